Background: an optimization exercise with open tools, aiming at small area, a short achievable clock period and few clock cycles. Do not read the settings as production practice. At most, simulation tests tie the RTL to the original design; equivalence was not proved. The runs stand in the order in which they began. Some may have run side by side, so a run need not build on the results above it, and the first need not be the original design. Some runs may be left out. An edit can pass the tests and still lose a function that they never use. Only the layout flow was run in runs 2 to 4, 9 to 12, 16 to 18, 22, 27 and 28; the RTL was not checked for function there.

==> design/flow/design.v <==
module pxe_core (
    input  wire        clk,
    input  wire        rst,
    input  wire        cmd_valid,
    output wire        cmd_ready,
    input  wire [4:0]  cmd_op,
    input  wire [31:0] cmd_key,
    input  wire [15:0] cmd_height,
    input  wire [15:0] cmd_width,
    input  wire        in_valid,
    output wire        in_ready,
    input  wire [23:0] in_data,
    output wire        out_valid,
    input  wire        out_ready,
    output wire [23:0] out_data,
    output reg         mem_ren_a,
    output reg  [9:0]  mem_raddr_a,
    input  wire [31:0] mem_rdata_a,
    output reg         mem_ren_b,
    output reg  [9:0]  mem_raddr_b,
    input  wire [31:0] mem_rdata_b,
    output reg         mem_we,
    output reg  [9:0]  mem_waddr,
    output reg  [31:0] mem_wdata
);
    localparam [2:0] M_XOR  = 3'd1;
    localparam [2:0] M_MATH = 3'd3;
    localparam [2:0] M_SHUF = 3'd4;
    localparam [3:0] S_IDLE    = 4'd0,
                     S_RESEED  = 4'd1,
                     S_PIX_IN  = 4'd2,
                     S_DRAW    = 4'd3,
                     S_DRAW_W  = 4'd4,
                     S_TW_A    = 4'd5,
                     S_TW_B    = 4'd6,
                     S_TW_C    = 4'd7,
                     S_PACK    = 4'd8,
                     S_PIX_OUT = 4'd9;
    localparam [1:0] P_CP1 = 2'd0,    
                     P_CP2 = 2'd1,    
                     P_SMP = 2'd2;    
    reg [3:0]  state;
    reg [1:0]  phase;
    reg [2:0]  method;
    reg        dec;
    reg [31:0] key;
    reg [15:0] height, width;
    reg [15:0] row, col;
    reg [31:0] x;         
    reg [9:0]  idx;       
    reg [9:0]  mti;       
    reg [31:0] y;         
    reg [23:0] pix;
    reg [7:0]  res0, res1, res2;
    reg [1:0]  ch;
    reg [1:0]  j1;
    reg [1:0]  cp0, cp1, cp2;
    reg [23:0] out_reg;
    function [31:0] temper;
        input [31:0] v;
        reg [31:0] t;
        begin
            t = v ^ (v >> 11);
            t = t ^ ((t << 7)  & 32'h9D2C5680);
            t = t ^ ((t << 15) & 32'hEFC60000);
            t = t ^ (t >> 18);
            temper = t;
        end
    endfunction
    function [7:0] clip10;
        input signed [9:0] v;
        begin
            if (v < 0)
                clip10 = 8'd0;
            else if (v > 10'sd255)
                clip10 = 8'd255;
            else
                clip10 = v[7:0];
        end
    endfunction
    function [7:0] sel_byte;
        input [23:0] p;
        input [1:0]  k;
        begin
            case (k)
                2'd0:    sel_byte = p[7:0];
                2'd1:    sel_byte = p[15:8];
                default: sel_byte = p[23:16];
            endcase
        end
    endfunction
    wire [31:0] x_mix    = x ^ (x >> 30);
    wire [31:0] x_next   = 32'd1812433253 * x_mix + {22'd0, idx + 10'd1};
    wire [31:0] word     = temper(mem_rdata_a);
    wire [9:0]  idx_p1   = (idx == 10'd623) ? 10'd0 : idx + 10'd1;
    wire [9:0]  idx_p397 = (idx < 10'd227) ? idx + 10'd397 : idx - 10'd227;
    wire [31:0] tw_y1    = y >> 1;
    wire [31:0] tw_new   = mem_rdata_a ^ tw_y1 ^ (y[0] ? 32'h9908B0DF : 32'h0);
    wire        last_pix = (row == height - 16'd1) && (col == width - 16'd1);
    wire [7:0]  s_in     = sel_byte(pix, ch);
    wire [1:0]  cp_ch    = (ch == 2'd0) ? cp0 : (ch == 2'd1) ? cp1 : cp2;
    wire [7:0]  s_perm   = sel_byte(pix, cp_ch);
    wire [6:0]  nz_raw   = word[6:0];
    wire signed [9:0] nz = $signed({3'b000, nz_raw}) - 10'sd50;
    wire [7:0]  shuf_enc = clip10($signed({2'b00, s_perm}) + nz);
    wire [7:0]  shuf_dec = clip10($signed({2'b00, s_in}) - nz);
    wire [7:0]  smp_res  = (method == M_XOR) ? (s_in ^ word[7:0]) :
                           (dec ? shuf_dec : shuf_enc);
    wire [7:0]  k8 = key[7:0];
    wire [7:0]  m_enc0 = (in_data[7:0]   + k8) ^ k8;
    wire [7:0]  m_enc1 = (in_data[15:8]  + k8) ^ k8;
    wire [7:0]  m_enc2 = (in_data[23:16] + k8) ^ k8;
    wire [7:0]  m_dec0 = (in_data[7:0]   ^ k8) - k8;
    wire [7:0]  m_dec1 = (in_data[15:8]  ^ k8) - k8;
    wire [7:0]  m_dec2 = (in_data[23:16] ^ k8) - k8;
    reg [1:0] ci0, ci1, ci2;
    always @(*) begin
        ci0 = 2'd0; ci1 = 2'd0; ci2 = 2'd0;
        case (cp0) 2'd0: ci0 = 2'd0; 2'd1: ci1 = 2'd0; default: ci2 = 2'd0; endcase
        case (cp1) 2'd0: ci0 = 2'd1; 2'd1: ci1 = 2'd1; default: ci2 = 2'd1; endcase
        case (cp2) 2'd0: ci0 = 2'd2; 2'd1: ci1 = 2'd2; default: ci2 = 2'd2; endcase
    end
    wire [23:0] res_pix = {res2, res1, res0};
    assign cmd_ready = (state == S_IDLE);
    assign in_ready  = (state == S_PIX_IN);
    assign out_valid = (state == S_PIX_OUT);
    assign out_data  = out_reg;
    always @(*) begin
        mem_ren_a   = 1'b0;
        mem_raddr_a = 10'd0;
        mem_ren_b   = 1'b0;
        mem_raddr_b = 10'd0;
        mem_we      = 1'b0;
        mem_waddr   = 10'd0;
        mem_wdata   = 32'd0;
        case (state)
            S_RESEED: begin
                mem_we    = 1'b1;
                mem_waddr = idx;
                mem_wdata = x;
            end
            S_DRAW: begin
                if (mti != 10'd624) begin
                    mem_ren_a   = 1'b1;
                    mem_raddr_a = mti;
                end
            end
            S_TW_A: begin
                mem_ren_a   = 1'b1;
                mem_raddr_a = idx;
                mem_ren_b   = 1'b1;
                mem_raddr_b = idx_p1;
            end
            S_TW_B: begin
                mem_ren_a   = 1'b1;
                mem_raddr_a = idx_p397;
            end
            S_TW_C: begin
                mem_we    = 1'b1;
                mem_waddr = idx;
                mem_wdata = tw_new;
            end
            default: ;
        endcase
    end
    always @(posedge clk) begin
        if (rst) begin
            state <= S_IDLE;
        end else begin
            case (state)
                S_IDLE: begin
                    if (cmd_valid) begin
                        method <= cmd_op[2:0];
                        dec    <= cmd_op[4];
                        key    <= cmd_key;
                        height <= cmd_height;
                        width  <= cmd_width;
                        row    <= 16'd0;
                        col    <= 16'd0;
                        x      <= cmd_key;
                        idx    <= 10'd0;
                        phase  <= P_CP1;
                        if (cmd_height == 16'd0 || cmd_width == 16'd0)
                            state <= S_IDLE;
                        else if (cmd_op[2:0] == M_MATH)
                            state <= S_PIX_IN;
                        else
                            state <= S_RESEED;
                    end
                end
                S_RESEED: begin
                    x   <= x_next;
                    idx <= idx + 10'd1;
                    if (idx == 10'd623) begin
                        mti <= 10'd624;
                        if (method == M_SHUF)
                            state <= S_DRAW;
                        else
                            state <= S_PIX_IN;
                    end
                end
                S_PIX_IN: begin
                    if (in_valid) begin
                        pix <= in_data;
                        ch  <= 2'd0;
                        if (method == M_MATH) begin
                            if (dec)
                                out_reg <= {m_dec2, m_dec1, m_dec0};
                            else
                                out_reg <= {m_enc2, m_enc1, m_enc0};
                            state <= S_PIX_OUT;
                        end else begin
                            phase <= P_SMP;
                            state <= S_DRAW;
                        end
                    end
                end
                S_DRAW: begin
                    if (mti == 10'd624) begin
                        idx   <= 10'd0;
                        state <= S_TW_A;
                    end else begin
                        mti   <= mti + 10'd1;
                        state <= S_DRAW_W;
                    end
                end
                S_DRAW_W: begin
                    state <= S_DRAW;
                    case (phase)
                        P_CP1: begin
                            if (word[1:0] != 2'd3) begin
                                j1    <= word[1:0];
                                phase <= P_CP2;
                            end
                        end
                        P_CP2: begin
                            case ({j1, word[0]})
                                3'b000: begin cp0 <= 2'd1; cp1 <= 2'd2; cp2 <= 2'd0; end
                                3'b001: begin cp0 <= 2'd2; cp1 <= 2'd1; cp2 <= 2'd0; end
                                3'b010: begin cp0 <= 2'd2; cp1 <= 2'd0; cp2 <= 2'd1; end
                                3'b011: begin cp0 <= 2'd0; cp1 <= 2'd2; cp2 <= 2'd1; end
                                3'b100: begin cp0 <= 2'd1; cp1 <= 2'd0; cp2 <= 2'd2; end
                                default: begin cp0 <= 2'd0; cp1 <= 2'd1; cp2 <= 2'd2; end
                            endcase
                            state <= S_PIX_IN;
                        end
                        default: begin
                            if (method == M_XOR || nz_raw <= 7'd99) begin
                                case (ch)
                                    2'd0:    res0 <= smp_res;
                                    2'd1:    res1 <= smp_res;
                                    default: res2 <= smp_res;
                                endcase
                                if (ch == 2'd2)
                                    state <= S_PACK;
                                else
                                    ch <= ch + 2'd1;
                            end
                        end
                    endcase
                end
                S_TW_A: begin
                    state <= S_TW_B;
                end
                S_TW_B: begin
                    y     <= {mem_rdata_a[31], mem_rdata_b[30:0]};
                    state <= S_TW_C;
                end
                S_TW_C: begin
                    if (idx == 10'd623) begin
                        mti   <= 10'd0;
                        state <= S_DRAW;
                    end else begin
                        idx   <= idx + 10'd1;
                        state <= S_TW_A;
                    end
                end
                S_PACK: begin
                    if (method == M_SHUF && dec)
                        out_reg <= {sel_byte(res_pix, ci2), sel_byte(res_pix, ci1),
                                    sel_byte(res_pix, ci0)};
                    else
                        out_reg <= res_pix;
                    state <= S_PIX_OUT;
                end
                S_PIX_OUT: begin
                    if (out_ready) begin
                        if (last_pix) begin
                            state <= S_IDLE;
                        end else begin
                            if (col == width - 16'd1) begin
                                col <= 16'd0;
                                row <= row + 16'd1;
                            end else begin
                                col <= col + 16'd1;
                            end
                            state <= S_PIX_IN;
                        end
                    end
                end
                default: state <= S_IDLE;
            endcase
        end
    end
endmodule
==> design/flow/run.sh <==
#!/bin/bash
# synth_recipe.tcl (not shown) runs the flow's synth.tcl, then flattens the netlist and writes it again
# the make line also repeats each setting of config.mk as NAME=value (left out here)
make -C /OpenROAD-flow-scripts/flow DESIGN_CONFIG=/design/flow/config.mk WORK_HOME=/design/flow/orfs CLKGATE_MAP_FILE= SYNTH_SCRIPT=/design/flow/synth_recipe.tcl finish
==> design/flow/config.mk <==
export PLATFORM = sky130hd
export DESIGN_NAME = pxe_core
export DESIGN_NICKNAME = pxe_core
export VERILOG_FILES = /design/flow/design.v
export SDC_FILE = /design/flow/constraint.sdc
export NUM_CORES = 4
export LEC_CHECK = 0
export CAP_MARGIN = 20
export CORE_MARGIN = 2
export CORE_UTILIZATION = 40
export SLEW_MARGIN = 20
==> design/flow/constraint.sdc <==
create_clock -name core_clock -period 9.0 [get_ports {clk}]
set_input_delay 1.8000 -clock core_clock [delete_from_list [all_inputs] [get_ports {clk}]]
set_output_delay 1.8000 -clock core_clock [all_outputs]
set_load 0.01 [all_outputs]
==> report_table.html, run 1 <==
<table>
<tr><th>Metric</th><th>Value</th></tr>
<tr><th colspan="2">Outcome</th></tr>
<tr><td>Status</td><td>complete, no violations</td></tr>
<tr><th colspan="2">Placement</th></tr>
<tr><td>Placement Cell Area</td><td>27650 um2</td></tr>
<tr><td>HPWL after DPL</td><td>57330 um</td></tr>
<tr><td>Global placer's final weighted congestion</td><td>0.9436</td></tr>
<tr><td>Count of buffers inserted at the top-level ports</td><td>251</td></tr>
<tr><th colspan="2">Layout</th></tr>
<tr><td>Layout cell share with drive strength beyond 1</td><td>0.03497</td></tr>
<tr><td>Count of nets after finishing</td><td>3317</td></tr>
<tr><td>Leading cell type in the layout, fill and taps excluded</td><td>sky130_fd_sc_hd__inv_1</td></tr>
<tr><td>Final core occ</td><td>0.4764</td></tr>
<tr><td>Area delta synth-&gt;final</td><td>18.27%</td></tr>
<tr><td>Most frequent cells in the layout</td><td>366 x sky130_fd_sc_hd__inv_1, 303 x sky130_fd_sc_hd__ha_1, 251 x sky130_fd_sc_hd__clkdlybuf4s50_1</td></tr>
<tr><td>Area of the multi-input gates</td><td>15260 um2</td></tr>
<tr><td>Final Instance Area</td><td>28650 um2</td></tr>
<tr><td>Seq. cell area</td><td>7377 um2</td></tr>
<tr><td>Total of fill cells in the finished design</td><td>5660</td></tr>
<tr><th colspan="2">Timing</th></tr>
<tr><td>Final Hold Violating Endpoints</td><td>0</td></tr>
<tr><td>Tightest Pin Transition</td><td>1078 ps</td></tr>
<tr><td>Slew Viols, Final</td><td>0</td></tr>
<tr><td>Accumulated negative setup slack</td><td>0 ps</td></tr>
<tr><td>Skew final</td><td>16.53 ps</td></tr>
<tr><td>Final setup vio count</td><td>0</td></tr>
<tr><td>Setup repair after global routing missed its margin</td><td>false</td></tr>
<tr><td>Final period utilization</td><td>0.8436</td></tr>
<tr><td>F_max</td><td>131.7 MHz</td></tr>
<tr><td>Worst max-slew margin expressed relative to the limit</td><td>0.2761</td></tr>
<tr><td>Minimum clock period after layout</td><td>7593 ps</td></tr>
<tr><th colspan="2">Synthesis</th></tr>
<tr><td>Count of warnings emitted by yosys</td><td>1</td></tr>
<tr><td>Dominant register cell in the synthesized netlist</td><td>sky130_fd_sc_hd__edfxtp_1</td></tr>
<tr><td>Main area contributors after synthesis</td><td>sky130_fd_sc_hd__edfxtp_1 30%, sky130_fd_sc_hd__ha_1 16%, sky130_fd_sc_hd__fa_1 13%</td></tr>
<tr><td>Async set-reset flop share out of synthesis</td><td>0</td></tr>
<tr><td>Cell type contributing the most total cell area after synthesis</td><td>sky130_fd_sc_hd__edfxtp_1</td></tr>
<tr><td>Count of flip-flops with a built-in enable after synthesis</td><td>243</td></tr>
<tr><td>Synthesized netlist net count</td><td>3082</td></tr>
<tr><td>Share of the synthesized area in the top cell type</td><td>0.3013</td></tr>
<tr><td>Seq/Total Area, Yosys</td><td>0.3046</td></tr>
<tr><td>Count of state elements after synthesis</td><td>247</td></tr>
<tr><td>Cell count after synthesis</td><td>2459</td></tr>
<tr><td>Post-synthesis cell area</td><td>24220 um2</td></tr>
<tr><td>Synthesized area per cell</td><td>9.849 um2</td></tr>
<tr><td>Library cells used by synthesis</td><td>70</td></tr>
<tr><th colspan="2">Clock network</th></tr>
<tr><td>TritonCTS Buffers</td><td>30</td></tr>
<tr><td>CTS HTree Levels</td><td>1</td></tr>
<tr><td>Clock buffer depth</td><td>3</td></tr>
<tr><td>Cell chosen for the clock root</td><td>sky130_fd_sc_hd__clkbuf_16</td></tr>
<tr><td>Clock Latency Late Sink</td><td>600 ps</td></tr>
<tr><td>Post-CTS Setup Inserts</td><td>0</td></tr>
<tr><td>Number of hold buffers added after CTS</td><td>0</td></tr>
<tr><td>Clock transition time at the flip-flop clock pins of the worst setup and hold paths</td><td>60 ps</td></tr>
<tr><td>CTS-repair resized insts</td><td>0</td></tr>
<tr><td>Clock sink total</td><td>247</td></tr>
<tr><td>Clock tree from TritonCTS</td><td>done</td></tr>
<tr><th colspan="2">Route</th></tr>
<tr><td>Count of nets left with antenna violations after detail routing</td><td>0</td></tr>
<tr><td>Initial DRC Count</td><td>1446</td></tr>
<tr><td>Per-cell routed wire length</td><td>20.62 um</td></tr>
<tr><td>Detailed Route WL</td><td>72190 um</td></tr>
<tr><td>First-pass detailed-route iteration total</td><td>6</td></tr>
<tr><td>Post-route DRC violation count</td><td>0</td></tr>
<tr><td>DR vias</td><td>18800</td></tr>
<tr><td>Via-per-instance ratio</td><td>5.373</td></tr>
<tr><th colspan="2">Global routing</th></tr>
<tr><td>Total routing resource utilization after global routing</td><td>0.2280</td></tr>
<tr><td>Maximum number of pins on one net before global-route repair</td><td>45</td></tr>
<tr><td>Number of global-route vias before repair</td><td>18900</td></tr>
<tr><td>Wire length of the first global-routing pass</td><td>110600 um</td></tr>
<tr><td>Antenna violations before repair</td><td>3</td></tr>
<tr><td>Overall overflow remaining after global route</td><td>0</td></tr>
<tr><th colspan="2">Worst setup path</th></tr>
<tr><td>Worst Setup End Kind</td><td>flop</td></tr>
<tr><td>Data arrival time of the worst path</td><td>7930 ps</td></tr>
<tr><td>Startpoint kind of the worst setup timing path</td><td>flop</td></tr>
<tr><td>Path depth of the worst reg2reg path</td><td>27</td></tr>
<tr><td>Top fanout value on the critical path</td><td>5</td></tr>
<tr><td>Required time of the worst setup path</td><td>9340 ps</td></tr>
<tr><td>Critical setup path kind</td><td>reg -&gt; reg</td></tr>
<tr><th colspan="2">Die</th></tr>
<tr><td>I/O pin cnt</td><td>254</td></tr>
<tr><td>DIE HEIGHT</td><td>250.1 um</td></tr>
<tr><td>Number of rows in the core area</td><td>90</td></tr>
<tr><td>Die outline area</td><td>62530 um2</td></tr>
<tr><td>Area inside the core boundary</td><td>60130 um2</td></tr>
<tr><td>Die Span X</td><td>250.1 um</td></tr>
<tr><td>Initial Utilization</td><td>0.4028</td></tr>
<tr><th colspan="2">Run</th></tr>
<tr><td>Max_cap viols</td><td>0</td></tr>
<tr><th colspan="2">Min path</th></tr>
<tr><td>Worst hold path class</td><td>reg -&gt; reg</td></tr>
<tr><td>Hold Path Stages</td><td>0</td></tr>
</table>
-- worst max-delay path, stage by stage (launching register included) --
cell                       delay [ps]
sky130_fd_sc_hd__edfxtp_1         480
sky130_fd_sc_hd__xor2_1           270
sky130_fd_sc_hd__inv_1            130
sky130_fd_sc_hd__xnor2_1          160
sky130_fd_sc_hd__ha_1             190
sky130_fd_sc_hd__or2_2            300
sky130_fd_sc_hd__ha_1             280
sky130_fd_sc_hd__inv_1             60
sky130_fd_sc_hd__fa_1             540
sky130_fd_sc_hd__inv_1             50
sky130_fd_sc_hd__ha_1             210
sky130_fd_sc_hd__fa_1             560
sky130_fd_sc_hd__fa_1             450
sky130_fd_sc_hd__fa_1             550
sky130_fd_sc_hd__inv_1             60
sky130_fd_sc_hd__fa_1             540
sky130_fd_sc_hd__inv_1             40
sky130_fd_sc_hd__ha_1             340
sky130_fd_sc_hd__nand2_1           80
sky130_fd_sc_hd__nor2_1            50
sky130_fd_sc_hd__a211oi_1         240
sky130_fd_sc_hd__o311ai_0         200
sky130_fd_sc_hd__buf_4            190
sky130_fd_sc_hd__a31oi_1          380
sky130_fd_sc_hd__o311ai_0         240
sky130_fd_sc_hd__a31oi_1          410
sky130_fd_sc_hd__xnor2_1          210
sky130_fd_sc_hd__o21ai_0          110
-- synthesized netlist by cell type, types with 17 or more instances --
cell type and count:
sky130_fd_sc_hd__inv_1 367, sky130_fd_sc_hd__ha_1 303, sky130_fd_sc_hd__edfxtp_1 243, sky130_fd_sc_hd__xnor2_1 172, sky130_fd_sc_hd__nor2_1 170, sky130_fd_sc_hd__nand2_1 161
sky130_fd_sc_hd__fa_1 158, sky130_fd_sc_hd__o21ai_0 140, sky130_fd_sc_hd__xor2_1 103, sky130_fd_sc_hd__a21oi_1 101, sky130_fd_sc_hd__clkbuf_1 63, sky130_fd_sc_hd__nor3_1 41
sky130_fd_sc_hd__nand3_1 37, sky130_fd_sc_hd__mux2i_1 31, sky130_fd_sc_hd__a31oi_1 22, sky130_fd_sc_hd__nor4_1 21, sky130_fd_sc_hd__or3_1 21, sky130_fd_sc_hd__o221ai_1 20
sky130_fd_sc_hd__and3_1 19, sky130_fd_sc_hd__nor2b_1 19, sky130_fd_sc_hd__o21a_1 17
-- layout make-up --
cell class | count | share of cell area
diodes | 1 | 0.00008736
inverters | 368 | 0.04822
multi-input cells | 1775 | 0.5327
well taps | 782 | 0.03416
flip-flops and latches | 247 | 0.2575
repair buffers | 272 | 0.09321
clock buffers | 35 | 0.02721
clock inverters | 20 | 0.006901
-- through the flow --
stage	hold WS [ps]	setup WS [ps]	instances
final	518.6	1407	3500
after global placement	494.2	1416	3444
after floorplan	547.5	1862	2459
after global routing	543.4	987.9	3499
after CTS	522.4	1421	3499
after detailed placement	504.3	1466	3444
-- layer usage --
metal	up-vias	GRT usage	part of all wire
met1	9202	0.3178	0.46
met3	89	0.03606	0.061
met4	0	0.04448	0.019
met5	-	0	0
met2	586	0.3767	0.46
li1	8927	-	-
-- worst paths after layout --
check	endpoint	startpoint	slack, ps
max	x[31]$_DFFE_PP_	x[31]$_DFFE_PP_	1410
min	cp2[1]$_DFFE_PP_	j1[1]$_DFFE_PP_	520
max reg2reg	x[31]$_DFFE_PP_	x[31]$_DFFE_PP_	1410
min reg2reg	cp2[1]$_DFFE_PP_	j1[1]$_DFFE_PP_	520
-- kinds of logic (layout without fill, tap and decap cells) --
family | count (synthesis) | count (layout) | share of synthesized area
AND/OR/NAND/NOR | 559 | 559 | 0.1086
flip-flops | 247 | 247 | 0.3046
buffers and inverters | 437 | 695 | 0.06824
other | 0 | 1 | 0
adder cells (fa/ha/maj) | 463 | 463 | 0.2880
AO/OA/AOI/OAI | 443 | 443 | 0.1155
XOR/XNOR | 277 | 277 | 0.1013
multiplexers | 33 | 33 | 0.01374
Testbench counts, summed over its fixed seeds: cycles 286,470.
Power of run 1 is left out: the tool's default activity adds up to more than one toggle a clock period on the data nets, which glitch-free logic cannot reach.
==> run 2: changes to the inputs <==
==> design/flow/design.v (replaced) <==
module pxe_core (
    input  wire        clk,
    input  wire        rst,
    input  wire        cmd_valid,
    output wire        cmd_ready,
    input  wire [4:0]  cmd_op,
    input  wire [31:0] cmd_key,
    input  wire [15:0] cmd_height,
    input  wire [15:0] cmd_width,
    input  wire        in_valid,
    output wire        in_ready,
    input  wire [23:0] in_data,
    output wire        out_valid,
    input  wire        out_ready,
    output wire [23:0] out_data,
    output wire        mem_ren_a,
    output wire [9:0]  mem_raddr_a,
    input  wire [31:0] mem_rdata_a,
    output wire        mem_ren_b,
    output wire [9:0]  mem_raddr_b,
    input  wire [31:0] mem_rdata_b,
    output wire        mem_we,
    output wire [9:0]  mem_waddr,
    output wire [31:0] mem_wdata
);
    localparam [1:0] S_IDLE   = 2'd0,
                     S_RESEED = 2'd1,
                     S_DRAW   = 2'd2,
                     S_MATH   = 2'd3;
    localparam [1:0] P_J1  = 2'd0,    
                     P_J2  = 2'd1,    
                     P_SMP = 2'd2;    
    reg [1:0]  state;
    reg        shuf;        
    reg        dec;
    reg [31:0] x;           
    reg [9:0]  cnt;         
    reg [9:0]  ra, rb;      
    reg        msb;         
    reg        d_valid;     
    reg [15:0] wm1, col, row;
    reg [1:0]  phase;
    reg [1:0]  j1;
    reg [1:0]  cp0, cp1, cp2;
    reg [1:0]  bsel;        
    reg [23:0] out_reg;
    reg        out_v;
    wire [31:0] x_mix  = x ^ {30'd0, x[31:30]};
    wire [31:0] x_next = 32'd1812433253 * x_mix + {22'd0, cnt + 10'd1};
    wire [31:0] tw = mem_rdata_b ^ {1'b0, msb, mem_rdata_a[30:1]}
                     ^ (mem_rdata_a[0] ? 32'h9908B0DF : 32'h0);
    function [31:0] temper;
        input [31:0] v;
        reg [31:0] t;
        begin
            t = v ^ (v >> 11);
            t = t ^ ((t << 7)  & 32'h9D2C5680);
            t = t ^ ((t << 15) & 32'hEFC60000);
            t = t ^ (t >> 18);
            temper = t;
        end
    endfunction
    wire [31:0] word = temper(tw);
    wire [7:0]  w8   = word[7:0];
    function [7:0] sel_byte;
        input [23:0] p;
        input [1:0]  k;
        begin
            case (k)
                2'd0:    sel_byte = p[7:0];
                2'd1:    sel_byte = p[15:8];
                default: sel_byte = p[23:16];
            endcase
        end
    endfunction
    wire [1:0] cp_b  = (bsel == 2'd0) ? cp0 : (bsel == 2'd1) ? cp1 : cp2;
    wire [1:0] src   = (shuf && !dec) ? cp_b : bsel;    
    wire [1:0] dst   = (shuf && dec)  ? cp_b : bsel;    
    wire [7:0] s_in  = sel_byte(in_data, src);
    wire        acc_nz = (w8[6:0] <= 7'd99);
    wire signed [9:0] nz  = $signed({3'b000, w8[6:0]}) - 10'sd50;
    wire signed [9:0] sv  = $signed({2'b00, s_in});
    wire signed [9:0] sum = dec ? (sv - nz) : (sv + nz);
    wire [7:0]  clipped = sum[9] ? 8'd0 : (sum[8] ? 8'd255 : sum[7:0]);
    wire [7:0]  res     = shuf ? clipped : (s_in ^ w8);
    wire [7:0]  k8 = x[7:0];
    wire [7:0]  m_enc0 = (in_data[7:0]   + k8) ^ k8;
    wire [7:0]  m_enc1 = (in_data[15:8]  + k8) ^ k8;
    wire [7:0]  m_enc2 = (in_data[23:16] + k8) ^ k8;
    wire [7:0]  m_dec0 = (in_data[7:0]   ^ k8) - k8;
    wire [7:0]  m_dec1 = (in_data[15:8]  ^ k8) - k8;
    wire [7:0]  m_dec2 = (in_data[23:16] ^ k8) - k8;
    wire [23:0] m_res  = dec ? {m_dec2, m_dec1, m_dec0} : {m_enc2, m_enc1, m_enc0};
    wire out_free = !out_v || out_ready;
    wire in_draw  = (state == S_DRAW);
    wire smp_word = in_draw && (!shuf || (phase == P_SMP && acc_nz));
    wire advance  = d_valid && (!smp_word || (in_valid && out_free));
    wire put      = d_valid && smp_word && in_valid && out_free;    
    wire pix_done = (put && bsel == 2'd2) ||
                    ((state == S_MATH) && in_valid && out_free);
    wire last_pix = (row == 16'd0) && (col == 16'd0);
    wire issue    = ((state == S_RESEED) && (cnt == 10'd623)) ||
                    (in_draw && !(pix_done && last_pix) && (!d_valid || advance));
    assign cmd_ready = (state == S_IDLE);
    assign in_ready  = (in_draw && d_valid && smp_word && bsel == 2'd2 && out_free) ||
                       ((state == S_MATH) && out_free);
    assign out_valid = out_v;
    assign out_data  = out_reg;
    assign mem_ren_a   = issue;
    assign mem_raddr_a = ra;
    assign mem_ren_b   = issue;
    assign mem_raddr_b = rb;
    assign mem_we      = (state == S_RESEED) || (in_draw && d_valid);
    assign mem_waddr   = cnt;
    assign mem_wdata   = (state == S_RESEED) ? x : tw;
    always @(posedge clk) begin
        if (rst) begin
            state   <= S_IDLE;
            d_valid <= 1'b0;
            out_v   <= 1'b0;
        end else begin
            if (out_ready)
                out_v <= 1'b0;
            if (pix_done)
                out_v <= 1'b1;
            if (issue) begin
                ra <= (ra == 10'd623) ? 10'd0 : ra + 10'd1;
                rb <= (rb == 10'd623) ? 10'd0 : rb + 10'd1;
            end
            case (state)
                S_IDLE: begin
                    if (cmd_valid) begin
                        shuf  <= cmd_op[2];
                        dec   <= cmd_op[4];
                        x     <= cmd_key;
                        cnt   <= 10'd0;
                        ra    <= 10'd1;
                        rb    <= 10'd397;
                        phase <= P_J1;
                        bsel  <= 2'd0;
                        wm1   <= cmd_width - 16'd1;
                        col   <= cmd_width - 16'd1;
                        row   <= cmd_height - 16'd1;
                        if (cmd_height == 16'd0 || cmd_width == 16'd0)
                            state <= S_IDLE;
                        else if (cmd_op[1])
                            state <= S_MATH;
                        else
                            state <= S_RESEED;
                    end
                end
                S_RESEED: begin
                    x   <= x_next;
                    if (cnt == 10'd0)
                        msb <= x[31];
                    if (cnt == 10'd623) begin
                        cnt     <= 10'd0;
                        d_valid <= 1'b1;
                        state   <= S_DRAW;
                    end else begin
                        cnt <= cnt + 10'd1;
                    end
                end
                S_DRAW: begin
                    if (advance) begin
                        msb <= mem_rdata_a[31];
                        cnt <= (cnt == 10'd623) ? 10'd0 : cnt + 10'd1;
                        if (shuf) begin
                            case (phase)
                                P_J1: begin
                                    if (w8[1:0] != 2'd3) begin
                                        j1    <= w8[1:0];
                                        phase <= P_J2;
                                    end
                                end
                                P_J2: begin
                                    case ({j1, w8[0]})
                                        3'b000: begin cp0 <= 2'd1; cp1 <= 2'd2; cp2 <= 2'd0; end
                                        3'b001: begin cp0 <= 2'd2; cp1 <= 2'd1; cp2 <= 2'd0; end
                                        3'b010: begin cp0 <= 2'd2; cp1 <= 2'd0; cp2 <= 2'd1; end
                                        3'b011: begin cp0 <= 2'd0; cp1 <= 2'd2; cp2 <= 2'd1; end
                                        3'b100: begin cp0 <= 2'd1; cp1 <= 2'd0; cp2 <= 2'd2; end
                                        default: begin cp0 <= 2'd0; cp1 <= 2'd1; cp2 <= 2'd2; end
                                    endcase
                                    phase <= P_SMP;
                                end
                                default: ;
                            endcase
                        end
                    end
                    d_valid <= issue || (d_valid && !advance);
                    if (put) begin
                        case (dst)
                            2'd0:    out_reg[7:0]   <= res;
                            2'd1:    out_reg[15:8]  <= res;
                            default: out_reg[23:16] <= res;
                        endcase
                        bsel <= (bsel == 2'd2) ? 2'd0 : bsel + 2'd1;
                    end
                end
                S_MATH: begin
                    if (pix_done)
                        out_reg <= m_res;
                end
                default: state <= S_IDLE;
            endcase
            if (pix_done) begin
                if (last_pix) begin
                    state   <= S_IDLE;
                    d_valid <= 1'b0;
                end else if (col == 16'd0) begin
                    col <= wm1;
                    row <= row - 16'd1;
                end else begin
                    col <= col - 16'd1;
                end
            end
        end
    end
endmodule
==> report_table.html, run 2 <==
<table>
<tr><th>Metric</th><th>Value</th></tr>
<tr><th colspan="2">Clock network</th></tr>
<tr><td>Clock transition time at the flip-flop clock pins of the worst setup and hold paths</td><td>70 ps</td></tr>
<tr><td>Clock tree from TritonCTS</td><td>done</td></tr>
<tr><td>CTS-repair resized insts</td><td>0</td></tr>
<tr><td>Clock sink total</td><td>153</td></tr>
<tr><td>Number of hold buffers added after CTS</td><td>0</td></tr>
<tr><td>TritonCTS Buffers</td><td>17</td></tr>
<tr><td>Clock buffer depth</td><td>2</td></tr>
<tr><td>Cell chosen for the clock root</td><td>sky130_fd_sc_hd__clkbuf_16</td></tr>
<tr><td>Post-CTS Setup Inserts</td><td>0</td></tr>
<tr><td>CTS HTree Levels</td><td>4</td></tr>
<tr><td>Clock Latency Late Sink</td><td>500 ps</td></tr>
<tr><th colspan="2">Worst setup path</th></tr>
<tr><td>CP delay by family, top</td><td>buffers and inverters</td></tr>
<tr><td>Path depth of the worst reg2reg path</td><td>24</td></tr>
<tr><td>Critical setup path kind</td><td>in -&gt; out</td></tr>
<tr><td>Cell-by-cell listing of the critical path</td><td>clkdlybuf4s50_1, xor2_1, xnor3_1, xor2_1, xnor2_1, inv_1, ha_1, o311a_1, nor4_2, o41ai_4, a31oi_4, nor2_4, inv_1, clkdlybuf4s50_1</td></tr>
<tr><td>Number of logic stages on the critical path including buffering</td><td>14</td></tr>
<tr><td>R2r setup slk</td><td>1310 ps</td></tr>
<tr><td>Startpoint kind of the worst setup timing path</td><td>input pin</td></tr>
<tr><td>Largest incremental delay on the critical path</td><td>630 ps</td></tr>
<tr><td>Startpoint of the worst register-to-register path</td><td>x[10]$_DFFE_PP_</td></tr>
<tr><td>Required time of the worst setup path</td><td>7200 ps</td></tr>
<tr><td>Count of buffering cells on the critical path with inverters included</td><td>4</td></tr>
<tr><td>Data arrival time of the worst path</td><td>6670 ps</td></tr>
<tr><td>Capture instance of the worst register-to-register path</td><td>x[31]$_DFFE_PP_</td></tr>
<tr><td>Cell with the largest stage delay on the worst path</td><td>sky130_fd_sc_hd__clkdlybuf4s50_1</td></tr>
<tr><td>Top fanout value on the critical path</td><td>15</td></tr>
<tr><td>Worst Setup End Kind</td><td>output port</td></tr>
<tr><th colspan="2">Timing</th></tr>
<tr><td>Skew final</td><td>21.86 ps</td></tr>
<tr><td>Final period utilization</td><td>0.9408</td></tr>
<tr><td>Smallest hold slack</td><td>548.7 ps</td></tr>
<tr><td>Setup repair after global routing missed its margin</td><td>false</td></tr>
<tr><td>Minimum clock period after layout</td><td>8467 ps</td></tr>
<tr><td>F_max</td><td>118.1 MHz</td></tr>
<tr><td>Tightest Pin Transition</td><td>999.9 ps</td></tr>
<tr><td>Accumulated negative setup slack</td><td>0 ps</td></tr>
<tr><td>Final Hold Violating Endpoints</td><td>0</td></tr>
<tr><td>Slew Viols, Final</td><td>0</td></tr>
<tr><td>Worst max-slew margin expressed relative to the limit</td><td>0.3263</td></tr>
<tr><td>Final setup vio count</td><td>0</td></tr>
<tr><th colspan="2">Min path</th></tr>
<tr><td>Hold Startpoint</td><td>j1[1]$_DFFE_PP_</td></tr>
<tr><td>Hold EP</td><td>cp2[1]$_DFFE_PP_</td></tr>
<tr><td>Worst hold path class</td><td>reg -&gt; reg</td></tr>
<tr><td>Hold Path Stages</td><td>0</td></tr>
<tr><th colspan="2">Layout</th></tr>
<tr><td>Layout cell share with drive strength beyond 1</td><td>0.05023</td></tr>
<tr><td>Area delta synth-&gt;final</td><td>19.09%</td></tr>
<tr><td>Max reg flops</td><td>32</td></tr>
<tr><td>Most frequent cells in the layout</td><td>329 x sky130_fd_sc_hd__inv_1, 300 x sky130_fd_sc_hd__ha_1, 251 x sky130_fd_sc_hd__clkdlybuf4s50_1</td></tr>
<tr><td>Diode insertion count for antenna repair</td><td>0</td></tr>
<tr><td>Total of fill cells in the finished design</td><td>4857</td></tr>
<tr><td>Leading cell type in the layout, fill and taps excluded</td><td>sky130_fd_sc_hd__inv_1</td></tr>
<tr><td>Count of nets after finishing</td><td>3016</td></tr>
<tr><th colspan="2">Synthesis</th></tr>
<tr><td>Count leader, synth</td><td>sky130_fd_sc_hd__inv_1</td></tr>
<tr><td>Library cells used by synthesis</td><td>82</td></tr>
<tr><td>Synthesized area per cell</td><td>9.604 um2</td></tr>
<tr><td>Post-synthesis cell area</td><td>20700 um2</td></tr>
<tr><td>Main area contributors after synthesis</td><td>sky130_fd_sc_hd__edfxtp_1 22%, sky130_fd_sc_hd__ha_1 18%, sky130_fd_sc_hd__fa_1 15%</td></tr>
<tr><td>Share of the synthesized area in the top cell type</td><td>0.2162</td></tr>
<tr><td>Dominant register cell in the synthesized netlist</td><td>sky130_fd_sc_hd__edfxtp_1</td></tr>
<tr><td>Count of state elements after synthesis</td><td>153</td></tr>
<tr><td>Cell count after synthesis</td><td>2155</td></tr>
<tr><td>Most used standard cells in the synthesized netlist</td><td>330 x sky130_fd_sc_hd__inv_1, 301 x sky130_fd_sc_hd__ha_1, 157 x sky130_fd_sc_hd__fa_1, 149 x sky130_fd_sc_hd__edfxtp_1, 140 x sky130_fd_sc_hd__xnor2_1</td></tr>
<tr><td>Async set-reset flop share out of synthesis</td><td>0</td></tr>
<tr><td>Count of warnings emitted by yosys</td><td>1</td></tr>
<tr><td>Count of flip-flops with a built-in enable after synthesis</td><td>149</td></tr>
<tr><td>Cell type contributing the most total cell area after synthesis</td><td>sky130_fd_sc_hd__edfxtp_1</td></tr>
<tr><td>Seq/Total Area, Yosys</td><td>0.2201</td></tr>
<tr><td>Synthesized netlist net count</td><td>2775</td></tr>
<tr><th colspan="2">Route</th></tr>
<tr><td>Via-per-instance ratio</td><td>5.338</td></tr>
<tr><td>First-pass detailed-route iteration total</td><td>5</td></tr>
<tr><td>Detailed Route WL</td><td>60110 um</td></tr>
<tr><td>Post-route DRC violation count</td><td>0</td></tr>
<tr><td>Count of nets left with antenna violations after detail routing</td><td>0</td></tr>
<tr><td>DR vias</td><td>16490</td></tr>
<tr><td>Initial DRC Count</td><td>885</td></tr>
<tr><td>Per-cell routed wire length</td><td>19.46 um</td></tr>
<tr><th colspan="2">Die</th></tr>
<tr><td>Die outline area</td><td>53580 um2</td></tr>
<tr><td>Initial Utilization</td><td>0.4042</td></tr>
<tr><td>Die Span X</td><td>231.5 um</td></tr>
<tr><td>DIE HEIGHT</td><td>231.5 um</td></tr>
<tr><td>Area inside the core boundary</td><td>51200 um2</td></tr>
<tr><td>I/O pin cnt</td><td>254</td></tr>
<tr><td>Number of rows in the core area</td><td>83</td></tr>
<tr><th colspan="2">Outcome</th></tr>
<tr><td>Status</td><td>complete, no violations</td></tr>
<tr><th colspan="2">Placement</th></tr>
<tr><td>Global placer's final weighted congestion</td><td>0.9036</td></tr>
<tr><td>Count of buffers inserted at the top-level ports</td><td>251</td></tr>
<tr><td>HPWL after DPL</td><td>48130 um</td></tr>
<tr><th colspan="2">Run</th></tr>
<tr><td>Max_cap viols</td><td>0</td></tr>
<tr><th colspan="2">Global routing</th></tr>
<tr><td>Maximum number of pins on one net before global-route repair</td><td>55</td></tr>
<tr><td>Wire length of the first global-routing pass</td><td>92830 um</td></tr>
<tr><td>Antenna violations before repair</td><td>2</td></tr>
<tr><td>Total routing resource utilization after global routing</td><td>0.2258</td></tr>
<tr><td>Overall overflow remaining after global route</td><td>0</td></tr>
<tr><td>Number of global-route vias before repair</td><td>16700</td></tr>
</table>
## run 2: changes by cell type in the layout (fill, tap and decap cells not counted), moves of 32 or more
cell                       before  now
sky130_fd_sc_hd__o211ai_1      12   46
sky130_fd_sc_hd__xnor2_1      172  140
sky130_fd_sc_hd__edfxtp_1     243  149
sky130_fd_sc_hd__inv_1        366  329
sky130_fd_sc_hd__o21ai_0      140   84
sky130_fd_sc_hd__nand2_1      160  125
sky130_fd_sc_hd__nor2_1       168  114
## run 2: kinds of logic (layout without fill, tap and decap cells)
family                   count (synthesis)  in the layout  synth area share
AO/OA/AOI/OAI                          410            410            0.1297
XOR/XNOR                               241            241            0.1103
adder cells (fa/ha/maj)                458            458            0.3338
buffers and inverters                  386            640           0.07079
flip-flops                             153            153            0.2201
multiplexers                            61             61           0.03138
AND/OR/NAND/NOR                        446            446            0.1040
## run 2: routing by layer
metal  vias up  wire length (um)  part of all wire  track usage
li1       7944                 -                 -            -
met2       431             28400              0.47       0.3728
met5         -                27           0.00045            0
met4         4              1318             0.022      0.06633
met3        72              3724             0.062      0.04491
met1      8037             26640              0.44       0.2986
## run 2: worst max path at each step
stage	from	end	slack, ps
floorplan	x[1]$_DFFE_PP_	x[29]$_DFFE_PP_	1910
global placement	mem_rdata_b[29]	mem_ren_b	680
detailed placement	mem_rdata_a[30]	mem_ren_b	600
CTS	mem_rdata_a[30]	mem_ren_b	570
global route	mem_rdata_b[29]	mem_ren_a	290
finish	mem_rdata_a[30]	mem_ren_b	530
## run 2: stage by stage
step | worst slack (ps) | util | instance area (um2) | instances
after detailed placement | 600.8 | 0.4700 | 24060 | 3057
after CTS | 568.2 | 0.4813 | 24640 | 3089
after global routing | 288.9 | 0.4814 | 24650 | 3089
after floorplan | 1908 | - | 20700 | 2155
final | 533.1 | 0.4814 | 24650 | 3089
after global placement | 683.6 | 0.4700 | 24060 | 3057
## run 2: cell type report
type | count | area, um2 | area share
Inverter | 331 | 1242 | 0.05041
Timing Repair Buffer | 277 | 2708 | 0.1099
Sequential cell | 153 | 4554 | 0.1848
Tap cell | 680 | 850.8 | 0.03452
Clock inverter | 15 | 152.6 | 0.006194
Multi-Input combinational cell | 1616 | 14710 | 0.5970
Clock buffer | 17 | 425.4 | 0.01726
Power of run 2 is left out for the same reason.
==> run 3: changes to the inputs <==
--- a/design/flow/design.v
+++ b/design/flow/design.v
@@ -48,3 +48,7 @@
     wire [31:0] x_mix  = x ^ {30'd0, x[31:30]};
-    wire [31:0] x_next = 32'd1812433253 * x_mix + {22'd0, cnt + 10'd1};
+    wire [31:0] x_inv  = ~x_mix;
+    wire [31:0] x_next = x_mix + (x_mix << 2) + (x_inv << 5) + (x_inv << 7) + (x_mix << 9)
+                       + (x_mix << 11) + (x_inv << 15) + (x_mix << 19) + (x_inv << 26)
+                       + (x_inv << 28) + (x_mix << 31)
+                       + (32'h140080A1 + {22'd0, cnt});
     wire [31:0] tw = mem_rdata_b ^ {1'b0, msb, mem_rdata_a[30:1]}
@@ -63,3 +67,4 @@
     wire [31:0] word = temper(tw);
-    wire [7:0]  w8   = word[7:0];
+    reg  [7:0]  w8;         
+    reg         w_valid;
     function [7:0] sel_byte;
@@ -95,5 +100,6 @@
     wire in_draw  = (state == S_DRAW);
-    wire smp_word = in_draw && (!shuf || (phase == P_SMP && acc_nz));
-    wire advance  = d_valid && (!smp_word || (in_valid && out_free));
-    wire put      = d_valid && smp_word && in_valid && out_free;    
+    wire smp_word = !shuf || (phase == P_SMP && acc_nz);
+    wire consume  = w_valid && (!smp_word || (in_valid && out_free));
+    wire put      = w_valid && smp_word && in_valid && out_free;    
+    wire advance  = d_valid && (!w_valid || consume);
     wire pix_done = (put && bsel == 2'd2) ||
@@ -104,3 +110,3 @@
     assign cmd_ready = (state == S_IDLE);
-    assign in_ready  = (in_draw && d_valid && smp_word && bsel == 2'd2 && out_free) ||
+    assign in_ready  = (in_draw && w_valid && smp_word && bsel == 2'd2 && out_free) ||
                        ((state == S_MATH) && out_free);
@@ -119,2 +125,3 @@
             d_valid <= 1'b0;
+            w_valid <= 1'b0;
             out_v   <= 1'b0;
@@ -167,26 +174,28 @@
                         cnt <= (cnt == 10'd623) ? 10'd0 : cnt + 10'd1;
-                        if (shuf) begin
-                            case (phase)
-                                P_J1: begin
-                                    if (w8[1:0] != 2'd3) begin
-                                        j1    <= w8[1:0];
-                                        phase <= P_J2;
-                                    end
+                        w8  <= word[7:0];
+                    end
+                    d_valid <= issue || (d_valid && !advance);
+                    w_valid <= advance || (w_valid && !consume);
+                    if (consume && shuf) begin
+                        case (phase)
+                            P_J1: begin
+                                if (w8[1:0] != 2'd3) begin
+                                    j1    <= w8[1:0];
+                                    phase <= P_J2;
                                 end
-                                P_J2: begin
-                                    case ({j1, w8[0]})
-                                        3'b000: begin cp0 <= 2'd1; cp1 <= 2'd2; cp2 <= 2'd0; end
-                                        3'b001: begin cp0 <= 2'd2; cp1 <= 2'd1; cp2 <= 2'd0; end
-                                        3'b010: begin cp0 <= 2'd2; cp1 <= 2'd0; cp2 <= 2'd1; end
-                                        3'b011: begin cp0 <= 2'd0; cp1 <= 2'd2; cp2 <= 2'd1; end
-                                        3'b100: begin cp0 <= 2'd1; cp1 <= 2'd0; cp2 <= 2'd2; end
-                                        default: begin cp0 <= 2'd0; cp1 <= 2'd1; cp2 <= 2'd2; end
-                                    endcase
-                                    phase <= P_SMP;
-                                end
-                                default: ;
-                            endcase
-                        end
-                    end
-                    d_valid <= issue || (d_valid && !advance);
+                            end
+                            P_J2: begin
+                                case ({j1, w8[0]})
+                                    3'b000: begin cp0 <= 2'd1; cp1 <= 2'd2; cp2 <= 2'd0; end
+                                    3'b001: begin cp0 <= 2'd2; cp1 <= 2'd1; cp2 <= 2'd0; end
+                                    3'b010: begin cp0 <= 2'd2; cp1 <= 2'd0; cp2 <= 2'd1; end
+                                    3'b011: begin cp0 <= 2'd0; cp1 <= 2'd2; cp2 <= 2'd1; end
+                                    3'b100: begin cp0 <= 2'd1; cp1 <= 2'd0; cp2 <= 2'd2; end
+                                    default: begin cp0 <= 2'd0; cp1 <= 2'd1; cp2 <= 2'd2; end
+                                endcase
+                                phase <= P_SMP;
+                            end
+                            default: ;
+                        endcase
+                    end
                     if (put) begin
@@ -210,2 +219,3 @@
                     d_valid <= 1'b0;
+                    w_valid <= 1'b0;
                 end else if (col == 16'd0) begin
--- a/design/flow/config.mk
+++ b/design/flow/config.mk
@@ -10,2 +10,3 @@
 export CORE_UTILIZATION = 40
+export SETUP_SLACK_MARGIN = 4.0
 export SLEW_MARGIN = 20
==> report_table.html, run 3 <==
<table>
<tr><th>Metric</th><th>Value</th></tr>
<tr><th colspan="2">Route</th></tr>
<tr><td>Detailed Route WL</td><td>58930 um</td></tr>
<tr><td>Count of nets left with antenna violations after detail routing</td><td>0</td></tr>
<tr><td>DR vias</td><td>15760</td></tr>
<tr><td>Initial DRC Count</td><td>1034</td></tr>
<tr><td>First-pass detailed-route iteration total</td><td>5</td></tr>
<tr><td>Post-route DRC violation count</td><td>0</td></tr>
<tr><td>Per-cell routed wire length</td><td>20.05 um</td></tr>
<tr><td>Via-per-instance ratio</td><td>5.361</td></tr>
<tr><th colspan="2">Global routing</th></tr>
<tr><td>Overall overflow remaining after global route</td><td>0</td></tr>
<tr><td>Wire length of the first global-routing pass</td><td>89560 um</td></tr>
<tr><td>Antenna violations before repair</td><td>0</td></tr>
<tr><td>Total routing resource utilization after global routing</td><td>0.2472</td></tr>
<tr><td>Maximum number of pins on one net before global-route repair</td><td>62</td></tr>
<tr><td>Number of global-route vias before repair</td><td>15710</td></tr>
<tr><th colspan="2">Synthesis</th></tr>
<tr><td>Share of the synthesized area in the top cell type</td><td>0.2563</td></tr>
<tr><td>Count leader, synth</td><td>sky130_fd_sc_hd__inv_1</td></tr>
<tr><td>Post-synthesis adder-cell area fraction</td><td>0.2583</td></tr>
<tr><td>Library cells used by synthesis</td><td>74</td></tr>
<tr><td>Most used standard cells in the synthesized netlist</td><td>248 x sky130_fd_sc_hd__inv_1, 159 x sky130_fd_sc_hd__ha_1, 157 x sky130_fd_sc_hd__edfxtp_1, 143 x sky130_fd_sc_hd__xnor2_1, 138 x sky130_fd_sc_hd__fa_1</td></tr>
<tr><td>Compound-gate portion of the synthesized area</td><td>0.1417</td></tr>
<tr><td>Main area contributors after synthesis</td><td>sky130_fd_sc_hd__edfxtp_1 26%, sky130_fd_sc_hd__fa_1 15%, sky130_fd_sc_hd__ha_1 11%</td></tr>
<tr><td>Synthesized area per cell</td><td>9.419 um2</td></tr>
<tr><td>Cell count after synthesis</td><td>1953</td></tr>
<tr><td>Post-synthesis cell area</td><td>18400 um2</td></tr>
<tr><td>Synthesized netlist net count</td><td>2412</td></tr>
<tr><td>XOR/XNOR Fraction of Synth Area</td><td>0.1062</td></tr>
<tr><td>Count of warnings emitted by yosys</td><td>1</td></tr>
<tr><td>Async set-reset flop share out of synthesis</td><td>0</td></tr>
<tr><td>Count of flip-flops with a built-in enable after synthesis</td><td>157</td></tr>
<tr><td>Dominant register cell in the synthesized netlist</td><td>sky130_fd_sc_hd__edfxtp_1</td></tr>
<tr><td>Largest family of logic cells by synthesized area</td><td>adder cells</td></tr>
<tr><td>Count of state elements after synthesis</td><td>162</td></tr>
<tr><td>Post-synthesis simple-gate area fraction</td><td>0.1328</td></tr>
<tr><td>Cell type contributing the most total cell area after synthesis</td><td>sky130_fd_sc_hd__edfxtp_1</td></tr>
<tr><td>Seq/Total Area, Yosys</td><td>0.2617</td></tr>
<tr><td>Proportion of synthesized area in mux cells</td><td>0.03401</td></tr>
<tr><th colspan="2">Die</th></tr>
<tr><td>I/O pin cnt</td><td>254</td></tr>
<tr><td>Die outline area</td><td>47720 um2</td></tr>
<tr><td>Die Span X</td><td>218.4 um</td></tr>
<tr><td>Initial Utilization</td><td>0.4053</td></tr>
<tr><td>Area inside the core boundary</td><td>45380 um2</td></tr>
<tr><td>DIE HEIGHT</td><td>218.4 um</td></tr>
<tr><td>Number of rows in the core area</td><td>78</td></tr>
<tr><th colspan="2">Worst setup path</th></tr>
<tr><td>R2r setup slk</td><td>3620 ps</td></tr>
<tr><td>Worst Setup End Kind</td><td>flop</td></tr>
<tr><td>Data arrival time of the worst path</td><td>5630 ps</td></tr>
<tr><td>Startpoint kind of the worst setup timing path</td><td>flop</td></tr>
<tr><td>Startpoint of the worst register-to-register path</td><td>x[30]$_DFFE_PP_</td></tr>
<tr><td>Capture instance of the worst register-to-register path</td><td>x[30]$_DFFE_PP_</td></tr>
<tr><td>Critical setup path kind</td><td>reg -&gt; reg</td></tr>
<tr><td>Top fanout value on the critical path</td><td>5</td></tr>
<tr><td>Required time of the worst setup path</td><td>9250 ps</td></tr>
<tr><td>Path depth of the worst reg2reg path</td><td>17</td></tr>
<tr><th colspan="2">Clock network</th></tr>
<tr><td>Clock transition time at the flip-flop clock pins of the worst setup and hold paths</td><td>70 ps</td></tr>
<tr><td>Cell chosen for the clock root</td><td>sky130_fd_sc_hd__clkbuf_16</td></tr>
<tr><td>TritonCTS Buffers</td><td>17</td></tr>
<tr><td>CTS HTree Levels</td><td>4</td></tr>
<tr><td>Clock buffer depth</td><td>2</td></tr>
<tr><td>Clock Latency Late Sink</td><td>510 ps</td></tr>
<tr><td>Clock sink total</td><td>162</td></tr>
<tr><td>Clock tree from TritonCTS</td><td>done</td></tr>
<tr><th colspan="2">Layout</th></tr>
<tr><td>Diode insertion count for antenna repair</td><td>0</td></tr>
<tr><td>Final Instance Area</td><td>24850 um2</td></tr>
<tr><td>Layout cell share with drive strength beyond 1</td><td>0.1877</td></tr>
<tr><td>Area delta synth-&gt;final</td><td>35.10%</td></tr>
<tr><td>Most frequent cells in the layout</td><td>221 x sky130_fd_sc_hd__inv_1, 214 x sky130_fd_sc_hd__clkdlybuf4s50_1, 157 x sky130_fd_sc_hd__edfxtp_1</td></tr>
<tr><td>Count of nets after finishing</td><td>2785</td></tr>
<tr><td>Fin cells</td><td>2939</td></tr>
<tr><td>Leading cell type in the layout, fill and taps excluded</td><td>sky130_fd_sc_hd__inv_1</td></tr>
<tr><td>Max reg flops</td><td>32</td></tr>
<tr><th colspan="2">Timing</th></tr>
<tr><td>Worst max-slew margin expressed relative to the limit</td><td>0.2680</td></tr>
<tr><td>Setup repair after global routing missed its margin</td><td>true</td></tr>
<tr><td>Tightest Pin Transition</td><td>1090 ps</td></tr>
<tr><td>Skew final</td><td>11.17 ps</td></tr>
<tr><td>Final Hold Violating Endpoints</td><td>0</td></tr>
<tr><td>Smallest hold slack</td><td>502.7 ps</td></tr>
<tr><td>Final setup vio count</td><td>0</td></tr>
<tr><td>Final period utilization</td><td>0.5982</td></tr>
<tr><td>Accumulated negative setup slack</td><td>0 ps</td></tr>
<tr><td>Minimum clock period after layout</td><td>5384 ps</td></tr>
<tr><td>Slew Viols, Final</td><td>0</td></tr>
<tr><td>F_max</td><td>185.8 MHz</td></tr>
<tr><th colspan="2">Placement</th></tr>
<tr><td>Number of cells in the design after placement</td><td>2758</td></tr>
<tr><td>Placement Cell Area</td><td>21930 um2</td></tr>
<tr><td>HPWL after DPL</td><td>42970 um</td></tr>
<tr><td>Count of buffers inserted at the top-level ports</td><td>251</td></tr>
<tr><td>Global placer's final weighted congestion</td><td>0.9191</td></tr>
<tr><th colspan="2">Run</th></tr>
<tr><td>Max_cap viols</td><td>0</td></tr>
<tr><th colspan="2">Min path</th></tr>
<tr><td>Hold EP</td><td>cp2[1]$_DFFE_PP_</td></tr>
<tr><td>Hold Path Stages</td><td>0</td></tr>
<tr><td>Hold Startpoint</td><td>j1[1]$_DFFE_PP_</td></tr>
<tr><td>Worst hold path class</td><td>reg -&gt; reg</td></tr>
<tr><th colspan="2">Outcome</th></tr>
<tr><td>Status</td><td>complete, no violations</td></tr>
</table>
run 3: final cells by class:
| cell class | count | area (um2) |
|---|---|---|
| clock buffers | 17 | 425.4 |
| clock inverters | 15 | 120.1 |
| fillers | 4019 | 20530 |
| inverters | 249 | 1010 |
| multi-input cells | 1481 | 13870 |
| flip-flops and latches | 162 | 4815 |
| well taps | 600 | 750.7 |
| repair buffers | 414 | 3856 |
| repair inverters | 1 | 5.005 |
run 3: worst max-delay path: stages, from the launching register on:
cell,delay [ps]
sky130_fd_sc_hd__edfxtp_1,530
sky130_fd_sc_hd__xor2_4,290
sky130_fd_sc_hd__inv_4,80
sky130_fd_sc_hd__fa_1,500
sky130_fd_sc_hd__inv_1,50
sky130_fd_sc_hd__fa_1,490
sky130_fd_sc_hd__fa_1,430
sky130_fd_sc_hd__fa_2,590
sky130_fd_sc_hd__ha_4,220
sky130_fd_sc_hd__ha_4,260
sky130_fd_sc_hd__a21o_1,170
sky130_fd_sc_hd__a21oi_1,160
sky130_fd_sc_hd__nor2_1,100
sky130_fd_sc_hd__o21a_1,210
sky130_fd_sc_hd__a211o_4,350
sky130_fd_sc_hd__a2111oi_4,420
sky130_fd_sc_hd__nor4_1,90
sky130_fd_sc_hd__nand3b_1,170
run 3: through the flow:
step,setup WS [ps],utilization
global route,3464,0.5476
global placement,2616,0.4832
finish,3616,0.5476
floorplan,3800,-
detailed placement,2485,0.4832
CTS,3742,0.5315
run 3: routing by layer:
metal  share of wire  track usage  wire, um
met4           0.030      0.07846      1787
met5               0            0         0
met3           0.046      0.04468      2683
met1            0.43       0.3216     25520
met2            0.49       0.4156     28940
run 3: worst max-delay path by stage:
| stage | startpoint | to | slack, ps | cells past startpoint |
|---|---|---|---|---|
| finish | x[30]$_DFFE_PP_ | x[30]$_DFFE_PP_ | 3620 | 17 |
| detailed placement | x[2]$_DFFE_PP_ | x[31]$_DFFE_PP_ | 2490 | 16 |
| CTS | x[0]$_DFFE_PP_ | x[30]$_DFFE_PP_ | 3740 | 17 |
| floorplan | x[2]$_DFFE_PP_ | x[30]$_DFFE_PP_ | 3800 | 19 |
| global placement | x[2]$_DFFE_PP_ | x[31]$_DFFE_PP_ | 2620 | 17 |
| global route | x[30]$_DFFE_PP_ | x[30]$_DFFE_PP_ | 3460 | 17 |
run 3: timing repair:
action | 4_1_cts | 5_1_grt
pin swaps | 55 | 65
hold buffers | 0 | 0
gates cloned | 3 | 0
setup buffers | 106 | 40
resized for setup | 207 | 80
endpoints found under the setup margin | 69 | 44
run 3: logic make-up (layout without fill, tap and decap cells):
group / count (synthesis) / count (layout)
mux: 59 / 59
compound gates: 401 / 401
fa+ha+maj: 297 / 297
flops: 162 / 162
simple gates: 499 / 501
buf+inv: 312 / 696
xor+xnor: 223 / 223
Power of run 3 is left out for the same reason.
==> run 4: changes to the inputs <==
--- a/design/flow/config.mk
+++ b/design/flow/config.mk
@@ -10,3 +10,2 @@
 export CORE_UTILIZATION = 40
-export SETUP_SLACK_MARGIN = 4.0
 export SLEW_MARGIN = 20
==> report_table.html, run 4 <==
<table>
<tr><th>Metric</th><th>Value</th></tr>
<tr><th colspan="2">Outcome</th></tr>
<tr><td>Status</td><td>complete, no violations</td></tr>
<tr><th colspan="2">Die</th></tr>
<tr><td>Area inside the core boundary</td><td>45380 um2</td></tr>
<tr><td>Die Span X</td><td>218.4 um</td></tr>
<tr><td>DIE HEIGHT</td><td>218.4 um</td></tr>
<tr><td>Die outline area</td><td>47720 um2</td></tr>
<tr><td>Number of rows in the core area</td><td>78</td></tr>
<tr><td>I/O pin cnt</td><td>254</td></tr>
<tr><td>Initial Utilization</td><td>0.4053</td></tr>
<tr><th colspan="2">Route</th></tr>
<tr><td>Count of nets left with antenna violations after detail routing</td><td>0</td></tr>
<tr><td>Detailed Route WL</td><td>53670 um</td></tr>
<tr><td>Per-cell routed wire length</td><td>19.21 um</td></tr>
<tr><td>Via-per-instance ratio</td><td>5.360</td></tr>
<tr><td>Post-route DRC violation count</td><td>0</td></tr>
<tr><td>First-pass detailed-route iteration total</td><td>7</td></tr>
<tr><td>Initial DRC Count</td><td>896</td></tr>
<tr><td>DR vias</td><td>14980</td></tr>
<tr><th colspan="2">Timing</th></tr>
<tr><td>Setup repair after global routing missed its margin</td><td>false</td></tr>
<tr><td>Final Hold Violating Endpoints</td><td>0</td></tr>
<tr><td>Worst max-slew margin expressed relative to the limit</td><td>0.3338</td></tr>
<tr><td>Accumulated negative setup slack</td><td>0 ps</td></tr>
<tr><td>Final setup vio count</td><td>0</td></tr>
<tr><td>Crit path setup slack, layout</td><td>2083 ps</td></tr>
<tr><td>Minimum clock period after layout</td><td>6917 ps</td></tr>
<tr><td>Tightest Pin Transition</td><td>996.2 ps</td></tr>
<tr><td>Skew final</td><td>12.75 ps</td></tr>
<tr><td>Slew Viols, Final</td><td>0</td></tr>
<tr><td>F_max</td><td>144.6 MHz</td></tr>
<tr><td>Final period utilization</td><td>0.7686</td></tr>
<tr><th colspan="2">Synthesis</th></tr>
<tr><td>Cell count after synthesis</td><td>1953</td></tr>
<tr><td>Count of flip-flops with a built-in enable after synthesis</td><td>157</td></tr>
<tr><td>Synthesized netlist net count</td><td>2412</td></tr>
<tr><td>Cell type contributing the most total cell area after synthesis</td><td>sky130_fd_sc_hd__edfxtp_1</td></tr>
<tr><td>Library cells used by synthesis</td><td>74</td></tr>
<tr><td>Most used standard cells in the synthesized netlist</td><td>248 x sky130_fd_sc_hd__inv_1, 159 x sky130_fd_sc_hd__ha_1, 157 x sky130_fd_sc_hd__edfxtp_1, 143 x sky130_fd_sc_hd__xnor2_1, 138 x sky130_fd_sc_hd__fa_1</td></tr>
<tr><td>Post-synthesis cell area</td><td>18400 um2</td></tr>
<tr><td>Main area contributors after synthesis</td><td>sky130_fd_sc_hd__edfxtp_1 26%, sky130_fd_sc_hd__fa_1 15%, sky130_fd_sc_hd__ha_1 11%</td></tr>
<tr><td>Share of the synthesized area in the top cell type</td><td>0.2563</td></tr>
<tr><td>Synthesized area per cell</td><td>9.419 um2</td></tr>
<tr><td>Count of state elements after synthesis</td><td>162</td></tr>
<tr><td>Async set-reset flop share out of synthesis</td><td>0</td></tr>
<tr><td>Seq/Total Area, Yosys</td><td>0.2617</td></tr>
<tr><td>Count leader, synth</td><td>sky130_fd_sc_hd__inv_1</td></tr>
<tr><td>Dominant register cell in the synthesized netlist</td><td>sky130_fd_sc_hd__edfxtp_1</td></tr>
<tr><td>Count of warnings emitted by yosys</td><td>1</td></tr>
<tr><th colspan="2">Placement</th></tr>
<tr><td>Global placer's final weighted congestion</td><td>0.8890</td></tr>
<tr><td>HPWL after DPL</td><td>43080 um</td></tr>
<tr><td>Number of cells in the design after placement</td><td>2760</td></tr>
<tr><td>Count of buffers inserted at the top-level ports</td><td>251</td></tr>
<tr><td>Worst slack after detailed placement</td><td>2180 ps</td></tr>
<tr><th colspan="2">Worst setup path</th></tr>
<tr><td>Startpoint of the worst register-to-register path</td><td>x[4]$_DFFE_PP_</td></tr>
<tr><td>R2r setup slk</td><td>2080 ps</td></tr>
<tr><td>Worst Setup End Kind</td><td>flop</td></tr>
<tr><td>Largest incremental delay on the critical path</td><td>870 ps</td></tr>
<tr><td>Startpoint kind of the worst setup timing path</td><td>flop</td></tr>
<tr><td>Capture instance of the worst register-to-register path</td><td>x[30]$_DFFE_PP_</td></tr>
<tr><td>Data arrival time of the worst path</td><td>7150 ps</td></tr>
<tr><td>Cell with the largest stage delay on the worst path</td><td>sky130_fd_sc_hd__edfxtp_1</td></tr>
<tr><td>Library cell appearing most often on the critical path</td><td>sky130_fd_sc_hd__inv_1</td></tr>
<tr><td>Cell-by-cell listing of the critical path</td><td>inv_1, fa_1, inv_1, fa_1, inv_1, fa_1, inv_1, ha_1, ha_1, ha_1, a211oi_1, o21ai_0, nand2_1, o21ai_0, a211o_1, a2111oi_0, nor4_1, nand3b_1</td></tr>
<tr><td>Top fanout value on the critical path</td><td>14</td></tr>
<tr><td>Required time of the worst setup path</td><td>9230 ps</td></tr>
<tr><td>Critical setup path kind</td><td>reg -&gt; reg</td></tr>
<tr><td>Path depth of the worst reg2reg path</td><td>18</td></tr>
<tr><th colspan="2">Run</th></tr>
<tr><td>Max_cap viols</td><td>0</td></tr>
<tr><th colspan="2">Min path</th></tr>
<tr><td>Hold Path Stages</td><td>0</td></tr>
<tr><td>Worst hold path class</td><td>reg -&gt; reg</td></tr>
<tr><td>Hold EP</td><td>cp2[1]$_DFFE_PP_</td></tr>
<tr><td>Hold Startpoint</td><td>j1[1]$_DFFE_PP_</td></tr>
<tr><th colspan="2">Clock network</th></tr>
<tr><td>CTS HTree Levels</td><td>4</td></tr>
<tr><td>Clock sink total</td><td>162</td></tr>
<tr><td>Clock buffer depth</td><td>2</td></tr>
<tr><td>Clock Latency Late Sink</td><td>490 ps</td></tr>
<tr><td>Clock transition time at the flip-flop clock pins of the worst setup and hold paths</td><td>70 ps</td></tr>
<tr><td>Clock tree from TritonCTS</td><td>done</td></tr>
<tr><td>Cell chosen for the clock root</td><td>sky130_fd_sc_hd__clkbuf_16</td></tr>
<tr><td>Number of hold buffers added after CTS</td><td>0</td></tr>
<tr><td>TritonCTS Buffers</td><td>17</td></tr>
<tr><td>Post-CTS Setup Inserts</td><td>0</td></tr>
<tr><td>CTS-repair resized insts</td><td>0</td></tr>
<tr><th colspan="2">Layout</th></tr>
<tr><td>Leading cell type in the layout, fill and taps excluded</td><td>sky130_fd_sc_hd__clkdlybuf4s50_1</td></tr>
<tr><td>Layout cell share with drive strength beyond 1</td><td>0.04973</td></tr>
<tr><td>Fin cells</td><td>2794</td></tr>
<tr><td>Count of nets after finishing</td><td>2638</td></tr>
<tr><td>Area delta synth-&gt;final</td><td>20.60%</td></tr>
<tr><td>Max reg flops</td><td>32</td></tr>
<tr><td>Total of fill cells in the finished design</td><td>4276</td></tr>
<tr><td>Most frequent cells in the layout</td><td>251 x sky130_fd_sc_hd__clkdlybuf4s50_1, 247 x sky130_fd_sc_hd__inv_1, 158 x sky130_fd_sc_hd__ha_1</td></tr>
<tr><th colspan="2">Global routing</th></tr>
<tr><td>Maximum number of pins on one net before global-route repair</td><td>63</td></tr>
<tr><td>Antenna violations before repair</td><td>2</td></tr>
<tr><td>Overall overflow remaining after global route</td><td>0</td></tr>
<tr><td>Total routing resource utilization after global routing</td><td>0.2309</td></tr>
<tr><td>Wire length of the first global-routing pass</td><td>83970 um</td></tr>
<tr><td>Number of global-route vias before repair</td><td>14920</td></tr>
</table>
==> run 4: cell types whose count changed in the layout (fill, tap and decap cells not counted), sizes merged, moves of 4 or more <==
cell and delta:
inv +14, clkinvlp -16, dlymetal6s2s -4, buf -153, dlygate4sd2 -23, clkdlybuf4s50 +37
==> run 4: worst max-delay path by stage <==
stage / from / end / slack [ps] / depth (start not counted)
after detailed placement: x[4]$_DFFE_PP_ / x[30]$_DFFE_PP_ / 2180 / 17
after CTS: x[4]$_DFFE_PP_ / x[30]$_DFFE_PP_ / 2130 / 17
after floorplan: x[2]$_DFFE_PP_ / x[30]$_DFFE_PP_ / 3170 / 18
final: x[4]$_DFFE_PP_ / x[30]$_DFFE_PP_ / 2080 / 18
after global routing: x[4]$_DFFE_PP_ / x[30]$_DFFE_PP_ / 1590 / 18
after global placement: x[4]$_DFFE_PP_ / x[30]$_DFFE_PP_ / 2220 / 17
==> run 4: metal layers <==
| metal | vias up | share of wire | global-route usage |
|---|---|---|---|
| met5 | - | 0 | 0 |
| met4 | 0 | 0.041 | 0.1066 |
| met3 | 92 | 0.052 | 0.04607 |
| met2 | 368 | 0.48 | 0.3767 |
| met1 | 7291 | 0.43 | 0.2943 |
| li1 | 7224 | - | - |
==> run 4: kinds of logic (layout without fill, tap and decap cells) <==
logic type               count (synthesis)  count (layout)  share of synthesized area
other                                    0               2                          0
XOR/XNOR                               223             223                     0.1062
multiplexers                            59              59                    0.03401
AND/OR/NAND/NOR                        499             499                     0.1328
AO/OA/AOI/OAI                          401             401                     0.1417
flip-flops                             162             162                     0.2617
buffers and inverters                  312             551                    0.06516
adder cells (fa/ha/maj)                297             297                     0.2583
==> run 4: cell type report <==
class                           count  area, um2  share of cell area
Clock buffer                       19      452.9             0.02042
Antenna cell                        2      5.005           0.0002256
Inverter                          249      934.6             0.04213
Clock inverter                     13      141.4            0.006373
Tap cell                          600      750.7             0.03384
Sequential cell                   162       4815              0.2170
Timing Repair Buffer              270       2655              0.1197
Multi-Input combinational cell   1479      12430              0.5603
==> run 4: worst max-delay path, delay by kind of cell, from the launching register on <==
family	cells	cell delay, ps
compound gates	5	1950
fa+ha+maj	6	2620
buf+inv	4	700
flops	1	870
simple gates	3	510
==> run 4: through the flow <==
stage / cell area, um2 / util / hold slack [ps]
final: 22180 / 0.4888 / 536.8
after global placement: 21580 / 0.4755 / 492.4
after global routing: 22180 / 0.4888 / 544.3
after detailed placement: 21580 / 0.4755 / 519.2
after floorplan: 18400 / - / 478.0
after CTS: 22170 / 0.4886 / 537.0
Power of run 4 is left out for the same reason.
==> run 5: changes to the inputs <==
--- a/design/flow/design.v
+++ b/design/flow/design.v
@@ -37,5 +37,6 @@
     reg [9:0]  cnt;         
-    reg [9:0]  ra, rb;      
+    reg [9:0]  ra;          
     reg        msb;         
     reg        d_valid;     
+    reg        w_valid;     
     reg [15:0] wm1, col, row;
@@ -47,8 +48,340 @@
     reg        out_v;
-    wire [31:0] x_mix  = x ^ {30'd0, x[31:30]};
-    wire [31:0] x_inv  = ~x_mix;
-    wire [31:0] x_next = x_mix + (x_mix << 2) + (x_inv << 5) + (x_inv << 7) + (x_mix << 9)
-                       + (x_mix << 11) + (x_inv << 15) + (x_mix << 19) + (x_inv << 26)
-                       + (x_inv << 28) + (x_mix << 31)
-                       + (32'h140080A1 + {22'd0, cnt});
+    wire [31:0] x_mix = x ^ {30'd0, x[31:30]};
+    wire [31:0] x_inv = ~x_mix;
+    wire cs_s1 = 1'b1 ^ cnt[0] ^ x_mix[0];
+    wire cs_c2 = (1'b1 & cnt[0]) | (1'b1 & x_mix[0]) | (cnt[0] & x_mix[0]);
+    wire cs_s3 = cnt[1] ^ x_mix[1];
+    wire cs_c4 = cnt[1] & x_mix[1];
+    wire cs_s5 = cnt[2] ^ x_mix[2] ^ x_mix[0];
+    wire cs_c6 = (cnt[2] & x_mix[2]) | (cnt[2] & x_mix[0]) | (x_mix[2] & x_mix[0]);
+    wire cs_s7 = cnt[3] ^ x_mix[3] ^ x_mix[1];
+    wire cs_c8 = (cnt[3] & x_mix[3]) | (cnt[3] & x_mix[1]) | (x_mix[3] & x_mix[1]);
+    wire cs_s9 = cnt[4] ^ x_mix[4] ^ x_mix[2];
+    wire cs_c10 = (cnt[4] & x_mix[4]) | (cnt[4] & x_mix[2]) | (x_mix[4] & x_mix[2]);
+    wire cs_s11 = 1'b1 ^ cnt[5] ^ x_mix[5];
+    wire cs_c12 = (1'b1 & cnt[5]) | (1'b1 & x_mix[5]) | (cnt[5] & x_mix[5]);
+    wire cs_s13 = x_mix[3] ^ x_inv[0];
+    wire cs_c14 = x_mix[3] & x_inv[0];
+    wire cs_s15 = cnt[6] ^ x_mix[6] ^ x_mix[4];
+    wire cs_c16 = (cnt[6] & x_mix[6]) | (cnt[6] & x_mix[4]) | (x_mix[6] & x_mix[4]);
+    wire cs_s17 = 1'b1 ^ cnt[7] ^ x_mix[7];
+    wire cs_c18 = (1'b1 & cnt[7]) | (1'b1 & x_mix[7]) | (cnt[7] & x_mix[7]);
+    wire cs_s19 = x_mix[5] ^ x_inv[2] ^ x_inv[0];
+    wire cs_c20 = (x_mix[5] & x_inv[2]) | (x_mix[5] & x_inv[0]) | (x_inv[2] & x_inv[0]);
+    wire cs_s21 = cnt[8] ^ x_mix[8] ^ x_mix[6];
+    wire cs_c22 = (cnt[8] & x_mix[8]) | (cnt[8] & x_mix[6]) | (x_mix[8] & x_mix[6]);
+    wire cs_s23 = x_inv[3] ^ x_inv[1];
+    wire cs_c24 = x_inv[3] & x_inv[1];
+    wire cs_s25 = cnt[9] ^ x_mix[9] ^ x_mix[7];
+    wire cs_c26 = (cnt[9] & x_mix[9]) | (cnt[9] & x_mix[7]) | (x_mix[9] & x_mix[7]);
+    wire cs_s27 = x_mix[0] ^ x_inv[4] ^ x_inv[2];
+    wire cs_c28 = (x_mix[0] & x_inv[4]) | (x_mix[0] & x_inv[2]) | (x_inv[4] & x_inv[2]);
+    wire cs_s29 = x_mix[10] ^ x_mix[8] ^ x_mix[1];
+    wire cs_c30 = (x_mix[10] & x_mix[8]) | (x_mix[10] & x_mix[1]) | (x_mix[8] & x_mix[1]);
+    wire cs_s31 = x_inv[5] ^ x_inv[3];
+    wire cs_c32 = x_inv[5] & x_inv[3];
+    wire cs_s33 = x_mix[11] ^ x_mix[9] ^ x_mix[2];
+    wire cs_c34 = (x_mix[11] & x_mix[9]) | (x_mix[11] & x_mix[2]) | (x_mix[9] & x_mix[2]);
+    wire cs_s35 = x_mix[0] ^ x_inv[6] ^ x_inv[4];
+    wire cs_c36 = (x_mix[0] & x_inv[6]) | (x_mix[0] & x_inv[4]) | (x_inv[6] & x_inv[4]);
+    wire cs_s37 = x_mix[12] ^ x_mix[10] ^ x_mix[3];
+    wire cs_c38 = (x_mix[12] & x_mix[10]) | (x_mix[12] & x_mix[3]) | (x_mix[10] & x_mix[3]);
+    wire cs_s39 = x_mix[1] ^ x_inv[7] ^ x_inv[5];
+    wire cs_c40 = (x_mix[1] & x_inv[7]) | (x_mix[1] & x_inv[5]) | (x_inv[7] & x_inv[5]);
+    wire cs_s41 = x_mix[13] ^ x_mix[11] ^ x_mix[4];
+    wire cs_c42 = (x_mix[13] & x_mix[11]) | (x_mix[13] & x_mix[4]) | (x_mix[11] & x_mix[4]);
+    wire cs_s43 = x_mix[2] ^ x_inv[8] ^ x_inv[6];
+    wire cs_c44 = (x_mix[2] & x_inv[8]) | (x_mix[2] & x_inv[6]) | (x_inv[8] & x_inv[6]);
+    wire cs_s45 = x_mix[14] ^ x_mix[12] ^ x_mix[5];
+    wire cs_c46 = (x_mix[14] & x_mix[12]) | (x_mix[14] & x_mix[5]) | (x_mix[12] & x_mix[5]);
+    wire cs_s47 = x_mix[3] ^ x_inv[9] ^ x_inv[7];
+    wire cs_c48 = (x_mix[3] & x_inv[9]) | (x_mix[3] & x_inv[7]) | (x_inv[9] & x_inv[7]);
+    wire cs_s49 = 1'b1 ^ x_mix[15] ^ x_mix[13];
+    wire cs_c50 = (1'b1 & x_mix[15]) | (1'b1 & x_mix[13]) | (x_mix[15] & x_mix[13]);
+    wire cs_s51 = x_mix[6] ^ x_mix[4] ^ x_inv[10];
+    wire cs_c52 = (x_mix[6] & x_mix[4]) | (x_mix[6] & x_inv[10]) | (x_mix[4] & x_inv[10]);
+    wire cs_s53 = x_inv[8] ^ x_inv[0];
+    wire cs_c54 = x_inv[8] & x_inv[0];
+    wire cs_s55 = x_mix[16] ^ x_mix[14] ^ x_mix[7];
+    wire cs_c56 = (x_mix[16] & x_mix[14]) | (x_mix[16] & x_mix[7]) | (x_mix[14] & x_mix[7]);
+    wire cs_s57 = x_mix[5] ^ x_inv[11] ^ x_inv[9];
+    wire cs_c58 = (x_mix[5] & x_inv[11]) | (x_mix[5] & x_inv[9]) | (x_inv[11] & x_inv[9]);
+    wire cs_s59 = x_mix[17] ^ x_mix[15] ^ x_mix[8];
+    wire cs_c60 = (x_mix[17] & x_mix[15]) | (x_mix[17] & x_mix[8]) | (x_mix[15] & x_mix[8]);
+    wire cs_s61 = x_mix[6] ^ x_inv[12] ^ x_inv[10];
+    wire cs_c62 = (x_mix[6] & x_inv[12]) | (x_mix[6] & x_inv[10]) | (x_inv[12] & x_inv[10]);
+    wire cs_s63 = x_mix[18] ^ x_mix[16] ^ x_mix[9];
+    wire cs_c64 = (x_mix[18] & x_mix[16]) | (x_mix[18] & x_mix[9]) | (x_mix[16] & x_mix[9]);
+    wire cs_s65 = x_mix[7] ^ x_inv[13] ^ x_inv[11];
+    wire cs_c66 = (x_mix[7] & x_inv[13]) | (x_mix[7] & x_inv[11]) | (x_inv[13] & x_inv[11]);
+    wire cs_s67 = x_mix[19] ^ x_mix[17] ^ x_mix[10];
+    wire cs_c68 = (x_mix[19] & x_mix[17]) | (x_mix[19] & x_mix[10]) | (x_mix[17] & x_mix[10]);
+    wire cs_s69 = x_mix[8] ^ x_mix[0] ^ x_inv[14];
+    wire cs_c70 = (x_mix[8] & x_mix[0]) | (x_mix[8] & x_inv[14]) | (x_mix[0] & x_inv[14]);
+    wire cs_s71 = x_inv[12] ^ x_inv[4];
+    wire cs_c72 = x_inv[12] & x_inv[4];
+    wire cs_s73 = x_mix[20] ^ x_mix[18] ^ x_mix[11];
+    wire cs_c74 = (x_mix[20] & x_mix[18]) | (x_mix[20] & x_mix[11]) | (x_mix[18] & x_mix[11]);
+    wire cs_s75 = x_mix[9] ^ x_mix[1] ^ x_inv[15];
+    wire cs_c76 = (x_mix[9] & x_mix[1]) | (x_mix[9] & x_inv[15]) | (x_mix[1] & x_inv[15]);
+    wire cs_s77 = x_inv[13] ^ x_inv[5];
+    wire cs_c78 = x_inv[13] & x_inv[5];
+    wire cs_s79 = x_mix[21] ^ x_mix[19] ^ x_mix[12];
+    wire cs_c80 = (x_mix[21] & x_mix[19]) | (x_mix[21] & x_mix[12]) | (x_mix[19] & x_mix[12]);
+    wire cs_s81 = x_mix[10] ^ x_mix[2] ^ x_inv[16];
+    wire cs_c82 = (x_mix[10] & x_mix[2]) | (x_mix[10] & x_inv[16]) | (x_mix[2] & x_inv[16]);
+    wire cs_s83 = x_inv[14] ^ x_inv[6];
+    wire cs_c84 = x_inv[14] & x_inv[6];
+    wire cs_s85 = x_mix[22] ^ x_mix[20] ^ x_mix[13];
+    wire cs_c86 = (x_mix[22] & x_mix[20]) | (x_mix[22] & x_mix[13]) | (x_mix[20] & x_mix[13]);
+    wire cs_s87 = x_mix[11] ^ x_mix[3] ^ x_inv[17];
+    wire cs_c88 = (x_mix[11] & x_mix[3]) | (x_mix[11] & x_inv[17]) | (x_mix[3] & x_inv[17]);
+    wire cs_s89 = x_inv[15] ^ x_inv[7];
+    wire cs_c90 = x_inv[15] & x_inv[7];
+    wire cs_s91 = x_mix[23] ^ x_mix[21] ^ x_mix[14];
+    wire cs_c92 = (x_mix[23] & x_mix[21]) | (x_mix[23] & x_mix[14]) | (x_mix[21] & x_mix[14]);
+    wire cs_s93 = x_mix[12] ^ x_mix[4] ^ x_inv[18];
+    wire cs_c94 = (x_mix[12] & x_mix[4]) | (x_mix[12] & x_inv[18]) | (x_mix[4] & x_inv[18]);
+    wire cs_s95 = x_inv[16] ^ x_inv[8];
+    wire cs_c96 = x_inv[16] & x_inv[8];
+    wire cs_s97 = x_mix[24] ^ x_mix[22] ^ x_mix[15];
+    wire cs_c98 = (x_mix[24] & x_mix[22]) | (x_mix[24] & x_mix[15]) | (x_mix[22] & x_mix[15]);
+    wire cs_s99 = x_mix[13] ^ x_mix[5] ^ x_inv[19];
+    wire cs_c100 = (x_mix[13] & x_mix[5]) | (x_mix[13] & x_inv[19]) | (x_mix[5] & x_inv[19]);
+    wire cs_s101 = x_inv[17] ^ x_inv[9];
+    wire cs_c102 = x_inv[17] & x_inv[9];
+    wire cs_s103 = x_mix[25] ^ x_mix[23] ^ x_mix[16];
+    wire cs_c104 = (x_mix[25] & x_mix[23]) | (x_mix[25] & x_mix[16]) | (x_mix[23] & x_mix[16]);
+    wire cs_s105 = x_mix[14] ^ x_mix[6] ^ x_inv[20];
+    wire cs_c106 = (x_mix[14] & x_mix[6]) | (x_mix[14] & x_inv[20]) | (x_mix[6] & x_inv[20]);
+    wire cs_s107 = x_inv[18] ^ x_inv[10];
+    wire cs_c108 = x_inv[18] & x_inv[10];
+    wire cs_s109 = 1'b1 ^ x_mix[26] ^ x_mix[24];
+    wire cs_c110 = (1'b1 & x_mix[26]) | (1'b1 & x_mix[24]) | (x_mix[26] & x_mix[24]);
+    wire cs_s111 = x_mix[17] ^ x_mix[15] ^ x_mix[7];
+    wire cs_c112 = (x_mix[17] & x_mix[15]) | (x_mix[17] & x_mix[7]) | (x_mix[15] & x_mix[7]);
+    wire cs_s113 = x_inv[21] ^ x_inv[19] ^ x_inv[11];
+    wire cs_c114 = (x_inv[21] & x_inv[19]) | (x_inv[21] & x_inv[11]) | (x_inv[19] & x_inv[11]);
+    wire cs_s115 = x_mix[27] ^ x_mix[25] ^ x_mix[18];
+    wire cs_c116 = (x_mix[27] & x_mix[25]) | (x_mix[27] & x_mix[18]) | (x_mix[25] & x_mix[18]);
+    wire cs_s117 = x_mix[16] ^ x_mix[8] ^ x_inv[22];
+    wire cs_c118 = (x_mix[16] & x_mix[8]) | (x_mix[16] & x_inv[22]) | (x_mix[8] & x_inv[22]);
+    wire cs_s119 = x_inv[20] ^ x_inv[12] ^ x_inv[1];
+    wire cs_c120 = (x_inv[20] & x_inv[12]) | (x_inv[20] & x_inv[1]) | (x_inv[12] & x_inv[1]);
+    wire cs_s121 = 1'b1 ^ x_mix[28] ^ x_mix[26];
+    wire cs_c122 = (1'b1 & x_mix[28]) | (1'b1 & x_mix[26]) | (x_mix[28] & x_mix[26]);
+    wire cs_s123 = x_mix[19] ^ x_mix[17] ^ x_mix[9];
+    wire cs_c124 = (x_mix[19] & x_mix[17]) | (x_mix[19] & x_mix[9]) | (x_mix[17] & x_mix[9]);
+    wire cs_s125 = x_inv[23] ^ x_inv[21] ^ x_inv[13];
+    wire cs_c126 = (x_inv[23] & x_inv[21]) | (x_inv[23] & x_inv[13]) | (x_inv[21] & x_inv[13]);
+    wire cs_s127 = x_inv[2] ^ x_inv[0];
+    wire cs_c128 = x_inv[2] & x_inv[0];
+    wire cs_s129 = x_mix[29] ^ x_mix[27] ^ x_mix[20];
+    wire cs_c130 = (x_mix[29] & x_mix[27]) | (x_mix[29] & x_mix[20]) | (x_mix[27] & x_mix[20]);
+    wire cs_s131 = x_mix[18] ^ x_mix[10] ^ x_inv[24];
+    wire cs_c132 = (x_mix[18] & x_mix[10]) | (x_mix[18] & x_inv[24]) | (x_mix[10] & x_inv[24]);
+    wire cs_s133 = x_inv[22] ^ x_inv[14] ^ x_inv[3];
+    wire cs_c134 = (x_inv[22] & x_inv[14]) | (x_inv[22] & x_inv[3]) | (x_inv[14] & x_inv[3]);
+    wire cs_s135 = x_mix[30] ^ x_mix[28] ^ x_mix[21];
+    wire cs_c136 = (x_mix[30] & x_mix[28]) | (x_mix[30] & x_mix[21]) | (x_mix[28] & x_mix[21]);
+    wire cs_s137 = x_mix[19] ^ x_mix[11] ^ x_inv[25];
+    wire cs_c138 = (x_mix[19] & x_mix[11]) | (x_mix[19] & x_inv[25]) | (x_mix[11] & x_inv[25]);
+    wire cs_s139 = x_inv[23] ^ x_inv[15] ^ x_inv[4];
+    wire cs_c140 = (x_inv[23] & x_inv[15]) | (x_inv[23] & x_inv[4]) | (x_inv[15] & x_inv[4]);
+    wire cs_s141 = x_mix[31] ^ x_mix[29] ^ x_mix[22];
+    wire cs_s143 = x_mix[20] ^ x_mix[12] ^ x_mix[0];
+    wire cs_s145 = x_inv[26] ^ x_inv[24] ^ x_inv[16];
+    wire cs_s147 = x_inv[5] ^ x_inv[3];
+    wire cs_s149 = cs_c10 ^ cs_s13 ^ cs_s11;
+    wire cs_c150 = (cs_c10 & cs_s13) | (cs_c10 & cs_s11) | (cs_s13 & cs_s11);
+    wire cs_s151 = x_inv[1] ^ cs_c14 ^ cs_c12;
+    wire cs_c152 = (x_inv[1] & cs_c14) | (x_inv[1] & cs_c12) | (cs_c14 & cs_c12);
+    wire cs_s153 = cs_c16 ^ cs_s17 ^ cs_s19;
+    wire cs_c154 = (cs_c16 & cs_s17) | (cs_c16 & cs_s19) | (cs_s17 & cs_s19);
+    wire cs_s155 = cs_c18 ^ cs_s23 ^ cs_c20;
+    wire cs_c156 = (cs_c18 & cs_s23) | (cs_c18 & cs_c20) | (cs_s23 & cs_c20);
+    wire cs_s157 = cs_c24 ^ cs_c22 ^ cs_s25;
+    wire cs_c158 = (cs_c24 & cs_c22) | (cs_c24 & cs_s25) | (cs_c22 & cs_s25);
+    wire cs_s159 = cs_c26 ^ cs_s31 ^ cs_c28;
+    wire cs_c160 = (cs_c26 & cs_s31) | (cs_c26 & cs_c28) | (cs_s31 & cs_c28);
+    wire cs_s161 = cs_c32 ^ cs_c30 ^ cs_s33;
+    wire cs_c162 = (cs_c32 & cs_c30) | (cs_c32 & cs_s33) | (cs_c30 & cs_s33);
+    wire cs_s163 = cs_c34 ^ cs_c36 ^ cs_s37;
+    wire cs_c164 = (cs_c34 & cs_c36) | (cs_c34 & cs_s37) | (cs_c36 & cs_s37);
+    wire cs_s165 = cs_c38 ^ cs_c40 ^ cs_s41;
+    wire cs_c166 = (cs_c38 & cs_c40) | (cs_c38 & cs_s41) | (cs_c40 & cs_s41);
+    wire cs_s167 = cs_c42 ^ cs_c44 ^ cs_s45;
+    wire cs_c168 = (cs_c42 & cs_c44) | (cs_c42 & cs_s45) | (cs_c44 & cs_s45);
+    wire cs_s169 = cs_c46 ^ cs_s53 ^ cs_c48;
+    wire cs_c170 = (cs_c46 & cs_s53) | (cs_c46 & cs_c48) | (cs_s53 & cs_c48);
+    wire cs_s171 = cs_s49 ^ cs_s51;
+    wire cs_c172 = cs_s49 & cs_s51;
+    wire cs_s173 = x_inv[1] ^ cs_c54 ^ cs_c50;
+    wire cs_c174 = (x_inv[1] & cs_c54) | (x_inv[1] & cs_c50) | (cs_c54 & cs_c50);
+    wire cs_s175 = cs_c52 ^ cs_s55 ^ cs_s57;
+    wire cs_c176 = (cs_c52 & cs_s55) | (cs_c52 & cs_s57) | (cs_s55 & cs_s57);
+    wire cs_s177 = x_inv[2] ^ cs_c56 ^ cs_c58;
+    wire cs_c178 = (x_inv[2] & cs_c56) | (x_inv[2] & cs_c58) | (cs_c56 & cs_c58);
+    wire cs_s179 = cs_s59 ^ cs_s61;
+    wire cs_c180 = cs_s59 & cs_s61;
+    wire cs_s181 = x_inv[3] ^ cs_c60 ^ cs_c62;
+    wire cs_c182 = (x_inv[3] & cs_c60) | (x_inv[3] & cs_c62) | (cs_c60 & cs_c62);
+    wire cs_s183 = cs_s63 ^ cs_s65;
+    wire cs_c184 = cs_s63 & cs_s65;
+    wire cs_s185 = cs_c64 ^ cs_s71 ^ cs_c66;
+    wire cs_c186 = (cs_c64 & cs_s71) | (cs_c64 & cs_c66) | (cs_s71 & cs_c66);
+    wire cs_s187 = cs_s67 ^ cs_s69;
+    wire cs_c188 = cs_s67 & cs_s69;
+    wire cs_s189 = cs_c72 ^ cs_c68 ^ cs_s77;
+    wire cs_c190 = (cs_c72 & cs_c68) | (cs_c72 & cs_s77) | (cs_c68 & cs_s77);
+    wire cs_s191 = cs_c70 ^ cs_s73 ^ cs_s75;
+    wire cs_c192 = (cs_c70 & cs_s73) | (cs_c70 & cs_s75) | (cs_s73 & cs_s75);
+    wire cs_s193 = cs_c78 ^ cs_c74 ^ cs_s83;
+    wire cs_c194 = (cs_c78 & cs_c74) | (cs_c78 & cs_s83) | (cs_c74 & cs_s83);
+    wire cs_s195 = cs_c76 ^ cs_s79 ^ cs_s81;
+    wire cs_c196 = (cs_c76 & cs_s79) | (cs_c76 & cs_s81) | (cs_s79 & cs_s81);
+    wire cs_s197 = cs_c84 ^ cs_c80 ^ cs_s89;
+    wire cs_c198 = (cs_c84 & cs_c80) | (cs_c84 & cs_s89) | (cs_c80 & cs_s89);
+    wire cs_s199 = cs_c82 ^ cs_s85 ^ cs_s87;
+    wire cs_c200 = (cs_c82 & cs_s85) | (cs_c82 & cs_s87) | (cs_s85 & cs_s87);
+    wire cs_s201 = cs_c90 ^ cs_c86 ^ cs_s95;
+    wire cs_c202 = (cs_c90 & cs_c86) | (cs_c90 & cs_s95) | (cs_c86 & cs_s95);
+    wire cs_s203 = cs_c88 ^ cs_s91 ^ cs_s93;
+    wire cs_c204 = (cs_c88 & cs_s91) | (cs_c88 & cs_s93) | (cs_s91 & cs_s93);
+    wire cs_s205 = cs_c96 ^ cs_c92 ^ cs_s101;
+    wire cs_c206 = (cs_c96 & cs_c92) | (cs_c96 & cs_s101) | (cs_c92 & cs_s101);
+    wire cs_s207 = cs_c94 ^ cs_s97 ^ cs_s99;
+    wire cs_c208 = (cs_c94 & cs_s97) | (cs_c94 & cs_s99) | (cs_s97 & cs_s99);
+    wire cs_s209 = cs_c102 ^ cs_c98 ^ cs_s107;
+    wire cs_c210 = (cs_c102 & cs_c98) | (cs_c102 & cs_s107) | (cs_c98 & cs_s107);
+    wire cs_s211 = cs_c100 ^ cs_s103 ^ cs_s105;
+    wire cs_c212 = (cs_c100 & cs_s103) | (cs_c100 & cs_s105) | (cs_s103 & cs_s105);
+    wire cs_s213 = x_inv[0] ^ cs_c108 ^ cs_c104;
+    wire cs_c214 = (x_inv[0] & cs_c108) | (x_inv[0] & cs_c104) | (cs_c108 & cs_c104);
+    wire cs_s215 = cs_c106 ^ cs_s109 ^ cs_s111;
+    wire cs_c216 = (cs_c106 & cs_s109) | (cs_c106 & cs_s111) | (cs_s109 & cs_s111);
+    wire cs_s217 = cs_c110 ^ cs_c112 ^ cs_c114;
+    wire cs_c218 = (cs_c110 & cs_c112) | (cs_c110 & cs_c114) | (cs_c112 & cs_c114);
+    wire cs_s219 = cs_s115 ^ cs_s117 ^ cs_s119;
+    wire cs_c220 = (cs_s115 & cs_s117) | (cs_s115 & cs_s119) | (cs_s117 & cs_s119);
+    wire cs_s221 = cs_c116 ^ cs_s127 ^ cs_c118;
+    wire cs_c222 = (cs_c116 & cs_s127) | (cs_c116 & cs_c118) | (cs_s127 & cs_c118);
+    wire cs_s223 = cs_c120 ^ cs_s121 ^ cs_s123;
+    wire cs_c224 = (cs_c120 & cs_s121) | (cs_c120 & cs_s123) | (cs_s121 & cs_s123);
+    wire cs_s225 = x_inv[1] ^ cs_c128 ^ cs_c122;
+    wire cs_c226 = (x_inv[1] & cs_c128) | (x_inv[1] & cs_c122) | (cs_c128 & cs_c122);
+    wire cs_s227 = cs_c124 ^ cs_c126 ^ cs_s129;
+    wire cs_c228 = (cs_c124 & cs_c126) | (cs_c124 & cs_s129) | (cs_c126 & cs_s129);
+    wire cs_s229 = cs_s131 ^ cs_s133;
+    wire cs_c230 = cs_s131 & cs_s133;
+    wire cs_s231 = x_inv[2] ^ cs_c130 ^ cs_c132;
+    wire cs_c232 = (x_inv[2] & cs_c130) | (x_inv[2] & cs_c132) | (cs_c130 & cs_c132);
+    wire cs_s233 = cs_c134 ^ cs_s135 ^ cs_s137;
+    wire cs_c234 = (cs_c134 & cs_s135) | (cs_c134 & cs_s137) | (cs_s135 & cs_s137);
+    wire cs_s235 = cs_c136 ^ cs_s147 ^ cs_c138;
+    wire cs_s237 = cs_c140 ^ cs_s141 ^ cs_s143;
+    wire cs_s239 = cs_s15 ^ cs_s151 ^ cs_c150;
+    wire cs_c240 = (cs_s15 & cs_s151) | (cs_s15 & cs_c150) | (cs_s151 & cs_c150);
+    wire cs_s241 = cs_c152 ^ cs_s153;
+    wire cs_c242 = cs_c152 & cs_s153;
+    wire cs_s243 = cs_s21 ^ cs_c154 ^ cs_s155;
+    wire cs_c244 = (cs_s21 & cs_c154) | (cs_s21 & cs_s155) | (cs_c154 & cs_s155);
+    wire cs_s245 = cs_s27 ^ cs_c156 ^ cs_s157;
+    wire cs_c246 = (cs_s27 & cs_c156) | (cs_s27 & cs_s157) | (cs_c156 & cs_s157);
+    wire cs_s247 = cs_s29 ^ cs_c158 ^ cs_s159;
+    wire cs_c248 = (cs_s29 & cs_c158) | (cs_s29 & cs_s159) | (cs_c158 & cs_s159);
+    wire cs_s249 = cs_s35 ^ cs_c160 ^ cs_s161;
+    wire cs_c250 = (cs_s35 & cs_c160) | (cs_s35 & cs_s161) | (cs_c160 & cs_s161);
+    wire cs_s251 = cs_s39 ^ cs_c162 ^ cs_s163;
+    wire cs_c252 = (cs_s39 & cs_c162) | (cs_s39 & cs_s163) | (cs_c162 & cs_s163);
+    wire cs_s253 = cs_s43 ^ cs_c164 ^ cs_s165;
+    wire cs_c254 = (cs_s43 & cs_c164) | (cs_s43 & cs_s165) | (cs_c164 & cs_s165);
+    wire cs_s255 = cs_s47 ^ cs_c166 ^ cs_s167;
+    wire cs_c256 = (cs_s47 & cs_c166) | (cs_s47 & cs_s167) | (cs_c166 & cs_s167);
+    wire cs_s257 = cs_s171 ^ cs_c168 ^ cs_s169;
+    wire cs_c258 = (cs_s171 & cs_c168) | (cs_s171 & cs_s169) | (cs_c168 & cs_s169);
+    wire cs_s259 = cs_c172 ^ cs_s173 ^ cs_c170;
+    wire cs_c260 = (cs_c172 & cs_s173) | (cs_c172 & cs_c170) | (cs_s173 & cs_c170);
+    wire cs_s261 = cs_c174 ^ cs_s179 ^ cs_c176;
+    wire cs_c262 = (cs_c174 & cs_s179) | (cs_c174 & cs_c176) | (cs_s179 & cs_c176);
+    wire cs_s263 = cs_c180 ^ cs_s183 ^ cs_c178;
+    wire cs_c264 = (cs_c180 & cs_s183) | (cs_c180 & cs_c178) | (cs_s183 & cs_c178);
+    wire cs_s265 = cs_c184 ^ cs_s187 ^ cs_c182;
+    wire cs_c266 = (cs_c184 & cs_s187) | (cs_c184 & cs_c182) | (cs_s187 & cs_c182);
+    wire cs_s267 = cs_c188 ^ cs_s189 ^ cs_c186;
+    wire cs_c268 = (cs_c188 & cs_s189) | (cs_c188 & cs_c186) | (cs_s189 & cs_c186);
+    wire cs_s269 = cs_c190 ^ cs_s193 ^ cs_c192;
+    wire cs_c270 = (cs_c190 & cs_s193) | (cs_c190 & cs_c192) | (cs_s193 & cs_c192);
+    wire cs_s271 = cs_c194 ^ cs_s197 ^ cs_c196;
+    wire cs_c272 = (cs_c194 & cs_s197) | (cs_c194 & cs_c196) | (cs_s197 & cs_c196);
+    wire cs_s273 = cs_c198 ^ cs_s201 ^ cs_c200;
+    wire cs_c274 = (cs_c198 & cs_s201) | (cs_c198 & cs_c200) | (cs_s201 & cs_c200);
+    wire cs_s275 = cs_c202 ^ cs_s205 ^ cs_c204;
+    wire cs_c276 = (cs_c202 & cs_s205) | (cs_c202 & cs_c204) | (cs_s205 & cs_c204);
+    wire cs_s277 = cs_c206 ^ cs_s209 ^ cs_c208;
+    wire cs_c278 = (cs_c206 & cs_s209) | (cs_c206 & cs_c208) | (cs_s209 & cs_c208);
+    wire cs_s279 = cs_s113 ^ cs_c210 ^ cs_s213;
+    wire cs_c280 = (cs_s113 & cs_c210) | (cs_s113 & cs_s213) | (cs_c210 & cs_s213);
+    wire cs_s281 = cs_c212 ^ cs_s215;
+    wire cs_c282 = cs_c212 & cs_s215;
+    wire cs_s283 = cs_c214 ^ cs_c216 ^ cs_s217;
+    wire cs_c284 = (cs_c214 & cs_c216) | (cs_c214 & cs_s217) | (cs_c216 & cs_s217);
+    wire cs_s285 = cs_s125 ^ cs_c218 ^ cs_c220;
+    wire cs_c286 = (cs_s125 & cs_c218) | (cs_s125 & cs_c220) | (cs_c218 & cs_c220);
+    wire cs_s287 = cs_s221 ^ cs_s223;
+    wire cs_c288 = cs_s221 & cs_s223;
+    wire cs_s289 = cs_s225 ^ cs_s229 ^ cs_c222;
+    wire cs_c290 = (cs_s225 & cs_s229) | (cs_s225 & cs_c222) | (cs_s229 & cs_c222);
+    wire cs_s291 = cs_c224 ^ cs_s227;
+    wire cs_c292 = cs_c224 & cs_s227;
+    wire cs_s293 = cs_s139 ^ cs_c226 ^ cs_c230;
+    wire cs_c294 = (cs_s139 & cs_c226) | (cs_s139 & cs_c230) | (cs_c226 & cs_c230);
+    wire cs_s295 = cs_c228 ^ cs_s231 ^ cs_s233;
+    wire cs_c296 = (cs_c228 & cs_s231) | (cs_c228 & cs_s233) | (cs_s231 & cs_s233);
+    wire cs_s297 = cs_s145 ^ cs_c232 ^ cs_c234;
+    wire cs_s299 = cs_s235 ^ cs_s237;
+    wire cs_s301 = cs_s175 ^ cs_c258 ^ cs_s259;
+    wire cs_c302 = (cs_s175 & cs_c258) | (cs_s175 & cs_s259) | (cs_c258 & cs_s259);
+    wire cs_s303 = cs_s177 ^ cs_c260 ^ cs_s261;
+    wire cs_c304 = (cs_s177 & cs_c260) | (cs_s177 & cs_s261) | (cs_c260 & cs_s261);
+    wire cs_s305 = cs_s181 ^ cs_c262 ^ cs_s263;
+    wire cs_c306 = (cs_s181 & cs_c262) | (cs_s181 & cs_s263) | (cs_c262 & cs_s263);
+    wire cs_s307 = cs_s185 ^ cs_c264 ^ cs_s265;
+    wire cs_c308 = (cs_s185 & cs_c264) | (cs_s185 & cs_s265) | (cs_c264 & cs_s265);
+    wire cs_s309 = cs_s191 ^ cs_c266 ^ cs_s267;
+    wire cs_c310 = (cs_s191 & cs_c266) | (cs_s191 & cs_s267) | (cs_c266 & cs_s267);
+    wire cs_s311 = cs_s195 ^ cs_c268 ^ cs_s269;
+    wire cs_c312 = (cs_s195 & cs_c268) | (cs_s195 & cs_s269) | (cs_c268 & cs_s269);
+    wire cs_s313 = cs_s199 ^ cs_c270 ^ cs_s271;
+    wire cs_c314 = (cs_s199 & cs_c270) | (cs_s199 & cs_s271) | (cs_c270 & cs_s271);
+    wire cs_s315 = cs_s203 ^ cs_c272 ^ cs_s273;
+    wire cs_c316 = (cs_s203 & cs_c272) | (cs_s203 & cs_s273) | (cs_c272 & cs_s273);
+    wire cs_s317 = cs_s207 ^ cs_c274 ^ cs_s275;
+    wire cs_c318 = (cs_s207 & cs_c274) | (cs_s207 & cs_s275) | (cs_c274 & cs_s275);
+    wire cs_s319 = cs_s211 ^ cs_c276 ^ cs_s277;
+    wire cs_c320 = (cs_s211 & cs_c276) | (cs_s211 & cs_s277) | (cs_c276 & cs_s277);
+    wire cs_s321 = cs_s281 ^ cs_s279 ^ cs_c278;
+    wire cs_c322 = (cs_s281 & cs_s279) | (cs_s281 & cs_c278) | (cs_s279 & cs_c278);
+    wire cs_s323 = cs_s219 ^ cs_c282 ^ cs_c280;
+    wire cs_c324 = (cs_s219 & cs_c282) | (cs_s219 & cs_c280) | (cs_c282 & cs_c280);
+    wire cs_s325 = cs_s287 ^ cs_c284 ^ cs_s285;
+    wire cs_c326 = (cs_s287 & cs_c284) | (cs_s287 & cs_s285) | (cs_c284 & cs_s285);
+    wire cs_s327 = cs_c288 ^ cs_s291 ^ cs_c286;
+    wire cs_c328 = (cs_c288 & cs_s291) | (cs_c288 & cs_c286) | (cs_s291 & cs_c286);
+    wire cs_s329 = cs_c292 ^ cs_c290 ^ cs_s293;
+    wire cs_c330 = (cs_c292 & cs_c290) | (cs_c292 & cs_s293) | (cs_c290 & cs_s293);
+    wire cs_s331 = cs_c294 ^ cs_s299 ^ cs_c296;
+    wire cs_s333 = cs_s283 ^ cs_c322 ^ cs_s323;
+    wire cs_c334 = (cs_s283 & cs_c322) | (cs_s283 & cs_s323) | (cs_c322 & cs_s323);
+    wire cs_s335 = cs_c324 ^ cs_s325;
+    wire cs_c336 = cs_c324 & cs_s325;
+    wire cs_s337 = cs_s289 ^ cs_c326 ^ cs_s327;
+    wire cs_c338 = (cs_s289 & cs_c326) | (cs_s289 & cs_s327) | (cs_c326 & cs_s327);
+    wire cs_s339 = cs_s295 ^ cs_c328 ^ cs_s329;
+    wire cs_c340 = (cs_s295 & cs_c328) | (cs_s295 & cs_s329) | (cs_c328 & cs_s329);
+    wire cs_s341 = cs_s297 ^ cs_c330 ^ cs_s331;
+    wire [31:0] ms_a = {cs_c340, cs_c338, cs_c336, cs_c334, cs_s333, cs_c320, cs_c318, cs_c316, cs_c314, cs_c312, cs_c310, cs_c308, cs_c306, cs_c304, cs_c302, cs_s301, cs_c256, cs_c254, cs_c252, cs_c250, cs_c248, cs_c246, cs_c244, cs_c242, cs_c240, cs_s239, cs_s149, cs_c8, cs_c6, cs_c4, cs_s3, cs_s1};
+    wire [31:0] ms_b = {cs_s341, cs_s339, cs_s337, cs_s335, 1'b0, cs_s321, cs_s319, cs_s317, cs_s315, cs_s313, cs_s311, cs_s309, cs_s307, cs_s305, cs_s303, 1'b0, cs_s257, cs_s255, cs_s253, cs_s251, cs_s249, cs_s247, cs_s245, cs_s243, cs_s241, 1'b0, 1'b0, cs_s9, cs_s7, cs_s5, cs_c2, 1'b0};
+    wire [31:0] x_next = ms_a + ms_b;
+    wire [9:0]  rb = (ra >= 10'd228) ? ra - 10'd228 : ra + 10'd396;
     wire [31:0] tw = mem_rdata_b ^ {1'b0, msb, mem_rdata_a[30:1]}
@@ -66,5 +399,4 @@
     endfunction
-    wire [31:0] word = temper(tw);
-    reg  [7:0]  w8;         
-    reg         w_valid;
+    wire [31:0] word = temper(x);
+    wire [7:0]  w8   = word[7:0];
     function [7:0] sel_byte;
@@ -90,10 +422,9 @@
     wire [7:0]  res     = shuf ? clipped : (s_in ^ w8);
-    wire [7:0]  k8 = x[7:0];
-    wire [7:0]  m_enc0 = (in_data[7:0]   + k8) ^ k8;
-    wire [7:0]  m_enc1 = (in_data[15:8]  + k8) ^ k8;
-    wire [7:0]  m_enc2 = (in_data[23:16] + k8) ^ k8;
-    wire [7:0]  m_dec0 = (in_data[7:0]   ^ k8) - k8;
-    wire [7:0]  m_dec1 = (in_data[15:8]  ^ k8) - k8;
-    wire [7:0]  m_dec2 = (in_data[23:16] ^ k8) - k8;
-    wire [23:0] m_res  = dec ? {m_dec2, m_dec1, m_dec0} : {m_enc2, m_enc1, m_enc0};
+    wire [7:0]  k8  = x[7:0];
+    wire [7:0]  mka = dec ? k8 : 8'd0;
+    wire [7:0]  mkb = dec ? ~k8 : k8;
+    wire [7:0]  mkc = dec ? 8'd0 : k8;
+    wire [7:0]  m_r0 = (((in_data[7:0]   ^ mka) + mkb + {7'd0, dec}) ^ mkc);
+    wire [7:0]  m_r1 = (((in_data[15:8]  ^ mka) + mkb + {7'd0, dec}) ^ mkc);
+    wire [7:0]  m_r2 = (((in_data[23:16] ^ mka) + mkb + {7'd0, dec}) ^ mkc);
     wire out_free = !out_v || out_ready;
@@ -118,5 +449,5 @@
     assign mem_raddr_b = rb;
-    assign mem_we      = (state == S_RESEED) || (in_draw && d_valid);
+    assign mem_we      = (state == S_RESEED) || (in_draw && w_valid);
     assign mem_waddr   = cnt;
-    assign mem_wdata   = (state == S_RESEED) ? x : tw;
+    assign mem_wdata   = x;
     always @(posedge clk) begin
@@ -132,6 +463,4 @@
                 out_v <= 1'b1;
-            if (issue) begin
+            if (issue)
                 ra <= (ra == 10'd623) ? 10'd0 : ra + 10'd1;
-                rb <= (rb == 10'd623) ? 10'd0 : rb + 10'd1;
-            end
             case (state)
@@ -144,3 +473,2 @@
                         ra    <= 10'd1;
-                        rb    <= 10'd397;
                         phase <= P_J1;
@@ -163,3 +491,2 @@
                     if (cnt == 10'd623) begin
-                        cnt     <= 10'd0;
                         d_valid <= 1'b1;
@@ -173,4 +500,4 @@
                         msb <= mem_rdata_a[31];
+                        x   <= tw;
                         cnt <= (cnt == 10'd623) ? 10'd0 : cnt + 10'd1;
-                        w8  <= word[7:0];
                     end
@@ -211,3 +538,3 @@
                     if (pix_done)
-                        out_reg <= m_res;
+                        out_reg <= {m_r2, m_r1, m_r0};
                 end
--- a/design/flow/config.mk
+++ b/design/flow/config.mk
@@ -10,2 +10,3 @@
 export CORE_UTILIZATION = 40
+export SETUP_SLACK_MARGIN = 4.5
 export SLEW_MARGIN = 20
==> report_table.html, run 5 <==
<table>
<tr><th>Metric</th><th>Value</th></tr>
<tr><th colspan="2">Layout</th></tr>
<tr><td>Diode insertion count for antenna repair</td><td>0</td></tr>
<tr><td>Seq. cell area</td><td>4274 um2</td></tr>
<tr><td>Total of fill cells in the finished design</td><td>3670</td></tr>
<tr><td>Most frequent cells in the layout</td><td>242 x sky130_fd_sc_hd__inv_1, 240 x sky130_fd_sc_hd__clkdlybuf4s50_1, 152 x sky130_fd_sc_hd__buf_4</td></tr>
<tr><td>Layout cell share with drive strength beyond 1</td><td>0.1806</td></tr>
<tr><td>Count of nets after finishing</td><td>2617</td></tr>
<tr><td>Max reg flops</td><td>32</td></tr>
<tr><td>Area delta synth-&gt;final</td><td>36.26%</td></tr>
<tr><td>Leading cell type in the layout, fill and taps excluded</td><td>sky130_fd_sc_hd__inv_1</td></tr>
<tr><td>Area of the multi-input gates</td><td>12300 um2</td></tr>
<tr><th colspan="2">Worst setup path</th></tr>
<tr><td>Critical setup path kind</td><td>reg -&gt; out</td></tr>
<tr><td>Data arrival time of the worst path</td><td>3160 ps</td></tr>
<tr><td>Cell with the largest stage delay on the worst path</td><td>sky130_fd_sc_hd__edfxtp_1</td></tr>
<tr><td>Startpoint of the worst register-to-register path</td><td>x[8]$_DFFE_PP_</td></tr>
<tr><td>Largest incremental delay on the critical path</td><td>470 ps</td></tr>
<tr><td>Startpoint kind of the worst setup timing path</td><td>flop</td></tr>
<tr><td>Top fanout value on the critical path</td><td>7</td></tr>
<tr><td>Worst Setup End Kind</td><td>output port</td></tr>
<tr><td>Required time of the worst setup path</td><td>7200 ps</td></tr>
<tr><td>Cell-by-cell listing of the critical path</td><td>inv_4, ha_4, xnor3_2, buf_4, xor2_4, a2111oi_4, o211ai_2, buf_4, nor2_1, o21a_1, buf_2</td></tr>
<tr><td>End point of the critical path</td><td>in_ready</td></tr>
<tr><td>Launch point of the worst path</td><td>x[3]$_DFFE_PP_</td></tr>
<tr><td>Library cell appearing most often on the critical path</td><td>sky130_fd_sc_hd__buf_4</td></tr>
<tr><td>R2r setup slk</td><td>4110 ps</td></tr>
<tr><td>Capture instance of the worst register-to-register path</td><td>x[31]$_DFFE_PP_</td></tr>
<tr><td>Path depth of the worst reg2reg path</td><td>20</td></tr>
<tr><th colspan="2">Die</th></tr>
<tr><td>DIE HEIGHT</td><td>209.1 um</td></tr>
<tr><td>I/O pin cnt</td><td>254</td></tr>
<tr><td>Die Span X</td><td>209.1 um</td></tr>
<tr><td>Number of rows in the core area</td><td>75</td></tr>
<tr><td>Initial Utilization</td><td>0.4030</td></tr>
<tr><td>Die outline area</td><td>43730 um2</td></tr>
<tr><td>Area inside the core boundary</td><td>41760 um2</td></tr>
<tr><th colspan="2">Route</th></tr>
<tr><td>Per-cell routed wire length</td><td>19.28 um</td></tr>
<tr><td>Initial DRC Count</td><td>862</td></tr>
<tr><td>DR vias</td><td>14400</td></tr>
<tr><td>Post-route DRC violation count</td><td>0</td></tr>
<tr><td>First-pass detailed-route iteration total</td><td>5</td></tr>
<tr><td>Count of nets left with antenna violations after detail routing</td><td>0</td></tr>
<tr><td>Via-per-instance ratio</td><td>5.238</td></tr>
<tr><td>Detailed Route WL</td><td>52990 um</td></tr>
<tr><th colspan="2">Synthesis</th></tr>
<tr><td>Async set-reset flop share out of synthesis</td><td>0</td></tr>
<tr><td>Seq/Total Area, Yosys</td><td>0.2540</td></tr>
<tr><td>Most used standard cells in the synthesized netlist</td><td>276 x sky130_fd_sc_hd__inv_1, 152 x sky130_fd_sc_hd__xnor2_1, 139 x sky130_fd_sc_hd__edfxtp_1, 137 x sky130_fd_sc_hd__fa_1, 133 x sky130_fd_sc_hd__nor2_1</td></tr>
<tr><td>Synthesized area per cell</td><td>9.344 um2</td></tr>
<tr><td>Cell type contributing the most total cell area after synthesis</td><td>sky130_fd_sc_hd__edfxtp_1</td></tr>
<tr><td>Largest family of logic cells by synthesized area</td><td>adder cells</td></tr>
<tr><td>Post-synthesis adder-cell area fraction</td><td>0.2543</td></tr>
<tr><td>Compound-gate portion of the synthesized area</td><td>0.1345</td></tr>
<tr><td>Count of warnings emitted by yosys</td><td>1</td></tr>
<tr><td>Proportion of synthesized area in mux cells</td><td>0.01442</td></tr>
<tr><td>Count of state elements after synthesis</td><td>144</td></tr>
<tr><td>Cell count after synthesis</td><td>1801</td></tr>
<tr><td>Share of the synthesized area in the top cell type</td><td>0.2480</td></tr>
<tr><td>Main area contributors after synthesis</td><td>sky130_fd_sc_hd__edfxtp_1 25%, sky130_fd_sc_hd__fa_1 16%, sky130_fd_sc_hd__ha_1 9.1%</td></tr>
<tr><td>Library cells used by synthesis</td><td>88</td></tr>
<tr><td>XOR/XNOR Fraction of Synth Area</td><td>0.1388</td></tr>
<tr><td>Post-synthesis simple-gate area fraction</td><td>0.1291</td></tr>
<tr><td>Post-synthesis cell area</td><td>16830 um2</td></tr>
<tr><td>Count leader, synth</td><td>sky130_fd_sc_hd__inv_1</td></tr>
<tr><td>Dominant register cell in the synthesized netlist</td><td>sky130_fd_sc_hd__edfxtp_1</td></tr>
<tr><td>Synthesized netlist net count</td><td>2222</td></tr>
<tr><td>Count of flip-flops with a built-in enable after synthesis</td><td>139</td></tr>
<tr><th colspan="2">Global routing</th></tr>
<tr><td>Maximum number of pins on one net before global-route repair</td><td>71</td></tr>
<tr><td>Total routing resource utilization after global routing</td><td>0.2396</td></tr>
<tr><td>Antenna violations before repair</td><td>0</td></tr>
<tr><td>Number of global-route vias before repair</td><td>14380</td></tr>
<tr><td>Overall overflow remaining after global route</td><td>0</td></tr>
<tr><td>Wire length of the first global-routing pass</td><td>79860 um</td></tr>
<tr><th colspan="2">Clock network</th></tr>
<tr><td>TritonCTS Buffers</td><td>17</td></tr>
<tr><td>Clock tree from TritonCTS</td><td>done</td></tr>
<tr><td>Cell chosen for the clock root</td><td>sky130_fd_sc_hd__clkbuf_16</td></tr>
<tr><td>Clock sink total</td><td>144</td></tr>
<tr><td>Clock Latency Late Sink</td><td>460 ps</td></tr>
<tr><td>CTS HTree Levels</td><td>4</td></tr>
<tr><td>Clock transition time at the flip-flop clock pins of the worst setup and hold paths</td><td>70 ps</td></tr>
<tr><td>Clock buffer depth</td><td>2</td></tr>
<tr><th colspan="2">Timing</th></tr>
<tr><td>Worst max-slew margin expressed relative to the limit</td><td>0.4057</td></tr>
<tr><td>Final setup vio count</td><td>0</td></tr>
<tr><td>Final period utilization</td><td>0.5506</td></tr>
<tr><td>Slew Viols, Final</td><td>0</td></tr>
<tr><td>Crit path setup slack, layout</td><td>4044 ps</td></tr>
<tr><td>Final Hold Violating Endpoints</td><td>0</td></tr>
<tr><td>Tightest Pin Transition</td><td>884.8 ps</td></tr>
<tr><td>F_max</td><td>201.8 MHz</td></tr>
<tr><td>Skew final</td><td>16.68 ps</td></tr>
<tr><td>Setup repair after global routing missed its margin</td><td>true</td></tr>
<tr><td>Accumulated negative setup slack</td><td>0 ps</td></tr>
<tr><td>Minimum clock period after layout</td><td>4956 ps</td></tr>
<tr><th colspan="2">Run</th></tr>
<tr><td>Max_cap viols</td><td>0</td></tr>
<tr><th colspan="2">Min path</th></tr>
<tr><td>Hold Startpoint</td><td>j1[1]$_DFFE_PP_</td></tr>
<tr><td>Worst hold path class</td><td>reg -&gt; reg</td></tr>
<tr><th colspan="2">Placement</th></tr>
<tr><td>Worst slack after detailed placement</td><td>2940 ps</td></tr>
<tr><td>HPWL after DPL</td><td>38740 um</td></tr>
<tr><td>Global placer's final weighted congestion</td><td>0.8982</td></tr>
<tr><td>Count of buffers inserted at the top-level ports</td><td>251</td></tr>
<tr><th colspan="2">Outcome</th></tr>
<tr><td>Status</td><td>complete, no violations</td></tr>
</table>
-- run 5: changes by cell type after synthesis, moves of 15 or more --
cell	delta
sky130_fd_sc_hd__edfxtp_1	-18
sky130_fd_sc_hd__a22oi_1	+19
sky130_fd_sc_hd__a21oi_1	-16
sky130_fd_sc_hd__mux2_2	-23
sky130_fd_sc_hd__inv_1	+28
sky130_fd_sc_hd__a21o_1	+15
sky130_fd_sc_hd__nand2_1	-24
sky130_fd_sc_hd__ha_1	-37
-- run 5: how the worst min path moves through the flow --
stage	slack, ps	to	depth (start not counted)
6_report	520	cp2[1]$_DFFE_PP_	0
5_1_grt	550	cp2[1]$_DFFE_PP_	0
4_1_cts	510	cp2[1]$_DFFE_PP_	0
3_5_place_dp	500	cp2[1]$_DFFE_PP_	0
3_3_place_gp	490	cp2[1]$_DFFE_PP_	0
2_1_floorplan	480	w_valid$_SDFF_PP0_	2
-- run 5: cells by family after synthesis --
family,Yosys count
adder cells (fa/ha/maj),260
flip-flops,144
multiplexers,24
AO/OA/AOI/OAI,348
AND/OR/NAND/NOR,443
buffers and inverters,329
XOR/XNOR,253
-- run 5: metrics by stage --
stage | util | instance area [um2] | hold WS [ps] | std cells
2_1_floorplan | - | 17060 | 481.1 | 1801
3_3_place_gp | 0.4824 | 20140 | 492.6 | 2554
3_5_place_dp | 0.4824 | 20140 | 497.5 | 2554
4_1_cts | 0.5221 | 21800 | 512.6 | 2676
5_1_grt | 0.5491 | 22930 | 545.9 | 2748
6_report | 0.5491 | 22930 | 516.2 | 2748
-- run 5: critical path, delay by kind of cell (launching register included) --
family,cells,cell delay [ps]
AO/OA/AOI/OAI,3,800
XOR/XNOR,2,490
adder cells (fa/ha/maj),1,290
buffers and inverters,4,580
flip-flops,1,470
AND/OR/NAND/NOR,1,80
-- run 5: repair_timing --
item	CTS	global route
gates resized for setup	91	120
endpoints found under the setup margin	90	53
setup buffers	90	72
hold buffers	0	0
pin swaps	22	73
-- run 5: metal layers --
layer,wire (um),share of wire,track usage
met1,22560,0.43,0.3104
met2,25190,0.48,0.3943
met3,3364,0.063,0.04974
met4,1878,0.035,0.09212
met5,0,0,0
-- run 5: area by class of cell --
class,count,area share
multi-input cells,1328,0.5363
flip-flops and latches,144,0.1864
repair buffers,427,0.1734
inverters,278,0.04780
well taps,539,0.02941
clock buffers,19,0.01888
clock inverters,13,0.007857
Testbench counts for the RTL of run 5, summed over its fixed seeds: cycles 72,153.
Power of run 5 is not shown: the default activity estimate is doubtful for this run.
==> run 6: changes to the inputs <==
--- a/design/flow/config.mk
+++ b/design/flow/config.mk
@@ -10,3 +10,3 @@
 export CORE_UTILIZATION = 40
-export SETUP_SLACK_MARGIN = 4.5
+export SETUP_SLACK_MARGIN = 5.0
 export SLEW_MARGIN = 20
==> report_table.html, run 6 <==
<table>
<tr><th>Metric</th><th>Value</th></tr>
<tr><th colspan="2">Layout</th></tr>
<tr><td>Max reg flops</td><td>32</td></tr>
<tr><td>Most frequent cells in the layout</td><td>241 x sky130_fd_sc_hd__inv_1, 233 x sky130_fd_sc_hd__clkdlybuf4s50_1, 145 x sky130_fd_sc_hd__xnor2_1</td></tr>
<tr><td>Count of nets after finishing</td><td>2626</td></tr>
<tr><td>Leading cell type in the layout, fill and taps excluded</td><td>sky130_fd_sc_hd__inv_1</td></tr>
<tr><td>Diode insertion count for antenna repair</td><td>0</td></tr>
<tr><td>Area delta synth-&gt;final</td><td>37.27%</td></tr>
<tr><td>Layout cell share with drive strength beyond 1</td><td>0.1931</td></tr>
<tr><th colspan="2">Synthesis</th></tr>
<tr><td>Count of flip-flops with a built-in enable after synthesis</td><td>139</td></tr>
<tr><td>Synthesized area per cell</td><td>9.344 um2</td></tr>
<tr><td>Cell count after synthesis</td><td>1801</td></tr>
<tr><td>Main area contributors after synthesis</td><td>sky130_fd_sc_hd__edfxtp_1 25%, sky130_fd_sc_hd__fa_1 16%, sky130_fd_sc_hd__ha_1 9.1%</td></tr>
<tr><td>Library cells used by synthesis</td><td>88</td></tr>
<tr><td>Most used standard cells in the synthesized netlist</td><td>276 x sky130_fd_sc_hd__inv_1, 152 x sky130_fd_sc_hd__xnor2_1, 139 x sky130_fd_sc_hd__edfxtp_1, 137 x sky130_fd_sc_hd__fa_1, 133 x sky130_fd_sc_hd__nor2_1</td></tr>
<tr><td>Compound-gate portion of the synthesized area</td><td>0.1345</td></tr>
<tr><td>Synthesized netlist net count</td><td>2222</td></tr>
<tr><td>XOR/XNOR Fraction of Synth Area</td><td>0.1388</td></tr>
<tr><td>Async set-reset flop share out of synthesis</td><td>0</td></tr>
<tr><td>Post-synthesis adder-cell area fraction</td><td>0.2543</td></tr>
<tr><td>Share of the synthesized area in the top cell type</td><td>0.2480</td></tr>
<tr><td>Post-synthesis cell area</td><td>16830 um2</td></tr>
<tr><td>Count of warnings emitted by yosys</td><td>1</td></tr>
<tr><td>Largest family of logic cells by synthesized area</td><td>adder cells</td></tr>
<tr><td>Proportion of synthesized area in mux cells</td><td>0.01442</td></tr>
<tr><td>Post-synthesis simple-gate area fraction</td><td>0.1291</td></tr>
<tr><td>Count leader, synth</td><td>sky130_fd_sc_hd__inv_1</td></tr>
<tr><td>Dominant register cell in the synthesized netlist</td><td>sky130_fd_sc_hd__edfxtp_1</td></tr>
<tr><td>Cell type contributing the most total cell area after synthesis</td><td>sky130_fd_sc_hd__edfxtp_1</td></tr>
<tr><td>Seq/Total Area, Yosys</td><td>0.2540</td></tr>
<tr><td>Count of state elements after synthesis</td><td>144</td></tr>
<tr><th colspan="2">Timing</th></tr>
<tr><td>F_max</td><td>199.5 MHz</td></tr>
<tr><td>Minimum clock period after layout</td><td>5013 ps</td></tr>
<tr><td>Final setup vio count</td><td>0</td></tr>
<tr><td>Accumulated negative setup slack</td><td>0 ps</td></tr>
<tr><td>Slew Viols, Final</td><td>0</td></tr>
<tr><td>Tightest Pin Transition</td><td>827.9 ps</td></tr>
<tr><td>Setup repair after global routing missed its margin</td><td>true</td></tr>
<tr><td>Worst max-slew margin expressed relative to the limit</td><td>0.4467</td></tr>
<tr><td>Final Hold Violating Endpoints</td><td>0</td></tr>
<tr><td>Skew final</td><td>19.68 ps</td></tr>
<tr><td>Crit path setup slack, layout</td><td>3987 ps</td></tr>
<tr><td>Final period utilization</td><td>0.5570</td></tr>
<tr><th colspan="2">Global routing</th></tr>
<tr><td>Number of global-route vias before repair</td><td>14450</td></tr>
<tr><td>Antenna violations before repair</td><td>1</td></tr>
<tr><td>Wire length of the first global-routing pass</td><td>81100 um</td></tr>
<tr><td>Total routing resource utilization after global routing</td><td>0.2437</td></tr>
<tr><td>Maximum number of pins on one net before global-route repair</td><td>71</td></tr>
<tr><td>Overall overflow remaining after global route</td><td>0</td></tr>
<tr><th colspan="2">Run</th></tr>
<tr><td>Max_cap viols</td><td>0</td></tr>
<tr><th colspan="2">Worst setup path</th></tr>
<tr><td>R2r setup slk</td><td>3990 ps</td></tr>
<tr><td>Required time of the worst setup path</td><td>9170 ps</td></tr>
<tr><td>Worst Setup End Kind</td><td>flop</td></tr>
<tr><td>Startpoint of the worst register-to-register path</td><td>x[9]$_DFFE_PP_</td></tr>
<tr><td>Data arrival time of the worst path</td><td>5180 ps</td></tr>
<tr><td>Path depth of the worst reg2reg path</td><td>20</td></tr>
<tr><td>Capture instance of the worst register-to-register path</td><td>x[30]$_DFFE_PP_</td></tr>
<tr><td>Top fanout value on the critical path</td><td>4</td></tr>
<tr><td>Startpoint kind of the worst setup timing path</td><td>flop</td></tr>
<tr><td>Critical setup path kind</td><td>reg -&gt; reg</td></tr>
<tr><th colspan="2">Die</th></tr>
<tr><td>I/O pin cnt</td><td>254</td></tr>
<tr><td>DIE HEIGHT</td><td>209.1 um</td></tr>
<tr><td>Die outline area</td><td>43730 um2</td></tr>
<tr><td>Area inside the core boundary</td><td>41760 um2</td></tr>
<tr><td>Initial Utilization</td><td>0.4030</td></tr>
<tr><td>Number of rows in the core area</td><td>75</td></tr>
<tr><td>Die Span X</td><td>209.1 um</td></tr>
<tr><th colspan="2">Route</th></tr>
<tr><td>Count of nets left with antenna violations after detail routing</td><td>0</td></tr>
<tr><td>Initial DRC Count</td><td>930</td></tr>
<tr><td>Via-per-instance ratio</td><td>5.272</td></tr>
<tr><td>Detailed Route WL</td><td>53740 um</td></tr>
<tr><td>Per-cell routed wire length</td><td>19.50 um</td></tr>
<tr><td>Post-route DRC violation count</td><td>0</td></tr>
<tr><td>First-pass detailed-route iteration total</td><td>6</td></tr>
<tr><td>DR vias</td><td>14530</td></tr>
<tr><th colspan="2">Placement</th></tr>
<tr><td>Global placer's final weighted congestion</td><td>0.8681</td></tr>
<tr><td>Worst slack after detailed placement</td><td>2982 ps</td></tr>
<tr><td>HPWL after DPL</td><td>39060 um</td></tr>
<tr><td>Count of buffers inserted at the top-level ports</td><td>251</td></tr>
<tr><th colspan="2">Clock network</th></tr>
<tr><td>Clock buffer depth</td><td>2</td></tr>
<tr><td>Cell chosen for the clock root</td><td>sky130_fd_sc_hd__clkbuf_16</td></tr>
<tr><td>Number of hold buffers added after CTS</td><td>0</td></tr>
<tr><td>Clock sink total</td><td>144</td></tr>
<tr><td>CTS HTree Levels</td><td>4</td></tr>
<tr><td>Clock Latency Late Sink</td><td>470 ps</td></tr>
<tr><td>TritonCTS Buffers</td><td>17</td></tr>
<tr><td>Clock tree from TritonCTS</td><td>done</td></tr>
<tr><td>Clock transition time at the flip-flop clock pins of the worst setup and hold paths</td><td>70 ps</td></tr>
<tr><th colspan="2">Min path</th></tr>
<tr><td>Worst hold path class</td><td>reg -&gt; reg</td></tr>
<tr><td>Hold Startpoint</td><td>j1[1]$_DFFE_PP_</td></tr>
<tr><td>Hold Path Stages</td><td>0</td></tr>
<tr><td>Hold EP</td><td>cp2[1]$_DFFE_PP_</td></tr>
<tr><th colspan="2">Outcome</th></tr>
<tr><td>Status</td><td>complete, no violations</td></tr>
</table>
-- run 6: cell counts after synthesis --
Identical to the previous run, type by type.
-- run 6: repair_timing --
action                                  4_1_cts  5_1_grt
cloned                                        1        0
hold endpoints to repair                      0        0
setup buffers                               132       37
gates resized for setup                     171       71
pin swaps                                    57       67
endpoints found under the setup margin      166       60
-- run 6: through the flow --
| step | cell area (um2) | hold slack, ps | utilization | cells |
|---|---|---|---|---|
| 3_5_place_dp | 20380 | 504.9 | 0.4880 | 2555 |
| 4_1_cts | 22550 | 519.2 | 0.5399 | 2718 |
| 3_3_place_gp | 20380 | 491.8 | 0.4880 | 2555 |
| 6_report | 23100 | 531.7 | 0.5532 | 2755 |
| 5_1_grt | 23100 | 547.6 | 0.5532 | 2755 |
| 2_1_floorplan | 17300 | 481.1 | - | 1801 |
-- run 6: per-layer routing --
metal  vias to the layer above  share of wire  track usage
li1                       6874              -            -
met1                      7105           0.44       0.3208
met2                       467           0.47       0.3982
met3                        77          0.061      0.05290
met4                         2          0.029      0.08251
met5                         -        0.00030            0
-- run 6: cell type report --
cell class / instances / area, um2
Tap cell: 539 / 674.4
Inverter: 278 / 1097
Fill cell: 3673 / 18660
Clock buffer: 19 / 432.9
Timing Repair Buffer: 436 / 4075
Multi-Input combinational cell: 1328 / 12440
Clock inverter: 11 / 110.1
Sequential cell: 144 / 4274
-- run 6: kinds of logic after synthesis --
logic type / count (synthesis)
muxes: 24
DFF: 144
AOI/OAI and AO/OA: 348
buffers and inverters: 329
xor gates and xnor gates: 253
adders and majority gates: 260
and+or+nand+nor: 443
-- run 6: critical path, cell delays in order (launching register included) --
cell,delay (ps)
sky130_fd_sc_hd__edfxtp_1,480
sky130_fd_sc_hd__clkinvlp_4,210
sky130_fd_sc_hd__buf_6,150
sky130_fd_sc_hd__fa_1,510
sky130_fd_sc_hd__inv_2,50
sky130_fd_sc_hd__ha_4,200
sky130_fd_sc_hd__fa_1,470
sky130_fd_sc_hd__inv_1,50
sky130_fd_sc_hd__fa_1,510
sky130_fd_sc_hd__inv_2,50
sky130_fd_sc_hd__ha_4,210
sky130_fd_sc_hd__a21o_1,170
sky130_fd_sc_hd__a21o_1,230
sky130_fd_sc_hd__a21oi_4,170
sky130_fd_sc_hd__nor2_2,60
sky130_fd_sc_hd__a221oi_2,180
sky130_fd_sc_hd__buf_4,180
sky130_fd_sc_hd__o21ai_4,70
sky130_fd_sc_hd__a311oi_2,310
sky130_fd_sc_hd__xor2_1,290
sky130_fd_sc_hd__o221ai_1,160
-- run 6: worst max path at each step --
stage / start / endpoint / cells after the start
2_1_floorplan: x[3]$_DFFE_PP_ / mem_ren_b / 12
3_3_place_gp: out_ready / mem_ren_b / 6
3_5_place_dp: out_ready / mem_ren_b / 6
4_1_cts: x[2]$_DFFE_PP_ / mem_ren_a / 11
5_1_grt: x[9]$_DFFE_PP_ / x[30]$_DFFE_PP_ / 20
6_report: x[9]$_DFFE_PP_ / x[30]$_DFFE_PP_ / 20
Power of run 6 is left out: the tool's default activity adds up to more than one toggle a clock period on the data nets, which glitch-free logic cannot reach.
==> run 7: changes to the inputs <==
--- a/design/flow/config.mk
+++ b/design/flow/config.mk
@@ -10,3 +10,3 @@
 export CORE_UTILIZATION = 40
-export SETUP_SLACK_MARGIN = 5.0
+export SETUP_SLACK_MARGIN = 4.0
 export SLEW_MARGIN = 20
==> report_table.html, run 7 <==
<table>
<tr><th>Metric</th><th>Value</th></tr>
<tr><th colspan="2">Route</th></tr>
<tr><td>Detailed Route WL</td><td>51590 um</td></tr>
<tr><td>DR vias</td><td>14130</td></tr>
<tr><td>First-pass detailed-route iteration total</td><td>5</td></tr>
<tr><td>Post-route DRC violation count</td><td>0</td></tr>
<tr><td>Initial DRC Count</td><td>731</td></tr>
<tr><td>Count of nets left with antenna violations after detail routing</td><td>0</td></tr>
<tr><td>Per-cell routed wire length</td><td>19.16 um</td></tr>
<tr><td>Via-per-instance ratio</td><td>5.248</td></tr>
<tr><th colspan="2">Worst setup path</th></tr>
<tr><td>Startpoint of the worst register-to-register path</td><td>x[30]$_DFFE_PP_</td></tr>
<tr><td>R2r setup slk</td><td>3940 ps</td></tr>
<tr><td>Startpoint kind of the worst setup timing path</td><td>flop</td></tr>
<tr><td>Path depth of the worst reg2reg path</td><td>17</td></tr>
<tr><td>Capture instance of the worst register-to-register path</td><td>x[19]$_DFFE_PP_</td></tr>
<tr><td>Critical setup path kind</td><td>reg -&gt; reg</td></tr>
<tr><td>Data arrival time of the worst path</td><td>5230 ps</td></tr>
<tr><td>End point of the critical path</td><td>x[19]$_DFFE_PP_</td></tr>
<tr><td>Worst Setup End Kind</td><td>flop</td></tr>
<tr><td>Launch point of the worst path</td><td>x[30]$_DFFE_PP_</td></tr>
<tr><td>Top fanout value on the critical path</td><td>5</td></tr>
<tr><td>Required time of the worst setup path</td><td>9170 ps</td></tr>
<tr><th colspan="2">Timing</th></tr>
<tr><td>Minimum clock period after layout</td><td>5058 ps</td></tr>
<tr><td>Final Hold Violating Endpoints</td><td>0</td></tr>
<tr><td>Slew Viols, Final</td><td>0</td></tr>
<tr><td>Accumulated negative setup slack</td><td>0 ps</td></tr>
<tr><td>Tightest Pin Transition</td><td>933.5 ps</td></tr>
<tr><td>F_max</td><td>197.7 MHz</td></tr>
<tr><td>Final period utilization</td><td>0.5620</td></tr>
<tr><td>Skew final</td><td>14.66 ps</td></tr>
<tr><td>Final setup vio count</td><td>0</td></tr>
<tr><td>Setup repair after global routing missed its margin</td><td>true</td></tr>
<tr><td>Worst max-slew margin expressed relative to the limit</td><td>0.3777</td></tr>
<tr><th colspan="2">Die</th></tr>
<tr><td>Initial Utilization</td><td>0.4030</td></tr>
<tr><td>Number of rows in the core area</td><td>75</td></tr>
<tr><td>Die outline area</td><td>43730 um2</td></tr>
<tr><td>DIE HEIGHT</td><td>209.1 um</td></tr>
<tr><td>Area inside the core boundary</td><td>41760 um2</td></tr>
<tr><td>I/O pin cnt</td><td>254</td></tr>
<tr><td>Die Span X</td><td>209.1 um</td></tr>
<tr><th colspan="2">Clock network</th></tr>
<tr><td>Clock Latency Late Sink</td><td>460 ps</td></tr>
<tr><td>Clock transition time at the flip-flop clock pins of the worst setup and hold paths</td><td>60 ps</td></tr>
<tr><td>Clock sink total</td><td>144</td></tr>
<tr><td>Cell chosen for the clock root</td><td>sky130_fd_sc_hd__clkbuf_16</td></tr>
<tr><td>Clock buffer depth</td><td>2</td></tr>
<tr><td>Clock tree from TritonCTS</td><td>done</td></tr>
<tr><td>TritonCTS Buffers</td><td>17</td></tr>
<tr><td>Number of hold buffers added after CTS</td><td>0</td></tr>
<tr><td>CTS HTree Levels</td><td>4</td></tr>
<tr><th colspan="2">Synthesis</th></tr>
<tr><td>Count leader, synth</td><td>sky130_fd_sc_hd__inv_1</td></tr>
<tr><td>Count of warnings emitted by yosys</td><td>1</td></tr>
<tr><td>Post-synthesis cell area</td><td>16830 um2</td></tr>
<tr><td>Cell type contributing the most total cell area after synthesis</td><td>sky130_fd_sc_hd__edfxtp_1</td></tr>
<tr><td>Dominant register cell in the synthesized netlist</td><td>sky130_fd_sc_hd__edfxtp_1</td></tr>
<tr><td>Library cells used by synthesis</td><td>88</td></tr>
<tr><td>Main area contributors after synthesis</td><td>sky130_fd_sc_hd__edfxtp_1 25%, sky130_fd_sc_hd__fa_1 16%, sky130_fd_sc_hd__ha_1 9.1%</td></tr>
<tr><td>Synthesized netlist net count</td><td>2222</td></tr>
<tr><td>Share of the synthesized area in the top cell type</td><td>0.2480</td></tr>
<tr><td>Most used standard cells in the synthesized netlist</td><td>276 x sky130_fd_sc_hd__inv_1, 152 x sky130_fd_sc_hd__xnor2_1, 139 x sky130_fd_sc_hd__edfxtp_1, 137 x sky130_fd_sc_hd__fa_1, 133 x sky130_fd_sc_hd__nor2_1</td></tr>
<tr><td>Async set-reset flop share out of synthesis</td><td>0</td></tr>
<tr><td>Cell count after synthesis</td><td>1801</td></tr>
<tr><td>Synthesized area per cell</td><td>9.344 um2</td></tr>
<tr><td>Seq/Total Area, Yosys</td><td>0.2540</td></tr>
<tr><td>Count of state elements after synthesis</td><td>144</td></tr>
<tr><td>Count of flip-flops with a built-in enable after synthesis</td><td>139</td></tr>
<tr><th colspan="2">Placement</th></tr>
<tr><td>Global placer's final weighted congestion</td><td>0.8950</td></tr>
<tr><td>Placement Cell Area</td><td>19950 um2</td></tr>
<tr><td>Count of buffers inserted at the top-level ports</td><td>251</td></tr>
<tr><td>HPWL after DPL</td><td>38540 um</td></tr>
<tr><th colspan="2">Layout</th></tr>
<tr><td>Leading cell type in the layout, fill and taps excluded</td><td>sky130_fd_sc_hd__inv_1</td></tr>
<tr><td>Layout cell share with drive strength beyond 1</td><td>0.1379</td></tr>
<tr><td>Count of nets after finishing</td><td>2562</td></tr>
<tr><td>Area delta synth-&gt;final</td><td>30.94%</td></tr>
<tr><td>Most frequent cells in the layout</td><td>254 x sky130_fd_sc_hd__inv_1, 244 x sky130_fd_sc_hd__clkdlybuf4s50_1, 147 x sky130_fd_sc_hd__xnor2_1</td></tr>
<tr><td>Diode insertion count for antenna repair</td><td>0</td></tr>
<tr><td>Final Instance Area</td><td>22040 um2</td></tr>
<tr><td>Total of fill cells in the finished design</td><td>3700</td></tr>
<tr><td>Max reg flops</td><td>32</td></tr>
<tr><th colspan="2">Global routing</th></tr>
<tr><td>Maximum number of pins on one net before global-route repair</td><td>71</td></tr>
<tr><td>Total routing resource utilization after global routing</td><td>0.2345</td></tr>
<tr><td>Overall overflow remaining after global route</td><td>0</td></tr>
<tr><td>Antenna violations before repair</td><td>1</td></tr>
<tr><td>Number of global-route vias before repair</td><td>14010</td></tr>
<tr><td>Wire length of the first global-routing pass</td><td>78400 um</td></tr>
<tr><th colspan="2">Run</th></tr>
<tr><td>Max_cap viols</td><td>0</td></tr>
<tr><th colspan="2">Min path</th></tr>
<tr><td>Worst hold path class</td><td>reg -&gt; reg</td></tr>
<tr><th colspan="2">Outcome</th></tr>
<tr><td>Status</td><td>complete, no violations</td></tr>
</table>
[run 7: worst min-delay path by stage]
| stage | startpoint | to | cells after the start |
|---|---|---|---|
| final | j1[1]$_DFFE_PP_ | cp2[1]$_DFFE_PP_ | 0 |
| after global routing | j1[1]$_DFFE_PP_ | cp2[1]$_DFFE_PP_ | 0 |
| after CTS | j1[1]$_DFFE_PP_ | cp2[1]$_DFFE_PP_ | 0 |
| after detailed placement | j1[1]$_DFFE_PP_ | cp2[1]$_DFFE_PP_ | 0 |
| after global placement | j1[1]$_DFFE_PP_ | cp2[1]$_DFFE_PP_ | 0 |
| after floorplan | w_valid$_SDFF_PP0_ | w_valid$_SDFF_PP0_ | 2 |
[run 7: cells by family (layout without fill, tap and decap cells)]
family / count (synthesis) / in the layout / share of synthesized area
XOR/XNOR: 253 / 253 / 0.1388
AND/OR/NAND/NOR: 443 / 443 / 0.1291
multiplexers: 24 / 24 / 0.01442
flip-flops: 144 / 144 / 0.2540
adder cells (fa/ha/maj): 260 / 260 / 0.2543
buffers and inverters: 329 / 682 / 0.07487
AO/OA/AOI/OAI: 348 / 348 / 0.1345
[run 7: layer usage]
layer / global-route usage / routed length [um] / vias to the layer above / part of all wire
li1: - / - / 6740 / -
met1: 0.3136 / 22520 / 6862 / 0.44
met2: 0.3837 / 24270 / 452 / 0.47
met4: 0.07438 / 1385 / 2 / 0.027
met5: 0 / 13 / - / 0.00025
met3: 0.04584 / 3392 / 76 / 0.066
[run 7: per-stage QoR]
stage / instances / worst slack [ps] / utilization / hold slack [ps]
after floorplan: 1801 / 3827 / - / 481.2
after global placement: 2553 / 2647 / 0.4776 / 490.6
after detailed placement: 2553 / 2527 / 0.4776 / 490.7
after CTS: 2654 / 3872 / 0.5109 / 505.8
after global routing: 2693 / 3812 / 0.5277 / 536.8
final: 2693 / 3942 / 0.5277 / 504.7
[run 7: worst max-delay path, stage by stage, from the launching register on]
cell	delay, ps
sky130_fd_sc_hd__edfxtp_1	530
sky130_fd_sc_hd__xnor2_4	290
sky130_fd_sc_hd__buf_12	150
sky130_fd_sc_hd__inv_6	30
sky130_fd_sc_hd__fa_2	560
sky130_fd_sc_hd__inv_2	40
sky130_fd_sc_hd__fa_2	340
sky130_fd_sc_hd__fa_1	580
sky130_fd_sc_hd__ha_4	230
sky130_fd_sc_hd__a21o_1	210
sky130_fd_sc_hd__a21oi_4	190
sky130_fd_sc_hd__buf_4	140
sky130_fd_sc_hd__a31oi_4	100
sky130_fd_sc_hd__or4_4	510
sky130_fd_sc_hd__a31o_4	260
sky130_fd_sc_hd__a31oi_4	190
sky130_fd_sc_hd__xor2_2	290
sky130_fd_sc_hd__o221ai_2	130
[run 7: layout make-up]
class / instances / area (um2) / share of cell area
Multi-Input combinational cell: 1328 / 11960 / 0.5426
Sequential cell: 144 / 4274 / 0.1940
Timing Repair Buffer: 372 / 3493 / 0.1585
Inverter: 278 / 1089 / 0.04940
Tap cell: 539 / 674.4 / 0.03060
Clock buffer: 17 / 425.4 / 0.01931
Clock inverter: 15 / 123.9 / 0.005621
[run 7: repair_timing]
| item | 4_1_cts | 5_1_grt |
|---|---|---|
| pin swaps | 23 | 45 |
| setup endpoints to repair | 46 | 38 |
| resized for setup | 70 | 90 |
| setup buffers | 69 | 39 |
Power of run 7 is not shown: the default activity estimate is doubtful for this run.
==> run 8: changes to the inputs <==
--- a/design/flow/config.mk
+++ b/design/flow/config.mk
@@ -10,3 +10,3 @@
 export CORE_UTILIZATION = 40
-export SETUP_SLACK_MARGIN = 4.0
+export SETUP_SLACK_MARGIN = 3.5
 export SLEW_MARGIN = 20
==> report_table.html, run 8 <==
<table>
<tr><th>Metric</th><th>Value</th></tr>
<tr><th colspan="2">Clock network</th></tr>
<tr><td>Clock transition time at the flip-flop clock pins of the worst setup and hold paths</td><td>70 ps</td></tr>
<tr><td>Number of hold buffers added after CTS</td><td>0</td></tr>
<tr><td>Clock Latency Late Sink</td><td>470 ps</td></tr>
<tr><td>Clock buffer depth</td><td>2</td></tr>
<tr><td>TritonCTS Buffers</td><td>17</td></tr>
<tr><td>Cell chosen for the clock root</td><td>sky130_fd_sc_hd__clkbuf_16</td></tr>
<tr><td>Clock tree from TritonCTS</td><td>done</td></tr>
<tr><td>Clock sink total</td><td>144</td></tr>
<tr><td>CTS HTree Levels</td><td>4</td></tr>
<tr><th colspan="2">Layout</th></tr>
<tr><td>Leading cell type in the layout, fill and taps excluded</td><td>sky130_fd_sc_hd__inv_1</td></tr>
<tr><td>Layout cell share with drive strength beyond 1</td><td>0.08278</td></tr>
<tr><td>Area delta synth-&gt;final</td><td>25.58%</td></tr>
<tr><td>Count of nets after finishing</td><td>2510</td></tr>
<tr><td>Most frequent cells in the layout</td><td>267 x sky130_fd_sc_hd__inv_1, 250 x sky130_fd_sc_hd__clkdlybuf4s50_1, 149 x sky130_fd_sc_hd__xnor2_1</td></tr>
<tr><td>Max reg flops</td><td>32</td></tr>
<tr><th colspan="2">Worst setup path</th></tr>
<tr><td>Critical setup path kind</td><td>reg -&gt; out</td></tr>
<tr><td>Data arrival time of the worst path</td><td>3650 ps</td></tr>
<tr><td>Path depth of the worst reg2reg path</td><td>17</td></tr>
<tr><td>Startpoint kind of the worst setup timing path</td><td>flop</td></tr>
<tr><td>Worst Setup End Kind</td><td>output port</td></tr>
<tr><td>R2r setup slk</td><td>3660 ps</td></tr>
<tr><td>Startpoint of the worst register-to-register path</td><td>x[9]$_DFFE_PP_</td></tr>
<tr><td>Launch point of the worst path</td><td>x[20]$_DFFE_PP_</td></tr>
<tr><td>Top fanout value on the critical path</td><td>5</td></tr>
<tr><td>Required time of the worst setup path</td><td>7200 ps</td></tr>
<tr><td>Capture instance of the worst register-to-register path</td><td>x[19]$_DFFE_PP_</td></tr>
<tr><td>End point of the critical path</td><td>mem_ren_b</td></tr>
<tr><th colspan="2">Synthesis</th></tr>
<tr><td>Async set-reset flop share out of synthesis</td><td>0</td></tr>
<tr><td>Synthesized area per cell</td><td>9.344 um2</td></tr>
<tr><td>Count of flip-flops with a built-in enable after synthesis</td><td>139</td></tr>
<tr><td>Cell type contributing the most total cell area after synthesis</td><td>sky130_fd_sc_hd__edfxtp_1</td></tr>
<tr><td>Count of warnings emitted by yosys</td><td>1</td></tr>
<tr><td>Post-synthesis simple-gate area fraction</td><td>0.1291</td></tr>
<tr><td>XOR/XNOR Fraction of Synth Area</td><td>0.1388</td></tr>
<tr><td>Main area contributors after synthesis</td><td>sky130_fd_sc_hd__edfxtp_1 25%, sky130_fd_sc_hd__fa_1 16%, sky130_fd_sc_hd__ha_1 9.1%</td></tr>
<tr><td>Compound-gate portion of the synthesized area</td><td>0.1345</td></tr>
<tr><td>Proportion of synthesized area in mux cells</td><td>0.01442</td></tr>
<tr><td>Post-synthesis cell area</td><td>16830 um2</td></tr>
<tr><td>Synthesized netlist net count</td><td>2222</td></tr>
<tr><td>Dominant register cell in the synthesized netlist</td><td>sky130_fd_sc_hd__edfxtp_1</td></tr>
<tr><td>Most used standard cells in the synthesized netlist</td><td>276 x sky130_fd_sc_hd__inv_1, 152 x sky130_fd_sc_hd__xnor2_1, 139 x sky130_fd_sc_hd__edfxtp_1, 137 x sky130_fd_sc_hd__fa_1, 133 x sky130_fd_sc_hd__nor2_1</td></tr>
<tr><td>Seq/Total Area, Yosys</td><td>0.2540</td></tr>
<tr><td>Cell count after synthesis</td><td>1801</td></tr>
<tr><td>Library cells used by synthesis</td><td>88</td></tr>
<tr><td>Largest family of logic cells by synthesized area</td><td>adder cells</td></tr>
<tr><td>Post-synthesis adder-cell area fraction</td><td>0.2543</td></tr>
<tr><td>Share of the synthesized area in the top cell type</td><td>0.2480</td></tr>
<tr><td>Count of state elements after synthesis</td><td>144</td></tr>
<tr><td>Count leader, synth</td><td>sky130_fd_sc_hd__inv_1</td></tr>
<tr><th colspan="2">Timing</th></tr>
<tr><td>Skew final</td><td>19.49 ps</td></tr>
<tr><td>Final setup vio count</td><td>0</td></tr>
<tr><td>Slew Viols, Final</td><td>0</td></tr>
<tr><td>Worst max-slew margin expressed relative to the limit</td><td>0.3163</td></tr>
<tr><td>Tightest Pin Transition</td><td>1025 ps</td></tr>
<tr><td>Minimum clock period after layout</td><td>5452 ps</td></tr>
<tr><td>F_max</td><td>183.4 MHz</td></tr>
<tr><td>Setup repair after global routing missed its margin</td><td>true</td></tr>
<tr><td>Final period utilization</td><td>0.6058</td></tr>
<tr><td>Accumulated negative setup slack</td><td>0 ps</td></tr>
<tr><td>Final Hold Violating Endpoints</td><td>0</td></tr>
<tr><th colspan="2">Route</th></tr>
<tr><td>Detailed Route WL</td><td>49970 um</td></tr>
<tr><td>Via-per-instance ratio</td><td>5.238</td></tr>
<tr><td>Count of nets left with antenna violations after detail routing</td><td>0</td></tr>
<tr><td>Post-route DRC violation count</td><td>0</td></tr>
<tr><td>Top sig layer</td><td>met4</td></tr>
<tr><td>WL met2</td><td>23680 um</td></tr>
<tr><td>Wl on met1</td><td>21980 um</td></tr>
<tr><td>DR vias</td><td>13850</td></tr>
<tr><td>Per-cell routed wire length</td><td>18.90 um</td></tr>
<tr><td>First-pass detailed-route iteration total</td><td>5</td></tr>
<tr><td>Metal3 WL</td><td>2949 um</td></tr>
<tr><td>Initial DRC Count</td><td>1009</td></tr>
<tr><th colspan="2">Die</th></tr>
<tr><td>I/O pin cnt</td><td>254</td></tr>
<tr><td>Area inside the core boundary</td><td>41760 um2</td></tr>
<tr><td>DIE HEIGHT</td><td>209.1 um</td></tr>
<tr><td>Initial Utilization</td><td>0.4030</td></tr>
<tr><td>Die outline area</td><td>43730 um2</td></tr>
<tr><td>Die Span X</td><td>209.1 um</td></tr>
<tr><td>Number of rows in the core area</td><td>75</td></tr>
<tr><th colspan="2">Global routing</th></tr>
<tr><td>Antenna violations before repair</td><td>2</td></tr>
<tr><td>Total routing resource utilization after global routing</td><td>0.2286</td></tr>
<tr><td>Number of global-route vias before repair</td><td>13780</td></tr>
<tr><td>Wire length of the first global-routing pass</td><td>76560 um</td></tr>
<tr><td>Maximum number of pins on one net before global-route repair</td><td>71</td></tr>
<tr><td>Overall overflow remaining after global route</td><td>0</td></tr>
<tr><th colspan="2">Placement</th></tr>
<tr><td>Count of buffers inserted at the top-level ports</td><td>251</td></tr>
<tr><td>Global placer's final weighted congestion</td><td>0.9093</td></tr>
<tr><td>HPWL after DPL</td><td>38480 um</td></tr>
<tr><th colspan="2">Min path</th></tr>
<tr><td>Worst hold path class</td><td>reg -&gt; reg</td></tr>
<tr><th colspan="2">Run</th></tr>
<tr><td>Max_cap viols</td><td>0</td></tr>
<tr><th colspan="2">Outcome</th></tr>
<tr><td>Status</td><td>complete, no violations</td></tr>
</table>
-- run 8: worst max-delay path, cell delays in order (launching register included) --
cell and delay [ps]:
sky130_fd_sc_hd__edfxtp_1 470, sky130_fd_sc_hd__xnor3_2 510, sky130_fd_sc_hd__xnor2_2 240, sky130_fd_sc_hd__inv_2 100
sky130_fd_sc_hd__ha_1 220, sky130_fd_sc_hd__nor2b_1 160, sky130_fd_sc_hd__a2111oi_4 350, sky130_fd_sc_hd__o211ai_2 180
sky130_fd_sc_hd__a211oi_2 350, sky130_fd_sc_hd__o21ai_4 120, sky130_fd_sc_hd__clkdlybuf4s50_1 490
-- run 8: cells by family (layout without fill, tap and decap cells) --
kind of cell / after synthesis / in the layout
and+or+nand+nor: 443 / 443
AOI/OAI and AO/OA: 348 / 348
buffers and inverters: 329 / 630
adders and majority gates: 260 / 260
xor gates and xnor gates: 253 / 253
DFF: 144 / 144
muxes: 24 / 24
other: 0 / 3
-- run 8: final cells by class --
type	count	area, um2
Timing Repair Buffer	320	3049
Fill cell	3850	20620
Inverter	278	1066
Clock buffer	17	425.4
Antenna cell	3	7.507
Multi-Input combinational cell	1328	11470
Clock inverter	15	166.4
Tap cell	539	674.4
Sequential cell	144	4274
-- run 8: repair_timing --
| item | CTS | global route |
|---|---|---|
| setup buffers | 26 | 28 |
| gates resized for setup | 23 | 19 |
| pin swaps | 8 | 2 |
| endpoints found under the setup margin | 40 | 13 |
-- run 8: how the worst min path moves through the flow --
stage | startpoint | endpoint | slack [ps] | cells after the start
global route | j1[1]$_DFFE_PP_ | cp2[1]$_DFFE_PP_ | 540 | 0
finish | j1[1]$_DFFE_PP_ | cp2[1]$_DFFE_PP_ | 520 | 0
floorplan | w_valid$_SDFF_PP0_ | w_valid$_SDFF_PP0_ | 480 | 2
detailed placement | j1[1]$_DFFE_PP_ | cp2[1]$_DFFE_PP_ | 500 | 0
global placement | j1[1]$_DFFE_PP_ | cp2[1]$_DFFE_PP_ | 490 | 0
CTS | j1[1]$_DFFE_PP_ | cp2[1]$_DFFE_PP_ | 520 | 0
-- run 8: metal layers --
layer	track usage	vias up
li1	-	6635
met1	0.2999	6752
met2	0.3826	390
met3	0.04343	72
met4	0.07044	0
met5	0	-
-- run 8: through the flow --
step / setup slack, ps / cells / util / cell area [um2] / hold slack (ps)
global route: 3466 / 2642 / 0.5060 / 21130 / 544.6
finish: 3548 / 2644 / 0.5061 / 21130 / 516.6
detailed placement: 2590 / 2555 / 0.4775 / 19940 / 500.1
global placement: 2657 / 2555 / 0.4775 / 19940 / 490.5
floorplan: 3692 / 1801 / - / 16840 / 481.2
CTS: 3505 / 2613 / 0.4986 / 20820 / 516.7
Power of run 8 is not shown: the default activity estimate is doubtful for this run.
==> run 9: changes to the inputs <==
--- a/design/flow/design.v
+++ b/design/flow/design.v
@@ -37,3 +37,2 @@
     reg [9:0]  cnt;         
-    reg [9:0]  ra;          
     reg        msb;         
@@ -41,3 +40,3 @@
     reg        w_valid;     
-    reg [15:0] wm1, col, row;
+    reg [15:0] wid, col, row;    
     reg [1:0]  phase;
@@ -385,3 +384,6 @@
     wire [31:0] x_next = ms_a + ms_b;
-    wire [9:0]  rb = (ra >= 10'd228) ? ra - 10'd228 : ra + 10'd396;
+    wire [10:0] ra_s = {1'b0, cnt} + {9'd0, d_valid} + 11'd2;
+    wire [10:0] rb_s = {1'b0, cnt} + {9'd0, d_valid} + 11'd398;
+    wire [9:0]  ra   = (ra_s >= 11'd624) ? ra_s[9:0] - 10'd624 : ra_s[9:0];
+    wire [9:0]  rb   = (rb_s >= 11'd624) ? rb_s[9:0] - 10'd624 : rb_s[9:0];
     wire [31:0] tw = mem_rdata_b ^ {1'b0, msb, mem_rdata_a[30:1]}
@@ -417,14 +419,12 @@
     wire        acc_nz = (w8[6:0] <= 7'd99);
-    wire signed [9:0] nz  = $signed({3'b000, w8[6:0]}) - 10'sd50;
-    wire signed [9:0] sv  = $signed({2'b00, s_in});
-    wire signed [9:0] sum = dec ? (sv - nz) : (sv + nz);
-    wire [7:0]  clipped = sum[9] ? 8'd0 : (sum[8] ? 8'd255 : sum[7:0]);
+    wire [7:0]  s_inv   = s_in ^ {8{dec}};
+    wire [9:0]  sum     = {2'b00, s_inv} + {3'b000, w8[6:0]} - 10'd50;
+    wire [7:0]  clipped = (sum[9] ? 8'd0 : (sum[8] ? 8'd255 : sum[7:0])) ^ {8{dec}};
     wire [7:0]  res     = shuf ? clipped : (s_in ^ w8);
     wire [7:0]  k8  = x[7:0];
-    wire [7:0]  mka = dec ? k8 : 8'd0;
-    wire [7:0]  mkb = dec ? ~k8 : k8;
-    wire [7:0]  mkc = dec ? 8'd0 : k8;
-    wire [7:0]  m_r0 = (((in_data[7:0]   ^ mka) + mkb + {7'd0, dec}) ^ mkc);
-    wire [7:0]  m_r1 = (((in_data[15:8]  ^ mka) + mkb + {7'd0, dec}) ^ mkc);
-    wire [7:0]  m_r2 = (((in_data[23:16] ^ mka) + mkb + {7'd0, dec}) ^ mkc);
+    wire [7:0]  mka = dec ? ~k8 : 8'd0;
+    wire [7:0]  mkc = dec ? 8'hFF : k8;
+    wire [7:0]  m_r0 = ((in_data[7:0]   ^ mka) + k8) ^ mkc;
+    wire [7:0]  m_r1 = ((in_data[15:8]  ^ mka) + k8) ^ mkc;
+    wire [7:0]  m_r2 = ((in_data[23:16] ^ mka) + k8) ^ mkc;
     wire out_free = !out_v || out_ready;
@@ -437,3 +437,5 @@
                     ((state == S_MATH) && in_valid && out_free);
-    wire last_pix = (row == 16'd0) && (col == 16'd0);
+    wire last_col = (col == 16'd1);
+    wire last_pix = last_col && (row == 16'd1);
+    wire [15:0] cr_dec = (last_col ? row : col) - 16'd1;
     wire issue    = ((state == S_RESEED) && (cnt == 10'd623)) ||
@@ -463,4 +465,2 @@
                 out_v <= 1'b1;
-            if (issue)
-                ra <= (ra == 10'd623) ? 10'd0 : ra + 10'd1;
             case (state)
@@ -472,8 +472,7 @@
                         cnt   <= 10'd0;
-                        ra    <= 10'd1;
                         phase <= P_J1;
                         bsel  <= 2'd0;
-                        wm1   <= cmd_width - 16'd1;
-                        col   <= cmd_width - 16'd1;
-                        row   <= cmd_height - 16'd1;
+                        wid   <= cmd_width;
+                        col   <= cmd_width;
+                        row   <= cmd_height;
                         if (cmd_height == 16'd0 || cmd_width == 16'd0)
@@ -547,7 +546,7 @@
                     w_valid <= 1'b0;
-                end else if (col == 16'd0) begin
-                    col <= wm1;
-                    row <= row - 16'd1;
+                end else if (last_col) begin
+                    col <= wid;
+                    row <= cr_dec;
                 end else begin
-                    col <= col - 16'd1;
+                    col <= cr_dec;
                 end
--- a/design/flow/config.mk
+++ b/design/flow/config.mk
@@ -7,2 +7,3 @@
 export LEC_CHECK = 0
+export ABC_CLOCK_PERIOD_IN_PS = 4000
 export CAP_MARGIN = 20
@@ -10,3 +11,3 @@
 export CORE_UTILIZATION = 40
-export SETUP_SLACK_MARGIN = 3.5
+export SETUP_SLACK_MARGIN = 4.0
 export SLEW_MARGIN = 20
==> report_table.html, run 9 <==
<table>
<tr><th>Metric</th><th>Value</th></tr>
<tr><th colspan="2">Synthesis</th></tr>
<tr><td>Cell count after synthesis</td><td>1778</td></tr>
<tr><td>Main area contributors after synthesis</td><td>sky130_fd_sc_hd__edfxtp_1 24%, sky130_fd_sc_hd__fa_1 16%, sky130_fd_sc_hd__xnor2_1 7.8%</td></tr>
<tr><td>Synthesized area per cell</td><td>9.185 um2</td></tr>
<tr><td>Most used standard cells in the synthesized netlist</td><td>263 x sky130_fd_sc_hd__inv_1, 153 x sky130_fd_sc_hd__a21oi_1, 145 x sky130_fd_sc_hd__xnor2_1, 134 x sky130_fd_sc_hd__fa_1, 129 x sky130_fd_sc_hd__edfxtp_1</td></tr>
<tr><td>Dominant register cell in the synthesized netlist</td><td>sky130_fd_sc_hd__edfxtp_1</td></tr>
<tr><td>Count of state elements after synthesis</td><td>134</td></tr>
<tr><td>Count of warnings emitted by yosys</td><td>1</td></tr>
<tr><td>Async set-reset flop share out of synthesis</td><td>0</td></tr>
<tr><td>Cell type contributing the most total cell area after synthesis</td><td>sky130_fd_sc_hd__edfxtp_1</td></tr>
<tr><td>Post-synthesis cell area</td><td>16330 um2</td></tr>
<tr><td>Count of flip-flops with a built-in enable after synthesis</td><td>129</td></tr>
<tr><td>Seq/Total Area, Yosys</td><td>0.2433</td></tr>
<tr><td>Library cells used by synthesis</td><td>89</td></tr>
<tr><td>Count leader, synth</td><td>sky130_fd_sc_hd__inv_1</td></tr>
<tr><td>Share of the synthesized area in the top cell type</td><td>0.2372</td></tr>
<tr><td>Synthesized netlist net count</td><td>2168</td></tr>
<tr><th colspan="2">Timing</th></tr>
<tr><td>Accumulated negative setup slack</td><td>0 ps</td></tr>
<tr><td>Setup repair after global routing missed its margin</td><td>true</td></tr>
<tr><td>Worst max-slew margin expressed relative to the limit</td><td>0.4451</td></tr>
<tr><td>F_max</td><td>188.7 MHz</td></tr>
<tr><td>Final setup vio count</td><td>0</td></tr>
<tr><td>Final Hold Violating Endpoints</td><td>0</td></tr>
<tr><td>Minimum clock period after layout</td><td>5300 ps</td></tr>
<tr><td>Skew final</td><td>14.64 ps</td></tr>
<tr><td>Final period utilization</td><td>0.5888</td></tr>
<tr><td>Slew Viols, Final</td><td>0</td></tr>
<tr><td>Smallest hold slack</td><td>520.3 ps</td></tr>
<tr><td>Tightest Pin Transition</td><td>830.5 ps</td></tr>
<tr><th colspan="2">Global routing</th></tr>
<tr><td>Wire length of the first global-routing pass</td><td>83570 um</td></tr>
<tr><td>Total routing resource utilization after global routing</td><td>0.2592</td></tr>
<tr><td>Antenna violations before repair</td><td>1</td></tr>
<tr><td>Number of global-route vias before repair</td><td>14730</td></tr>
<tr><td>Overall overflow remaining after global route</td><td>0</td></tr>
<tr><td>Maximum number of pins on one net before global-route repair</td><td>69</td></tr>
<tr><th colspan="2">Die</th></tr>
<tr><td>DIE HEIGHT</td><td>206.1 um</td></tr>
<tr><td>Area inside the core boundary</td><td>40550 um2</td></tr>
<tr><td>Number of rows in the core area</td><td>74</td></tr>
<tr><td>I/O pin cnt</td><td>254</td></tr>
<tr><td>Die outline area</td><td>42460 um2</td></tr>
<tr><td>Initial Utilization</td><td>0.4027</td></tr>
<tr><td>Die Span X</td><td>206.1 um</td></tr>
<tr><th colspan="2">Clock network</th></tr>
<tr><td>Clock transition time at the flip-flop clock pins of the worst setup and hold paths</td><td>70 ps</td></tr>
<tr><td>Clock buffer depth</td><td>2</td></tr>
<tr><td>Cell chosen for the clock root</td><td>sky130_fd_sc_hd__clkbuf_16</td></tr>
<tr><td>Clock tree from TritonCTS</td><td>done</td></tr>
<tr><td>TritonCTS Buffers</td><td>17</td></tr>
<tr><td>Clock sink total</td><td>134</td></tr>
<tr><td>Clock Latency Late Sink</td><td>460 ps</td></tr>
<tr><td>CTS HTree Levels</td><td>4</td></tr>
<tr><th colspan="2">Worst setup path</th></tr>
<tr><td>Critical setup path kind</td><td>reg -&gt; out</td></tr>
<tr><td>Data arrival time of the worst path</td><td>3500 ps</td></tr>
<tr><td>Worst Setup End Kind</td><td>output port</td></tr>
<tr><td>Required time of the worst setup path</td><td>7200 ps</td></tr>
<tr><td>Top fanout value on the critical path</td><td>9</td></tr>
<tr><td>R2r setup slk</td><td>3940 ps</td></tr>
<tr><td>CP delay by family, top</td><td>buffers and inverters</td></tr>
<tr><td>Cell-by-cell listing of the critical path</td><td>ha_4, ha_4, buf_4, buf_4, nand3_1, xor2_4, buf_12, or4b_4, a31o_4, buf_6, buf_6, o21ai_2, a21oi_1, mux2i_1, buf_2</td></tr>
<tr><td>Startpoint of the worst register-to-register path</td><td>x[2]$_DFFE_PP_</td></tr>
<tr><td>Capture instance of the worst register-to-register path</td><td>x[30]$_DFFE_PP_</td></tr>
<tr><td>Largest incremental delay on the critical path</td><td>520 ps</td></tr>
<tr><td>Cell with the largest stage delay on the worst path</td><td>sky130_fd_sc_hd__or4b_4</td></tr>
<tr><td>Count of buffering cells on the critical path with inverters included</td><td>6</td></tr>
<tr><td>Startpoint kind of the worst setup timing path</td><td>flop</td></tr>
<tr><td>Path depth of the worst reg2reg path</td><td>17</td></tr>
<tr><th colspan="2">Layout</th></tr>
<tr><td>Most frequent cells in the layout</td><td>245 x sky130_fd_sc_hd__inv_1, 217 x sky130_fd_sc_hd__clkdlybuf4s50_1, 143 x sky130_fd_sc_hd__buf_4</td></tr>
<tr><td>Area delta synth-&gt;final</td><td>34.38%</td></tr>
<tr><td>Leading cell type in the layout, fill and taps excluded</td><td>sky130_fd_sc_hd__inv_1</td></tr>
<tr><td>Max reg flops</td><td>32</td></tr>
<tr><td>Layout cell share with drive strength beyond 1</td><td>0.1834</td></tr>
<tr><td>Count of nets after finishing</td><td>2526</td></tr>
<tr><th colspan="2">Min path</th></tr>
<tr><td>Hold Startpoint</td><td>j1[1]$_DFFE_PP_</td></tr>
<tr><td>Worst hold path class</td><td>reg -&gt; reg</td></tr>
<tr><td>Hold Path Stages</td><td>0</td></tr>
<tr><td>Hold EP</td><td>cp2[1]$_DFFE_PP_</td></tr>
<tr><th colspan="2">Placement</th></tr>
<tr><td>HPWL after DPL</td><td>39640 um</td></tr>
<tr><td>Global placer's final weighted congestion</td><td>0.8740</td></tr>
<tr><td>Count of buffers inserted at the top-level ports</td><td>251</td></tr>
<tr><th colspan="2">Route</th></tr>
<tr><td>Detailed Route WL</td><td>54650 um</td></tr>
<tr><td>Initial DRC Count</td><td>1119</td></tr>
<tr><td>Via-per-instance ratio</td><td>5.455</td></tr>
<tr><td>DR vias</td><td>14620</td></tr>
<tr><td>Per-cell routed wire length</td><td>20.39 um</td></tr>
<tr><td>First-pass detailed-route iteration total</td><td>5</td></tr>
<tr><td>Count of nets left with antenna violations after detail routing</td><td>0</td></tr>
<tr><td>Post-route DRC violation count</td><td>0</td></tr>
<tr><th colspan="2">Outcome</th></tr>
<tr><td>Status</td><td>complete, no violations</td></tr>
<tr><th colspan="2">Run</th></tr>
<tr><td>Max_cap viols</td><td>0</td></tr>
</table>
## run 9: cell types whose count changed in the layout (fill, tap and decap cells not counted), moves of 22 or more
| cell | previous run | this run |
|---|---|---|
| sky130_fd_sc_hd__nor2_1 | 133 | 109 |
| sky130_fd_sc_hd__inv_1 | 267 | 245 |
| sky130_fd_sc_hd__clkdlybuf4s50_1 | 250 | 217 |
| sky130_fd_sc_hd__a21o_1 | 38 | 15 |
| sky130_fd_sc_hd__a21oi_1 | 90 | 136 |
| sky130_fd_sc_hd__ha_1 | 119 | 76 |
| sky130_fd_sc_hd__o21ai_0 | 77 | 53 |
| sky130_fd_sc_hd__xor2_1 | 88 | 56 |
| sky130_fd_sc_hd__buf_4 | 67 | 143 |
## run 9: worst max path at each step
stage / cells past startpoint / end / slack (ps) / start
after floorplan: 19 / x[30]$_DFFE_PP_ / 4020 / x[1]$_DFFE_PP_
after global placement: 17 / out_reg[18]$_DFFE_PP_ / 2590 / in_data[1]
after detailed placement: 17 / x[30]$_DFFE_PP_ / 2540 / x[2]$_DFFE_PP_
after CTS: 14 / mem_raddr_a[6] / 3660 / cnt[0]$_DFFE_PP_
after global routing: 14 / mem_raddr_a[6] / 3540 / cnt[0]$_DFFE_PP_
final: 15 / mem_raddr_a[6] / 3700 / cnt[0]$_DFFE_PP_
## run 9: what timing repair did
item,in CTS,in global routing
hold endpoints to repair,0,0
hold buffers,0,0
gates cloned,1,0
endpoints found under the setup margin,57,48
gates resized for setup,192,110
setup buffers,93,46
pin swaps,45,53
## run 9: per-layer routing
layer	wire length (um)	global-route usage	vias to the layer above	share of wire
li1	-	-	6824	-
met2	26390	0.4329	529	0.48
met4	1639	0.08367	0	0.030
met5	0	0	-	0
met3	3203	0.03674	88	0.059
met1	23420	0.3466	7183	0.43
## run 9: kinds of logic (layout without fill, tap and decap cells)
kind of cell    count (synthesis)  after routing  share of synthesized area
other cells                     0              1                          0
fa+ha+maj                     228            228                     0.2363
xor+xnor                      212            212                     0.1195
flops                         134            134                     0.2433
buf+inv                       339            709                    0.08144
compound gates                411            411                     0.1623
simple gates                  407            407                     0.1268
mux                            47             47                    0.03034
## run 9: metrics by stage
stage	utilization	instances	instance area (um2)	setup slack, ps
2_1_floorplan	-	1778	16380	4020
3_5_place_dp	0.4780	2509	19390	2544
5_1_grt	0.5411	2681	21940	3544
6_report	0.5411	2681	21940	3700
4_1_cts	0.5248	2634	21280	3661
3_3_place_gp	0.4782	2509	19390	2588
## run 9: layout make-up
type	count	area, um2
fillers	3745	18610
multi-input cells	1305	11880
flip-flops and latches	134	3978
repair buffers	412	3766
inverters	266	1065
well taps	532	665.6
clock buffers	17	425.4
clock inverters	14	166.4
diodes	1	2.502
Power of run 9 is not shown: default switching activity piles up to over one toggle a cycle in this logic, so the estimate is an artifact.
==> run 10: changes to the inputs <==
--- a/design/flow/config.mk
+++ b/design/flow/config.mk
@@ -7,3 +7,2 @@
 export LEC_CHECK = 0
-export ABC_CLOCK_PERIOD_IN_PS = 4000
 export CAP_MARGIN = 20
==> report_table.html, run 10 <==
<table>
<tr><th>Metric</th><th>Value</th></tr>
<tr><th colspan="2">Outcome</th></tr>
<tr><td>Status</td><td>complete, no violations</td></tr>
<tr><th colspan="2">Global routing</th></tr>
<tr><td>Number of global-route vias before repair</td><td>14730</td></tr>
<tr><td>Wire length of the first global-routing pass</td><td>83570 um</td></tr>
<tr><td>Maximum number of pins on one net before global-route repair</td><td>69</td></tr>
<tr><td>Antenna violations before repair</td><td>1</td></tr>
<tr><td>Overall overflow remaining after global route</td><td>0</td></tr>
<tr><td>Total routing resource utilization after global routing</td><td>0.2592</td></tr>
<tr><th colspan="2">Route</th></tr>
<tr><td>Via-per-instance ratio</td><td>5.455</td></tr>
<tr><td>Per-cell routed wire length</td><td>20.39 um</td></tr>
<tr><td>WL met2</td><td>26390 um</td></tr>
<tr><td>First-pass detailed-route iteration total</td><td>5</td></tr>
<tr><td>Post-route DRC violation count</td><td>0</td></tr>
<tr><td>Initial DRC Count</td><td>1119</td></tr>
<tr><td>Count of nets left with antenna violations after detail routing</td><td>0</td></tr>
<tr><td>Top sig layer</td><td>met4</td></tr>
<tr><td>DR vias</td><td>14620</td></tr>
<tr><td>Metal3 WL</td><td>3203 um</td></tr>
<tr><td>Wl on met1</td><td>23420 um</td></tr>
<tr><td>Detailed Route WL</td><td>54650 um</td></tr>
<tr><th colspan="2">Worst setup path</th></tr>
<tr><td>Worst Setup End Kind</td><td>output port</td></tr>
<tr><td>Required time of the worst setup path</td><td>7200 ps</td></tr>
<tr><td>Critical setup path kind</td><td>reg -&gt; out</td></tr>
<tr><td>Top fanout value on the critical path</td><td>9</td></tr>
<tr><td>Startpoint kind of the worst setup timing path</td><td>flop</td></tr>
<tr><td>Data arrival time of the worst path</td><td>3500 ps</td></tr>
<tr><th colspan="2">Synthesis</th></tr>
<tr><td>Count leader, synth</td><td>sky130_fd_sc_hd__inv_1</td></tr>
<tr><td>Most used standard cells in the synthesized netlist</td><td>263 x sky130_fd_sc_hd__inv_1, 153 x sky130_fd_sc_hd__a21oi_1, 145 x sky130_fd_sc_hd__xnor2_1, 134 x sky130_fd_sc_hd__fa_1, 129 x sky130_fd_sc_hd__edfxtp_1</td></tr>
<tr><td>Count of flip-flops with a built-in enable after synthesis</td><td>129</td></tr>
<tr><td>Main area contributors after synthesis</td><td>sky130_fd_sc_hd__edfxtp_1 24%, sky130_fd_sc_hd__fa_1 16%, sky130_fd_sc_hd__xnor2_1 7.8%</td></tr>
<tr><td>Synthesized area per cell</td><td>9.185 um2</td></tr>
<tr><td>Dominant register cell in the synthesized netlist</td><td>sky130_fd_sc_hd__edfxtp_1</td></tr>
<tr><td>Cell type contributing the most total cell area after synthesis</td><td>sky130_fd_sc_hd__edfxtp_1</td></tr>
<tr><td>XOR/XNOR Fraction of Synth Area</td><td>0.1195</td></tr>
<tr><td>Count of state elements after synthesis</td><td>134</td></tr>
<tr><td>Compound-gate portion of the synthesized area</td><td>0.1623</td></tr>
<tr><td>Async set-reset flop share out of synthesis</td><td>0</td></tr>
<tr><td>Share of the synthesized area in the top cell type</td><td>0.2372</td></tr>
<tr><td>Library cells used by synthesis</td><td>89</td></tr>
<tr><td>Post-synthesis adder-cell area fraction</td><td>0.2363</td></tr>
<tr><td>Count of warnings emitted by yosys</td><td>1</td></tr>
<tr><td>Post-synthesis simple-gate area fraction</td><td>0.1268</td></tr>
<tr><td>Proportion of synthesized area in mux cells</td><td>0.03034</td></tr>
<tr><td>Seq/Total Area, Yosys</td><td>0.2433</td></tr>
<tr><td>Largest family of logic cells by synthesized area</td><td>adder cells</td></tr>
<tr><td>Synthesized netlist net count</td><td>2168</td></tr>
<tr><td>Post-synthesis cell area</td><td>16330 um2</td></tr>
<tr><td>Cell count after synthesis</td><td>1778</td></tr>
<tr><th colspan="2">Die</th></tr>
<tr><td>Die outline area</td><td>42460 um2</td></tr>
<tr><td>Number of rows in the core area</td><td>74</td></tr>
<tr><td>DIE HEIGHT</td><td>206.1 um</td></tr>
<tr><td>Initial Utilization</td><td>0.4027</td></tr>
<tr><td>Die Span X</td><td>206.1 um</td></tr>
<tr><td>I/O pin cnt</td><td>254</td></tr>
<tr><td>Area inside the core boundary</td><td>40550 um2</td></tr>
<tr><th colspan="2">Layout</th></tr>
<tr><td>Area of the multi-input gates</td><td>11880 um2</td></tr>
<tr><td>Layout cell share with drive strength beyond 1</td><td>0.1834</td></tr>
<tr><td>Leading cell type in the layout, fill and taps excluded</td><td>sky130_fd_sc_hd__inv_1</td></tr>
<tr><td>Most frequent cells in the layout</td><td>245 x sky130_fd_sc_hd__inv_1, 217 x sky130_fd_sc_hd__clkdlybuf4s50_1, 143 x sky130_fd_sc_hd__buf_4</td></tr>
<tr><td>Count of nets after finishing</td><td>2526</td></tr>
<tr><td>Seq. cell area</td><td>3978 um2</td></tr>
<tr><td>Total of fill cells in the finished design</td><td>3745</td></tr>
<tr><td>Area delta synth-&gt;final</td><td>34.38%</td></tr>
<tr><td>Max reg flops</td><td>32</td></tr>
<tr><td>Final core occ</td><td>0.5411</td></tr>
<tr><th colspan="2">Timing</th></tr>
<tr><td>Accumulated negative setup slack</td><td>0 ps</td></tr>
<tr><td>Crit path setup slack, layout</td><td>3700 ps</td></tr>
<tr><td>Final Hold Violating Endpoints</td><td>0</td></tr>
<tr><td>Setup repair after global routing missed its margin</td><td>true</td></tr>
<tr><td>Skew final</td><td>14.64 ps</td></tr>
<tr><td>Slew Viols, Final</td><td>0</td></tr>
<tr><td>Final setup vio count</td><td>0</td></tr>
<tr><td>Worst max-slew margin expressed relative to the limit</td><td>0.4451</td></tr>
<tr><td>Minimum clock period after layout</td><td>5300 ps</td></tr>
<tr><td>Tightest Pin Transition</td><td>830.5 ps</td></tr>
<tr><td>F_max</td><td>188.7 MHz</td></tr>
<tr><td>Smallest hold slack</td><td>520.3 ps</td></tr>
<tr><td>Final period utilization</td><td>0.5888</td></tr>
<tr><th colspan="2">Clock network</th></tr>
<tr><td>TritonCTS Buffers</td><td>17</td></tr>
<tr><td>CTS HTree Levels</td><td>4</td></tr>
<tr><td>Clock transition time at the flip-flop clock pins of the worst setup and hold paths</td><td>70 ps</td></tr>
<tr><td>Clock buffer depth</td><td>2</td></tr>
<tr><td>Number of hold buffers added after CTS</td><td>0</td></tr>
<tr><td>Clock Latency Late Sink</td><td>460 ps</td></tr>
<tr><td>Clock tree from TritonCTS</td><td>done</td></tr>
<tr><td>Cell chosen for the clock root</td><td>sky130_fd_sc_hd__clkbuf_16</td></tr>
<tr><td>Clock sink total</td><td>134</td></tr>
<tr><th colspan="2">Min path</th></tr>
<tr><td>Worst hold path class</td><td>reg -&gt; reg</td></tr>
<tr><th colspan="2">Placement</th></tr>
<tr><td>Global placer's final weighted congestion</td><td>0.8740</td></tr>
<tr><td>Count of buffers inserted at the top-level ports</td><td>251</td></tr>
<tr><td>HPWL after DPL</td><td>39640 um</td></tr>
<tr><td>Worst slack after detailed placement</td><td>2544 ps</td></tr>
<tr><th colspan="2">Run</th></tr>
<tr><td>Max_cap viols</td><td>0</td></tr>
</table>
## run 10: layout make-up
class / instances / area share
Multi-Input combinational cell: 1305 / 0.5412
Sequential cell: 134 / 0.1813
Timing Repair Buffer: 412 / 0.1716
Inverter: 266 / 0.04852
Tap cell: 532 / 0.03033
Clock buffer: 17 / 0.01939
Clock inverter: 14 / 0.007583
Antenna cell: 1 / 0.0001140
## run 10: kinds of logic (layout without fill, tap and decap cells)
logic type	after synthesis	count (layout)
AOI/OAI and AO/OA	411	411
other	0	1
buffers and inverters	339	709
muxes	47	47
adders and majority gates	228	228
DFF	134	134
and+or+nand+nor	407	407
xor gates and xnor gates	212	212
## run 10: repair_timing
item | in CTS | in global routing
setup buffers | 93 | 46
pin swaps | 45 | 53
gates cloned | 1 | 0
resized for setup | 192 | 110
endpoints found under the setup margin | 57 | 48
## run 10: critical path, stage by stage (launching register included)
cell                       delay (ps)
sky130_fd_sc_hd__edfxtp_1         430
sky130_fd_sc_hd__ha_4             190
sky130_fd_sc_hd__ha_4             190
sky130_fd_sc_hd__buf_4            130
sky130_fd_sc_hd__buf_4            110
sky130_fd_sc_hd__nand3_1          150
sky130_fd_sc_hd__xor2_4           220
sky130_fd_sc_hd__buf_12           160
sky130_fd_sc_hd__or4b_4           520
sky130_fd_sc_hd__a31o_4           250
sky130_fd_sc_hd__buf_6            120
sky130_fd_sc_hd__buf_6            100
sky130_fd_sc_hd__o21ai_2          100
sky130_fd_sc_hd__a21oi_1           80
sky130_fd_sc_hd__mux2i_1          130
sky130_fd_sc_hd__buf_2            140
## run 10: final timing paths
| path | start | cells past startpoint | to | slack [ps] |
|---|---|---|---|---|
| setup / recovery | cnt[0]$_DFFE_PP_ | 15 | mem_raddr_a[6] | 3700 |
| setup reg to reg | x[2]$_DFFE_PP_ | 17 | x[30]$_DFFE_PP_ | 3940 |
| hold reg to reg | j1[1]$_DFFE_PP_ | 0 | cp2[1]$_DFFE_PP_ | 520 |
| hold / removal | j1[1]$_DFFE_PP_ | 0 | cp2[1]$_DFFE_PP_ | 520 |
## run 10: per-stage QoR
stage                     std cells  instance area (um2)
after detailed placement       2509                19390
after CTS                      2634                21280
after floorplan                1778                16380
final                          2681                21940
after global placement         2509                19390
after global routing           2681                21940
## run 10: layer usage
metal,up-vias,GRT usage
met5,-,0
met3,88,0.03674
met2,529,0.4329
li1,6824,-
met4,0,0.08367
met1,7183,0.3466
Power of run 10 is left out for the same reason.
==> run 11: changes to the inputs <==
--- a/design/flow/config.mk
+++ b/design/flow/config.mk
@@ -9,3 +9,3 @@
 export CORE_MARGIN = 2
-export CORE_UTILIZATION = 40
+export CORE_UTILIZATION = 65
 export SETUP_SLACK_MARGIN = 4.0
==> report_table.html, run 11 <==
<table>
<tr><th>Metric</th><th>Value</th></tr>
<tr><th colspan="2">Outcome</th></tr>
<tr><td>Status</td><td>complete, no violations</td></tr>
<tr><th colspan="2">Synthesis</th></tr>
<tr><td>XOR/XNOR Fraction of Synth Area</td><td>0.1195</td></tr>
<tr><td>Main area contributors after synthesis</td><td>sky130_fd_sc_hd__edfxtp_1 24%, sky130_fd_sc_hd__fa_1 16%, sky130_fd_sc_hd__xnor2_1 7.8%</td></tr>
<tr><td>Seq/Total Area, Yosys</td><td>0.2433</td></tr>
<tr><td>Dominant register cell in the synthesized netlist</td><td>sky130_fd_sc_hd__edfxtp_1</td></tr>
<tr><td>Post-synthesis cell area</td><td>16330 um2</td></tr>
<tr><td>Proportion of synthesized area in mux cells</td><td>0.03034</td></tr>
<tr><td>Cell count after synthesis</td><td>1778</td></tr>
<tr><td>Compound-gate portion of the synthesized area</td><td>0.1623</td></tr>
<tr><td>Synthesized area per cell</td><td>9.185 um2</td></tr>
<tr><td>Post-synthesis adder-cell area fraction</td><td>0.2363</td></tr>
<tr><td>Cell type contributing the most total cell area after synthesis</td><td>sky130_fd_sc_hd__edfxtp_1</td></tr>
<tr><td>Count of flip-flops with a built-in enable after synthesis</td><td>129</td></tr>
<tr><td>Most used standard cells in the synthesized netlist</td><td>263 x sky130_fd_sc_hd__inv_1, 153 x sky130_fd_sc_hd__a21oi_1, 145 x sky130_fd_sc_hd__xnor2_1, 134 x sky130_fd_sc_hd__fa_1, 129 x sky130_fd_sc_hd__edfxtp_1</td></tr>
<tr><td>Library cells used by synthesis</td><td>89</td></tr>
<tr><td>Post-synthesis simple-gate area fraction</td><td>0.1268</td></tr>
<tr><td>Count leader, synth</td><td>sky130_fd_sc_hd__inv_1</td></tr>
<tr><td>Share of the synthesized area in the top cell type</td><td>0.2372</td></tr>
<tr><td>Count of warnings emitted by yosys</td><td>1</td></tr>
<tr><td>Synthesized netlist net count</td><td>2168</td></tr>
<tr><td>Largest family of logic cells by synthesized area</td><td>adder cells</td></tr>
<tr><td>Count of state elements after synthesis</td><td>134</td></tr>
<tr><td>Async set-reset flop share out of synthesis</td><td>0</td></tr>
<tr><th colspan="2">Worst setup path</th></tr>
<tr><td>Required time of the worst setup path</td><td>7200 ps</td></tr>
<tr><td>Critical setup path kind</td><td>reg -&gt; out</td></tr>
<tr><td>Startpoint of the worst register-to-register path</td><td>x[8]$_DFFE_PP_</td></tr>
<tr><td>Top fanout value on the critical path</td><td>6</td></tr>
<tr><td>Launch point of the worst path</td><td>cnt[0]$_DFFE_PP_</td></tr>
<tr><td>Startpoint kind of the worst setup timing path</td><td>flop</td></tr>
<tr><td>Worst Setup End Kind</td><td>output port</td></tr>
<tr><td>Data arrival time of the worst path</td><td>3870 ps</td></tr>
<tr><th colspan="2">Timing</th></tr>
<tr><td>Worst max-slew margin expressed relative to the limit</td><td>0.3254</td></tr>
<tr><td>Slew Viols, Final</td><td>0</td></tr>
<tr><td>Accumulated negative setup slack</td><td>0 ps</td></tr>
<tr><td>Tightest Pin Transition</td><td>1012 ps</td></tr>
<tr><td>Final setup vio count</td><td>0</td></tr>
<tr><td>Final Hold Violating Endpoints</td><td>0</td></tr>
<tr><td>Minimum clock period after layout</td><td>5671 ps</td></tr>
<tr><td>F_max</td><td>176.3 MHz</td></tr>
<tr><td>Skew final</td><td>15.34 ps</td></tr>
<tr><td>Final period utilization</td><td>0.6301</td></tr>
<tr><td>Setup repair after global routing missed its margin</td><td>true</td></tr>
<tr><th colspan="2">Route</th></tr>
<tr><td>Detailed Route WL</td><td>66100 um</td></tr>
<tr><td>First-pass detailed-route iteration total</td><td>12</td></tr>
<tr><td>DR vias</td><td>17110</td></tr>
<tr><td>Via-per-instance ratio</td><td>6.862</td></tr>
<tr><td>Per-cell routed wire length</td><td>26.50 um</td></tr>
<tr><td>Count of nets left with antenna violations after detail routing</td><td>0</td></tr>
<tr><td>Initial DRC Count</td><td>2387</td></tr>
<tr><td>Post-route DRC violation count</td><td>0</td></tr>
<tr><th colspan="2">Global routing</th></tr>
<tr><td>Antenna violations before repair</td><td>2</td></tr>
<tr><td>Maximum number of pins on one net before global-route repair</td><td>68</td></tr>
<tr><td>Wire length of the first global-routing pass</td><td>85360 um</td></tr>
<tr><td>Number of global-route vias before repair</td><td>15880</td></tr>
<tr><td>Total routing resource utilization after global routing</td><td>0.4211</td></tr>
<tr><td>Overall overflow remaining after global route</td><td>0</td></tr>
<tr><th colspan="2">Placement</th></tr>
<tr><td>Count of buffers inserted at the top-level ports</td><td>251</td></tr>
<tr><td>Global placer's final weighted congestion</td><td>0.9430</td></tr>
<tr><td>Number of cells in the design after placement</td><td>2305</td></tr>
<tr><td>HPWL after DPL</td><td>36950 um</td></tr>
<tr><th colspan="2">Clock network</th></tr>
<tr><td>Cell chosen for the clock root</td><td>sky130_fd_sc_hd__clkbuf_16</td></tr>
<tr><td>Clock tree from TritonCTS</td><td>done</td></tr>
<tr><td>Clock transition time at the flip-flop clock pins of the worst setup and hold paths</td><td>70 ps</td></tr>
<tr><td>TritonCTS Buffers</td><td>17</td></tr>
<tr><td>Clock sink total</td><td>134</td></tr>
<tr><td>Clock Latency Late Sink</td><td>440 ps</td></tr>
<tr><td>Clock buffer depth</td><td>2</td></tr>
<tr><td>CTS HTree Levels</td><td>4</td></tr>
<tr><th colspan="2">Layout</th></tr>
<tr><td>Total of fill cells in the finished design</td><td>1143</td></tr>
<tr><td>Leading cell type in the layout, fill and taps excluded</td><td>sky130_fd_sc_hd__inv_1</td></tr>
<tr><td>Count of nets after finishing</td><td>2540</td></tr>
<tr><td>Max reg flops</td><td>32</td></tr>
<tr><td>Layout cell share with drive strength beyond 1</td><td>0.1951</td></tr>
<tr><td>Most frequent cells in the layout</td><td>243 x sky130_fd_sc_hd__inv_1, 217 x sky130_fd_sc_hd__clkdlybuf4s50_1, 159 x sky130_fd_sc_hd__buf_4</td></tr>
<tr><td>Fin cells</td><td>2494</td></tr>
<tr><td>Final core occ</td><td>0.8797</td></tr>
<tr><td>Area delta synth-&gt;final</td><td>34.09%</td></tr>
<tr><th colspan="2">Die</th></tr>
<tr><td>Die Span X</td><td>162.5 um</td></tr>
<tr><td>Die outline area</td><td>26410 um2</td></tr>
<tr><td>I/O pin cnt</td><td>254</td></tr>
<tr><td>Initial Utilization</td><td>0.6561</td></tr>
<tr><td>DIE HEIGHT</td><td>162.5 um</td></tr>
<tr><td>Area inside the core boundary</td><td>24890 um2</td></tr>
<tr><td>Number of rows in the core area</td><td>58</td></tr>
<tr><th colspan="2">Run</th></tr>
<tr><td>Max_cap viols</td><td>0</td></tr>
<tr><th colspan="2">Min path</th></tr>
<tr><td>Worst hold path class</td><td>reg -&gt; reg</td></tr>
<tr><td>Hold Startpoint</td><td>out_v$_SDFFE_PP0P_</td></tr>
</table>
==> run 11: final timing paths <==
kind | to | slack (ps) | cells after the start
setup / recovery | mem_raddr_a[4] | 3330 | 14
setup reg to reg | x[30]$_DFFE_PP_ | 3600 | 21
hold / removal | out_v$_SDFFE_PP0P_ | 550 | 2
hold reg to reg | out_v$_SDFFE_PP0P_ | 550 | 2
==> run 11: metal layers <==
metal	track usage	part of all wire	vias to the layer above
met3	0.08607	0.14	588
met2	0.7019	0.45	1675
li1	-	-	6848
met4	0.2261	0.092	2
met1	0.5174	0.32	8000
met5	0	0.00017	-
==> run 11: area by class of cell <==
class	instances	area, um2	share of cell area
clock inverter	14	186.4	0.008514
antenna	1	2.502	0.0001143
sequential	134	3978	0.1816
tap	330	412.9	0.01886
timing repair buffer	426	3852	0.1759
inverter	266	1066	0.04868
clock buffer	18	429.2	0.01960
multi-input combinational	1305	11970	0.5467
==> run 11: timing repair <==
item | CTS | global route
endpoints found under the setup margin | 64 | 51
pin swaps | 56 | 57
hold buffers | 0 | 0
gates cloned | 1 | 0
setup buffers | 102 | 53
resized for setup | 194 | 121
==> run 11: kinds of logic (layout without fill, tap and decap cells) <==
group	Yosys count	after routing
simple gates	407	407
buf+inv	339	724
xor+xnor	212	212
mux	47	47
compound gates	411	411
other cells	0	1
fa+ha+maj	228	228
flops	134	134
==> run 11: stage by stage <==
step	cell area [um2]	hold slack, ps	setup WS, ps
after floorplan	16380	511.8	4020
after global placement	19120	514.6	2709
after detailed placement	19120	516.6	2594
after CTS	21120	550.5	3836
after global routing	21890	560.0	3407
final	21900	545.3	3329
==> run 11: critical path, stage by stage, from the launching register on <==
cell	delay, ps
sky130_fd_sc_hd__edfxtp_1	430
sky130_fd_sc_hd__ha_4	200
sky130_fd_sc_hd__buf_6	120
sky130_fd_sc_hd__nand2_2	120
sky130_fd_sc_hd__nor3_1	600
sky130_fd_sc_hd__or2_2	350
sky130_fd_sc_hd__xor2_2	250
sky130_fd_sc_hd__ha_2	260
sky130_fd_sc_hd__inv_2	70
sky130_fd_sc_hd__nor4b_4	350
sky130_fd_sc_hd__o21ai_4	110
sky130_fd_sc_hd__nand2_2	130
sky130_fd_sc_hd__buf_6	100
sky130_fd_sc_hd__xor2_1	170
sky130_fd_sc_hd__buf_2	160
Power of run 11 is left out for the same reason.
==> run 12: changes to the inputs <==
--- a/design/flow/design.v
+++ b/design/flow/design.v
@@ -25,6 +25,7 @@
 );
-    localparam [1:0] S_IDLE   = 2'd0,
-                     S_RESEED = 2'd1,
-                     S_DRAW   = 2'd2,
-                     S_MATH   = 2'd3;
+    localparam [2:0] S_IDLE   = 3'd0,
+                     S_RESEED = 3'd1,    
+                     S_DRAIN  = 3'd2,    
+                     S_DRAW   = 3'd3,
+                     S_MATH   = 3'd4;
     localparam [1:0] P_J1  = 2'd0,    
@@ -32,3 +33,4 @@
                      P_SMP = 2'd2;    
-    reg [1:0]  state;
+    localparam [9:0] N_PV = 10'd226;   
+    reg [2:0]  state;
     reg        shuf;        
@@ -38,8 +40,10 @@
     reg        msb;         
+    reg        msb0;        
+    reg        replay;      
     reg        d_valid;     
     reg        w_valid;     
+    reg [7:0]  w8;          
     reg [15:0] wid, col, row;    
     reg [1:0]  phase;
-    reg [1:0]  j1;
-    reg [1:0]  cp0, cp1, cp2;
+    reg [1:0]  cp0, cp1, cp2;    
     reg [1:0]  bsel;        
@@ -384,4 +388,5 @@
     wire [31:0] x_next = ms_a + ms_b;
-    wire [10:0] ra_s = {1'b0, cnt} + {9'd0, d_valid} + 11'd2;
-    wire [10:0] rb_s = {1'b0, cnt} + {9'd0, d_valid} + 11'd398;
+    wire        pv_win = (state == S_RESEED);
+    wire [10:0] ra_s = {1'b0, cnt} + (pv_win ? 11'd227 : {10'd0, d_valid} + 11'd2);
+    wire [10:0] rb_s = {1'b0, cnt} + (pv_win ? 11'd623 : {10'd0, d_valid} + 11'd398);
     wire [9:0]  ra   = (ra_s >= 11'd624) ? ra_s[9:0] - 10'd624 : ra_s[9:0];
@@ -401,4 +406,3 @@
     endfunction
-    wire [31:0] word = temper(x);
-    wire [7:0]  w8   = word[7:0];
+    wire [31:0] word = temper(tw);
     function [7:0] sel_byte;
@@ -418,3 +422,3 @@
     wire [7:0] s_in  = sel_byte(in_data, src);
-    wire        acc_nz = (w8[6:0] <= 7'd99);
+    wire        acc_nz  = (w8[6:0] <= 7'd99);
     wire [7:0]  s_inv   = s_in ^ {8{dec}};
@@ -431,3 +435,5 @@
     wire in_draw  = (state == S_DRAW);
-    wire smp_word = !shuf || (phase == P_SMP && acc_nz);
+    wire in_math  = (state == S_MATH);
+    wire silent   = replay && (cnt < N_PV);       
+    wire smp_word = !silent && (!shuf || (phase == P_SMP && acc_nz));
     wire consume  = w_valid && (!smp_word || (in_valid && out_free));
@@ -435,12 +441,13 @@
     wire advance  = d_valid && (!w_valid || consume);
-    wire pix_done = (put && bsel == 2'd2) ||
-                    ((state == S_MATH) && in_valid && out_free);
+    wire room     = !d_valid || advance;
     wire last_col = (col == 16'd1);
     wire last_pix = last_col && (row == 16'd1);
+    wire pix_done = (put && bsel == 2'd2) || (in_math && in_valid && out_free);
+    wire pv_step  = pv_win && (cnt >= 10'd398);   
+    wire issue    = !(pix_done && last_pix) && (pv_step || in_draw) && room;
+    wire step     = pv_win && (!pv_step || issue);    
     wire [15:0] cr_dec = (last_col ? row : col) - 16'd1;
-    wire issue    = ((state == S_RESEED) && (cnt == 10'd623)) ||
-                    (in_draw && !(pix_done && last_pix) && (!d_valid || advance));
     assign cmd_ready = (state == S_IDLE);
-    assign in_ready  = (in_draw && w_valid && smp_word && bsel == 2'd2 && out_free) ||
-                       ((state == S_MATH) && out_free);
+    assign in_ready  = (w_valid && smp_word && bsel == 2'd2 && out_free) ||
+                       (in_math && out_free);
     assign out_valid = out_v;
@@ -451,3 +458,3 @@
     assign mem_raddr_b = rb;
-    assign mem_we      = (state == S_RESEED) || (in_draw && w_valid);
+    assign mem_we      = pv_win || (in_draw && w_valid);
     assign mem_waddr   = cnt;
@@ -465,2 +472,38 @@
                 out_v <= 1'b1;
+            if (advance) begin
+                msb <= mem_rdata_a[31];
+                w8  <= word[7:0];
+            end
+            d_valid <= issue || (d_valid && !advance);
+            w_valid <= advance || (w_valid && !consume);
+            if (consume && !silent && shuf) begin
+                case (phase)
+                    P_J1: begin
+                        if (w8[1:0] != 2'd3) begin
+                            cp0   <= w8[1:0];    
+                            phase <= P_J2;
+                        end
+                    end
+                    P_J2: begin
+                        case ({cp0, w8[0]})
+                            3'b000: begin cp0 <= 2'd1; cp1 <= 2'd2; cp2 <= 2'd0; end
+                            3'b001: begin cp0 <= 2'd2; cp1 <= 2'd1; cp2 <= 2'd0; end
+                            3'b010: begin cp0 <= 2'd2; cp1 <= 2'd0; cp2 <= 2'd1; end
+                            3'b011: begin cp0 <= 2'd0; cp1 <= 2'd2; cp2 <= 2'd1; end
+                            3'b100: begin cp0 <= 2'd1; cp1 <= 2'd0; cp2 <= 2'd2; end
+                            default: begin cp0 <= 2'd0; cp1 <= 2'd1; cp2 <= 2'd2; end
+                        endcase
+                        phase <= P_SMP;
+                    end
+                    default: ;
+                endcase
+            end
+            if (put) begin
+                case (dst)
+                    2'd0:    out_reg[7:0]   <= res;
+                    2'd1:    out_reg[15:8]  <= res;
+                    default: out_reg[23:16] <= res;
+                endcase
+                bsel <= (bsel == 2'd2) ? 2'd0 : bsel + 2'd1;
+            end
             case (state)
@@ -468,11 +511,13 @@
                     if (cmd_valid) begin
-                        shuf  <= cmd_op[2];
-                        dec   <= cmd_op[4];
-                        x     <= cmd_key;
-                        cnt   <= 10'd0;
-                        phase <= P_J1;
-                        bsel  <= 2'd0;
-                        wid   <= cmd_width;
-                        col   <= cmd_width;
-                        row   <= cmd_height;
+                        shuf   <= cmd_op[2];
+                        dec    <= cmd_op[4];
+                        x      <= cmd_key;
+                        msb0   <= cmd_key[31];
+                        cnt    <= 10'd0;
+                        replay <= 1'b0;
+                        phase  <= P_J1;
+                        bsel   <= 2'd0;
+                        wid    <= cmd_width;
+                        col    <= cmd_width;
+                        row    <= cmd_height;
                         if (cmd_height == 16'd0 || cmd_width == 16'd0)
@@ -486,10 +531,17 @@
                 S_RESEED: begin
-                    x   <= x_next;
                     if (cnt == 10'd0)
                         msb <= x[31];
-                    if (cnt == 10'd623) begin
-                        d_valid <= 1'b1;
-                        state   <= S_DRAW;
-                    end else begin
-                        cnt <= cnt + 10'd1;
+                    if (step) begin
+                        x <= x_next;
+                        if (cnt == 10'd623)
+                            state <= S_DRAIN;    
+                        else
+                            cnt <= cnt + 10'd1;
+                    end
+                end
+                S_DRAIN: begin
+                    if (!d_valid && !w_valid) begin
+                        msb    <= msb0;
+                        replay <= 1'b1;
+                        state  <= S_DRAW;
                     end
@@ -498,37 +550,6 @@
                     if (advance) begin
-                        msb <= mem_rdata_a[31];
                         x   <= tw;
                         cnt <= (cnt == 10'd623) ? 10'd0 : cnt + 10'd1;
-                    end
-                    d_valid <= issue || (d_valid && !advance);
-                    w_valid <= advance || (w_valid && !consume);
-                    if (consume && shuf) begin
-                        case (phase)
-                            P_J1: begin
-                                if (w8[1:0] != 2'd3) begin
-                                    j1    <= w8[1:0];
-                                    phase <= P_J2;
-                                end
-                            end
-                            P_J2: begin
-                                case ({j1, w8[0]})
-                                    3'b000: begin cp0 <= 2'd1; cp1 <= 2'd2; cp2 <= 2'd0; end
-                                    3'b001: begin cp0 <= 2'd2; cp1 <= 2'd1; cp2 <= 2'd0; end
-                                    3'b010: begin cp0 <= 2'd2; cp1 <= 2'd0; cp2 <= 2'd1; end
-                                    3'b011: begin cp0 <= 2'd0; cp1 <= 2'd2; cp2 <= 2'd1; end
-                                    3'b100: begin cp0 <= 2'd1; cp1 <= 2'd0; cp2 <= 2'd2; end
-                                    default: begin cp0 <= 2'd0; cp1 <= 2'd1; cp2 <= 2'd2; end
-                                endcase
-                                phase <= P_SMP;
-                            end
-                            default: ;
-                        endcase
-                    end
-                    if (put) begin
-                        case (dst)
-                            2'd0:    out_reg[7:0]   <= res;
-                            2'd1:    out_reg[15:8]  <= res;
-                            default: out_reg[23:16] <= res;
-                        endcase
-                        bsel <= (bsel == 2'd2) ? 2'd0 : bsel + 2'd1;
+                        if (cnt == N_PV - 10'd1)
+                            replay <= 1'b0;
                     end
--- a/design/flow/config.mk
+++ b/design/flow/config.mk
@@ -9,3 +9,3 @@
 export CORE_MARGIN = 2
-export CORE_UTILIZATION = 65
+export CORE_UTILIZATION = 40
 export SETUP_SLACK_MARGIN = 4.0
==> report_table.html, run 12 <==
<table>
<tr><th>Metric</th><th>Value</th></tr>
<tr><th colspan="2">Route</th></tr>
<tr><td>Via-per-instance ratio</td><td>5.610</td></tr>
<tr><td>Count of nets left with antenna violations after detail routing</td><td>0</td></tr>
<tr><td>DR vias</td><td>15540</td></tr>
<tr><td>Per-cell routed wire length</td><td>21.11 um</td></tr>
<tr><td>Post-route DRC violation count</td><td>0</td></tr>
<tr><td>Detailed Route WL</td><td>58480 um</td></tr>
<tr><td>Initial DRC Count</td><td>1197</td></tr>
<tr><td>First-pass detailed-route iteration total</td><td>6</td></tr>
<tr><th colspan="2">Placement</th></tr>
<tr><td>Count of buffers inserted at the top-level ports</td><td>251</td></tr>
<tr><td>Global placer's final weighted congestion</td><td>0.9850</td></tr>
<tr><td>HPWL after DPL</td><td>43750 um</td></tr>
<tr><td>Number of cells in the design after placement</td><td>2606</td></tr>
<tr><td>Placement Cell Area</td><td>19790 um2</td></tr>
<tr><th colspan="2">Die</th></tr>
<tr><td>Area inside the core boundary</td><td>41020 um2</td></tr>
<tr><td>DIE HEIGHT</td><td>208.5 um</td></tr>
<tr><td>I/O pin cnt</td><td>254</td></tr>
<tr><td>Number of rows in the core area</td><td>74</td></tr>
<tr><td>Die Span X</td><td>208.5 um</td></tr>
<tr><td>Initial Utilization</td><td>0.4079</td></tr>
<tr><td>Die outline area</td><td>43480 um2</td></tr>
<tr><th colspan="2">Synthesis</th></tr>
<tr><td>Seq/Total Area, Yosys</td><td>0.2531</td></tr>
<tr><td>XOR/XNOR Fraction of Synth Area</td><td>0.1066</td></tr>
<tr><td>Cell type contributing the most total cell area after synthesis</td><td>sky130_fd_sc_hd__edfxtp_1</td></tr>
<tr><td>Dominant register cell in the synthesized netlist</td><td>sky130_fd_sc_hd__edfxtp_1</td></tr>
<tr><td>Count of state elements after synthesis</td><td>143</td></tr>
<tr><td>Count leader, synth</td><td>sky130_fd_sc_hd__inv_1</td></tr>
<tr><td>Main area contributors after synthesis</td><td>sky130_fd_sc_hd__edfxtp_1 25%, sky130_fd_sc_hd__fa_1 16%, sky130_fd_sc_hd__xnor2_1 7.1%</td></tr>
<tr><td>Post-synthesis cell area</td><td>16730 um2</td></tr>
<tr><td>Count of flip-flops with a built-in enable after synthesis</td><td>137</td></tr>
<tr><td>Share of the synthesized area in the top cell type</td><td>0.2459</td></tr>
<tr><td>Async set-reset flop share out of synthesis</td><td>0</td></tr>
<tr><td>Compound-gate portion of the synthesized area</td><td>0.1731</td></tr>
<tr><td>Synthesized netlist net count</td><td>2273</td></tr>
<tr><td>Proportion of synthesized area in mux cells</td><td>0.02274</td></tr>
<tr><td>Library cells used by synthesis</td><td>85</td></tr>
<tr><td>Most used standard cells in the synthesized netlist</td><td>255 x sky130_fd_sc_hd__inv_1, 156 x sky130_fd_sc_hd__nand2_1, 137 x sky130_fd_sc_hd__edfxtp_1, 136 x sky130_fd_sc_hd__xnor2_1, 134 x sky130_fd_sc_hd__fa_1</td></tr>
<tr><td>Cell count after synthesis</td><td>1887</td></tr>
<tr><td>Synthesized area per cell</td><td>8.866 um2</td></tr>
<tr><td>Post-synthesis simple-gate area fraction</td><td>0.1407</td></tr>
<tr><td>Post-synthesis adder-cell area fraction</td><td>0.2277</td></tr>
<tr><td>Largest family of logic cells by synthesized area</td><td>adder cells</td></tr>
<tr><td>Count of warnings emitted by yosys</td><td>1</td></tr>
<tr><th colspan="2">Global routing</th></tr>
<tr><td>Total routing resource utilization after global routing</td><td>0.2671</td></tr>
<tr><td>Antenna violations before repair</td><td>2</td></tr>
<tr><td>Number of global-route vias before repair</td><td>15360</td></tr>
<tr><td>Wire length of the first global-routing pass</td><td>88890 um</td></tr>
<tr><td>Overall overflow remaining after global route</td><td>0</td></tr>
<tr><td>Maximum number of pins on one net before global-route repair</td><td>56</td></tr>
<tr><th colspan="2">Min path</th></tr>
<tr><td>Hold Startpoint</td><td>wid[9]$_DFFE_PP_</td></tr>
<tr><td>Worst hold path class</td><td>reg -&gt; reg</td></tr>
<tr><td>Hold Path Stages</td><td>2</td></tr>
<tr><td>Hold EP</td><td>col[9]$_DFFE_PN_</td></tr>
<tr><th colspan="2">Timing</th></tr>
<tr><td>Worst max-slew margin expressed relative to the limit</td><td>0.2996</td></tr>
<tr><td>Slew Viols, Final</td><td>0</td></tr>
<tr><td>Setup repair after global routing missed its margin</td><td>true</td></tr>
<tr><td>Final Hold Violating Endpoints</td><td>0</td></tr>
<tr><td>Accumulated negative setup slack</td><td>0 ps</td></tr>
<tr><td>Minimum clock period after layout</td><td>5257 ps</td></tr>
<tr><td>Final setup vio count</td><td>0</td></tr>
<tr><td>Final period utilization</td><td>0.5841</td></tr>
<tr><td>Skew final</td><td>17.70 ps</td></tr>
<tr><td>F_max</td><td>190.2 MHz</td></tr>
<tr><td>Tightest Pin Transition</td><td>1051 ps</td></tr>
<tr><th colspan="2">Layout</th></tr>
<tr><td>Leading cell type in the layout, fill and taps excluded</td><td>sky130_fd_sc_hd__inv_1</td></tr>
<tr><td>Fin cells</td><td>2770</td></tr>
<tr><td>Max reg flops</td><td>32</td></tr>
<tr><td>Area delta synth-&gt;final</td><td>32.43%</td></tr>
<tr><td>Layout cell share with drive strength beyond 1</td><td>0.1708</td></tr>
<tr><td>Count of nets after finishing</td><td>2610</td></tr>
<tr><td>Most frequent cells in the layout</td><td>237 x sky130_fd_sc_hd__inv_1, 216 x sky130_fd_sc_hd__clkdlybuf4s50_1, 147 x sky130_fd_sc_hd__nand2_1</td></tr>
<tr><td>Final Instance Area</td><td>22160 um2</td></tr>
<tr><th colspan="2">Run</th></tr>
<tr><td>Max_cap viols</td><td>0</td></tr>
<tr><th colspan="2">Clock network</th></tr>
<tr><td>Clock transition time at the flip-flop clock pins of the worst setup and hold paths</td><td>70 ps</td></tr>
<tr><td>Cell chosen for the clock root</td><td>sky130_fd_sc_hd__clkbuf_16</td></tr>
<tr><td>Clock buffer depth</td><td>2</td></tr>
<tr><td>Clock Latency Late Sink</td><td>470 ps</td></tr>
<tr><td>Number of hold buffers added after CTS</td><td>0</td></tr>
<tr><td>CTS HTree Levels</td><td>4</td></tr>
<tr><td>TritonCTS Buffers</td><td>17</td></tr>
<tr><td>Clock tree from TritonCTS</td><td>done</td></tr>
<tr><td>Clock sink total</td><td>143</td></tr>
<tr><th colspan="2">Worst setup path</th></tr>
<tr><td>CP delay by family, top</td><td>simple AND/OR/NAND/NOR gates</td></tr>
<tr><td>Largest incremental delay on the critical path</td><td>350 ps</td></tr>
<tr><td>Startpoint kind of the worst setup timing path</td><td>flop</td></tr>
<tr><td>Count of buffering cells on the critical path with inverters included</td><td>5</td></tr>
<tr><td>Startpoint of the worst register-to-register path</td><td>x[12]$_DFFE_PP_</td></tr>
<tr><td>Data arrival time of the worst path</td><td>3460 ps</td></tr>
<tr><td>Required time of the worst setup path</td><td>7200 ps</td></tr>
<tr><td>Critical setup path kind</td><td>reg -&gt; out</td></tr>
<tr><td>Cell-by-cell listing of the critical path</td><td>nor2b_4, buf_6, nand2_8, nand2b_4, ha_4, inv_2, ha_4, nor3b_4, o21ba_4, o21bai_1, a21oi_2, buf_4, xnor2_4, nor4_2, o21ai_1, buf_4, mux2_4, buf_6</td></tr>
<tr><td>Top fanout value on the critical path</td><td>4</td></tr>
<tr><td>R2r setup slk</td><td>4070 ps</td></tr>
<tr><td>Capture instance of the worst register-to-register path</td><td>x[30]$_DFFE_PP_</td></tr>
<tr><td>Cell with the largest stage delay on the worst path</td><td>sky130_fd_sc_hd__dfxtp_4</td></tr>
<tr><td>Path depth of the worst reg2reg path</td><td>19</td></tr>
<tr><td>Worst Setup End Kind</td><td>output port</td></tr>
<tr><th colspan="2">Outcome</th></tr>
<tr><td>Status</td><td>complete, no violations</td></tr>
</table>
run 12: logic make-up (layout without fill, tap and decap cells):
group,Yosys count,count (layout)
DFF,143,143
AOI/OAI and AO/OA,456,456
other,0,1
adders and majority gates,224,224
muxes,37,37
and+or+nand+nor,489,489
xor gates and xnor gates,202,202
buffers and inverters,336,686
run 12: worst min-delay path, delay by kind of cell (launching register included):
family,cells,cell delay (ps)
flip-flops,1,320
AO/OA/AOI/OAI,2,110
run 12: worst max-delay path by stage:
| stage | startpoint | to | cells after the start |
|---|---|---|---|
| floorplan | in_data[10] | out_reg[13]$_DFFE_PN_ | 15 |
| global placement | x[3]$_DFFE_PP_ | x[22]$_DFFE_PP_ | 17 |
| detailed placement | x[3]$_DFFE_PP_ | x[22]$_DFFE_PP_ | 17 |
| CTS | state[0]$_SDFF_PP0_ | mem_raddr_b[5] | 18 |
| global route | state[0]$_SDFF_PP0_ | mem_raddr_b[8] | 20 |
| finish | state[0]$_SDFF_PP0_ | mem_raddr_b[5] | 18 |
run 12: layout make-up:
| cell class | instances | area, um2 |
|---|---|---|
| fillers | 3761 | 18860 |
| multi-input cells | 1408 | 12070 |
| flip-flops and latches | 143 | 4243 |
| repair buffers | 397 | 3536 |
| inverters | 257 | 1016 |
| well taps | 532 | 665.6 |
| clock buffers | 17 | 425.4 |
| clock inverters | 15 | 193.9 |
| diodes | 1 | 2.502 |
run 12: per-layer routing:
metal | vias up | GRT usage | wire (um)
li1 | 7174 | - | -
met1 | 7615 | 0.3465 | 24660
met2 | 654 | 0.4546 | 28130
met3 | 97 | 0.04226 | 3890
met4 | 0 | 0.08856 | 1792
met5 | - | 0 | 0
run 12: through the flow:
stage,hold WS [ps],util,worst slack (ps)
final,546.3,0.5401,3743
after detailed placement,522.0,0.4824,2456
after CTS,544.2,0.5286,3840
after global placement,532.4,0.4823,2551
after floorplan,507.6,-,4000
after global routing,559.3,0.5401,3664
run 12: timing repair:
item / 4_1_cts / 5_1_grt
gates cloned: 0 / 0
setup buffers: 89 / 42
pin swaps: 42 / 41
endpoints found under the setup margin: 60 / 51
gates resized for setup: 226 / 95
Power of run 12 is left out for the same reason.
==> run 13: changes to the inputs <==
--- a/design/flow/design.v
+++ b/design/flow/design.v
@@ -39,2 +39,3 @@
     reg [9:0]  cnt;         
+    reg [9:0]  ra;          
     reg        msb;         
@@ -389,6 +390,3 @@
     wire        pv_win = (state == S_RESEED);
-    wire [10:0] ra_s = {1'b0, cnt} + (pv_win ? 11'd227 : {10'd0, d_valid} + 11'd2);
-    wire [10:0] rb_s = {1'b0, cnt} + (pv_win ? 11'd623 : {10'd0, d_valid} + 11'd398);
-    wire [9:0]  ra   = (ra_s >= 11'd624) ? ra_s[9:0] - 10'd624 : ra_s[9:0];
-    wire [9:0]  rb   = (rb_s >= 11'd624) ? rb_s[9:0] - 10'd624 : rb_s[9:0];
+    wire [9:0]  rb = (ra >= 10'd228) ? ra - 10'd228 : ra + 10'd396;
     wire [31:0] tw = mem_rdata_b ^ {1'b0, msb, mem_rdata_a[30:1]}
@@ -477,2 +475,4 @@
             d_valid <= issue || (d_valid && !advance);
+            if (issue)
+                ra <= (ra == 10'd623) ? 10'd0 : ra + 10'd1;
             w_valid <= advance || (w_valid && !consume);
@@ -516,2 +516,3 @@
                         cnt    <= 10'd0;
+                        ra     <= 10'd1;
                         replay <= 1'b0;
@@ -544,2 +545,3 @@
                         msb    <= msb0;
+                        ra     <= 10'd1;
                         replay <= 1'b1;
==> report_table.html, run 13 <==
<table>
<tr><th>Metric</th><th>Value</th></tr>
<tr><th colspan="2">Clock network</th></tr>
<tr><td>Cell chosen for the clock root</td><td>sky130_fd_sc_hd__clkbuf_16</td></tr>
<tr><td>Clock Latency Late Sink</td><td>460 ps</td></tr>
<tr><td>TritonCTS Buffers</td><td>17</td></tr>
<tr><td>CTS HTree Levels</td><td>4</td></tr>
<tr><td>Clock transition time at the flip-flop clock pins of the worst setup and hold paths</td><td>80 ps</td></tr>
<tr><td>Clock tree from TritonCTS</td><td>done</td></tr>
<tr><td>Clock buffer depth</td><td>2</td></tr>
<tr><td>Clock sink total</td><td>153</td></tr>
<tr><th colspan="2">Synthesis</th></tr>
<tr><td>Async set-reset flop share out of synthesis</td><td>0</td></tr>
<tr><td>Library cells used by synthesis</td><td>86</td></tr>
<tr><td>Count of warnings emitted by yosys</td><td>1</td></tr>
<tr><td>Most used standard cells in the synthesized netlist</td><td>257 x sky130_fd_sc_hd__inv_1, 150 x sky130_fd_sc_hd__nand2_1, 147 x sky130_fd_sc_hd__edfxtp_1, 146 x sky130_fd_sc_hd__nor2_1, 143 x sky130_fd_sc_hd__a21oi_1</td></tr>
<tr><td>Count leader, synth</td><td>sky130_fd_sc_hd__inv_1</td></tr>
<tr><td>Cell count after synthesis</td><td>1874</td></tr>
<tr><td>Synthesized area per cell</td><td>8.973 um2</td></tr>
<tr><td>Dominant register cell in the synthesized netlist</td><td>sky130_fd_sc_hd__edfxtp_1</td></tr>
<tr><td>Main area contributors after synthesis</td><td>sky130_fd_sc_hd__edfxtp_1 26%, sky130_fd_sc_hd__fa_1 16%, sky130_fd_sc_hd__xnor2_1 7.2%</td></tr>
<tr><td>Synthesized netlist net count</td><td>2255</td></tr>
<tr><td>Post-synthesis cell area</td><td>16810 um2</td></tr>
<tr><td>Count of flip-flops with a built-in enable after synthesis</td><td>147</td></tr>
<tr><td>Count of state elements after synthesis</td><td>153</td></tr>
<tr><td>Cell type contributing the most total cell area after synthesis</td><td>sky130_fd_sc_hd__edfxtp_1</td></tr>
<tr><td>Share of the synthesized area in the top cell type</td><td>0.2625</td></tr>
<tr><td>Seq/Total Area, Yosys</td><td>0.2697</td></tr>
<tr><th colspan="2">Timing</th></tr>
<tr><td>Worst max-slew margin expressed relative to the limit</td><td>0.2622</td></tr>
<tr><td>Final setup vio count</td><td>0</td></tr>
<tr><td>Accumulated negative setup slack</td><td>0 ps</td></tr>
<tr><td>Minimum clock period after layout</td><td>5204 ps</td></tr>
<tr><td>F_max</td><td>192.2 MHz</td></tr>
<tr><td>Slew Viols, Final</td><td>0</td></tr>
<tr><td>Final period utilization</td><td>0.5782</td></tr>
<tr><td>Final Hold Violating Endpoints</td><td>0</td></tr>
<tr><td>Setup repair after global routing missed its margin</td><td>true</td></tr>
<tr><td>Crit path setup slack, layout</td><td>3796 ps</td></tr>
<tr><td>Skew final</td><td>21.46 ps</td></tr>
<tr><td>Tightest Pin Transition</td><td>1105 ps</td></tr>
<tr><td>Smallest hold slack</td><td>545.2 ps</td></tr>
<tr><th colspan="2">Global routing</th></tr>
<tr><td>Antenna violations before repair</td><td>0</td></tr>
<tr><td>Number of global-route vias before repair</td><td>14770</td></tr>
<tr><td>Maximum number of pins on one net before global-route repair</td><td>55</td></tr>
<tr><td>Wire length of the first global-routing pass</td><td>86130 um</td></tr>
<tr><td>Total routing resource utilization after global routing</td><td>0.2606</td></tr>
<tr><td>Overall overflow remaining after global route</td><td>0</td></tr>
<tr><th colspan="2">Route</th></tr>
<tr><td>First-pass detailed-route iteration total</td><td>5</td></tr>
<tr><td>Post-route DRC violation count</td><td>0</td></tr>
<tr><td>Detailed Route WL</td><td>57010 um</td></tr>
<tr><td>Initial DRC Count</td><td>1090</td></tr>
<tr><td>Per-cell routed wire length</td><td>21.18 um</td></tr>
<tr><td>Via-per-instance ratio</td><td>5.523</td></tr>
<tr><td>DR vias</td><td>14870</td></tr>
<tr><td>Count of nets left with antenna violations after detail routing</td><td>0</td></tr>
<tr><th colspan="2">Worst setup path</th></tr>
<tr><td>Critical setup path kind</td><td>reg -&gt; reg</td></tr>
<tr><td>Startpoint kind of the worst setup timing path</td><td>flop</td></tr>
<tr><td>Required time of the worst setup path</td><td>9170 ps</td></tr>
<tr><td>CP delay by family, top</td><td>adder cells</td></tr>
<tr><td>Cell-by-cell listing of the critical path</td><td>clkinvlp_4, fa_2, ha_4, fa_1, inv_2, fa_1, inv_2, ha_4, a21o_4, a221oi_4, and3_4, o311ai_4, a21boi_4, a221oi_4, o21ai_2, xnor2_2, o221ai_1</td></tr>
<tr><td>Data arrival time of the worst path</td><td>5380 ps</td></tr>
<tr><td>Cell with the largest stage delay on the worst path</td><td>sky130_fd_sc_hd__fa_2</td></tr>
<tr><td>Capture instance of the worst register-to-register path</td><td>x[31]$_DFFE_PP_</td></tr>
<tr><td>Count of buffering cells on the critical path with inverters included</td><td>3</td></tr>
<tr><td>Worst Setup End Kind</td><td>flop</td></tr>
<tr><td>Largest incremental delay on the critical path</td><td>620 ps</td></tr>
<tr><td>Startpoint of the worst register-to-register path</td><td>x[11]$_DFFE_PP_</td></tr>
<tr><td>R2r setup slk</td><td>3800 ps</td></tr>
<tr><td>Top fanout value on the critical path</td><td>4</td></tr>
<tr><td>Path depth of the worst reg2reg path</td><td>17</td></tr>
<tr><th colspan="2">Die</th></tr>
<tr><td>DIE HEIGHT</td><td>209.0 um</td></tr>
<tr><td>Initial Utilization</td><td>0.4027</td></tr>
<tr><td>Number of rows in the core area</td><td>75</td></tr>
<tr><td>Die Span X</td><td>209.0 um</td></tr>
<tr><td>I/O pin cnt</td><td>254</td></tr>
<tr><td>Area inside the core boundary</td><td>41760 um2</td></tr>
<tr><td>Die outline area</td><td>43690 um2</td></tr>
<tr><th colspan="2">Placement</th></tr>
<tr><td>Worst slack after detailed placement</td><td>2742 ps</td></tr>
<tr><td>HPWL after DPL</td><td>42100 um</td></tr>
<tr><td>Count of buffers inserted at the top-level ports</td><td>251</td></tr>
<tr><td>Global placer's final weighted congestion</td><td>0.9184</td></tr>
<tr><th colspan="2">Layout</th></tr>
<tr><td>Final core occ</td><td>0.5184</td></tr>
<tr><td>Diode insertion count for antenna repair</td><td>0</td></tr>
<tr><td>Count of nets after finishing</td><td>2521</td></tr>
<tr><td>Area delta synth-&gt;final</td><td>28.75%</td></tr>
<tr><td>Layout cell share with drive strength beyond 1</td><td>0.1249</td></tr>
<tr><td>Most frequent cells in the layout</td><td>236 x sky130_fd_sc_hd__inv_1, 227 x sky130_fd_sc_hd__clkdlybuf4s50_1, 147 x sky130_fd_sc_hd__edfxtp_1</td></tr>
<tr><td>Max reg flops</td><td>32</td></tr>
<tr><td>Leading cell type in the layout, fill and taps excluded</td><td>sky130_fd_sc_hd__inv_1</td></tr>
<tr><th colspan="2">Min path</th></tr>
<tr><td>Worst hold path class</td><td>reg -&gt; reg</td></tr>
<tr><td>Hold EP</td><td>col[10]$_DFFE_PN_</td></tr>
<tr><td>Hold Startpoint</td><td>wid[10]$_DFFE_PP_</td></tr>
<tr><td>Hold Path Stages</td><td>2</td></tr>
<tr><th colspan="2">Outcome</th></tr>
<tr><td>Status</td><td>complete, no violations</td></tr>
<tr><th colspan="2">Run</th></tr>
<tr><td>Max_cap viols</td><td>0</td></tr>
</table>
## run 13: cell count changes after synthesis, sizes merged, moves of 8 or more
cell	previous run	this run
nor2	127	147
a21oi	129	143
nor2b	11	25
or3	17	4
a21o	24	13
and3	8	19
edfxtp	137	147
nand2b	20	10
a22oi	11	2
a31oi	21	13
clkbuf	57	65
o22ai	17	9
## run 13: layer usage
layer / vias up / global-route usage / share of wire
met3: 104 / 0.05711 / 0.073
met1: 7251 / 0.3350 / 0.41
met5: - / 0 / 0
met2: 583 / 0.4277 / 0.48
li1: 6929 / - / -
met4: 0 / 0.1042 / 0.036
## run 13: worst max-delay path by stage
stage / startpoint / endpoint / slack (ps) / depth (start not counted)
floorplan: x[4]$_DFFE_PP_ / x[31]$_DFFE_PP_ / 4010 / 16
global placement: out_ready / mem_ren_a / 2750 / 9
detailed placement: out_ready / mem_ren_b / 2740 / 9
CTS: x[0]$_DFFE_PP_ / x[31]$_DFFE_PP_ / 3940 / 19
global route: x[11]$_DFFE_PP_ / x[31]$_DFFE_PP_ / 3680 / 17
finish: x[11]$_DFFE_PP_ / x[31]$_DFFE_PP_ / 3800 / 17
## run 13: logic make-up after synthesis
group	count (synthesis)	share of synthesized area
mux	37	0.02225
xor+xnor	201	0.1055
fa+ha+maj	219	0.2228
simple gates	497	0.1423
compound gates	425	0.1598
flops	153	0.2697
buf+inv	342	0.07768
## run 13: per-stage QoR
stage | cells | cell area [um2]
after floorplan | 1874 | 16900
after global placement | 2597 | 19890
after detailed placement | 2597 | 19890
after CTS | 2685 | 21260
after global routing | 2692 | 21650
final | 2692 | 21650
## run 13: worst register-to-register path: stages, from the launching register on
cell	delay, ps
sky130_fd_sc_hd__edfxtp_1	530
sky130_fd_sc_hd__clkinvlp_4	250
sky130_fd_sc_hd__fa_2	620
sky130_fd_sc_hd__ha_4	210
sky130_fd_sc_hd__fa_1	580
sky130_fd_sc_hd__inv_2	50
sky130_fd_sc_hd__fa_1	530
sky130_fd_sc_hd__inv_2	50
sky130_fd_sc_hd__ha_4	160
sky130_fd_sc_hd__a21o_4	240
sky130_fd_sc_hd__a221oi_4	370
sky130_fd_sc_hd__and3_4	260
sky130_fd_sc_hd__o311ai_4	110
sky130_fd_sc_hd__a21boi_4	190
sky130_fd_sc_hd__a221oi_4	310
sky130_fd_sc_hd__o21ai_2	140
sky130_fd_sc_hd__xnor2_2	210
sky130_fd_sc_hd__o221ai_1	130
## run 13: area by class of cell
cell class | instances | area [um2]
Timing Repair Buffer | 331 | 3158
Inverter | 258 | 1010
Multi-Input combinational cell | 1379 | 11700
Fill cell | 3799 | 20110
Sequential cell | 153 | 4536
Clock buffer | 19 | 432.9
Clock inverter | 13 | 143.9
Tap cell | 539 | 674.4
## run 13: repair_timing
action | 4_1_cts | 5_1_grt
gates cloned | 1 | 0
pin swaps | 35 | 47
gates resized for setup | 110 | 98
setup buffers | 55 | 7
hold buffers | 0 | 0
endpoints found under the setup margin | 44 | 43
Testbench counts for the RTL of run 13, summed over its fixed seeds: cycles 67,600.
Power of run 13 is left out for the same reason.
==> run 14: changes to the inputs <==
--- a/design/flow/config.mk
+++ b/design/flow/config.mk
@@ -7,2 +7,3 @@
 export LEC_CHECK = 0
+export ABC_AREA = 1
 export CAP_MARGIN = 20
==> report_table.html, run 14 <==
<table>
<tr><th>Metric</th><th>Value</th></tr>
<tr><th colspan="2">Synthesis</th></tr>
<tr><td>Synthesized netlist net count</td><td>2476</td></tr>
<tr><td>Seq/Total Area, Yosys</td><td>0.2705</td></tr>
<tr><td>Count leader, synth</td><td>sky130_fd_sc_hd__inv_1</td></tr>
<tr><td>Main area contributors after synthesis</td><td>sky130_fd_sc_hd__edfxtp_1 26%, sky130_fd_sc_hd__fa_1 16%, sky130_fd_sc_hd__inv_1 9.3%</td></tr>
<tr><td>Cell type contributing the most total cell area after synthesis</td><td>sky130_fd_sc_hd__edfxtp_1</td></tr>
<tr><td>Async set-reset flop share out of synthesis</td><td>0</td></tr>
<tr><td>Most used standard cells in the synthesized netlist</td><td>415 x sky130_fd_sc_hd__inv_1, 349 x sky130_fd_sc_hd__nand2_1, 149 x sky130_fd_sc_hd__a21oi_1, 147 x sky130_fd_sc_hd__edfxtp_1, 147 x sky130_fd_sc_hd__o21ai_0</td></tr>
<tr><td>Count of flip-flops with a built-in enable after synthesis</td><td>147</td></tr>
<tr><td>Post-synthesis cell area</td><td>16760 um2</td></tr>
<tr><td>Dominant register cell in the synthesized netlist</td><td>sky130_fd_sc_hd__edfxtp_1</td></tr>
<tr><td>Share of the synthesized area in the top cell type</td><td>0.2634</td></tr>
<tr><td>Count of state elements after synthesis</td><td>153</td></tr>
<tr><td>Cell count after synthesis</td><td>2095</td></tr>
<tr><td>Synthesized area per cell</td><td>8.001 um2</td></tr>
<tr><td>Count of warnings emitted by yosys</td><td>1</td></tr>
<tr><td>Library cells used by synthesis</td><td>65</td></tr>
<tr><th colspan="2">Min path</th></tr>
<tr><td>Hold Startpoint</td><td>msb0$_DFFE_PP_</td></tr>
<tr><td>Hold Path Stages</td><td>2</td></tr>
<tr><td>Hold EP</td><td>msb$_DFFE_PN_</td></tr>
<tr><td>Worst hold path class</td><td>reg -&gt; reg</td></tr>
<tr><th colspan="2">Layout</th></tr>
<tr><td>Seq. cell area</td><td>4534 um2</td></tr>
<tr><td>Leading cell type in the layout, fill and taps excluded</td><td>sky130_fd_sc_hd__inv_1</td></tr>
<tr><td>Area of the multi-input gates</td><td>10590 um2</td></tr>
<tr><td>Total of fill cells in the finished design</td><td>4002</td></tr>
<tr><td>Max reg flops</td><td>32</td></tr>
<tr><td>Final Instance Area</td><td>21220 um2</td></tr>
<tr><td>Final core occ</td><td>0.5162</td></tr>
<tr><td>Count of nets after finishing</td><td>2778</td></tr>
<tr><td>Layout cell share with drive strength beyond 1</td><td>0.08174</td></tr>
<tr><td>Area delta synth-&gt;final</td><td>26.61%</td></tr>
<tr><td>Most frequent cells in the layout</td><td>406 x sky130_fd_sc_hd__inv_1, 343 x sky130_fd_sc_hd__nand2_1, 241 x sky130_fd_sc_hd__clkdlybuf4s50_1</td></tr>
<tr><th colspan="2">Timing</th></tr>
<tr><td>Tightest Pin Transition</td><td>1013 ps</td></tr>
<tr><td>Setup repair after global routing missed its margin</td><td>true</td></tr>
<tr><td>F_max</td><td>201.9 MHz</td></tr>
<tr><td>Minimum clock period after layout</td><td>4954 ps</td></tr>
<tr><td>Final Hold Violating Endpoints</td><td>0</td></tr>
<tr><td>Smallest hold slack</td><td>532.3 ps</td></tr>
<tr><td>Final period utilization</td><td>0.5504</td></tr>
<tr><td>Final setup vio count</td><td>0</td></tr>
<tr><td>Worst max-slew margin expressed relative to the limit</td><td>0.3241</td></tr>
<tr><td>Slew Viols, Final</td><td>0</td></tr>
<tr><td>Accumulated negative setup slack</td><td>0 ps</td></tr>
<tr><td>Skew final</td><td>11.05 ps</td></tr>
<tr><th colspan="2">Worst setup path</th></tr>
<tr><td>Data arrival time of the worst path</td><td>3150 ps</td></tr>
<tr><td>Required time of the worst setup path</td><td>7200 ps</td></tr>
<tr><td>Capture instance of the worst register-to-register path</td><td>x[29]$_DFFE_PP_</td></tr>
<tr><td>Launch point of the worst path</td><td>out_ready</td></tr>
<tr><td>Worst Setup End Kind</td><td>output port</td></tr>
<tr><td>R2r setup slk</td><td>4110 ps</td></tr>
<tr><td>Largest incremental delay on the critical path</td><td>270 ps</td></tr>
<tr><td>Startpoint of the worst register-to-register path</td><td>x[31]$_DFFE_PP_</td></tr>
<tr><td>Top fanout value on the critical path</td><td>16</td></tr>
<tr><td>Startpoint kind of the worst setup timing path</td><td>input pin</td></tr>
<tr><td>Critical setup path kind</td><td>in -&gt; out</td></tr>
<tr><td>Path depth of the worst reg2reg path</td><td>16</td></tr>
<tr><td>Cell-by-cell listing of the critical path</td><td>dlygate4sd2_1, o21ai_4, nor2_4, buf_12, inv_12, nand2_8, nand2_4, nand3_4, inv_4, dlygate4sd2_1</td></tr>
<tr><td>Cell with the largest stage delay on the worst path</td><td>sky130_fd_sc_hd__dlygate4sd2_1</td></tr>
<tr><td>Library cell appearing most often on the critical path</td><td>sky130_fd_sc_hd__dlygate4sd2_1</td></tr>
<tr><th colspan="2">Die</th></tr>
<tr><td>I/O pin cnt</td><td>254</td></tr>
<tr><td>Initial Utilization</td><td>0.4077</td></tr>
<tr><td>Number of rows in the core area</td><td>74</td></tr>
<tr><td>DIE HEIGHT</td><td>208.7 um</td></tr>
<tr><td>Die Span X</td><td>208.7 um</td></tr>
<tr><td>Die outline area</td><td>43560 um2</td></tr>
<tr><td>Area inside the core boundary</td><td>41110 um2</td></tr>
<tr><th colspan="2">Clock network</th></tr>
<tr><td>Clock transition time at the flip-flop clock pins of the worst setup and hold paths</td><td>70 ps</td></tr>
<tr><td>CTS HTree Levels</td><td>4</td></tr>
<tr><td>Clock Latency Late Sink</td><td>460 ps</td></tr>
<tr><td>Number of hold buffers added after CTS</td><td>0</td></tr>
<tr><td>Clock tree from TritonCTS</td><td>done</td></tr>
<tr><td>Clock sink total</td><td>153</td></tr>
<tr><td>Cell chosen for the clock root</td><td>sky130_fd_sc_hd__clkbuf_16</td></tr>
<tr><td>TritonCTS Buffers</td><td>17</td></tr>
<tr><td>Clock buffer depth</td><td>2</td></tr>
<tr><th colspan="2">Global routing</th></tr>
<tr><td>Overall overflow remaining after global route</td><td>0</td></tr>
<tr><td>Total routing resource utilization after global routing</td><td>0.2601</td></tr>
<tr><td>Wire length of the first global-routing pass</td><td>87520 um</td></tr>
<tr><td>Number of global-route vias before repair</td><td>15320</td></tr>
<tr><td>Maximum number of pins on one net before global-route repair</td><td>64</td></tr>
<tr><td>Antenna violations before repair</td><td>1</td></tr>
<tr><th colspan="2">Placement</th></tr>
<tr><td>Placement Cell Area</td><td>19880 um2</td></tr>
<tr><td>HPWL after DPL</td><td>44020 um</td></tr>
<tr><td>Count of buffers inserted at the top-level ports</td><td>251</td></tr>
<tr><td>Global placer's final weighted congestion</td><td>0.9742</td></tr>
<tr><th colspan="2">Route</th></tr>
<tr><td>Per-cell routed wire length</td><td>19.12 um</td></tr>
<tr><td>Detailed Route WL</td><td>56260 um</td></tr>
<tr><td>Post-route DRC violation count</td><td>0</td></tr>
<tr><td>Count of nets left with antenna violations after detail routing</td><td>0</td></tr>
<tr><td>Initial DRC Count</td><td>1252</td></tr>
<tr><td>First-pass detailed-route iteration total</td><td>6</td></tr>
<tr><td>DR vias</td><td>15610</td></tr>
<tr><td>Via-per-instance ratio</td><td>5.302</td></tr>
<tr><th colspan="2">Run</th></tr>
<tr><td>Max_cap viols</td><td>0</td></tr>
<tr><th colspan="2">Outcome</th></tr>
<tr><td>Status</td><td>complete, no violations</td></tr>
</table>
## run 14: critical path, delay by kind of cell
family / cells / cell delay, ps
buf+inv: 5 / 830
simple gates: 4 / 290
compound gates: 1 / 200
## run 14: stage by stage
step                      setup WS [ps]  std cells
after floorplan                    4193       2095
after global placement             2779       2847
after detailed placement           2773       2847
after CTS                          4000       2896
after global routing               3950       2943
final                              4046       2943
## run 14: timing repair
item	in CTS	in global routing
gates cloned	1	0
setup buffers	16	46
pin swaps	5	5
gates resized for setup	26	41
endpoints found under the setup margin	37	42
## run 14: worst max-delay path by stage
| stage | slack (ps) | endpoint | cells after the start |
|---|---|---|---|
| 6_report | 4050 | mem_ren_b | 10 |
| 2_1_floorplan | 4190 | x[27]$_DFFE_PP_ | 19 |
| 4_1_cts | 4000 | out_reg[6]$_DFFE_PN_ | 20 |
| 3_5_place_dp | 2770 | mem_ren_a | 10 |
| 5_1_grt | 3950 | x[27]$_DFFE_PP_ | 21 |
| 3_3_place_gp | 2780 | mem_ren_a | 10 |
## run 14: kinds of logic (layout without fill, tap and decap cells)
family                     count (synthesis)  after routing  synth area share
AOI/OAI and AO/OA                        410            410            0.1394
adders and majority gates                219            219            0.2235
and+or+nand+nor                          698            698            0.1843
DFF                                      153            153            0.2705
buffers and inverters                    474            789            0.1085
muxes                                      1              1         0.0005972
other                                      0              1                 0
xor gates and xnor gates                 140            140           0.07316
## run 14: layout make-up
type	instances	share of cell area
Clock inverter	14	0.007901
Tap cell	532	0.03137
Clock buffer	18	0.02070
Timing Repair Buffer	328	0.1492
Multi-Input combinational cell	1468	0.4988
Antenna cell	1	0.0001179
Inverter	429	0.07824
Sequential cell	153	0.2137
## run 14: per-layer routing
layer  vias to the layer above  share of wire  global-route usage
met5                         -              0                   0
met4                         0          0.030             0.08744
met3                        89          0.068             0.04524
met2                       609           0.47              0.4263
met1                      7459           0.43              0.3488
li1                       7448              -                   -
Power of run 14 is not shown: the default activity estimate is doubtful for this run.
==> run 15: changes to the inputs <==
--- a/design/flow/config.mk
+++ b/design/flow/config.mk
@@ -11,3 +11,3 @@
 export CORE_UTILIZATION = 40
-export SETUP_SLACK_MARGIN = 4.0
+export SETUP_SLACK_MARGIN = 4.5
 export SLEW_MARGIN = 20
==> report_table.html, run 15 <==
<table>
<tr><th>Metric</th><th>Value</th></tr>
<tr><th colspan="2">Die</th></tr>
<tr><td>Initial Utilization</td><td>0.4077</td></tr>
<tr><td>DIE HEIGHT</td><td>208.7 um</td></tr>
<tr><td>Die Span X</td><td>208.7 um</td></tr>
<tr><td>I/O pin cnt</td><td>254</td></tr>
<tr><td>Number of rows in the core area</td><td>74</td></tr>
<tr><td>Area inside the core boundary</td><td>41110 um2</td></tr>
<tr><td>Die outline area</td><td>43560 um2</td></tr>
<tr><th colspan="2">Timing</th></tr>
<tr><td>Crit path setup slack, layout</td><td>4337 ps</td></tr>
<tr><td>F_max</td><td>214.5 MHz</td></tr>
<tr><td>Slew Viols, Final</td><td>0</td></tr>
<tr><td>Setup repair after global routing missed its margin</td><td>true</td></tr>
<tr><td>Final Hold Violating Endpoints</td><td>0</td></tr>
<tr><td>Skew final</td><td>20.28 ps</td></tr>
<tr><td>Minimum clock period after layout</td><td>4663 ps</td></tr>
<tr><td>Worst max-slew margin expressed relative to the limit</td><td>0.2735</td></tr>
<tr><td>Final setup vio count</td><td>0</td></tr>
<tr><td>Tightest Pin Transition</td><td>1090 ps</td></tr>
<tr><td>Final period utilization</td><td>0.5181</td></tr>
<tr><td>Accumulated negative setup slack</td><td>0 ps</td></tr>
<tr><th colspan="2">Placement</th></tr>
<tr><td>Global placer's final weighted congestion</td><td>0.9499</td></tr>
<tr><td>HPWL after DPL</td><td>44790 um</td></tr>
<tr><td>Worst slack after detailed placement</td><td>2748 ps</td></tr>
<tr><td>Count of buffers inserted at the top-level ports</td><td>251</td></tr>
<tr><th colspan="2">Route</th></tr>
<tr><td>Post-route DRC violation count</td><td>0</td></tr>
<tr><td>Via-per-instance ratio</td><td>5.407</td></tr>
<tr><td>Initial DRC Count</td><td>1287</td></tr>
<tr><td>First-pass detailed-route iteration total</td><td>5</td></tr>
<tr><td>Per-cell routed wire length</td><td>20.22 um</td></tr>
<tr><td>DR vias</td><td>16250</td></tr>
<tr><td>Detailed Route WL</td><td>60750 um</td></tr>
<tr><td>Count of nets left with antenna violations after detail routing</td><td>0</td></tr>
<tr><th colspan="2">Clock network</th></tr>
<tr><td>Clock Latency Late Sink</td><td>460 ps</td></tr>
<tr><td>Clock transition time at the flip-flop clock pins of the worst setup and hold paths</td><td>60 ps</td></tr>
<tr><td>CTS HTree Levels</td><td>4</td></tr>
<tr><td>TritonCTS Buffers</td><td>17</td></tr>
<tr><td>Clock buffer depth</td><td>2</td></tr>
<tr><td>Clock sink total</td><td>153</td></tr>
<tr><td>Number of hold buffers added after CTS</td><td>0</td></tr>
<tr><td>Clock tree from TritonCTS</td><td>done</td></tr>
<tr><td>Cell chosen for the clock root</td><td>sky130_fd_sc_hd__clkbuf_16</td></tr>
<tr><th colspan="2">Worst setup path</th></tr>
<tr><td>Startpoint kind of the worst setup timing path</td><td>flop</td></tr>
<tr><td>Critical setup path kind</td><td>reg -&gt; reg</td></tr>
<tr><td>Path depth of the worst reg2reg path</td><td>14</td></tr>
<tr><td>Capture instance of the worst register-to-register path</td><td>x[27]$_DFFE_PP_</td></tr>
<tr><td>R2r setup slk</td><td>4340 ps</td></tr>
<tr><td>Startpoint of the worst register-to-register path</td><td>x[11]$_DFFE_PP_</td></tr>
<tr><td>Required time of the worst setup path</td><td>9150 ps</td></tr>
<tr><td>Data arrival time of the worst path</td><td>4810 ps</td></tr>
<tr><td>Worst Setup End Kind</td><td>flop</td></tr>
<tr><td>Top fanout value on the critical path</td><td>5</td></tr>
<tr><th colspan="2">Layout</th></tr>
<tr><td>Layout cell share with drive strength beyond 1</td><td>0.1866</td></tr>
<tr><td>Leading cell type in the layout, fill and taps excluded</td><td>sky130_fd_sc_hd__inv_1</td></tr>
<tr><td>Total of fill cells in the finished design</td><td>3749</td></tr>
<tr><td>Most frequent cells in the layout</td><td>361 x sky130_fd_sc_hd__inv_1, 316 x sky130_fd_sc_hd__nand2_1, 219 x sky130_fd_sc_hd__clkdlybuf4s50_1</td></tr>
<tr><td>Area delta synth-&gt;final</td><td>36.14%</td></tr>
<tr><td>Count of nets after finishing</td><td>2839</td></tr>
<tr><td>Max reg flops</td><td>32</td></tr>
<tr><th colspan="2">Synthesis</th></tr>
<tr><td>Most used standard cells in the synthesized netlist</td><td>415 x sky130_fd_sc_hd__inv_1, 349 x sky130_fd_sc_hd__nand2_1, 149 x sky130_fd_sc_hd__a21oi_1, 147 x sky130_fd_sc_hd__edfxtp_1, 147 x sky130_fd_sc_hd__o21ai_0</td></tr>
<tr><td>Count of warnings emitted by yosys</td><td>1</td></tr>
<tr><td>Share of the synthesized area in the top cell type</td><td>0.2634</td></tr>
<tr><td>Post-synthesis cell area</td><td>16760 um2</td></tr>
<tr><td>Synthesized netlist net count</td><td>2476</td></tr>
<tr><td>Count leader, synth</td><td>sky130_fd_sc_hd__inv_1</td></tr>
<tr><td>Async set-reset flop share out of synthesis</td><td>0</td></tr>
<tr><td>Cell type contributing the most total cell area after synthesis</td><td>sky130_fd_sc_hd__edfxtp_1</td></tr>
<tr><td>Count of flip-flops with a built-in enable after synthesis</td><td>147</td></tr>
<tr><td>Library cells used by synthesis</td><td>65</td></tr>
<tr><td>Dominant register cell in the synthesized netlist</td><td>sky130_fd_sc_hd__edfxtp_1</td></tr>
<tr><td>Synthesized area per cell</td><td>8.001 um2</td></tr>
<tr><td>Seq/Total Area, Yosys</td><td>0.2705</td></tr>
<tr><td>Count of state elements after synthesis</td><td>153</td></tr>
<tr><td>Main area contributors after synthesis</td><td>sky130_fd_sc_hd__edfxtp_1 26%, sky130_fd_sc_hd__fa_1 16%, sky130_fd_sc_hd__inv_1 9.3%</td></tr>
<tr><td>Cell count after synthesis</td><td>2095</td></tr>
<tr><th colspan="2">Min path</th></tr>
<tr><td>Hold Startpoint</td><td>msb0$_DFFE_PP_</td></tr>
<tr><td>Hold Path Stages</td><td>2</td></tr>
<tr><td>Hold EP</td><td>msb$_DFFE_PN_</td></tr>
<tr><td>Worst hold path class</td><td>reg -&gt; reg</td></tr>
<tr><th colspan="2">Run</th></tr>
<tr><td>Max_cap viols</td><td>0</td></tr>
<tr><th colspan="2">Outcome</th></tr>
<tr><td>Status</td><td>complete, no violations</td></tr>
<tr><th colspan="2">Global routing</th></tr>
<tr><td>Overall overflow remaining after global route</td><td>0</td></tr>
<tr><td>Antenna violations before repair</td><td>2</td></tr>
<tr><td>Wire length of the first global-routing pass</td><td>91530 um</td></tr>
<tr><td>Total routing resource utilization after global routing</td><td>0.2740</td></tr>
<tr><td>Number of global-route vias before repair</td><td>15980</td></tr>
<tr><td>Maximum number of pins on one net before global-route repair</td><td>76</td></tr>
</table>
-- run 15: final cells by class --
type | count | area [um2] | share of cell area
repair buffers | 387 | 3689 | 0.1616
flip-flops and latches | 153 | 4534 | 0.1987
multi-input cells | 1470 | 11700 | 0.5126
well taps | 532 | 665.6 | 0.02917
diodes | 2 | 5.005 | 0.0002193
clock buffers | 21 | 450.4 | 0.01974
inverters | 429 | 1665 | 0.07298
clock inverters | 11 | 112.6 | 0.004935
-- run 15: worst max-delay path by stage --
stage	startpoint	to	slack (ps)	cells past startpoint
finish	x[11]$_DFFE_PP_	x[27]$_DFFE_PP_	4340	14
global route	x[21]$_DFFE_PP_	x[27]$_DFFE_PP_	4240	16
CTS	out_ready	mem_ren_b	4400	10
detailed placement	out_ready	mem_ren_b	2750	9
global placement	out_ready	mem_ren_a	2780	9
floorplan	out_ready	mem_ren_b	4500	8
-- run 15: through the flow --
stage / cell area [um2] / hold WS, ps / util / cells
floorplan: 16860 / 501.3 / - / 2095
global placement: 19920 / 514.3 / 0.4846 / 2845
detailed placement: 19920 / 530.0 / 0.4846 / 2845
CTS: 21920 / 547.2 / 0.5332 / 2965
global route: 22820 / 570.9 / 0.5550 / 3004
finish: 22820 / 544.1 / 0.5551 / 3005
-- run 15: timing repair --
item                                    4_1_cts  5_1_grt
hold endpoints to repair                      0        0
setup buffers                                86       38
pin swaps                                    90       87
endpoints found under the setup margin       55       54
resized for setup                           223      192
gates cloned                                  2        0
-- run 15: worst max-delay path, stage by stage, from the launching register on --
cell and delay (ps):
sky130_fd_sc_hd__edfxtp_1 490, sky130_fd_sc_hd__clkinvlp_4 230, sky130_fd_sc_hd__fa_1 470, sky130_fd_sc_hd__fa_1 480, sky130_fd_sc_hd__fa_1 540, sky130_fd_sc_hd__fa_1 610, sky130_fd_sc_hd__ha_4 260, sky130_fd_sc_hd__a21oi_2 190
sky130_fd_sc_hd__o21ai_1 150, sky130_fd_sc_hd__a21oi_4 170, sky130_fd_sc_hd__nand3_4 130, sky130_fd_sc_hd__a21o_1 200, sky130_fd_sc_hd__or2_4 240, sky130_fd_sc_hd__nand3_2 80, sky130_fd_sc_hd__o211ai_1 130
-- run 15: per-layer routing --
metal | vias to the layer above | global-route usage | share of wire
met1 | 7887 | 0.3594 | 0.42
met5 | - | 0 | 0
met2 | 664 | 0.4628 | 0.48
met4 | 0 | 0.1000 | 0.038
met3 | 113 | 0.03697 | 0.064
li1 | 7584 | - | -
-- run 15: cells by family (layout without fill, tap and decap cells) --
family | count (synthesis) | count (layout) | synth area share
AO/OA/AOI/OAI | 410 | 410 | 0.1394
XOR/XNOR | 140 | 140 | 0.07316
adder cells (fa/ha/maj) | 219 | 219 | 0.2235
buffers and inverters | 474 | 848 | 0.1085
flip-flops | 153 | 153 | 0.2705
multiplexers | 1 | 1 | 0.0005972
other | 0 | 2 | 0
AND/OR/NAND/NOR | 698 | 700 | 0.1843
Power of run 15 is left out: the tool's default activity adds up to more than one toggle a clock period on the data nets, which glitch-free logic cannot reach.
==> run 16: changes to the inputs <==
--- a/design/flow/design.v
+++ b/design/flow/design.v
@@ -25,7 +25,6 @@
 );
-    localparam [2:0] S_IDLE   = 3'd0,
-                     S_RESEED = 3'd1,    
-                     S_DRAIN  = 3'd2,    
-                     S_DRAW   = 3'd3,
-                     S_MATH   = 3'd4;
+    localparam [1:0] S_IDLE   = 2'd0,
+                     S_RESEED = 2'd1,    
+                     S_DRAW   = 2'd2,
+                     S_MATH   = 2'd3;
     localparam [1:0] P_J1  = 2'd0,    
@@ -33,4 +32,3 @@
                      P_SMP = 2'd2;    
-    localparam [9:0] N_PV = 10'd226;   
-    reg [2:0]  state;
+    reg [1:0]  state;
     reg        shuf;        
@@ -40,5 +38,6 @@
     reg [9:0]  ra;          
+    reg [9:0]  wk;          
     reg        msb;         
-    reg        msb0;        
-    reg        replay;      
+    reg        blk1;        
+    reg        regen;       
     reg        d_valid;     
@@ -389,6 +388,7 @@
     wire [31:0] x_next = ms_a + ms_b;
-    wire        pv_win = (state == S_RESEED);
+    wire        in_rs = (state == S_RESEED);
     wire [9:0]  rb = (ra >= 10'd228) ? ra - 10'd228 : ra + 10'd396;
-    wire [31:0] tw = mem_rdata_b ^ {1'b0, msb, mem_rdata_a[30:1]}
-                     ^ (mem_rdata_a[0] ? 32'h9908B0DF : 32'h0);
+    wire [31:0] op_a = regen ? x : mem_rdata_a;
+    wire [31:0] op_b = in_rs ? x : mem_rdata_b;
+    wire [31:0] tw   = op_b ^ {1'b0, msb, op_a[30:1]} ^ (op_a[0] ? 32'h9908B0DF : 32'h0);
     function [31:0] temper;
@@ -434,4 +434,3 @@
     wire in_math  = (state == S_MATH);
-    wire silent   = replay && (cnt < N_PV);       
-    wire smp_word = !silent && (!shuf || (phase == P_SMP && acc_nz));
+    wire smp_word = !shuf || (phase == P_SMP && acc_nz);
     wire consume  = w_valid && (!smp_word || (in_valid && out_free));
@@ -443,5 +442,8 @@
     wire pix_done = (put && bsel == 2'd2) || (in_math && in_valid && out_free);
-    wire pv_step  = pv_win && (cnt >= 10'd398);   
-    wire issue    = !(pix_done && last_pix) && (pv_step || in_draw) && room;
-    wire step     = pv_win && (!pv_step || issue);    
+    wire raw      = in_rs && (cnt <= 10'd396);      
+    wire reload   = d_valid && blk1 && (wk == 10'd395);
+    wire issue    = !(pix_done && last_pix) && room && !reload &&
+                    ((in_rs && cnt >= 10'd396) || in_draw);
+    wire step     = in_rs ? (cnt < 10'd396 || (cnt == 10'd396 ? issue : advance))
+                          : (regen && (cnt == 10'd396 || advance));
     wire [15:0] cr_dec = (last_col ? row : col) - 16'd1;
@@ -456,5 +458,5 @@
     assign mem_raddr_b = rb;
-    assign mem_we      = pv_win || (in_draw && w_valid);
-    assign mem_waddr   = cnt;
-    assign mem_wdata   = x;
+    assign mem_we      = raw || d_valid;
+    assign mem_waddr   = wk;
+    assign mem_wdata   = raw ? x : tw;
     always @(posedge clk) begin
@@ -471,4 +473,13 @@
             if (advance) begin
-                msb <= mem_rdata_a[31];
+                msb <= op_a[31];
                 w8  <= word[7:0];
+                wk  <= (wk == 10'd623) ? 10'd0 : wk + 10'd1;
+                if (wk == 10'd623)
+                    blk1 <= 1'b0;
+                if (wk == 10'd622)
+                    regen <= 1'b0;
+            end
+            if (step) begin
+                x   <= x_next;
+                cnt <= cnt + 10'd1;
             end
@@ -478,3 +489,3 @@
             w_valid <= advance || (w_valid && !consume);
-            if (consume && !silent && shuf) begin
+            if (consume && shuf) begin
                 case (phase)
@@ -514,6 +525,7 @@
                         x      <= cmd_key;
-                        msb0   <= cmd_key[31];
                         cnt    <= 10'd0;
                         ra     <= 10'd1;
-                        replay <= 1'b0;
+                        wk     <= 10'd0;
+                        blk1   <= 1'b1;
+                        regen  <= 1'b0;
                         phase  <= P_J1;
@@ -534,24 +546,12 @@
                         msb <= x[31];
-                    if (step) begin
-                        x <= x_next;
-                        if (cnt == 10'd623)
-                            state <= S_DRAIN;    
-                        else
-                            cnt <= cnt + 10'd1;
-                    end
-                end
-                S_DRAIN: begin
-                    if (!d_valid && !w_valid) begin
-                        msb    <= msb0;
-                        ra     <= 10'd1;
-                        replay <= 1'b1;
-                        state  <= S_DRAW;
-                    end
+                    if (raw && step)
+                        wk <= (cnt == 10'd396) ? 10'd0 : cnt + 10'd1;
+                    if (cnt == 10'd623 && advance)
+                        state <= S_DRAW;
                 end
                 S_DRAW: begin
-                    if (advance) begin
-                        x   <= tw;
-                        cnt <= (cnt == 10'd623) ? 10'd0 : cnt + 10'd1;
-                        if (cnt == N_PV - 10'd1)
-                            replay <= 1'b0;
+                    if (reload && advance) begin
+                        x     <= mem_rdata_a;
+                        cnt   <= 10'd396;
+                        regen <= 1'b1;
                     end
--- a/design/flow/config.mk
+++ b/design/flow/config.mk
@@ -11,3 +11,3 @@
 export CORE_UTILIZATION = 40
-export SETUP_SLACK_MARGIN = 4.5
+export SETUP_SLACK_MARGIN = 4.0
 export SLEW_MARGIN = 20
==> report_table.html, run 16 <==
<table>
<tr><th>Metric</th><th>Value</th></tr>
<tr><th colspan="2">Timing</th></tr>
<tr><td>Smallest hold slack</td><td>550.8 ps</td></tr>
<tr><td>Final period utilization</td><td>0.5572</td></tr>
<tr><td>Skew final</td><td>14.51 ps</td></tr>
<tr><td>Final Hold Violating Endpoints</td><td>0</td></tr>
<tr><td>Worst max-slew margin expressed relative to the limit</td><td>0.2747</td></tr>
<tr><td>Crit path setup slack, layout</td><td>3986 ps</td></tr>
<tr><td>Final setup vio count</td><td>0</td></tr>
<tr><td>F_max</td><td>199.4 MHz</td></tr>
<tr><td>Tightest Pin Transition</td><td>1087 ps</td></tr>
<tr><td>Minimum clock period after layout</td><td>5014 ps</td></tr>
<tr><td>Accumulated negative setup slack</td><td>0 ps</td></tr>
<tr><td>Slew Viols, Final</td><td>0</td></tr>
<tr><td>Setup repair after global routing missed its margin</td><td>true</td></tr>
<tr><th colspan="2">Route</th></tr>
<tr><td>Count of nets left with antenna violations after detail routing</td><td>0</td></tr>
<tr><td>Per-cell routed wire length</td><td>20.45 um</td></tr>
<tr><td>Detailed Route WL</td><td>69600 um</td></tr>
<tr><td>Initial DRC Count</td><td>1438</td></tr>
<tr><td>Via-per-instance ratio</td><td>5.441</td></tr>
<tr><td>Post-route DRC violation count</td><td>0</td></tr>
<tr><td>DR vias</td><td>18520</td></tr>
<tr><td>First-pass detailed-route iteration total</td><td>8</td></tr>
<tr><th colspan="2">Die</th></tr>
<tr><td>Die outline area</td><td>48430 um2</td></tr>
<tr><td>Initial Utilization</td><td>0.4028</td></tr>
<tr><td>DIE HEIGHT</td><td>220.1 um</td></tr>
<tr><td>Number of rows in the core area</td><td>79</td></tr>
<tr><td>Area inside the core boundary</td><td>46360 um2</td></tr>
<tr><td>Die Span X</td><td>220.1 um</td></tr>
<tr><td>I/O pin cnt</td><td>254</td></tr>
<tr><th colspan="2">Synthesis</th></tr>
<tr><td>Cell count after synthesis</td><td>2408</td></tr>
<tr><td>Most used standard cells in the synthesized netlist</td><td>479 x sky130_fd_sc_hd__nand2_1, 389 x sky130_fd_sc_hd__inv_1, 223 x sky130_fd_sc_hd__o21ai_0, 157 x sky130_fd_sc_hd__edfxtp_1, 155 x sky130_fd_sc_hd__nor2_1</td></tr>
<tr><td>Synthesized netlist net count</td><td>2790</td></tr>
<tr><td>Post-synthesis cell area</td><td>18670 um2</td></tr>
<tr><td>Count of state elements after synthesis</td><td>162</td></tr>
<tr><td>Library cells used by synthesis</td><td>63</td></tr>
<tr><td>Count leader, synth</td><td>sky130_fd_sc_hd__nand2_1</td></tr>
<tr><td>Cell type contributing the most total cell area after synthesis</td><td>sky130_fd_sc_hd__edfxtp_1</td></tr>
<tr><td>Share of the synthesized area in the top cell type</td><td>0.2525</td></tr>
<tr><td>Count of warnings emitted by yosys</td><td>1</td></tr>
<tr><td>Count of flip-flops with a built-in enable after synthesis</td><td>157</td></tr>
<tr><td>Seq/Total Area, Yosys</td><td>0.2578</td></tr>
<tr><td>Dominant register cell in the synthesized netlist</td><td>sky130_fd_sc_hd__edfxtp_1</td></tr>
<tr><td>Async set-reset flop share out of synthesis</td><td>0</td></tr>
<tr><td>Synthesized area per cell</td><td>7.755 um2</td></tr>
<tr><td>Main area contributors after synthesis</td><td>sky130_fd_sc_hd__edfxtp_1 25%, sky130_fd_sc_hd__fa_1 14%, sky130_fd_sc_hd__nand2_1 9.6%</td></tr>
<tr><th colspan="2">Layout</th></tr>
<tr><td>Leading cell type in the layout, fill and taps excluded</td><td>sky130_fd_sc_hd__nand2_1</td></tr>
<tr><td>Seq. cell area</td><td>4815 um2</td></tr>
<tr><td>Layout cell share with drive strength beyond 1</td><td>0.1485</td></tr>
<tr><td>Total of fill cells in the finished design</td><td>4327</td></tr>
<tr><td>Count of nets after finishing</td><td>3164</td></tr>
<tr><td>Area delta synth-&gt;final</td><td>29.86%</td></tr>
<tr><td>Area of the multi-input gates</td><td>12560 um2</td></tr>
<tr><td>Max reg flops</td><td>32</td></tr>
<tr><td>Most frequent cells in the layout</td><td>470 x sky130_fd_sc_hd__nand2_1, 364 x sky130_fd_sc_hd__inv_1, 192 x sky130_fd_sc_hd__clkdlybuf4s50_1</td></tr>
<tr><th colspan="2">Worst setup path</th></tr>
<tr><td>Top fanout value on the critical path</td><td>4</td></tr>
<tr><td>Cell with the largest stage delay on the worst path</td><td>sky130_fd_sc_hd__fa_1</td></tr>
<tr><td>Worst Setup End Kind</td><td>flop</td></tr>
<tr><td>Data arrival time of the worst path</td><td>5240 ps</td></tr>
<tr><td>Startpoint kind of the worst setup timing path</td><td>flop</td></tr>
<tr><td>Critical setup path kind</td><td>reg -&gt; reg</td></tr>
<tr><td>Largest incremental delay on the critical path</td><td>520 ps</td></tr>
<tr><td>Required time of the worst setup path</td><td>9220 ps</td></tr>
<tr><td>CP delay by family, top</td><td>adder cells</td></tr>
<tr><td>Cell-by-cell listing of the critical path</td><td>xnor2_2, buf_6, buf_12, fa_1, inv_1, fa_1, fa_1, fa_1, ha_1, nand2_1, nor2_1, nand2_1, or3_1, nand3_1, nand2_1, o21ai_1, nand2_1</td></tr>
<tr><td>Count of buffering cells on the critical path with inverters included</td><td>3</td></tr>
<tr><td>R2r setup slk</td><td>3990 ps</td></tr>
<tr><th colspan="2">Placement</th></tr>
<tr><td>Count of buffers inserted at the top-level ports</td><td>251</td></tr>
<tr><td>Global placer's final weighted congestion</td><td>0.9563</td></tr>
<tr><td>Worst slack after detailed placement</td><td>2809 ps</td></tr>
<tr><td>HPWL after DPL</td><td>52350 um</td></tr>
<tr><th colspan="2">Clock network</th></tr>
<tr><td>Clock transition time at the flip-flop clock pins of the worst setup and hold paths</td><td>70 ps</td></tr>
<tr><td>Cell chosen for the clock root</td><td>sky130_fd_sc_hd__clkbuf_16</td></tr>
<tr><td>CTS HTree Levels</td><td>4</td></tr>
<tr><td>Clock Latency Late Sink</td><td>480 ps</td></tr>
<tr><td>TritonCTS Buffers</td><td>17</td></tr>
<tr><td>Number of hold buffers added after CTS</td><td>0</td></tr>
<tr><td>Clock buffer depth</td><td>2</td></tr>
<tr><td>Clock sink total</td><td>162</td></tr>
<tr><td>Clock tree from TritonCTS</td><td>done</td></tr>
<tr><th colspan="2">Global routing</th></tr>
<tr><td>Antenna violations before repair</td><td>1</td></tr>
<tr><td>Maximum number of pins on one net before global-route repair</td><td>58</td></tr>
<tr><td>Overall overflow remaining after global route</td><td>0</td></tr>
<tr><td>Wire length of the first global-routing pass</td><td>103800 um</td></tr>
<tr><td>Number of global-route vias before repair</td><td>17830</td></tr>
<tr><td>Total routing resource utilization after global routing</td><td>0.2857</td></tr>
<tr><th colspan="2">Min path</th></tr>
<tr><td>Worst hold path class</td><td>reg -&gt; reg</td></tr>
<tr><th colspan="2">Outcome</th></tr>
<tr><td>Status</td><td>complete, no violations</td></tr>
<tr><th colspan="2">Run</th></tr>
<tr><td>Max_cap viols</td><td>0</td></tr>
</table>
run 16: final timing paths:
| kind | to | depth (start not counted) | from |
|---|---|---|---|
| min | col[8]$_DFFE_PN_ | 2 | wid[8]$_DFFE_PP_ |
| max | x[28]$_DFFE_PN_ | 17 | x[31]$_DFFE_PN_ |
| max reg2reg | x[28]$_DFFE_PN_ | 17 | x[31]$_DFFE_PN_ |
| min reg2reg | col[8]$_DFFE_PN_ | 2 | wid[8]$_DFFE_PP_ |
run 16: cell families after synthesis:
logic type,after synthesis,share of synthesized area
adders and majority gates,220,0.2013
DFF,162,0.2578
buffers and inverters,482,0.1027
AOI/OAI and AO/OA,517,0.1557
muxes,6,0.003216
and+or+nand+nor,844,0.1958
xor gates and xnor gates,177,0.08342
run 16: per-stage QoR:
step | area (um2) | instances | util
global placement | 21710 | 3209 | 0.4682
global route | 24240 | 3402 | 0.5230
finish | 24250 | 3404 | 0.5231
detailed placement | 21710 | 3209 | 0.4682
CTS | 23620 | 3361 | 0.5095
floorplan | 18680 | 2408 | -
run 16: layer usage:
layer	wire [um]	global-route usage
met1	28500	0.3647
met2	32580	0.4677
met3	5024	0.04872
met4	3504	0.1409
met5	0	0
run 16: timing repair:
| action | 4_1_cts | 5_1_grt |
|---|---|---|
| pin swaps | 37 | 34 |
| cloned | 2 | 2 |
| setup endpoints to repair | 80 | 72 |
| resized for setup | 199 | 141 |
| setup buffers | 118 | 39 |
run 16: tightest hold or removal path, cell delays in order, from the launching register on:
cell and delay [ps]:
sky130_fd_sc_hd__edfxtp_1 330, sky130_fd_sc_hd__nand2_1 50, sky130_fd_sc_hd__o211ai_1 60
run 16: cell type report:
| type | count | area share |
|---|---|---|
| Antenna cell | 2 | 0.0002064 |
| Timing Repair Buffer | 426 | 0.1601 |
| Multi-Input combinational cell | 1765 | 0.5180 |
| Tap cell | 607 | 0.03132 |
| Timing Repair inverter | 1 | 0.0003096 |
| Clock buffer | 17 | 0.01754 |
| Clock inverter | 15 | 0.006604 |
| Sequential cell | 162 | 0.1985 |
| Inverter | 409 | 0.06739 |
Power of run 16 is left out for the same reason.
==> run 17: changes to the inputs <==
--- a/design/flow/config.mk
+++ b/design/flow/config.mk
@@ -11,3 +11,3 @@
 export CORE_UTILIZATION = 40
-export SETUP_SLACK_MARGIN = 4.0
+export SETUP_SLACK_MARGIN = 3.0
 export SLEW_MARGIN = 20
==> report_table.html, run 17 <==
<table>
<tr><th>Metric</th><th>Value</th></tr>
<tr><th colspan="2">Outcome</th></tr>
<tr><td>Status</td><td>complete, no violations</td></tr>
<tr><th colspan="2">Timing</th></tr>
<tr><td>Worst max-slew margin expressed relative to the limit</td><td>0.3556</td></tr>
<tr><td>Crit path setup slack, layout</td><td>3136 ps</td></tr>
<tr><td>Accumulated negative setup slack</td><td>0 ps</td></tr>
<tr><td>Skew final</td><td>17.65 ps</td></tr>
<tr><td>Slew Viols, Final</td><td>0</td></tr>
<tr><td>Tightest Pin Transition</td><td>966.7 ps</td></tr>
<tr><td>Setup repair after global routing missed its margin</td><td>false</td></tr>
<tr><td>Final period utilization</td><td>0.6515</td></tr>
<tr><td>Final setup vio count</td><td>0</td></tr>
<tr><td>F_max</td><td>170.5 MHz</td></tr>
<tr><td>Minimum clock period after layout</td><td>5864 ps</td></tr>
<tr><td>Smallest hold slack</td><td>553.5 ps</td></tr>
<tr><td>Final Hold Violating Endpoints</td><td>0</td></tr>
<tr><th colspan="2">Synthesis</th></tr>
<tr><td>Main area contributors after synthesis</td><td>sky130_fd_sc_hd__edfxtp_1 25%, sky130_fd_sc_hd__fa_1 14%, sky130_fd_sc_hd__nand2_1 9.6%</td></tr>
<tr><td>Cell type contributing the most total cell area after synthesis</td><td>sky130_fd_sc_hd__edfxtp_1</td></tr>
<tr><td>Share of the synthesized area in the top cell type</td><td>0.2525</td></tr>
<tr><td>Count of state elements after synthesis</td><td>162</td></tr>
<tr><td>Synthesized netlist net count</td><td>2790</td></tr>
<tr><td>Library cells used by synthesis</td><td>63</td></tr>
<tr><td>Count of flip-flops with a built-in enable after synthesis</td><td>157</td></tr>
<tr><td>Dominant register cell in the synthesized netlist</td><td>sky130_fd_sc_hd__edfxtp_1</td></tr>
<tr><td>Seq/Total Area, Yosys</td><td>0.2578</td></tr>
<tr><td>Cell count after synthesis</td><td>2408</td></tr>
<tr><td>Synthesized area per cell</td><td>7.755 um2</td></tr>
<tr><td>Most used standard cells in the synthesized netlist</td><td>479 x sky130_fd_sc_hd__nand2_1, 389 x sky130_fd_sc_hd__inv_1, 223 x sky130_fd_sc_hd__o21ai_0, 157 x sky130_fd_sc_hd__edfxtp_1, 155 x sky130_fd_sc_hd__nor2_1</td></tr>
<tr><td>Post-synthesis cell area</td><td>18670 um2</td></tr>
<tr><td>Async set-reset flop share out of synthesis</td><td>0</td></tr>
<tr><td>Count of warnings emitted by yosys</td><td>1</td></tr>
<tr><td>Count leader, synth</td><td>sky130_fd_sc_hd__nand2_1</td></tr>
<tr><th colspan="2">Die</th></tr>
<tr><td>DIE HEIGHT</td><td>220.1 um</td></tr>
<tr><td>Area inside the core boundary</td><td>46360 um2</td></tr>
<tr><td>Number of rows in the core area</td><td>79</td></tr>
<tr><td>I/O pin cnt</td><td>254</td></tr>
<tr><td>Die Span X</td><td>220.1 um</td></tr>
<tr><td>Initial Utilization</td><td>0.4028</td></tr>
<tr><td>Die outline area</td><td>48430 um2</td></tr>
<tr><th colspan="2">Worst setup path</th></tr>
<tr><td>Largest incremental delay on the critical path</td><td>620 ps</td></tr>
<tr><td>Critical setup path kind</td><td>in -&gt; out</td></tr>
<tr><td>R2r setup slk</td><td>3360 ps</td></tr>
<tr><td>Capture instance of the worst register-to-register path</td><td>x[26]$_DFFE_PN_</td></tr>
<tr><td>CP delay by family, top</td><td>buffers and inverters</td></tr>
<tr><td>Required time of the worst setup path</td><td>7200 ps</td></tr>
<tr><td>Data arrival time of the worst path</td><td>4060 ps</td></tr>
<tr><td>Cell-by-cell listing of the critical path</td><td>clkdlybuf4s50_1, nor2_1, a21oi_4, buf_12, xnor2_1, xor2_1, nand2_1, o21ai_0, clkdlybuf4s50_1</td></tr>
<tr><td>Count of buffering cells on the critical path with inverters included</td><td>3</td></tr>
<tr><td>Cell with the largest stage delay on the worst path</td><td>sky130_fd_sc_hd__clkdlybuf4s50_1</td></tr>
<tr><td>Path depth of the worst reg2reg path</td><td>19</td></tr>
<tr><td>Startpoint of the worst register-to-register path</td><td>x[0]$_DFFE_PN_</td></tr>
<tr><td>Worst Setup End Kind</td><td>output port</td></tr>
<tr><td>Top fanout value on the critical path</td><td>11</td></tr>
<tr><td>Startpoint kind of the worst setup timing path</td><td>input pin</td></tr>
<tr><td>Library cell appearing most often on the critical path</td><td>sky130_fd_sc_hd__clkdlybuf4s50_1</td></tr>
<tr><th colspan="2">Global routing</th></tr>
<tr><td>Total routing resource utilization after global routing</td><td>0.2724</td></tr>
<tr><td>Maximum number of pins on one net before global-route repair</td><td>71</td></tr>
<tr><td>Number of global-route vias before repair</td><td>17140</td></tr>
<tr><td>Antenna violations before repair</td><td>1</td></tr>
<tr><td>Overall overflow remaining after global route</td><td>0</td></tr>
<tr><td>Wire length of the first global-routing pass</td><td>99080 um</td></tr>
<tr><th colspan="2">Min path</th></tr>
<tr><td>Hold EP</td><td>cp2[1]$_DFFE_PP_</td></tr>
<tr><td>Hold Startpoint</td><td>cp0[1]$_DFFE_PP_</td></tr>
<tr><td>Worst hold path class</td><td>reg -&gt; reg</td></tr>
<tr><td>Hold Path Stages</td><td>0</td></tr>
<tr><th colspan="2">Layout</th></tr>
<tr><td>Area delta synth-&gt;final</td><td>20.15%</td></tr>
<tr><td>Max reg flops</td><td>32</td></tr>
<tr><td>Diode insertion count for antenna repair</td><td>0</td></tr>
<tr><td>Seq. cell area</td><td>4815 um2</td></tr>
<tr><td>Count of nets after finishing</td><td>3011</td></tr>
<tr><td>Total of fill cells in the finished design</td><td>4491</td></tr>
<tr><td>Layout cell share with drive strength beyond 1</td><td>0.04656</td></tr>
<tr><td>Leading cell type in the layout, fill and taps excluded</td><td>sky130_fd_sc_hd__nand2_1</td></tr>
<tr><td>Area of the multi-input gates</td><td>11970 um2</td></tr>
<tr><td>Most frequent cells in the layout</td><td>479 x sky130_fd_sc_hd__nand2_1, 388 x sky130_fd_sc_hd__inv_1, 250 x sky130_fd_sc_hd__clkdlybuf4s50_1</td></tr>
<tr><td>Fin cells</td><td>3249</td></tr>
<tr><th colspan="2">Placement</th></tr>
<tr><td>Global placer's final weighted congestion</td><td>0.9968</td></tr>
<tr><td>Count of buffers inserted at the top-level ports</td><td>251</td></tr>
<tr><td>HPWL after DPL</td><td>51860 um</td></tr>
<tr><td>Number of cells in the design after placement</td><td>3208</td></tr>
<tr><td>Worst slack after detailed placement</td><td>2842 ps</td></tr>
<tr><th colspan="2">Route</th></tr>
<tr><td>Initial DRC Count</td><td>1536</td></tr>
<tr><td>DR vias</td><td>17580</td></tr>
<tr><td>Per-cell routed wire length</td><td>20.18 um</td></tr>
<tr><td>Post-route DRC violation count</td><td>0</td></tr>
<tr><td>Count of nets left with antenna violations after detail routing</td><td>0</td></tr>
<tr><td>Via-per-instance ratio</td><td>5.412</td></tr>
<tr><td>First-pass detailed-route iteration total</td><td>6</td></tr>
<tr><td>Detailed Route WL</td><td>65580 um</td></tr>
<tr><th colspan="2">Clock network</th></tr>
<tr><td>Clock Latency Late Sink</td><td>470 ps</td></tr>
<tr><td>Clock tree from TritonCTS</td><td>done</td></tr>
<tr><td>Clock sink total</td><td>162</td></tr>
<tr><td>Cell chosen for the clock root</td><td>sky130_fd_sc_hd__clkbuf_16</td></tr>
<tr><td>TritonCTS Buffers</td><td>17</td></tr>
<tr><td>Clock transition time at the flip-flop clock pins of the worst setup and hold paths</td><td>70 ps</td></tr>
<tr><td>CTS HTree Levels</td><td>4</td></tr>
<tr><td>Clock buffer depth</td><td>2</td></tr>
<tr><th colspan="2">Run</th></tr>
<tr><td>Max_cap viols</td><td>0</td></tr>
</table>
-- run 17: per-stage QoR --
step	util	instance area, um2
after global routing	0.4840	22440
after detailed placement	0.4681	21700
after floorplan	-	18670
after global placement	0.4681	21700
after CTS	0.4831	22400
final	0.4840	22440
-- run 17: worst max-delay path by stage --
stage	start	endpoint	slack (ps)	cells past startpoint
2_1_floorplan	rst	cp0[0]$_DFFE_PP_	3830	3
3_3_place_gp	mem_rdata_a[0]	mem_wdata[19]	2840	8
3_5_place_dp	mem_rdata_a[0]	mem_wdata[19]	2840	8
4_1_cts	x[5]$_DFFE_PN_	x[27]$_DFFE_PN_	3010	18
5_1_grt	mem_rdata_a[0]	mem_wdata[7]	3010	10
6_report	mem_rdata_a[0]	mem_wdata[0]	3140	9
-- run 17: repair_timing --
action,4_1_cts,5_1_grt
endpoints found under the setup margin,8,15
setup buffers,6,2
hold buffers,0,0
gates resized for setup,3,4
pin swaps,0,2
-- run 17: metal layers --
metal / share of wire / up-vias / global-route usage
li1: - / 8360 / -
met1: 0.42 / 8375 / 0.3556
met2: 0.46 / 728 / 0.4481
met3: 0.070 / 119 / 0.04210
met4: 0.043 / 2 / 0.1168
met5: 0.00020 / - / 0
-- run 17: area by class of cell --
cell class	count	area share
clock buffer	17	0.01896
clock inverter	15	0.008866
inverter	409	0.06931
multi-input combinational	1764	0.5334
sequential	162	0.2146
tap	607	0.03385
timing repair buffer	275	0.1210
-- run 17: logic make-up after synthesis --
group                    share of synthesized area
XOR/XNOR                                   0.08342
AO/OA/AOI/OAI                               0.1557
buffers and inverters                       0.1027
adder cells (fa/ha/maj)                     0.2013
AND/OR/NAND/NOR                             0.1958
multiplexers                              0.003216
flip-flops                                  0.2578
-- run 17: worst reg2reg max path, cell delays in order (launching register included) --
cell and delay [ps]:
sky130_fd_sc_hd__edfxtp_1 580, sky130_fd_sc_hd__inv_1 280, sky130_fd_sc_hd__nand2_1 90, sky130_fd_sc_hd__nand2_1 60, sky130_fd_sc_hd__buf_4 260, sky130_fd_sc_hd__inv_1 130, sky130_fd_sc_hd__fa_1 490, sky130_fd_sc_hd__inv_1 60
sky130_fd_sc_hd__fa_1 460, sky130_fd_sc_hd__fa_1 480, sky130_fd_sc_hd__ha_1 400, sky130_fd_sc_hd__nand2_1 120, sky130_fd_sc_hd__inv_1 110, sky130_fd_sc_hd__nand3_1 70, sky130_fd_sc_hd__o21ai_0 460, sky130_fd_sc_hd__a21oi_1 290
sky130_fd_sc_hd__o31ai_1 340, sky130_fd_sc_hd__xor2_1 550, sky130_fd_sc_hd__o21ai_1 160, sky130_fd_sc_hd__nand2_1 90
Power of run 17 is left out for the same reason.
==> run 18: changes to the inputs <==
--- a/design/flow/config.mk
+++ b/design/flow/config.mk
@@ -11,3 +11,3 @@
 export CORE_UTILIZATION = 40
-export SETUP_SLACK_MARGIN = 3.0
+export SETUP_SLACK_MARGIN = 3.5
 export SLEW_MARGIN = 20
==> report_table.html, run 18 <==
<table>
<tr><th>Metric</th><th>Value</th></tr>
<tr><th colspan="2">Outcome</th></tr>
<tr><td>Status</td><td>complete, no violations</td></tr>
<tr><th colspan="2">Synthesis</th></tr>
<tr><td>Cell type contributing the most total cell area after synthesis</td><td>sky130_fd_sc_hd__edfxtp_1</td></tr>
<tr><td>Count of flip-flops with a built-in enable after synthesis</td><td>157</td></tr>
<tr><td>Async set-reset flop share out of synthesis</td><td>0</td></tr>
<tr><td>Synthesized area per cell</td><td>7.755 um2</td></tr>
<tr><td>Share of the synthesized area in the top cell type</td><td>0.2525</td></tr>
<tr><td>Seq/Total Area, Yosys</td><td>0.2578</td></tr>
<tr><td>Count of warnings emitted by yosys</td><td>1</td></tr>
<tr><td>Count of state elements after synthesis</td><td>162</td></tr>
<tr><td>Synthesized netlist net count</td><td>2790</td></tr>
<tr><td>Dominant register cell in the synthesized netlist</td><td>sky130_fd_sc_hd__edfxtp_1</td></tr>
<tr><td>Main area contributors after synthesis</td><td>sky130_fd_sc_hd__edfxtp_1 25%, sky130_fd_sc_hd__fa_1 14%, sky130_fd_sc_hd__nand2_1 9.6%</td></tr>
<tr><td>Cell count after synthesis</td><td>2408</td></tr>
<tr><td>Library cells used by synthesis</td><td>63</td></tr>
<tr><td>Most used standard cells in the synthesized netlist</td><td>479 x sky130_fd_sc_hd__nand2_1, 389 x sky130_fd_sc_hd__inv_1, 223 x sky130_fd_sc_hd__o21ai_0, 157 x sky130_fd_sc_hd__edfxtp_1, 155 x sky130_fd_sc_hd__nor2_1</td></tr>
<tr><td>Count leader, synth</td><td>sky130_fd_sc_hd__nand2_1</td></tr>
<tr><td>Post-synthesis cell area</td><td>18670 um2</td></tr>
<tr><th colspan="2">Min path</th></tr>
<tr><td>Hold Startpoint</td><td>wid[4]$_DFFE_PP_</td></tr>
<tr><td>Worst hold path class</td><td>reg -&gt; reg</td></tr>
<tr><th colspan="2">Timing</th></tr>
<tr><td>Setup repair after global routing missed its margin</td><td>true</td></tr>
<tr><td>Crit path setup slack, layout</td><td>3532 ps</td></tr>
<tr><td>Smallest hold slack</td><td>547.4 ps</td></tr>
<tr><td>Accumulated negative setup slack</td><td>0 ps</td></tr>
<tr><td>Skew final</td><td>16.02 ps</td></tr>
<tr><td>Worst max-slew margin expressed relative to the limit</td><td>0.3473</td></tr>
<tr><td>Slew Viols, Final</td><td>0</td></tr>
<tr><td>F_max</td><td>182.9 MHz</td></tr>
<tr><td>Tightest Pin Transition</td><td>979.1 ps</td></tr>
<tr><td>Final Hold Violating Endpoints</td><td>0</td></tr>
<tr><td>Final period utilization</td><td>0.6075</td></tr>
<tr><td>Final setup vio count</td><td>0</td></tr>
<tr><td>Minimum clock period after layout</td><td>5468 ps</td></tr>
<tr><th colspan="2">Route</th></tr>
<tr><td>Detailed Route WL</td><td>66250 um</td></tr>
<tr><td>Post-route DRC violation count</td><td>0</td></tr>
<tr><td>First-pass detailed-route iteration total</td><td>5</td></tr>
<tr><td>Count of nets left with antenna violations after detail routing</td><td>0</td></tr>
<tr><td>Per-cell routed wire length</td><td>20.11 um</td></tr>
<tr><td>DR vias</td><td>17870</td></tr>
<tr><td>Via-per-instance ratio</td><td>5.424</td></tr>
<tr><td>Initial DRC Count</td><td>1600</td></tr>
<tr><th colspan="2">Die</th></tr>
<tr><td>Number of rows in the core area</td><td>79</td></tr>
<tr><td>Initial Utilization</td><td>0.4028</td></tr>
<tr><td>I/O pin cnt</td><td>254</td></tr>
<tr><td>Die outline area</td><td>48430 um2</td></tr>
<tr><td>Area inside the core boundary</td><td>46360 um2</td></tr>
<tr><td>Die Span X</td><td>220.1 um</td></tr>
<tr><td>DIE HEIGHT</td><td>220.1 um</td></tr>
<tr><th colspan="2">Worst setup path</th></tr>
<tr><td>Startpoint of the worst register-to-register path</td><td>x[6]$_DFFE_PN_</td></tr>
<tr><td>Critical setup path kind</td><td>reg -&gt; reg</td></tr>
<tr><td>Startpoint kind of the worst setup timing path</td><td>flop</td></tr>
<tr><td>Top fanout value on the critical path</td><td>9</td></tr>
<tr><td>Worst Setup End Kind</td><td>flop</td></tr>
<tr><td>Required time of the worst setup path</td><td>9350 ps</td></tr>
<tr><td>Data arrival time of the worst path</td><td>5810 ps</td></tr>
<tr><td>Launch point of the worst path</td><td>x[6]$_DFFE_PN_</td></tr>
<tr><th colspan="2">Clock network</th></tr>
<tr><td>CTS HTree Levels</td><td>4</td></tr>
<tr><td>Clock Latency Late Sink</td><td>470 ps</td></tr>
<tr><td>Cell chosen for the clock root</td><td>sky130_fd_sc_hd__clkbuf_16</td></tr>
<tr><td>Clock transition time at the flip-flop clock pins of the worst setup and hold paths</td><td>80 ps</td></tr>
<tr><td>Number of hold buffers added after CTS</td><td>0</td></tr>
<tr><td>TritonCTS Buffers</td><td>17</td></tr>
<tr><td>Clock buffer depth</td><td>2</td></tr>
<tr><td>Clock tree from TritonCTS</td><td>done</td></tr>
<tr><td>Clock sink total</td><td>162</td></tr>
<tr><th colspan="2">Global routing</th></tr>
<tr><td>Maximum number of pins on one net before global-route repair</td><td>71</td></tr>
<tr><td>Wire length of the first global-routing pass</td><td>99440 um</td></tr>
<tr><td>Number of global-route vias before repair</td><td>17270</td></tr>
<tr><td>Antenna violations before repair</td><td>1</td></tr>
<tr><td>Overall overflow remaining after global route</td><td>0</td></tr>
<tr><td>Total routing resource utilization after global routing</td><td>0.2734</td></tr>
<tr><th colspan="2">Layout</th></tr>
<tr><td>Diode insertion count for antenna repair</td><td>0</td></tr>
<tr><td>Layout cell share with drive strength beyond 1</td><td>0.07589</td></tr>
<tr><td>Max reg flops</td><td>32</td></tr>
<tr><td>Area delta synth-&gt;final</td><td>22.68%</td></tr>
<tr><td>Most frequent cells in the layout</td><td>478 x sky130_fd_sc_hd__nand2_1, 381 x sky130_fd_sc_hd__inv_1, 233 x sky130_fd_sc_hd__clkdlybuf4s50_1</td></tr>
<tr><td>Count of nets after finishing</td><td>3057</td></tr>
<tr><td>Leading cell type in the layout, fill and taps excluded</td><td>sky130_fd_sc_hd__nand2_1</td></tr>
<tr><th colspan="2">Run</th></tr>
<tr><td>Max_cap viols</td><td>0</td></tr>
<tr><th colspan="2">Placement</th></tr>
<tr><td>HPWL after DPL</td><td>51860 um</td></tr>
<tr><td>Count of buffers inserted at the top-level ports</td><td>251</td></tr>
<tr><td>Global placer's final weighted congestion</td><td>0.9968</td></tr>
<tr><td>Worst slack after detailed placement</td><td>2842 ps</td></tr>
</table>
[run 18: cell counts after synthesis]
No cell type changed its count.
[run 18: layout make-up]
class,count,area [um2]
fill,4472,23450
multi-input combinational,1764,12090
sequential,162,4815
timing repair buffer,321,3038
inverter,409,1580
tap,607,759.5
clock buffer,17,425.4
clock inverter,15,198.9
[run 18: final timing paths]
kind	end	slack [ps]	cells past startpoint
worst max-delay path	x[30]$_DFFE_PN_	3530	15
worst min-delay path	col[4]$_DFFE_PN_	550	2
worst max register to register	x[30]$_DFFE_PN_	3530	15
worst min register to register	col[4]$_DFFE_PN_	550	2
[run 18: critical path, stage by stage, from the launching register on]
cell and delay, ps:
sky130_fd_sc_hd__edfxtp_1 350, sky130_fd_sc_hd__buf_4 210, sky130_fd_sc_hd__inv_1 560, sky130_fd_sc_hd__ha_1 390, sky130_fd_sc_hd__fa_1 600, sky130_fd_sc_hd__fa_1 450, sky130_fd_sc_hd__fa_1 490, sky130_fd_sc_hd__ha_1 370
sky130_fd_sc_hd__a21oi_1 220, sky130_fd_sc_hd__o21ai_0 190, sky130_fd_sc_hd__o21bai_1 200, sky130_fd_sc_hd__a21oi_1 400, sky130_fd_sc_hd__o21ai_0 170, sky130_fd_sc_hd__xor2_1 540, sky130_fd_sc_hd__o21ai_1 110, sky130_fd_sc_hd__nand2_1 80
[run 18: kinds of logic (layout without fill, tap and decap cells)]
group                    after synthesis  count (layout)  synth area share
multiplexers                           6               6          0.003216
buffers and inverters                482             762            0.1027
adder cells (fa/ha/maj)              220             220            0.2013
AND/OR/NAND/NOR                      844             844            0.1958
AO/OA/AOI/OAI                        517             517            0.1557
XOR/XNOR                             177             177           0.08342
flip-flops                           162             162            0.2578
[run 18: metrics by stage]
step,area [um2],instances,utilization
after CTS,22600,3264,0.4875
after global routing,22910,3295,0.4942
after global placement,21700,3208,0.4681
after detailed placement,21700,3208,0.4681
after floorplan,18670,2408,-
final,22910,3295,0.4942
[run 18: metal layers]
layer / track usage / share of wire
met1: 0.3558 / 0.42
met5: 0 / 0.00020
met3: 0.04030 / 0.072
met2: 0.4513 / 0.47
met4: 0.1204 / 0.044
[run 18: what timing repair did]
| item | CTS | global route |
|---|---|---|
| pin swaps | 6 | 8 |
| setup buffers | 24 | 30 |
| endpoints found under the setup margin | 43 | 52 |
| resized for setup | 37 | 43 |
Power of run 18 is left out for the same reason.
==> run 19: changes to the inputs <==
--- a/design/flow/design.v
+++ b/design/flow/design.v
@@ -390,5 +390,7 @@
     wire [9:0]  rb = (ra >= 10'd228) ? ra - 10'd228 : ra + 10'd396;
-    wire [31:0] op_a = regen ? x : mem_rdata_a;
+    wire        raw  = in_rs && (cnt <= 10'd396);
+    wire [31:0] op_a = regen ? x : (raw ? 32'd0 : mem_rdata_a);
     wire [31:0] op_b = in_rs ? x : mem_rdata_b;
-    wire [31:0] tw   = op_b ^ {1'b0, msb, op_a[30:1]} ^ (op_a[0] ? 32'h9908B0DF : 32'h0);
+    wire [31:0] tw   = op_b ^ {1'b0, msb && !raw, op_a[30:1]}
+                       ^ (op_a[0] ? 32'h9908B0DF : 32'h0);
     function [31:0] temper;
@@ -442,3 +444,2 @@
     wire pix_done = (put && bsel == 2'd2) || (in_math && in_valid && out_free);
-    wire raw      = in_rs && (cnt <= 10'd396);      
     wire reload   = d_valid && blk1 && (wk == 10'd395);
@@ -460,3 +461,3 @@
     assign mem_waddr   = wk;
-    assign mem_wdata   = raw ? x : tw;
+    assign mem_wdata   = tw;
     always @(posedge clk) begin
--- a/design/flow/config.mk
+++ b/design/flow/config.mk
@@ -11,3 +11,3 @@
 export CORE_UTILIZATION = 40
-export SETUP_SLACK_MARGIN = 3.5
+export SETUP_SLACK_MARGIN = 4.0
 export SLEW_MARGIN = 20
==> report_table.html, run 19 <==
<table>
<tr><th>Metric</th><th>Value</th></tr>
<tr><th colspan="2">Synthesis</th></tr>
<tr><td>Post-synthesis cell area</td><td>19210 um2</td></tr>
<tr><td>Synthesized area per cell</td><td>7.506 um2</td></tr>
<tr><td>Count of state elements after synthesis</td><td>162</td></tr>
<tr><td>Async set-reset flop share out of synthesis</td><td>0</td></tr>
<tr><td>Library cells used by synthesis</td><td>60</td></tr>
<tr><td>Dominant register cell in the synthesized netlist</td><td>sky130_fd_sc_hd__edfxtp_1</td></tr>
<tr><td>Most used standard cells in the synthesized netlist</td><td>543 x sky130_fd_sc_hd__nand2_1, 421 x sky130_fd_sc_hd__inv_1, 196 x sky130_fd_sc_hd__o21ai_0, 186 x sky130_fd_sc_hd__nand3_1, 176 x sky130_fd_sc_hd__nor2_1</td></tr>
<tr><td>Count of warnings emitted by yosys</td><td>1</td></tr>
<tr><td>Count of flip-flops with a built-in enable after synthesis</td><td>157</td></tr>
<tr><td>Main area contributors after synthesis</td><td>sky130_fd_sc_hd__edfxtp_1 25%, sky130_fd_sc_hd__fa_1 14%, sky130_fd_sc_hd__nand2_1 11%</td></tr>
<tr><td>Share of the synthesized area in the top cell type</td><td>0.2454</td></tr>
<tr><td>Seq/Total Area, Yosys</td><td>0.2506</td></tr>
<tr><td>Cell type contributing the most total cell area after synthesis</td><td>sky130_fd_sc_hd__edfxtp_1</td></tr>
<tr><td>Synthesized netlist net count</td><td>2942</td></tr>
<tr><td>Cell count after synthesis</td><td>2560</td></tr>
<tr><td>Count leader, synth</td><td>sky130_fd_sc_hd__nand2_1</td></tr>
<tr><th colspan="2">Worst setup path</th></tr>
<tr><td>Largest incremental delay on the critical path</td><td>430 ps</td></tr>
<tr><td>Required time of the worst setup path</td><td>7200 ps</td></tr>
<tr><td>Count of buffering cells on the critical path with inverters included</td><td>2</td></tr>
<tr><td>Path depth of the worst reg2reg path</td><td>19</td></tr>
<tr><td>Startpoint of the worst register-to-register path</td><td>x[11]$_DFFE_PN_</td></tr>
<tr><td>Critical setup path kind</td><td>in -&gt; out</td></tr>
<tr><td>Data arrival time of the worst path</td><td>3200 ps</td></tr>
<tr><td>Worst Setup End Kind</td><td>output port</td></tr>
<tr><td>CP delay by family, top</td><td>buffers and inverters</td></tr>
<tr><td>R2r setup slk</td><td>4130 ps</td></tr>
<tr><td>Startpoint kind of the worst setup timing path</td><td>input pin</td></tr>
<tr><td>Cell with the largest stage delay on the worst path</td><td>sky130_fd_sc_hd__clkdlybuf4s50_1</td></tr>
<tr><td>Capture instance of the worst register-to-register path</td><td>x[31]$_DFFE_PN_</td></tr>
<tr><td>Cell-by-cell listing of the critical path</td><td>clkdlybuf4s50_1, or2_2, o21ai_2, xnor2_2, clkdlybuf4s15_1</td></tr>
<tr><td>Top fanout value on the critical path</td><td>2</td></tr>
<tr><th colspan="2">Layout</th></tr>
<tr><td>Area delta synth-&gt;final</td><td>26.25%</td></tr>
<tr><td>Area of the multi-input gates</td><td>12880 um2</td></tr>
<tr><td>Total of fill cells in the finished design</td><td>4543</td></tr>
<tr><td>Count of nets after finishing</td><td>3259</td></tr>
<tr><td>Seq. cell area</td><td>4815 um2</td></tr>
<tr><td>Max reg flops</td><td>32</td></tr>
<tr><td>Final core occ</td><td>0.5102</td></tr>
<tr><td>Leading cell type in the layout, fill and taps excluded</td><td>sky130_fd_sc_hd__nand2_1</td></tr>
<tr><td>Most frequent cells in the layout</td><td>522 x sky130_fd_sc_hd__nand2_1, 404 x sky130_fd_sc_hd__inv_1, 197 x sky130_fd_sc_hd__clkdlybuf4s50_1</td></tr>
<tr><td>Final Instance Area</td><td>24260 um2</td></tr>
<tr><td>Layout cell share with drive strength beyond 1</td><td>0.1364</td></tr>
<tr><th colspan="2">Timing</th></tr>
<tr><td>Setup repair after global routing missed its margin</td><td>true</td></tr>
<tr><td>Minimum clock period after layout</td><td>5000 ps</td></tr>
<tr><td>Crit path setup slack, layout</td><td>4000 ps</td></tr>
<tr><td>Accumulated negative setup slack</td><td>0 ps</td></tr>
<tr><td>Final period utilization</td><td>0.5556</td></tr>
<tr><td>Tightest Pin Transition</td><td>842.2 ps</td></tr>
<tr><td>Final setup vio count</td><td>0</td></tr>
<tr><td>Final Hold Violating Endpoints</td><td>0</td></tr>
<tr><td>Skew final</td><td>21.36 ps</td></tr>
<tr><td>Worst max-slew margin expressed relative to the limit</td><td>0.4385</td></tr>
<tr><td>F_max</td><td>200.0 MHz</td></tr>
<tr><td>Slew Viols, Final</td><td>0</td></tr>
<tr><th colspan="2">Clock network</th></tr>
<tr><td>Clock sink total</td><td>162</td></tr>
<tr><td>TritonCTS Buffers</td><td>17</td></tr>
<tr><td>CTS HTree Levels</td><td>4</td></tr>
<tr><td>Clock tree from TritonCTS</td><td>done</td></tr>
<tr><td>Clock buffer depth</td><td>2</td></tr>
<tr><td>Clock Latency Late Sink</td><td>500 ps</td></tr>
<tr><td>Clock transition time at the flip-flop clock pins of the worst setup and hold paths</td><td>80 ps</td></tr>
<tr><td>Cell chosen for the clock root</td><td>sky130_fd_sc_hd__clkbuf_16</td></tr>
<tr><th colspan="2">Die</th></tr>
<tr><td>DIE HEIGHT</td><td>223.2 um</td></tr>
<tr><td>Die Span X</td><td>223.2 um</td></tr>
<tr><td>Die outline area</td><td>49800 um2</td></tr>
<tr><td>Initial Utilization</td><td>0.4041</td></tr>
<tr><td>Area inside the core boundary</td><td>47550 um2</td></tr>
<tr><td>I/O pin cnt</td><td>254</td></tr>
<tr><td>Number of rows in the core area</td><td>80</td></tr>
<tr><th colspan="2">Global routing</th></tr>
<tr><td>Total routing resource utilization after global routing</td><td>0.2912</td></tr>
<tr><td>Maximum number of pins on one net before global-route repair</td><td>67</td></tr>
<tr><td>Overall overflow remaining after global route</td><td>0</td></tr>
<tr><td>Number of global-route vias before repair</td><td>18480</td></tr>
<tr><td>Antenna violations before repair</td><td>1</td></tr>
<tr><td>Wire length of the first global-routing pass</td><td>109300 um</td></tr>
<tr><th colspan="2">Route</th></tr>
<tr><td>DR vias</td><td>19140</td></tr>
<tr><td>Count of nets left with antenna violations after detail routing</td><td>0</td></tr>
<tr><td>Initial DRC Count</td><td>1684</td></tr>
<tr><td>Via-per-instance ratio</td><td>5.460</td></tr>
<tr><td>Post-route DRC violation count</td><td>0</td></tr>
<tr><td>First-pass detailed-route iteration total</td><td>6</td></tr>
<tr><td>Per-cell routed wire length</td><td>20.70 um</td></tr>
<tr><td>Detailed Route WL</td><td>72540 um</td></tr>
<tr><th colspan="2">Min path</th></tr>
<tr><td>Worst hold path class</td><td>reg -&gt; reg</td></tr>
<tr><td>Hold Path Stages</td><td>2</td></tr>
<tr><td>Hold Startpoint</td><td>wid[8]$_DFFE_PP_</td></tr>
<tr><td>Hold EP</td><td>col[8]$_DFFE_PN_</td></tr>
<tr><th colspan="2">Run</th></tr>
<tr><td>Max_cap viols</td><td>0</td></tr>
<tr><th colspan="2">Placement</th></tr>
<tr><td>Worst slack after detailed placement</td><td>2509 ps</td></tr>
<tr><td>Count of buffers inserted at the top-level ports</td><td>251</td></tr>
<tr><td>Placement Cell Area</td><td>22270 um2</td></tr>
<tr><td>HPWL after DPL</td><td>54470 um</td></tr>
<tr><td>Global placer's final weighted congestion</td><td>0.9522</td></tr>
<tr><th colspan="2">Outcome</th></tr>
<tr><td>Status</td><td>complete, no violations</td></tr>
</table>
==> run 19: worst max path at each step <==
stage	startpoint	slack, ps	cells after the start	to
4_1_cts	mem_rdata_b[24]	3860	6	mem_wdata[24]
2_1_floorplan	x[1]$_DFFE_PN_	4050	20	x[31]$_DFFE_PN_
5_1_grt	x[11]$_DFFE_PN_	3970	22	x[24]$_DFFE_PN_
3_3_place_gp	out_ready	2550	10	mem_ren_b
3_5_place_dp	out_ready	2510	10	mem_ren_b
6_report	mem_rdata_b[9]	4000	5	mem_wdata[9]
==> run 19: logic make-up (layout without fill, tap and decap cells) <==
logic type / after synthesis / count (layout) / synth area share
muxes: 4 / 4 / 0.002084
and+or+nand+nor: 1053 / 1054 / 0.2418
buffers and inverters: 517 / 845 / 0.1068
DFF: 162 / 162 / 0.2506
adders and majority gates: 220 / 220 / 0.1956
other: 0 / 1 / 0
xor gates and xnor gates: 137 / 137 / 0.06635
AOI/OAI and AO/OA: 467 / 467 / 0.1368
==> run 19: per-stage QoR <==
stage / cells / hold slack (ps)
2_1_floorplan: 2560 / 496.8
3_3_place_gp: 3370 / 540.7
3_5_place_dp: 3370 / 539.5
4_1_cts: 3468 / 558.2
6_report: 3505 / 562.9
5_1_grt: 3505 / 595.5
==> run 19: what timing repair did <==
item | CTS | global route
endpoints found under the setup margin | 77 | 65
setup buffers | 65 | 34
gates cloned | 2 | 1
hold buffers | 0 | 0
gates resized for setup | 135 | 141
pin swaps | 24 | 29
==> run 19: worst register-to-register path, cell delays in order (launching register included) <==
cell and delay, ps:
sky130_fd_sc_hd__edfxtp_1 540, sky130_fd_sc_hd__clkinvlp_4 140, sky130_fd_sc_hd__buf_4 200, sky130_fd_sc_hd__fa_1 530
sky130_fd_sc_hd__inv_1 60, sky130_fd_sc_hd__fa_1 410, sky130_fd_sc_hd__inv_1 90, sky130_fd_sc_hd__fa_1 430
sky130_fd_sc_hd__fa_1 520, sky130_fd_sc_hd__ha_1 310, sky130_fd_sc_hd__nand2_1 200, sky130_fd_sc_hd__o21ai_0 180
sky130_fd_sc_hd__a21oi_1 260, sky130_fd_sc_hd__nor2_2 70, sky130_fd_sc_hd__a211oi_2 160, sky130_fd_sc_hd__inv_1 70
sky130_fd_sc_hd__a21oi_2 170, sky130_fd_sc_hd__xnor2_1 100, sky130_fd_sc_hd__o21ai_1 120, sky130_fd_sc_hd__nand2_1 70
==> run 19: final cells by class <==
cell class              instances  share of cell area
multi-input cells            1882              0.5309
flip-flops and latches        162              0.1985
repair buffers                374              0.1447
inverters                     440             0.07035
well taps                     615             0.03172
clock buffers                  18             0.01769
clock inverters                13            0.006086
diodes                          1           0.0001032
==> run 19: routing by layer <==
| layer | track usage | part of all wire | up-vias |
|---|---|---|---|
| met5 | 0 | 0 | - |
| met3 | 0.04636 | 0.079 | 163 |
| met2 | 0.4724 | 0.46 | 872 |
| li1 | - | - | 8967 |
| met4 | 0.1364 | 0.046 | 0 |
| met1 | 0.3818 | 0.41 | 9136 |
Testbench counts for the RTL of run 19, summed over its fixed seeds: cycles 57,653.
Power of run 19 is left out for the same reason.
==> run 20: changes to the inputs <==
--- a/design/flow/config.mk
+++ b/design/flow/config.mk
@@ -8,3 +8,3 @@
 export ABC_AREA = 1
-export CAP_MARGIN = 20
+export CAP_MARGIN = 0
 export CORE_MARGIN = 2
@@ -12,2 +12,2 @@
 export SETUP_SLACK_MARGIN = 4.0
-export SLEW_MARGIN = 20
+export SLEW_MARGIN = 0
==> report_table.html, run 20 <==
<table>
<tr><th>Metric</th><th>Value</th></tr>
<tr><th colspan="2">Outcome</th></tr>
<tr><td>Status</td><td>complete, no violations</td></tr>
<tr><th colspan="2">Timing</th></tr>
<tr><td>Final period utilization</td><td>0.5571</td></tr>
<tr><td>Minimum clock period after layout</td><td>5014 ps</td></tr>
<tr><td>Setup repair after global routing missed its margin</td><td>true</td></tr>
<tr><td>Accumulated negative setup slack</td><td>0 ps</td></tr>
<tr><td>Final Hold Violating Endpoints</td><td>0</td></tr>
<tr><td>Final setup vio count</td><td>0</td></tr>
<tr><td>F_max</td><td>199.5 MHz</td></tr>
<tr><td>Slew Viols, Final</td><td>0</td></tr>
<tr><td>Skew final</td><td>21.48 ps</td></tr>
<tr><td>Worst max-slew margin expressed relative to the limit</td><td>0.05516</td></tr>
<tr><td>Tightest Pin Transition</td><td>1417 ps</td></tr>
<tr><td>Smallest hold slack</td><td>556.3 ps</td></tr>
<tr><th colspan="2">Route</th></tr>
<tr><td>Via-per-instance ratio</td><td>5.472</td></tr>
<tr><td>Count of nets left with antenna violations after detail routing</td><td>0</td></tr>
<tr><td>Initial DRC Count</td><td>1792</td></tr>
<tr><td>Per-cell routed wire length</td><td>20.71 um</td></tr>
<tr><td>Post-route DRC violation count</td><td>0</td></tr>
<tr><td>Detailed Route WL</td><td>72600 um</td></tr>
<tr><td>DR vias</td><td>19180</td></tr>
<tr><td>First-pass detailed-route iteration total</td><td>5</td></tr>
<tr><th colspan="2">Min path</th></tr>
<tr><td>Hold EP</td><td>col[8]$_DFFE_PN_</td></tr>
<tr><td>Hold Path Stages</td><td>2</td></tr>
<tr><td>Hold Startpoint</td><td>wid[8]$_DFFE_PP_</td></tr>
<tr><td>Worst hold path class</td><td>reg -&gt; reg</td></tr>
<tr><th colspan="2">Synthesis</th></tr>
<tr><td>Count of state elements after synthesis</td><td>162</td></tr>
<tr><td>Library cells used by synthesis</td><td>60</td></tr>
<tr><td>Count leader, synth</td><td>sky130_fd_sc_hd__nand2_1</td></tr>
<tr><td>Post-synthesis cell area</td><td>19210 um2</td></tr>
<tr><td>Async set-reset flop share out of synthesis</td><td>0</td></tr>
<tr><td>Main area contributors after synthesis</td><td>sky130_fd_sc_hd__edfxtp_1 25%, sky130_fd_sc_hd__fa_1 14%, sky130_fd_sc_hd__nand2_1 11%</td></tr>
<tr><td>Cell count after synthesis</td><td>2560</td></tr>
<tr><td>Synthesized area per cell</td><td>7.506 um2</td></tr>
<tr><td>Synthesized netlist net count</td><td>2942</td></tr>
<tr><td>Dominant register cell in the synthesized netlist</td><td>sky130_fd_sc_hd__edfxtp_1</td></tr>
<tr><td>Share of the synthesized area in the top cell type</td><td>0.2454</td></tr>
<tr><td>Cell type contributing the most total cell area after synthesis</td><td>sky130_fd_sc_hd__edfxtp_1</td></tr>
<tr><td>Count of flip-flops with a built-in enable after synthesis</td><td>157</td></tr>
<tr><td>Count of warnings emitted by yosys</td><td>1</td></tr>
<tr><td>Most used standard cells in the synthesized netlist</td><td>543 x sky130_fd_sc_hd__nand2_1, 421 x sky130_fd_sc_hd__inv_1, 196 x sky130_fd_sc_hd__o21ai_0, 186 x sky130_fd_sc_hd__nand3_1, 176 x sky130_fd_sc_hd__nor2_1</td></tr>
<tr><td>Seq/Total Area, Yosys</td><td>0.2506</td></tr>
<tr><th colspan="2">Worst setup path</th></tr>
<tr><td>Capture instance of the worst register-to-register path</td><td>x[31]$_DFFE_PN_</td></tr>
<tr><td>Cell with the largest stage delay on the worst path</td><td>sky130_fd_sc_hd__clkdlybuf4s50_1</td></tr>
<tr><td>Path depth of the worst reg2reg path</td><td>19</td></tr>
<tr><td>Largest incremental delay on the critical path</td><td>420 ps</td></tr>
<tr><td>Startpoint of the worst register-to-register path</td><td>x[11]$_DFFE_PN_</td></tr>
<tr><td>Startpoint kind of the worst setup timing path</td><td>input pin</td></tr>
<tr><td>Required time of the worst setup path</td><td>7200 ps</td></tr>
<tr><td>CP delay by family, top</td><td>buffers and inverters</td></tr>
<tr><td>R2r setup slk</td><td>4130 ps</td></tr>
<tr><td>Count of buffering cells on the critical path with inverters included</td><td>2</td></tr>
<tr><td>Top fanout value on the critical path</td><td>2</td></tr>
<tr><td>Worst Setup End Kind</td><td>output port</td></tr>
<tr><td>Data arrival time of the worst path</td><td>3210 ps</td></tr>
<tr><td>Cell-by-cell listing of the critical path</td><td>clkdlybuf4s50_1, or2_2, o21ai_2, xnor2_2, clkdlybuf4s15_1</td></tr>
<tr><td>Critical setup path kind</td><td>in -&gt; out</td></tr>
<tr><th colspan="2">Global routing</th></tr>
<tr><td>Maximum number of pins on one net before global-route repair</td><td>67</td></tr>
<tr><td>Number of global-route vias before repair</td><td>18480</td></tr>
<tr><td>Wire length of the first global-routing pass</td><td>109300 um</td></tr>
<tr><td>Antenna violations before repair</td><td>1</td></tr>
<tr><td>GRT Max-Usage Layer</td><td>met2</td></tr>
<tr><td>Met1 layer usage reported by global route</td><td>0.3818</td></tr>
<tr><td>GR Util met2</td><td>0.4724</td></tr>
<tr><td>Overall overflow remaining after global route</td><td>0</td></tr>
<tr><td>GR Util met3</td><td>0.04636</td></tr>
<tr><td>Total routing resource utilization after global routing</td><td>0.2912</td></tr>
<tr><th colspan="2">Layout</th></tr>
<tr><td>Final core occ</td><td>0.5099</td></tr>
<tr><td>Most frequent cells in the layout</td><td>522 x sky130_fd_sc_hd__nand2_1, 403 x sky130_fd_sc_hd__inv_1, 195 x sky130_fd_sc_hd__clkdlybuf4s50_1</td></tr>
<tr><td>Count of nets after finishing</td><td>3259</td></tr>
<tr><td>Leading cell type in the layout, fill and taps excluded</td><td>sky130_fd_sc_hd__nand2_1</td></tr>
<tr><td>Max reg flops</td><td>32</td></tr>
<tr><td>Layout cell share with drive strength beyond 1</td><td>0.1360</td></tr>
<tr><td>Area delta synth-&gt;final</td><td>26.18%</td></tr>
<tr><th colspan="2">Die</th></tr>
<tr><td>DIE HEIGHT</td><td>223.2 um</td></tr>
<tr><td>Number of rows in the core area</td><td>80</td></tr>
<tr><td>Die Span X</td><td>223.2 um</td></tr>
<tr><td>I/O pin cnt</td><td>254</td></tr>
<tr><td>Area inside the core boundary</td><td>47550 um2</td></tr>
<tr><td>Die outline area</td><td>49800 um2</td></tr>
<tr><td>Initial Utilization</td><td>0.4041</td></tr>
<tr><th colspan="2">Clock network</th></tr>
<tr><td>Number of hold buffers added after CTS</td><td>0</td></tr>
<tr><td>Clock buffer depth</td><td>2</td></tr>
<tr><td>CTS HTree Levels</td><td>4</td></tr>
<tr><td>Clock tree from TritonCTS</td><td>done</td></tr>
<tr><td>Clock sink total</td><td>162</td></tr>
<tr><td>Cell chosen for the clock root</td><td>sky130_fd_sc_hd__clkbuf_16</td></tr>
<tr><td>Clock Latency Late Sink</td><td>500 ps</td></tr>
<tr><td>Clock transition time at the flip-flop clock pins of the worst setup and hold paths</td><td>80 ps</td></tr>
<tr><td>TritonCTS Buffers</td><td>17</td></tr>
<tr><th colspan="2">Run</th></tr>
<tr><td>Max_cap viols</td><td>0</td></tr>
<tr><th colspan="2">Placement</th></tr>
<tr><td>Global placer's final weighted congestion</td><td>0.9522</td></tr>
<tr><td>Count of buffers inserted at the top-level ports</td><td>251</td></tr>
<tr><td>HPWL after DPL</td><td>54470 um</td></tr>
</table>
-- run 20: cell counts after synthesis --
No cell type changed its count.
-- run 20: worst min-delay path, delay by kind of cell, from the launching register on --
family | cells | cell delay, ps
flip-flops | 1 | 320
AND/OR/NAND/NOR | 1 | 50
AO/OA/AOI/OAI | 1 | 70
-- run 20: worst max-delay path by stage --
stage                    startpoint               to  slack, ps  cells past startpoint
finish               mem_rdata_b[9]     mem_wdata[9]       3990                      5
global route        x[11]$_DFFE_PN_  x[24]$_DFFE_PN_       3970                     22
CTS                 mem_rdata_b[24]    mem_wdata[24]       3860                      6
detailed placement        out_ready        mem_ren_b       2510                     10
global placement          out_ready        mem_ren_b       2550                     10
floorplan            x[1]$_DFFE_PN_  x[31]$_DFFE_PN_       4050                     20
-- run 20: cells by family (layout without fill, tap and decap cells) --
family          count (synthesis)  in the layout  synth area share
compound gates                467            467            0.1368
xor+xnor                      137            137           0.06635
fa+ha+maj                     220            220            0.1956
buf+inv                       517            845            0.1068
flops                         162            162            0.2506
mux                             4              4          0.002084
other cells                     0              1                 0
simple gates                 1053           1054            0.2418
-- run 20: timing repair --
action,in CTS,in global routing
endpoints found under the setup margin,77,66
pin swaps,24,35
setup buffers,65,35
gates resized for setup,135,147
gates cloned,2,1
-- run 20: cell type report --
type                       count  area [um2]
sequential                   162        4815
fill                        4536       23300
antenna                        1       2.502
multi-input combinational   1882       12860
timing repair buffer         374        3510
inverter                     440        1707
tap                          615       769.5
clock buffer                  18       429.2
clock inverter                13       147.6
-- run 20: stage by stage --
step	instances	setup WS (ps)	cell area, um2
final	3505	3986	24240
after global routing	3505	3969	24240
after CTS	3468	3861	23600
after detailed placement	3370	2509	22270
after global placement	3370	2548	22270
after floorplan	2560	4050	19220
-- run 20: per-layer routing --
layer | vias to the layer above | wire length, um
met2 | 904 | 33490
met3 | 176 | 5683
met4 | 0 | 3494
met1 | 9125 | 29930
li1 | 8973 | -
met5 | - | 0
Power of run 20 is left out for the same reason.
==> run 21: changes to the inputs <==
--- a/design/flow/design.v
+++ b/design/flow/design.v
@@ -38,3 +38,2 @@
     reg [9:0]  ra;          
-    reg [9:0]  wk;          
     reg        msb;         
@@ -444,3 +443,3 @@
     wire pix_done = (put && bsel == 2'd2) || (in_math && in_valid && out_free);
-    wire reload   = d_valid && blk1 && (wk == 10'd395);
+    wire reload   = d_valid && blk1 && (ra == 10'd397);
     wire issue    = !(pix_done && last_pix) && room && !reload &&
@@ -460,3 +459,3 @@
     assign mem_we      = raw || d_valid;
-    assign mem_waddr   = wk;
+    assign mem_waddr   = raw ? cnt : (ra >= 10'd2 ? ra - 10'd2 : ra + 10'd622);
     assign mem_wdata   = tw;
@@ -476,6 +475,5 @@
                 w8  <= word[7:0];
-                wk  <= (wk == 10'd623) ? 10'd0 : wk + 10'd1;
-                if (wk == 10'd623)
+                if (ra == 10'd1)         
                     blk1 <= 1'b0;
-                if (wk == 10'd622)
+                if (ra == 10'd0)         
                     regen <= 1'b0;
@@ -528,3 +526,2 @@
                         ra     <= 10'd1;
-                        wk     <= 10'd0;
                         blk1   <= 1'b1;
@@ -547,4 +544,2 @@
                         msb <= x[31];
-                    if (raw && step)
-                        wk <= (cnt == 10'd396) ? 10'd0 : cnt + 10'd1;
                     if (cnt == 10'd623 && advance)
--- a/design/flow/config.mk
+++ b/design/flow/config.mk
@@ -8,3 +8,3 @@
 export ABC_AREA = 1
-export CAP_MARGIN = 0
+export CAP_MARGIN = 20
 export CORE_MARGIN = 2
@@ -12,2 +12,2 @@
 export SETUP_SLACK_MARGIN = 4.0
-export SLEW_MARGIN = 0
+export SLEW_MARGIN = 20
==> report_table.html, run 21 <==
<table>
<tr><th>Metric</th><th>Value</th></tr>
<tr><th colspan="2">Timing</th></tr>
<tr><td>Slew Viols, Final</td><td>0</td></tr>
<tr><td>Final Hold Violating Endpoints</td><td>0</td></tr>
<tr><td>Tightest Pin Transition</td><td>1079 ps</td></tr>
<tr><td>Accumulated negative setup slack</td><td>0 ps</td></tr>
<tr><td>Worst max-slew margin expressed relative to the limit</td><td>0.2799</td></tr>
<tr><td>Skew final</td><td>17.06 ps</td></tr>
<tr><td>Setup repair after global routing missed its margin</td><td>true</td></tr>
<tr><td>Final period utilization</td><td>0.5628</td></tr>
<tr><td>Minimum clock period after layout</td><td>5066 ps</td></tr>
<tr><td>F_max</td><td>197.4 MHz</td></tr>
<tr><td>Final setup vio count</td><td>0</td></tr>
<tr><th colspan="2">Die</th></tr>
<tr><td>Die outline area</td><td>48250 um2</td></tr>
<tr><td>Area inside the core boundary</td><td>46260 um2</td></tr>
<tr><td>Initial Utilization</td><td>0.4022</td></tr>
<tr><td>DIE HEIGHT</td><td>219.7 um</td></tr>
<tr><td>Number of rows in the core area</td><td>79</td></tr>
<tr><td>Die Span X</td><td>219.7 um</td></tr>
<tr><td>I/O pin cnt</td><td>254</td></tr>
<tr><th colspan="2">Worst setup path</th></tr>
<tr><td>Required time of the worst setup path</td><td>7200 ps</td></tr>
<tr><td>Path depth of the worst reg2reg path</td><td>22</td></tr>
<tr><td>Top fanout value on the critical path</td><td>2</td></tr>
<tr><td>Startpoint kind of the worst setup timing path</td><td>input pin</td></tr>
<tr><td>Worst Setup End Kind</td><td>output port</td></tr>
<tr><td>Critical setup path kind</td><td>in -&gt; out</td></tr>
<tr><td>Data arrival time of the worst path</td><td>3270 ps</td></tr>
<tr><th colspan="2">Synthesis</th></tr>
<tr><td>Synthesized area per cell</td><td>7.511 um2</td></tr>
<tr><td>Count of state elements after synthesis</td><td>152</td></tr>
<tr><td>Count of flip-flops with a built-in enable after synthesis</td><td>147</td></tr>
<tr><td>Seq/Total Area, Yosys</td><td>0.2427</td></tr>
<tr><td>Count of warnings emitted by yosys</td><td>1</td></tr>
<tr><td>Most used standard cells in the synthesized netlist</td><td>508 x sky130_fd_sc_hd__nand2_1, 429 x sky130_fd_sc_hd__inv_1, 185 x sky130_fd_sc_hd__o21ai_0, 168 x sky130_fd_sc_hd__nor2_1, 148 x sky130_fd_sc_hd__nand3_1</td></tr>
<tr><td>Share of the synthesized area in the top cell type</td><td>0.2373</td></tr>
<tr><td>Count leader, synth</td><td>sky130_fd_sc_hd__nand2_1</td></tr>
<tr><td>Post-synthesis cell area</td><td>18600 um2</td></tr>
<tr><td>Dominant register cell in the synthesized netlist</td><td>sky130_fd_sc_hd__edfxtp_1</td></tr>
<tr><td>Cell type contributing the most total cell area after synthesis</td><td>sky130_fd_sc_hd__edfxtp_1</td></tr>
<tr><td>Main area contributors after synthesis</td><td>sky130_fd_sc_hd__edfxtp_1 24%, sky130_fd_sc_hd__fa_1 14%, sky130_fd_sc_hd__nand2_1 10%</td></tr>
<tr><td>Cell count after synthesis</td><td>2477</td></tr>
<tr><td>Synthesized netlist net count</td><td>2862</td></tr>
<tr><td>Library cells used by synthesis</td><td>59</td></tr>
<tr><td>Async set-reset flop share out of synthesis</td><td>0</td></tr>
<tr><th colspan="2">Global routing</th></tr>
<tr><td>Antenna violations before repair</td><td>1</td></tr>
<tr><td>Maximum number of pins on one net before global-route repair</td><td>70</td></tr>
<tr><td>Number of global-route vias before repair</td><td>17490</td></tr>
<tr><td>Overall overflow remaining after global route</td><td>0</td></tr>
<tr><td>Wire length of the first global-routing pass</td><td>105000 um</td></tr>
<tr><td>Total routing resource utilization after global routing</td><td>0.2939</td></tr>
<tr><th colspan="2">Route</th></tr>
<tr><td>Initial DRC Count</td><td>2116</td></tr>
<tr><td>Post-route DRC violation count</td><td>0</td></tr>
<tr><td>Detailed Route WL</td><td>72190 um</td></tr>
<tr><td>Per-cell routed wire length</td><td>21.08 um</td></tr>
<tr><td>Count of nets left with antenna violations after detail routing</td><td>0</td></tr>
<tr><td>DR vias</td><td>18780</td></tr>
<tr><td>Via-per-instance ratio</td><td>5.482</td></tr>
<tr><td>First-pass detailed-route iteration total</td><td>7</td></tr>
<tr><th colspan="2">Placement</th></tr>
<tr><td>HPWL after DPL</td><td>53120 um</td></tr>
<tr><td>Global placer's final weighted congestion</td><td>0.9559</td></tr>
<tr><td>Count of buffers inserted at the top-level ports</td><td>251</td></tr>
<tr><th colspan="2">Layout</th></tr>
<tr><td>Final core occ</td><td>0.5141</td></tr>
<tr><td>Most frequent cells in the layout</td><td>494 x sky130_fd_sc_hd__nand2_1, 407 x sky130_fd_sc_hd__inv_1, 199 x sky130_fd_sc_hd__clkdlybuf4s50_1</td></tr>
<tr><td>Max reg flops</td><td>32</td></tr>
<tr><td>Diode insertion count for antenna repair</td><td>0</td></tr>
<tr><td>Leading cell type in the layout, fill and taps excluded</td><td>sky130_fd_sc_hd__nand2_1</td></tr>
<tr><td>Area delta synth-&gt;final</td><td>27.82%</td></tr>
<tr><td>Total of fill cells in the finished design</td><td>4508</td></tr>
<tr><td>Count of nets after finishing</td><td>3190</td></tr>
<tr><td>Layout cell share with drive strength beyond 1</td><td>0.1313</td></tr>
<tr><th colspan="2">Clock network</th></tr>
<tr><td>Cell chosen for the clock root</td><td>sky130_fd_sc_hd__clkbuf_16</td></tr>
<tr><td>Clock sink total</td><td>152</td></tr>
<tr><td>Clock Latency Late Sink</td><td>490 ps</td></tr>
<tr><td>Clock tree from TritonCTS</td><td>done</td></tr>
<tr><td>TritonCTS Buffers</td><td>17</td></tr>
<tr><td>CTS HTree Levels</td><td>4</td></tr>
<tr><td>Clock transition time at the flip-flop clock pins of the worst setup and hold paths</td><td>60 ps</td></tr>
<tr><td>Clock buffer depth</td><td>2</td></tr>
<tr><td>Number of hold buffers added after CTS</td><td>0</td></tr>
<tr><th colspan="2">Outcome</th></tr>
<tr><td>Status</td><td>complete, no violations</td></tr>
<tr><th colspan="2">Min path</th></tr>
<tr><td>Hold Path Stages</td><td>2</td></tr>
<tr><td>Worst hold path class</td><td>reg -&gt; reg</td></tr>
<tr><th colspan="2">Run</th></tr>
<tr><td>Max_cap viols</td><td>0</td></tr>
</table>
## run 21: timing repair
action,CTS,global route
gates cloned,2,2
endpoints found under the setup margin,88,70
pin swaps,27,23
resized for setup,137,102
setup buffers,87,33
## run 21: metrics by stage
stage / setup slack [ps] / hold WS (ps) / cell area, um2 / cells
after global placement: 2579 / 512.6 / 21570 / 3269
after floorplan: 4060 / 485.1 / 18600 / 2477
after global routing: 3916 / 584.2 / 23780 / 3425
after CTS: 3726 / 535.5 / 23150 / 3390
final: 3934 / 532.6 / 23780 / 3425
after detailed placement: 2540 / 519.9 / 21570 / 3269
## run 21: worst paths after layout
kind	start	to	slack (ps)
max	mem_rdata_a[28]	mem_wdata[27]	3930
min	wid[12]$_DFFE_PP_	col[12]$_DFFE_PN_	530
max reg2reg	x[30]$_DFFE_PN_	x[25]$_DFFE_PN_	4110
min reg2reg	wid[12]$_DFFE_PP_	col[12]$_DFFE_PN_	530
## run 21: critical path: stages
cell,delay (ps)
sky130_fd_sc_hd__clkdlybuf4s50_1,480
sky130_fd_sc_hd__nand3_1,80
sky130_fd_sc_hd__o21ai_1,170
sky130_fd_sc_hd__xor2_2,280
sky130_fd_sc_hd__xor2_1,210
sky130_fd_sc_hd__clkdlybuf4s15_2,250
## run 21: layer usage
metal  global-route usage  wire length (um)  vias to the layer above
met5                    0                16                        -
met4               0.1204              3074                        2
met3              0.05963              6964                      141
met2               0.4657             32420                      937
met1               0.3923             29720                     8943
li1                     -                 -                     8752
## run 21: cell families after synthesis
logic type,synth area share
fa+ha+maj,0.2040
simple gates,0.2209
flops,0.2427
mux,0.001614
buf+inv,0.1153
compound gates,0.1479
xor+xnor,0.06766
## run 21: area by class of cell
class / instances / area [um2] / area share
timing repair buffer: 388 / 3637 / 0.1530
tap: 607 / 759.5 / 0.03194
inverter: 452 / 1770 / 0.07445
sequential: 152 / 4514 / 0.1898
clock inverter: 11 / 145.1 / 0.006103
multi-input combinational: 1794 / 12490 / 0.5254
clock buffer: 21 / 460.4 / 0.01936
Testbench counts for the RTL of run 21, summed over its fixed seeds: cycles 57,653.
Power of run 21 is left out for the same reason.
==> run 22: changes to the inputs <==
--- a/design/flow/design.v
+++ b/design/flow/design.v
@@ -43,3 +43,4 @@
     reg        w_valid;     
-    reg [7:0]  w8;          
+    reg [31:0] wreg;        
+    reg        raw_pend;    
     reg [15:0] wid, col, row;    
@@ -405,3 +406,4 @@
     endfunction
-    wire [31:0] word = temper(tw);
+    wire [31:0] word = temper(wreg);
+    wire [7:0]  w8   = word[7:0];
     function [7:0] sel_byte;
@@ -458,5 +460,7 @@
     assign mem_raddr_b = rb;
-    assign mem_we      = raw || d_valid;
-    assign mem_waddr   = raw ? cnt : (ra >= 10'd2 ? ra - 10'd2 : ra + 10'd622);
-    assign mem_wdata   = tw;
+    wire [9:0]  w_sub = {9'd0, d_valid} + 10'd2;    
+    assign mem_we      = raw_pend || w_valid;
+    assign mem_waddr   = raw_pend ? cnt - 10'd1 :
+                         (ra >= w_sub ? ra - w_sub : ra + 10'd624 - w_sub);
+    assign mem_wdata   = wreg;
     always @(posedge clk) begin
@@ -467,3 +471,7 @@
             out_v   <= 1'b0;
+            raw_pend <= 1'b0;
         end else begin
+            raw_pend <= raw && step;
+            if (raw && step)
+                wreg <= tw;
             if (out_ready)
@@ -474,3 +482,3 @@
                 msb <= op_a[31];
-                w8  <= word[7:0];
+                wreg <= tw;
                 if (ra == 10'd1)         
==> report_table.html, run 22 <==
<table>
<tr><th>Metric</th><th>Value</th></tr>
<tr><th colspan="2">Worst setup path</th></tr>
<tr><td>Critical setup path kind</td><td>in -&gt; reg</td></tr>
<tr><td>Capture instance of the worst register-to-register path</td><td>x[24]$_DFFE_PN_</td></tr>
<tr><td>Path depth of the worst reg2reg path</td><td>21</td></tr>
<tr><td>Largest incremental delay on the critical path</td><td>210 ps</td></tr>
<tr><td>Top fanout value on the critical path</td><td>3</td></tr>
<tr><td>Startpoint kind of the worst setup timing path</td><td>input pin</td></tr>
<tr><td>Library cell appearing most often on the critical path</td><td>sky130_fd_sc_hd__buf_4</td></tr>
<tr><td>Cell with the largest stage delay on the worst path</td><td>sky130_fd_sc_hd__o21ai_4</td></tr>
<tr><td>Required time of the worst setup path</td><td>9430 ps</td></tr>
<tr><td>Worst Setup End Kind</td><td>flop</td></tr>
<tr><td>Startpoint of the worst register-to-register path</td><td>x[30]$_DFFE_PN_</td></tr>
<tr><td>Data arrival time of the worst path</td><td>5350 ps</td></tr>
<tr><td>R2r setup slk</td><td>4160 ps</td></tr>
<tr><th colspan="2">Outcome</th></tr>
<tr><td>Status</td><td>complete, no violations</td></tr>
<tr><th colspan="2">Route</th></tr>
<tr><td>Count of nets left with antenna violations after detail routing</td><td>0</td></tr>
<tr><td>First-pass detailed-route iteration total</td><td>6</td></tr>
<tr><td>Detailed Route WL</td><td>69160 um</td></tr>
<tr><td>Post-route DRC violation count</td><td>0</td></tr>
<tr><td>DR vias</td><td>18680</td></tr>
<tr><td>Initial DRC Count</td><td>1869</td></tr>
<tr><td>Per-cell routed wire length</td><td>20.02 um</td></tr>
<tr><td>Via-per-instance ratio</td><td>5.407</td></tr>
<tr><th colspan="2">Timing</th></tr>
<tr><td>Final Hold Violating Endpoints</td><td>0</td></tr>
<tr><td>Setup repair after global routing missed its margin</td><td>true</td></tr>
<tr><td>F_max</td><td>203.1 MHz</td></tr>
<tr><td>Final period utilization</td><td>0.5470</td></tr>
<tr><td>Minimum clock period after layout</td><td>4923 ps</td></tr>
<tr><td>Final setup vio count</td><td>0</td></tr>
<tr><td>Accumulated negative setup slack</td><td>0 ps</td></tr>
<tr><td>Tightest Pin Transition</td><td>1083 ps</td></tr>
<tr><td>Skew final</td><td>12.42 ps</td></tr>
<tr><td>Worst max-slew margin expressed relative to the limit</td><td>0.2771</td></tr>
<tr><td>Slew Viols, Final</td><td>0</td></tr>
<tr><th colspan="2">Die</th></tr>
<tr><td>Die Span X</td><td>223.6 um</td></tr>
<tr><td>Area inside the core boundary</td><td>47650 um2</td></tr>
<tr><td>Die outline area</td><td>50010 um2</td></tr>
<tr><td>I/O pin cnt</td><td>254</td></tr>
<tr><td>Initial Utilization</td><td>0.4050</td></tr>
<tr><td>Number of rows in the core area</td><td>80</td></tr>
<tr><td>DIE HEIGHT</td><td>223.6 um</td></tr>
<tr><th colspan="2">Synthesis</th></tr>
<tr><td>Synthesized area per cell</td><td>7.790 um2</td></tr>
<tr><td>Seq/Total Area, Yosys</td><td>0.2724</td></tr>
<tr><td>Post-synthesis cell area</td><td>19290 um2</td></tr>
<tr><td>Most used standard cells in the synthesized netlist</td><td>464 x sky130_fd_sc_hd__inv_1, 418 x sky130_fd_sc_hd__nand2_1, 235 x sky130_fd_sc_hd__o21ai_0, 171 x sky130_fd_sc_hd__edfxtp_1, 165 x sky130_fd_sc_hd__nor2_1</td></tr>
<tr><td>Main area contributors after synthesis</td><td>sky130_fd_sc_hd__edfxtp_1 27%, sky130_fd_sc_hd__fa_1 14%, sky130_fd_sc_hd__inv_1 9.0%</td></tr>
<tr><td>Async set-reset flop share out of synthesis</td><td>0</td></tr>
<tr><td>Synthesized netlist net count</td><td>2873</td></tr>
<tr><td>Count of flip-flops with a built-in enable after synthesis</td><td>171</td></tr>
<tr><td>Library cells used by synthesis</td><td>62</td></tr>
<tr><td>Count of state elements after synthesis</td><td>177</td></tr>
<tr><td>Cell type contributing the most total cell area after synthesis</td><td>sky130_fd_sc_hd__edfxtp_1</td></tr>
<tr><td>Share of the synthesized area in the top cell type</td><td>0.2661</td></tr>
<tr><td>Count leader, synth</td><td>sky130_fd_sc_hd__inv_1</td></tr>
<tr><td>Count of warnings emitted by yosys</td><td>1</td></tr>
<tr><td>Dominant register cell in the synthesized netlist</td><td>sky130_fd_sc_hd__edfxtp_1</td></tr>
<tr><td>Cell count after synthesis</td><td>2477</td></tr>
<tr><th colspan="2">Clock network</th></tr>
<tr><td>TritonCTS Buffers</td><td>17</td></tr>
<tr><td>Cell chosen for the clock root</td><td>sky130_fd_sc_hd__clkbuf_16</td></tr>
<tr><td>Number of hold buffers added after CTS</td><td>0</td></tr>
<tr><td>Clock transition time at the flip-flop clock pins of the worst setup and hold paths</td><td>80 ps</td></tr>
<tr><td>Clock tree from TritonCTS</td><td>done</td></tr>
<tr><td>Clock Latency Late Sink</td><td>480 ps</td></tr>
<tr><td>CTS HTree Levels</td><td>4</td></tr>
<tr><td>Clock sink total</td><td>177</td></tr>
<tr><td>Clock buffer depth</td><td>2</td></tr>
<tr><th colspan="2">Min path</th></tr>
<tr><td>Hold EP</td><td>state[0]$_SDFF_PP0_</td></tr>
<tr><td>Hold Path Stages</td><td>2</td></tr>
<tr><td>Worst hold path class</td><td>reg -&gt; reg</td></tr>
<tr><td>Hold Startpoint</td><td>state[0]$_SDFF_PP0_</td></tr>
<tr><th colspan="2">Layout</th></tr>
<tr><td>Count of nets after finishing</td><td>3216</td></tr>
<tr><td>Total of fill cells in the finished design</td><td>4537</td></tr>
<tr><td>Leading cell type in the layout, fill and taps excluded</td><td>sky130_fd_sc_hd__inv_1</td></tr>
<tr><td>Fin cells</td><td>3454</td></tr>
<tr><td>Most frequent cells in the layout</td><td>444 x sky130_fd_sc_hd__inv_1, 411 x sky130_fd_sc_hd__nand2_1, 234 x sky130_fd_sc_hd__clkdlybuf4s50_1</td></tr>
<tr><td>Layout cell share with drive strength beyond 1</td><td>0.1059</td></tr>
<tr><td>Area delta synth-&gt;final</td><td>27.02%</td></tr>
<tr><th colspan="2">Run</th></tr>
<tr><td>Max_cap viols</td><td>0</td></tr>
<tr><th colspan="2">Global routing</th></tr>
<tr><td>Maximum number of pins on one net before global-route repair</td><td>74</td></tr>
<tr><td>Antenna violations before repair</td><td>3</td></tr>
<tr><td>Total routing resource utilization after global routing</td><td>0.2749</td></tr>
<tr><td>Overall overflow remaining after global route</td><td>0</td></tr>
<tr><td>Wire length of the first global-routing pass</td><td>104200 um</td></tr>
<tr><td>Number of global-route vias before repair</td><td>17720</td></tr>
<tr><th colspan="2">Placement</th></tr>
<tr><td>Count of buffers inserted at the top-level ports</td><td>251</td></tr>
<tr><td>Number of cells in the design after placement</td><td>3287</td></tr>
<tr><td>HPWL after DPL</td><td>53490 um</td></tr>
<tr><td>Global placer's final weighted congestion</td><td>0.9677</td></tr>
</table>
run 22: how the worst max path moves through the flow:
stage,startpoint,end,slack (ps)
floorplan,out_ready,wreg[0]$_DFFE_PP_,4000
global placement,in_data[9],out_reg[5]$_DFFE_PN_,3090
detailed placement,in_data[9],out_reg[21]$_DFFE_PN_,2980
CTS,in_valid,mem_ren_b,3970
global route,x[30]$_DFFE_PN_,x[30]$_DFFE_PN_,3990
finish,out_ready,d_valid$_SDFF_PP0_,4080
run 22: critical path, delay by kind of cell:
kind	cells	cell delay, ps
buf+inv	26	3080
simple gates	3	240
compound gates	1	210
run 22: layout make-up:
class | count | area [um2] | share of cell area
Timing Repair Buffer | 397 | 3726 | 0.1520
Multi-Input combinational cell | 1752 | 12270 | 0.5006
Antenna cell | 6 | 15.01 | 0.0006126
Inverter | 475 | 1839 | 0.07505
Sequential cell | 177 | 5255 | 0.2144
Tap cell | 615 | 769.5 | 0.03140
Clock inverter | 15 | 210.2 | 0.008577
Clock buffer | 17 | 425.4 | 0.01736
run 22: cells by family (layout without fill, tap and decap cells):
family	count (synthesis)	in the layout	synth area share
buffers and inverters	549	904	0.1116
adders and majority gates	234	234	0.2039
other	0	6	0
and+or+nand+nor	822	823	0.1828
muxes	9	9	0.004669
xor gates and xnor gates	172	172	0.07846
DFF	177	177	0.2724
AOI/OAI and AO/OA	514	514	0.1462
run 22: repair_timing:
action                     in CTS  in global routing
pin swaps                       4                 20
gates resized for setup        50                 75
setup endpoints to repair      61                 56
setup buffers                  59                 68
gates cloned                    0                  1
run 22: per-layer routing:
metal  track usage  part of all wire
met1        0.3785              0.42
met2        0.4396              0.46
met3       0.03948             0.079
met4        0.1039             0.037
met5             0           0.00019
run 22: through the flow:
step                      hold WS, ps  utilization  setup WS (ps)  area [um2]
after floorplan                 477.4            -           4005       19290
after global placement          509.5       0.4696           3088       22370
after detailed placement        518.6       0.4696           2977       22370
after CTS                       532.2       0.4963           3966       23650
after global routing            561.6       0.5142           3986       24500
final                           535.6       0.5144           4077       24510
Power of run 22 is left out for the same reason.
==> run 23: changes to the inputs <==
--- a/design/flow/design.v
+++ b/design/flow/design.v
@@ -43,4 +43,3 @@
     reg        w_valid;     
-    reg [31:0] wreg;        
-    reg        raw_pend;    
+    reg [7:0]  w8;          
     reg [15:0] wid, col, row;    
@@ -406,4 +405,3 @@
     endfunction
-    wire [31:0] word = temper(wreg);
-    wire [7:0]  w8   = word[7:0];
+    wire [31:0] word = temper(tw);
     function [7:0] sel_byte;
@@ -460,7 +458,5 @@
     assign mem_raddr_b = rb;
-    wire [9:0]  w_sub = {9'd0, d_valid} + 10'd2;    
-    assign mem_we      = raw_pend || w_valid;
-    assign mem_waddr   = raw_pend ? cnt - 10'd1 :
-                         (ra >= w_sub ? ra - w_sub : ra + 10'd624 - w_sub);
-    assign mem_wdata   = wreg;
+    assign mem_we      = raw || d_valid;
+    assign mem_waddr   = raw ? cnt : (ra >= 10'd2 ? ra - 10'd2 : ra + 10'd622);
+    assign mem_wdata   = tw;
     always @(posedge clk) begin
@@ -471,7 +467,3 @@
             out_v   <= 1'b0;
-            raw_pend <= 1'b0;
         end else begin
-            raw_pend <= raw && step;
-            if (raw && step)
-                wreg <= tw;
             if (out_ready)
@@ -482,3 +474,3 @@
                 msb <= op_a[31];
-                wreg <= tw;
+                w8  <= word[7:0];
                 if (ra == 10'd1)         
==> design/flow/flow/run.sh (new file) <==
#!/bin/bash
# The standard layout, with the port buffers made of the smallest buffer
# cell instead of the delay buffer that buffer_ports picks by default.
set -e
export BUFFER_PORTS_ARGS="-buffer_cell sky130_fd_sc_hd__buf_1"
bash standard.sh > standard.log 2>&1
==> design/flow/standard.sh (new file) <==
#!/bin/bash
# synth_recipe.tcl (not shown) runs the flow's synth.tcl, then flattens the netlist and writes it again
# the make line also repeats each setting of config.mk as NAME=value (left out here)
make -C /OpenROAD-flow-scripts/flow DESIGN_CONFIG=/design/flow/config.mk WORK_HOME=/design/flow/orfs CLKGATE_MAP_FILE= SYNTH_SCRIPT=/design/flow/synth_recipe.tcl "${@:-finish}"
removed: design/flow/run.sh
==> report_table.html, run 23 <==
<table>
<tr><th>Metric</th><th>Value</th></tr>
<tr><th colspan="2">Timing</th></tr>
<tr><td>Tightest Pin Transition</td><td>1066 ps</td></tr>
<tr><td>Accumulated negative setup slack</td><td>0 ps</td></tr>
<tr><td>Minimum clock period after layout</td><td>4919 ps</td></tr>
<tr><td>Slew Viols, Final</td><td>0</td></tr>
<tr><td>Final Hold Violating Endpoints</td><td>0</td></tr>
<tr><td>Skew final</td><td>11.32 ps</td></tr>
<tr><td>Final setup vio count</td><td>0</td></tr>
<tr><td>F_max</td><td>203.3 MHz</td></tr>
<tr><td>Final period utilization</td><td>0.5466</td></tr>
<tr><td>Worst max-slew margin expressed relative to the limit</td><td>0.2888</td></tr>
<tr><td>Setup repair after global routing missed its margin</td><td>true</td></tr>
<tr><th colspan="2">Clock network</th></tr>
<tr><td>CTS HTree Levels</td><td>4</td></tr>
<tr><td>Clock sink total</td><td>152</td></tr>
<tr><td>TritonCTS Buffers</td><td>17</td></tr>
<tr><td>Clock tree from TritonCTS</td><td>done</td></tr>
<tr><td>Number of hold buffers added after CTS</td><td>0</td></tr>
<tr><td>Cell chosen for the clock root</td><td>sky130_fd_sc_hd__clkbuf_16</td></tr>
<tr><td>Clock Latency Late Sink</td><td>500 ps</td></tr>
<tr><td>Clock buffer depth</td><td>2</td></tr>
<tr><td>Clock transition time at the flip-flop clock pins of the worst setup and hold paths</td><td>60 ps</td></tr>
<tr><th colspan="2">Worst setup path</th></tr>
<tr><td>Path depth of the worst reg2reg path</td><td>20</td></tr>
<tr><td>Startpoint kind of the worst setup timing path</td><td>input pin</td></tr>
<tr><td>Largest incremental delay on the critical path</td><td>290 ps</td></tr>
<tr><td>Data arrival time of the worst path</td><td>3120 ps</td></tr>
<tr><td>Cell with the largest stage delay on the worst path</td><td>sky130_fd_sc_hd__bufinv_8</td></tr>
<tr><td>CP delay by family, top</td><td>buffers and inverters</td></tr>
<tr><td>Required time of the worst setup path</td><td>7200 ps</td></tr>
<tr><td>Number of logic stages on the critical path including buffering</td><td>7</td></tr>
<tr><td>Critical setup path kind</td><td>in -&gt; out</td></tr>
<tr><td>Cell-by-cell listing of the critical path</td><td>buf_1, nand3_2, o21ai_4, bufinv_8, buf_12, xor2_1, buf_1</td></tr>
<tr><td>Worst Setup End Kind</td><td>output port</td></tr>
<tr><td>Top fanout value on the critical path</td><td>13</td></tr>
<tr><td>Count of buffering cells on the critical path with inverters included</td><td>4</td></tr>
<tr><td>Library cell appearing most often on the critical path</td><td>sky130_fd_sc_hd__buf_1</td></tr>
<tr><th colspan="2">Placement</th></tr>
<tr><td>HPWL after DPL</td><td>52250 um</td></tr>
<tr><td>Count of buffers inserted at the top-level ports</td><td>251</td></tr>
<tr><td>Global placer's final weighted congestion</td><td>0.9573</td></tr>
<tr><th colspan="2">Synthesis</th></tr>
<tr><td>Synthesized area per cell</td><td>7.511 um2</td></tr>
<tr><td>Cell type contributing the most total cell area after synthesis</td><td>sky130_fd_sc_hd__edfxtp_1</td></tr>
<tr><td>Async set-reset flop share out of synthesis</td><td>0</td></tr>
<tr><td>Count of flip-flops with a built-in enable after synthesis</td><td>147</td></tr>
<tr><td>Dominant register cell in the synthesized netlist</td><td>sky130_fd_sc_hd__edfxtp_1</td></tr>
<tr><td>Count of state elements after synthesis</td><td>152</td></tr>
<tr><td>Library cells used by synthesis</td><td>59</td></tr>
<tr><td>Cell count after synthesis</td><td>2477</td></tr>
<tr><td>Post-synthesis cell area</td><td>18600 um2</td></tr>
<tr><td>Synthesized netlist net count</td><td>2862</td></tr>
<tr><td>Count of warnings emitted by yosys</td><td>1</td></tr>
<tr><td>Main area contributors after synthesis</td><td>sky130_fd_sc_hd__edfxtp_1 24%, sky130_fd_sc_hd__fa_1 14%, sky130_fd_sc_hd__nand2_1 10%</td></tr>
<tr><td>Most used standard cells in the synthesized netlist</td><td>508 x sky130_fd_sc_hd__nand2_1, 429 x sky130_fd_sc_hd__inv_1, 185 x sky130_fd_sc_hd__o21ai_0, 168 x sky130_fd_sc_hd__nor2_1, 148 x sky130_fd_sc_hd__nand3_1</td></tr>
<tr><td>Seq/Total Area, Yosys</td><td>0.2427</td></tr>
<tr><td>Count leader, synth</td><td>sky130_fd_sc_hd__nand2_1</td></tr>
<tr><td>Share of the synthesized area in the top cell type</td><td>0.2373</td></tr>
<tr><th colspan="2">Outcome</th></tr>
<tr><td>Status</td><td>complete, no violations</td></tr>
<tr><th colspan="2">Route</th></tr>
<tr><td>Count of nets left with antenna violations after detail routing</td><td>0</td></tr>
<tr><td>WL met2</td><td>30830 um</td></tr>
<tr><td>Wl on met1</td><td>29760 um</td></tr>
<tr><td>Top sig layer</td><td>met5</td></tr>
<tr><td>Detailed Route WL</td><td>69110 um</td></tr>
<tr><td>DR vias</td><td>18360</td></tr>
<tr><td>Per-cell routed wire length</td><td>20.27 um</td></tr>
<tr><td>Via-per-instance ratio</td><td>5.387</td></tr>
<tr><td>Metal3 WL</td><td>5867 um</td></tr>
<tr><td>First-pass detailed-route iteration total</td><td>6</td></tr>
<tr><td>Initial DRC Count</td><td>1829</td></tr>
<tr><td>Post-route DRC violation count</td><td>0</td></tr>
<tr><th colspan="2">Die</th></tr>
<tr><td>Die outline area</td><td>48250 um2</td></tr>
<tr><td>I/O pin cnt</td><td>254</td></tr>
<tr><td>Area inside the core boundary</td><td>46260 um2</td></tr>
<tr><td>DIE HEIGHT</td><td>219.7 um</td></tr>
<tr><td>Initial Utilization</td><td>0.4022</td></tr>
<tr><td>Die Span X</td><td>219.7 um</td></tr>
<tr><td>Number of rows in the core area</td><td>79</td></tr>
<tr><th colspan="2">Global routing</th></tr>
<tr><td>Wire length of the first global-routing pass</td><td>102100 um</td></tr>
<tr><td>Total routing resource utilization after global routing</td><td>0.2845</td></tr>
<tr><td>Maximum number of pins on one net before global-route repair</td><td>68</td></tr>
<tr><td>Number of global-route vias before repair</td><td>17160</td></tr>
<tr><td>Overall overflow remaining after global route</td><td>0</td></tr>
<tr><td>Antenna violations before repair</td><td>2</td></tr>
<tr><th colspan="2">Layout</th></tr>
<tr><td>Area delta synth-&gt;final</td><td>17.04%</td></tr>
<tr><td>Most frequent cells in the layout</td><td>499 x sky130_fd_sc_hd__nand2_1, 406 x sky130_fd_sc_hd__inv_1, 249 x sky130_fd_sc_hd__buf_1</td></tr>
<tr><td>Leading cell type in the layout, fill and taps excluded</td><td>sky130_fd_sc_hd__nand2_1</td></tr>
<tr><td>Layout cell share with drive strength beyond 1</td><td>0.1053</td></tr>
<tr><td>Max reg flops</td><td>32</td></tr>
<tr><td>Count of nets after finishing</td><td>3173</td></tr>
<tr><th colspan="2">Min path</th></tr>
<tr><td>Hold Path Stages</td><td>2</td></tr>
<tr><td>Worst hold path class</td><td>reg -&gt; reg</td></tr>
<tr><th colspan="2">Run</th></tr>
<tr><td>Max_cap viols</td><td>0</td></tr>
</table>
-- run 23: cell types whose count changed after synthesis, moves of 18 or more --
| cell | before | now |
|---|---|---|
| sky130_fd_sc_hd__nand2_1 | 418 | 508 |
| sky130_fd_sc_hd__edfxtp_1 | 171 | 147 |
| sky130_fd_sc_hd__o21bai_1 | 25 | 5 |
| sky130_fd_sc_hd__o21ai_0 | 235 | 185 |
| sky130_fd_sc_hd__o211ai_1 | 14 | 32 |
| sky130_fd_sc_hd__xor2_1 | 129 | 90 |
| sky130_fd_sc_hd__inv_1 | 464 | 429 |
-- run 23: tightest hold or removal path, stage by stage (launching register included) --
cell,delay (ps)
sky130_fd_sc_hd__dfxtp_1,350
sky130_fd_sc_hd__inv_1,80
sky130_fd_sc_hd__a21oi_1,60
-- run 23: cell families after synthesis --
kind of cell / count (synthesis) / synth area share
xor+xnor: 136 / 0.06766
compound gates: 480 / 0.1479
flops: 152 / 0.2427
fa+ha+maj: 223 / 0.2040
buf+inv: 534 / 0.1153
mux: 3 / 0.001614
simple gates: 949 / 0.2209
-- run 23: metrics by stage --
stage | setup WS (ps) | std cells | util | instance area [um2] | hold WS [ps]
after floorplan | 4060 | 2477 | - | 18600 | 485.1
after global placement | 3228 | 3270 | 0.4326 | 20010 | 513.7
after detailed placement | 3127 | 3270 | 0.4326 | 20010 | 518.7
after CTS | 4002 | 3359 | 0.4575 | 21160 | 530.5
after global routing | 3963 | 3408 | 0.4707 | 21770 | 565.6
final | 4081 | 3409 | 0.4707 | 21770 | 534.3
-- run 23: final timing paths --
| kind | slack [ps] | startpoint | to |
|---|---|---|---|
| worst min register to register | 530 | d_valid$_SDFF_PP0_ | w_valid$_SDFF_PP0_ |
| worst max-delay path | 4080 | mem_rdata_a[0] | mem_wdata[27] |
| worst min-delay path | 530 | d_valid$_SDFF_PP0_ | w_valid$_SDFF_PP0_ |
| worst max register to register | 4190 | x[14]$_DFFE_PN_ | x[30]$_DFFE_PN_ |
-- run 23: area by class of cell --
class / count / area (um2)
repair buffers: 372 / 1957
clock inverters: 13 / 98.84
well taps: 607 / 759.5
clock buffers: 19 / 432.9
repair inverters: 1 / 6.256
fillers: 4754 / 24480
flip-flops and latches: 152 / 4514
diodes: 1 / 2.502
inverters: 452 / 1779
multi-input cells: 1792 / 12220
-- run 23: what timing repair did --
item                                    in CTS  in global routing
setup buffers                               55                 48
endpoints found under the setup margin      66                 56
pin swaps                                    3                 14
cloned                                       2                  1
resized for setup                           41                 49
-- run 23: per-layer routing --
metal / GRT usage / vias up
met3: 0.04417 / 112
met1: 0.3919 / 8696
met2: 0.4487 / 837
li1: - / 8717
met5: 0 / -
met4: 0.1119 / 2
Testbench counts for the RTL of run 23, summed over its fixed seeds: cycles 57,653.
Power of run 23 is left out for the same reason.
==> run 24: changes to the inputs <==
--- a/design/flow/config.mk
+++ b/design/flow/config.mk
@@ -11,3 +11,3 @@
 export CORE_UTILIZATION = 40
-export SETUP_SLACK_MARGIN = 4.0
+export SETUP_SLACK_MARGIN = 4.5
 export SLEW_MARGIN = 20
==> report_table.html, run 24 <==
<table>
<tr><th>Metric</th><th>Value</th></tr>
<tr><th colspan="2">Outcome</th></tr>
<tr><td>Status</td><td>complete, no violations</td></tr>
<tr><th colspan="2">Synthesis</th></tr>
<tr><td>Dominant register cell in the synthesized netlist</td><td>sky130_fd_sc_hd__edfxtp_1</td></tr>
<tr><td>Post-synthesis cell area</td><td>18600 um2</td></tr>
<tr><td>Synthesized netlist net count</td><td>2862</td></tr>
<tr><td>Async set-reset flop share out of synthesis</td><td>0</td></tr>
<tr><td>Synthesized area per cell</td><td>7.511 um2</td></tr>
<tr><td>Count of warnings emitted by yosys</td><td>1</td></tr>
<tr><td>Seq/Total Area, Yosys</td><td>0.2427</td></tr>
<tr><td>Count of flip-flops with a built-in enable after synthesis</td><td>147</td></tr>
<tr><td>Share of the synthesized area in the top cell type</td><td>0.2373</td></tr>
<tr><td>Cell type contributing the most total cell area after synthesis</td><td>sky130_fd_sc_hd__edfxtp_1</td></tr>
<tr><td>Cell count after synthesis</td><td>2477</td></tr>
<tr><td>Count leader, synth</td><td>sky130_fd_sc_hd__nand2_1</td></tr>
<tr><td>Most used standard cells in the synthesized netlist</td><td>508 x sky130_fd_sc_hd__nand2_1, 429 x sky130_fd_sc_hd__inv_1, 185 x sky130_fd_sc_hd__o21ai_0, 168 x sky130_fd_sc_hd__nor2_1, 148 x sky130_fd_sc_hd__nand3_1</td></tr>
<tr><td>Main area contributors after synthesis</td><td>sky130_fd_sc_hd__edfxtp_1 24%, sky130_fd_sc_hd__fa_1 14%, sky130_fd_sc_hd__nand2_1 10%</td></tr>
<tr><td>Library cells used by synthesis</td><td>59</td></tr>
<tr><td>Count of state elements after synthesis</td><td>152</td></tr>
<tr><th colspan="2">Layout</th></tr>
<tr><td>Total of fill cells in the finished design</td><td>4438</td></tr>
<tr><td>Area delta synth-&gt;final</td><td>30.92%</td></tr>
<tr><td>Area of the multi-input gates</td><td>13540 um2</td></tr>
<tr><td>Count of nets after finishing</td><td>3292</td></tr>
<tr><td>Max reg flops</td><td>32</td></tr>
<tr><td>Layout cell share with drive strength beyond 1</td><td>0.2295</td></tr>
<tr><td>Leading cell type in the layout, fill and taps excluded</td><td>sky130_fd_sc_hd__nand2_1</td></tr>
<tr><td>Most frequent cells in the layout</td><td>465 x sky130_fd_sc_hd__nand2_1, 377 x sky130_fd_sc_hd__inv_1, 207 x sky130_fd_sc_hd__buf_4</td></tr>
<tr><td>Diode insertion count for antenna repair</td><td>0</td></tr>
<tr><td>Seq. cell area</td><td>4514 um2</td></tr>
<tr><th colspan="2">Route</th></tr>
<tr><td>Post-route DRC violation count</td><td>0</td></tr>
<tr><td>Wl on met1</td><td>30460 um</td></tr>
<tr><td>Count of nets left with antenna violations after detail routing</td><td>0</td></tr>
<tr><td>Via-per-instance ratio</td><td>5.501</td></tr>
<tr><td>Per-cell routed wire length</td><td>21.33 um</td></tr>
<tr><td>Initial DRC Count</td><td>1771</td></tr>
<tr><td>Metal3 WL</td><td>7283 um</td></tr>
<tr><td>First-pass detailed-route iteration total</td><td>6</td></tr>
<tr><td>Top sig layer</td><td>met5</td></tr>
<tr><td>DR vias</td><td>19400</td></tr>
<tr><td>Detailed Route WL</td><td>75240 um</td></tr>
<tr><td>WL met2</td><td>34170 um</td></tr>
<tr><th colspan="2">Clock network</th></tr>
<tr><td>CTS HTree Levels</td><td>4</td></tr>
<tr><td>Number of hold buffers added after CTS</td><td>0</td></tr>
<tr><td>Clock tree from TritonCTS</td><td>done</td></tr>
<tr><td>Cell chosen for the clock root</td><td>sky130_fd_sc_hd__clkbuf_16</td></tr>
<tr><td>Clock transition time at the flip-flop clock pins of the worst setup and hold paths</td><td>70 ps</td></tr>
<tr><td>Clock buffer depth</td><td>2</td></tr>
<tr><td>Clock Latency Late Sink</td><td>500 ps</td></tr>
<tr><td>Clock sink total</td><td>152</td></tr>
<tr><td>TritonCTS Buffers</td><td>17</td></tr>
<tr><th colspan="2">Worst setup path</th></tr>
<tr><td>Critical setup path kind</td><td>reg -&gt; reg</td></tr>
<tr><td>Top fanout value on the critical path</td><td>4</td></tr>
<tr><td>Data arrival time of the worst path</td><td>5070 ps</td></tr>
<tr><td>Required time of the worst setup path</td><td>9240 ps</td></tr>
<tr><td>Startpoint kind of the worst setup timing path</td><td>flop</td></tr>
<tr><td>Worst Setup End Kind</td><td>flop</td></tr>
<tr><th colspan="2">Timing</th></tr>
<tr><td>Minimum clock period after layout</td><td>4829 ps</td></tr>
<tr><td>Final setup vio count</td><td>0</td></tr>
<tr><td>Setup repair after global routing missed its margin</td><td>true</td></tr>
<tr><td>Worst max-slew margin expressed relative to the limit</td><td>0.3241</td></tr>
<tr><td>F_max</td><td>207.1 MHz</td></tr>
<tr><td>Final period utilization</td><td>0.5366</td></tr>
<tr><td>Accumulated negative setup slack</td><td>0 ps</td></tr>
<tr><td>Final Hold Violating Endpoints</td><td>0</td></tr>
<tr><td>Slew Viols, Final</td><td>0</td></tr>
<tr><td>Tightest Pin Transition</td><td>1012 ps</td></tr>
<tr><td>Skew final</td><td>14.84 ps</td></tr>
<tr><th colspan="2">Placement</th></tr>
<tr><td>Count of buffers inserted at the top-level ports</td><td>251</td></tr>
<tr><td>HPWL after DPL</td><td>53600 um</td></tr>
<tr><td>Global placer's final weighted congestion</td><td>0.9621</td></tr>
<tr><th colspan="2">Min path</th></tr>
<tr><td>Worst hold path class</td><td>reg -&gt; reg</td></tr>
<tr><th colspan="2">Global routing</th></tr>
<tr><td>Wire length of the first global-routing pass</td><td>108100 um</td></tr>
<tr><td>Overall overflow remaining after global route</td><td>0</td></tr>
<tr><td>Total routing resource utilization after global routing</td><td>0.3020</td></tr>
<tr><td>Number of global-route vias before repair</td><td>18050</td></tr>
<tr><td>Antenna violations before repair</td><td>4</td></tr>
<tr><td>Maximum number of pins on one net before global-route repair</td><td>58</td></tr>
<tr><th colspan="2">Die</th></tr>
<tr><td>Die Span X</td><td>219.7 um</td></tr>
<tr><td>Initial Utilization</td><td>0.4022</td></tr>
<tr><td>I/O pin cnt</td><td>254</td></tr>
<tr><td>Area inside the core boundary</td><td>46260 um2</td></tr>
<tr><td>Number of rows in the core area</td><td>79</td></tr>
<tr><td>Die outline area</td><td>48250 um2</td></tr>
<tr><td>DIE HEIGHT</td><td>219.7 um</td></tr>
<tr><th colspan="2">Run</th></tr>
<tr><td>Max_cap viols</td><td>0</td></tr>
</table>
[run 24: routing by layer]
metal  up-vias  global-route usage
li1       8956                   -
met1      9216              0.3935
met2      1018              0.4731
met3       206             0.07605
met4         6              0.1353
met5         -                   0
[run 24: final timing paths]
check                         from               end  slack (ps)  cells after the start
setup / recovery   x[31]$_DFFE_PN_   x[30]$_DFFE_PN_        4170                     18
hold / removal    wid[6]$_DFFE_PP_  col[6]$_DFFE_PN_         540                      2
setup reg to reg   x[31]$_DFFE_PN_   x[30]$_DFFE_PN_        4170                     18
hold reg to reg   wid[6]$_DFFE_PP_  col[6]$_DFFE_PN_         540                      2
[run 24: timing repair]
item,4_1_cts,5_1_grt
gates resized for setup,244,245
endpoints found under the setup margin,101,95
cloned,6,4
pin swaps,69,99
setup buffers,145,70
[run 24: cell type report]
class / instances / share of cell area
multi-input cells: 1797 / 0.5558
flip-flops and latches: 152 / 0.1853
repair buffers: 485 / 0.1287
inverters: 452 / 0.07346
well taps: 607 / 0.03118
clock buffers: 17 / 0.01747
clock inverters: 15 / 0.006987
repair inverters: 2 / 0.0009761
[run 24: critical path, cell delays in order (launching register included)]
cell and delay (ps):
sky130_fd_sc_hd__edfxtp_1 500, sky130_fd_sc_hd__xnor2_4 230, sky130_fd_sc_hd__buf_12 150, sky130_fd_sc_hd__fa_2 510
sky130_fd_sc_hd__inv_1 50, sky130_fd_sc_hd__fa_1 360, sky130_fd_sc_hd__inv_1 80, sky130_fd_sc_hd__fa_1 450
sky130_fd_sc_hd__fa_2 380, sky130_fd_sc_hd__fa_2 570, sky130_fd_sc_hd__ha_4 220, sky130_fd_sc_hd__a21oi_1 280
sky130_fd_sc_hd__inv_1 90, sky130_fd_sc_hd__a31oi_1 210, sky130_fd_sc_hd__o21ai_2 100, sky130_fd_sc_hd__inv_1 70
sky130_fd_sc_hd__nor2_1 40, sky130_fd_sc_hd__o21ai_1 190, sky130_fd_sc_hd__nand2_1 80
[run 24: stage by stage]
| step | setup WS (ps) | hold slack, ps | util | instances | area, um2 |
|---|---|---|---|---|---|
| 5_1_grt | 4038 | 558.0 | 0.5265 | 3527 | 24360 |
| 2_1_floorplan | 4514 | 485.1 | - | 2477 | 18650 |
| 4_1_cts | 4321 | 542.4 | 0.4948 | 3453 | 22890 |
| 3_3_place_gp | 3375 | 517.3 | 0.4332 | 3270 | 20040 |
| 6_report | 4171 | 544.2 | 0.5265 | 3527 | 24360 |
| 3_5_place_dp | 3362 | 527.0 | 0.4332 | 3270 | 20040 |
[run 24: logic make-up (layout without fill, tap and decap cells)]
group	after synthesis	in the layout	synth area share
adders and majority gates	223	223	0.2040
and+or+nand+nor	949	955	0.2209
DFF	152	152	0.2427
muxes	3	3	0.001614
buffers and inverters	534	971	0.1153
AOI/OAI and AO/OA	480	480	0.1479
xor gates and xnor gates	136	136	0.06766
Power of run 24 is left out for the same reason.
==> run 25: changes to the inputs <==
--- a/design/flow/config.mk
+++ b/design/flow/config.mk
@@ -11,3 +11,4 @@
 export CORE_UTILIZATION = 40
-export SETUP_SLACK_MARGIN = 4.5
+export SETUP_SLACK_MARGIN = 4.0
 export SLEW_MARGIN = 20
+export TNS_END_PERCENT = 10
==> report_table.html, run 25 <==
<table>
<tr><th>Metric</th><th>Value</th></tr>
<tr><th colspan="2">Clock network</th></tr>
<tr><td>Clock buffer depth</td><td>2</td></tr>
<tr><td>Clock tree from TritonCTS</td><td>done</td></tr>
<tr><td>TritonCTS Buffers</td><td>17</td></tr>
<tr><td>Clock Latency Late Sink</td><td>500 ps</td></tr>
<tr><td>Clock transition time at the flip-flop clock pins of the worst setup and hold paths</td><td>70 ps</td></tr>
<tr><td>CTS HTree Levels</td><td>4</td></tr>
<tr><td>Number of hold buffers added after CTS</td><td>0</td></tr>
<tr><td>Clock sink total</td><td>152</td></tr>
<tr><td>Cell chosen for the clock root</td><td>sky130_fd_sc_hd__clkbuf_16</td></tr>
<tr><th colspan="2">Layout</th></tr>
<tr><td>Count of nets after finishing</td><td>3165</td></tr>
<tr><td>Most frequent cells in the layout</td><td>501 x sky130_fd_sc_hd__nand2_1, 408 x sky130_fd_sc_hd__inv_1, 250 x sky130_fd_sc_hd__buf_1</td></tr>
<tr><td>Layout cell share with drive strength beyond 1</td><td>0.1006</td></tr>
<tr><td>Final Instance Area</td><td>21650 um2</td></tr>
<tr><td>Max reg flops</td><td>32</td></tr>
<tr><td>Leading cell type in the layout, fill and taps excluded</td><td>sky130_fd_sc_hd__nand2_1</td></tr>
<tr><td>Area delta synth-&gt;final</td><td>16.39%</td></tr>
<tr><th colspan="2">Placement</th></tr>
<tr><td>Placement Cell Area</td><td>20010 um2</td></tr>
<tr><td>Count of buffers inserted at the top-level ports</td><td>251</td></tr>
<tr><td>HPWL after DPL</td><td>52250 um</td></tr>
<tr><td>Global placer's final weighted congestion</td><td>0.9573</td></tr>
<tr><th colspan="2">Synthesis</th></tr>
<tr><td>Seq/Total Area, Yosys</td><td>0.2427</td></tr>
<tr><td>Main area contributors after synthesis</td><td>sky130_fd_sc_hd__edfxtp_1 24%, sky130_fd_sc_hd__fa_1 14%, sky130_fd_sc_hd__nand2_1 10%</td></tr>
<tr><td>Post-synthesis cell area</td><td>18600 um2</td></tr>
<tr><td>Synthesized area per cell</td><td>7.511 um2</td></tr>
<tr><td>Library cells used by synthesis</td><td>59</td></tr>
<tr><td>Async set-reset flop share out of synthesis</td><td>0</td></tr>
<tr><td>Synthesized netlist net count</td><td>2862</td></tr>
<tr><td>Count leader, synth</td><td>sky130_fd_sc_hd__nand2_1</td></tr>
<tr><td>Share of the synthesized area in the top cell type</td><td>0.2373</td></tr>
<tr><td>Most used standard cells in the synthesized netlist</td><td>508 x sky130_fd_sc_hd__nand2_1, 429 x sky130_fd_sc_hd__inv_1, 185 x sky130_fd_sc_hd__o21ai_0, 168 x sky130_fd_sc_hd__nor2_1, 148 x sky130_fd_sc_hd__nand3_1</td></tr>
<tr><td>Cell count after synthesis</td><td>2477</td></tr>
<tr><td>Count of warnings emitted by yosys</td><td>1</td></tr>
<tr><td>Count of state elements after synthesis</td><td>152</td></tr>
<tr><td>Cell type contributing the most total cell area after synthesis</td><td>sky130_fd_sc_hd__edfxtp_1</td></tr>
<tr><td>Dominant register cell in the synthesized netlist</td><td>sky130_fd_sc_hd__edfxtp_1</td></tr>
<tr><td>Count of flip-flops with a built-in enable after synthesis</td><td>147</td></tr>
<tr><th colspan="2">Timing</th></tr>
<tr><td>Final Hold Violating Endpoints</td><td>0</td></tr>
<tr><td>Tightest Pin Transition</td><td>1029 ps</td></tr>
<tr><td>Final setup vio count</td><td>0</td></tr>
<tr><td>Final period utilization</td><td>0.5488</td></tr>
<tr><td>Slew Viols, Final</td><td>0</td></tr>
<tr><td>F_max</td><td>202.5 MHz</td></tr>
<tr><td>Setup repair after global routing missed its margin</td><td>true</td></tr>
<tr><td>Accumulated negative setup slack</td><td>0 ps</td></tr>
<tr><td>Skew final</td><td>12.42 ps</td></tr>
<tr><td>Worst max-slew margin expressed relative to the limit</td><td>0.3132</td></tr>
<tr><td>Minimum clock period after layout</td><td>4939 ps</td></tr>
<tr><th colspan="2">Worst setup path</th></tr>
<tr><td>Top fanout value on the critical path</td><td>39</td></tr>
<tr><td>Critical setup path kind</td><td>in -&gt; out</td></tr>
<tr><td>Cell-by-cell listing of the critical path</td><td>buf_1, o21ai_4, nor2_2, buf_12, inv_6, nand2_4, nand2_2, nand2_2, inv_2, buf_1</td></tr>
<tr><td>Startpoint kind of the worst setup timing path</td><td>input pin</td></tr>
<tr><td>Largest incremental delay on the critical path</td><td>170 ps</td></tr>
<tr><td>Cell with the largest stage delay on the worst path</td><td>sky130_fd_sc_hd__o21ai_4</td></tr>
<tr><td>Startpoint of the worst register-to-register path</td><td>x[30]$_DFFE_PN_</td></tr>
<tr><td>Worst Setup End Kind</td><td>output port</td></tr>
<tr><td>Path depth of the worst reg2reg path</td><td>22</td></tr>
<tr><td>Data arrival time of the worst path</td><td>3140 ps</td></tr>
<tr><td>Required time of the worst setup path</td><td>7200 ps</td></tr>
<tr><td>Capture instance of the worst register-to-register path</td><td>x[30]$_DFFE_PN_</td></tr>
<tr><td>R2r setup slk</td><td>4150 ps</td></tr>
<tr><th colspan="2">Global routing</th></tr>
<tr><td>Antenna violations before repair</td><td>2</td></tr>
<tr><td>GR Util met3</td><td>0.04403</td></tr>
<tr><td>Overall overflow remaining after global route</td><td>0</td></tr>
<tr><td>Wire length of the first global-routing pass</td><td>102000 um</td></tr>
<tr><td>Met1 layer usage reported by global route</td><td>0.3920</td></tr>
<tr><td>GR Util met2</td><td>0.4484</td></tr>
<tr><td>Maximum number of pins on one net before global-route repair</td><td>68</td></tr>
<tr><td>GRT Max-Usage Layer</td><td>met2</td></tr>
<tr><td>Total routing resource utilization after global routing</td><td>0.2845</td></tr>
<tr><td>Number of global-route vias before repair</td><td>17140</td></tr>
<tr><th colspan="2">Route</th></tr>
<tr><td>Initial DRC Count</td><td>1795</td></tr>
<tr><td>Via-per-instance ratio</td><td>5.375</td></tr>
<tr><td>Per-cell routed wire length</td><td>20.26 um</td></tr>
<tr><td>First-pass detailed-route iteration total</td><td>6</td></tr>
<tr><td>DR vias</td><td>18280</td></tr>
<tr><td>Detailed Route WL</td><td>68910 um</td></tr>
<tr><td>Post-route DRC violation count</td><td>0</td></tr>
<tr><td>Count of nets left with antenna violations after detail routing</td><td>0</td></tr>
<tr><th colspan="2">Die</th></tr>
<tr><td>Die outline area</td><td>48250 um2</td></tr>
<tr><td>Number of rows in the core area</td><td>79</td></tr>
<tr><td>Area inside the core boundary</td><td>46260 um2</td></tr>
<tr><td>DIE HEIGHT</td><td>219.7 um</td></tr>
<tr><td>Die Span X</td><td>219.7 um</td></tr>
<tr><td>Initial Utilization</td><td>0.4022</td></tr>
<tr><td>I/O pin cnt</td><td>254</td></tr>
<tr><th colspan="2">Min path</th></tr>
<tr><td>Hold Startpoint</td><td>d_valid$_SDFF_PP0_</td></tr>
<tr><td>Hold Path Stages</td><td>2</td></tr>
<tr><td>Worst hold path class</td><td>reg -&gt; reg</td></tr>
<tr><td>Hold EP</td><td>w_valid$_SDFF_PP0_</td></tr>
<tr><th colspan="2">Run</th></tr>
<tr><td>Max_cap viols</td><td>0</td></tr>
<tr><th colspan="2">Outcome</th></tr>
<tr><td>Status</td><td>complete, no violations</td></tr>
</table>
-- run 25: layout make-up --
type | instances | area (um2)
clock buffer | 19 | 432.9
timing repair buffer | 365 | 1886
clock inverter | 13 | 98.84
antenna | 1 | 2.502
sequential | 152 | 4514
tap | 607 | 759.5
fill | 4765 | 24610
multi-input combinational | 1792 | 12180
inverter | 452 | 1777
-- run 25: how the worst max path moves through the flow --
stage / slack, ps / from / end / cells after the start
final: 4060 / out_ready / mem_ren_a / 10
after detailed placement: 3130 / x[30]$_DFFE_PN_ / x[25]$_DFFE_PN_ / 21
after global routing: 3940 / x[14]$_DFFE_PN_ / x[30]$_DFFE_PN_ / 20
after floorplan: 4060 / rst / cp0[0]$_DFFE_PP_ / 3
after global placement: 3230 / x[30]$_DFFE_PN_ / x[25]$_DFFE_PN_ / 21
after CTS: 3920 / cnt[0]$_DFFE_PN_ / mem_wdata[15] / 12
-- run 25: through the flow --
step | hold WS [ps] | instances | util | setup slack, ps
after floorplan | 485.1 | 2477 | - | 4060
after global placement | 513.7 | 3270 | 0.4326 | 3228
after detailed placement | 518.7 | 3270 | 0.4326 | 3127
after CTS | 530.5 | 3358 | 0.4571 | 3919
after global routing | 565.6 | 3400 | 0.4680 | 3942
final | 536.6 | 3401 | 0.4681 | 4061
-- run 25: critical path: cells and delay by family --
kind	cells	cell delay, ps
compound gates	1	170
buf+inv	5	720
simple gates	4	430
-- run 25: kinds of logic (layout without fill, tap and decap cells) --
group / count (synthesis) / in the layout / synth area share
muxes: 3 / 3 / 0.001614
xor gates and xnor gates: 136 / 136 / 0.06766
DFF: 152 / 152 / 0.2427
other: 0 / 1 / 0
adders and majority gates: 223 / 223 / 0.2040
buffers and inverters: 534 / 849 / 0.1153
AOI/OAI and AO/OA: 480 / 480 / 0.1479
and+or+nand+nor: 949 / 950 / 0.2209
-- run 25: repair_timing --
action,4_1_cts,5_1_grt
hold endpoints to repair,0,0
gates cloned,1,0
setup endpoints to repair,66,60
gates resized for setup,37,39
setup buffers,55,42
pin swaps,3,6
-- run 25: routing by layer --
metal | part of all wire | vias to the layer above
li1 | - | 8716
met1 | 0.44 | 8661
met2 | 0.45 | 784
met3 | 0.080 | 119
met4 | 0.038 | 2
met5 | 0.00020 | -
Power of run 25 is left out for the same reason.
==> run 26: changes to the inputs <==
--- a/design/flow/config.mk
+++ b/design/flow/config.mk
@@ -10,5 +10,4 @@
 export CORE_MARGIN = 2
-export CORE_UTILIZATION = 40
+export CORE_UTILIZATION = 50
 export SETUP_SLACK_MARGIN = 4.0
 export SLEW_MARGIN = 20
-export TNS_END_PERCENT = 10
==> report_table.html, run 26 <==
<table>
<tr><th>Metric</th><th>Value</th></tr>
<tr><th colspan="2">Worst setup path</th></tr>
<tr><td>Top fanout value on the critical path</td><td>4</td></tr>
<tr><td>Required time of the worst setup path</td><td>9200 ps</td></tr>
<tr><td>Worst Setup End Kind</td><td>flop</td></tr>
<tr><td>Data arrival time of the worst path</td><td>5130 ps</td></tr>
<tr><td>Cell with the largest stage delay on the worst path</td><td>sky130_fd_sc_hd__fa_1</td></tr>
<tr><td>Startpoint kind of the worst setup timing path</td><td>flop</td></tr>
<tr><td>Largest incremental delay on the critical path</td><td>560 ps</td></tr>
<tr><td>Cell-by-cell listing of the critical path</td><td>clkinvlp_4, buf_4, buf_4, fa_1, fa_1, fa_1, fa_1, inv_1, ha_1, inv_1, nor3_2, a21oi_1, o221ai_2, a21oi_2, xnor2_1, o21ai_0, nand2_1</td></tr>
<tr><td>Library cell appearing most often on the critical path</td><td>sky130_fd_sc_hd__fa_1</td></tr>
<tr><td>Critical setup path kind</td><td>reg -&gt; reg</td></tr>
<tr><th colspan="2">Die</th></tr>
<tr><td>Initial Utilization</td><td>0.5082</td></tr>
<tr><td>Number of rows in the core area</td><td>70</td></tr>
<tr><td>Area inside the core boundary</td><td>36610 um2</td></tr>
<tr><td>DIE HEIGHT</td><td>196.9 um</td></tr>
<tr><td>Die Span X</td><td>196.9 um</td></tr>
<tr><td>Die outline area</td><td>38770 um2</td></tr>
<tr><td>I/O pin cnt</td><td>254</td></tr>
<tr><th colspan="2">Timing</th></tr>
<tr><td>F_max</td><td>202.7 MHz</td></tr>
<tr><td>Minimum clock period after layout</td><td>4934 ps</td></tr>
<tr><td>Setup repair after global routing missed its margin</td><td>true</td></tr>
<tr><td>Final period utilization</td><td>0.5482</td></tr>
<tr><td>Worst max-slew margin expressed relative to the limit</td><td>0.3876</td></tr>
<tr><td>Final setup vio count</td><td>0</td></tr>
<tr><td>Skew final</td><td>12.04 ps</td></tr>
<tr><td>Tightest Pin Transition</td><td>917.6 ps</td></tr>
<tr><td>Final Hold Violating Endpoints</td><td>0</td></tr>
<tr><td>Accumulated negative setup slack</td><td>0 ps</td></tr>
<tr><td>Slew Viols, Final</td><td>0</td></tr>
<tr><th colspan="2">Clock network</th></tr>
<tr><td>Clock buffer depth</td><td>2</td></tr>
<tr><td>TritonCTS Buffers</td><td>17</td></tr>
<tr><td>Number of hold buffers added after CTS</td><td>0</td></tr>
<tr><td>Clock tree from TritonCTS</td><td>done</td></tr>
<tr><td>Clock sink total</td><td>152</td></tr>
<tr><td>CTS HTree Levels</td><td>4</td></tr>
<tr><td>Cell chosen for the clock root</td><td>sky130_fd_sc_hd__clkbuf_16</td></tr>
<tr><td>Clock transition time at the flip-flop clock pins of the worst setup and hold paths</td><td>80 ps</td></tr>
<tr><td>Clock Latency Late Sink</td><td>460 ps</td></tr>
<tr><th colspan="2">Synthesis</th></tr>
<tr><td>Library cells used by synthesis</td><td>59</td></tr>
<tr><td>Count of warnings emitted by yosys</td><td>1</td></tr>
<tr><td>Seq/Total Area, Yosys</td><td>0.2427</td></tr>
<tr><td>Dominant register cell in the synthesized netlist</td><td>sky130_fd_sc_hd__edfxtp_1</td></tr>
<tr><td>Synthesized netlist net count</td><td>2862</td></tr>
<tr><td>Most used standard cells in the synthesized netlist</td><td>508 x sky130_fd_sc_hd__nand2_1, 429 x sky130_fd_sc_hd__inv_1, 185 x sky130_fd_sc_hd__o21ai_0, 168 x sky130_fd_sc_hd__nor2_1, 148 x sky130_fd_sc_hd__nand3_1</td></tr>
<tr><td>Main area contributors after synthesis</td><td>sky130_fd_sc_hd__edfxtp_1 24%, sky130_fd_sc_hd__fa_1 14%, sky130_fd_sc_hd__nand2_1 10%</td></tr>
<tr><td>Share of the synthesized area in the top cell type</td><td>0.2373</td></tr>
<tr><td>Post-synthesis cell area</td><td>18600 um2</td></tr>
<tr><td>Cell type contributing the most total cell area after synthesis</td><td>sky130_fd_sc_hd__edfxtp_1</td></tr>
<tr><td>Cell count after synthesis</td><td>2477</td></tr>
<tr><td>Count of flip-flops with a built-in enable after synthesis</td><td>147</td></tr>
<tr><td>Count of state elements after synthesis</td><td>152</td></tr>
<tr><td>Synthesized area per cell</td><td>7.511 um2</td></tr>
<tr><td>Count leader, synth</td><td>sky130_fd_sc_hd__nand2_1</td></tr>
<tr><td>Async set-reset flop share out of synthesis</td><td>0</td></tr>
<tr><th colspan="2">Layout</th></tr>
<tr><td>Leading cell type in the layout, fill and taps excluded</td><td>sky130_fd_sc_hd__nand2_1</td></tr>
<tr><td>Fin cells</td><td>3263</td></tr>
<tr><td>Most frequent cells in the layout</td><td>501 x sky130_fd_sc_hd__nand2_1, 406 x sky130_fd_sc_hd__inv_1, 250 x sky130_fd_sc_hd__buf_1</td></tr>
<tr><td>Max reg flops</td><td>32</td></tr>
<tr><td>Diode insertion count for antenna repair</td><td>0</td></tr>
<tr><td>Final core occ</td><td>0.5920</td></tr>
<tr><td>Layout cell share with drive strength beyond 1</td><td>0.1077</td></tr>
<tr><td>Count of nets after finishing</td><td>3167</td></tr>
<tr><td>Area delta synth-&gt;final</td><td>16.50%</td></tr>
<tr><th colspan="2">Outcome</th></tr>
<tr><td>Status</td><td>complete, no violations</td></tr>
<tr><th colspan="2">Global routing</th></tr>
<tr><td>Maximum number of pins on one net before global-route repair</td><td>64</td></tr>
<tr><td>Total routing resource utilization after global routing</td><td>0.3464</td></tr>
<tr><td>Overall overflow remaining after global route</td><td>0</td></tr>
<tr><td>Wire length of the first global-routing pass</td><td>100600 um</td></tr>
<tr><td>Antenna violations before repair</td><td>1</td></tr>
<tr><td>Number of global-route vias before repair</td><td>17310</td></tr>
<tr><th colspan="2">Route</th></tr>
<tr><td>Count of nets left with antenna violations after detail routing</td><td>0</td></tr>
<tr><td>Detailed Route WL</td><td>67400 um</td></tr>
<tr><td>Via-per-instance ratio</td><td>5.642</td></tr>
<tr><td>DR vias</td><td>18410</td></tr>
<tr><td>Initial DRC Count</td><td>1904</td></tr>
<tr><td>Post-route DRC violation count</td><td>0</td></tr>
<tr><td>First-pass detailed-route iteration total</td><td>6</td></tr>
<tr><td>Per-cell routed wire length</td><td>20.66 um</td></tr>
<tr><th colspan="2">Placement</th></tr>
<tr><td>Global placer's final weighted congestion</td><td>0.9806</td></tr>
<tr><td>Count of buffers inserted at the top-level ports</td><td>251</td></tr>
<tr><td>HPWL after DPL</td><td>51100 um</td></tr>
<tr><td>Number of cells in the design after placement</td><td>3130</td></tr>
<tr><th colspan="2">Min path</th></tr>
<tr><td>Worst hold path class</td><td>reg -&gt; reg</td></tr>
<tr><th colspan="2">Run</th></tr>
<tr><td>Max_cap viols</td><td>0</td></tr>
</table>
run 26: changes by cell type in the layout (fill, tap and decap cells not counted), sizes merged:
cell	change
clkinvlp	-1
bufinv	+1
inv	-2
clkinv	+4
diode	-1
run 26: timing repair:
item,in CTS,in global routing
resized for setup,46,68
pin swaps,3,16
gates cloned,0,3
setup buffers,50,48
setup endpoints to repair,56,56
run 26: worst paths after layout:
| path | startpoint | end | slack [ps] | cells past startpoint |
|---|---|---|---|---|
| worst max-delay path | x[11]$_DFFE_PN_ | x[31]$_DFFE_PN_ | 4070 | 17 |
| worst min-delay path | wid[12]$_DFFE_PP_ | col[12]$_DFFE_PN_ | 540 | 2 |
| worst max register to register | x[11]$_DFFE_PN_ | x[31]$_DFFE_PN_ | 4070 | 17 |
| worst min register to register | wid[12]$_DFFE_PP_ | col[12]$_DFFE_PN_ | 540 | 2 |
run 26: worst max-delay path: cells and delay by family (launching register included):
| family | cells | cell delay (ps) |
|---|---|---|
| fa+ha+maj | 5 | 2400 |
| buf+inv | 5 | 830 |
| compound gates | 4 | 770 |
| flops | 1 | 400 |
| simple gates | 2 | 170 |
| xor+xnor | 1 | 100 |
run 26: per-layer routing:
| metal | track usage | part of all wire | up-vias |
|---|---|---|---|
| li1 | - | - | 8714 |
| met1 | 0.4674 | 0.42 | 8649 |
| met2 | 0.5364 | 0.44 | 912 |
| met3 | 0.09942 | 0.11 | 133 |
| met4 | 0.1139 | 0.032 | 2 |
| met5 | 0 | 0.00018 | - |
run 26: metrics by stage:
step,area [um2],hold WS [ps],setup slack (ps)
2_1_floorplan,18600,485.1,4060
3_3_place_gp,19820,522.3,3004
3_5_place_dp,19820,526.0,2948
4_1_cts,20970,544.1,3976
5_1_grt,21670,562.4,3946
6_report,21670,539.9,4066
run 26: layout make-up:
type | count | area (um2)
tap | 468 | 585.6
fill | 3528 | 14940
timing repair buffer | 366 | 1914
clock inverter | 14 | 143.9
timing repair inverter | 1 | 5.005
multi-input combinational | 1792 | 12300
clock buffer | 18 | 429.2
inverter | 452 | 1787
sequential | 152 | 4514
run 26: logic make-up after synthesis:
| kind of cell | count (synthesis) | share of synthesized area |
|---|---|---|
| and+or+nand+nor | 949 | 0.2209 |
| buffers and inverters | 534 | 0.1153 |
| AOI/OAI and AO/OA | 480 | 0.1479 |
| adders and majority gates | 223 | 0.2040 |
| DFF | 152 | 0.2427 |
| xor gates and xnor gates | 136 | 0.06766 |
| muxes | 3 | 0.001614 |
Power of run 26 is left out for the same reason.
==> run 27: changes to the inputs <==
==> design/flow/design.v (replaced) <==
module pxe_core (
    input  wire        clk,
    input  wire        rst,
    input  wire        cmd_valid,
    output wire        cmd_ready,
    input  wire [4:0]  cmd_op,
    input  wire [31:0] cmd_key,
    input  wire [15:0] cmd_height,
    input  wire [15:0] cmd_width,
    input  wire        in_valid,
    output wire        in_ready,
    input  wire [23:0] in_data,
    output wire        out_valid,
    input  wire        out_ready,
    output wire [23:0] out_data,
    output wire        mem_ren_a,
    output wire [9:0]  mem_raddr_a,
    input  wire [31:0] mem_rdata_a,
    output wire        mem_ren_b,
    output wire [9:0]  mem_raddr_b,
    input  wire [31:0] mem_rdata_b,
    output wire        mem_we,
    output wire [9:0]  mem_waddr,
    output wire [31:0] mem_wdata
);
    localparam [1:0] S_IDLE   = 2'd0,
                     S_RESEED = 2'd1,    
                     S_DRAW   = 2'd2,
                     S_MATH   = 2'd3;
    localparam [1:0] P_J1  = 2'd0,    
                     P_J2  = 2'd1,    
                     P_SMP = 2'd2;    
    reg [1:0]  state;
    reg        shuf;        
    reg        dec;
    reg [31:0] x;           
    reg [9:0]  cnt;         
    reg [9:0]  ra;          
    reg        msb;         
    reg        blk1;        
    reg        regen;       
    reg        d_valid;     
    reg        w_valid;     
    reg [7:0]  w8;          
    reg [15:0] wid, col, row;    
    reg [1:0]  phase;
    reg [1:0]  cp0, cp1, cp2;    
    reg [1:0]  bsel;        
    reg [23:0] out_reg;
    reg        out_v;
    wire [31:0] x_mix = x ^ {30'd0, x[31:30]};
    wire [31:0] x_inv = ~x_mix;
    wire [5:0] ms_hi = x_inv[5:0] + {x_inv[3:0], 2'd0} + {x_mix[0:0], 5'd0} + 6'd5;
    wire cs_s1 = 1'b1 ^ x_mix[15] ^ x_mix[13];
    wire cs_c2 = (1'b1 & x_mix[15]) | (1'b1 & x_mix[13]) | (x_mix[15] & x_mix[13]);
    wire cs_s3 = x_mix[16] ^ x_mix[14] ^ x_mix[7];
    wire cs_c4 = (x_mix[16] & x_mix[14]) | (x_mix[16] & x_mix[7]) | (x_mix[14] & x_mix[7]);
    wire cs_s5 = x_mix[17] ^ x_mix[15] ^ x_mix[8];
    wire cs_c6 = (x_mix[17] & x_mix[15]) | (x_mix[17] & x_mix[8]) | (x_mix[15] & x_mix[8]);
    wire cs_s7 = x_mix[18] ^ x_mix[16] ^ x_mix[9];
    wire cs_c8 = (x_mix[18] & x_mix[16]) | (x_mix[18] & x_mix[9]) | (x_mix[16] & x_mix[9]);
    wire cs_s9 = x_mix[19] ^ x_mix[17] ^ x_mix[10];
    wire cs_c10 = (x_mix[19] & x_mix[17]) | (x_mix[19] & x_mix[10]) | (x_mix[17] & x_mix[10]);
    wire cs_s11 = x_mix[8] ^ x_mix[0];
    wire cs_c12 = x_mix[8] & x_mix[0];
    wire cs_s13 = x_mix[20] ^ x_mix[18] ^ x_mix[11];
    wire cs_c14 = (x_mix[20] & x_mix[18]) | (x_mix[20] & x_mix[11]) | (x_mix[18] & x_mix[11]);
    wire cs_s15 = x_mix[9] ^ x_mix[1] ^ x_inv[15];
    wire cs_c16 = (x_mix[9] & x_mix[1]) | (x_mix[9] & x_inv[15]) | (x_mix[1] & x_inv[15]);
    wire cs_s17 = x_mix[21] ^ x_mix[19] ^ x_mix[12];
    wire cs_c18 = (x_mix[21] & x_mix[19]) | (x_mix[21] & x_mix[12]) | (x_mix[19] & x_mix[12]);
    wire cs_s19 = x_mix[10] ^ x_mix[2] ^ x_inv[16];
    wire cs_c20 = (x_mix[10] & x_mix[2]) | (x_mix[10] & x_inv[16]) | (x_mix[2] & x_inv[16]);
    wire cs_s21 = x_mix[22] ^ x_mix[20] ^ x_mix[13];
    wire cs_c22 = (x_mix[22] & x_mix[20]) | (x_mix[22] & x_mix[13]) | (x_mix[20] & x_mix[13]);
    wire cs_s23 = x_mix[11] ^ x_mix[3] ^ x_inv[17];
    wire cs_c24 = (x_mix[11] & x_mix[3]) | (x_mix[11] & x_inv[17]) | (x_mix[3] & x_inv[17]);
    wire cs_s25 = x_mix[23] ^ x_mix[21] ^ x_mix[14];
    wire cs_c26 = (x_mix[23] & x_mix[21]) | (x_mix[23] & x_mix[14]) | (x_mix[21] & x_mix[14]);
    wire cs_s27 = x_mix[12] ^ x_mix[4] ^ x_inv[18];
    wire cs_c28 = (x_mix[12] & x_mix[4]) | (x_mix[12] & x_inv[18]) | (x_mix[4] & x_inv[18]);
    wire cs_s29 = x_mix[24] ^ x_mix[22] ^ x_mix[15];
    wire cs_c30 = (x_mix[24] & x_mix[22]) | (x_mix[24] & x_mix[15]) | (x_mix[22] & x_mix[15]);
    wire cs_s31 = x_mix[13] ^ x_mix[5] ^ x_inv[19];
    wire cs_c32 = (x_mix[13] & x_mix[5]) | (x_mix[13] & x_inv[19]) | (x_mix[5] & x_inv[19]);
    wire cs_s33 = x_mix[25] ^ x_mix[23] ^ x_mix[16];
    wire cs_c34 = (x_mix[25] & x_mix[23]) | (x_mix[25] & x_mix[16]) | (x_mix[23] & x_mix[16]);
    wire cs_s35 = x_mix[14] ^ x_mix[6] ^ x_inv[20];
    wire cs_c36 = (x_mix[14] & x_mix[6]) | (x_mix[14] & x_inv[20]) | (x_mix[6] & x_inv[20]);
    wire cs_s37 = x_mix[26] ^ x_mix[24] ^ x_mix[17];
    wire cs_c38 = (x_mix[26] & x_mix[24]) | (x_mix[26] & x_mix[17]) | (x_mix[24] & x_mix[17]);
    wire cs_s39 = x_mix[15] ^ x_mix[7] ^ x_inv[21];
    wire cs_c40 = (x_mix[15] & x_mix[7]) | (x_mix[15] & x_inv[21]) | (x_mix[7] & x_inv[21]);
    wire cs_s41 = x_inv[19] ^ x_inv[11];
    wire cs_c42 = x_inv[19] & x_inv[11];
    wire cs_s43 = x_mix[27] ^ x_mix[25] ^ x_mix[18];
    wire cs_c44 = (x_mix[27] & x_mix[25]) | (x_mix[27] & x_mix[18]) | (x_mix[25] & x_mix[18]);
    wire cs_s45 = x_mix[16] ^ x_mix[8] ^ x_inv[22];
    wire cs_c46 = (x_mix[16] & x_mix[8]) | (x_mix[16] & x_inv[22]) | (x_mix[8] & x_inv[22]);
    wire cs_s47 = x_inv[20] ^ x_inv[12] ^ ms_hi[1];
    wire cs_c48 = (x_inv[20] & x_inv[12]) | (x_inv[20] & ms_hi[1]) | (x_inv[12] & ms_hi[1]);
    wire cs_s49 = x_mix[28] ^ x_mix[26] ^ x_mix[19];
    wire cs_c50 = (x_mix[28] & x_mix[26]) | (x_mix[28] & x_mix[19]) | (x_mix[26] & x_mix[19]);
    wire cs_s51 = x_mix[17] ^ x_mix[9] ^ x_inv[23];
    wire cs_c52 = (x_mix[17] & x_mix[9]) | (x_mix[17] & x_inv[23]) | (x_mix[9] & x_inv[23]);
    wire cs_s53 = x_inv[21] ^ x_inv[13] ^ ms_hi[2];
    wire cs_c54 = (x_inv[21] & x_inv[13]) | (x_inv[21] & ms_hi[2]) | (x_inv[13] & ms_hi[2]);
    wire cs_s55 = x_mix[29] ^ x_mix[27] ^ x_mix[20];
    wire cs_c56 = (x_mix[29] & x_mix[27]) | (x_mix[29] & x_mix[20]) | (x_mix[27] & x_mix[20]);
    wire cs_s57 = x_mix[18] ^ x_mix[10] ^ x_inv[24];
    wire cs_c58 = (x_mix[18] & x_mix[10]) | (x_mix[18] & x_inv[24]) | (x_mix[10] & x_inv[24]);
    wire cs_s59 = x_inv[22] ^ x_inv[14] ^ ms_hi[3];
    wire cs_c60 = (x_inv[22] & x_inv[14]) | (x_inv[22] & ms_hi[3]) | (x_inv[14] & ms_hi[3]);
    wire cs_s61 = x_mix[30] ^ x_mix[28] ^ x_mix[21];
    wire cs_c62 = (x_mix[30] & x_mix[28]) | (x_mix[30] & x_mix[21]) | (x_mix[28] & x_mix[21]);
    wire cs_s63 = x_mix[19] ^ x_mix[11] ^ x_inv[25];
    wire cs_c64 = (x_mix[19] & x_mix[11]) | (x_mix[19] & x_inv[25]) | (x_mix[11] & x_inv[25]);
    wire cs_s65 = x_inv[23] ^ x_inv[15] ^ ms_hi[4];
    wire cs_c66 = (x_inv[23] & x_inv[15]) | (x_inv[23] & ms_hi[4]) | (x_inv[15] & ms_hi[4]);
    wire cs_s67 = x_mix[31] ^ x_mix[29] ^ x_mix[22];
    wire cs_s69 = x_mix[20] ^ x_mix[12] ^ x_inv[26];
    wire cs_s71 = x_inv[24] ^ x_inv[16] ^ ms_hi[5];
    wire cs_s73 = 1'b1 ^ cnt[5];
    wire cs_c74 = 1'b1 & cnt[5];
    wire cs_s75 = cnt[6] ^ x_mix[6];
    wire cs_c76 = cnt[6] & x_mix[6];
    wire cs_s77 = 1'b1 ^ cnt[7] ^ x_mix[7];
    wire cs_c78 = (1'b1 & cnt[7]) | (1'b1 & x_mix[7]) | (cnt[7] & x_mix[7]);
    wire cs_s79 = x_mix[5] ^ x_inv[2];
    wire cs_c80 = x_mix[5] & x_inv[2];
    wire cs_s81 = cnt[8] ^ x_mix[8] ^ x_mix[6];
    wire cs_c82 = (cnt[8] & x_mix[8]) | (cnt[8] & x_mix[6]) | (x_mix[8] & x_mix[6]);
    wire cs_s83 = x_inv[3] ^ x_inv[1];
    wire cs_c84 = x_inv[3] & x_inv[1];
    wire cs_s85 = cnt[9] ^ x_mix[9] ^ x_mix[7];
    wire cs_c86 = (cnt[9] & x_mix[9]) | (cnt[9] & x_mix[7]) | (x_mix[9] & x_mix[7]);
    wire cs_s87 = x_mix[0] ^ x_inv[4] ^ x_inv[2];
    wire cs_c88 = (x_mix[0] & x_inv[4]) | (x_mix[0] & x_inv[2]) | (x_inv[4] & x_inv[2]);
    wire cs_s89 = x_mix[10] ^ x_mix[8] ^ x_mix[1];
    wire cs_c90 = (x_mix[10] & x_mix[8]) | (x_mix[10] & x_mix[1]) | (x_mix[8] & x_mix[1]);
    wire cs_s91 = x_inv[5] ^ x_inv[3];
    wire cs_c92 = x_inv[5] & x_inv[3];
    wire cs_s93 = x_mix[11] ^ x_mix[9] ^ x_mix[2];
    wire cs_c94 = (x_mix[11] & x_mix[9]) | (x_mix[11] & x_mix[2]) | (x_mix[9] & x_mix[2]);
    wire cs_s95 = x_mix[0] ^ x_inv[6] ^ x_inv[4];
    wire cs_c96 = (x_mix[0] & x_inv[6]) | (x_mix[0] & x_inv[4]) | (x_inv[6] & x_inv[4]);
    wire cs_s97 = x_mix[12] ^ x_mix[10] ^ x_mix[3];
    wire cs_c98 = (x_mix[12] & x_mix[10]) | (x_mix[12] & x_mix[3]) | (x_mix[10] & x_mix[3]);
    wire cs_s99 = x_mix[1] ^ x_inv[7] ^ x_inv[5];
    wire cs_c100 = (x_mix[1] & x_inv[7]) | (x_mix[1] & x_inv[5]) | (x_inv[7] & x_inv[5]);
    wire cs_s101 = x_mix[13] ^ x_mix[11] ^ x_mix[4];
    wire cs_c102 = (x_mix[13] & x_mix[11]) | (x_mix[13] & x_mix[4]) | (x_mix[11] & x_mix[4]);
    wire cs_s103 = x_mix[2] ^ x_inv[8] ^ x_inv[6];
    wire cs_c104 = (x_mix[2] & x_inv[8]) | (x_mix[2] & x_inv[6]) | (x_inv[8] & x_inv[6]);
    wire cs_s105 = x_mix[14] ^ x_mix[12] ^ x_mix[5];
    wire cs_c106 = (x_mix[14] & x_mix[12]) | (x_mix[14] & x_mix[5]) | (x_mix[12] & x_mix[5]);
    wire cs_s107 = x_mix[3] ^ x_inv[9] ^ x_inv[7];
    wire cs_c108 = (x_mix[3] & x_inv[9]) | (x_mix[3] & x_inv[7]) | (x_inv[9] & x_inv[7]);
    wire cs_s109 = x_mix[6] ^ x_mix[4] ^ x_inv[10];
    wire cs_c110 = (x_mix[6] & x_mix[4]) | (x_mix[6] & x_inv[10]) | (x_mix[4] & x_inv[10]);
    wire cs_s111 = x_inv[8] ^ x_inv[0] ^ cs_s1;
    wire cs_c112 = (x_inv[8] & x_inv[0]) | (x_inv[8] & cs_s1) | (x_inv[0] & cs_s1);
    wire cs_s113 = x_mix[5] ^ x_inv[11] ^ x_inv[9];
    wire cs_c114 = (x_mix[5] & x_inv[11]) | (x_mix[5] & x_inv[9]) | (x_inv[11] & x_inv[9]);
    wire cs_s115 = x_inv[1] ^ cs_c2 ^ cs_s3;
    wire cs_c116 = (x_inv[1] & cs_c2) | (x_inv[1] & cs_s3) | (cs_c2 & cs_s3);
    wire cs_s117 = x_mix[6] ^ x_inv[12] ^ x_inv[10];
    wire cs_c118 = (x_mix[6] & x_inv[12]) | (x_mix[6] & x_inv[10]) | (x_inv[12] & x_inv[10]);
    wire cs_s119 = x_inv[2] ^ cs_c4 ^ cs_s5;
    wire cs_c120 = (x_inv[2] & cs_c4) | (x_inv[2] & cs_s5) | (cs_c4 & cs_s5);
    wire cs_s121 = x_mix[7] ^ x_inv[13] ^ x_inv[11];
    wire cs_c122 = (x_mix[7] & x_inv[13]) | (x_mix[7] & x_inv[11]) | (x_inv[13] & x_inv[11]);
    wire cs_s123 = x_inv[3] ^ cs_c6 ^ cs_s7;
    wire cs_c124 = (x_inv[3] & cs_c6) | (x_inv[3] & cs_s7) | (cs_c6 & cs_s7);
    wire cs_s125 = x_inv[14] ^ x_inv[12] ^ x_inv[4];
    wire cs_c126 = (x_inv[14] & x_inv[12]) | (x_inv[14] & x_inv[4]) | (x_inv[12] & x_inv[4]);
    wire cs_s127 = cs_s11 ^ cs_c8 ^ cs_s9;
    wire cs_c128 = (cs_s11 & cs_c8) | (cs_s11 & cs_s9) | (cs_c8 & cs_s9);
    wire cs_s129 = x_inv[13] ^ x_inv[5] ^ cs_c12;
    wire cs_c130 = (x_inv[13] & x_inv[5]) | (x_inv[13] & cs_c12) | (x_inv[5] & cs_c12);
    wire cs_s131 = cs_c10 ^ cs_s13 ^ cs_s15;
    wire cs_c132 = (cs_c10 & cs_s13) | (cs_c10 & cs_s15) | (cs_s13 & cs_s15);
    wire cs_s133 = x_inv[14] ^ x_inv[6] ^ cs_c14;
    wire cs_c134 = (x_inv[14] & x_inv[6]) | (x_inv[14] & cs_c14) | (x_inv[6] & cs_c14);
    wire cs_s135 = cs_s17 ^ cs_c16 ^ cs_s19;
    wire cs_c136 = (cs_s17 & cs_c16) | (cs_s17 & cs_s19) | (cs_c16 & cs_s19);
    wire cs_s137 = x_inv[15] ^ x_inv[7] ^ cs_c18;
    wire cs_c138 = (x_inv[15] & x_inv[7]) | (x_inv[15] & cs_c18) | (x_inv[7] & cs_c18);
    wire cs_s139 = cs_s21 ^ cs_c20 ^ cs_s23;
    wire cs_c140 = (cs_s21 & cs_c20) | (cs_s21 & cs_s23) | (cs_c20 & cs_s23);
    wire cs_s141 = x_inv[16] ^ x_inv[8] ^ cs_c22;
    wire cs_c142 = (x_inv[16] & x_inv[8]) | (x_inv[16] & cs_c22) | (x_inv[8] & cs_c22);
    wire cs_s143 = cs_s25 ^ cs_c24 ^ cs_s27;
    wire cs_c144 = (cs_s25 & cs_c24) | (cs_s25 & cs_s27) | (cs_c24 & cs_s27);
    wire cs_s145 = x_inv[17] ^ x_inv[9] ^ cs_c26;
    wire cs_c146 = (x_inv[17] & x_inv[9]) | (x_inv[17] & cs_c26) | (x_inv[9] & cs_c26);
    wire cs_s147 = cs_s29 ^ cs_c28 ^ cs_s31;
    wire cs_c148 = (cs_s29 & cs_c28) | (cs_s29 & cs_s31) | (cs_c28 & cs_s31);
    wire cs_s149 = x_inv[18] ^ x_inv[10] ^ cs_c30;
    wire cs_c150 = (x_inv[18] & x_inv[10]) | (x_inv[18] & cs_c30) | (x_inv[10] & cs_c30);
    wire cs_s151 = cs_s33 ^ cs_c32 ^ cs_s35;
    wire cs_c152 = (cs_s33 & cs_c32) | (cs_s33 & cs_s35) | (cs_c32 & cs_s35);
    wire cs_s153 = cs_s41 ^ cs_c34 ^ cs_s37;
    wire cs_c154 = (cs_s41 & cs_c34) | (cs_s41 & cs_s37) | (cs_c34 & cs_s37);
    wire cs_s155 = cs_c36 ^ cs_s39 ^ ms_hi[0];
    wire cs_c156 = (cs_c36 & cs_s39) | (cs_c36 & ms_hi[0]) | (cs_s39 & ms_hi[0]);
    wire cs_s157 = cs_c42 ^ cs_c38 ^ cs_s43;
    wire cs_c158 = (cs_c42 & cs_c38) | (cs_c42 & cs_s43) | (cs_c38 & cs_s43);
    wire cs_s159 = cs_c40 ^ cs_s45 ^ cs_s47;
    wire cs_c160 = (cs_c40 & cs_s45) | (cs_c40 & cs_s47) | (cs_s45 & cs_s47);
    wire cs_s161 = cs_c44 ^ cs_s49 ^ cs_c46;
    wire cs_c162 = (cs_c44 & cs_s49) | (cs_c44 & cs_c46) | (cs_s49 & cs_c46);
    wire cs_s163 = cs_s51 ^ cs_c48 ^ cs_s53;
    wire cs_c164 = (cs_s51 & cs_c48) | (cs_s51 & cs_s53) | (cs_c48 & cs_s53);
    wire cs_s165 = cs_c50 ^ cs_s55 ^ cs_c52;
    wire cs_c166 = (cs_c50 & cs_s55) | (cs_c50 & cs_c52) | (cs_s55 & cs_c52);
    wire cs_s167 = cs_s57 ^ cs_c54 ^ cs_s59;
    wire cs_c168 = (cs_s57 & cs_c54) | (cs_s57 & cs_s59) | (cs_c54 & cs_s59);
    wire cs_s169 = cs_c56 ^ cs_s61 ^ cs_c58;
    wire cs_c170 = (cs_c56 & cs_s61) | (cs_c56 & cs_c58) | (cs_s61 & cs_c58);
    wire cs_s171 = cs_s63 ^ cs_c60 ^ cs_s65;
    wire cs_c172 = (cs_s63 & cs_c60) | (cs_s63 & cs_s65) | (cs_c60 & cs_s65);
    wire cs_s173 = cs_c62 ^ cs_s67 ^ cs_c64;
    wire cs_s175 = cs_s69 ^ cs_c66 ^ cs_s71;
    wire cs_s177 = x_mix[5] ^ x_mix[3];
    wire cs_c178 = x_mix[5] & x_mix[3];
    wire cs_s179 = cs_c74 ^ x_mix[4] ^ x_inv[1];
    wire cs_c180 = (cs_c74 & x_mix[4]) | (cs_c74 & x_inv[1]) | (x_mix[4] & x_inv[1]);
    wire cs_s181 = x_inv[0] ^ cs_c76 ^ cs_s79;
    wire cs_c182 = (x_inv[0] & cs_c76) | (x_inv[0] & cs_s79) | (cs_c76 & cs_s79);
    wire cs_s183 = cs_c80 ^ cs_s83 ^ cs_c78;
    wire cs_c184 = (cs_c80 & cs_s83) | (cs_c80 & cs_c78) | (cs_s83 & cs_c78);
    wire cs_s185 = cs_c84 ^ cs_c82 ^ cs_s85;
    wire cs_c186 = (cs_c84 & cs_c82) | (cs_c84 & cs_s85) | (cs_c82 & cs_s85);
    wire cs_s187 = cs_s91 ^ cs_c86 ^ cs_s89;
    wire cs_c188 = (cs_s91 & cs_c86) | (cs_s91 & cs_s89) | (cs_c86 & cs_s89);
    wire cs_s189 = cs_c92 ^ cs_c90 ^ cs_s93;
    wire cs_c190 = (cs_c92 & cs_c90) | (cs_c92 & cs_s93) | (cs_c90 & cs_s93);
    wire cs_s191 = cs_c94 ^ cs_s97 ^ cs_c96;
    wire cs_c192 = (cs_c94 & cs_s97) | (cs_c94 & cs_c96) | (cs_s97 & cs_c96);
    wire cs_s193 = cs_c98 ^ cs_s101 ^ cs_c100;
    wire cs_c194 = (cs_c98 & cs_s101) | (cs_c98 & cs_c100) | (cs_s101 & cs_c100);
    wire cs_s195 = cs_c102 ^ cs_s105 ^ cs_c104;
    wire cs_c196 = (cs_c102 & cs_s105) | (cs_c102 & cs_c104) | (cs_s105 & cs_c104);
    wire cs_s197 = cs_c106 ^ cs_c108 ^ cs_s109;
    wire cs_c198 = (cs_c106 & cs_c108) | (cs_c106 & cs_s109) | (cs_c108 & cs_s109);
    wire cs_s199 = cs_c110 ^ cs_s113 ^ cs_c112;
    wire cs_c200 = (cs_c110 & cs_s113) | (cs_c110 & cs_c112) | (cs_s113 & cs_c112);
    wire cs_s201 = cs_c114 ^ cs_s117 ^ cs_c116;
    wire cs_c202 = (cs_c114 & cs_s117) | (cs_c114 & cs_c116) | (cs_s117 & cs_c116);
    wire cs_s203 = cs_c118 ^ cs_s121 ^ cs_c120;
    wire cs_c204 = (cs_c118 & cs_s121) | (cs_c118 & cs_c120) | (cs_s121 & cs_c120);
    wire cs_s205 = cs_c122 ^ cs_s125 ^ cs_c124;
    wire cs_c206 = (cs_c122 & cs_s125) | (cs_c122 & cs_c124) | (cs_s125 & cs_c124);
    wire cs_s207 = cs_c126 ^ cs_s129 ^ cs_c128;
    wire cs_c208 = (cs_c126 & cs_s129) | (cs_c126 & cs_c128) | (cs_s129 & cs_c128);
    wire cs_s209 = cs_c130 ^ cs_s133 ^ cs_c132;
    wire cs_c210 = (cs_c130 & cs_s133) | (cs_c130 & cs_c132) | (cs_s133 & cs_c132);
    wire cs_s211 = cs_c134 ^ cs_s137 ^ cs_c136;
    wire cs_c212 = (cs_c134 & cs_s137) | (cs_c134 & cs_c136) | (cs_s137 & cs_c136);
    wire cs_s213 = cs_c138 ^ cs_s141 ^ cs_c140;
    wire cs_c214 = (cs_c138 & cs_s141) | (cs_c138 & cs_c140) | (cs_s141 & cs_c140);
    wire cs_s215 = cs_c142 ^ cs_s145 ^ cs_c144;
    wire cs_c216 = (cs_c142 & cs_s145) | (cs_c142 & cs_c144) | (cs_s145 & cs_c144);
    wire cs_s217 = cs_c146 ^ cs_s149 ^ cs_c148;
    wire cs_c218 = (cs_c146 & cs_s149) | (cs_c146 & cs_c148) | (cs_s149 & cs_c148);
    wire cs_s219 = cs_c150 ^ cs_s153 ^ cs_c152;
    wire cs_c220 = (cs_c150 & cs_s153) | (cs_c150 & cs_c152) | (cs_s153 & cs_c152);
    wire cs_s221 = cs_c154 ^ cs_s157 ^ cs_c156;
    wire cs_c222 = (cs_c154 & cs_s157) | (cs_c154 & cs_c156) | (cs_s157 & cs_c156);
    wire cs_s223 = cs_c158 ^ cs_s161 ^ cs_c160;
    wire cs_c224 = (cs_c158 & cs_s161) | (cs_c158 & cs_c160) | (cs_s161 & cs_c160);
    wire cs_s225 = cs_c162 ^ cs_s165 ^ cs_c164;
    wire cs_c226 = (cs_c162 & cs_s165) | (cs_c162 & cs_c164) | (cs_s165 & cs_c164);
    wire cs_s227 = cs_c166 ^ cs_s169 ^ cs_c168;
    wire cs_c228 = (cs_c166 & cs_s169) | (cs_c166 & cs_c168) | (cs_s169 & cs_c168);
    wire cs_s229 = cs_c170 ^ cs_s173 ^ cs_c172;
    wire cs_s231 = 1'b1 ^ cnt[0];
    wire cs_c232 = 1'b1 & cnt[0];
    wire cs_s233 = cnt[1] ^ x_mix[1];
    wire cs_c234 = cnt[1] & x_mix[1];
    wire cs_s235 = cnt[2] ^ x_mix[2] ^ x_mix[0];
    wire cs_c236 = (cnt[2] & x_mix[2]) | (cnt[2] & x_mix[0]) | (x_mix[2] & x_mix[0]);
    wire cs_s237 = cnt[3] ^ x_mix[3] ^ x_mix[1];
    wire cs_c238 = (cnt[3] & x_mix[3]) | (cnt[3] & x_mix[1]) | (x_mix[3] & x_mix[1]);
    wire cs_s239 = cnt[4] ^ x_mix[4] ^ x_mix[2];
    wire cs_c240 = (cnt[4] & x_mix[4]) | (cnt[4] & x_mix[2]) | (x_mix[4] & x_mix[2]);
    wire cs_s241 = cs_s73 ^ x_inv[0] ^ cs_s177;
    wire cs_c242 = (cs_s73 & x_inv[0]) | (cs_s73 & cs_s177) | (x_inv[0] & cs_s177);
    wire cs_s243 = cs_c178 ^ cs_s75 ^ cs_s179;
    wire cs_c244 = (cs_c178 & cs_s75) | (cs_c178 & cs_s179) | (cs_s75 & cs_s179);
    wire cs_s245 = cs_s77 ^ cs_c180 ^ cs_s181;
    wire cs_c246 = (cs_s77 & cs_c180) | (cs_s77 & cs_s181) | (cs_c180 & cs_s181);
    wire cs_s247 = cs_s81 ^ cs_c182 ^ cs_s183;
    wire cs_c248 = (cs_s81 & cs_c182) | (cs_s81 & cs_s183) | (cs_c182 & cs_s183);
    wire cs_s249 = cs_s87 ^ cs_c184 ^ cs_s185;
    wire cs_c250 = (cs_s87 & cs_c184) | (cs_s87 & cs_s185) | (cs_c184 & cs_s185);
    wire cs_s251 = cs_c88 ^ cs_c186 ^ cs_s187;
    wire cs_c252 = (cs_c88 & cs_c186) | (cs_c88 & cs_s187) | (cs_c186 & cs_s187);
    wire cs_s253 = cs_s95 ^ cs_c188 ^ cs_s189;
    wire cs_c254 = (cs_s95 & cs_c188) | (cs_s95 & cs_s189) | (cs_c188 & cs_s189);
    wire cs_s255 = cs_s99 ^ cs_c190 ^ cs_s191;
    wire cs_c256 = (cs_s99 & cs_c190) | (cs_s99 & cs_s191) | (cs_c190 & cs_s191);
    wire cs_s257 = cs_s103 ^ cs_c192 ^ cs_s193;
    wire cs_c258 = (cs_s103 & cs_c192) | (cs_s103 & cs_s193) | (cs_c192 & cs_s193);
    wire cs_s259 = cs_s107 ^ cs_c194 ^ cs_s195;
    wire cs_c260 = (cs_s107 & cs_c194) | (cs_s107 & cs_s195) | (cs_c194 & cs_s195);
    wire cs_s261 = cs_s111 ^ cs_c196 ^ cs_s197;
    wire cs_c262 = (cs_s111 & cs_c196) | (cs_s111 & cs_s197) | (cs_c196 & cs_s197);
    wire cs_s263 = cs_s115 ^ cs_c198 ^ cs_s199;
    wire cs_c264 = (cs_s115 & cs_c198) | (cs_s115 & cs_s199) | (cs_c198 & cs_s199);
    wire cs_s265 = cs_s119 ^ cs_c200 ^ cs_s201;
    wire cs_c266 = (cs_s119 & cs_c200) | (cs_s119 & cs_s201) | (cs_c200 & cs_s201);
    wire cs_s267 = cs_s123 ^ cs_c202 ^ cs_s203;
    wire cs_c268 = (cs_s123 & cs_c202) | (cs_s123 & cs_s203) | (cs_c202 & cs_s203);
    wire cs_s269 = cs_s127 ^ cs_c204 ^ cs_s205;
    wire cs_c270 = (cs_s127 & cs_c204) | (cs_s127 & cs_s205) | (cs_c204 & cs_s205);
    wire cs_s271 = cs_s131 ^ cs_c206 ^ cs_s207;
    wire cs_c272 = (cs_s131 & cs_c206) | (cs_s131 & cs_s207) | (cs_c206 & cs_s207);
    wire cs_s273 = cs_s135 ^ cs_c208 ^ cs_s209;
    wire cs_c274 = (cs_s135 & cs_c208) | (cs_s135 & cs_s209) | (cs_c208 & cs_s209);
    wire cs_s275 = cs_s139 ^ cs_c210 ^ cs_s211;
    wire cs_c276 = (cs_s139 & cs_c210) | (cs_s139 & cs_s211) | (cs_c210 & cs_s211);
    wire cs_s277 = cs_s143 ^ cs_c212 ^ cs_s213;
    wire cs_c278 = (cs_s143 & cs_c212) | (cs_s143 & cs_s213) | (cs_c212 & cs_s213);
    wire cs_s279 = cs_s147 ^ cs_c214 ^ cs_s215;
    wire cs_c280 = (cs_s147 & cs_c214) | (cs_s147 & cs_s215) | (cs_c214 & cs_s215);
    wire cs_s281 = cs_s151 ^ cs_c216 ^ cs_s217;
    wire cs_c282 = (cs_s151 & cs_c216) | (cs_s151 & cs_s217) | (cs_c216 & cs_s217);
    wire cs_s283 = cs_s155 ^ cs_c218 ^ cs_s219;
    wire cs_c284 = (cs_s155 & cs_c218) | (cs_s155 & cs_s219) | (cs_c218 & cs_s219);
    wire cs_s285 = cs_c220 ^ cs_s221 ^ cs_s159;
    wire cs_c286 = (cs_c220 & cs_s221) | (cs_c220 & cs_s159) | (cs_s221 & cs_s159);
    wire cs_s287 = cs_c222 ^ cs_s163 ^ cs_s223;
    wire cs_c288 = (cs_c222 & cs_s163) | (cs_c222 & cs_s223) | (cs_s163 & cs_s223);
    wire cs_s289 = cs_s167 ^ cs_c224 ^ cs_s225;
    wire cs_c290 = (cs_s167 & cs_c224) | (cs_s167 & cs_s225) | (cs_c224 & cs_s225);
    wire cs_s291 = cs_s171 ^ cs_c226 ^ cs_s227;
    wire cs_c292 = (cs_s171 & cs_c226) | (cs_s171 & cs_s227) | (cs_c226 & cs_s227);
    wire cs_s293 = cs_s175 ^ cs_c228 ^ cs_s229;
    wire [31:0] ms_a = {cs_s293, cs_s291, cs_s289, cs_s287, cs_s285, cs_s283, cs_s281, cs_s279, cs_s277, cs_s275, cs_s273, cs_s271, cs_s269, cs_s267, cs_s265, cs_s263, cs_s261, cs_s259, cs_s257, cs_s255, cs_s253, cs_s251, cs_s249, cs_s247, cs_s245, cs_s243, cs_s241, cs_s239, cs_s237, cs_s235, cs_s233, x_mix[0]};
    wire [31:0] ms_b = {cs_c292, cs_c290, cs_c288, cs_c286, cs_c284, cs_c282, cs_c280, cs_c278, cs_c276, cs_c274, cs_c272, cs_c270, cs_c268, cs_c266, cs_c264, cs_c262, cs_c260, cs_c258, cs_c256, cs_c254, cs_c252, cs_c250, cs_c248, cs_c246, cs_c244, cs_c242, cs_c240, cs_c238, cs_c236, cs_c234, cs_c232, cs_s231};
    wire [31:0] x_next = ms_a + ms_b;
    wire        in_rs = (state == S_RESEED);
    wire [9:0]  rb = (ra >= 10'd228) ? ra - 10'd228 : ra + 10'd396;
    wire        raw  = in_rs && (cnt <= 10'd396);
    wire [31:0] op_a = regen ? x : (raw ? 32'd0 : mem_rdata_a);
    wire [31:0] op_b = in_rs ? x : mem_rdata_b;
    wire [31:0] tw   = op_b ^ {1'b0, msb && !raw, op_a[30:1]}
                       ^ (op_a[0] ? 32'h9908B0DF : 32'h0);
    function [31:0] temper;
        input [31:0] v;
        reg [31:0] t;
        begin
            t = v ^ (v >> 11);
            t = t ^ ((t << 7)  & 32'h9D2C5680);
            t = t ^ ((t << 15) & 32'hEFC60000);
            t = t ^ (t >> 18);
            temper = t;
        end
    endfunction
    wire [31:0] word = temper(tw);
    function [7:0] sel_byte;
        input [23:0] p;
        input [1:0]  k;
        begin
            case (k)
                2'd0:    sel_byte = p[7:0];
                2'd1:    sel_byte = p[15:8];
                default: sel_byte = p[23:16];
            endcase
        end
    endfunction
    wire [1:0] cp_b  = (bsel == 2'd0) ? cp0 : (bsel == 2'd1) ? cp1 : cp2;
    wire [1:0] src   = (shuf && !dec) ? cp_b : bsel;    
    wire [1:0] dst   = (shuf && dec)  ? cp_b : bsel;    
    wire [7:0] s_in  = sel_byte(in_data, src);
    wire        acc_nz  = (w8[6:0] <= 7'd99);
    wire [7:0]  s_inv   = s_in ^ {8{dec}};
    wire [9:0]  sum     = {2'b00, s_inv} + {3'b000, w8[6:0]} - 10'd50;
    wire [7:0]  clipped = (sum[9] ? 8'd0 : (sum[8] ? 8'd255 : sum[7:0])) ^ {8{dec}};
    wire [7:0]  res     = shuf ? clipped : (s_in ^ w8);
    wire [7:0]  k8  = x[7:0];
    wire [7:0]  mka = dec ? ~k8 : 8'd0;
    wire [7:0]  mkc = dec ? 8'hFF : k8;
    wire [7:0]  m_r0 = ((in_data[7:0]   ^ mka) + k8) ^ mkc;
    wire [7:0]  m_r1 = ((in_data[15:8]  ^ mka) + k8) ^ mkc;
    wire [7:0]  m_r2 = ((in_data[23:16] ^ mka) + k8) ^ mkc;
    wire out_free = !out_v || out_ready;
    wire in_draw  = (state == S_DRAW);
    wire in_math  = (state == S_MATH);
    wire smp_word = !shuf || (phase == P_SMP && acc_nz);
    wire consume  = w_valid && (!smp_word || (in_valid && out_free));
    wire put      = w_valid && smp_word && in_valid && out_free;    
    wire advance  = d_valid && (!w_valid || consume);
    wire room     = !d_valid || advance;
    wire last_col = (col == 16'd1);
    wire last_pix = last_col && (row == 16'd1);
    wire pix_done = (put && bsel == 2'd2) || (in_math && in_valid && out_free);
    wire reload   = d_valid && blk1 && (ra == 10'd397);
    wire issue    = !(pix_done && last_pix) && room && !reload &&
                    ((in_rs && cnt >= 10'd396) || in_draw);
    wire step     = in_rs ? (cnt < 10'd396 || (cnt == 10'd396 ? issue : advance))
                          : (regen && (cnt == 10'd396 || advance));
    wire [15:0] cr_dec = (last_col ? row : col) - 16'd1;
    assign cmd_ready = (state == S_IDLE);
    assign in_ready  = (w_valid && smp_word && bsel == 2'd2 && out_free) ||
                       (in_math && out_free);
    assign out_valid = out_v;
    assign out_data  = out_reg;
    assign mem_ren_a   = issue;
    assign mem_raddr_a = ra;
    assign mem_ren_b   = issue;
    assign mem_raddr_b = rb;
    assign mem_we      = raw || d_valid;
    assign mem_waddr   = raw ? cnt : (ra >= 10'd2 ? ra - 10'd2 : ra + 10'd622);
    assign mem_wdata   = tw;
    always @(posedge clk) begin
        if (rst) begin
            state   <= S_IDLE;
            d_valid <= 1'b0;
            w_valid <= 1'b0;
            out_v   <= 1'b0;
        end else begin
            if (out_ready)
                out_v <= 1'b0;
            if (pix_done)
                out_v <= 1'b1;
            if (advance) begin
                msb <= op_a[31];
                w8  <= word[7:0];
                if (ra == 10'd1)         
                    blk1 <= 1'b0;
                if (ra == 10'd0)         
                    regen <= 1'b0;
            end
            if (step) begin
                x   <= x_next;
                cnt <= cnt + 10'd1;
            end
            d_valid <= issue || (d_valid && !advance);
            if (issue)
                ra <= (ra == 10'd623) ? 10'd0 : ra + 10'd1;
            w_valid <= advance || (w_valid && !consume);
            if (consume && shuf) begin
                case (phase)
                    P_J1: begin
                        if (w8[1:0] != 2'd3) begin
                            cp0   <= w8[1:0];    
                            phase <= P_J2;
                        end
                    end
                    P_J2: begin
                        case ({cp0, w8[0]})
                            3'b000: begin cp0 <= 2'd1; cp1 <= 2'd2; cp2 <= 2'd0; end
                            3'b001: begin cp0 <= 2'd2; cp1 <= 2'd1; cp2 <= 2'd0; end
                            3'b010: begin cp0 <= 2'd2; cp1 <= 2'd0; cp2 <= 2'd1; end
                            3'b011: begin cp0 <= 2'd0; cp1 <= 2'd2; cp2 <= 2'd1; end
                            3'b100: begin cp0 <= 2'd1; cp1 <= 2'd0; cp2 <= 2'd2; end
                            default: begin cp0 <= 2'd0; cp1 <= 2'd1; cp2 <= 2'd2; end
                        endcase
                        phase <= P_SMP;
                    end
                    default: ;
                endcase
            end
            if (put) begin
                case (dst)
                    2'd0:    out_reg[7:0]   <= res;
                    2'd1:    out_reg[15:8]  <= res;
                    default: out_reg[23:16] <= res;
                endcase
                bsel <= (bsel == 2'd2) ? 2'd0 : bsel + 2'd1;
            end
            case (state)
                S_IDLE: begin
                    if (cmd_valid) begin
                        shuf   <= cmd_op[2];
                        dec    <= cmd_op[4];
                        x      <= cmd_key;
                        cnt    <= 10'd0;
                        ra     <= 10'd1;
                        blk1   <= 1'b1;
                        regen  <= 1'b0;
                        phase  <= P_J1;
                        bsel   <= 2'd0;
                        wid    <= cmd_width;
                        col    <= cmd_width;
                        row    <= cmd_height;
                        if (cmd_height == 16'd0 || cmd_width == 16'd0)
                            state <= S_IDLE;
                        else if (cmd_op[1])
                            state <= S_MATH;
                        else
                            state <= S_RESEED;
                    end
                end
                S_RESEED: begin
                    if (cnt == 10'd0)
                        msb <= x[31];
                    if (cnt == 10'd623 && advance)
                        state <= S_DRAW;
                end
                S_DRAW: begin
                    if (reload && advance) begin
                        x     <= mem_rdata_a;
                        cnt   <= 10'd396;
                        regen <= 1'b1;
                    end
                end
                S_MATH: begin
                    if (pix_done)
                        out_reg <= {m_r2, m_r1, m_r0};
                end
                default: state <= S_IDLE;
            endcase
            if (pix_done) begin
                if (last_pix) begin
                    state   <= S_IDLE;
                    d_valid <= 1'b0;
                    w_valid <= 1'b0;
                end else if (last_col) begin
                    col <= wid;
                    row <= cr_dec;
                end else begin
                    col <= cr_dec;
                end
            end
        end
    end
endmodule
--- a/design/flow/config.mk
+++ b/design/flow/config.mk
@@ -10,3 +10,3 @@
 export CORE_MARGIN = 2
-export CORE_UTILIZATION = 50
+export CORE_UTILIZATION = 40
 export SETUP_SLACK_MARGIN = 4.0
==> report_table.html, run 27 <==
<table>
<tr><th>Metric</th><th>Value</th></tr>
<tr><th colspan="2">Worst setup path</th></tr>
<tr><td>CP delay by family, top</td><td>adder cells</td></tr>
<tr><td>Cell-by-cell listing of the critical path</td><td>xnor2_2, buf_6, clkinvlp_4, buf_8, ha_1, inv_2, ha_4, xnor2_2, fa_1, inv_1, fa_2, inv_2, fa_1, fa_2, inv_1, ha_4, nand4_1, inv_2, a21oi_2, nand2_2, a31oi_4, xor2_1, o21ai_1, nand2_1</td></tr>
<tr><td>Data arrival time of the worst path</td><td>5440 ps</td></tr>
<tr><td>Startpoint kind of the worst setup timing path</td><td>flop</td></tr>
<tr><td>Required time of the worst setup path</td><td>9260 ps</td></tr>
<tr><td>Count of buffering cells on the critical path with inverters included</td><td>8</td></tr>
<tr><td>Library cell appearing most often on the critical path</td><td>sky130_fd_sc_hd__inv_2</td></tr>
<tr><td>Path depth of the worst reg2reg path</td><td>24</td></tr>
<tr><td>Top fanout value on the critical path</td><td>3</td></tr>
<tr><td>Critical setup path kind</td><td>reg -&gt; reg</td></tr>
<tr><td>Worst Setup End Kind</td><td>flop</td></tr>
<tr><td>Number of logic stages on the critical path including buffering</td><td>24</td></tr>
<tr><td>Largest incremental delay on the critical path</td><td>530 ps</td></tr>
<tr><td>Cell with the largest stage delay on the worst path</td><td>sky130_fd_sc_hd__fa_2</td></tr>
<tr><th colspan="2">Timing</th></tr>
<tr><td>Final Hold Violating Endpoints</td><td>0</td></tr>
<tr><td>F_max</td><td>193.0 MHz</td></tr>
<tr><td>Skew final</td><td>19.87 ps</td></tr>
<tr><td>Smallest hold slack</td><td>533.9 ps</td></tr>
<tr><td>Tightest Pin Transition</td><td>1120 ps</td></tr>
<tr><td>Accumulated negative setup slack</td><td>0 ps</td></tr>
<tr><td>Final setup vio count</td><td>0</td></tr>
<tr><td>Worst max-slew margin expressed relative to the limit</td><td>0.2528</td></tr>
<tr><td>Setup repair after global routing missed its margin</td><td>true</td></tr>
<tr><td>Minimum clock period after layout</td><td>5181 ps</td></tr>
<tr><td>Final period utilization</td><td>0.5757</td></tr>
<tr><td>Slew Viols, Final</td><td>0</td></tr>
<tr><th colspan="2">Clock network</th></tr>
<tr><td>Cell chosen for the clock root</td><td>sky130_fd_sc_hd__clkbuf_16</td></tr>
<tr><td>Clock transition time at the flip-flop clock pins of the worst setup and hold paths</td><td>80 ps</td></tr>
<tr><td>Clock sink total</td><td>152</td></tr>
<tr><td>TritonCTS Buffers</td><td>17</td></tr>
<tr><td>Clock Latency Late Sink</td><td>510 ps</td></tr>
<tr><td>Clock tree from TritonCTS</td><td>done</td></tr>
<tr><td>Clock buffer depth</td><td>2</td></tr>
<tr><td>CTS HTree Levels</td><td>4</td></tr>
<tr><th colspan="2">Synthesis</th></tr>
<tr><td>Count of flip-flops with a built-in enable after synthesis</td><td>147</td></tr>
<tr><td>Share of the synthesized area in the top cell type</td><td>0.2364</td></tr>
<tr><td>Most used standard cells in the synthesized netlist</td><td>581 x sky130_fd_sc_hd__nand2_1, 441 x sky130_fd_sc_hd__inv_1, 200 x sky130_fd_sc_hd__nand3_1, 179 x sky130_fd_sc_hd__nor2_1, 173 x sky130_fd_sc_hd__o21ai_0</td></tr>
<tr><td>Count of warnings emitted by yosys</td><td>1</td></tr>
<tr><td>Synthesized area per cell</td><td>7.242 um2</td></tr>
<tr><td>Dominant register cell in the synthesized netlist</td><td>sky130_fd_sc_hd__edfxtp_1</td></tr>
<tr><td>Async set-reset flop share out of synthesis</td><td>0</td></tr>
<tr><td>Post-synthesis cell area</td><td>18670 um2</td></tr>
<tr><td>Count leader, synth</td><td>sky130_fd_sc_hd__nand2_1</td></tr>
<tr><td>Synthesized netlist net count</td><td>2952</td></tr>
<tr><td>Cell type contributing the most total cell area after synthesis</td><td>sky130_fd_sc_hd__edfxtp_1</td></tr>
<tr><td>Library cells used by synthesis</td><td>65</td></tr>
<tr><td>Cell count after synthesis</td><td>2578</td></tr>
<tr><td>Seq/Total Area, Yosys</td><td>0.2418</td></tr>
<tr><td>Count of state elements after synthesis</td><td>152</td></tr>
<tr><td>Main area contributors after synthesis</td><td>sky130_fd_sc_hd__edfxtp_1 24%, sky130_fd_sc_hd__fa_1 14%, sky130_fd_sc_hd__nand2_1 12%</td></tr>
<tr><th colspan="2">Layout</th></tr>
<tr><td>Most frequent cells in the layout</td><td>571 x sky130_fd_sc_hd__nand2_1, 422 x sky130_fd_sc_hd__inv_1, 251 x sky130_fd_sc_hd__buf_1</td></tr>
<tr><td>Layout cell share with drive strength beyond 1</td><td>0.09792</td></tr>
<tr><td>Count of nets after finishing</td><td>3241</td></tr>
<tr><td>Total of fill cells in the finished design</td><td>4758</td></tr>
<tr><td>Area of the multi-input gates</td><td>12500 um2</td></tr>
<tr><td>Area delta synth-&gt;final</td><td>17.02%</td></tr>
<tr><td>Fin cells</td><td>3488</td></tr>
<tr><td>Max reg flops</td><td>32</td></tr>
<tr><td>Leading cell type in the layout, fill and taps excluded</td><td>sky130_fd_sc_hd__nand2_1</td></tr>
<tr><td>Seq. cell area</td><td>4514 um2</td></tr>
<tr><th colspan="2">Route</th></tr>
<tr><td>First-pass detailed-route iteration total</td><td>6</td></tr>
<tr><td>Count of nets left with antenna violations after detail routing</td><td>0</td></tr>
<tr><td>Detailed Route WL</td><td>72310 um</td></tr>
<tr><td>Per-cell routed wire length</td><td>20.73 um</td></tr>
<tr><td>Post-route DRC violation count</td><td>0</td></tr>
<tr><td>Initial DRC Count</td><td>1778</td></tr>
<tr><td>Via-per-instance ratio</td><td>5.509</td></tr>
<tr><td>DR vias</td><td>19220</td></tr>
<tr><th colspan="2">Min path</th></tr>
<tr><td>Hold Path Stages</td><td>2</td></tr>
<tr><td>Worst hold path class</td><td>reg -&gt; reg</td></tr>
<tr><th colspan="2">Global routing</th></tr>
<tr><td>Overall overflow remaining after global route</td><td>0</td></tr>
<tr><td>Wire length of the first global-routing pass</td><td>106700 um</td></tr>
<tr><td>Antenna violations before repair</td><td>4</td></tr>
<tr><td>Total routing resource utilization after global routing</td><td>0.2987</td></tr>
<tr><td>Number of global-route vias before repair</td><td>18190</td></tr>
<tr><td>Maximum number of pins on one net before global-route repair</td><td>73</td></tr>
<tr><th colspan="2">Placement</th></tr>
<tr><td>HPWL after DPL</td><td>54580 um</td></tr>
<tr><td>Count of buffers inserted at the top-level ports</td><td>251</td></tr>
<tr><td>Global placer's final weighted congestion</td><td>0.9464</td></tr>
<tr><td>Number of cells in the design after placement</td><td>3379</td></tr>
<tr><th colspan="2">Outcome</th></tr>
<tr><td>Status</td><td>complete, no violations</td></tr>
<tr><th colspan="2">Die</th></tr>
<tr><td>Area inside the core boundary</td><td>46360 um2</td></tr>
<tr><td>I/O pin cnt</td><td>254</td></tr>
<tr><td>Initial Utilization</td><td>0.4027</td></tr>
<tr><td>Die outline area</td><td>48420 um2</td></tr>
<tr><td>DIE HEIGHT</td><td>220.0 um</td></tr>
<tr><td>Number of rows in the core area</td><td>79</td></tr>
<tr><td>Die Span X</td><td>220.0 um</td></tr>
<tr><th colspan="2">Run</th></tr>
<tr><td>Max_cap viols</td><td>0</td></tr>
</table>
run 27: cell types whose count changed after synthesis, sizes merged, moves of 20 or more:
| cell | change |
|---|---|
| nand2 | +70 |
| nand3 | +44 |
| o21ai | -40 |
| xor2 | -30 |
| or2 | +23 |
| a21oi | +20 |
run 27: path summary, 6_finish.rpt:
kind | from | end | slack [ps]
worst max-delay path | x[30]$_DFFE_PN_ | x[31]$_DFFE_PN_ | 3820
worst min-delay path | d_valid$_SDFF_PP0_ | w_valid$_SDFF_PP0_ | 530
worst max register to register | x[30]$_DFFE_PN_ | x[31]$_DFFE_PN_ | 3820
worst min register to register | d_valid$_SDFF_PP0_ | w_valid$_SDFF_PP0_ | 530
run 27: logic make-up after synthesis:
group / share of synthesized area
buffers and inverters: 0.1120
AND/OR/NAND/NOR: 0.2536
flip-flops: 0.2418
multiplexers: 0.003217
XOR/XNOR: 0.05254
AO/OA/AOI/OAI: 0.1425
adder cells (fa/ha/maj): 0.1943
run 27: final cells by class:
type,count,area share
sequential,152,0.2066
clock inverter,15,0.008648
antenna,1,0.0001145
inverter,461,0.08144
clock buffer,17,0.01947
tap,607,0.03476
timing repair buffer,345,0.07686
multi-input combinational,1890,0.5721
run 27: routing by layer:
layer	vias to the layer above	global-route usage	wire (um)
li1	9007	-	-
met1	9136	0.3923	29710
met2	923	0.4661	32270
met3	143	0.08019	7479
met4	6	0.1197	2823
met5	-	0	34
run 27: what timing repair did:
action	4_1_cts	5_1_grt
setup buffers	48	27
setup endpoints to repair	70	50
hold buffers	0	0
gates cloned	1	0
pin swaps	7	22
resized for setup	37	70
run 27: through the flow:
stage          setup slack, ps  utilization  instance area, um2
6_report                  3819       0.4713               21850
5_1_grt                   3715       0.4712               21840
4_1_cts                   3884       0.4607               21360
3_5_place_dp              3012       0.4357               20200
3_3_place_gp              3124       0.4354               20190
2_1_floorplan             3819            -               18690
run 27: worst register-to-register path, delay by kind of cell, from the launching register on:
kind,cells,cell delay [ps]
adder cells (fa/ha/maj),7,2410
buffers and inverters,8,830
AO/OA/AOI/OAI,3,490
flip-flops,1,480
XOR/XNOR,3,470
AND/OR/NAND/NOR,3,250
Power of run 27 is left out for the same reason.
==> run 28: too many edits to list; what changed since run 27 <==
design/flow/design.v: 531 -> 553 lines; modules unchanged: 0
  pxe_core: edited, 531 -> 553 lines, shown in part
==> module pxe_core as of run 28, first 54 of 553 lines <==
module pxe_core (
    input  wire        clk,
    input  wire        rst,
    input  wire        cmd_valid,
    output wire        cmd_ready,
    input  wire [4:0]  cmd_op,
    input  wire [31:0] cmd_key,
    input  wire [15:0] cmd_height,
    input  wire [15:0] cmd_width,
    input  wire        in_valid,
    output wire        in_ready,
    input  wire [23:0] in_data,
    output wire        out_valid,
    input  wire        out_ready,
    output wire [23:0] out_data,
    output wire        mem_ren_a,
    output wire [9:0]  mem_raddr_a,
    input  wire [31:0] mem_rdata_a,
    output wire        mem_ren_b,
    output wire [9:0]  mem_raddr_b,
    input  wire [31:0] mem_rdata_b,
    output wire        mem_we,
    output wire [9:0]  mem_waddr,
    output wire [31:0] mem_wdata
);
    localparam [1:0] S_IDLE   = 2'd0,
                     S_RESEED = 2'd1,    
                     S_DRAW   = 2'd2,
                     S_MATH   = 2'd3;
    localparam [1:0] P_J1  = 2'd0,    
                     P_J2  = 2'd1,    
                     P_SMP = 2'd2;    
    reg [1:0]  state;
    reg        shuf;        
    reg        dec;
    reg [31:0] x;           
    reg [9:0]  cnt;         
    reg [9:0]  ra;          
    reg        msb;         
    reg        blk1;        
    reg        regen;       
    reg        d_valid;     
    reg        w_valid;     
    reg [7:0]  w8;          
    reg [15:0] wid, col, row;    
    reg [1:0]  phase;
    reg [1:0]  cp0, cp1, cp2;    
    reg [1:0]  bsel;        
    reg [23:0] out_reg;
    reg        out_v;
    wire [31:0] x_mix = x ^ {30'd0, x[31:30]};
    wire [31:0] x_inv = ~x_mix;
    wire [5:0] ms_hi = x_inv[5:0] + {x_inv[3:0], 2'd0} + {x_mix[0:0], 5'd0} + 6'd5;
    wire cs_s1 = 1'b1 ^ cnt[0] ^ x_mix[0];
==> report_table.html, run 28 <==
<table>
<tr><th>Metric</th><th>Value</th></tr>
<tr><th colspan="2">Die</th></tr>
<tr><td>Die Span X</td><td>219.6 um</td></tr>
<tr><td>Area inside the core boundary</td><td>46260 um2</td></tr>
<tr><td>DIE HEIGHT</td><td>219.6 um</td></tr>
<tr><td>Die outline area</td><td>48230 um2</td></tr>
<tr><td>Initial Utilization</td><td>0.4020</td></tr>
<tr><td>Number of rows in the core area</td><td>79</td></tr>
<tr><td>I/O pin cnt</td><td>254</td></tr>
<tr><th colspan="2">Worst setup path</th></tr>
<tr><td>Path depth of the worst reg2reg path</td><td>21</td></tr>
<tr><td>Cell with the largest stage delay on the worst path</td><td>sky130_fd_sc_hd__fa_1</td></tr>
<tr><td>Launch point of the worst path</td><td>x[0]$_DFFE_PN_</td></tr>
<tr><td>End point of the critical path</td><td>x[30]$_DFFE_PN_</td></tr>
<tr><td>Top fanout value on the critical path</td><td>3</td></tr>
<tr><td>Largest incremental delay on the critical path</td><td>530 ps</td></tr>
<tr><td>Library cell appearing most often on the critical path</td><td>sky130_fd_sc_hd__inv_2</td></tr>
<tr><td>Critical setup path kind</td><td>reg -&gt; reg</td></tr>
<tr><td>Startpoint of the worst register-to-register path</td><td>x[0]$_DFFE_PN_</td></tr>
<tr><td>Required time of the worst setup path</td><td>9230 ps</td></tr>
<tr><td>Capture instance of the worst register-to-register path</td><td>x[30]$_DFFE_PN_</td></tr>
<tr><td>R2r setup slk</td><td>3870 ps</td></tr>
<tr><td>Worst Setup End Kind</td><td>flop</td></tr>
<tr><td>Cell-by-cell listing of the critical path</td><td>xnor2_4, inv_2, ha_4, ha_4, inv_2, fa_1, inv_2, fa_2, fa_1, inv_1, fa_1, inv_2, ha_4, inv_4, nor3_4, nor3b_4, nand2_1, o21ai_2, xor2_2, o21ai_1, nand2_1</td></tr>
<tr><td>Startpoint kind of the worst setup timing path</td><td>flop</td></tr>
<tr><td>Data arrival time of the worst path</td><td>5370 ps</td></tr>
<tr><th colspan="2">Placement</th></tr>
<tr><td>Global placer's final weighted congestion</td><td>0.9557</td></tr>
<tr><td>Placement Cell Area</td><td>20140 um2</td></tr>
<tr><td>Count of buffers inserted at the top-level ports</td><td>251</td></tr>
<tr><td>HPWL after DPL</td><td>52980 um</td></tr>
<tr><th colspan="2">Timing</th></tr>
<tr><td>Minimum clock period after layout</td><td>5134 ps</td></tr>
<tr><td>Accumulated negative setup slack</td><td>0 ps</td></tr>
<tr><td>Final Hold Violating Endpoints</td><td>0</td></tr>
<tr><td>Setup repair after global routing missed its margin</td><td>true</td></tr>
<tr><td>Skew final</td><td>15.43 ps</td></tr>
<tr><td>Final period utilization</td><td>0.5704</td></tr>
<tr><td>Slew Viols, Final</td><td>0</td></tr>
<tr><td>Final setup vio count</td><td>0</td></tr>
<tr><td>F_max</td><td>194.8 MHz</td></tr>
<tr><td>Tightest Pin Transition</td><td>1126 ps</td></tr>
<tr><td>Worst max-slew margin expressed relative to the limit</td><td>0.2485</td></tr>
<tr><th colspan="2">Synthesis</th></tr>
<tr><td>Count of warnings emitted by yosys</td><td>1</td></tr>
<tr><td>Count of flip-flops with a built-in enable after synthesis</td><td>147</td></tr>
<tr><td>Synthesized netlist net count</td><td>2872</td></tr>
<tr><td>Most used standard cells in the synthesized netlist</td><td>491 x sky130_fd_sc_hd__nand2_1, 431 x sky130_fd_sc_hd__inv_1, 202 x sky130_fd_sc_hd__o21ai_0, 178 x sky130_fd_sc_hd__nor2_1, 150 x sky130_fd_sc_hd__nand3_1</td></tr>
<tr><td>Post-synthesis cell area</td><td>18600 um2</td></tr>
<tr><td>Dominant register cell in the synthesized netlist</td><td>sky130_fd_sc_hd__edfxtp_1</td></tr>
<tr><td>Count leader, synth</td><td>sky130_fd_sc_hd__nand2_1</td></tr>
<tr><td>Synthesized area per cell</td><td>7.469 um2</td></tr>
<tr><td>Count of state elements after synthesis</td><td>152</td></tr>
<tr><td>Cell count after synthesis</td><td>2490</td></tr>
<tr><td>Share of the synthesized area in the top cell type</td><td>0.2374</td></tr>
<tr><td>Seq/Total Area, Yosys</td><td>0.2428</td></tr>
<tr><td>Cell type contributing the most total cell area after synthesis</td><td>sky130_fd_sc_hd__edfxtp_1</td></tr>
<tr><td>Async set-reset flop share out of synthesis</td><td>0</td></tr>
<tr><td>Main area contributors after synthesis</td><td>sky130_fd_sc_hd__edfxtp_1 24%, sky130_fd_sc_hd__fa_1 14%, sky130_fd_sc_hd__nand2_1 9.9%</td></tr>
<tr><td>Library cells used by synthesis</td><td>63</td></tr>
<tr><th colspan="2">Route</th></tr>
<tr><td>Post-route DRC violation count</td><td>0</td></tr>
<tr><td>First-pass detailed-route iteration total</td><td>6</td></tr>
<tr><td>DR vias</td><td>18490</td></tr>
<tr><td>Count of nets left with antenna violations after detail routing</td><td>0</td></tr>
<tr><td>Top sig layer</td><td>met5</td></tr>
<tr><td>Via-per-instance ratio</td><td>5.447</td></tr>
<tr><td>Wl on met1</td><td>30240 um</td></tr>
<tr><td>WL met2</td><td>31500 um</td></tr>
<tr><td>Detailed Route WL</td><td>69860 um</td></tr>
<tr><td>Initial DRC Count</td><td>1585</td></tr>
<tr><td>Per-cell routed wire length</td><td>20.58 um</td></tr>
<tr><td>Metal3 WL</td><td>5526 um</td></tr>
<tr><th colspan="2">Outcome</th></tr>
<tr><td>Status</td><td>complete, no violations</td></tr>
<tr><th colspan="2">Global routing</th></tr>
<tr><td>Maximum number of pins on one net before global-route repair</td><td>76</td></tr>
<tr><td>Overall overflow remaining after global route</td><td>0</td></tr>
<tr><td>Total routing resource utilization after global routing</td><td>0.2900</td></tr>
<tr><td>Antenna violations before repair</td><td>6</td></tr>
<tr><td>Wire length of the first global-routing pass</td><td>103800 um</td></tr>
<tr><td>Number of global-route vias before repair</td><td>17490</td></tr>
<tr><th colspan="2">Run</th></tr>
<tr><td>Max_cap viols</td><td>0</td></tr>
<tr><th colspan="2">Layout</th></tr>
<tr><td>Leading cell type in the layout, fill and taps excluded</td><td>sky130_fd_sc_hd__nand2_1</td></tr>
<tr><td>Final Instance Area</td><td>21590 um2</td></tr>
<tr><td>Max reg flops</td><td>32</td></tr>
<tr><td>Most frequent cells in the layout</td><td>489 x sky130_fd_sc_hd__nand2_1, 411 x sky130_fd_sc_hd__inv_1, 251 x sky130_fd_sc_hd__buf_1</td></tr>
<tr><td>Count of nets after finishing</td><td>3152</td></tr>
<tr><td>Total of fill cells in the finished design</td><td>4740</td></tr>
<tr><td>Final core occ</td><td>0.4666</td></tr>
<tr><td>Layout cell share with drive strength beyond 1</td><td>0.1013</td></tr>
<tr><td>Area delta synth-&gt;final</td><td>16.07%</td></tr>
<tr><th colspan="2">Min path</th></tr>
<tr><td>Hold Startpoint</td><td>wid[1]$_DFFE_PP_</td></tr>
<tr><td>Worst hold path class</td><td>reg -&gt; reg</td></tr>
<tr><th colspan="2">Clock network</th></tr>
<tr><td>TritonCTS Buffers</td><td>17</td></tr>
<tr><td>Clock Latency Late Sink</td><td>500 ps</td></tr>
<tr><td>Clock tree from TritonCTS</td><td>done</td></tr>
<tr><td>Clock buffer depth</td><td>2</td></tr>
<tr><td>CTS HTree Levels</td><td>4</td></tr>
<tr><td>Clock sink total</td><td>152</td></tr>
<tr><td>Clock transition time at the flip-flop clock pins of the worst setup and hold paths</td><td>80 ps</td></tr>
<tr><td>Cell chosen for the clock root</td><td>sky130_fd_sc_hd__clkbuf_16</td></tr>
<tr><td>Number of hold buffers added after CTS</td><td>0</td></tr>
</table>
run 28: cell count changes after synthesis, moves of 12 or more:
| cell | delta |
|---|---|
| sky130_fd_sc_hd__nand2_1 | -90 |
| sky130_fd_sc_hd__nand3_1 | -50 |
| sky130_fd_sc_hd__o21ai_0 | +29 |
| sky130_fd_sc_hd__a21oi_1 | -23 |
| sky130_fd_sc_hd__a22oi_1 | +19 |
| sky130_fd_sc_hd__clkbuf_1 | -16 |
| sky130_fd_sc_hd__a21o_1 | +13 |
| sky130_fd_sc_hd__xor2_1 | +13 |
| sky130_fd_sc_hd__buf_2 | +12 |
run 28: cells by family (layout without fill, tap and decap cells):
kind of cell / after synthesis / count (layout) / synth area share
compound gates: 491 / 492 / 0.1517
other cells: 0 / 5 / 0
simple gates: 976 / 977 / 0.2330
flops: 152 / 152 / 0.2428
fa+ha+maj: 220 / 220 / 0.2013
xor+xnor: 118 / 118 / 0.05679
buf+inv: 530 / 821 / 0.1129
mux: 3 / 3 / 0.001615
run 28: final cells by class:
cell class,instances,area (um2),share of cell area
Multi-Input combinational cell,1810,12350,0.5721
Clock buffer,17,425.4,0.01971
Sequential cell,152,4514,0.2091
Tap cell,607,759.5,0.03518
Timing Repair Buffer,336,1620,0.07506
Antenna cell,5,12.51,0.0005796
Clock inverter,15,151.4,0.007014
Inverter,453,1754,0.08127
run 28: routing by layer:
metal	vias up	GRT usage
met5	-	0
li1	8720	-
met1	8842	0.3943
met2	815	0.4568
met3	114	0.04610
met4	2	0.1260
run 28: worst min-delay path by stage:
stage	slack, ps	endpoint	cells past startpoint
finish	540	col[1]$_DFFE_PN_	2
global route	580	col[1]$_DFFE_PN_	2
CTS	550	col[7]$_DFFE_PN_	2
detailed placement	530	col[1]$_DFFE_PN_	2
global placement	530	col[7]$_DFFE_PN_	2
floorplan	490	w_valid$_SDFF_PP0_	2
run 28: per-stage QoR:
stage | std cells | hold WS (ps) | setup WS [ps]
finish | 3395 | 544.5 | 3866
global route | 3394 | 577.2 | 3771
CTS | 3374 | 548.7 | 3825
detailed placement | 3290 | 533.0 | 2972
global placement | 3290 | 525.6 | 3044
floorplan | 2490 | 491.7 | 4012
run 28: worst max-delay path, delay by kind of cell, from the launching register on:
kind | cells | cell delay (ps)
compound gates | 2 | 320
fa+ha+maj | 7 | 2710
buf+inv | 6 | 340
flops | 1 | 480
simple gates | 4 | 580
xor+xnor | 2 | 430
run 28: what timing repair did:
| item | 4_1_cts | 5_1_grt |
|---|---|---|
| pin swaps | 18 | 6 |
| setup buffers | 50 | 16 |
| gates cloned | 2 | 0 |
| resized for setup | 40 | 35 |
| setup endpoints to repair | 72 | 56 |
Power of run 28 is left out for the same reason.
==> run 29: changes to the inputs <==
==> design/flow/design.v: back to that of run 21 <==
--- a/design/flow/config.mk
+++ b/design/flow/config.mk
@@ -11,3 +11,3 @@
 export CORE_UTILIZATION = 40
-export SETUP_SLACK_MARGIN = 4.0
+export SETUP_SLACK_MARGIN = 4.2
 export SLEW_MARGIN = 20
==> report_table.html, run 29 <==
<table>
<tr><th>Metric</th><th>Value</th></tr>
<tr><th colspan="2">Synthesis</th></tr>
<tr><td>Most used standard cells in the synthesized netlist</td><td>508 x sky130_fd_sc_hd__nand2_1, 429 x sky130_fd_sc_hd__inv_1, 185 x sky130_fd_sc_hd__o21ai_0, 168 x sky130_fd_sc_hd__nor2_1, 148 x sky130_fd_sc_hd__nand3_1</td></tr>
<tr><td>Count of flip-flops with a built-in enable after synthesis</td><td>147</td></tr>
<tr><td>Count of state elements after synthesis</td><td>152</td></tr>
<tr><td>Synthesized netlist net count</td><td>2862</td></tr>
<tr><td>Share of the synthesized area in the top cell type</td><td>0.2373</td></tr>
<tr><td>Synthesized area per cell</td><td>7.511 um2</td></tr>
<tr><td>Cell type contributing the most total cell area after synthesis</td><td>sky130_fd_sc_hd__edfxtp_1</td></tr>
<tr><td>Async set-reset flop share out of synthesis</td><td>0</td></tr>
<tr><td>Cell count after synthesis</td><td>2477</td></tr>
<tr><td>Post-synthesis cell area</td><td>18600 um2</td></tr>
<tr><td>Count leader, synth</td><td>sky130_fd_sc_hd__nand2_1</td></tr>
<tr><td>Main area contributors after synthesis</td><td>sky130_fd_sc_hd__edfxtp_1 24%, sky130_fd_sc_hd__fa_1 14%, sky130_fd_sc_hd__nand2_1 10%</td></tr>
<tr><td>Library cells used by synthesis</td><td>59</td></tr>
<tr><td>Seq/Total Area, Yosys</td><td>0.2427</td></tr>
<tr><td>Count of warnings emitted by yosys</td><td>1</td></tr>
<tr><td>Dominant register cell in the synthesized netlist</td><td>sky130_fd_sc_hd__edfxtp_1</td></tr>
<tr><th colspan="2">Clock network</th></tr>
<tr><td>CTS HTree Levels</td><td>4</td></tr>
<tr><td>TritonCTS Buffers</td><td>17</td></tr>
<tr><td>Number of hold buffers added after CTS</td><td>0</td></tr>
<tr><td>Clock transition time at the flip-flop clock pins of the worst setup and hold paths</td><td>60 ps</td></tr>
<tr><td>Clock Latency Late Sink</td><td>500 ps</td></tr>
<tr><td>Clock buffer depth</td><td>2</td></tr>
<tr><td>Cell chosen for the clock root</td><td>sky130_fd_sc_hd__clkbuf_16</td></tr>
<tr><td>Clock sink total</td><td>152</td></tr>
<tr><td>Clock tree from TritonCTS</td><td>done</td></tr>
<tr><th colspan="2">Placement</th></tr>
<tr><td>Global placer's final weighted congestion</td><td>0.9552</td></tr>
<tr><td>Number of cells in the design after placement</td><td>3272</td></tr>
<tr><td>Count of buffers inserted at the top-level ports</td><td>251</td></tr>
<tr><td>HPWL after DPL</td><td>53500 um</td></tr>
<tr><th colspan="2">Route</th></tr>
<tr><td>Post-route DRC violation count</td><td>0</td></tr>
<tr><td>Metal3 WL</td><td>6601 um</td></tr>
<tr><td>DR vias</td><td>18900</td></tr>
<tr><td>Count of nets left with antenna violations after detail routing</td><td>0</td></tr>
<tr><td>Via-per-instance ratio</td><td>5.508</td></tr>
<tr><td>Initial DRC Count</td><td>2018</td></tr>
<tr><td>First-pass detailed-route iteration total</td><td>6</td></tr>
<tr><td>Detailed Route WL</td><td>72550 um</td></tr>
<tr><td>Wl on met1</td><td>30360 um</td></tr>
<tr><td>WL met2</td><td>32890 um</td></tr>
<tr><td>Per-cell routed wire length</td><td>21.14 um</td></tr>
<tr><td>Top sig layer</td><td>met5</td></tr>
<tr><th colspan="2">Timing</th></tr>
<tr><td>Setup repair after global routing missed its margin</td><td>true</td></tr>
<tr><td>Slew Viols, Final</td><td>0</td></tr>
<tr><td>Final setup vio count</td><td>0</td></tr>
<tr><td>Minimum clock period after layout</td><td>4800 ps</td></tr>
<tr><td>Worst max-slew margin expressed relative to the limit</td><td>0.3427</td></tr>
<tr><td>Tightest Pin Transition</td><td>985.9 ps</td></tr>
<tr><td>Skew final</td><td>21.68 ps</td></tr>
<tr><td>Accumulated negative setup slack</td><td>0 ps</td></tr>
<tr><td>Final Hold Violating Endpoints</td><td>0</td></tr>
<tr><td>F_max</td><td>208.3 MHz</td></tr>
<tr><td>Final period utilization</td><td>0.5334</td></tr>
<tr><th colspan="2">Run</th></tr>
<tr><td>Max_cap viols</td><td>0</td></tr>
<tr><th colspan="2">Layout</th></tr>
<tr><td>Count of nets after finishing</td><td>3195</td></tr>
<tr><td>Area delta synth-&gt;final</td><td>21.39%</td></tr>
<tr><td>Most frequent cells in the layout</td><td>487 x sky130_fd_sc_hd__nand2_1, 395 x sky130_fd_sc_hd__inv_1, 241 x sky130_fd_sc_hd__buf_1</td></tr>
<tr><td>Max reg flops</td><td>32</td></tr>
<tr><td>Layout cell share with drive strength beyond 1</td><td>0.1435</td></tr>
<tr><td>Fin cells</td><td>3431</td></tr>
<tr><td>Leading cell type in the layout, fill and taps excluded</td><td>sky130_fd_sc_hd__nand2_1</td></tr>
<tr><th colspan="2">Die</th></tr>
<tr><td>DIE HEIGHT</td><td>219.7 um</td></tr>
<tr><td>Number of rows in the core area</td><td>79</td></tr>
<tr><td>I/O pin cnt</td><td>254</td></tr>
<tr><td>Initial Utilization</td><td>0.4022</td></tr>
<tr><td>Die outline area</td><td>48250 um2</td></tr>
<tr><td>Area inside the core boundary</td><td>46260 um2</td></tr>
<tr><td>Die Span X</td><td>219.7 um</td></tr>
<tr><th colspan="2">Global routing</th></tr>
<tr><td>Overall overflow remaining after global route</td><td>0</td></tr>
<tr><td>Maximum number of pins on one net before global-route repair</td><td>64</td></tr>
<tr><td>Wire length of the first global-routing pass</td><td>106400 um</td></tr>
<tr><td>Antenna violations before repair</td><td>4</td></tr>
<tr><td>Total routing resource utilization after global routing</td><td>0.2974</td></tr>
<tr><td>Number of global-route vias before repair</td><td>17670</td></tr>
<tr><th colspan="2">Worst setup path</th></tr>
<tr><td>Data arrival time of the worst path</td><td>3000 ps</td></tr>
<tr><td>Worst Setup End Kind</td><td>output port</td></tr>
<tr><td>Critical setup path kind</td><td>in -&gt; out</td></tr>
<tr><td>Required time of the worst setup path</td><td>7200 ps</td></tr>
<tr><td>Library cell appearing most often on the critical path</td><td>sky130_fd_sc_hd__buf_1</td></tr>
<tr><td>Largest incremental delay on the critical path</td><td>320 ps</td></tr>
<tr><td>Top fanout value on the critical path</td><td>5</td></tr>
<tr><td>Cell with the largest stage delay on the worst path</td><td>sky130_fd_sc_hd__xor2_1</td></tr>
<tr><td>Cell-by-cell listing of the critical path</td><td>buf_1, nand3_1, o21ai_4, buf_4, xor2_1, buf_1</td></tr>
<tr><td>Startpoint kind of the worst setup timing path</td><td>input pin</td></tr>
<tr><th colspan="2">Min path</th></tr>
<tr><td>Worst hold path class</td><td>reg -&gt; reg</td></tr>
<tr><th colspan="2">Outcome</th></tr>
<tr><td>Status</td><td>complete, no violations</td></tr>
</table>
## run 29: changes by cell type after synthesis, moves of 5 or more
cell / before / now
sky130_fd_sc_hd__or2_2: 30 / 7
sky130_fd_sc_hd__a22oi_1: 35 / 15
sky130_fd_sc_hd__nand2_1: 491 / 508
sky130_fd_sc_hd__o21ai_0: 202 / 185
sky130_fd_sc_hd__o21ai_2: 3 / 17
sky130_fd_sc_hd__a21o_1: 16 / 4
sky130_fd_sc_hd__xor2_1: 79 / 90
sky130_fd_sc_hd__nor2_1: 178 / 168
sky130_fd_sc_hd__o211ai_1: 22 / 32
sky130_fd_sc_hd__o21ai_1: 19 / 29
sky130_fd_sc_hd__nand2_2: 15 / 8
sky130_fd_sc_hd__buf_6: 4 / 9
sky130_fd_sc_hd__o31ai_1: 7 / 2
sky130_fd_sc_hd__xor2_2: 1 / 6
## run 29: routing by layer
layer  global-route usage  vias up
met4               0.1058        6
met2               0.4759      895
met3              0.05977      142
met1               0.3994     9091
li1                     -     8764
met5                    0        -
## run 29: per-stage QoR
stage               worst slack (ps)  hold WS, ps  instance area [um2]    util
floorplan                       4240        485.1                18610       -
global placement                3228        513.6                20020  0.4328
detailed placement              3245        518.9                20020  0.4328
CTS                             4155        533.8                21630  0.4675
global route                    4099        559.2                22580  0.4882
finish                          4200        533.1                22580  0.4882
## run 29: path summary, 6_finish.rpt
path	start	to	slack (ps)	cells past startpoint
setup / recovery	mem_rdata_a[0]	mem_wdata[31]	4200	6
hold / removal	wid[12]$_DFFE_PP_	col[12]$_DFFE_PN_	530	2
setup reg to reg	x[7]$_DFFE_PN_	x[22]$_DFFE_PN_	4270	21
hold reg to reg	wid[12]$_DFFE_PP_	col[12]$_DFFE_PN_	530	2
## run 29: kinds of logic (layout without fill, tap and decap cells)
| family | after synthesis | after routing | share of synthesized area |
|---|---|---|---|
| AND/OR/NAND/NOR | 949 | 952 | 0.2209 |
| buffers and inverters | 534 | 877 | 0.1153 |
| AO/OA/AOI/OAI | 480 | 480 | 0.1479 |
| adder cells (fa/ha/maj) | 223 | 223 | 0.2040 |
| flip-flops | 152 | 152 | 0.2427 |
| XOR/XNOR | 136 | 136 | 0.06766 |
| multiplexers | 3 | 3 | 0.001614 |
| other | 0 | 1 | 0 |
## run 29: timing repair
action	CTS	global route
endpoints found under the setup margin	79	76
pin swaps	5	62
gates resized for setup	82	138
setup buffers	71	48
gates cloned	4	3
## run 29: final cells by class
cell class                      count  area (um2)
Antenna cell                        1       2.502
Clock buffer                       19       442.9
Clock inverter                     13       145.1
Fill cell                        4636       23680
Inverter                          452        1788
Multi-Input combinational cell   1794       12690
Sequential cell                   152        4514
Tap cell                          607       759.5
Timing Repair Buffer              391        2230
Timing Repair inverter              2       13.76
## run 29: critical path: cells and delay by family
| kind | cells | cell delay, ps |
|---|---|---|
| AOI/OAI and AO/OA | 1 | 190 |
| and+or+nand+nor | 1 | 140 |
| buffers and inverters | 3 | 550 |
| xor gates and xnor gates | 1 | 320 |
Testbench counts for the RTL of run 29, summed over its fixed seeds: cycles 57,653.
Power of run 29 is left out for the same reason.
==> run 30: changes to the inputs <==
--- a/design/flow/config.mk
+++ b/design/flow/config.mk
@@ -11,3 +11,4 @@
 export CORE_UTILIZATION = 40
-export SETUP_SLACK_MARGIN = 4.2
+export CTS_BUF_LIST = sky130_fd_sc_hd__clkbuf_4 sky130_fd_sc_hd__clkbuf_8
+export SETUP_SLACK_MARGIN = 4.0
 export SLEW_MARGIN = 20
==> report_table.html, run 30 <==
<table>
<tr><th>Metric</th><th>Value</th></tr>
<tr><th colspan="2">Route</th></tr>
<tr><td>Initial DRC Count</td><td>1863</td></tr>
<tr><td>Post-route DRC violation count</td><td>0</td></tr>
<tr><td>Detailed Route WL</td><td>69320 um</td></tr>
<tr><td>Count of nets left with antenna violations after detail routing</td><td>0</td></tr>
<tr><td>DR vias</td><td>18390</td></tr>
<tr><td>Via-per-instance ratio</td><td>5.411</td></tr>
<tr><td>Per-cell routed wire length</td><td>20.40 um</td></tr>
<tr><td>First-pass detailed-route iteration total</td><td>5</td></tr>
<tr><th colspan="2">Layout</th></tr>
<tr><td>Count of nets after finishing</td><td>3163</td></tr>
<tr><td>Diode insertion count for antenna repair</td><td>0</td></tr>
<tr><td>Layout cell share with drive strength beyond 1</td><td>0.1039</td></tr>
<tr><td>Max reg flops</td><td>32</td></tr>
<tr><td>Most frequent cells in the layout</td><td>499 x sky130_fd_sc_hd__nand2_1, 409 x sky130_fd_sc_hd__inv_1, 248 x sky130_fd_sc_hd__buf_1</td></tr>
<tr><td>Area delta synth-&gt;final</td><td>15.87%</td></tr>
<tr><td>Total of fill cells in the finished design</td><td>4768</td></tr>
<tr><td>Leading cell type in the layout, fill and taps excluded</td><td>sky130_fd_sc_hd__nand2_1</td></tr>
<tr><td>Final Instance Area</td><td>21560 um2</td></tr>
<tr><th colspan="2">Die</th></tr>
<tr><td>I/O pin cnt</td><td>254</td></tr>
<tr><td>Number of rows in the core area</td><td>79</td></tr>
<tr><td>DIE HEIGHT</td><td>219.7 um</td></tr>
<tr><td>Die Span X</td><td>219.7 um</td></tr>
<tr><td>Area inside the core boundary</td><td>46260 um2</td></tr>
<tr><td>Die outline area</td><td>48250 um2</td></tr>
<tr><td>Initial Utilization</td><td>0.4022</td></tr>
<tr><th colspan="2">Global routing</th></tr>
<tr><td>Wire length of the first global-routing pass</td><td>102300 um</td></tr>
<tr><td>Maximum number of pins on one net before global-route repair</td><td>68</td></tr>
<tr><td>Number of global-route vias before repair</td><td>17220</td></tr>
<tr><td>Antenna violations before repair</td><td>1</td></tr>
<tr><td>Overall overflow remaining after global route</td><td>0</td></tr>
<tr><td>Total routing resource utilization after global routing</td><td>0.2860</td></tr>
<tr><th colspan="2">Worst setup path</th></tr>
<tr><td>Startpoint of the worst register-to-register path</td><td>x[30]$_DFFE_PN_</td></tr>
<tr><td>CP delay by family, top</td><td>buffers and inverters</td></tr>
<tr><td>Startpoint kind of the worst setup timing path</td><td>input pin</td></tr>
<tr><td>Worst Setup End Kind</td><td>output port</td></tr>
<tr><td>Number of logic stages on the critical path including buffering</td><td>7</td></tr>
<tr><td>Capture instance of the worst register-to-register path</td><td>x[30]$_DFFE_PN_</td></tr>
<tr><td>Library cell appearing most often on the critical path</td><td>sky130_fd_sc_hd__buf_1</td></tr>
<tr><td>Count of buffering cells on the critical path with inverters included</td><td>4</td></tr>
<tr><td>Required time of the worst setup path</td><td>7200 ps</td></tr>
<tr><td>End point of the critical path</td><td>mem_wdata[12]</td></tr>
<tr><td>R2r setup slk</td><td>4110 ps</td></tr>
<tr><td>Cell with the largest stage delay on the worst path</td><td>sky130_fd_sc_hd__bufinv_8</td></tr>
<tr><td>Largest incremental delay on the critical path</td><td>290 ps</td></tr>
<tr><td>Critical setup path kind</td><td>in -&gt; out</td></tr>
<tr><td>Launch point of the worst path</td><td>mem_rdata_a[0]</td></tr>
<tr><td>Cell-by-cell listing of the critical path</td><td>buf_1, nand3_1, o21ai_4, bufinv_8, buf_12, xor2_1, buf_1</td></tr>
<tr><td>Path depth of the worst reg2reg path</td><td>23</td></tr>
<tr><td>Top fanout value on the critical path</td><td>13</td></tr>
<tr><td>Data arrival time of the worst path</td><td>3130 ps</td></tr>
<tr><th colspan="2">Placement</th></tr>
<tr><td>HPWL after DPL</td><td>52250 um</td></tr>
<tr><td>Global placer's final weighted congestion</td><td>0.9573</td></tr>
<tr><td>Count of buffers inserted at the top-level ports</td><td>251</td></tr>
<tr><td>Placement Cell Area</td><td>20010 um2</td></tr>
<tr><th colspan="2">Clock network</th></tr>
<tr><td>Clock tree from TritonCTS</td><td>done</td></tr>
<tr><td>Clock Latency Late Sink</td><td>580 ps</td></tr>
<tr><td>Clock sink total</td><td>152</td></tr>
<tr><td>CTS HTree Levels</td><td>4</td></tr>
<tr><td>TritonCTS Buffers</td><td>17</td></tr>
<tr><td>Clock transition time at the flip-flop clock pins of the worst setup and hold paths</td><td>90 ps</td></tr>
<tr><td>Cell chosen for the clock root</td><td>sky130_fd_sc_hd__clkbuf_8</td></tr>
<tr><td>Number of hold buffers added after CTS</td><td>0</td></tr>
<tr><td>Clock buffer depth</td><td>2</td></tr>
<tr><th colspan="2">Synthesis</th></tr>
<tr><td>Post-synthesis cell area</td><td>18600 um2</td></tr>
<tr><td>Dominant register cell in the synthesized netlist</td><td>sky130_fd_sc_hd__edfxtp_1</td></tr>
<tr><td>Library cells used by synthesis</td><td>59</td></tr>
<tr><td>Synthesized area per cell</td><td>7.511 um2</td></tr>
<tr><td>Async set-reset flop share out of synthesis</td><td>0</td></tr>
<tr><td>Cell type contributing the most total cell area after synthesis</td><td>sky130_fd_sc_hd__edfxtp_1</td></tr>
<tr><td>Count of flip-flops with a built-in enable after synthesis</td><td>147</td></tr>
<tr><td>Count of warnings emitted by yosys</td><td>1</td></tr>
<tr><td>Synthesized netlist net count</td><td>2862</td></tr>
<tr><td>Main area contributors after synthesis</td><td>sky130_fd_sc_hd__edfxtp_1 24%, sky130_fd_sc_hd__fa_1 14%, sky130_fd_sc_hd__nand2_1 10%</td></tr>
<tr><td>Cell count after synthesis</td><td>2477</td></tr>
<tr><td>Share of the synthesized area in the top cell type</td><td>0.2373</td></tr>
<tr><td>Count leader, synth</td><td>sky130_fd_sc_hd__nand2_1</td></tr>
<tr><td>Count of state elements after synthesis</td><td>152</td></tr>
<tr><td>Seq/Total Area, Yosys</td><td>0.2427</td></tr>
<tr><td>Most used standard cells in the synthesized netlist</td><td>508 x sky130_fd_sc_hd__nand2_1, 429 x sky130_fd_sc_hd__inv_1, 185 x sky130_fd_sc_hd__o21ai_0, 168 x sky130_fd_sc_hd__nor2_1, 148 x sky130_fd_sc_hd__nand3_1</td></tr>
<tr><th colspan="2">Run</th></tr>
<tr><td>Max_cap viols</td><td>0</td></tr>
<tr><th colspan="2">Timing</th></tr>
<tr><td>Slew Viols, Final</td><td>0</td></tr>
<tr><td>Setup repair after global routing missed its margin</td><td>true</td></tr>
<tr><td>Accumulated negative setup slack</td><td>0 ps</td></tr>
<tr><td>Tightest Pin Transition</td><td>1052 ps</td></tr>
<tr><td>Minimum clock period after layout</td><td>4925 ps</td></tr>
<tr><td>F_max</td><td>203.0 MHz</td></tr>
<tr><td>Final period utilization</td><td>0.5472</td></tr>
<tr><td>Skew final</td><td>17.63 ps</td></tr>
<tr><td>Final setup vio count</td><td>0</td></tr>
<tr><td>Worst max-slew margin expressed relative to the limit</td><td>0.2980</td></tr>
<tr><td>Final Hold Violating Endpoints</td><td>0</td></tr>
<tr><th colspan="2">Outcome</th></tr>
<tr><td>Status</td><td>complete, no violations</td></tr>
<tr><th colspan="2">Min path</th></tr>
<tr><td>Worst hold path class</td><td>reg -&gt; reg</td></tr>
</table>
[run 30: cell types whose count changed in the layout (fill, tap and decap cells not counted), sizes merged]
cell	change
buf	-24
clkbuf	-5
clkinv	-4
inv	+4
bufbuf	-1
bufinv	-1
diode	-1
nand2	-1
[run 30: through the flow]
step	utilization	setup WS [ps]	hold WS [ps]	instances
detailed placement	0.4326	3127	518.7	3270
global placement	0.4326	3228	513.7	3270
CTS	0.4529	3987	534.5	3353
global route	0.4660	3940	569.6	3398
finish	0.4660	4075	538.2	3398
floorplan	-	4060	485.1	2477
[run 30: worst register-to-register path, stage by stage, from the launching register on]
cell and delay [ps]:
sky130_fd_sc_hd__edfxtp_1 480, sky130_fd_sc_hd__buf_4 200, sky130_fd_sc_hd__nand2_2 110, sky130_fd_sc_hd__nand2_8 90, sky130_fd_sc_hd__buf_4 150, sky130_fd_sc_hd__fa_1 490, sky130_fd_sc_hd__inv_1 50, sky130_fd_sc_hd__ha_1 310
sky130_fd_sc_hd__fa_1 510, sky130_fd_sc_hd__inv_1 50, sky130_fd_sc_hd__fa_1 540, sky130_fd_sc_hd__inv_1 70, sky130_fd_sc_hd__ha_4 240, sky130_fd_sc_hd__a21o_1 190, sky130_fd_sc_hd__a31oi_1 140, sky130_fd_sc_hd__o31ai_1 90
sky130_fd_sc_hd__a21oi_1 170, sky130_fd_sc_hd__nand2_2 120, sky130_fd_sc_hd__a21oi_2 200, sky130_fd_sc_hd__o21ai_1 110, sky130_fd_sc_hd__inv_1 70, sky130_fd_sc_hd__nor2_1 30, sky130_fd_sc_hd__o21ai_1 150, sky130_fd_sc_hd__nand2_1 80
[run 30: worst min-delay path by stage]
stage / startpoint / end / slack [ps] / depth (start not counted)
after global routing: d_valid$_SDFF_PP0_ / w_valid$_SDFF_PP0_ / 570 / 2
after floorplan: d_valid$_SDFF_PP0_ / w_valid$_SDFF_PP0_ / 490 / 2
final: d_valid$_SDFF_PP0_ / w_valid$_SDFF_PP0_ / 540 / 2
after CTS: d_valid$_SDFF_PP0_ / w_valid$_SDFF_PP0_ / 530 / 2
after global placement: wid[12]$_DFFE_PP_ / col[12]$_DFFE_PN_ / 510 / 2
after detailed placement: d_valid$_SDFF_PP0_ / w_valid$_SDFF_PP0_ / 520 / 2
[run 30: layout make-up]
cell class / count / area (um2) / area share
multi-input cells: 1793 / 12270 / 0.5690
repair buffers: 361 / 1884 / 0.08742
clock buffers: 19 / 249.0 / 0.01155
inverters: 452 / 1778 / 0.08248
repair inverters: 1 / 6.256 / 0.0002902
well taps: 607 / 759.5 / 0.03523
flip-flops and latches: 152 / 4514 / 0.2094
clock inverters: 13 / 98.84 / 0.004586
[run 30: repair_timing]
| action | CTS | global route |
|---|---|---|
| setup buffers | 48 | 44 |
| pin swaps | 3 | 16 |
| gates resized for setup | 44 | 53 |
| cloned | 3 | 1 |
| setup endpoints to repair | 69 | 52 |
[run 30: logic make-up (layout without fill, tap and decap cells)]
family,after synthesis,after routing,synth area share
flops,152,152,0.2427
fa+ha+maj,223,223,0.2040
buf+inv,534,846,0.1153
simple gates,949,951,0.2209
xor+xnor,136,136,0.06766
compound gates,480,480,0.1479
mux,3,3,0.001614
[run 30: layer usage]
metal,part of all wire,GRT usage,up-vias
met5,0.00017,0,-
li1,-,-,8693
met3,0.087,0.05148,112
met2,0.45,0.4519,858
met4,0.035,0.1092,2
met1,0.43,0.3898,8723
Power of run 30 is left out for the same reason.
==> run 31: changes to the inputs <==
--- a/design/flow/config.mk
+++ b/design/flow/config.mk
@@ -9,5 +9,6 @@
 export CAP_MARGIN = 20
+export CELL_PAD_IN_SITES_DETAIL_PLACEMENT = 0
+export CELL_PAD_IN_SITES_GLOBAL_PLACEMENT = 0
 export CORE_MARGIN = 2
 export CORE_UTILIZATION = 40
-export CTS_BUF_LIST = sky130_fd_sc_hd__clkbuf_4 sky130_fd_sc_hd__clkbuf_8
 export SETUP_SLACK_MARGIN = 4.0
==> report_table.html, run 31 <==
<table>
<tr><th>Metric</th><th>Value</th></tr>
<tr><th colspan="2">Outcome</th></tr>
<tr><td>Status</td><td>complete, no violations</td></tr>
<tr><th colspan="2">Timing</th></tr>
<tr><td>F_max</td><td>203.3 MHz</td></tr>
<tr><td>Final Hold Violating Endpoints</td><td>0</td></tr>
<tr><td>Tightest Pin Transition</td><td>1066 ps</td></tr>
<tr><td>Final setup vio count</td><td>0</td></tr>
<tr><td>Worst max-slew margin expressed relative to the limit</td><td>0.2888</td></tr>
<tr><td>Setup repair after global routing missed its margin</td><td>true</td></tr>
<tr><td>Skew final</td><td>11.32 ps</td></tr>
<tr><td>Accumulated negative setup slack</td><td>0 ps</td></tr>
<tr><td>Slew Viols, Final</td><td>0</td></tr>
<tr><td>Final period utilization</td><td>0.5466</td></tr>
<tr><td>Minimum clock period after layout</td><td>4919 ps</td></tr>
<tr><th colspan="2">Route</th></tr>
<tr><td>Initial DRC Count</td><td>1829</td></tr>
<tr><td>Count of nets left with antenna violations after detail routing</td><td>0</td></tr>
<tr><td>Via-per-instance ratio</td><td>5.387</td></tr>
<tr><td>Per-cell routed wire length</td><td>20.27 um</td></tr>
<tr><td>WL met2</td><td>30830 um</td></tr>
<tr><td>First-pass detailed-route iteration total</td><td>6</td></tr>
<tr><td>Wl on met1</td><td>29760 um</td></tr>
<tr><td>Top sig layer</td><td>met5</td></tr>
<tr><td>DR vias</td><td>18360</td></tr>
<tr><td>Post-route DRC violation count</td><td>0</td></tr>
<tr><td>Detailed Route WL</td><td>69110 um</td></tr>
<tr><td>Metal3 WL</td><td>5867 um</td></tr>
<tr><th colspan="2">Clock network</th></tr>
<tr><td>Clock buffer depth</td><td>2</td></tr>
<tr><td>Clock tree from TritonCTS</td><td>done</td></tr>
<tr><td>CTS HTree Levels</td><td>4</td></tr>
<tr><td>Cell chosen for the clock root</td><td>sky130_fd_sc_hd__clkbuf_16</td></tr>
<tr><td>Clock sink total</td><td>152</td></tr>
<tr><td>Clock Latency Late Sink</td><td>500 ps</td></tr>
<tr><td>Clock transition time at the flip-flop clock pins of the worst setup and hold paths</td><td>60 ps</td></tr>
<tr><td>Number of hold buffers added after CTS</td><td>0</td></tr>
<tr><td>TritonCTS Buffers</td><td>17</td></tr>
<tr><th colspan="2">Synthesis</th></tr>
<tr><td>Post-synthesis cell area</td><td>18600 um2</td></tr>
<tr><td>Count of state elements after synthesis</td><td>152</td></tr>
<tr><td>Synthesized area per cell</td><td>7.511 um2</td></tr>
<tr><td>Count of warnings emitted by yosys</td><td>1</td></tr>
<tr><td>Count of flip-flops with a built-in enable after synthesis</td><td>147</td></tr>
<tr><td>Synthesized netlist net count</td><td>2862</td></tr>
<tr><td>Cell type contributing the most total cell area after synthesis</td><td>sky130_fd_sc_hd__edfxtp_1</td></tr>
<tr><td>Seq/Total Area, Yosys</td><td>0.2427</td></tr>
<tr><td>Most used standard cells in the synthesized netlist</td><td>508 x sky130_fd_sc_hd__nand2_1, 429 x sky130_fd_sc_hd__inv_1, 185 x sky130_fd_sc_hd__o21ai_0, 168 x sky130_fd_sc_hd__nor2_1, 148 x sky130_fd_sc_hd__nand3_1</td></tr>
<tr><td>Share of the synthesized area in the top cell type</td><td>0.2373</td></tr>
<tr><td>Async set-reset flop share out of synthesis</td><td>0</td></tr>
<tr><td>Library cells used by synthesis</td><td>59</td></tr>
<tr><td>Dominant register cell in the synthesized netlist</td><td>sky130_fd_sc_hd__edfxtp_1</td></tr>
<tr><td>Count leader, synth</td><td>sky130_fd_sc_hd__nand2_1</td></tr>
<tr><td>Cell count after synthesis</td><td>2477</td></tr>
<tr><td>Main area contributors after synthesis</td><td>sky130_fd_sc_hd__edfxtp_1 24%, sky130_fd_sc_hd__fa_1 14%, sky130_fd_sc_hd__nand2_1 10%</td></tr>
<tr><th colspan="2">Placement</th></tr>
<tr><td>Global placer's final weighted congestion</td><td>0.9573</td></tr>
<tr><td>Count of buffers inserted at the top-level ports</td><td>251</td></tr>
<tr><td>HPWL after DPL</td><td>52250 um</td></tr>
<tr><th colspan="2">Layout</th></tr>
<tr><td>Seq. cell area</td><td>4514 um2</td></tr>
<tr><td>Area of the multi-input gates</td><td>12220 um2</td></tr>
<tr><td>Most frequent cells in the layout</td><td>499 x sky130_fd_sc_hd__nand2_1, 406 x sky130_fd_sc_hd__inv_1, 249 x sky130_fd_sc_hd__buf_1</td></tr>
<tr><td>Count of nets after finishing</td><td>3173</td></tr>
<tr><td>Leading cell type in the layout, fill and taps excluded</td><td>sky130_fd_sc_hd__nand2_1</td></tr>
<tr><td>Layout cell share with drive strength beyond 1</td><td>0.1053</td></tr>
<tr><td>Area delta synth-&gt;final</td><td>17.04%</td></tr>
<tr><td>Max reg flops</td><td>32</td></tr>
<tr><td>Total of fill cells in the finished design</td><td>4754</td></tr>
<tr><th colspan="2">Worst setup path</th></tr>
<tr><td>Data arrival time of the worst path</td><td>3120 ps</td></tr>
<tr><td>Top fanout value on the critical path</td><td>13</td></tr>
<tr><td>Path depth of the worst reg2reg path</td><td>20</td></tr>
<tr><td>Capture instance of the worst register-to-register path</td><td>x[30]$_DFFE_PN_</td></tr>
<tr><td>Worst Setup End Kind</td><td>output port</td></tr>
<tr><td>R2r setup slk</td><td>4190 ps</td></tr>
<tr><td>Required time of the worst setup path</td><td>7200 ps</td></tr>
<tr><td>Critical setup path kind</td><td>in -&gt; out</td></tr>
<tr><td>Startpoint of the worst register-to-register path</td><td>x[14]$_DFFE_PN_</td></tr>
<tr><td>Startpoint kind of the worst setup timing path</td><td>input pin</td></tr>
<tr><th colspan="2">Min path</th></tr>
<tr><td>Worst hold path class</td><td>reg -&gt; reg</td></tr>
<tr><td>Hold EP</td><td>w_valid$_SDFF_PP0_</td></tr>
<tr><td>Hold Startpoint</td><td>d_valid$_SDFF_PP0_</td></tr>
<tr><td>Hold Path Stages</td><td>2</td></tr>
<tr><th colspan="2">Die</th></tr>
<tr><td>Die outline area</td><td>48250 um2</td></tr>
<tr><td>Area inside the core boundary</td><td>46260 um2</td></tr>
<tr><td>Number of rows in the core area</td><td>79</td></tr>
<tr><td>Initial Utilization</td><td>0.4022</td></tr>
<tr><td>I/O pin cnt</td><td>254</td></tr>
<tr><td>DIE HEIGHT</td><td>219.7 um</td></tr>
<tr><td>Die Span X</td><td>219.7 um</td></tr>
<tr><th colspan="2">Global routing</th></tr>
<tr><td>Wire length of the first global-routing pass</td><td>102100 um</td></tr>
<tr><td>Antenna violations before repair</td><td>2</td></tr>
<tr><td>Total routing resource utilization after global routing</td><td>0.2845</td></tr>
<tr><td>Overall overflow remaining after global route</td><td>0</td></tr>
<tr><td>Maximum number of pins on one net before global-route repair</td><td>68</td></tr>
<tr><td>Number of global-route vias before repair</td><td>17160</td></tr>
<tr><th colspan="2">Run</th></tr>
<tr><td>Max_cap viols</td><td>0</td></tr>
</table>
run 31: cell types whose count changed in the layout (fill, tap and decap cells not counted), sizes merged:
cell	delta
diode	+1
nand2	-1
buf	+12
clkinvlp	+1
inv	-1
clkbuf	-1
run 31: cell families (layout without fill, tap and decap cells):
group,Yosys count,after routing,share of synthesized area
buf+inv,534,857,0.1153
flops,152,152,0.2427
other cells,0,1,0
compound gates,480,480,0.1479
mux,3,3,0.001614
fa+ha+maj,223,223,0.2040
xor+xnor,136,136,0.06766
simple gates,949,950,0.2209
run 31: per-stage QoR:
step                instances    util  worst slack, ps  area (um2)  hold WS, ps
detailed placement       3270  0.4326             3127       20010        518.7
finish                   3409  0.4707             4081       21770        534.3
floorplan                2477       -             4060       18600        485.1
global placement         3270  0.4326             3228       20010        513.7
CTS                      3359  0.4575             4002       21160        530.5
global route             3408  0.4707             3963       21770        565.6
run 31: critical path: stages:
cell	delay (ps)
sky130_fd_sc_hd__buf_1	170
sky130_fd_sc_hd__nand3_2	120
sky130_fd_sc_hd__o21ai_4	220
sky130_fd_sc_hd__bufinv_8	290
sky130_fd_sc_hd__buf_12	130
sky130_fd_sc_hd__xor2_1	180
sky130_fd_sc_hd__buf_1	190
run 31: worst max-delay path by stage:
stage | startpoint | endpoint | slack (ps) | cells after the start
after floorplan | rst | cp0[0]$_DFFE_PP_ | 4060 | 3
after global placement | x[30]$_DFFE_PN_ | x[25]$_DFFE_PN_ | 3230 | 21
after detailed placement | x[30]$_DFFE_PN_ | x[25]$_DFFE_PN_ | 3130 | 21
after CTS | x[8]$_DFFE_PN_ | x[30]$_DFFE_PN_ | 4000 | 20
after global routing | x[10]$_DFFE_PN_ | x[25]$_DFFE_PN_ | 3960 | 20
final | mem_rdata_a[0] | mem_wdata[27] | 4080 | 7
run 31: repair_timing:
action,4_1_cts,5_1_grt
gates resized for setup,41,49
pin swaps,3,14
setup endpoints to repair,66,56
setup buffers,55,48
gates cloned,2,1
run 31: per-layer routing:
| metal | vias up | GRT usage |
|---|---|---|
| met3 | 112 | 0.04417 |
| met4 | 2 | 0.1119 |
| li1 | 8717 | - |
| met1 | 8696 | 0.3919 |
| met2 | 837 | 0.4487 |
| met5 | - | 0 |
run 31: cell type report:
class                   instances  area share
multi-input cells            1792      0.5614
repair buffers                372     0.08987
diodes                          1   0.0001149
well taps                     607     0.03488
repair inverters                1   0.0002873
clock inverters                13    0.004539
clock buffers                  19     0.01988
flip-flops and latches        152      0.2073
inverters                     452     0.08171
Power of run 31 is left out for the same reason.
==> run 32: changes to the inputs <==
--- a/design/flow/config.mk
+++ b/design/flow/config.mk
@@ -9,7 +9,5 @@
 export CAP_MARGIN = 20
-export CELL_PAD_IN_SITES_DETAIL_PLACEMENT = 0
-export CELL_PAD_IN_SITES_GLOBAL_PLACEMENT = 0
 export CORE_MARGIN = 2
 export CORE_UTILIZATION = 40
-export SETUP_SLACK_MARGIN = 4.0
+export SETUP_SLACK_MARGIN = 3.8
 export SLEW_MARGIN = 20
==> report_table.html, run 32 <==
<table>
<tr><th>Metric</th><th>Value</th></tr>
<tr><th colspan="2">Outcome</th></tr>
<tr><td>Status</td><td>complete, no violations</td></tr>
<tr><th colspan="2">Timing</th></tr>
<tr><td>Setup repair after global routing missed its margin</td><td>true</td></tr>
<tr><td>Tightest Pin Transition</td><td>1029 ps</td></tr>
<tr><td>Final period utilization</td><td>0.5655</td></tr>
<tr><td>Slew Viols, Final</td><td>0</td></tr>
<tr><td>Minimum clock period after layout</td><td>5089 ps</td></tr>
<tr><td>Final setup vio count</td><td>0</td></tr>
<tr><td>F_max</td><td>196.5 MHz</td></tr>
<tr><td>Skew final</td><td>13.25 ps</td></tr>
<tr><td>Final Hold Violating Endpoints</td><td>0</td></tr>
<tr><td>Accumulated negative setup slack</td><td>0 ps</td></tr>
<tr><td>Smallest hold slack</td><td>538.5 ps</td></tr>
<tr><td>Worst max-slew margin expressed relative to the limit</td><td>0.3133</td></tr>
<tr><th colspan="2">Synthesis</th></tr>
<tr><td>Share of the synthesized area in the top cell type</td><td>0.2373</td></tr>
<tr><td>Seq/Total Area, Yosys</td><td>0.2427</td></tr>
<tr><td>Cell type contributing the most total cell area after synthesis</td><td>sky130_fd_sc_hd__edfxtp_1</td></tr>
<tr><td>Synthesized netlist net count</td><td>2862</td></tr>
<tr><td>Main area contributors after synthesis</td><td>sky130_fd_sc_hd__edfxtp_1 24%, sky130_fd_sc_hd__fa_1 14%, sky130_fd_sc_hd__nand2_1 10%</td></tr>
<tr><td>Count of state elements after synthesis</td><td>152</td></tr>
<tr><td>XOR/XNOR Fraction of Synth Area</td><td>0.06766</td></tr>
<tr><td>Async set-reset flop share out of synthesis</td><td>0</td></tr>
<tr><td>Largest family of logic cells by synthesized area</td><td>simple AND/OR/NAND/NOR gates</td></tr>
<tr><td>Post-synthesis cell area</td><td>18600 um2</td></tr>
<tr><td>Count of warnings emitted by yosys</td><td>1</td></tr>
<tr><td>Count leader, synth</td><td>sky130_fd_sc_hd__nand2_1</td></tr>
<tr><td>Dominant register cell in the synthesized netlist</td><td>sky130_fd_sc_hd__edfxtp_1</td></tr>
<tr><td>Count of flip-flops with a built-in enable after synthesis</td><td>147</td></tr>
<tr><td>Synthesized area per cell</td><td>7.511 um2</td></tr>
<tr><td>Proportion of synthesized area in mux cells</td><td>0.001614</td></tr>
<tr><td>Library cells used by synthesis</td><td>59</td></tr>
<tr><td>Post-synthesis simple-gate area fraction</td><td>0.2209</td></tr>
<tr><td>Post-synthesis adder-cell area fraction</td><td>0.2040</td></tr>
<tr><td>Cell count after synthesis</td><td>2477</td></tr>
<tr><td>Most used standard cells in the synthesized netlist</td><td>508 x sky130_fd_sc_hd__nand2_1, 429 x sky130_fd_sc_hd__inv_1, 185 x sky130_fd_sc_hd__o21ai_0, 168 x sky130_fd_sc_hd__nor2_1, 148 x sky130_fd_sc_hd__nand3_1</td></tr>
<tr><td>Compound-gate portion of the synthesized area</td><td>0.1479</td></tr>
<tr><th colspan="2">Die</th></tr>
<tr><td>Die outline area</td><td>48250 um2</td></tr>
<tr><td>Die Span X</td><td>219.7 um</td></tr>
<tr><td>Initial Utilization</td><td>0.4022</td></tr>
<tr><td>DIE HEIGHT</td><td>219.7 um</td></tr>
<tr><td>I/O pin cnt</td><td>254</td></tr>
<tr><td>Number of rows in the core area</td><td>79</td></tr>
<tr><td>Area inside the core boundary</td><td>46260 um2</td></tr>
<tr><th colspan="2">Clock network</th></tr>
<tr><td>Clock buffer depth</td><td>2</td></tr>
<tr><td>Clock Latency Late Sink</td><td>500 ps</td></tr>
<tr><td>TritonCTS Buffers</td><td>17</td></tr>
<tr><td>Clock tree from TritonCTS</td><td>done</td></tr>
<tr><td>Clock transition time at the flip-flop clock pins of the worst setup and hold paths</td><td>70 ps</td></tr>
<tr><td>Clock sink total</td><td>152</td></tr>
<tr><td>Number of hold buffers added after CTS</td><td>0</td></tr>
<tr><td>Cell chosen for the clock root</td><td>sky130_fd_sc_hd__clkbuf_16</td></tr>
<tr><td>CTS HTree Levels</td><td>4</td></tr>
<tr><th colspan="2">Route</th></tr>
<tr><td>DR vias</td><td>18240</td></tr>
<tr><td>First-pass detailed-route iteration total</td><td>6</td></tr>
<tr><td>Via-per-instance ratio</td><td>5.403</td></tr>
<tr><td>Post-route DRC violation count</td><td>0</td></tr>
<tr><td>Detailed Route WL</td><td>68250 um</td></tr>
<tr><td>Initial DRC Count</td><td>1912</td></tr>
<tr><td>Count of nets left with antenna violations after detail routing</td><td>0</td></tr>
<tr><td>Per-cell routed wire length</td><td>20.22 um</td></tr>
<tr><th colspan="2">Layout</th></tr>
<tr><td>Area of the multi-input gates</td><td>12080 um2</td></tr>
<tr><td>Layout cell share with drive strength beyond 1</td><td>0.08421</td></tr>
<tr><td>Most frequent cells in the layout</td><td>503 x sky130_fd_sc_hd__nand2_1, 413 x sky130_fd_sc_hd__inv_1, 251 x sky130_fd_sc_hd__buf_1</td></tr>
<tr><td>Final Instance Area</td><td>21290 um2</td></tr>
<tr><td>Area delta synth-&gt;final</td><td>14.43%</td></tr>
<tr><td>Seq. cell area</td><td>4514 um2</td></tr>
<tr><td>Total of fill cells in the finished design</td><td>4807</td></tr>
<tr><td>Fin cells</td><td>3376</td></tr>
<tr><td>Leading cell type in the layout, fill and taps excluded</td><td>sky130_fd_sc_hd__nand2_1</td></tr>
<tr><td>Max reg flops</td><td>32</td></tr>
<tr><td>Count of nets after finishing</td><td>3139</td></tr>
<tr><th colspan="2">Placement</th></tr>
<tr><td>Placement Cell Area</td><td>20010 um2</td></tr>
<tr><td>HPWL after DPL</td><td>52250 um</td></tr>
<tr><td>Number of cells in the design after placement</td><td>3270</td></tr>
<tr><td>Global placer's final weighted congestion</td><td>0.9573</td></tr>
<tr><td>Count of buffers inserted at the top-level ports</td><td>251</td></tr>
<tr><th colspan="2">Global routing</th></tr>
<tr><td>Number of global-route vias before repair</td><td>16980</td></tr>
<tr><td>Wire length of the first global-routing pass</td><td>100700 um</td></tr>
<tr><td>Maximum number of pins on one net before global-route repair</td><td>68</td></tr>
<tr><td>Total routing resource utilization after global routing</td><td>0.2803</td></tr>
<tr><td>Overall overflow remaining after global route</td><td>0</td></tr>
<tr><td>Antenna violations before repair</td><td>4</td></tr>
<tr><th colspan="2">Worst setup path</th></tr>
<tr><td>Required time of the worst setup path</td><td>7200 ps</td></tr>
<tr><td>Critical setup path kind</td><td>reg -&gt; out</td></tr>
<tr><td>Top fanout value on the critical path</td><td>49</td></tr>
<tr><td>Data arrival time of the worst path</td><td>3290 ps</td></tr>
<tr><td>Startpoint kind of the worst setup timing path</td><td>flop</td></tr>
<tr><td>Worst Setup End Kind</td><td>output port</td></tr>
<tr><th colspan="2">Min path</th></tr>
<tr><td>Worst hold path class</td><td>reg -&gt; reg</td></tr>
<tr><th colspan="2">Run</th></tr>
<tr><td>Max_cap viols</td><td>0</td></tr>
</table>
run 32: cell counts after synthesis:
No cell type changed its count.
run 32: critical path, stage by stage, from the launching register on:
cell                       delay [ps]
sky130_fd_sc_hd__edfxtp_1         550
sky130_fd_sc_hd__inv_2            310
sky130_fd_sc_hd__buf_4            570
sky130_fd_sc_hd__nand3_1          170
sky130_fd_sc_hd__o21ai_2          330
sky130_fd_sc_hd__clkinv_4         120
sky130_fd_sc_hd__buf_12           190
sky130_fd_sc_hd__xor2_1           320
sky130_fd_sc_hd__buf_1            200
run 32: per-stage QoR:
step | utilization | setup WS [ps]
floorplan | - | 4060
global placement | 0.4326 | 3228
detailed placement | 0.4326 | 3127
CTS | 0.4479 | 3804
global route | 0.4601 | 3761
finish | 0.4602 | 3911
run 32: cell type report:
cell class                      instances  area share
Multi-Input combinational cell       1792      0.5674
Clock buffer                           19     0.02034
Inverter                              452     0.08229
Antenna cell                            2   0.0002351
Tap cell                              607     0.03568
Timing Repair Buffer                  339     0.07741
Clock inverter                         13    0.004643
Sequential cell                       152      0.2121
run 32: path summary, 6_finish.rpt:
kind	slack (ps)	to	startpoint	cells past startpoint
setup / recovery	3910	mem_wdata[15]	regen$_DFFE_PN_	8
hold / removal	540	w_valid$_SDFF_PP0_	d_valid$_SDFF_PP0_	2
setup reg to reg	3980	x[30]$_DFFE_PN_	x[30]$_DFFE_PN_	22
hold reg to reg	540	w_valid$_SDFF_PP0_	d_valid$_SDFF_PP0_	2
run 32: what timing repair did:
action / in CTS / in global routing
gates resized for setup: 18 / 30
gates cloned: 0 / 1
pin swaps: 0 / 4
endpoints found under the setup margin: 50 / 50
setup buffers: 14 / 57
run 32: kinds of logic after synthesis:
logic type	count (synthesis)
buffers and inverters	534
adders and majority gates	223
DFF	152
and+or+nand+nor	949
xor gates and xnor gates	136
AOI/OAI and AO/OA	480
muxes	3
run 32: layer usage:
layer,vias up,global-route usage,routed length (um)
met3,108,0.04541,5670
li1,8656,-,-
met2,791,0.4441,30780
met1,8683,0.3861,29530
met4,4,0.1022,2246
met5,-,0,29
Power of run 32 is left out for the same reason.
==> run 33: changes to the inputs <==
--- a/design/flow/config.mk
+++ b/design/flow/config.mk
@@ -11,3 +11,4 @@
 export CORE_UTILIZATION = 40
-export SETUP_SLACK_MARGIN = 3.8
+export GPL_TIMING_DRIVEN = 0
+export SETUP_SLACK_MARGIN = 4.0
 export SLEW_MARGIN = 20
==> report_table.html, run 33 <==
<table>
<tr><th>Metric</th><th>Value</th></tr>
<tr><th colspan="2">Layout</th></tr>
<tr><td>Total of fill cells in the finished design</td><td>4732</td></tr>
<tr><td>Max reg flops</td><td>32</td></tr>
<tr><td>Layout cell share with drive strength beyond 1</td><td>0.1076</td></tr>
<tr><td>Area delta synth-&gt;final</td><td>17.97%</td></tr>
<tr><td>Area of the multi-input gates</td><td>12200 um2</td></tr>
<tr><td>Diode insertion count for antenna repair</td><td>0</td></tr>
<tr><td>Leading cell type in the layout, fill and taps excluded</td><td>sky130_fd_sc_hd__nand2_1</td></tr>
<tr><td>Seq. cell area</td><td>4514 um2</td></tr>
<tr><td>Count of nets after finishing</td><td>3215</td></tr>
<tr><td>Most frequent cells in the layout</td><td>503 x sky130_fd_sc_hd__nand2_1, 410 x sky130_fd_sc_hd__inv_1, 249 x sky130_fd_sc_hd__buf_1</td></tr>
<tr><th colspan="2">Route</th></tr>
<tr><td>DR vias</td><td>19060</td></tr>
<tr><td>Post-route DRC violation count</td><td>0</td></tr>
<tr><td>Initial DRC Count</td><td>2122</td></tr>
<tr><td>First-pass detailed-route iteration total</td><td>6</td></tr>
<tr><td>Count of nets left with antenna violations after detail routing</td><td>0</td></tr>
<tr><td>Detailed Route WL</td><td>73560 um</td></tr>
<tr><td>Via-per-instance ratio</td><td>5.525</td></tr>
<tr><td>Per-cell routed wire length</td><td>21.32 um</td></tr>
<tr><th colspan="2">Timing</th></tr>
<tr><td>Setup repair after global routing missed its margin</td><td>true</td></tr>
<tr><td>Accumulated negative setup slack</td><td>0 ps</td></tr>
<tr><td>Final Hold Violating Endpoints</td><td>0</td></tr>
<tr><td>Tightest Pin Transition</td><td>1084 ps</td></tr>
<tr><td>Slew Viols, Final</td><td>0</td></tr>
<tr><td>F_max</td><td>198.5 MHz</td></tr>
<tr><td>Worst max-slew margin expressed relative to the limit</td><td>0.2772</td></tr>
<tr><td>Minimum clock period after layout</td><td>5039 ps</td></tr>
<tr><td>Final period utilization</td><td>0.5599</td></tr>
<tr><td>Final setup vio count</td><td>0</td></tr>
<tr><td>Skew final</td><td>15.31 ps</td></tr>
<tr><th colspan="2">Synthesis</th></tr>
<tr><td>Proportion of synthesized area in mux cells</td><td>0.001614</td></tr>
<tr><td>Synthesized area per cell</td><td>7.511 um2</td></tr>
<tr><td>Count of flip-flops with a built-in enable after synthesis</td><td>147</td></tr>
<tr><td>Count of warnings emitted by yosys</td><td>1</td></tr>
<tr><td>XOR/XNOR Fraction of Synth Area</td><td>0.06766</td></tr>
<tr><td>Most used standard cells in the synthesized netlist</td><td>508 x sky130_fd_sc_hd__nand2_1, 429 x sky130_fd_sc_hd__inv_1, 185 x sky130_fd_sc_hd__o21ai_0, 168 x sky130_fd_sc_hd__nor2_1, 148 x sky130_fd_sc_hd__nand3_1</td></tr>
<tr><td>Cell count after synthesis</td><td>2477</td></tr>
<tr><td>Post-synthesis adder-cell area fraction</td><td>0.2040</td></tr>
<tr><td>Async set-reset flop share out of synthesis</td><td>0</td></tr>
<tr><td>Post-synthesis simple-gate area fraction</td><td>0.2209</td></tr>
<tr><td>Largest family of logic cells by synthesized area</td><td>simple AND/OR/NAND/NOR gates</td></tr>
<tr><td>Count leader, synth</td><td>sky130_fd_sc_hd__nand2_1</td></tr>
<tr><td>Compound-gate portion of the synthesized area</td><td>0.1479</td></tr>
<tr><td>Post-synthesis cell area</td><td>18600 um2</td></tr>
<tr><td>Cell type contributing the most total cell area after synthesis</td><td>sky130_fd_sc_hd__edfxtp_1</td></tr>
<tr><td>Main area contributors after synthesis</td><td>sky130_fd_sc_hd__edfxtp_1 24%, sky130_fd_sc_hd__fa_1 14%, sky130_fd_sc_hd__nand2_1 10%</td></tr>
<tr><td>Count of state elements after synthesis</td><td>152</td></tr>
<tr><td>Share of the synthesized area in the top cell type</td><td>0.2373</td></tr>
<tr><td>Synthesized netlist net count</td><td>2862</td></tr>
<tr><td>Library cells used by synthesis</td><td>59</td></tr>
<tr><td>Seq/Total Area, Yosys</td><td>0.2427</td></tr>
<tr><td>Dominant register cell in the synthesized netlist</td><td>sky130_fd_sc_hd__edfxtp_1</td></tr>
<tr><th colspan="2">Global routing</th></tr>
<tr><td>Maximum number of pins on one net before global-route repair</td><td>93</td></tr>
<tr><td>Antenna violations before repair</td><td>2</td></tr>
<tr><td>Overall overflow remaining after global route</td><td>0</td></tr>
<tr><td>Total routing resource utilization after global routing</td><td>0.3043</td></tr>
<tr><td>Wire length of the first global-routing pass</td><td>107800 um</td></tr>
<tr><td>Number of global-route vias before repair</td><td>17890</td></tr>
<tr><th colspan="2">Worst setup path</th></tr>
<tr><td>Cell with the largest stage delay on the worst path</td><td>sky130_fd_sc_hd__fa_1</td></tr>
<tr><td>Library cell appearing most often on the critical path</td><td>sky130_fd_sc_hd__fa_1</td></tr>
<tr><td>Startpoint kind of the worst setup timing path</td><td>flop</td></tr>
<tr><td>Data arrival time of the worst path</td><td>5290 ps</td></tr>
<tr><td>Largest incremental delay on the critical path</td><td>510 ps</td></tr>
<tr><td>Cell-by-cell listing of the critical path</td><td>buf_4, xnor2_4, buf_8, clkinvlp_4, fa_1, fa_1, fa_1, fa_1, inv_1, ha_1, inv_1, nor3_2, nand2_1, o221ai_1, a21oi_1, xnor2_1, o21ai_1, nand2_1</td></tr>
<tr><td>Worst Setup End Kind</td><td>flop</td></tr>
<tr><td>Critical setup path kind</td><td>reg -&gt; reg</td></tr>
<tr><td>Required time of the worst setup path</td><td>9250 ps</td></tr>
<tr><td>Top fanout value on the critical path</td><td>10</td></tr>
<tr><th colspan="2">Die</th></tr>
<tr><td>Number of rows in the core area</td><td>79</td></tr>
<tr><td>Initial Utilization</td><td>0.4022</td></tr>
<tr><td>I/O pin cnt</td><td>254</td></tr>
<tr><td>Area inside the core boundary</td><td>46260 um2</td></tr>
<tr><td>Die outline area</td><td>48250 um2</td></tr>
<tr><td>Die Span X</td><td>219.7 um</td></tr>
<tr><td>DIE HEIGHT</td><td>219.7 um</td></tr>
<tr><th colspan="2">Clock network</th></tr>
<tr><td>Clock tree from TritonCTS</td><td>done</td></tr>
<tr><td>Clock transition time at the flip-flop clock pins of the worst setup and hold paths</td><td>70 ps</td></tr>
<tr><td>Clock Latency Late Sink</td><td>510 ps</td></tr>
<tr><td>TritonCTS Buffers</td><td>17</td></tr>
<tr><td>CTS HTree Levels</td><td>4</td></tr>
<tr><td>Clock sink total</td><td>152</td></tr>
<tr><td>Clock buffer depth</td><td>2</td></tr>
<tr><td>Cell chosen for the clock root</td><td>sky130_fd_sc_hd__clkbuf_16</td></tr>
<tr><th colspan="2">Placement</th></tr>
<tr><td>HPWL after DPL</td><td>58230 um</td></tr>
<tr><td>Global placer's final weighted congestion</td><td>0.9935</td></tr>
<tr><td>Count of buffers inserted at the top-level ports</td><td>251</td></tr>
<tr><th colspan="2">Min path</th></tr>
<tr><td>Worst hold path class</td><td>reg -&gt; reg</td></tr>
<tr><th colspan="2">Run</th></tr>
<tr><td>Max_cap viols</td><td>0</td></tr>
<tr><th colspan="2">Outcome</th></tr>
<tr><td>Status</td><td>complete, no violations</td></tr>
</table>
-- run 33: final timing paths --
kind / from / end / slack, ps / cells after the start
hold / removal: d_valid$_SDFF_PP0_ / w_valid$_SDFF_PP0_ / 550 / 2
setup reg to reg: x[1]$_DFFE_PN_ / x[31]$_DFFE_PN_ / 3960 / 18
setup / recovery: x[1]$_DFFE_PN_ / x[31]$_DFFE_PN_ / 3960 / 18
hold reg to reg: d_valid$_SDFF_PP0_ / w_valid$_SDFF_PP0_ / 550 / 2
-- run 33: cell families after synthesis --
family,Yosys count
compound gates,480
simple gates,949
flops,152
xor+xnor,136
fa+ha+maj,223
buf+inv,534
mux,3
-- run 33: cell type report --
cell class,count,share of cell area
multi-input cells,1791,0.5557
clock inverters,10,0.004276
well taps,607,0.03460
repair buffers,334,0.07736
flip-flops and latches,152,0.2057
inverters,452,0.08050
plain buffers,82,0.02121
clock buffers,22,0.02069
-- run 33: stage by stage --
stage                     utilization  setup WS, ps  hold WS [ps]  std cells  cell area, um2
after floorplan                     -          4060         485.1       2477           18600
after global placement         0.4390          2115         521.0       3335           20310
after detailed placement       0.4403          3039         529.5       3337           20370
after CTS                      0.4627          3825         540.1       3410           21400
after global routing           0.4744          3906         594.0       3450           21950
final                          0.4744          3961         547.5       3450           21950
-- run 33: layer usage --
metal / vias up / part of all wire / track usage
li1: 8804 / - / -
met1: 8995 / 0.40 / 0.3994
met2: 1067 / 0.44 / 0.4735
met3: 191 / 0.11 / 0.07633
met4: 4 / 0.047 / 0.1356
met5: - / 0.00033 / 0
-- run 33: critical path: cells and delay by family, from the launching register on --
| family | cells | cell delay [ps] |
|---|---|---|
| buf+inv | 5 | 700 |
| flops | 1 | 390 |
| compound gates | 3 | 500 |
| xor+xnor | 2 | 520 |
| simple gates | 3 | 360 |
| fa+ha+maj | 5 | 2310 |
-- run 33: repair_timing --
| item | CTS | global route |
|---|---|---|
| setup buffers | 41 | 40 |
| resized for setup | 36 | 65 |
| pin swaps | 3 | 6 |
| hold buffers | 0 | 0 |
| endpoints found under the setup margin | 39 | 48 |
Power of run 33 is left out for the same reason.
==> run 34: changes to the inputs <==
--- a/design/flow/config.mk
+++ b/design/flow/config.mk
@@ -11,3 +11,3 @@
 export CORE_UTILIZATION = 40
-export GPL_TIMING_DRIVEN = 0
+export PLACE_DENSITY = 0.75
 export SETUP_SLACK_MARGIN = 4.0
==> report_table.html, run 34 <==
<table>
<tr><th>Metric</th><th>Value</th></tr>
<tr><th colspan="2">Worst setup path</th></tr>
<tr><td>End point of the critical path</td><td>mem_wdata[19]</td></tr>
<tr><td>Required time of the worst setup path</td><td>7200 ps</td></tr>
<tr><td>R2r setup slk</td><td>4120 ps</td></tr>
<tr><td>Startpoint kind of the worst setup timing path</td><td>input pin</td></tr>
<tr><td>Launch point of the worst path</td><td>mem_rdata_a[0]</td></tr>
<tr><td>Data arrival time of the worst path</td><td>3160 ps</td></tr>
<tr><td>Path depth of the worst reg2reg path</td><td>19</td></tr>
<tr><td>Critical setup path kind</td><td>in -&gt; out</td></tr>
<tr><td>Startpoint of the worst register-to-register path</td><td>x[30]$_DFFE_PN_</td></tr>
<tr><td>Capture instance of the worst register-to-register path</td><td>x[31]$_DFFE_PN_</td></tr>
<tr><td>Worst Setup End Kind</td><td>output port</td></tr>
<tr><td>Top fanout value on the critical path</td><td>13</td></tr>
<tr><th colspan="2">Run</th></tr>
<tr><td>Max_cap viols</td><td>0</td></tr>
<tr><th colspan="2">Clock network</th></tr>
<tr><td>Clock Latency Late Sink</td><td>480 ps</td></tr>
<tr><td>Clock sink total</td><td>152</td></tr>
<tr><td>CTS HTree Levels</td><td>4</td></tr>
<tr><td>Clock buffer depth</td><td>2</td></tr>
<tr><td>Number of hold buffers added after CTS</td><td>0</td></tr>
<tr><td>TritonCTS Buffers</td><td>17</td></tr>
<tr><td>Clock tree from TritonCTS</td><td>done</td></tr>
<tr><td>Cell chosen for the clock root</td><td>sky130_fd_sc_hd__clkbuf_16</td></tr>
<tr><td>Clock transition time at the flip-flop clock pins of the worst setup and hold paths</td><td>80 ps</td></tr>
<tr><th colspan="2">Synthesis</th></tr>
<tr><td>Dominant register cell in the synthesized netlist</td><td>sky130_fd_sc_hd__edfxtp_1</td></tr>
<tr><td>Synthesized netlist net count</td><td>2862</td></tr>
<tr><td>Cell type contributing the most total cell area after synthesis</td><td>sky130_fd_sc_hd__edfxtp_1</td></tr>
<tr><td>Async set-reset flop share out of synthesis</td><td>0</td></tr>
<tr><td>Main area contributors after synthesis</td><td>sky130_fd_sc_hd__edfxtp_1 24%, sky130_fd_sc_hd__fa_1 14%, sky130_fd_sc_hd__nand2_1 10%</td></tr>
<tr><td>Post-synthesis cell area</td><td>18600 um2</td></tr>
<tr><td>Count of warnings emitted by yosys</td><td>1</td></tr>
<tr><td>Synthesized area per cell</td><td>7.511 um2</td></tr>
<tr><td>Share of the synthesized area in the top cell type</td><td>0.2373</td></tr>
<tr><td>Library cells used by synthesis</td><td>59</td></tr>
<tr><td>Count of flip-flops with a built-in enable after synthesis</td><td>147</td></tr>
<tr><td>Seq/Total Area, Yosys</td><td>0.2427</td></tr>
<tr><td>Most used standard cells in the synthesized netlist</td><td>508 x sky130_fd_sc_hd__nand2_1, 429 x sky130_fd_sc_hd__inv_1, 185 x sky130_fd_sc_hd__o21ai_0, 168 x sky130_fd_sc_hd__nor2_1, 148 x sky130_fd_sc_hd__nand3_1</td></tr>
<tr><td>Count leader, synth</td><td>sky130_fd_sc_hd__nand2_1</td></tr>
<tr><td>Count of state elements after synthesis</td><td>152</td></tr>
<tr><td>Cell count after synthesis</td><td>2477</td></tr>
<tr><th colspan="2">Route</th></tr>
<tr><td>Per-cell routed wire length</td><td>19.92 um</td></tr>
<tr><td>Via-per-instance ratio</td><td>5.510</td></tr>
<tr><td>Detailed Route WL</td><td>67240 um</td></tr>
<tr><td>First-pass detailed-route iteration total</td><td>8</td></tr>
<tr><td>Post-route DRC violation count</td><td>0</td></tr>
<tr><td>Initial DRC Count</td><td>2020</td></tr>
<tr><td>DR vias</td><td>18600</td></tr>
<tr><td>Count of nets left with antenna violations after detail routing</td><td>0</td></tr>
<tr><th colspan="2">Die</th></tr>
<tr><td>Number of rows in the core area</td><td>79</td></tr>
<tr><td>DIE HEIGHT</td><td>219.7 um</td></tr>
<tr><td>I/O pin cnt</td><td>254</td></tr>
<tr><td>Die Span X</td><td>219.7 um</td></tr>
<tr><td>Area inside the core boundary</td><td>46260 um2</td></tr>
<tr><td>Die outline area</td><td>48250 um2</td></tr>
<tr><td>Initial Utilization</td><td>0.4022</td></tr>
<tr><th colspan="2">Timing</th></tr>
<tr><td>Skew final</td><td>24.07 ps</td></tr>
<tr><td>Setup repair after global routing missed its margin</td><td>true</td></tr>
<tr><td>Worst max-slew margin expressed relative to the limit</td><td>0.3233</td></tr>
<tr><td>Final Hold Violating Endpoints</td><td>0</td></tr>
<tr><td>Final setup vio count</td><td>0</td></tr>
<tr><td>Crit path setup slack, layout</td><td>4038 ps</td></tr>
<tr><td>F_max</td><td>201.5 MHz</td></tr>
<tr><td>Minimum clock period after layout</td><td>4962 ps</td></tr>
<tr><td>Final period utilization</td><td>0.5513</td></tr>
<tr><td>Tightest Pin Transition</td><td>1014 ps</td></tr>
<tr><td>Accumulated negative setup slack</td><td>0 ps</td></tr>
<tr><td>Slew Viols, Final</td><td>0</td></tr>
<tr><th colspan="2">Outcome</th></tr>
<tr><td>Status</td><td>complete, no violations</td></tr>
<tr><th colspan="2">Layout</th></tr>
<tr><td>Most frequent cells in the layout</td><td>502 x sky130_fd_sc_hd__nand2_1, 410 x sky130_fd_sc_hd__inv_1, 249 x sky130_fd_sc_hd__buf_1</td></tr>
<tr><td>Seq. cell area</td><td>4514 um2</td></tr>
<tr><td>Layout cell share with drive strength beyond 1</td><td>0.09631</td></tr>
<tr><td>Max reg flops</td><td>32</td></tr>
<tr><td>Final core occ</td><td>0.4654</td></tr>
<tr><td>Leading cell type in the layout, fill and taps excluded</td><td>sky130_fd_sc_hd__nand2_1</td></tr>
<tr><td>Area of the multi-input gates</td><td>12280 um2</td></tr>
<tr><td>Area delta synth-&gt;final</td><td>15.72%</td></tr>
<tr><td>Total of fill cells in the finished design</td><td>4573</td></tr>
<tr><td>Count of nets after finishing</td><td>3134</td></tr>
<tr><th colspan="2">Placement</th></tr>
<tr><td>Worst slack after detailed placement</td><td>3293 ps</td></tr>
<tr><td>Global placer's final weighted congestion</td><td>1.019</td></tr>
<tr><td>Count of buffers inserted at the top-level ports</td><td>251</td></tr>
<tr><td>HPWL after DPL</td><td>51280 um</td></tr>
<tr><th colspan="2">Min path</th></tr>
<tr><td>Hold Startpoint</td><td>wid[12]$_DFFE_PP_</td></tr>
<tr><td>Worst hold path class</td><td>reg -&gt; reg</td></tr>
<tr><th colspan="2">Global routing</th></tr>
<tr><td>Maximum number of pins on one net before global-route repair</td><td>66</td></tr>
<tr><td>Antenna violations before repair</td><td>12</td></tr>
<tr><td>Total routing resource utilization after global routing</td><td>0.2729</td></tr>
<tr><td>Overall overflow remaining after global route</td><td>0</td></tr>
<tr><td>Wire length of the first global-routing pass</td><td>98190 um</td></tr>
<tr><td>Number of global-route vias before repair</td><td>16670</td></tr>
</table>
-- run 34: cell counts after synthesis --
No cell type changed its count.
-- run 34: stage by stage --
| stage | hold slack, ps | instances | cell area (um2) |
|---|---|---|---|
| CTS | 552.5 | 3336 | 21020 |
| global placement | 518.7 | 3271 | 20010 |
| detailed placement | 532.0 | 3271 | 20010 |
| floorplan | 485.1 | 2477 | 18600 |
| finish | 557.7 | 3376 | 21530 |
| global route | 570.9 | 3373 | 21520 |
-- run 34: layout make-up --
type                            instances  area share
Multi-Input combinational cell       1792      0.5702
Timing Repair inverter                  1   0.0002906
Clock buffer                           17     0.01976
Tap cell                              607     0.03528
Sequential cell                       152      0.2097
Antenna cell                            7   0.0008136
Inverter                              452     0.08194
Timing Repair Buffer                  333     0.07398
Clock inverter                         15    0.008078
-- run 34: cells by family after synthesis --
| group | Yosys count | share of synthesized area |
|---|---|---|
| compound gates | 480 | 0.1479 |
| xor+xnor | 136 | 0.06766 |
| fa+ha+maj | 223 | 0.2040 |
| buf+inv | 534 | 0.1153 |
| flops | 152 | 0.2427 |
| mux | 3 | 0.001614 |
| simple gates | 949 | 0.2209 |
-- run 34: critical path, cell delays in order --
cell and delay [ps]:
sky130_fd_sc_hd__buf_2 190, sky130_fd_sc_hd__nand3_1 150, sky130_fd_sc_hd__o21ai_4 270, sky130_fd_sc_hd__clkinv_4 210, sky130_fd_sc_hd__xor2_2 280, sky130_fd_sc_hd__buf_1 270
-- run 34: routing by layer --
metal | track usage | routed length [um] | vias up | part of all wire
met5 | 0 | 76 | - | 0.0011
met4 | 0.1199 | 3227 | 10 | 0.048
met3 | 0.07716 | 8612 | 150 | 0.13
met2 | 0.4098 | 28820 | 1110 | 0.43
met1 | 0.3659 | 26500 | 8681 | 0.39
li1 | - | - | 8650 | -
-- run 34: how the worst min path moves through the flow --
stage,to,slack [ps],depth (start not counted)
3_3_place_gp,col[6]$_DFFE_PN_,520,2
6_report,col[12]$_DFFE_PN_,560,2
2_1_floorplan,w_valid$_SDFF_PP0_,490,2
5_1_grt,col[12]$_DFFE_PN_,570,2
3_5_place_dp,col[12]$_DFFE_PN_,530,2
4_1_cts,col[12]$_DFFE_PN_,550,2
-- run 34: what timing repair did --
action / CTS / global route
pin swaps: 3 / 8
gates cloned: 0 / 2
gates resized for setup: 40 / 57
setup endpoints to repair: 53 / 51
setup buffers: 33 / 30
Power of run 34 is left out for the same reason.
==> run 35: changes to the inputs <==
==> design/flow/design.v (replaced) <==
module pxe_core (
    input  wire        clk,
    input  wire        rst,
    input  wire        cmd_valid,
    output wire        cmd_ready,
    input  wire [4:0]  cmd_op,
    input  wire [31:0] cmd_key,
    input  wire [15:0] cmd_height,
    input  wire [15:0] cmd_width,
    input  wire        in_valid,
    output wire        in_ready,
    input  wire [23:0] in_data,
    output wire        out_valid,
    input  wire        out_ready,
    output wire [23:0] out_data,
    output wire        mem_ren_a,
    output wire [9:0]  mem_raddr_a,
    input  wire [31:0] mem_rdata_a,
    output wire        mem_ren_b,
    output wire [9:0]  mem_raddr_b,
    input  wire [31:0] mem_rdata_b,
    output wire        mem_we,
    output wire [9:0]  mem_waddr,
    output wire [31:0] mem_wdata
);
    localparam [1:0] S_IDLE   = 2'd0,
                     S_RESEED = 2'd1,    
                     S_DRAW   = 2'd2,
                     S_MATH   = 2'd3;
    localparam [1:0] P_J1  = 2'd0,    
                     P_J2  = 2'd1,    
                     P_SMP = 2'd2;    
    reg [1:0]  state;
    reg        shuf;        
    reg        dec;
    reg [31:0] x;           
    reg [9:0]  cnt;         
    reg [9:0]  ra;          
    reg        msb;         
    reg        blk1;        
    reg        regen;       
    reg        d_valid;     
    reg        w_valid;     
    reg [7:0]  w8;          
    reg [15:0] wid, col, row;    
    reg [1:0]  phase;
    reg [1:0]  cp0, cp1, cp2;    
    reg [1:0]  bsel;        
    reg [23:0] out_reg;
    reg        out_v;
    wire [31:0] x_mix = x ^ {30'd0, x[31:30]};
    wire [31:0] x_inv = ~x_mix;
    wire [1:0]  ms_ml = x[1:0] ^ x[31:30];
    wire [31:0] ms_lo = ms_ml[1] ? (ms_ml[0] ? 32'h44169C2F : 32'hD80F12CA)
                                 : (ms_ml[0] ? 32'h6C078965 : 32'h0);
    wire cs_s1 = 1'b1 ^ x[28] ^ x[26];
    wire cs_c2 = (1'b1 & x[28]) | (1'b1 & x[26]) | (x[28] & x[26]);
    wire cs_s3 = x[29] ^ x[27] ^ x[20];
    wire cs_c4 = (x[29] & x[27]) | (x[29] & x[20]) | (x[27] & x[20]);
    wire cs_s5 = 1'b1 ^ x[30] ^ x[28];
    wire cs_c6 = (1'b1 & x[30]) | (1'b1 & x[28]) | (x[30] & x[28]);
    wire cs_s7 = x[21] ^ x[19] ^ x[11];
    wire cs_c8 = (x[21] & x[19]) | (x[21] & x[11]) | (x[19] & x[11]);
    wire cs_s9 = x[31] ^ x[29] ^ x[22];
    wire cs_s11 = x[20] ^ x[12] ^ x_inv[26];
    wire cs_s13 = 1'b1 ^ x[9];
    wire cs_c14 = 1'b1 & x[9];
    wire cs_s15 = x[13] ^ x[11];
    wire cs_c16 = x[13] & x[11];
    wire cs_s17 = x[14] ^ x[12] ^ x[5];
    wire cs_c18 = (x[14] & x[12]) | (x[14] & x[5]) | (x[12] & x[5]);
    wire cs_s19 = x[15] ^ x[13] ^ x[6];
    wire cs_c20 = (x[15] & x[13]) | (x[15] & x[6]) | (x[13] & x[6]);
    wire cs_s21 = x[16] ^ x[14] ^ x[7];
    wire cs_c22 = (x[16] & x[14]) | (x[16] & x[7]) | (x[14] & x[7]);
    wire cs_s23 = 1'b1 ^ x[17] ^ x[15];
    wire cs_c24 = (1'b1 & x[17]) | (1'b1 & x[15]) | (x[17] & x[15]);
    wire cs_s25 = x[8] ^ x[6] ^ x_inv[12];
    wire cs_c26 = (x[8] & x[6]) | (x[8] & x_inv[12]) | (x[6] & x_inv[12]);
    wire cs_s27 = x[18] ^ x[16] ^ x[9];
    wire cs_c28 = (x[18] & x[16]) | (x[18] & x[9]) | (x[16] & x[9]);
    wire cs_s29 = x[7] ^ x_inv[13] ^ x_inv[11];
    wire cs_c30 = (x[7] & x_inv[13]) | (x[7] & x_inv[11]) | (x_inv[13] & x_inv[11]);
    wire cs_s31 = x[19] ^ x[17] ^ x[10];
    wire cs_c32 = (x[19] & x[17]) | (x[19] & x[10]) | (x[17] & x[10]);
    wire cs_s33 = x[8] ^ x_inv[14] ^ x_inv[12];
    wire cs_c34 = (x[8] & x_inv[14]) | (x[8] & x_inv[12]) | (x_inv[14] & x_inv[12]);
    wire cs_s35 = x[20] ^ x[18] ^ x[11];
    wire cs_c36 = (x[20] & x[18]) | (x[20] & x[11]) | (x[18] & x[11]);
    wire cs_s37 = x[9] ^ x_inv[15] ^ x_inv[13];
    wire cs_c38 = (x[9] & x_inv[15]) | (x[9] & x_inv[13]) | (x_inv[15] & x_inv[13]);
    wire cs_s39 = x[21] ^ x[19] ^ x[12];
    wire cs_c40 = (x[21] & x[19]) | (x[21] & x[12]) | (x[19] & x[12]);
    wire cs_s41 = x[10] ^ x[2] ^ x_inv[16];
    wire cs_c42 = (x[10] & x[2]) | (x[10] & x_inv[16]) | (x[2] & x_inv[16]);
    wire cs_s43 = x_inv[14] ^ x_inv[6];
    wire cs_c44 = x_inv[14] & x_inv[6];
    wire cs_s45 = x[22] ^ x[20] ^ x[13];
    wire cs_c46 = (x[22] & x[20]) | (x[22] & x[13]) | (x[20] & x[13]);
    wire cs_s47 = x[11] ^ x[3] ^ x_inv[17];
    wire cs_c48 = (x[11] & x[3]) | (x[11] & x_inv[17]) | (x[3] & x_inv[17]);
    wire cs_s49 = x_inv[15] ^ x_inv[7] ^ ms_lo[22];
    wire cs_c50 = (x_inv[15] & x_inv[7]) | (x_inv[15] & ms_lo[22]) | (x_inv[7] & ms_lo[22]);
    wire cs_s51 = x[23] ^ x[21] ^ x[14];
    wire cs_c52 = (x[23] & x[21]) | (x[23] & x[14]) | (x[21] & x[14]);
    wire cs_s53 = x[12] ^ x[4] ^ x_inv[18];
    wire cs_c54 = (x[12] & x[4]) | (x[12] & x_inv[18]) | (x[4] & x_inv[18]);
    wire cs_s55 = x_inv[16] ^ x_inv[8] ^ ms_lo[23];
    wire cs_c56 = (x_inv[16] & x_inv[8]) | (x_inv[16] & ms_lo[23]) | (x_inv[8] & ms_lo[23]);
    wire cs_s57 = x[24] ^ x[22] ^ x[15];
    wire cs_c58 = (x[24] & x[22]) | (x[24] & x[15]) | (x[22] & x[15]);
    wire cs_s59 = x[13] ^ x[5] ^ x_inv[19];
    wire cs_c60 = (x[13] & x[5]) | (x[13] & x_inv[19]) | (x[5] & x_inv[19]);
    wire cs_s61 = x_inv[17] ^ x_inv[9] ^ ms_lo[24];
    wire cs_c62 = (x_inv[17] & x_inv[9]) | (x_inv[17] & ms_lo[24]) | (x_inv[9] & ms_lo[24]);
    wire cs_s63 = x[25] ^ x[23] ^ x[16];
    wire cs_c64 = (x[25] & x[23]) | (x[25] & x[16]) | (x[23] & x[16]);
    wire cs_s65 = x[14] ^ x[6] ^ x_inv[20];
    wire cs_c66 = (x[14] & x[6]) | (x[14] & x_inv[20]) | (x[6] & x_inv[20]);
    wire cs_s67 = x_inv[18] ^ x_inv[10] ^ ms_lo[25];
    wire cs_c68 = (x_inv[18] & x_inv[10]) | (x_inv[18] & ms_lo[25]) | (x_inv[10] & ms_lo[25]);
    wire cs_s69 = x[26] ^ x[24] ^ x[17];
    wire cs_c70 = (x[26] & x[24]) | (x[26] & x[17]) | (x[24] & x[17]);
    wire cs_s71 = x[15] ^ x[7] ^ x_inv[21];
    wire cs_c72 = (x[15] & x[7]) | (x[15] & x_inv[21]) | (x[7] & x_inv[21]);
    wire cs_s73 = x_inv[19] ^ x_inv[11] ^ ms_lo[26];
    wire cs_c74 = (x_inv[19] & x_inv[11]) | (x_inv[19] & ms_lo[26]) | (x_inv[11] & ms_lo[26]);
    wire cs_s75 = x[27] ^ x[25] ^ x[18];
    wire cs_c76 = (x[27] & x[25]) | (x[27] & x[18]) | (x[25] & x[18]);
    wire cs_s77 = x[16] ^ x[8] ^ x_inv[22];
    wire cs_c78 = (x[16] & x[8]) | (x[16] & x_inv[22]) | (x[8] & x_inv[22]);
    wire cs_s79 = x_inv[20] ^ x_inv[12] ^ ms_lo[27];
    wire cs_c80 = (x_inv[20] & x_inv[12]) | (x_inv[20] & ms_lo[27]) | (x_inv[12] & ms_lo[27]);
    wire cs_s81 = x[19] ^ x[17] ^ x[9];
    wire cs_c82 = (x[19] & x[17]) | (x[19] & x[9]) | (x[17] & x[9]);
    wire cs_s83 = x_inv[23] ^ x_inv[21] ^ x_inv[13];
    wire cs_c84 = (x_inv[23] & x_inv[21]) | (x_inv[23] & x_inv[13]) | (x_inv[21] & x_inv[13]);
    wire cs_s85 = x_inv[2] ^ cs_s1 ^ ms_lo[28];
    wire cs_c86 = (x_inv[2] & cs_s1) | (x_inv[2] & ms_lo[28]) | (cs_s1 & ms_lo[28]);
    wire cs_s87 = x[18] ^ x[10] ^ x_inv[24];
    wire cs_c88 = (x[18] & x[10]) | (x[18] & x_inv[24]) | (x[10] & x_inv[24]);
    wire cs_s89 = x_inv[22] ^ x_inv[14] ^ x_inv[3];
    wire cs_c90 = (x_inv[22] & x_inv[14]) | (x_inv[22] & x_inv[3]) | (x_inv[14] & x_inv[3]);
    wire cs_s91 = cs_c2 ^ cs_s3 ^ ms_lo[29];
    wire cs_c92 = (cs_c2 & cs_s3) | (cs_c2 & ms_lo[29]) | (cs_s3 & ms_lo[29]);
    wire cs_s93 = x_inv[25] ^ x_inv[23] ^ x_inv[15];
    wire cs_c94 = (x_inv[25] & x_inv[23]) | (x_inv[25] & x_inv[15]) | (x_inv[23] & x_inv[15]);
    wire cs_s95 = x_inv[4] ^ x_inv[2] ^ cs_c4;
    wire cs_c96 = (x_inv[4] & x_inv[2]) | (x_inv[4] & cs_c4) | (x_inv[2] & cs_c4);
    wire cs_s97 = cs_s5 ^ cs_s7 ^ ms_lo[30];
    wire cs_c98 = (cs_s5 & cs_s7) | (cs_s5 & ms_lo[30]) | (cs_s7 & ms_lo[30]);
    wire cs_s99 = x_inv[24] ^ x_inv[16] ^ x_inv[5];
    wire cs_s101 = x_inv[3] ^ cs_c6 ^ cs_c8;
    wire cs_s103 = cs_s9 ^ cs_s11 ^ ms_lo[31];
    wire cs_s105 = 1'b1 ^ x[7] ^ x[5];
    wire cs_c106 = (1'b1 & x[7]) | (1'b1 & x[5]) | (x[7] & x[5]);
    wire cs_s107 = x[8] ^ x[6] ^ cnt[8];
    wire cs_c108 = (x[8] & x[6]) | (x[8] & cnt[8]) | (x[6] & cnt[8]);
    wire cs_s109 = x[7] ^ cnt[9] ^ x_inv[4];
    wire cs_c110 = (x[7] & cnt[9]) | (x[7] & x_inv[4]) | (cnt[9] & x_inv[4]);
    wire cs_s111 = x_inv[2] ^ cs_s13;
    wire cs_c112 = x_inv[2] & cs_s13;
    wire cs_s113 = x[10] ^ x[8] ^ x_inv[5];
    wire cs_c114 = (x[10] & x[8]) | (x[10] & x_inv[5]) | (x[8] & x_inv[5]);
    wire cs_s115 = x_inv[3] ^ cs_c14 ^ ms_lo[10];
    wire cs_c116 = (x_inv[3] & cs_c14) | (x_inv[3] & ms_lo[10]) | (cs_c14 & ms_lo[10]);
    wire cs_s117 = x[11] ^ x[9] ^ x[2];
    wire cs_c118 = (x[11] & x[9]) | (x[11] & x[2]) | (x[9] & x[2]);
    wire cs_s119 = x_inv[6] ^ x_inv[4] ^ ms_lo[11];
    wire cs_c120 = (x_inv[6] & x_inv[4]) | (x_inv[6] & ms_lo[11]) | (x_inv[4] & ms_lo[11]);
    wire cs_s121 = x[12] ^ x[10] ^ x[3];
    wire cs_c122 = (x[12] & x[10]) | (x[12] & x[3]) | (x[10] & x[3]);
    wire cs_s123 = x_inv[7] ^ x_inv[5] ^ ms_lo[12];
    wire cs_c124 = (x_inv[7] & x_inv[5]) | (x_inv[7] & ms_lo[12]) | (x_inv[5] & ms_lo[12]);
    wire cs_s125 = x[4] ^ x[2] ^ x_inv[8];
    wire cs_c126 = (x[4] & x[2]) | (x[4] & x_inv[8]) | (x[2] & x_inv[8]);
    wire cs_s127 = x_inv[6] ^ cs_s15 ^ ms_lo[13];
    wire cs_c128 = (x_inv[6] & cs_s15) | (x_inv[6] & ms_lo[13]) | (cs_s15 & ms_lo[13]);
    wire cs_s129 = x[3] ^ x_inv[9] ^ x_inv[7];
    wire cs_c130 = (x[3] & x_inv[9]) | (x[3] & x_inv[7]) | (x_inv[9] & x_inv[7]);
    wire cs_s131 = cs_c16 ^ cs_s17 ^ ms_lo[14];
    wire cs_c132 = (cs_c16 & cs_s17) | (cs_c16 & ms_lo[14]) | (cs_s17 & ms_lo[14]);
    wire cs_s133 = x[4] ^ x_inv[10] ^ x_inv[8];
    wire cs_c134 = (x[4] & x_inv[10]) | (x[4] & x_inv[8]) | (x_inv[10] & x_inv[8]);
    wire cs_s135 = cs_c18 ^ cs_s19 ^ ms_lo[15];
    wire cs_c136 = (cs_c18 & cs_s19) | (cs_c18 & ms_lo[15]) | (cs_s19 & ms_lo[15]);
    wire cs_s137 = x[5] ^ x_inv[11] ^ x_inv[9];
    wire cs_c138 = (x[5] & x_inv[11]) | (x[5] & x_inv[9]) | (x_inv[11] & x_inv[9]);
    wire cs_s139 = cs_c20 ^ cs_s21 ^ ms_lo[16];
    wire cs_c140 = (cs_c20 & cs_s21) | (cs_c20 & ms_lo[16]) | (cs_s21 & ms_lo[16]);
    wire cs_s141 = x_inv[10] ^ x_inv[2] ^ cs_c22;
    wire cs_c142 = (x_inv[10] & x_inv[2]) | (x_inv[10] & cs_c22) | (x_inv[2] & cs_c22);
    wire cs_s143 = cs_s23 ^ ms_lo[17] ^ cs_s25;
    wire cs_c144 = (cs_s23 & ms_lo[17]) | (cs_s23 & cs_s25) | (ms_lo[17] & cs_s25);
    wire cs_s145 = x_inv[3] ^ cs_c24 ^ cs_s27;
    wire cs_c146 = (x_inv[3] & cs_c24) | (x_inv[3] & cs_s27) | (cs_c24 & cs_s27);
    wire cs_s147 = cs_c26 ^ ms_lo[18] ^ cs_s29;
    wire cs_c148 = (cs_c26 & ms_lo[18]) | (cs_c26 & cs_s29) | (ms_lo[18] & cs_s29);
    wire cs_s149 = x_inv[4] ^ cs_c28 ^ cs_s31;
    wire cs_c150 = (x_inv[4] & cs_c28) | (x_inv[4] & cs_s31) | (cs_c28 & cs_s31);
    wire cs_s151 = cs_c30 ^ ms_lo[19] ^ cs_s33;
    wire cs_c152 = (cs_c30 & ms_lo[19]) | (cs_c30 & cs_s33) | (ms_lo[19] & cs_s33);
    wire cs_s153 = x_inv[5] ^ cs_c32 ^ cs_s35;
    wire cs_c154 = (x_inv[5] & cs_c32) | (x_inv[5] & cs_s35) | (cs_c32 & cs_s35);
    wire cs_s155 = cs_c34 ^ ms_lo[20] ^ cs_s37;
    wire cs_c156 = (cs_c34 & ms_lo[20]) | (cs_c34 & cs_s37) | (ms_lo[20] & cs_s37);
    wire cs_s157 = cs_s43 ^ cs_c36 ^ cs_s39;
    wire cs_c158 = (cs_s43 & cs_c36) | (cs_s43 & cs_s39) | (cs_c36 & cs_s39);
    wire cs_s159 = cs_c38 ^ ms_lo[21] ^ cs_s41;
    wire cs_c160 = (cs_c38 & ms_lo[21]) | (cs_c38 & cs_s41) | (ms_lo[21] & cs_s41);
    wire cs_s161 = cs_c44 ^ cs_c40 ^ cs_s45;
    wire cs_c162 = (cs_c44 & cs_c40) | (cs_c44 & cs_s45) | (cs_c40 & cs_s45);
    wire cs_s163 = cs_c42 ^ cs_s47 ^ cs_s49;
    wire cs_c164 = (cs_c42 & cs_s47) | (cs_c42 & cs_s49) | (cs_s47 & cs_s49);
    wire cs_s165 = cs_c46 ^ cs_s51 ^ cs_c48;
    wire cs_c166 = (cs_c46 & cs_s51) | (cs_c46 & cs_c48) | (cs_s51 & cs_c48);
    wire cs_s167 = cs_s53 ^ cs_c50 ^ cs_s55;
    wire cs_c168 = (cs_s53 & cs_c50) | (cs_s53 & cs_s55) | (cs_c50 & cs_s55);
    wire cs_s169 = cs_c52 ^ cs_s57 ^ cs_c54;
    wire cs_c170 = (cs_c52 & cs_s57) | (cs_c52 & cs_c54) | (cs_s57 & cs_c54);
    wire cs_s171 = cs_s59 ^ cs_c56 ^ cs_s61;
    wire cs_c172 = (cs_s59 & cs_c56) | (cs_s59 & cs_s61) | (cs_c56 & cs_s61);
    wire cs_s173 = cs_c58 ^ cs_s63 ^ cs_c60;
    wire cs_c174 = (cs_c58 & cs_s63) | (cs_c58 & cs_c60) | (cs_s63 & cs_c60);
    wire cs_s175 = cs_s65 ^ cs_c62 ^ cs_s67;
    wire cs_c176 = (cs_s65 & cs_c62) | (cs_s65 & cs_s67) | (cs_c62 & cs_s67);
    wire cs_s177 = cs_c64 ^ cs_s69 ^ cs_c66;
    wire cs_c178 = (cs_c64 & cs_s69) | (cs_c64 & cs_c66) | (cs_s69 & cs_c66);
    wire cs_s179 = cs_s71 ^ cs_c68 ^ cs_s73;
    wire cs_c180 = (cs_s71 & cs_c68) | (cs_s71 & cs_s73) | (cs_c68 & cs_s73);
    wire cs_s181 = cs_c70 ^ cs_s75 ^ cs_c72;
    wire cs_c182 = (cs_c70 & cs_s75) | (cs_c70 & cs_c72) | (cs_s75 & cs_c72);
    wire cs_s183 = cs_s77 ^ cs_c74 ^ cs_s79;
    wire cs_c184 = (cs_s77 & cs_c74) | (cs_s77 & cs_s79) | (cs_c74 & cs_s79);
    wire cs_s185 = cs_c76 ^ cs_s81 ^ cs_c78;
    wire cs_c186 = (cs_c76 & cs_s81) | (cs_c76 & cs_c78) | (cs_s81 & cs_c78);
    wire cs_s187 = cs_s83 ^ cs_c80 ^ cs_s85;
    wire cs_c188 = (cs_s83 & cs_c80) | (cs_s83 & cs_s85) | (cs_c80 & cs_s85);
    wire cs_s189 = cs_c82 ^ cs_c84 ^ cs_s87;
    wire cs_c190 = (cs_c82 & cs_c84) | (cs_c82 & cs_s87) | (cs_c84 & cs_s87);
    wire cs_s191 = cs_s89 ^ cs_c86 ^ cs_s91;
    wire cs_c192 = (cs_s89 & cs_c86) | (cs_s89 & cs_s91) | (cs_c86 & cs_s91);
    wire cs_s193 = cs_c88 ^ cs_c90 ^ cs_s93;
    wire cs_c194 = (cs_c88 & cs_c90) | (cs_c88 & cs_s93) | (cs_c90 & cs_s93);
    wire cs_s195 = cs_s95 ^ cs_c92 ^ cs_s97;
    wire cs_c196 = (cs_s95 & cs_c92) | (cs_s95 & cs_s97) | (cs_c92 & cs_s97);
    wire cs_s197 = cs_c94 ^ cs_s99 ^ cs_c96;
    wire cs_s199 = cs_s101 ^ cs_c98 ^ cs_s103;
    wire cs_s201 = x[4] ^ x[2];
    wire cs_c202 = x[4] & x[2];
    wire cs_s203 = x[5] ^ x[3] ^ cnt[5];
    wire cs_c204 = (x[5] & x[3]) | (x[5] & cnt[5]) | (x[3] & cnt[5]);
    wire cs_s205 = x[6] ^ x[4] ^ cnt[6];
    wire cs_c206 = (x[6] & x[4]) | (x[6] & cnt[6]) | (x[4] & cnt[6]);
    wire cs_s207 = cnt[7] ^ x_inv[2] ^ cs_s105;
    wire cs_c208 = (cnt[7] & x_inv[2]) | (cnt[7] & cs_s105) | (x_inv[2] & cs_s105);
    wire cs_s209 = x_inv[3] ^ cs_c106 ^ cs_s107;
    wire cs_c210 = (x_inv[3] & cs_c106) | (x_inv[3] & cs_s107) | (cs_c106 & cs_s107);
    wire cs_s211 = cs_c108 ^ ms_lo[9] ^ cs_s109;
    wire cs_c212 = (cs_c108 & ms_lo[9]) | (cs_c108 & cs_s109) | (ms_lo[9] & cs_s109);
    wire cs_s213 = cs_c110 ^ cs_s113 ^ cs_c112;
    wire cs_c214 = (cs_c110 & cs_s113) | (cs_c110 & cs_c112) | (cs_s113 & cs_c112);
    wire cs_s215 = cs_s117 ^ cs_c114 ^ cs_c116;
    wire cs_c216 = (cs_s117 & cs_c114) | (cs_s117 & cs_c116) | (cs_c114 & cs_c116);
    wire cs_s217 = cs_c118 ^ cs_s121 ^ cs_c120;
    wire cs_c218 = (cs_c118 & cs_s121) | (cs_c118 & cs_c120) | (cs_s121 & cs_c120);
    wire cs_s219 = cs_c122 ^ cs_s125 ^ cs_c124;
    wire cs_c220 = (cs_c122 & cs_s125) | (cs_c122 & cs_c124) | (cs_s125 & cs_c124);
    wire cs_s221 = cs_c126 ^ cs_s129 ^ cs_c128;
    wire cs_c222 = (cs_c126 & cs_s129) | (cs_c126 & cs_c128) | (cs_s129 & cs_c128);
    wire cs_s223 = cs_c130 ^ cs_s133 ^ cs_c132;
    wire cs_c224 = (cs_c130 & cs_s133) | (cs_c130 & cs_c132) | (cs_s133 & cs_c132);
    wire cs_s225 = cs_c134 ^ cs_s137 ^ cs_c136;
    wire cs_c226 = (cs_c134 & cs_s137) | (cs_c134 & cs_c136) | (cs_s137 & cs_c136);
    wire cs_s227 = cs_c138 ^ cs_s141 ^ cs_c140;
    wire cs_c228 = (cs_c138 & cs_s141) | (cs_c138 & cs_c140) | (cs_s141 & cs_c140);
    wire cs_s229 = cs_c142 ^ cs_s145 ^ cs_c144;
    wire cs_c230 = (cs_c142 & cs_s145) | (cs_c142 & cs_c144) | (cs_s145 & cs_c144);
    wire cs_s231 = cs_c146 ^ cs_s149 ^ cs_c148;
    wire cs_c232 = (cs_c146 & cs_s149) | (cs_c146 & cs_c148) | (cs_s149 & cs_c148);
    wire cs_s233 = cs_c150 ^ cs_s153 ^ cs_c152;
    wire cs_c234 = (cs_c150 & cs_s153) | (cs_c150 & cs_c152) | (cs_s153 & cs_c152);
    wire cs_s235 = cs_c154 ^ cs_s157 ^ cs_c156;
    wire cs_c236 = (cs_c154 & cs_s157) | (cs_c154 & cs_c156) | (cs_s157 & cs_c156);
    wire cs_s237 = cs_c158 ^ cs_s161 ^ cs_c160;
    wire cs_c238 = (cs_c158 & cs_s161) | (cs_c158 & cs_c160) | (cs_s161 & cs_c160);
    wire cs_s239 = cs_c162 ^ cs_s165 ^ cs_c164;
    wire cs_c240 = (cs_c162 & cs_s165) | (cs_c162 & cs_c164) | (cs_s165 & cs_c164);
    wire cs_s241 = cs_c166 ^ cs_s169 ^ cs_c168;
    wire cs_c242 = (cs_c166 & cs_s169) | (cs_c166 & cs_c168) | (cs_s169 & cs_c168);
    wire cs_s243 = cs_c170 ^ cs_s173 ^ cs_c172;
    wire cs_c244 = (cs_c170 & cs_s173) | (cs_c170 & cs_c172) | (cs_s173 & cs_c172);
    wire cs_s245 = cs_c174 ^ cs_s177 ^ cs_c176;
    wire cs_c246 = (cs_c174 & cs_s177) | (cs_c174 & cs_c176) | (cs_s177 & cs_c176);
    wire cs_s247 = cs_c178 ^ cs_s181 ^ cs_c180;
    wire cs_c248 = (cs_c178 & cs_s181) | (cs_c178 & cs_c180) | (cs_s181 & cs_c180);
    wire cs_s249 = cs_c182 ^ cs_s185 ^ cs_c184;
    wire cs_c250 = (cs_c182 & cs_s185) | (cs_c182 & cs_c184) | (cs_s185 & cs_c184);
    wire cs_s251 = cs_c186 ^ cs_s189 ^ cs_c188;
    wire cs_c252 = (cs_c186 & cs_s189) | (cs_c186 & cs_c188) | (cs_s189 & cs_c188);
    wire cs_s253 = cs_c190 ^ cs_s193 ^ cs_c192;
    wire cs_c254 = (cs_c190 & cs_s193) | (cs_c190 & cs_c192) | (cs_s193 & cs_c192);
    wire cs_s255 = cs_c194 ^ cs_s197 ^ cs_c196;
    wire cs_s257 = 1'b1 ^ cnt[0];
    wire cs_c258 = 1'b1 & cnt[0];
    wire cs_s259 = cnt[1] ^ ms_lo[1];
    wire cs_c260 = cnt[1] & ms_lo[1];
    wire cs_s261 = x[2] ^ cnt[2] ^ ms_lo[2];
    wire cs_c262 = (x[2] & cnt[2]) | (x[2] & ms_lo[2]) | (cnt[2] & ms_lo[2]);
    wire cs_s263 = x[3] ^ cnt[3] ^ ms_lo[3];
    wire cs_c264 = (x[3] & cnt[3]) | (x[3] & ms_lo[3]) | (cnt[3] & ms_lo[3]);
    wire cs_s265 = cnt[4] ^ cs_s201 ^ ms_lo[4];
    wire cs_c266 = (cnt[4] & cs_s201) | (cnt[4] & ms_lo[4]) | (cs_s201 & ms_lo[4]);
    wire cs_s267 = cs_c202 ^ cs_s203 ^ ms_lo[5];
    wire cs_c268 = (cs_c202 & cs_s203) | (cs_c202 & ms_lo[5]) | (cs_s203 & ms_lo[5]);
    wire cs_s269 = cs_c204 ^ cs_s205 ^ ms_lo[6];
    wire cs_c270 = (cs_c204 & cs_s205) | (cs_c204 & ms_lo[6]) | (cs_s205 & ms_lo[6]);
    wire cs_s271 = cs_c206 ^ ms_lo[7] ^ cs_s207;
    wire cs_c272 = (cs_c206 & ms_lo[7]) | (cs_c206 & cs_s207) | (ms_lo[7] & cs_s207);
    wire cs_s273 = ms_lo[8] ^ cs_c208 ^ cs_s209;
    wire cs_c274 = (ms_lo[8] & cs_c208) | (ms_lo[8] & cs_s209) | (cs_c208 & cs_s209);
    wire cs_s275 = cs_s111 ^ cs_c210 ^ cs_s211;
    wire cs_c276 = (cs_s111 & cs_c210) | (cs_s111 & cs_s211) | (cs_c210 & cs_s211);
    wire cs_s277 = cs_c212 ^ cs_s115 ^ cs_s213;
    wire cs_c278 = (cs_c212 & cs_s115) | (cs_c212 & cs_s213) | (cs_s115 & cs_s213);
    wire cs_s279 = cs_c214 ^ cs_s119 ^ cs_s215;
    wire cs_c280 = (cs_c214 & cs_s119) | (cs_c214 & cs_s215) | (cs_s119 & cs_s215);
    wire cs_s281 = cs_s123 ^ cs_c216 ^ cs_s217;
    wire cs_c282 = (cs_s123 & cs_c216) | (cs_s123 & cs_s217) | (cs_c216 & cs_s217);
    wire cs_s283 = cs_s127 ^ cs_c218 ^ cs_s219;
    wire cs_c284 = (cs_s127 & cs_c218) | (cs_s127 & cs_s219) | (cs_c218 & cs_s219);
    wire cs_s285 = cs_s131 ^ cs_c220 ^ cs_s221;
    wire cs_c286 = (cs_s131 & cs_c220) | (cs_s131 & cs_s221) | (cs_c220 & cs_s221);
    wire cs_s287 = cs_s135 ^ cs_c222 ^ cs_s223;
    wire cs_c288 = (cs_s135 & cs_c222) | (cs_s135 & cs_s223) | (cs_c222 & cs_s223);
    wire cs_s289 = cs_s139 ^ cs_c224 ^ cs_s225;
    wire cs_c290 = (cs_s139 & cs_c224) | (cs_s139 & cs_s225) | (cs_c224 & cs_s225);
    wire cs_s291 = cs_s143 ^ cs_c226 ^ cs_s227;
    wire cs_c292 = (cs_s143 & cs_c226) | (cs_s143 & cs_s227) | (cs_c226 & cs_s227);
    wire cs_s293 = cs_s147 ^ cs_c228 ^ cs_s229;
    wire cs_c294 = (cs_s147 & cs_c228) | (cs_s147 & cs_s229) | (cs_c228 & cs_s229);
    wire cs_s295 = cs_s151 ^ cs_c230 ^ cs_s231;
    wire cs_c296 = (cs_s151 & cs_c230) | (cs_s151 & cs_s231) | (cs_c230 & cs_s231);
    wire cs_s297 = cs_s155 ^ cs_c232 ^ cs_s233;
    wire cs_c298 = (cs_s155 & cs_c232) | (cs_s155 & cs_s233) | (cs_c232 & cs_s233);
    wire cs_s299 = cs_s159 ^ cs_c234 ^ cs_s235;
    wire cs_c300 = (cs_s159 & cs_c234) | (cs_s159 & cs_s235) | (cs_c234 & cs_s235);
    wire cs_s301 = cs_c236 ^ cs_s237 ^ cs_s163;
    wire cs_c302 = (cs_c236 & cs_s237) | (cs_c236 & cs_s163) | (cs_s237 & cs_s163);
    wire cs_s303 = cs_c238 ^ cs_s167 ^ cs_s239;
    wire cs_c304 = (cs_c238 & cs_s167) | (cs_c238 & cs_s239) | (cs_s167 & cs_s239);
    wire cs_s305 = cs_s171 ^ cs_c240 ^ cs_s241;
    wire cs_c306 = (cs_s171 & cs_c240) | (cs_s171 & cs_s241) | (cs_c240 & cs_s241);
    wire cs_s307 = cs_s175 ^ cs_c242 ^ cs_s243;
    wire cs_c308 = (cs_s175 & cs_c242) | (cs_s175 & cs_s243) | (cs_c242 & cs_s243);
    wire cs_s309 = cs_s179 ^ cs_c244 ^ cs_s245;
    wire cs_c310 = (cs_s179 & cs_c244) | (cs_s179 & cs_s245) | (cs_c244 & cs_s245);
    wire cs_s311 = cs_s183 ^ cs_c246 ^ cs_s247;
    wire cs_c312 = (cs_s183 & cs_c246) | (cs_s183 & cs_s247) | (cs_c246 & cs_s247);
    wire cs_s313 = cs_s187 ^ cs_c248 ^ cs_s249;
    wire cs_c314 = (cs_s187 & cs_c248) | (cs_s187 & cs_s249) | (cs_c248 & cs_s249);
    wire cs_s315 = cs_s191 ^ cs_c250 ^ cs_s251;
    wire cs_c316 = (cs_s191 & cs_c250) | (cs_s191 & cs_s251) | (cs_c250 & cs_s251);
    wire cs_s317 = cs_s195 ^ cs_c252 ^ cs_s253;
    wire cs_c318 = (cs_s195 & cs_c252) | (cs_s195 & cs_s253) | (cs_c252 & cs_s253);
    wire cs_s319 = cs_s199 ^ cs_c254 ^ cs_s255;
    wire [31:0] ms_a = {cs_s319, cs_s317, cs_s315, cs_s313, cs_s311, cs_s309, cs_s307, cs_s305, cs_s303, cs_s301, cs_s299, cs_s297, cs_s295, cs_s293, cs_s291, cs_s289, cs_s287, cs_s285, cs_s283, cs_s281, cs_s279, cs_s277, cs_s275, cs_s273, cs_s271, cs_s269, cs_s267, cs_s265, cs_s263, cs_s261, cs_s259, ms_lo[0]};
    wire [31:0] ms_b = {cs_c318, cs_c316, cs_c314, cs_c312, cs_c310, cs_c308, cs_c306, cs_c304, cs_c302, cs_c300, cs_c298, cs_c296, cs_c294, cs_c292, cs_c290, cs_c288, cs_c286, cs_c284, cs_c282, cs_c280, cs_c278, cs_c276, cs_c274, cs_c272, cs_c270, cs_c268, cs_c266, cs_c264, cs_c262, cs_c260, cs_c258, cs_s257};
    wire [31:0] x_next = ms_a + ms_b;
    wire        in_rs = (state == S_RESEED);
    wire [9:0]  rb = (ra >= 10'd228) ? ra - 10'd228 : ra + 10'd396;
    wire        raw  = in_rs && (cnt <= 10'd396);
    wire [31:0] op_a = regen ? x : (raw ? 32'd0 : mem_rdata_a);
    wire [31:0] op_b = in_rs ? x : mem_rdata_b;
    wire [31:0] tw   = op_b ^ {1'b0, msb && !raw, op_a[30:1]}
                       ^ (op_a[0] ? 32'h9908B0DF : 32'h0);
    function [31:0] temper;
        input [31:0] v;
        reg [31:0] t;
        begin
            t = v ^ (v >> 11);
            t = t ^ ((t << 7)  & 32'h9D2C5680);
            t = t ^ ((t << 15) & 32'hEFC60000);
            t = t ^ (t >> 18);
            temper = t;
        end
    endfunction
    wire [31:0] word = temper(tw);
    function [7:0] sel_byte;
        input [23:0] p;
        input [1:0]  k;
        begin
            case (k)
                2'd0:    sel_byte = p[7:0];
                2'd1:    sel_byte = p[15:8];
                default: sel_byte = p[23:16];
            endcase
        end
    endfunction
    wire [1:0] cp_b  = (bsel == 2'd0) ? cp0 : (bsel == 2'd1) ? cp1 : cp2;
    wire [1:0] src   = (shuf && !dec) ? cp_b : bsel;    
    wire [1:0] dst   = (shuf && dec)  ? cp_b : bsel;    
    wire [7:0] s_in  = sel_byte(in_data, src);
    wire        acc_nz  = (w8[6:0] <= 7'd99);
    wire [7:0]  s_inv   = s_in ^ {8{dec}};
    wire [9:0]  sum     = {2'b00, s_inv} + {3'b000, w8[6:0]} - 10'd50;
    wire [7:0]  clipped = (sum[9] ? 8'd0 : (sum[8] ? 8'd255 : sum[7:0])) ^ {8{dec}};
    wire [7:0]  res     = shuf ? clipped : (s_in ^ w8);
    wire [7:0]  k8  = x[7:0];
    wire [7:0]  mka = dec ? ~k8 : 8'd0;
    wire [7:0]  mkc = dec ? 8'hFF : k8;
    wire [7:0]  m_r0 = ((in_data[7:0]   ^ mka) + k8) ^ mkc;
    wire [7:0]  m_r1 = ((in_data[15:8]  ^ mka) + k8) ^ mkc;
    wire [7:0]  m_r2 = ((in_data[23:16] ^ mka) + k8) ^ mkc;
    wire out_free = !out_v || out_ready;
    wire in_draw  = (state == S_DRAW);
    wire in_math  = (state == S_MATH);
    wire smp_word = !shuf || (phase == P_SMP && acc_nz);
    wire consume  = w_valid && (!smp_word || (in_valid && out_free));
    wire put      = w_valid && smp_word && in_valid && out_free;    
    wire advance  = d_valid && (!w_valid || consume);
    wire room     = !d_valid || advance;
    wire last_col = (col == 16'd1);
    wire last_pix = last_col && (row == 16'd1);
    wire pix_done = (put && bsel == 2'd2) || (in_math && in_valid && out_free);
    wire reload   = d_valid && blk1 && (ra == 10'd397);
    wire issue    = !(pix_done && last_pix) && room && !reload &&
                    ((in_rs && cnt >= 10'd396) || in_draw);
    wire step     = in_rs ? (cnt < 10'd396 || (cnt == 10'd396 ? issue : advance))
                          : (regen && (cnt == 10'd396 || advance));
    wire [15:0] cr_dec = (last_col ? row : col) - 16'd1;
    assign cmd_ready = (state == S_IDLE);
    assign in_ready  = (w_valid && smp_word && bsel == 2'd2 && out_free) ||
                       (in_math && out_free);
    assign out_valid = out_v;
    assign out_data  = out_reg;
    assign mem_ren_a   = issue;
    assign mem_raddr_a = ra;
    assign mem_ren_b   = issue;
    assign mem_raddr_b = rb;
    assign mem_we      = raw || d_valid;
    assign mem_waddr   = raw ? cnt : (ra >= 10'd2 ? ra - 10'd2 : ra + 10'd622);
    assign mem_wdata   = tw;
    always @(posedge clk) begin
        if (rst) begin
            state   <= S_IDLE;
            d_valid <= 1'b0;
            w_valid <= 1'b0;
            out_v   <= 1'b0;
        end else begin
            if (out_ready)
                out_v <= 1'b0;
            if (pix_done)
                out_v <= 1'b1;
            if (advance) begin
                msb <= op_a[31];
                w8  <= word[7:0];
                if (ra == 10'd1)         
                    blk1 <= 1'b0;
                if (ra == 10'd0)         
                    regen <= 1'b0;
            end
            if (step) begin
                x   <= x_next;
                cnt <= cnt + 10'd1;
            end
            d_valid <= issue || (d_valid && !advance);
            if (issue)
                ra <= (ra == 10'd623) ? 10'd0 : ra + 10'd1;
            w_valid <= advance || (w_valid && !consume);
            if (consume && shuf) begin
                case (phase)
                    P_J1: begin
                        if (w8[1:0] != 2'd3) begin
                            cp0   <= w8[1:0];    
                            phase <= P_J2;
                        end
                    end
                    P_J2: begin
                        case ({cp0, w8[0]})
                            3'b000: begin cp0 <= 2'd1; cp1 <= 2'd2; cp2 <= 2'd0; end
                            3'b001: begin cp0 <= 2'd2; cp1 <= 2'd1; cp2 <= 2'd0; end
                            3'b010: begin cp0 <= 2'd2; cp1 <= 2'd0; cp2 <= 2'd1; end
                            3'b011: begin cp0 <= 2'd0; cp1 <= 2'd2; cp2 <= 2'd1; end
                            3'b100: begin cp0 <= 2'd1; cp1 <= 2'd0; cp2 <= 2'd2; end
                            default: begin cp0 <= 2'd0; cp1 <= 2'd1; cp2 <= 2'd2; end
                        endcase
                        phase <= P_SMP;
                    end
                    default: ;
                endcase
            end
            if (put) begin
                case (dst)
                    2'd0:    out_reg[7:0]   <= res;
                    2'd1:    out_reg[15:8]  <= res;
                    default: out_reg[23:16] <= res;
                endcase
                bsel <= (bsel == 2'd2) ? 2'd0 : bsel + 2'd1;
            end
            case (state)
                S_IDLE: begin
                    if (cmd_valid) begin
                        shuf   <= cmd_op[2];
                        dec    <= cmd_op[4];
                        x      <= cmd_key;
                        cnt    <= 10'd0;
                        ra     <= 10'd1;
                        blk1   <= 1'b1;
                        regen  <= 1'b0;
                        phase  <= P_J1;
                        bsel   <= 2'd0;
                        wid    <= cmd_width;
                        col    <= cmd_width;
                        row    <= cmd_height;
                        if (cmd_height == 16'd0 || cmd_width == 16'd0)
                            state <= S_IDLE;
                        else if (cmd_op[1])
                            state <= S_MATH;
                        else
                            state <= S_RESEED;
                    end
                end
                S_RESEED: begin
                    if (cnt == 10'd0)
                        msb <= x[31];
                    if (cnt == 10'd623 && advance)
                        state <= S_DRAW;
                end
                S_DRAW: begin
                    if (reload && advance) begin
                        x     <= mem_rdata_a;
                        cnt   <= 10'd396;
                        regen <= 1'b1;
                    end
                end
                S_MATH: begin
                    if (pix_done)
                        out_reg <= {m_r2, m_r1, m_r0};
                end
                default: state <= S_IDLE;
            endcase
            if (pix_done) begin
                if (last_pix) begin
                    state   <= S_IDLE;
                    d_valid <= 1'b0;
                    w_valid <= 1'b0;
                end else if (last_col) begin
                    col <= wid;
                    row <= cr_dec;
                end else begin
                    col <= cr_dec;
                end
            end
        end
    end
endmodule
--- a/design/flow/config.mk
+++ b/design/flow/config.mk
@@ -11,3 +11,2 @@
 export CORE_UTILIZATION = 40
-export PLACE_DENSITY = 0.75
 export SETUP_SLACK_MARGIN = 4.0
==> report_table.html, run 35 <==
<table>
<tr><th>Metric</th><th>Value</th></tr>
<tr><th colspan="2">Timing</th></tr>
<tr><td>Tightest Pin Transition</td><td>954.2 ps</td></tr>
<tr><td>Minimum clock period after layout</td><td>4940 ps</td></tr>
<tr><td>Skew final</td><td>13.19 ps</td></tr>
<tr><td>F_max</td><td>202.4 MHz</td></tr>
<tr><td>Worst max-slew margin expressed relative to the limit</td><td>0.3639</td></tr>
<tr><td>Final period utilization</td><td>0.5489</td></tr>
<tr><th colspan="2">Run</th></tr>
<tr><td>Max_cap viols</td><td>0</td></tr>
<tr><th colspan="2">Clock network</th></tr>
<tr><td>Clock buffer depth</td><td>2</td></tr>
<tr><td>TritonCTS Buffers</td><td>17</td></tr>
<tr><td>Number of hold buffers added after CTS</td><td>0</td></tr>
<tr><td>Clock sink total</td><td>152</td></tr>
<tr><td>Clock tree from TritonCTS</td><td>done</td></tr>
<tr><th colspan="2">Route</th></tr>
<tr><td>Via-per-instance ratio</td><td>5.520</td></tr>
<tr><td>Count of nets left with antenna violations after detail routing</td><td>0</td></tr>
<tr><td>Per-cell routed wire length</td><td>20.76 um</td></tr>
<tr><td>First-pass detailed-route iteration total</td><td>17</td></tr>
<tr><td>DR vias</td><td>19340</td></tr>
<tr><td>Detailed Route WL</td><td>72720 um</td></tr>
<tr><td>Initial DRC Count</td><td>1773</td></tr>
<tr><td>Post-route DRC violation count</td><td>0</td></tr>
<tr><th colspan="2">Die</th></tr>
<tr><td>DIE HEIGHT</td><td>221.6 um</td></tr>
<tr><td>Die outline area</td><td>49130 um2</td></tr>
<tr><td>Die Span X</td><td>221.6 um</td></tr>
<tr><td>Initial Utilization</td><td>0.4061</td></tr>
<tr><th colspan="2">Worst setup path</th></tr>
<tr><td>Startpoint kind of the worst setup timing path</td><td>input pin</td></tr>
<tr><td>Library cell appearing most often on the critical path</td><td>sky130_fd_sc_hd__buf_1</td></tr>
<tr><td>Largest incremental delay on the critical path</td><td>290 ps</td></tr>
<tr><td>Cell-by-cell listing of the critical path</td><td>buf_1, nand3_2, nand2_4, inv_6, nand3_1, nand2_1, inv_2, buf_1</td></tr>
<tr><td>Path depth of the worst reg2reg path</td><td>19</td></tr>
<tr><td>R2r setup slk</td><td>4070 ps</td></tr>
<tr><td>Startpoint of the worst register-to-register path</td><td>x[12]$_DFFE_PN_</td></tr>
<tr><td>Critical setup path kind</td><td>in -&gt; out</td></tr>
<tr><th colspan="2">Synthesis</th></tr>
<tr><td>Count of warnings emitted by yosys</td><td>1</td></tr>
<tr><td>Post-synthesis adder-cell area fraction</td><td>0.1922</td></tr>
<tr><td>Post-synthesis simple-gate area fraction</td><td>0.2553</td></tr>
<tr><td>Compound-gate portion of the synthesized area</td><td>0.1471</td></tr>
<tr><td>Seq/Total Area, Yosys</td><td>0.2382</td></tr>
<tr><td>Library cells used by synthesis</td><td>65</td></tr>
<tr><td>Cell type contributing the most total cell area after synthesis</td><td>sky130_fd_sc_hd__edfxtp_1</td></tr>
<tr><td>Post-synthesis cell area</td><td>18950 um2</td></tr>
<tr><td>Cell count after synthesis</td><td>2594</td></tr>
<tr><th colspan="2">Layout</th></tr>
<tr><td>Leading cell type in the layout, fill and taps excluded</td><td>sky130_fd_sc_hd__nand2_1</td></tr>
<tr><td>Area delta synth-&gt;final</td><td>16.08%</td></tr>
<tr><th colspan="2">Min path</th></tr>
<tr><td>Hold Startpoint</td><td>wid[1]$_DFFE_PP_</td></tr>
<tr><th colspan="2">Outcome</th></tr>
<tr><td>Status</td><td>complete, no violations</td></tr>
<tr><th colspan="2">Placement</th></tr>
<tr><td>Count of buffers inserted at the top-level ports</td><td>251</td></tr>
<tr><td>Global placer's final weighted congestion</td><td>0.9391</td></tr>
<tr><th colspan="2">Global routing</th></tr>
<tr><td>Overall overflow remaining after global route</td><td>0</td></tr>
<tr><td>Number of global-route vias before repair</td><td>18240</td></tr>
</table>
## run 35: cell count changes in the layout (fill, tap and decap cells not counted), moves of 10 or more
cell,previous run,this run
sky130_fd_sc_hd__or2_2,7,38
sky130_fd_sc_hd__nor2_1,159,179
sky130_fd_sc_hd__o21ai_2,20,3
sky130_fd_sc_hd__a21o_1,4,17
sky130_fd_sc_hd__o21ai_0,178,167
sky130_fd_sc_hd__nand2_1,502,562
sky130_fd_sc_hd__inv_1,410,394
sky130_fd_sc_hd__a21oi_1,131,159
sky130_fd_sc_hd__o211ai_1,32,14
sky130_fd_sc_hd__o21ai_1,31,21
sky130_fd_sc_hd__nand3_1,146,184
## run 35: repair_timing
item,4_1_cts,5_1_grt
cloned,0,1
endpoints found under the setup margin,54,45
pin swaps,2,18
resized for setup,33,65
setup buffers,41,31
## run 35: cell type report
cell class / count / area, um2
tap: 607 / 759.5
clock inverter: 15 / 205.2
antenna: 4 / 10.01
timing repair buffer: 340 / 1667
sequential: 152 / 4514
multi-input combinational: 1931 / 12730
clock buffer: 17 / 425.4
fill: 4781 / 24660
inverter: 437 / 1682
## run 35: routing by layer
layer | vias up | track usage | wire length (um)
li1 | 9076 | - | -
met1 | 9173 | 0.3880 | 29890
met2 | 940 | 0.4487 | 32390
met3 | 140 | 0.07607 | 7661
met4 | 6 | 0.1116 | 2730
met5 | - | 0 | 46
## run 35: how the worst max path moves through the flow
| stage | from | end | slack, ps | depth (start not counted) |
|---|---|---|---|---|
| after floorplan | rst | cp0[0]$_DFFE_PP_ | 4060 | 3 |
| after global routing | x[18]$_DFFE_PN_ | x[25]$_DFFE_PN_ | 3940 | 18 |
| final | mem_rdata_a[0] | mem_wdata[13] | 4060 | 8 |
| after CTS | x[31]$_DFFE_PN_ | x[30]$_DFFE_PN_ | 3970 | 23 |
| after global placement | x[0]$_DFFE_PN_ | x[30]$_DFFE_PN_ | 3070 | 23 |
| after detailed placement | x[0]$_DFFE_PN_ | x[30]$_DFFE_PN_ | 3040 | 23 |
## run 35: cells by family after synthesis
family | after synthesis
mux | 4
buf+inv | 511
flops | 152
simple gates | 1103
compound gates | 484
fa+ha+maj | 216
xor+xnor | 124
## run 35: metrics by stage
stage            util  cells  worst slack [ps]  area (um2)
3_3_place_gp   0.4374   3394              3068       20410
6_report       0.4714   3503              4060       21990
3_5_place_dp   0.4374   3394              3037       20410
5_1_grt        0.4712   3499              3945       21980
2_1_floorplan       -   2594              4060       18950
4_1_cts        0.4600   3467              3969       21460
## run 35: worst max-delay path, delay by kind of cell
kind,cells,cell delay (ps)
buf+inv,4,720
simple gates,4,590
Testbench counts for the RTL of run 35, summed over its fixed seeds: cycles 57,653.
Power of run 35 is left out for the same reason.

-- afterwards: timing with drivers on the ports --
The results above use ideal ports. As a check the final layouts listed here were re-extracted and re-timed, cells and wires unchanged.
Step 1: set_driving_cell puts a clkbuf_16 on clk and a buf_2 on each other input, an assumption about the parent block.
Step 2 moves the port delays by t, midway between the first and last clock arrival at a register: inputs arrive t later, outputs are due t later. That takes back most of the time a late clock gives input paths.
Three values: no drivers, after step 1, after step 2; two values: the first two.
run	shift t [ns]	setup WS [ns]	worst setup path after step 2
run 1	0.653	1.407 / 1.407 / 1.407	register to register
run 2	0.544	0.533 / 0.505 / 0.505	input to output
run 3	0.554	3.616 / 3.616 / 3.616	register to register
run 4	0.534	2.083 / 2.083 / 2.083	register to register
run 5	0.498	4.044 / 3.995 / 4.016	input to register
run 6	0.514	3.987 / 3.977 / 3.987	register to register
run 7	0.508	3.942 / 3.942 / 3.702	input to register
run 8	0.518	3.548 / 3.492 / 3.426	input to register
run 9	0.504	3.700 / 3.646 / 3.677	input to register
run 10	0.504	3.700 / 3.646 / 3.677	input to register
run 11	0.479	3.329 / 3.280 / 3.494	input to register
run 12	0.516	3.743 / 3.692 / 3.676	input to register
run 13	0.506	3.796 / 3.796 / 3.624	input to register
run 14	0.514	4.046 / 4.027 / 3.754	input to register
run 15	0.509	4.337 / 4.337 / 4.162	input to register
run 16	0.524	3.986 / 3.942 / 3.647	input to register
run 17	0.516	3.136 / 3.099 / 3.044	input to register
run 18	0.522	3.532 / 3.532 / 3.258	input to register
run 19	0.545	4.000 / 3.976 / 3.664	input to register
run 20	0.539	3.986 / 3.962 / 3.695	input to register
run 21	0.540	3.934 / 3.896 / 3.555	input to register
run 22	0.527	4.077 / 4.070 / 3.574	input to register
run 23	0.540	4.081 / 4.052 / 3.643	input to register
run 24	0.552	4.171 / 4.171 / 4.083	input to register
run 25	0.540	4.061 / 4.037 / 3.697	input to register
run 26	0.511	4.066 / 4.040 / 3.793	input to register
run 27	0.555	3.819 / 3.819 / 3.730	input to register
run 28	0.546	3.866 / 3.866 / 3.788	input to register
run 29	0.544	4.200 / 4.154 / 3.824	input to register
run 30	0.626	4.075 / 4.046 / 3.705	input to register
run 31	0.540	4.081 / 4.052 / 3.643	input to register
run 32	0.540	3.911 / 3.860 / 3.733	input to register
run 33	0.557	3.961 / 3.961 / 3.776	input to register
run 34	0.519	4.038 / 4.010 / 3.827	input to register
run 35	0.548	4.060 / 4.038 / 3.691	input to register
After both steps setup and hold are still met in every run listed. The setup slack of run 22, which loses most, moves by -0.007 ns with the drivers and by -0.503 ns with both steps.
